Background: an optimization exercise with open tools, aiming at small area. Do not read the settings as production practice. At most, simulation tests tie the RTL to the original design; equivalence was not proved. The runs stand in the order in which they began. Some may have run side by side, so a run need not build on the results above it, and the first need not be the original design. Not every run is shown, and edits may drop behaviour that the tests do not exercise. The RTL of runs 7, 8, 11 to 14 and 26 to 28 was laid out without a check of its function. The clock port is modelled as an ideal driver; clocking choices that lean on that would not hold on a real chip. Power is estimated from default activity; no workload was simulated.

`run.sh`:
```
#!/bin/bash
# synth_recipe.tcl (not shown) runs the flow's synth.tcl, then flattens the netlist and writes it again
# the make line also repeats each setting of config.mk as NAME=value (left out here)
make -C /OpenROAD-flow-scripts/flow DESIGN_CONFIG=/design/flow/config.mk WORK_HOME=/design/flow/orfs CLKGATE_MAP_FILE= SYNTH_SCRIPT=/design/flow/synth_recipe.tcl finish
```
`design.v`:
```
module psk_packer #(
    parameter EXTRA_GAP = 1
) (
    input  wire        clk,
    input  wire        rst,
    input  wire        tok_fire,     
    input  wire [2:0]  tok_tag,
    input  wire [15:0] tok_data,
    output reg  [1:0]  n_words,      
    output reg  [10:0] word0,
    output reg  [10:0] word1,
    output reg  [10:0] word2
);
    reg [7:0] acc_q;
    reg [3:0] fill_q;
    reg       last_zero_q;
    reg [7:0]  acc;
    reg [3:0]  fill;
    reg        last_zero;
    reg        stop;
    reg        b;
    reg [7:0]  u;
    reg [10:0] w [0:2];
    reg [1:0]  n;
    integer    i;
    always @* begin
        acc       = acc_q;
        fill      = fill_q;
        last_zero = last_zero_q;
        stop      = 1'b0;
        b         = 1'b0;
        u         = 8'd0;
        n         = 2'd0;
        w[0]      = 11'd0;
        w[1]      = 11'd0;
        w[2]      = 11'd0;
        if (tok_tag == 3'd0) begin
            for (i = 15; i >= 0; i = i - 1) begin
                if (!stop) begin
                    b    = tok_data[i];
                    acc  = {acc[6:0], b};
                    fill = fill + 4'd1;
                    if (fill == 4'd8) begin
                        w[n] = {3'b000, acc};
                        n    = n + 2'd1;
                        acc  = 8'd0;
                        fill = 4'd0;
                    end
                    stop      = !b && last_zero;
                    last_zero = !b;
                end
            end
        end else begin
            if (fill != 4'd0) begin
                u    = acc << (4'd8 - fill);
                w[n] = {3'b000, u};
                n    = n + 2'd1;
                if (EXTRA_GAP != 0 && u[1:0] == 2'b00 && u != 8'd0) begin
                    w[n] = 11'd0;
                    n    = n + 2'd1;
                end
                acc  = 8'd0;
                fill = 4'd0;
            end
            w[n] = {tok_tag, tok_data[7:0]};
            n    = n + 2'd1;
        end
        n_words = n;
        word0   = w[0];
        word1   = w[1];
        word2   = w[2];
    end
    always @(posedge clk) begin
        if (rst) begin
            acc_q       <= 8'd0;
            fill_q      <= 4'd0;
            last_zero_q <= 1'b0;
        end else if (tok_fire) begin
            acc_q       <= acc;
            fill_q      <= fill;
            last_zero_q <= last_zero;
        end
    end
endmodule
module psk_pq #(
    parameter DEPTH = 8,
    parameter AW    = 3
) (
    input  wire        clk,
    input  wire        rst,
    input  wire [1:0]  push_n,
    input  wire [10:0] push0,
    input  wire [10:0] push1,
    input  wire [10:0] push2,
    input  wire        pop,
    output wire [10:0] head,
    output wire        empty,
    output wire [AW:0] free
);
    reg [10:0] mem [0:DEPTH-1];
    reg [AW-1:0] rd_ptr;
    reg [AW-1:0] wr_ptr;
    reg [AW:0]   count;
    assign head  = mem[rd_ptr];
    assign empty = (count == 0);
    assign free  = DEPTH - count;
    always @(posedge clk) begin
        if (push_n >= 2'd1) mem[wr_ptr]          <= push0;
        if (push_n >= 2'd2) mem[wr_ptr + 1'b1]   <= push1;
        if (push_n >= 2'd3) mem[wr_ptr + 2'd2]   <= push2;
    end
    always @(posedge clk) begin
        if (rst) begin
            rd_ptr <= {AW{1'b0}};
            wr_ptr <= {AW{1'b0}};
            count  <= {(AW+1){1'b0}};
        end else begin
            wr_ptr <= wr_ptr + push_n;
            if (pop && !empty) rd_ptr <= rd_ptr + 1'b1;
            count  <= count + push_n - ((pop && !empty) ? 1'b1 : 1'b0);
        end
    end
endmodule
module psk_sampler #(
    parameter CELL_LEN   = 16000,
    parameter RAMP_W     = 4000,
    parameter AMP_ONE    = 255,
    parameter PRE_CYCLES = 32
) (
    input  wire        clk,
    input  wire        rst,
    input  wire        smp_fire,      
    input  wire [63:0] smp_t,
    input  wire        cancel,        
    input  wire [10:0] pq_head,
    input  wire        pq_empty,
    output reg         pq_pop,
    output wire        cancelled,
    output wire [1:0]  fault,
    output reg         res_valid,
    output reg  [7:0]  res_amp,
    output reg         res_phase,
    output reg         res_ack,
    output reg  [7:0]  res_handle
);
    localparam END_CYCLES = PRE_CYCLES;
    localparam [1:0] K_OFF = 2'd0;
    localparam [1:0] K_PRE = 2'd1;
    localparam [1:0] K_TX  = 2'd2;
    localparam [1:0] K_END = 2'd3;
    reg [1:0]  kind_q;
    reg        closed_q;
    reg [5:0]  rem_q;
    reg [7:0]  handle_q;
    reg        exh_q;
    reg [7:0]  unit_q;
    reg [3:0]  bidx_q;
    reg        phase_q;
    reg        switch_next_q;
    reg        cell_valid_q;
    reg [50:0] last_cell_q;
    reg        fall_en_q;
    reg        rise_en_q;
    reg        cancel_q;
    reg [1:0]  fault_q;
    assign cancelled = cancel_q;
    assign fault     = fault_q;
    reg [1:0]  kind;
    reg        closed;
    reg [5:0]  rem;
    reg [7:0]  handle;
    reg        exh;
    reg [7:0]  unit;
    reg [3:0]  bidx;
    reg        phase;
    reg        switch_next;
    reg        fall_en;
    reg        rise_en;
    reg [1:0]  flt;
    reg        fire;
    reg [7:0]  fire_h;
    reg        need_next;
    reg [2:0]  tag;
    reg [7:0]  d;
    reg        boundary;
    reg        flip;
    reg        bit_b;
    reg        in_b;
    reg        dip;
    reg [50:0] cell_idx;
    reg [13:0] pos;
    reg [13:0] r;
    reg [7:0]  base;
    reg [19:0] shape_prod;
    reg [13:0] gain_prod;
    reg [7:0]  amp;
    always @* begin
        kind        = kind_q;
        closed      = closed_q;
        rem         = rem_q;
        handle      = handle_q;
        exh         = exh_q;
        unit        = unit_q;
        bidx        = bidx_q;
        phase       = phase_q;
        switch_next = switch_next_q;
        fall_en     = fall_en_q;
        rise_en     = rise_en_q;
        flt         = 2'd0;
        fire        = 1'b0;
        fire_h      = 8'd0;
        pq_pop      = 1'b0;
        tag         = pq_head[10:8];
        d           = pq_head[7:0];
        boundary    = 1'b0;
        flip        = 1'b0;
        bit_b       = 1'b0;
        need_next = (kind_q == K_OFF) ? !closed_q : exh_q;
        if (cancel_q) begin
            kind   = K_OFF;
            closed = 1'b1;
        end else if (need_next) begin
            if (kind_q == K_END) begin
                kind   = K_OFF;
                closed = 1'b1;
            end else if (!pq_empty) begin
                pq_pop = smp_fire;
                case (tag)
                    3'd0: begin
                        if (kind_q == K_OFF) begin
                            flt = 2'd2;
                        end else begin
                            kind = K_TX;
                            unit = d;
                            bidx = 4'd0;
                            exh  = 1'b0;
                        end
                    end
                    3'd1: begin
                        if (kind_q == K_OFF) begin
                            kind   = K_PRE;
                            rem    = PRE_CYCLES;
                            handle = d;
                            exh    = 1'b0;
                        end else begin
                            fire   = 1'b1;
                            fire_h = d;
                        end
                    end
                    3'd2: begin
                        fire   = 1'b1;
                        fire_h = d;
                    end
                    3'd3: begin
                        if (kind_q == K_OFF) begin
                            fire   = 1'b1;
                            fire_h = d;
                            closed = 1'b1;
                        end else begin
                            kind   = K_END;
                            rem    = END_CYCLES;
                            handle = d;
                            exh    = 1'b0;
                        end
                    end
                    default: flt = 2'd1;
                endcase
            end
        end
        cell_idx = smp_t / CELL_LEN;
        pos  = smp_t - cell_idx * CELL_LEN;
        r    = pos;
        if (CELL_LEN - pos < r) r = CELL_LEN - pos;
        if (RAMP_W < r)         r = RAMP_W;
        if (!cell_valid_q || cell_idx != last_cell_q) begin
            boundary    = switch_next_q;
            switch_next = !switch_next_q;
            if (boundary) begin
                case (kind)
                    K_PRE: begin
                        if (rem != 6'd0) rem = rem - 6'd1;
                        if (rem == 6'd0) begin
                            if (!exh) begin
                                fire   = 1'b1;
                                fire_h = handle;
                            end
                            exh = 1'b1;
                        end
                        flip = 1'b1;
                    end
                    K_TX: begin
                        bit_b = (bidx < 4'd8) ? unit[3'd7 - bidx[2:0]] : 1'b0;
                        if (bidx < 4'd8) bidx = bidx + 4'd1;
                        if (bidx == 4'd8 || unit == 8'd0) exh = 1'b1;
                        flip = !bit_b;
                    end
                    K_END: begin
                        if (rem != 6'd0) begin
                            rem  = rem - 6'd1;
                            flip = 1'b1;
                            if (rem == 6'd0) begin
                                fire   = 1'b1;
                                fire_h = handle;
                                exh    = 1'b1;
                            end
                        end
                    end
                    default: flip = 1'b0;
                endcase
                phase   = phase_q ^ flip;
                rise_en = fall_en_q | flip;
            end else begin
                case (kind)
                    K_PRE:   fall_en = 1'b1;
                    K_TX:    fall_en = (bidx == 4'd8) || !unit[3'd7 - bidx[2:0]];
                    K_END:   fall_en = (rem != 6'd0);
                    default: fall_en = 1'b0;
                endcase
            end
        end
        in_b = !switch_next;
        dip  = (in_b && rise_en && pos < RAMP_W) ||
               (!in_b && fall_en && pos >= CELL_LEN - RAMP_W);
        shape_prod = r * AMP_ONE;
        base = dip ? shape_prod / RAMP_W : AMP_ONE;
        case (kind)
            K_PRE:   gain_prod = base * (PRE_CYCLES - rem);
            K_TX:    gain_prod = base * PRE_CYCLES;
            K_END:   gain_prod = base * rem;
            default: gain_prod = 14'd0;
        endcase
        amp = gain_prod / PRE_CYCLES;
    end
    always @(posedge clk) begin
        if (rst) begin
            kind_q        <= K_OFF;
            closed_q      <= 1'b0;
            rem_q         <= 6'd0;
            handle_q      <= 8'd0;
            exh_q         <= 1'b0;
            unit_q        <= 8'd0;
            bidx_q        <= 4'd0;
            phase_q       <= 1'b0;
            switch_next_q <= 1'b1;
            cell_valid_q  <= 1'b0;
            last_cell_q   <= 51'd0;
            fall_en_q     <= 1'b0;
            rise_en_q     <= 1'b0;
            cancel_q      <= 1'b0;
            fault_q       <= 2'd0;
            res_valid     <= 1'b0;
            res_amp       <= 8'd0;
            res_phase     <= 1'b0;
            res_ack       <= 1'b0;
            res_handle    <= 8'd0;
        end else begin
            res_valid <= smp_fire;
            if (cancel) cancel_q <= 1'b1;
            if (smp_fire) begin
                if (flt != 2'd0) begin
                    fault_q <= flt;
                end else begin
                    kind_q        <= kind;
                    closed_q      <= closed;
                    rem_q         <= rem;
                    handle_q      <= handle;
                    exh_q         <= exh;
                    unit_q        <= unit;
                    bidx_q        <= bidx;
                    phase_q       <= phase;
                    switch_next_q <= switch_next;
                    cell_valid_q  <= 1'b1;
                    last_cell_q   <= cell_idx;
                    fall_en_q     <= fall_en;
                    rise_en_q     <= rise_en;
                    res_amp       <= amp;
                    res_phase     <= phase;
                    res_ack       <= fire;
                    res_handle    <= fire_h;
                end
            end
        end
    end
endmodule
module psk_mod (
    input  wire        clk,
    input  wire        rst,
    input  wire        tok_valid,
    output wire        tok_ready,
    input  wire [2:0]  tok_tag,
    input  wire [15:0] tok_data,
    input  wire        cancel,
    input  wire        smp_valid,
    output wire        smp_ready,
    input  wire [63:0] smp_t,
    output wire        res_valid,
    output wire [7:0]  res_amp,
    output wire        res_phase,
    output wire [31:0] res_freq,
    output wire        res_ack,
    output wire [7:0]  res_handle,
    output wire [1:0]  fault
);
    localparam CELL_LEN   = 16000;
    localparam RAMP_W     = 4000;
    localparam AMP_ONE    = 255;
    localparam PRE_CYCLES = 32;
    localparam PQ_DEPTH   = 8;
    localparam CARRIER    = 1000;
    wire        cancelled;
    wire [1:0]  n_words;
    wire [10:0] word0, word1, word2;
    wire [10:0] pq_head;
    wire        pq_empty;
    wire [3:0]  pq_free;
    wire        pq_pop;
    assign tok_ready = !cancelled && (fault == 2'd0) && (pq_free >= 4'd3);
    assign smp_ready = (fault == 2'd0);
    assign res_freq  = CARRIER;
    wire tok_fire = tok_valid && tok_ready;
    wire smp_fire = smp_valid && smp_ready;
    psk_packer #(.EXTRA_GAP(1)) u_packer (
        .clk      (clk),
        .rst      (rst),
        .tok_fire (tok_fire),
        .tok_tag  (tok_tag),
        .tok_data (tok_data),
        .n_words  (n_words),
        .word0    (word0),
        .word1    (word1),
        .word2    (word2)
    );
    psk_pq #(.DEPTH(PQ_DEPTH), .AW(3)) u_pq (
        .clk    (clk),
        .rst    (rst),
        .push_n (tok_fire ? n_words : 2'd0),
        .push0  (word0),
        .push1  (word1),
        .push2  (word2),
        .pop    (pq_pop),
        .head   (pq_head),
        .empty  (pq_empty),
        .free   (pq_free)
    );
    psk_sampler #(
        .CELL_LEN   (CELL_LEN),
        .RAMP_W     (RAMP_W),
        .AMP_ONE    (AMP_ONE),
        .PRE_CYCLES (PRE_CYCLES)
    ) u_sampler (
        .clk        (clk),
        .rst        (rst),
        .smp_fire   (smp_fire),
        .smp_t      (smp_t),
        .cancel     (cancel),
        .pq_head    (pq_head),
        .pq_empty   (pq_empty),
        .pq_pop     (pq_pop),
        .cancelled  (cancelled),
        .fault      (fault),
        .res_valid  (res_valid),
        .res_amp    (res_amp),
        .res_phase  (res_phase),
        .res_ack    (res_ack),
        .res_handle (res_handle)
    );
endmodule
```
`constraint.sdc`:
```
create_clock -name core_clock -period 100.0 [get_ports {clk}]
set_input_delay 20.0000 -clock core_clock [delete_from_list [all_inputs] [get_ports {clk}]]
set_output_delay 20.0000 -clock core_clock [all_outputs]
set_load 0.01 [all_outputs]
```
`config.mk`:
```
export PLATFORM = sky130hd
export DESIGN_NAME = psk_mod
export DESIGN_NICKNAME = psk_mod
export VERILOG_FILES = /design/flow/design.v
export SDC_FILE = /design/flow/constraint.sdc
export NUM_CORES = 4
export LEC_CHECK = 0
export CAP_MARGIN = 20
export CORE_MARGIN = 2
export CORE_UTILIZATION = 40
export SLEW_MARGIN = 20
```
==> run notes, run 1 <==
Synth:
- The average instance in the mapped netlist occupies 7.25 µm².
- Summed over its instances, the top area cell type makes up 6.07% of the synthesized netlist area.
- Sequential cells were found to cover 11.8% of the synthesized design area.
- The most used flip-flop cell after synthesis is sky130_fd_sc_hd__dfxtp_1.
- The cell type contributing the most total cell area after synthesis is sky130_fd_sc_hd__nand2_1.
- The count of cell types in the netlist is 149.
- Synthesis handed over a netlist of 6,203 instances.
- The number of enable-type register cells in the synthesized netlist is 88.
- The netlist area before placement is 0.0450 mm².
- The total number of yosys warnings is 4.
- After synthesis the netlist holds a flip-flop and latch count of 221.
- Of all flip-flops after synthesis, the portion carrying an async set or reset was 0%.
- Yosys attributes the largest share of cell area to sky130_fd_sc_hd__nand2_1 (6.1%), sky130_fd_sc_hd__dfxtp_1 (5.9%), sky130_fd_sc_hd__edfxtp_1 (5.9%), sky130_fd_sc_hd__fa_1 (5.7%), sky130_fd_sc_hd__ha_1 (5.4%).

Placement:
- Buffers placed on the I/O ports in this run total 110.
- Detailed placement finished with a half-perimeter wire length of 111 mm.
- The congestion estimate from routability-driven global placement came to 0.924.

Drt:
- The final route contains 47,000 vias.
- Detailed routing placed a total of 8.90 mm of wire on met3.
- After detailed routing, the average wire length per cell comes to 19.3 µm.
- In the final routing, the length of wire on met1 measures 66.6 mm.
- The length of the first detailed-routing pass in iterations is 6.
- The total wirelength of the detailed-routed design is 146 mm.
- After detailed routing, the met2 layer carries 67.4 mm of wire.
- The count of nets left with antenna violations once routing finished came out at 0.
- After the first detailed-routing iteration, the DRC count stood at 4,626.
- The detailed-route DRC error count is 0.
- The highest metal layer with signal wires is met5.
- Dividing the detail-routed via count by the number of cells gives 6.19.

GRT:
- The number of global-route vias before repair is 43,400.
- The total global routing overflow is 0.
- The first-pass GRT wire length is 235 mm.
- The number of antenna violations at the first check in global routing is 7.
- Global routing used 24.0% of the available tracks across all layers.
- The maximum number of pins on one net before global-route repair is 77.

Setup path:
- The master of the slowest instance on the critical path is sky130_fd_sc_hd__clkdlybuf4s50_1.
- The cell with the most instances on the worst path is sky130_fd_sc_hd__a21oi_1.
- The delay contributed by the slowest stage of the critical path is 0.99 ns.
- The startpoint identified for the worst register-to-register timing path is u_packer.fill_q[0].
- The reg2reg setup slack is 75.97 ns.
- STA classifies the critical path endpoint as a register.
- Of all nets on the critical path, the largest fanout is 24.
- In this run the critical register-to-register path is captured at u_pq.mem[3][10].
- For the worst flop-to-flop path, the logic depth is 101.
- The critical path is of the input pin to register type.
- Data on the critical path is required at its endpoint by 100.54 ns.
- The type of origin of the critical path is an input pin.
- Data arrives at the worst endpoint at 89.72 ns.

Timing:
- Setup repair after global routing left no endpoint under its margin.
- On the final layout, the worst clock skew is 0.0367 ns.
- The setup violation total in the final timing report is 0.
- The sum of negative setup slack is 0 ns.
- The max-slew violation total from the final report is 0.
- The clock period minus worst slack is 89.18 ns.
- Dividing the final minimum period by the clock period gives 89.2%.
- Headroom to the max-slew limit came out at 24.9%.
- The slew at the pin with the worst max-slew slack is 1.12 ns.
- The total count of hold-check failures in the final report was 0.
- The timing-limited maximum frequency is 11.2 MHz.

Floorplan:
- The area enclosed by the die boundary is 0.115 mm².
- In this run the vertical extent of the chip is 339 µm.
- In this run the core area contains 123 standard-cell rows.
- The number of primary I/O pins is 143.
- The placeable core region is 0.112 mm².
- The x dimension of the die is 339 µm.
- For this configuration, the core starts out at a cell density of 40.2%.

Job:
- Max-cap violations in this run came to 0.

Layout:
- The net count reported at finish is 6,467.
- The share of layout cells above drive strength 1 is 7.34%.
- Leaving out fill and tap cells, the most frequent cells in the layout are sky130_fd_sc_hd__nand2_1 (727), sky130_fd_sc_hd__nor2_1 (601), sky130_fd_sc_hd__inv_1 (372), sky130_fd_sc_hd__a21oi_1 (372), sky130_fd_sc_hd__o21ai_0 (345).
- The layout-stage area growth over the synthesis result is 6.56%.
- The most frequent standard cell in the layout excluding fill and tap cells is sky130_fd_sc_hd__nand2_1.

Min path:
- The worst hold path begins at u_sampler.closed_q.
- The end of the worst hold path is u_sampler.closed_q.
- The min-delay analysis places its worst path in the category register to register.
- Counting instances, the worst hold path has a depth of 2.

Clock tree:
- In this run the clock root is driven by a sky130_fd_sc_hd__clkbuf_16.
- The clock drives 221 sinks.
- The total of cells resized after clock tree synthesis is 0.
- The number of hold buffers added after CTS was 0.
- The clock passes through at most 3 buffers.
- TritonCTS built the clock tree.
- The post-CTS repair timing setup buffer count is 0.
- The later-pin clock latency in the skew report is 0.63 ns.
- The number of clock buffers added by TritonCTS is 30.
- CTS built an H-tree with a depth of 1.
- After clock tree synthesis, the clock-pin slew on the worst setup and hold paths is 0.06 ns.

Status:
- The flow ran to the end and the layout has no timing, DRC or antenna violations.
==> flip-flops by register name, summed over array words and instances, names as in the netlist, 4 cells and up, named ones only <==
| register | count |
|---|---|
| u_sampler.handle_q | 8 |
| u_sampler.last_cell_q | 51 |
| u_sampler.rem_q | 6 |
| u_packer.acc_q | 8 |
| u_pq.mem | 88 |
| u_sampler.res_amp | 8 |
| u_sampler.bidx_q | 4 |
| u_packer.fill_q | 4 |
| u_sampler.res_handle | 8 |
| u_pq.count | 4 |
| u_sampler.unit_q | 8 |
==> per-stage QoR <==
stage               cells  util (%)  hold slack [ns]  setup WS (ns)  instance area, µm²
floorplan            6245         -            0.431          24.04               45100
global placement     7524      41.7            0.444          12.03               46700
detailed placement   7524      41.7            0.450          10.42               46700
CTS                  7580      42.7            0.457          10.94               47900
global route         7584      42.8            0.488           5.11               47900
finish               7584      42.8            0.454          10.82               47900
==> worst max-delay path: cells and delay by family <==
kind | cells | cell delay [ns]
buf+inv | 13 | 2.10
simple gates | 62 | 18.97
xor+xnor | 18 | 5.31
mux | 10 | 3.30
compound gates | 110 | 33.19
fa+ha+maj | 15 | 6.68
==> kinds of logic (layout without fill, tap and decap cells) <==
| group | count (synthesis) | count (layout) | share of synthesized area, % |
|---|---|---|---|
| and+or+nand+nor | 2276 | 2276 | 24.0 |
| AOI/OAI and AO/OA | 2044 | 2044 | 32.7 |
| buffers and inverters | 743 | 578 | 6.91 |
| adders and majority gates | 346 | 346 | 11.7 |
| xor gates and xnor gates | 334 | 334 | 6.62 |
| muxes | 237 | 237 | 6.27 |
| DFF | 221 | 221 | 11.8 |
| other | 2 | 48 | 0.0167 |
==> how the worst max path moves through the flow <==
stage / from / to / depth (start not counted)
floorplan: smp_t[56] / u_sampler.res_amp[7] / 241
global placement: smp_t[57] / u_sampler.res_amp[7] / 226
detailed placement: smp_t[57] / u_sampler.res_amp[7] / 226
CTS: smp_t[57] / u_sampler.res_amp[7] / 226
global route: smp_t[57] / u_sampler.res_amp[7] / 226
finish: smp_t[57] / u_sampler.res_amp[7] / 228
==> synth_stat cells, types with 56 or more instances <==
master / count
sky130_fd_sc_hd__mux2i_1: 104
sky130_fd_sc_hd__o21ai_0: 345
sky130_fd_sc_hd__xor2_1: 79
sky130_fd_sc_hd__a22oi_1: 67
sky130_fd_sc_hd__and2_1: 104
sky130_fd_sc_hd__nor3_1: 158
sky130_fd_sc_hd__a21oi_1: 372
sky130_fd_sc_hd__o211ai_1: 223
sky130_fd_sc_hd__fa_1: 129
sky130_fd_sc_hd__inv_1: 372
sky130_fd_sc_hd__dfxtp_1: 133
sky130_fd_sc_hd__edfxtp_1: 88
sky130_fd_sc_hd__xnor2_1: 248
sky130_fd_sc_hd__nand4_1: 63
sky130_fd_sc_hd__o21ai_1: 77
sky130_fd_sc_hd__and3_1: 67
sky130_fd_sc_hd__a31oi_1: 88
sky130_fd_sc_hd__nand3_1: 207
sky130_fd_sc_hd__mux2_2: 102
sky130_fd_sc_hd__clkbuf_1: 222
sky130_fd_sc_hd__nand2_1: 727
sky130_fd_sc_hd__buf_4: 56
sky130_fd_sc_hd__ha_1: 194
sky130_fd_sc_hd__nor2_1: 601
sky130_fd_sc_hd__a211oi_1: 82
==> per-layer routing <==
layer | GRT usage (%) | up-vias
met5 | 0 | -
met4 | 5.60 | 2
met3 | 2.42 | 239
met2 | 39.8 | 1708
met1 | 33.5 | 22300
li1 | - | 22700
==> final cells by class <==
type                            instances  area [µm²]
Clock inverter                         21         350
Fill cell                           11700       64100
Tap cell                             1500        1880
Clock buffer                           35         800
Sequential cell                       221        5310
Timing Repair Buffer                  139        1320
Antenna cell                            4        10.0
Inverter                              383        1440
Multi-Input combinational cell       5281       36800
Power of run 1 is left out: the tool's default activity adds up to more than one toggle a clock period on the data nets, which glitch-free logic cannot reach.
==> run 2, diff against run 1 <==
==> design.v (replaced) <==
module psk_mod (
    input  wire        clk,
    input  wire        rst,
    input  wire        tok_valid,
    output wire        tok_ready,
    input  wire [2:0]  tok_tag,
    input  wire [15:0] tok_data,
    input  wire        cancel,
    input  wire        smp_valid,
    output wire        smp_ready,
    input  wire [63:0] smp_t,
    output reg         res_valid,
    output reg  [7:0]  res_amp,
    output wire        res_phase,
    output wire [31:0] res_freq,
    output reg         res_ack,
    output wire [7:0]  res_handle,
    output wire [1:0]  fault
);
    localparam [1:0] K_OFF = 2'd0;
    localparam [1:0] K_PRE = 2'd1;
    localparam [1:0] K_TX  = 2'd2;
    localparam [1:0] K_END = 2'd3;
    assign res_freq = 32'd1000;
    reg        cancel_q;
    reg [1:0]  fault_q;
    assign fault = fault_q;
    reg [7:0]  acc_q;       
    reg        lz_q;
    reg [3:0]  bi_q;        
    reg [7:0]  s0_q;        
    reg [7:0]  s1_q;        
    reg [2:0]  t1_q;        
    reg        v0_q, v1_q, g_q;
    wire busy     = (bi_q != 4'd15);
    wire q_empty  = !v0_q && !v1_q && !g_q;
    wire is_data  = (tok_tag == 3'd0);
    wire a_empty  = (acc_q == 8'd1);
    wire pk_ok    = !cancel_q && (fault_q == 2'd0) && (busy || q_empty);
    wire pk_go    = tok_valid && pk_ok;
    wire pk_b     = is_data & tok_data[bi_q];
    wire pk_shift = pk_go && (is_data || !a_empty);
    wire [7:0] unit = {acc_q[6:0], pk_b};
    wire unit_done = pk_shift && acc_q[7];
    wire pk_stop  = is_data ? ((!pk_b && lz_q) || (bi_q == 4'd0)) : a_empty;
    assign tok_ready = pk_ok && pk_stop;
    wire tok_fire = tok_valid && tok_ready;
    wire        q_vis   = !busy && !q_empty;
    wire [2:0]  h_tag   = v0_q ? 3'd0 : (g_q ? 3'd0 : t1_q);
    wire [7:0]  h_d     = v0_q ? s0_q : (g_q ? 8'd0 : s1_q);
    wire        pop;
    always @(posedge clk) begin
        if (rst) begin
            acc_q <= 8'd1;
            lz_q  <= 1'b0;
            bi_q  <= 4'd15;
            v0_q  <= 1'b0;
            v1_q  <= 1'b0;
            g_q   <= 1'b0;
        end else begin
            if (pk_go) bi_q <= tok_fire ? 4'd15 : bi_q - 4'd1;
            if (pk_shift) begin
                acc_q <= acc_q[7] ? 8'd1 : unit;
                if (is_data) lz_q <= !pk_b;
            end
            if (unit_done) begin
                if (!v0_q) begin
                    s0_q <= unit;
                    v0_q <= 1'b1;
                    g_q  <= !is_data && (unit[1:0] == 2'b00) && (unit != 8'd0);
                end else begin
                    s1_q <= unit;
                    t1_q <= 3'd0;
                    v1_q <= 1'b1;
                end
            end
            if (pk_go && !is_data && a_empty) begin
                s1_q <= tok_data[7:0];
                t1_q <= tok_tag;
                v1_q <= 1'b1;
            end
            if (pop) begin
                if (v0_q)      v0_q <= 1'b0;
                else if (g_q)  g_q  <= 1'b0;
                else           v1_q <= 1'b0;
            end
        end
    end
    reg [4:0]  lc_q;        
    reg [6:0]  rem_q;
    reg [25:0] ce_q, co_q;  
    reg        diff_q;
    reg        pend_q;      
    wire lc0 = (lc_q == 5'd0);
    wire [6:0] rin = lc0 ? {2'b00, smp_t[63:59]} : rem_q;
    wire [31:0] dhi, dlo;
    genvar gi;
    generate
        for (gi = 0; gi < 32; gi = gi + 1) begin : g_dig
            if (gi < 26) begin : g_v
                assign dhi[gi] = smp_t[58 - 2*gi];
                assign dlo[gi] = smp_t[57 - 2*gi];
            end else begin : g_z
                assign dhi[gi] = 1'b0;
                assign dlo[gi] = 1'b0;
            end
        end
    endgenerate
    wire [1:0] dg  = {dhi[lc_q], dlo[lc_q]};
    wire [8:0] v   = {rin, dg};
    wire [1:0] qd  = (v >= 9'd375) ? 2'd3 : (v >= 9'd250) ? 2'd2 : (v >= 9'd125) ? 2'd1 : 2'd0;
    wire [8:0] vr  = v - qd * 9'd125;
    wire real_now  = lc0 ? (!pend_q && smp_valid && (fault_q == 2'd0)) : pend_q;
    wire dx = (qd[0] ^ ce_q[25]) | (qd[1] ^ co_q[25]);
    assign smp_ready = lc0 && pend_q;
    wire smp_fire = smp_valid && smp_ready;
    always @(posedge clk) begin
        if (rst) begin
            lc_q   <= 5'd0;
            pend_q <= 1'b0;
        end else begin
            lc_q   <= (lc_q == 5'd25) ? 5'd0 : lc_q + 5'd1;
            pend_q <= real_now;
        end
        rem_q  <= vr[6:0];
        ce_q   <= {ce_q[24:0], real_now ? qd[0] : ce_q[25]};
        co_q   <= {co_q[24:0], real_now ? qd[1] : co_q[25]};
        diff_q <= lc0 ? dx : (diff_q | dx);
    end
    reg [1:0] kind_q;
    reg [5:0] c_q;        
    reg [7:0] h_q;        
    reg       phase_q, sn_q, cv_q, fall_q, rise_q;
    assign res_phase  = phase_q;
    assign res_handle = h_q;
    reg [1:0] kind1;
    reg [5:0] c1, c2;
    reg [7:0] h1;
    reg [1:0] flt;
    reg       fire;
    reg       popr;
    reg       need;
    reg       tick, flip, bb, phase2, sn2, fall2, rise2;
    always @* begin
        kind1 = kind_q;
        c1    = c_q;
        h1    = h_q;
        flt   = 2'd0;
        fire  = 1'b0;
        popr  = 1'b0;
        need  = (kind_q == K_TX) ? c_q[3] : c_q[5];
        if (cancel_q) begin
            kind1 = K_OFF;
            c1    = 6'd0;
        end else if (need) begin
            if (kind_q == K_END) begin
                kind1 = K_OFF;
                c1    = 6'd0;
            end else if (q_vis) begin
                popr = 1'b1;
                case (h_tag)
                    3'd0: begin
                        if (kind_q == K_OFF) flt = 2'd2;
                        else begin
                            kind1 = K_TX;
                            h1    = h_d;
                            c1    = (h_d == 8'd0) ? 6'd7 : 6'd0;
                        end
                    end
                    3'd1: begin
                        h1 = h_d;
                        if (kind_q == K_OFF) begin
                            kind1 = K_PRE;
                            c1    = 6'd0;
                        end else fire = 1'b1;
                    end
                    3'd2: begin
                        h1   = h_d;
                        fire = 1'b1;
                    end
                    3'd3: begin
                        h1 = h_d;
                        if (kind_q == K_OFF) begin
                            fire = 1'b1;
                            c1   = 6'd0;
                        end else begin
                            kind1 = K_END;
                            c1    = 6'd0;
                        end
                    end
                    default: flt = 2'd1;
                endcase
            end
        end
        tick   = !cv_q || diff_q;
        c2     = c1;
        phase2 = phase_q;
        sn2    = sn_q;
        fall2  = fall_q;
        rise2  = rise_q;
        flip   = 1'b0;
        bb     = c1[3] ? 1'b0 : h1[3'd7 - c1[2:0]];
        if (tick) begin
            sn2 = !sn_q;
            if (sn_q) begin
                case (kind1)
                    K_PRE, K_END: begin
                        if (!c1[5]) c2 = c1 + 6'd1;
                        if (c1 == 6'd31) fire = 1'b1;
                        flip = 1'b1;
                    end
                    K_TX: begin
                        if (!c1[3]) c2 = c1 + 6'd1;
                        flip = !bb;
                    end
                    default: flip = 1'b0;
                endcase
                phase2 = phase_q ^ flip;
                rise2  = fall_q | flip;
            end else begin
                case (kind1)
                    K_PRE, K_END: fall2 = 1'b1;
                    K_TX:         fall2 = !bb;
                    default:      fall2 = 1'b0;
                endcase
            end
        end
    end
    assign pop = smp_fire && popr;
    wire [13:0] pos   = {rem_q, smp_t[6:0]};
    wire        lt4k  = (pos < 14'd4000);
    wire        ge12k = (pos >= 14'd12000);
    wire        in_b  = !sn2;
    wire        dip   = in_b ? (rise2 && lt4k) : (fall2 && ge12k);
    wire [11:0] r     = in_b ? pos[11:0] : (12'd3712 - pos[11:0]);
    wire [12:0] z     = r + 13'd50 * r[3:0];
    wire [2:0]  zk    = (z >= 13'd4000) ? 3'd5 : (z >= 13'd3200) ? 3'd4 :
                        (z >= 13'd2400) ? 3'd3 : (z >= 13'd1600) ? 3'd2 :
                        (z >= 13'd800)  ? 3'd1 : 3'd0;
    wire [7:0]  shape = r[11:4] + zk;
    wire [7:0]  base  = dip ? shape : 8'd255;
    wire [5:0]  g     = (kind1 == K_END) ? (6'd32 - c2) : c2;
    wire [12:0] prod  = base * g[4:0];
    wire [7:0]  amp   = (kind1 == K_OFF) ? 8'd0 :
                        ((kind1 == K_TX) || g[5]) ? base : prod[12:5];
    always @(posedge clk) begin
        if (rst) begin
            kind_q    <= K_OFF;
            c_q       <= 6'd32;
            phase_q   <= 1'b0;
            sn_q      <= 1'b1;
            cv_q      <= 1'b0;
            fall_q    <= 1'b0;
            rise_q    <= 1'b0;
            cancel_q  <= 1'b0;
            fault_q   <= 2'd0;
            res_valid <= 1'b0;
        end else begin
            res_valid <= smp_fire;
            if (cancel) cancel_q <= 1'b1;
            if (smp_fire) begin
                if (flt != 2'd0) begin
                    fault_q <= flt;
                end else begin
                    kind_q  <= kind1;
                    c_q     <= c2;
                    h_q     <= h1;
                    phase_q <= phase2;
                    sn_q    <= sn2;
                    cv_q    <= 1'b1;
                    fall_q  <= fall2;
                    rise_q  <= rise2;
                end
            end
        end
        res_amp <= amp;
        res_ack <= fire;
    end
endmodule
==> run 2 against run 1 <==
Against the previous run: critical path type is now input pin to primary output; die area shrank 79%; largest cell class unchanged; via count shrank 84%; clock-buffer cell count fell by 15; clock skew is 0.027 ns lower.
==> run notes, run 2 <==
Setup path:
- The total buffers and inverters traversed by the critical path is 2.
- The required time of the critical path is 80.00 ns.
- The reg2reg setup slack is 90.04 ns.
- The worst register-to-register path ends at res_amp[7].
- The family of cells with the greatest summed delay on the critical path is buffers and inverters.
- The worst register-to-register path begins at diff_q.
- The signal arrival time at the worst endpoint is 22.51 ns.
- Of all nets on the critical path, the largest fanout is 3.
- STA classifies the critical path endpoint as a primary output.
- The depth of the most critical reg-to-reg path is 36.
- The critical path in this run is classified as input pin to primary output.
- The critical path goes through clkdlybuf4s50_1 > mux4_2 > mux4_2 > nor2b_1 > o21ai_0 > nand2_1 > and2_1 > clkdlybuf4s50_1.
- STA classifies the critical path startpoint as an input pin.
- The delay contributed by the slowest stage of the critical path is 0.55 ns.
- For this design, the slowest cell found on the critical path is sky130_fd_sc_hd__clkdlybuf4s50_1.

Layout:
- The net count reported at finish is 1,249.
- The utilization of the core after routing is 48.1%.
- Leaving out fill and tap cells, the most frequent cell in the layout is sky130_fd_sc_hd__clkdlybuf4s50_1.
- The repair_antennas step left the layout with diodes totalling 0.
- The largest registers in the layout are ce_q: 26 flops, co_q: 26 flops.
- After filler insertion, the fill cell instance count of the layout stands at 2,166.
- The area of the multi-input gates is 0.00552 mm².
- From synthesis to final layout, the design area changed by 19.2%.
- The top cell types in the final layout, fill and taps aside, are sky130_fd_sc_hd__clkdlybuf4s50_1 (110), sky130_fd_sc_hd__dfxtp_1 (108), sky130_fd_sc_hd__nor2_1 (107), sky130_fd_sc_hd__inv_1 (78), sky130_fd_sc_hd__nand2_1 (61).
- The sequential cell area in the final layout is 0.00297 mm².
- The share of layout cells above drive strength 1 is 8.21%.

Synth:
- Ranked by instance count, the synthesized netlist is headed by sky130_fd_sc_hd__dfxtp_1 (108), sky130_fd_sc_hd__nor2_1 (107), sky130_fd_sc_hd__inv_1 (78).
- For this run, the number of Yosys warnings is 1.
- The synthesized design spends more area on one cell type than any other, namely sky130_fd_sc_hd__dfxtp_1.
- The sequential share of the synthesized area is 32.7%.
- The count of cell types in the netlist is 85.
- The number of enable-type register cells in the synthesized netlist is 27.
- The portion of synthesized cell area occupied by the leading cell type is 23.8%.
- sky130_fd_sc_hd__dfxtp_1 is the most common cell in the netlist.
- For this run, asynchronously set or reset flops after synthesis account for 0%.
- The count of mapped cells out of synthesis is 990.
- Dividing the synthesized area by the synthesized cell count gives 9.18 µm².
- The register bit total from synthesis is 135.
- The dominant synthesized flop cell is sky130_fd_sc_hd__dfxtp_1.
- Summing every instance area after synthesis gives 0.00909 mm².
- In the post-synthesis netlist, the biggest area contributors are sky130_fd_sc_hd__dfxtp_1 (24%), sky130_fd_sc_hd__edfxtp_1 (8.9%), sky130_fd_sc_hd__ha_1 (7.4%), sky130_fd_sc_hd__fa_1 (5.3%), sky130_fd_sc_hd__mux4_2 (4.7%).

Drt:
- The per-cell via count in the routed design is 5.29.
- The post-detailed-route wirelength per cell is 15.0 µm.
- The routed design has 20.7 mm of wire.
- The length of the first detailed-routing pass in iterations is 5.
- The antenna violation net count after detailed routing is 0.
- The detailed-route DRC error count is 0.
- The overall via count from detail_route is 7,310.
- The violation count after the first detailed-route iteration is 425.

Clock tree:
- The total of cells resized after clock tree synthesis is 0.
- TritonCTS built the clock tree.
- The count of hold-fix buffers inserted at cts is 0.
- The CTS H-tree depth is 4.
- Buffers inserted during clock tree synthesis total 17.
- The later-pin clock latency in the skew report is 0.41 ns.
- The post-CTS repair timing setup buffer count is 0.
- Clock-pin slew was measured on the worst setup and hold paths at 0.06 ns.
- The number of clock sinks seen by CTS is 135.
- The clock tree buffer depth is 2.
- The clock root buffer is sky130_fd_sc_hd__clkbuf_16.

Placement:
- The number of buffers added on ports is 110.
- The final estimated routing congestion in global placement is 0.846.
- Summed over all nets, the half-perimeter wirelength after detailed placement is 16.1 mm.

Pwr:
- In this run the power density over the cells is 20.5 mW/mm².
- The leakage power of the design is 4.51 nW.
- Cell internal power was estimated by the tool at 0.142 mW.
- The clock network fraction of total power is 25.6%.
- The combinational cell fraction of total power is 42.5%.
- The maximum VDD drop is 0.0000129 V.
- The share of total power dissipated in sequential elements is 31.9%.
- In this run the power spent charging and discharging nets is 0.0800 mW.
- The switching share of total power is 36.1%.

Floorplan:
- The overall die height is 155 µm.
- The number of primary I/O pins is 143.
- From left edge to right edge, the die measures 155 µm.
- The placeable core region is 0.0225 mm².
- The number of placement rows is 55.
- The floorplan step defined a die boundary enclosing 0.0240 mm².
- The starting density of the core is 40.4%.

Timing:
- For the pin with the worst max-slew slack, the measured transition is 0.991 ns.
- The sum of negative setup slack is 0 ns.
- The total count of hold-check failures in the final report is 0.
- The worst clock skew on the final layout is 0.00960 ns.
- The max-slew violation total from the final report is 0.
- The worst pin sits at a relative slew slack of 33.4%.
- After layout, the worst path uses 42.5% of the clock period.
- The setup violation total in the final timing report is 0.
- The timing-limited maximum frequency is 23.5 MHz.
- Setup repair after global routing left no endpoint under its margin.
- The clock period minus worst slack is 42.51 ns.

GRT:
- The number of antenna violations at the first check in global routing is 0.
- The number of global-route vias before repair is 7,061.
- The combined global-route utilization of all metal layers is 17.8%.
- The first global-routing pass estimated 34.7 mm of wire.
- Entering global routing, the biggest net connects 37 pins.
- The total global routing overflow is 0.

Min path:
- The startpoint of the lowest-slack hold path is co_q[21].
- Along the worst hold path, the cell count comes to 0.
- The path with the worst hold slack has its endpoint at co_q[22].
- The worst hold path belongs to the class register to register.

Job:
- The max-cap violation count is 0.

Status:
- The run finished with no timing, DRC or antenna violations.
run 2: cell count changes after synthesis, sizes merged, moves of 102 or more:
cell,previous run,this run
a21oi,385,49
clkbuf,226,29
fa,129,24
ha,194,54
inv,376,78
mux2,107,5
nand2,730,61
nand3,209,22
nor2,606,108
nor3,165,17
o211ai,229,12
o21ai,428,32
xnor2,250,29
run 2: layer usage:
layer / part of all wire (%) / track usage, % / vias up
met5: 0 / 0 / -
met4: 1.8 / 5.42 / 0
met3: 4.2 / 3.70 / 23
met2: 48 / 29.8 / 190
met1: 46 / 23.2 / 3433
li1: - / - / 3664
run 2: cells by family (layout without fill, tap and decap cells):
family                     Yosys count  count (layout)  share of synthesized area, %
DFF                                135             135                          32.7
and+or+nand+nor                    319             319                          17.8
xor gates and xnor gates            48              48                          4.62
adders and majority gates           78              78                          12.7
buffers and inverters              151             227                          7.87
other                                2              32                        0.0826
AOI/OAI and AO/OA                  205             205                          15.8
muxes                               52              52                          8.45
run 2: worst max-delay path by stage:
stage                            start         to  cells past startpoint  slack, ns
after CTS                  tok_data[5]  tok_ready                      8      57.50
after global placement     tok_data[1]  tok_ready                      8      57.51
after global routing       tok_data[7]  tok_ready                      8      57.44
after floorplan           tok_data[15]  tok_ready                      6      58.60
final                      tok_data[5]  tok_ready                      8      57.49
after detailed placement   tok_data[5]  tok_ready                      8      57.52
run 2: power groups by stage:
| stage | Combinational, mW | Sequential, mW | Clock [mW] |
|---|---|---|---|
| 2_1_floorplan | 0.0759 | 0.0695 | 0 |
| 3_3_place_gp | 0.0937 | 0.0716 | 0 |
| 3_5_place_dp | 0.0944 | 0.0717 | 0 |
| 4_1_cts | 0.0950 | 0.0707 | 0.0579 |
| 5_1_grt | 0.107 | 0.0719 | 0.0600 |
| 6_report | 0.0942 | 0.0706 | 0.0567 |
run 2: final cells by class:
type,instances,area share (%)
clock buffers,20,4.12
clock inverters,12,0.855
inverters,79,2.74
multi-input cells,734,51.0
flip-flops and latches,135,27.4
well taps,285,3.29
repair buffers,116,10.6
run 2: per-stage QoR:
step                      area, µm²  worst slack [ns]  hold WS [ns]  power (mW)  std cells
after floorplan                9200             58.60         0.310       0.145       1020
after global placement        10300             57.51         0.312       0.165       1349
after detailed placement      10300             57.52         0.312       0.166       1349
after CTS                     10800             57.50         0.326       0.224       1381
after global routing          10800             57.44         0.330       0.239       1381
final                         10800             57.49         0.322       0.222       1381
==> run 3, diff against run 2 <==
--- a/design.v
+++ b/design.v
@@ -37,5 +37,5 @@
     wire is_data  = (tok_tag == 3'd0);
     wire a_empty  = (acc_q == 8'd1);
-    wire pk_ok    = !cancel_q && (fault_q == 2'd0) && (busy || q_empty);
+    wire pk_ok    = !cancel_q && (fault_q == 2'd0) && (busy || q_empty) && !mul_q;
     wire pk_go    = tok_valid && pk_ok;
     wire pk_b     = is_data & tok_data[bi_q];
@@ -92,4 +92,5 @@
     reg        diff_q;
     reg        pend_q;      
+    reg        mul_q;       
     wire lc0 = (lc_q == 5'd0);
     wire [6:0] rin = lc0 ? {2'b00, smp_t[63:59]} : rem_q;
@@ -111,7 +112,9 @@
     wire [1:0] qd  = (v >= 9'd375) ? 2'd3 : (v >= 9'd250) ? 2'd2 : (v >= 9'd125) ? 2'd1 : 2'd0;
     wire [8:0] vr  = v - qd * 9'd125;
-    wire real_now  = lc0 ? (!pend_q && smp_valid && (fault_q == 2'd0)) : pend_q;
+    wire real_now  = lc0 ? (!mul_q && smp_valid && (fault_q == 2'd0)) : pend_q;
+    wire lc5 = (lc_q == 5'd5);
+    wire lc25 = (lc_q == 5'd25);
     wire dx = (qd[0] ^ ce_q[25]) | (qd[1] ^ co_q[25]);
-    assign smp_ready = lc0 && pend_q;
+    assign smp_ready = lc5 && mul_q;
     wire smp_fire = smp_valid && smp_ready;
     always @(posedge clk) begin
@@ -119,12 +122,17 @@
             lc_q   <= 5'd0;
             pend_q <= 1'b0;
+            mul_q  <= 1'b0;
         end else begin
-            lc_q   <= (lc_q == 5'd25) ? 5'd0 : lc_q + 5'd1;
-            pend_q <= real_now;
-        end
-        rem_q  <= vr[6:0];
+            lc_q   <= lc25 ? 5'd0 : lc_q + 5'd1;
+            pend_q <= real_now && !lc25;
+            if (lc25 && pend_q) mul_q <= 1'b1;
+            else if (lc5)       mul_q <= 1'b0;
+        end
+        if (!mul_q) begin
+            rem_q  <= vr[6:0];
+            diff_q <= lc0 ? dx : (diff_q | dx);
+        end
         ce_q   <= {ce_q[24:0], real_now ? qd[0] : ce_q[25]};
         co_q   <= {co_q[24:0], real_now ? qd[1] : co_q[25]};
-        diff_q <= lc0 ? dx : (diff_q | dx);
     end
     reg [1:0] kind_q;
@@ -241,7 +249,18 @@
     wire [7:0]  base  = dip ? shape : 8'd255;
     wire [5:0]  g     = (kind1 == K_END) ? (6'd32 - c2) : c2;
-    wire [12:0] prod  = base * g[4:0];
-    wire [7:0]  amp   = (kind1 == K_OFF) ? 8'd0 :
-                        ((kind1 == K_TX) || g[5]) ? base : prod[12:5];
+    wire        full  = (kind1 == K_TX) || g[5];
+    wire        off   = (kind1 == K_OFF);
+    reg         gbit;
+    always @* begin
+        case (lc_q[2:0])
+            3'd1:    gbit = g[0];
+            3'd2:    gbit = g[1];
+            3'd3:    gbit = g[2];
+            3'd4:    gbit = g[3];
+            default: gbit = g[4];
+        endcase
+    end
+    wire [8:0]  asum  = res_amp + ((gbit || full) ? base : 8'd0);
+    wire [7:0]  amp   = lc0 ? (full ? base : 8'd0) : (off ? 8'd0 : asum[8:1]);
     always @(posedge clk) begin
         if (rst) begin
==> run 3 against run 2 <==
Against the previous run: critical path depth is 1 higher; non-clock buffer count is 1 lower; sequential power grew 3.0%; final area is 4.1% lower; flip-flop and latch count is 1 higher; via count decreased by 4.5%; setup slack gained 0.17 ns; synthesized cell count decreased by 7.2%; clock power grew 19%; utilization up 1.3 points; critical path type unchanged; critical endpoint unchanged; largest power group unchanged.
==> run notes, run 3 <==
Layout:
- The largest registers in the layout are ce_q: 26 flops, co_q: 26 flops.
- The share of layout cells above drive strength 1 is 8.06%.
- 0 antenna diodes ended up in the layout.
- The count of placed standard cells in the final layout, fillers left out is 1,305.
- The layout has 1,933 filler cells.
- In the layout the commonest cells are sky130_fd_sc_hd__clkdlybuf4s50_1 (110), sky130_fd_sc_hd__dfxtp_1 (101), sky130_fd_sc_hd__nor2_1 (87), sky130_fd_sc_hd__nand2_1 (75), sky130_fd_sc_hd__a21oi_1 (66).
- Leaving out fill and tap cells, the most frequent cell in the layout is sky130_fd_sc_hd__clkdlybuf4s50_1.
- At the end of the flow, the number of nets in the layout was 1,157.
- Compared with the post-synthesis result, the final layout area differs by 21.5%.

GRT:
- The maximum number of pins on one net before global-route repair is 37.
- The total global routing overflow is 0.
- The global routing met2 resource utilization is 29.6%.
- The number of global-route vias before repair was 6,712.
- Global routing consumed, on the met3 layer, 3.94% of the routing resources.
- For this run, global-route usage on met1 was measured as 25.5%.
- The first global-routing pass estimated 33.6 mm of wire.
- The number of antenna violations at the first check in global routing is 0.
- The most used routing layer in global routing is met2.
- The combined global-route utilization of all metal layers is 18.8%.

Placement:
- The congestion estimate from routability-driven global placement came to 0.859.
- The number of buffers added on ports is 110.
- The HPWL reported at the end of detailed placement is 15.6 mm.
- Once placement completed, the tool counted placed cells totaling 1,273.

Setup path:
- Traced cell by cell, the critical path runs through clkdlybuf4s50_1 > mux4_2 > a22oi_1 > o21ai_0 > inv_1 > a22oi_1 > o21ai_0 > and2_1 > clkdlybuf4s50_1.
- STA classifies the critical path endpoint as a primary output.
- On the critical path the largest part of the delay comes from buffers and inverters.
- The master of the slowest instance on the critical path is sky130_fd_sc_hd__clkdlybuf4s50_1.
- The critical path in this run is classified as input pin to primary output.
- The largest single stage delay on the critical path is 0.54 ns.
- For the worst setup path, the data required time is 80.00 ns.
- STA classifies the critical path startpoint as an input pin.
- The signal arrival time at the worst endpoint is 22.34 ns.
- The highest net fanout along the worst path is 3.
- Together, buffers and inverters on the worst path number 3.

Pwr:
- The maximum VDD drop is 0.0000109 V.
- The leakage power of the design is 4.08 nW.
- The power per standard cell area is 21.0 mW/mm².

Timing:
- The timing-limited maximum frequency is 23.6 MHz.
- The max-slew violation total from the final report is 0.
- Setup violations remaining at the end of the flow were counted as 0.
- The total count of hold-check failures in the final report came to 0.
- At the pin with the least slew margin, the transition time is 1.12 ns.
- Setup repair after global routing left no endpoint under its margin.
- The part of the cycle the worst path needs is 42.3%.
- Headroom to the max-slew limit came out at 25.0%.
- The clock period minus worst slack is 42.34 ns.
- Setup total negative slack on the finished layout was measured at 0 ns.
- The worst clock skew on the final layout is 0.0110 ns.

Drt:
- The overall via count from detail_route is 6,979.
- In this run, the number of DRC markers left after iteration 0 of detailed routing was 395.
- Once detail routing completed, the nets flagged for antenna violations numbered 0.
- For this block, the routed nets add up to 20.3 mm of wire.
- The detailed-route DRC error count is 0.
- Dividing the detail-routed via count by the number of cells gives 5.35.
- The post-detailed-route wirelength per cell is 15.6 µm.
- The length of the first detailed-routing pass in iterations is 5.

Synth:
- Synthesis produced 919 cells.
- The register bit total from synthesis is 136.
- The per-instance average area after synthesis is 9.30 µm².
- Yosys mapped a number of flops with a built-in enable equal to 35.
- The netlist area before placement is 0.00855 mm².
- Of the post-synthesis cell area, the dominant cell type holds 23.7%.
- The total number of yosys warnings is 1.
- After synthesis, the share of flip-flops with an asynchronous set or reset is 0%.
- Ranked by total cell area, the synthesized netlist is headed by sky130_fd_sc_hd__dfxtp_1 (24%), sky130_fd_sc_hd__edfxtp_1 (12%), sky130_fd_sc_hd__ha_1 (6.4%), sky130_fd_sc_hd__mux4_2 (4.2%), sky130_fd_sc_hd__a21oi_1 (3.9%).
- Synthesis instantiated 87 different standard cells from the library.
- The most frequently used cell type in the post-synthesis netlist is sky130_fd_sc_hd__dfxtp_1.
- By count the netlist is led by sky130_fd_sc_hd__dfxtp_1 (101), sky130_fd_sc_hd__nor2_1 (87), sky130_fd_sc_hd__nand2_1 (75).
- The sequential share of the synthesized area is 35.9%.
- The cell type contributing the most total cell area after synthesis is sky130_fd_sc_hd__dfxtp_1.
- The dominant synthesized flop cell is sky130_fd_sc_hd__dfxtp_1.

Clock tree:
- After clock tree synthesis, the flow added hold-fix buffers numbering 0.
- At the later pin of the worst-skew pair, clock insertion delay measures 0.43 ns.
- The total CTS buffers is 17.
- The total of cells resized after clock tree synthesis is 0.
- The clock-pin slew reported for the worst setup and hold paths after clock tree synthesis is 0.06 ns.
- The clock tree buffer depth is 2.
- The post-CTS repair timing setup buffer count is 0.
- CTS placed an instance of sky130_fd_sc_hd__clkbuf_16 at the clock tree root.
- The clock net in this run drives a total of 136 sinks.
- The CTS H-tree depth is 4.
- TritonCTS built the clock tree.

Job:
- Across the run, the number of max-cap violations was 0.

Floorplan:
- The starting density of the core is 40.7%.
- From left edge to right edge, the die measures 150 µm.
- The die covers 0.0226 mm².
- 143 I/O pins were placed.
- The core region is 0.0210 mm².
- The die is 150 µm tall.
- The number of placement rows is 53.

Min path:
- The worst hold-check path type is register to register.

Status:
- The run finished with no timing, DRC or antenna violations.
## run 3: changes by cell type in the layout (fill, tap and decap cells not counted), moves of 7 or more
cell,previous run,this run
sky130_fd_sc_hd__inv_1,78,45
sky130_fd_sc_hd__nor2_1,107,87
sky130_fd_sc_hd__a21oi_1,49,66
sky130_fd_sc_hd__fa_1,24,8
sky130_fd_sc_hd__nand2_1,61,75
sky130_fd_sc_hd__mux2i_1,28,17
sky130_fd_sc_hd__ha_1,54,44
sky130_fd_sc_hd__or2_2,10,0
sky130_fd_sc_hd__o211ai_1,12,3
sky130_fd_sc_hd__edfxtp_1,27,35
sky130_fd_sc_hd__a311oi_1,7,0
sky130_fd_sc_hd__dfxtp_1,108,101
## run 3: layout make-up
| cell class | count | area (µm²) | area share, % |
|---|---|---|---|
| Clock buffer | 18 | 450 | 4.34 |
| Timing Repair Buffer | 115 | 1140 | 11.0 |
| Clock inverter | 14 | 193 | 1.85 |
| Tap cell | 275 | 344 | 3.31 |
| Sequential cell | 136 | 3070 | 29.6 |
| Inverter | 48 | 183 | 1.76 |
| Multi-Input combinational cell | 699 | 5010 | 48.2 |
## run 3: layer usage
layer	part of all wire (%)	routed length, µm
met1	47	9480
met2	45	9220
met3	5.9	1200
met4	2.0	412
met5	0	0
## run 3: metrics by stage
stage	setup slack (ns)	hold WS [ns]	cell area (µm²)	total power, mW	util [%]
after global placement	57.69	0.311	9740	0.152	46.4
after CTS	57.66	0.321	10400	0.220	49.4
after global routing	57.56	0.322	10400	0.233	49.4
after floorplan	58.76	0.310	8660	0.135	-
final	57.66	0.322	10400	0.218	49.4
after detailed placement	57.68	0.312	9740	0.152	46.4
## run 3: kinds of logic (layout without fill, tap and decap cells)
kind of cell / Yosys count / in the layout / share of synthesized area [%]
fa+ha+maj: 52 / 52 / 8.31
simple gates: 295 / 295 / 16.9
xor+xnor: 49 / 49 / 5.18
other cells: 2 / 32 / 0.0879
flops: 136 / 136 / 35.9
buf+inv: 114 / 195 / 6.81
compound gates: 235 / 235 / 20.2
mux: 36 / 36 / 6.65
## run 3: worst paths after layout
check / from / to / slack (ns) / cells after the start
hold reg to reg: co_q[7] / co_q[8] / 0.32 / 0
hold / removal: co_q[7] / co_q[8] / 0.32 / 0
setup / recovery: tok_data[15] / tok_ready / 57.66 / 9
setup reg to reg: diff_q / res_amp[7] / 92.55 / 31
## run 3: where the power goes
group | internal, mW | switching (mW) | total, mW
sequential | 0.0676 | 0.00515 | 0.0727
combinational | 0.0369 | 0.0406 | 0.0775
clock | 0.0398 | 0.0278 | 0.0676
total | 0.144 | 0.0735 | 0.218
==> run 4, diff against run 3 <==
==> flow/run.sh (new file) <==
#!/bin/bash
cp standard.sh standard_sh_copy.log
export BUFFER_PORTS_ARGS="-buffer_cell sky130_fd_sc_hd__buf_1"
export CTS_ARGS="-sink_clustering_enable -repair_clock_nets -dont_use_dummy_load"
bash standard.sh > standard.log 2>&1
==> standard.sh (new file) <==
#!/bin/bash
# synth_recipe.tcl (not shown) runs the flow's synth.tcl, then flattens the netlist and writes it again
# the make line also repeats each setting of config.mk as NAME=value (left out here)
make -C /OpenROAD-flow-scripts/flow DESIGN_CONFIG=/design/flow/config.mk WORK_HOME=/design/flow/orfs CLKGATE_MAP_FILE= SYNTH_SCRIPT=/design/flow/synth_recipe.tcl "${@:-finish}"
removed: run.sh
==> run 4 against run 3 <==
Against the previous run: die area did not move; utilization fell by 4.3 points; still clean; largest cell class unchanged; critical path type unchanged; clock power fell by 27%.
==> run notes, run 4 <==
Synth:
- The share of the Yosys chip area taken by registers is 35.9%.
- For this run, the leading register cell type out of synthesis is sky130_fd_sc_hd__dfxtp_1.
- For this run, the number of Yosys warnings is 1.
- Yosys mapped a number of flops with a built-in enable equal to 35.
- The count of mapped cells out of synthesis is 919.
- Yosys mapped the design onto 87 distinct sky130hd cell types.
- In this run, synthesis produced a sequential element count of 136.
- The cell type contributing the most total cell area after synthesis is sky130_fd_sc_hd__dfxtp_1.
- The synthesized netlist occupies a cell area of 0.00855 mm².
- In the post-synthesis netlist, the biggest area contributors are sky130_fd_sc_hd__dfxtp_1 (24%), sky130_fd_sc_hd__edfxtp_1 (12%), sky130_fd_sc_hd__ha_1 (6.4%), sky130_fd_sc_hd__mux4_2 (4.2%), sky130_fd_sc_hd__a21oi_1 (3.9%).
- The per-instance average area after synthesis is 9.30 µm².
- The share of synthesized registers carrying an async set or reset is 0%.
- After synthesis, the most frequently instantiated cells are sky130_fd_sc_hd__dfxtp_1 (101), sky130_fd_sc_hd__nor2_1 (87), sky130_fd_sc_hd__nand2_1 (75).
- The portion of synthesized cell area occupied by the leading cell type is 23.7%.
- The most frequently used cell type in the post-synthesis netlist is sky130_fd_sc_hd__dfxtp_1.

Clock tree:
- The clock tree buffer depth is 2.
- Buffers inserted to repair hold after CTS numbered 0.
- Once the clock tree was built, the resizer swapped 0 gates to a different size.
- The H-tree generated during clock tree synthesis spans 4 levels.
- In this run the post-CTS setup repair buffer count came out at 0.
- TritonCTS built the clock tree.
- The clock drives 136 sinks.
- The clock-pin slew reported for the worst setup and hold paths after clock tree synthesis is 0.05 ns.
- The clock root buffer is sky130_fd_sc_hd__clkbuf_16.
- The total CTS buffers is 17.
- At the later pin of the worst-skew pair, clock insertion delay measures 0.42 ns.

Setup path:
- STA classifies the critical path startpoint as an input pin.
- Among all stages on the critical path, the largest delay is contributed by sky130_fd_sc_hd__mux4_2.
- The signal arrival time at the worst endpoint is 21.66 ns.
- The critical path in this run is classified as input pin to primary output.
- The critical path goes through buf_1 > mux4_2 > a22oi_1 > o21ai_0 > inv_1 > a22oi_1 > o21ai_0 > and2_1 > buf_1.
- The delay contributed by the slowest stage of the critical path is 0.45 ns.
- The total buffers and inverters traversed by the critical path is 3.
- STA puts the critical path data required time at 80.00 ns.
- The family of cells with the greatest summed delay on the critical path is compound AO/OA/AOI/OAI gates.
- The worst setup path is captured at a primary output.
- The highest net fanout along the worst path is 3.

Placement:
- The congestion estimate from routability-driven global placement came to 0.887.
- During placement, the flow inserted port buffers numbering 110.
- The number of placed cells counting well taps is 1,272.
- The pre-CTS setup slack is 58.38 ns.
- The HPWL reported at the end of detailed placement is 15.4 mm.

Floorplan:
- The placeable core region is 0.0210 mm².
- The area enclosed by the die boundary is 0.0226 mm².
- The overall die height is 150 µm.
- Measured along the x axis, the die boundary spans 150 µm.
- The number of primary I/O pins is 143.
- The initial utilization of the core area, before any placement, comes to 40.7%.
- The number of placement rows is 53.

Drt:
- The post-detailed-route wirelength per cell is 15.6 µm.
- In the routed design, unresolved DRC markers number 0.
- The pre-antenna-repair detailed-routing pass consisted of 5 iterations.
- The per-cell via count in the routed design is 5.44.
- For this block, the initial DRC count from the detailed router was 468.
- The antenna violation net count after detailed routing is 0.
- Across all layers, the routed design uses 7,010 vias.
- The routed design has 20.2 mm of wire.

Pwr:
- In this run the power density over the cells is 21.0 mW/mm².
- In this run the static leakage power is 3.67 nW.
- IR analysis of the VDD net gives a maximum drop of 0.00000880 V.
- Overall power consumption after layout is estimated at 0.199 mW.

GRT:
- The maximum number of pins on one net before global-route repair is 37.
- The number of global-route vias before repair came to 6,532.
- The first-pass GRT wire length is 33.0 mm.
- The number of antenna violations at the first check in global routing is 0.
- The total global routing overflow is 0.
- Global routing used 18.5% of the available tracks.

Layout:
- The net count reported at finish is 1,156.
- For this run, the share of the core covered by cells in the final layout is 45.1%.
- Compared with the post-synthesis result, the final layout area differs by 10.8%.
- Leaving out fill and tap cells, the most frequent cell in the layout is sky130_fd_sc_hd__buf_1.
- In the final layout, the registers with the most flip-flops are ce_q: 26 flops, co_q: 26 flops.
- Leaving out fill and tap cells, the most frequent cells in the layout are sky130_fd_sc_hd__buf_1 (110), sky130_fd_sc_hd__dfxtp_1 (101), sky130_fd_sc_hd__nor2_1 (87), sky130_fd_sc_hd__nand2_1 (75), sky130_fd_sc_hd__a21oi_1 (66).
- The number of diodes added for antenna fixing is 0.
- Once layout is complete, the cells apart from fillers number 1,289.
- In the final layout, the share of cells above drive strength 1 is 6.61%.

Timing:
- The final critical path takes up 41.7% of the cycle.
- The clock period minus worst slack is 41.66 ns.
- The worst clock skew on the final layout is 0.0286 ns.
- The sum of negative setup slack is 0 ns.
- Setup repair after global routing left no endpoint under its margin.
- The setup violation total in the final timing report is 0.
- The max-slew violation total from the final report is 0.
- The worst path meets setup with 58.34 ns of slack.
- The worst slew margin relative to its limit is 27.7%.
- The total count of hold-check failures in the final report is 0.
- The timing-limited maximum frequency is 24.0 MHz.
- The slew at the pin with the worst max-slew slack is 1.08 ns.

Min path:
- The worst hold path belongs to the class register to register.

Status:
- The flow ran to the end and the layout has no timing, DRC or antenna violations.

Job:
- Max-cap violations in this run came to 0.
## run 4: stage by stage
step,hold slack [ns],area (µm²)
floorplan,0.310,8660
global placement,0.310,9050
detailed placement,0.312,9050
CTS,0.310,9470
global route,0.321,9470
finish,0.310,9470
## run 4: routing by layer
metal	GRT usage (%)	part of all wire, %
met1	25.4	48
met2	29.2	45
met3	3.67	5.4
met4	6.42	1.7
met5	0	0
## run 4: final cells by class
cell class | instances | area (µm²)
Fill cell | 2046 | 11500
Multi-Input combinational cell | 699 | 5010
Sequential cell | 136 | 3070
Timing Repair Buffer | 114 | 443
Clock buffer | 17 | 425
Tap cell | 275 | 344
Inverter | 48 | 183
## run 4: cell families after synthesis
family	count (synthesis)	share of synthesized area [%]
AOI/OAI and AO/OA	235	20.2
xor gates and xnor gates	49	5.18
adders and majority gates	52	8.31
buffers and inverters	114	6.81
DFF	136	35.9
muxes	36	6.65
other	2	0.0879
and+or+nand+nor	295	16.9
## run 4: path summary, 6_finish.rpt
path / slack (ns) / startpoint / depth (start not counted) / to
max: 58.34 / tok_data[15] / 9 / tok_ready
min: 0.31 / co_q[22] / 0 / co_q[23]
max reg2reg: 92.61 / diff_q / 31 / res_amp[7]
min reg2reg: 0.31 / co_q[22] / 0 / co_q[23]
## run 4: report_power, final
| part | internal (mW) | switching, mW |
|---|---|---|
| Combinational | 0.0340 | 0.0425 |
| Sequential | 0.0677 | 0.00506 |
| Clock | 0.0293 | 0.0200 |
| Total | 0.131 | 0.0676 |
==> run 5, diff against run 4 <==
==> run.sh (new file) <==
#!/bin/bash
# synth_recipe.tcl (not shown) runs the flow's synth.tcl, then flattens the netlist and writes it again
# the make line also repeats each setting of config.mk as NAME=value (left out here)
make -C /OpenROAD-flow-scripts/flow DESIGN_CONFIG=/design/flow/config.mk WORK_HOME=/design/flow/orfs CLKGATE_MAP_FILE= SYNTH_SCRIPT=/design/flow/synth_recipe.tcl finish
--- a/config.mk
+++ b/config.mk
@@ -9,3 +9,4 @@
 export CORE_MARGIN = 2
 export CORE_UTILIZATION = 40
+export CTS_BUF_LIST = sky130_fd_sc_hd__clkbuf_8
 export SLEW_MARGIN = 20
removed: flow/run.sh
removed: standard.sh
==> run 5 against run 4 <==
Against the previous run: power grew 1.8%; clock power grew 5.3%; still clean; register-to-register slack lost 0.05 ns; global-route usage is essentially flat; final area grew 7.7%; synthesized cell count is the same; clock-buffer cell count is the same; utilization grew 3.5 points; die area is the same; sequential power is essentially flat; setup slack lost 0.68 ns.
==> run notes, run 5 <==
Job:
- Max-cap violations in this run came to 0.

Layout:
- Registers take 0.00307 mm².
- The layout-stage area growth over the synthesis result is 19.3%.
- The largest registers in the layout are ce_q: 26 flops, co_q: 26 flops.
- The number of diodes added for antenna fixing is 0.
- The most frequent standard cell in the layout excluding fill and tap cells is sky130_fd_sc_hd__clkdlybuf4s50_1.
- After filler insertion, the fill cell instance count of the layout stands at 1,964.
- The share of layout cells above drive strength 1 is 8.06%.
- At the end of the flow, the number of nets in the layout was 1,157.
- The multi-input combinational cells in the finished layout cover a total of 0.00501 mm².
- The library cells used most frequently in the layout, excluding fill and tap cells, are sky130_fd_sc_hd__clkdlybuf4s50_1 (110), sky130_fd_sc_hd__dfxtp_1 (101), sky130_fd_sc_hd__nor2_1 (87), sky130_fd_sc_hd__nand2_1 (75), sky130_fd_sc_hd__a21oi_1 (66).

GRT:
- The combined global-route utilization of all metal layers is 18.6%.
- The number of global-route vias before repair is 6,668.
- Entering global routing, the biggest net connects 37 pins.
- The first global-routing pass estimated 33.4 mm of wire.
- The number of antenna violations at the first check in global routing was 0.
- The total global routing overflow is 0.

Drt:
- The violation count after the first detailed-route iteration is 386.
- The post-detailed-route wirelength per cell is 15.6 µm.
- The detailed router placed 6,997 vias in this run.
- The total wirelength of the detailed-routed design is 20.3 mm.
- The count of nets left with antenna violations once routing finished came out at 0.
- The length of the first detailed-routing pass in iterations is 5.
- The detailed-route DRC error count is 0.
- Using the TritonRoute via totals, the vias-per-cell ratio works out to 5.36.

Synth:
- The largest total area in the synthesized netlist belongs to sky130_fd_sc_hd__dfxtp_1.
- The cell area that synthesis handed to floorplanning was 0.00855 mm².
- The multiplexer area fraction after synthesis is 6.65%.
- The portion of synthesized cell area occupied by the leading cell type is 23.7%.
- The main combinational cell family by area after synthesis is compound AO/OA/AOI/OAI gates.
- After synthesis, the netlist uses 87 different library cells.
- For this run, the number of Yosys warnings is 1.
- Summing the areas of all fa, ha and maj instances in the mapped netlist gives 8.31% of the synthesized area.
- The number of enable-type register cells in the synthesized netlist is 35.
- The post-synthesis xor/xnor area fraction is 5.18%.
- The dominant synthesized flop cell is sky130_fd_sc_hd__dfxtp_1.
- Of the total synthesized cell area, the portion taken by AND, OR, NAND and NOR gates is 16.9%.
- Ranked by total cell area, the synthesized netlist is headed by sky130_fd_sc_hd__dfxtp_1 (24%), sky130_fd_sc_hd__edfxtp_1 (12%), sky130_fd_sc_hd__ha_1 (6.4%), sky130_fd_sc_hd__mux4_2 (4.2%), sky130_fd_sc_hd__a21oi_1 (3.9%).
- The register bit total from synthesis is 136.
- The per-instance average area after synthesis is 9.30 µm².
- After technology mapping, the gate count stands at 919.
- The share of synthesized registers carrying an async set or reset is 0%.
- sky130_fd_sc_hd__dfxtp_1 is the most common cell in the netlist.
- Sorting the synthesized cells by how often they occur yields sky130_fd_sc_hd__dfxtp_1 (101), sky130_fd_sc_hd__nor2_1 (87), sky130_fd_sc_hd__nand2_1 (75).
- The sequential share of the synthesized area is 35.9%.
- The area fraction in compound gates after synthesis is 20.2%.

Pwr:
- The analysis attributes to cell leakage a power of 3.99 nW.
- Dividing total power by cell area gives a power density of 19.8 mW/mm².
- The worst-case IR drop observed on VDD is 0.00000913 V.

Placement:
- Before CTS, the worst setup slack after placement is 57.68 ns.
- The number of buffers added on ports is 110.
- The congestion estimate from routability-driven global placement came to 0.859.
- The HPWL after detailed placement is 15.6 mm.

Floorplan:
- The x dimension of the die is 150 µm.
- Once the floorplan was initialized, standard cells occupied 40.7% of the core.
- After floorplanning, the core was sized to cover 0.0210 mm².
- After floorplanning, the core was divided into 53 placement rows.
- The area enclosed by the die boundary is 0.0226 mm².
- The overall die height is 150 µm.
- The number of primary I/O pins is 143.

Setup path:
- The required time of the critical path is 80.00 ns.
- The worst setup path is captured at a primary output.
- The type of origin of the critical path is an input pin.
- The critical path goes through clkdlybuf4s50_1 > mux4_2 > a22oi_1 > o21ai_0 > inv_1 > a22oi_1 > o21ai_0 > and2_1 > clkdlybuf4s50_1.
- The total buffers and inverters traversed by the critical path is 3.
- The critical path class is input pin to primary output.
- The highest net fanout along the worst path is 3.
- The family of cells with the greatest summed delay on the critical path is buffers and inverters.
- The signal arrival time at the worst endpoint is 22.34 ns.
- The delay contributed by the slowest stage of the critical path is 0.54 ns.
- The master of the slowest instance on the critical path is sky130_fd_sc_hd__clkdlybuf4s50_1.

Timing:
- The total count of hold-check failures in the final report is 0.
- The setup violation total in the final timing report is 0.
- The sum of negative setup slack is 0 ns.
- The worst path setup slack after routing is 57.66 ns.
- The timing-limited maximum frequency is 23.6 MHz.
- The part of the cycle the worst path needs is 42.3%.
- The clock period minus worst slack is 42.34 ns.
- The worst slew margin relative to its limit is 25.6%.
- The max-slew violation total from the final report is 0.
- The worst clock skew on the final layout is 0.0139 ns.
- The slew at the pin with the worst max-slew slack is 1.11 ns.
- Setup repair after global routing left no endpoint under its margin.
- The hold slack is 0.322 ns.

Status:
- The run finished with no timing, DRC or antenna violations.

Clock tree:
- The post-CTS repair timing setup buffer count is 0.
- TritonCTS built the clock tree.
- For this design, the CTS-stage hold fixing added 0 buffers.
- Clock latency on the worst-skew pair, taken at its later pin, is 0.46 ns.
- The clock tree buffer depth is 2.
- The total of cells resized after clock tree synthesis is 0.
- The clock root buffer is sky130_fd_sc_hd__clkbuf_8.
- The clock tree synthesis step divided the H-tree into 4 levels.
- The clock-pin slew reported for the worst setup and hold paths after clock tree synthesis is 0.08 ns.
- The number of clock sinks seen by CTS is 136.
- The total CTS buffers is 17.

Min path:
- The min-delay analysis places its worst path in the category register to register.
==> run 5: cell counts after synthesis <==
No cell type changed its count.
==> run 5: through the flow <==
stage,instances,instance area (µm²),power (mW),utilization (%)
2_1_floorplan,949,8660,0.135,-
3_3_place_gp,1273,9740,0.152,46.4
3_5_place_dp,1273,9740,0.152,46.4
4_1_cts,1305,10200,0.204,48.5
5_1_grt,1305,10200,0.217,48.5
6_report,1305,10200,0.202,48.5
==> run 5: final cells by class <==
| cell class | count | area share (%) |
|---|---|---|
| multi-input cells | 699 | 49.1 |
| flip-flops and latches | 136 | 30.1 |
| repair buffers | 115 | 11.2 |
| well taps | 275 | 3.37 |
| clock buffers | 17 | 2.29 |
| clock inverters | 15 | 2.18 |
| inverters | 48 | 1.79 |
==> run 5: final timing paths <==
check,start,end,slack [ns],cells after the start
setup / recovery,tok_data[11],tok_ready,57.66,9
hold / removal,co_q[7],co_q[8],0.32,0
setup reg to reg,diff_q,res_amp[6],92.56,28
hold reg to reg,co_q[7],co_q[8],0.32,0
==> run 5: where the power goes <==
group / switching, mW / total (mW) / leakage (nW) / internal (mW)
Sequential: 0.00515 / 0.0726 / 1.16 / 0.0675
Clock: 0.0257 / 0.0519 / 0.231 / 0.0262
Combinational: 0.0406 / 0.0776 / 2.60 / 0.0369
Total: 0.0715 / 0.202 / 3.99 / 0.131
==> run 5: metal layers <==
| metal | vias up | share of wire, % | track usage (%) |
|---|---|---|---|
| li1 | 3473 | - | - |
| met1 | 3261 | 47 | 25.3 |
| met2 | 236 | 46 | 29.4 |
| met3 | 27 | 6.1 | 4.39 |
| met4 | 0 | 1.6 | 5.42 |
| met5 | - | 0 | 0 |
==> run 5: cells by family after synthesis <==
group,Yosys count
AND/OR/NAND/NOR,295
AO/OA/AOI/OAI,235
flip-flops,136
buffers and inverters,114
adder cells (fa/ha/maj),52
XOR/XNOR,49
multiplexers,36
other,2
==> run 6, diff against run 5 <==
==> flow/run.sh (new file) <==
#!/bin/bash
# The standard layout (standard.sh, unchanged synthesis and steps), with
# two settings changed through the environment ORFS reads:
#  - the input and output port buffers use the smallest buffer cell
#  - clock tree synthesis inserts no dummy loads and uses clkbuf_8 buffers
# The full make output goes to standard.log; ORFS's own per-step logs are
# under orfs/logs/.
set -o pipefail
export BUFFER_PORTS_ARGS="-buffer_cell sky130_fd_sc_hd__buf_1"
export CTS_ARGS="-sink_clustering_enable -repair_clock_nets -dont_use_dummy_load -buf_list sky130_fd_sc_hd__clkbuf_8"
bash standard.sh > standard.log 2>&1
==> standard.sh (new file) <==
#!/bin/bash
# synth_recipe.tcl (not shown) runs the flow's synth.tcl, then flattens the netlist and writes it again
# the make line also repeats each setting of config.mk as NAME=value (left out here)
make -C /OpenROAD-flow-scripts/flow DESIGN_CONFIG=/design/flow/config.mk WORK_HOME=/design/flow/orfs CLKGATE_MAP_FILE= SYNTH_SCRIPT=/design/flow/synth_recipe.tcl "${@:-finish}"
--- a/config.mk
+++ b/config.mk
@@ -9,4 +9,3 @@
 export CORE_MARGIN = 2
 export CORE_UTILIZATION = 40
-export CTS_BUF_LIST = sky130_fd_sc_hd__clkbuf_8
 export SLEW_MARGIN = 20
removed: run.sh
==> run 6 against run 5 <==
Against the previous run: synthesized area unchanged; register-to-register slack improved by 0.04 ns; clock power fell by 37%; flip-flop and latch count unchanged; power decreased by 10%; utilization decreased by 4.4 points; via count down 0.51%; clock-buffer cell count did not move; sequential share of layout area rose by 3.0 points; setup slack better by 0.67 ns.
==> run notes, run 6 <==
Floorplan:
- The number of primary I/O pins is 143.
- The starting density of the core is 40.7%.
- The total area inside the core boundary comes to 0.0210 mm².
- The floorplan step set the die height to 150 µm.
- Row generation in the floorplan step produced 53 rows.
- The area enclosed by the die boundary is 0.0226 mm².
- Measured along the x axis, the die boundary spans 150 µm.

Synth:
- After synthesis, the mean cell area works out to 9.30 µm².
- The top cell type by area accounts for 23.7% of the synthesized area.
- The count of cell types in the netlist is 87.
- The cell type contributing the most total cell area after synthesis is sky130_fd_sc_hd__dfxtp_1.
- The synthesized design contains 136 register bits.
- Counting flops with a built-in enable in the synthesized netlist gives 35.
- The sequential share of the synthesized area is 35.9%.
- In the synthesized netlist the async set-or-reset flop fraction comes to 0%.
- Yosys attributes the largest share of cell area to sky130_fd_sc_hd__dfxtp_1 (24%), sky130_fd_sc_hd__edfxtp_1 (12%), sky130_fd_sc_hd__ha_1 (6.4%), sky130_fd_sc_hd__mux4_2 (4.2%), sky130_fd_sc_hd__a21oi_1 (3.9%).
- The netlist area before placement is 0.00855 mm².
- In the synthesized netlist, the cells that appear most often are sky130_fd_sc_hd__dfxtp_1 (101), sky130_fd_sc_hd__nor2_1 (87), sky130_fd_sc_hd__nand2_1 (75).
- The dominant synthesized flop cell is sky130_fd_sc_hd__dfxtp_1.
- The count of mapped cells out of synthesis is 919.
- The most common cell in the synthesized netlist is sky130_fd_sc_hd__dfxtp_1.
- For this run, the number of Yosys warnings is 1.

Timing:
- The clock period minus worst slack is 41.67 ns.
- The max-slew violation total from the final report is 0.
- Setup total negative slack on the finished layout was measured at 0 ns.
- In the finished design, the share of the clock period the worst path needs comes to 41.7%.
- The slew at the pin with the worst max-slew slack is 1.06 ns.
- Setup repair after global routing left no endpoint under its margin.
- The worst slew margin relative to its limit is 29.0%.
- For the final database, setup skew stands at 0.0370 ns.
- The timing-limited maximum frequency is 24.0 MHz.
- Setup violations remaining at the end of the flow were counted as 0.
- After layout, the worst setup slack is 58.33 ns.
- The total count of hold-check failures in the final report is 0.

Layout:
- The area growth from synthesis to layout is 8.59%.
- The largest registers in the layout are ce_q: 26 flops, co_q: 26 flops.
- The share of layout cells above drive strength 1 is 6.61%.
- The count of cells in the finished layout, fillers not included, comes to 1,289.
- The most frequent standard cell in the layout excluding fill and tap cells is sky130_fd_sc_hd__buf_1.
- The number of diodes added for antenna fixing is 0.
- In the layout the commonest cells are sky130_fd_sc_hd__buf_1 (110), sky130_fd_sc_hd__dfxtp_1 (101), sky130_fd_sc_hd__nor2_1 (87), sky130_fd_sc_hd__nand2_1 (75), sky130_fd_sc_hd__a21oi_1 (66).
- The net count reported at finish is 1,156.

Placement:
- Port buffering added 110 buffers.
- The pre-CTS setup slack is 58.38 ns.
- The HPWL reported at the end of detailed placement is 15.4 mm.
- The final estimated routing congestion in global placement is 0.887.
- The number of placed cells counting well taps is 1,272.

Pwr:
- The clock network fraction of total power is 18.0%.
- Combinational cells account for 42.0% of the total power.
- The power per standard cell area is 19.6 mW/mm².
- For this design the total switching power over the nets is 0.0654 mW.
- The share of power burned in registers is 39.9%.
- In this run switching power makes up 35.9% of total power.
- In this run the static leakage power is 3.58 nW.
- The internal portion of the total power is 0.117 mW.
- The maximum VDD drop is 0.00000724 V.

Setup path:
- The number of cells on the worst reg-to-reg path is 31.
- The launch instance of the worst register-to-register path is diff_q.
- STA classifies the critical path endpoint as a primary output.
- The setup path with the least slack is of type input pin to primary output.
- The most critical setup path has its startpoint at tok_data[15].
- The endpoint of the worst setup timing path is tok_ready.
- At the worst endpoint, the arrival time is 21.67 ns.
- The total buffers and inverters traversed by the critical path is 3.
- For this design, the slowest cell found on the critical path is sky130_fd_sc_hd__mux4_2.
- The setup check on the worst reg-to-reg path leaves a slack of 92.60 ns.
- The capture instance of the worst register-to-register path is res_amp[7].
- The delay contributed by the slowest stage of the critical path is 0.45 ns.
- The required time of the critical path is 80.00 ns.
- The family of cells with the greatest summed delay on the critical path is compound AO/OA/AOI/OAI gates.
- The worst setup path is launched from an input pin.
- The highest net fanout along the worst path is 3.
- Walking the worst path, the cells encountered are buf_1 > mux4_2 > a22oi_1 > o21ai_0 > inv_1 > a22oi_1 > o21ai_0 > and2_1 > buf_1.
- The count of cell instances traversed by the critical path is 9.

Clock tree:
- No sink is reached through more buffers than the 2 on the longest clock path.
- The number of gates resized after CTS was 0.
- Once the clock tree was built, the setup fixing pass inserted 0 buffers.
- The total CTS buffers is 17.
- TritonCTS built the clock tree.
- CTS built an H-tree with a depth of 4.
- Clock-pin slew was measured on the worst setup and hold paths at 0.06 ns.
- At the later pin of the worst-skew pair, clock insertion delay measures 0.44 ns.
- The count of hold-fix buffers inserted at cts is 0.
- CTS placed an instance of sky130_fd_sc_hd__clkbuf_8 at the clock tree root.
- The number of clock sinks seen by CTS is 136.

Drt:
- The overall via count from detail_route is 6,961.
- Using the TritonRoute via totals, the vias-per-cell ratio works out to 5.40.
- The antenna violation net count after detailed routing is 0.
- For this block, the routed nets add up to 20.1 mm of wire.
- The first routing iteration left 453 violations.
- The detailed-route DRC error count is 0.
- Dividing the detail-routed wire length by the instance count gives 15.6 µm.
- The first TritonRoute pass finished after 5 iterations.

Min path:
- The startpoint of the lowest-slack hold path is co_q[22].
- The min-delay analysis places its worst path in the category register to register.

GRT:
- Summed over all layers, the global routing overflow is 0.
- The number of global-route vias before repair is 6,508.
- The number of antenna violations at the first check in global routing is 0.
- The first-pass GRT wire length is 32.9 mm.
- Entering global routing, the biggest net connects 37 pins.
- The combined global-route utilization of all metal layers is 18.4%.

Status:
- The run finished with no timing, DRC or antenna violations.

Job:
- The max-cap violation count is 0.
==> run 6: cell counts after synthesis <==
Identical to the previous run, type by type.
==> run 6: kinds of logic after synthesis <==
| group | share of synthesized area, % |
|---|---|
| flops | 35.9 |
| xor+xnor | 5.18 |
| compound gates | 20.2 |
| mux | 6.65 |
| other cells | 0.0879 |
| buf+inv | 6.81 |
| fa+ha+maj | 8.31 |
| simple gates | 16.9 |
==> run 6: worst min-delay path by stage <==
stage          slack [ns]  cells past startpoint       end
4_1_cts              0.31                      0  co_q[23]
3_3_place_gp         0.31                      0   co_q[1]
3_5_place_dp         0.31                      0  ce_q[23]
5_1_grt              0.32                      0  co_q[11]
6_report             0.30                      0  co_q[23]
2_1_floorplan        0.31                      0  ce_q[10]
==> run 6: final cells by class <==
class / instances / area [µm²]
Fill cell: 2074 / 11700
Multi-Input combinational cell: 699 / 5010
Sequential cell: 136 / 3070
Timing Repair Buffer: 114 / 443
Tap cell: 275 / 344
Clock buffer: 17 / 234
Inverter: 48 / 183
==> run 6: worst register-to-register path, delay by kind of cell (launching register included) <==
family | cells | cell delay [ns]
AOI/OAI and AO/OA | 10 | 1.60
and+or+nand+nor | 9 | 1.80
xor gates and xnor gates | 3 | 0.56
adders and majority gates | 8 | 2.78
DFF | 1 | 0.38
buffers and inverters | 1 | 0.14
==> run 6: power by group through the flow <==
| stage | Combinational (mW) | Sequential, mW | Clock [mW] |
|---|---|---|---|
| after detailed placement | 0.0759 | 0.0737 | 0 |
| after floorplan | 0.0625 | 0.0721 | 0 |
| after CTS | 0.0769 | 0.0727 | 0.0339 |
| final | 0.0765 | 0.0726 | 0.0328 |
| after global routing | 0.0870 | 0.0737 | 0.0357 |
| after global placement | 0.0752 | 0.0737 | 0 |
==> run 6: stage by stage <==
step	hold slack [ns]	util [%]	area, µm²	total power [mW]
CTS	0.306	44.2	9280	0.183
floorplan	0.310	-	8660	0.135
finish	0.304	44.2	9280	0.182
detailed placement	0.312	43.0	9050	0.150
global placement	0.310	43.0	9050	0.149
global route	0.319	44.2	9280	0.196
==> run 6: metal layers <==
layer / track usage [%] / routed length [µm]
met5: 0 / 0
met1: 25.5 / 9570
met2: 28.9 / 9020
met4: 6.23 / 361
met3: 3.42 / 1120
==> run 7, diff against run 6 <==
--- a/design.v
+++ b/design.v
@@ -1,3 +1,3 @@
-module psk_mod (
+module psk_packer (
     input  wire        clk,
     input  wire        rst,
@@ -6,24 +6,10 @@
     input  wire [2:0]  tok_tag,
     input  wire [15:0] tok_data,
-    input  wire        cancel,
-    input  wire        smp_valid,
-    output wire        smp_ready,
-    input  wire [63:0] smp_t,
-    output reg         res_valid,
-    output reg  [7:0]  res_amp,
-    output wire        res_phase,
-    output wire [31:0] res_freq,
-    output reg         res_ack,
-    output wire [7:0]  res_handle,
-    output wire [1:0]  fault
+    input  wire        hold,        
+    input  wire        pop,
+    output wire        q_vis,       
+    output wire [2:0]  h_tag,
+    output wire [7:0]  h_d
 );
-    localparam [1:0] K_OFF = 2'd0;
-    localparam [1:0] K_PRE = 2'd1;
-    localparam [1:0] K_TX  = 2'd2;
-    localparam [1:0] K_END = 2'd3;
-    assign res_freq = 32'd1000;
-    reg        cancel_q;
-    reg [1:0]  fault_q;
-    assign fault = fault_q;
     reg [7:0]  acc_q;       
     reg        lz_q;
@@ -37,5 +23,5 @@
     wire is_data  = (tok_tag == 3'd0);
     wire a_empty  = (acc_q == 8'd1);
-    wire pk_ok    = !cancel_q && (fault_q == 2'd0) && (busy || q_empty) && !mul_q;
+    wire pk_ok    = !hold && (busy || q_empty);
     wire pk_go    = tok_valid && pk_ok;
     wire pk_b     = is_data & tok_data[bi_q];
@@ -46,8 +32,7 @@
     assign tok_ready = pk_ok && pk_stop;
     wire tok_fire = tok_valid && tok_ready;
-    wire        q_vis   = !busy && !q_empty;
-    wire [2:0]  h_tag   = v0_q ? 3'd0 : (g_q ? 3'd0 : t1_q);
-    wire [7:0]  h_d     = v0_q ? s0_q : (g_q ? 8'd0 : s1_q);
-    wire        pop;
+    assign q_vis = !busy && !q_empty;
+    assign h_tag = v0_q ? 3'd0 : (g_q ? 3'd0 : t1_q);
+    assign h_d   = v0_q ? s0_q : (g_q ? 8'd0 : s1_q);
     always @(posedge clk) begin
         if (rst) begin
@@ -87,12 +72,31 @@
         end
     end
-    reg [4:0]  lc_q;        
-    reg [6:0]  rem_q;
-    reg [25:0] ce_q, co_q;  
-    reg        diff_q;
-    reg        pend_q;      
-    reg        mul_q;       
-    wire lc0 = (lc_q == 5'd0);
-    wire [6:0] rin = lc0 ? {2'b00, smp_t[63:59]} : rem_q;
+endmodule
+module psk_pq (
+    input  wire        clk,
+    input  wire        rst,
+    input  wire        start_ok,    
+    input  wire [63:7] t,
+    output reg  [4:0]  lc_q,        
+    output reg         mul_q,       
+    output reg  [6:0]  rem_q,       
+    output reg         diff_q       
+);
+    reg [25:0] ce_q, co_q;
+    function automatic ge_c14(input [13:0] x, input [13:0] c);
+        integer i;
+        reg     r;
+        begin
+            r = 1'b1;
+            for (i = 0; i < 14; i = i + 1)
+                r = c[i] ? (x[i] & r) : (x[i] | r);
+            ge_c14 = r;
+        end
+    endfunction
+    reg        pend_q;
+    wire lc0  = (lc_q == 5'd0);
+    wire lc5  = (lc_q == 5'd5);
+    wire lc25 = (lc_q == 5'd25);
+    wire [6:0] rin = lc0 ? {2'b00, t[63:59]} : rem_q;
     wire [31:0] dhi, dlo;
     genvar gi;
@@ -100,6 +104,6 @@
         for (gi = 0; gi < 32; gi = gi + 1) begin : g_dig
             if (gi < 26) begin : g_v
-                assign dhi[gi] = smp_t[58 - 2*gi];
-                assign dlo[gi] = smp_t[57 - 2*gi];
+                assign dhi[gi] = t[58 - 2*gi];
+                assign dlo[gi] = t[57 - 2*gi];
             end else begin : g_z
                 assign dhi[gi] = 1'b0;
@@ -110,12 +114,11 @@
     wire [1:0] dg  = {dhi[lc_q], dlo[lc_q]};
     wire [8:0] v   = {rin, dg};
-    wire [1:0] qd  = (v >= 9'd375) ? 2'd3 : (v >= 9'd250) ? 2'd2 : (v >= 9'd125) ? 2'd1 : 2'd0;
+    wire ge1 = ge_c14({5'd0, v}, 14'd125);
+    wire ge2 = ge_c14({5'd0, v}, 14'd250);
+    wire ge3 = ge_c14({5'd0, v}, 14'd375);
+    wire [1:0] qd  = ge3 ? 2'd3 : ge2 ? 2'd2 : ge1 ? 2'd1 : 2'd0;
     wire [8:0] vr  = v - qd * 9'd125;
-    wire real_now  = lc0 ? (!mul_q && smp_valid && (fault_q == 2'd0)) : pend_q;
-    wire lc5 = (lc_q == 5'd5);
-    wire lc25 = (lc_q == 5'd25);
+    wire real_now  = lc0 ? (!mul_q && start_ok) : pend_q;
     wire dx = (qd[0] ^ ce_q[25]) | (qd[1] ^ co_q[25]);
-    assign smp_ready = lc5 && mul_q;
-    wire smp_fire = smp_valid && smp_ready;
     always @(posedge clk) begin
         if (rst) begin
@@ -133,7 +136,48 @@
             diff_q <= lc0 ? dx : (diff_q | dx);
         end
-        ce_q   <= {ce_q[24:0], real_now ? qd[0] : ce_q[25]};
-        co_q   <= {co_q[24:0], real_now ? qd[1] : co_q[25]};
+        ce_q <= {ce_q[24:0], real_now ? qd[0] : ce_q[25]};
+        co_q <= {co_q[24:0], real_now ? qd[1] : co_q[25]};
     end
+endmodule
+module psk_sampler (
+    input  wire        clk,
+    input  wire        rst,
+    input  wire        smp_valid,
+    output wire        smp_ready,
+    input  wire [6:0]  t_lo,        
+    input  wire        cancel,
+    input  wire [4:0]  lc_q,
+    input  wire        mul_q,
+    input  wire [6:0]  rem_q,
+    input  wire        diff_q,
+    input  wire        q_vis,
+    input  wire [2:0]  h_tag,
+    input  wire [7:0]  h_d,
+    output wire        pop,
+    output reg         cancel_q,
+    output reg  [1:0]  fault_q,
+    output reg         res_valid,
+    output reg  [7:0]  res_amp,
+    output wire        res_phase,
+    output reg         res_ack,
+    output wire [7:0]  res_handle
+);
+    localparam [1:0] K_OFF = 2'd0;
+    localparam [1:0] K_PRE = 2'd1;
+    localparam [1:0] K_TX  = 2'd2;
+    localparam [1:0] K_END = 2'd3;
+    wire lc0 = (lc_q == 5'd0);
+    assign smp_ready = mul_q && (lc_q == 5'd5);
+    wire smp_fire = smp_valid && smp_ready;
+    function automatic ge_c14(input [13:0] x, input [13:0] c);
+        integer i;
+        reg     r;
+        begin
+            r = 1'b1;
+            for (i = 0; i < 14; i = i + 1)
+                r = c[i] ? (x[i] & r) : (x[i] | r);
+            ge_c14 = r;
+        end
+    endfunction
     reg [1:0] kind_q;
     reg [5:0] c_q;        
@@ -236,14 +280,14 @@
     end
     assign pop = smp_fire && popr;
-    wire [13:0] pos   = {rem_q, smp_t[6:0]};
-    wire        lt4k  = (pos < 14'd4000);
-    wire        ge12k = (pos >= 14'd12000);
+    wire [13:0] pos   = {rem_q, t_lo};
+    wire        lt4k  = !ge_c14(pos, 14'd4000);
+    wire        ge12k = ge_c14(pos, 14'd12000);
     wire        in_b  = !sn2;
     wire        dip   = in_b ? (rise2 && lt4k) : (fall2 && ge12k);
     wire [11:0] r     = in_b ? pos[11:0] : (12'd3712 - pos[11:0]);
     wire [12:0] z     = r + 13'd50 * r[3:0];
-    wire [2:0]  zk    = (z >= 13'd4000) ? 3'd5 : (z >= 13'd3200) ? 3'd4 :
-                        (z >= 13'd2400) ? 3'd3 : (z >= 13'd1600) ? 3'd2 :
-                        (z >= 13'd800)  ? 3'd1 : 3'd0;
+    wire [2:0]  zk    = ge_c14({1'b0, z}, 14'd4000) ? 3'd5 : ge_c14({1'b0, z}, 14'd3200) ? 3'd4 :
+                        ge_c14({1'b0, z}, 14'd2400) ? 3'd3 : ge_c14({1'b0, z}, 14'd1600) ? 3'd2 :
+                        ge_c14({1'b0, z}, 14'd800)  ? 3'd1 : 3'd0;
     wire [7:0]  shape = r[11:4] + zk;
     wire [7:0]  base  = dip ? shape : 8'd255;
@@ -297,2 +341,78 @@
     end
 endmodule
+module psk_mod (
+    input  wire        clk,
+    input  wire        rst,
+    input  wire        tok_valid,
+    output wire        tok_ready,
+    input  wire [2:0]  tok_tag,
+    input  wire [15:0] tok_data,
+    input  wire        cancel,
+    input  wire        smp_valid,
+    output wire        smp_ready,
+    input  wire [63:0] smp_t,
+    output wire        res_valid,
+    output wire [7:0]  res_amp,
+    output wire        res_phase,
+    output wire [31:0] res_freq,
+    output wire        res_ack,
+    output wire [7:0]  res_handle,
+    output wire [1:0]  fault
+);
+    assign res_freq = 32'd1000;
+    wire        cancelled;
+    wire        q_vis;
+    wire [2:0]  h_tag;
+    wire [7:0]  h_d;
+    wire        pop;
+    wire [4:0]  lc;
+    wire        mul;
+    wire [6:0]  rem;
+    wire        diff;
+    psk_packer u_packer (
+        .clk       (clk),
+        .rst       (rst),
+        .tok_valid (tok_valid),
+        .tok_ready (tok_ready),
+        .tok_tag   (tok_tag),
+        .tok_data  (tok_data),
+        .hold      (cancelled || (fault != 2'd0) || mul),
+        .pop       (pop),
+        .q_vis     (q_vis),
+        .h_tag     (h_tag),
+        .h_d       (h_d)
+    );
+    psk_pq u_div (
+        .clk      (clk),
+        .rst      (rst),
+        .start_ok (smp_valid && (fault == 2'd0)),
+        .t        (smp_t[63:7]),
+        .lc_q     (lc),
+        .mul_q    (mul),
+        .rem_q    (rem),
+        .diff_q   (diff)
+    );
+    psk_sampler u_sampler (
+        .clk        (clk),
+        .rst        (rst),
+        .smp_valid  (smp_valid),
+        .smp_ready  (smp_ready),
+        .t_lo       (smp_t[6:0]),
+        .cancel     (cancel),
+        .lc_q       (lc),
+        .mul_q      (mul),
+        .rem_q      (rem),
+        .diff_q     (diff),
+        .q_vis      (q_vis),
+        .h_tag      (h_tag),
+        .h_d        (h_d),
+        .pop        (pop),
+        .cancel_q   (cancelled),
+        .fault_q    (fault),
+        .res_valid  (res_valid),
+        .res_amp    (res_amp),
+        .res_phase  (res_phase),
+        .res_ack    (res_ack),
+        .res_handle (res_handle)
+    );
+endmodule
==> run 7 against run 6 <==
Against the previous run: power down 3.6%; combinational power down 8.4%; critical path type unchanged; first-iteration DRC count down 9.9%; still clean.
==> run notes, run 7 <==
Timing:
- After routing, the total negative slack on setup checks comes to 0 ns.
- The worst clock skew on the final layout is 0.0244 ns.
- The part of the cycle the worst path needs is 41.8%.
- Setup repair after global routing left no endpoint under its margin.
- The timing-limited maximum frequency is 23.9 MHz.
- The total count of hold-check failures in the final report is 0.
- The clock period minus worst slack is 41.77 ns.
- For the pin with the worst max-slew slack, the measured transition is 1.09 ns.
- The worst slew margin relative to its limit is 27.4%.
- The setup violation total in the final timing report is 0.
- The max-slew violation total from the final report is 0.

Drt:
- The overall via count from detail_route is 6,852.
- The length of the first detailed-routing pass in iterations is 7.
- The violation count after the first detailed-route iteration is 408.
- The detailed-route DRC error count is 0.
- After detailed routing, the total wire length is 19.5 mm.
- After detailed routing, the number of vias per cell comes to 5.32.
- The detail route stage leaves a number of antenna-violating nets equal to 0.
- The post-detailed-route wirelength per cell is 15.1 µm.

Pwr:
- Dividing total power by cell area gives a power density of 18.9 mW/mm².
- Sequential cells burn 41.1% of the power.
- The clock network fraction of total power is 19.0%.
- Internal power comes to 0.113 mW.
- Combinational cells account for 40.0% of the total power.
- In this run the power spent charging and discharging nets is 0.0626 mW.
- The leakage power of the design is 3.57 nW.
- The switching share of total power is 35.7%.
- The maximum VDD drop is 0.00000959 V.
- The completed layout was analyzed and its total power is 0.175 mW.

Setup path:
- The delay contributed by the slowest stage of the critical path is 0.50 ns.
- The type of origin of the critical path is an input pin.
- The number of buffers and inverters on the critical path is 2.
- The slowest stage of the critical path is the sky130_fd_sc_hd__mux4_2 cell.
- The nature of the critical path endpoint is a primary output.
- For the worst setup path, the data required time is 80.00 ns.
- Walking the worst path, the cells encountered are buf_1 > mux4_2 > mux4_2 > nor2b_1 > o21ai_0 > nand2_1 > and2_1 > buf_1.
- The signal arrival time at the worst endpoint is 21.77 ns.
- Of all nets on the critical path, the largest fanout is 3.
- The setup path with the least slack is of type input pin to primary output.
- Broken down by cell family, the worst path's largest delay share belongs to multiplexers.

Clock tree:
- The total of cells resized after clock tree synthesis is 0.
- The count of hold-fix buffers inserted at cts is 0.
- TritonCTS built the clock tree.
- The total CTS buffers is 17.
- The cell sitting at the root of the clock tree is a sky130_fd_sc_hd__clkbuf_8.
- For the worst-skew pair, the clock arrives at the later sink with an insertion delay of 0.43 ns.
- Post-CTS timing repair inserted 0 buffers for setup.
- The clock-pin slew reported for the worst setup and hold paths after clock tree synthesis is 0.07 ns.
- The CTS H-tree depth is 4.
- The number of clock sinks seen by CTS is 136.
- The clock tree buffer depth is 2.

Floorplan:
- In this run the core area contains 53 standard-cell rows.
- The x dimension of the die is 150 µm.
- The area enclosed by the die boundary is 0.0225 mm².
- Once the floorplan was initialized, standard cells occupied 40.7% of the core.
- Pin placement for this block handled 143 I/O pins.
- Measured along the y axis, the die boundary spans 150 µm.
- The placeable core region is 0.0210 mm².

Min path:
- The path class of the tightest hold or removal check is register to register.

Synth:
- Yosys mapped a number of flops with a built-in enable equal to 35.
- Dividing the synthesized area by the synthesized cell count gives 9.22 µm².
- The synthesized netlist devotes 5.02% of its cell area to XOR and XNOR gates.
- The cell type contributing the most total cell area after synthesis is sky130_fd_sc_hd__dfxtp_1.
- The netlist area before placement is 0.00852 mm².
- The most frequently used cell type in the post-synthesis netlist is sky130_fd_sc_hd__dfxtp_1.
- The count of mapped cells out of synthesis is 924.
- The sequential share of the synthesized area is 36.1%.
- The dominant synthesized flop cell is sky130_fd_sc_hd__dfxtp_1.
- The area fraction in compound gates after synthesis is 17.6%.
- The share of synthesized registers carrying an async set or reset is 0%.
- Of the post-synthesis cell area, the part taken by muxes is 8.27%.
- By count the netlist is led by sky130_fd_sc_hd__dfxtp_1 (101), sky130_fd_sc_hd__nor2_1 (100), sky130_fd_sc_hd__nand2_1 (67).
- The total number of yosys warnings is 3.
- The synthesized netlist devotes 17.6% of its cell area to simple gates.
- In this run, synthesis produced a sequential element count of 136.
- Counting distinct cell types in the post-synthesis netlist gives 83.
- The synthesized netlist devotes 8.43% of its cell area to adder and majority cells.
- The synthesized design devotes to its leading area cell type 23.7% of total area.
- The main combinational cell family by area after synthesis is compound AO/OA/AOI/OAI gates.
- By area the synthesized netlist is led by sky130_fd_sc_hd__dfxtp_1 (24%), sky130_fd_sc_hd__edfxtp_1 (12%), sky130_fd_sc_hd__ha_1 (6.3%), sky130_fd_sc_hd__mux4_2 (5.0%), sky130_fd_sc_hd__nor2_1 (4.4%).

Placement:
- After legalization and detailed placement, the total HPWL measured 15.1 mm.
- The number of placed cells counting well taps is 1,272.
- The number of buffers added on ports is 110.
- The final estimated routing congestion in global placement is 0.856.

Layout:
- In the layout the commonest cells are sky130_fd_sc_hd__buf_1 (110), sky130_fd_sc_hd__dfxtp_1 (101), sky130_fd_sc_hd__nor2_1 (100), sky130_fd_sc_hd__nand2_1 (67), sky130_fd_sc_hd__a21oi_1 (63).
- The most frequent standard cell in the layout excluding fill and tap cells is sky130_fd_sc_hd__buf_1.
- The number of fill cells in the layout is 2,143.
- The count of placed standard cells in the final layout, fillers left out is 1,289.
- The number of diodes added for antenna fixing is 0.
- Compared with the post-synthesis result, the final layout area differs by 8.68%.
- The largest registers in the layout are u_div.ce_q: 26 flops, u_div.co_q: 26 flops.
- In the final layout, the share of cells above drive strength 1 is 7.30%.
- The net count reported at finish is 1,156.

GRT:
- The first-pass GRT wire length is 31.8 mm.
- The total global routing overflow is 0.
- The number of antenna violations at the first check in global routing came to 0.
- The number of global-route vias before repair is 6,333.
- Entering global routing, the biggest net connects 37 pins.
- The combined global-route utilization of all metal layers is 17.6%.

Job:
- The max-cap violation count is 0.

Status:
- The run finished with no timing, DRC or antenna violations.
run 7: cell types whose count changed after synthesis, sizes merged, moves of 6 or more:
cell and change:
nand2 -8, nand2b +7, nor3b -6, xnor2 -7
nor2 +11, clkbuf +6, xor2 +7
run 7: metal layers:
layer	GRT usage [%]	vias to the layer above	part of all wire (%)
met5	0	-	0
met4	3.96	0	1.2
met3	4.02	16	5.6
met2	27.1	219	45
met1	25.2	3193	48
li1	-	3424	-
run 7: power by group through the flow:
stage                     clock network, mW  registers, mW  logic [mW]
after global routing                 0.0363         0.0732      0.0796
final                                0.0332         0.0721      0.0701
after floorplan                           0         0.0709      0.0580
after global placement                    0         0.0731      0.0691
after detailed placement                  0         0.0731      0.0703
after CTS                            0.0343         0.0721      0.0706
run 7: cells by family (layout without fill, tap and decap cells):
logic type               after synthesis  count (layout)
AND/OR/NAND/NOR                      304             304
AO/OA/AOI/OAI                        217             217
multiplexers                          44              44
XOR/XNOR                              48              48
adder cells (fa/ha/maj)               52              52
flip-flops                           136             136
other                                  2              32
buffers and inverters                121             181
run 7: final cells by class:
cell class	count	area, µm²	area share (%)
multi-input combinational	697	4970	53.7
tap	275	344	3.72
inverter	48	180	1.95
clock buffer	17	234	2.53
sequential	136	3070	33.2
timing repair buffer	116	458	4.95
run 7: path summary, 6_finish.rpt:
check            startpoint                   end  slack [ns]  cells after the start
min          u_div.co_q[12]        u_div.co_q[13]        0.31                      0
max             tok_data[7]             tok_ready       58.23                      8
min reg2reg  u_div.co_q[12]        u_div.co_q[13]        0.31                      0
max reg2reg    u_div.diff_q  u_sampler.res_amp[6]       92.29                     35
run 7: metrics by stage:
step                      setup slack, ns  utilization (%)  hold slack [ns]  area (µm²)
after floorplan                     58.60                -            0.310        8630
after global placement              58.27             43.0            0.312        9020
after detailed placement            58.25             43.0            0.312        9020
after CTS                           58.25             44.2            0.314        9250
after global routing                58.10             44.2            0.324        9260
final                               58.23             44.2            0.308        9260
==> run 8, diff against run 7 <==
==> flow/run.sh (replaced) <==
#!/bin/bash
# The standard layout (standard.sh: ORFS synthesis, floorplan, place,
# CTS, route, finish), with these changes made through the environment that
# ORFS reads:
#  - synthesis maps the logic with the ABC script flow/abc_area.script (a
#    stronger area-oriented mapping; ABC only sees the combinational logic,
#    so the registers are those of the standard synthesis), and leaves the
#    adders to ABC instead of mapping them to fixed full/half adder cells;
#  - the input and output port buffers use the smallest buffer cell;
#  - clock tree synthesis inserts no dummy loads and uses clkbuf_8 buffers.
# The full make output goes to standard.log; ORFS's own per-step logs are
# under orfs/logs/.
set -o pipefail
rm -rf scripts_abc
cp -r "$FLOW_HOME/scripts" scripts_abc
cp flow/abc_area.script scripts_abc/abc_area.script
export SCRIPTS_DIR="$PWD/scripts_abc"
export ABC_AREA=1
export ADDER_MAP_FILE=
export BUFFER_PORTS_ARGS="-buffer_cell sky130_fd_sc_hd__buf_1"
export CTS_ARGS="-sink_clustering_enable -repair_clock_nets -dont_use_dummy_load -buf_list sky130_fd_sc_hd__clkbuf_8"
bash standard.sh > standard.log 2>&1
==> flow/abc_area.script (new file) <==
strash
&get -n
&fraig -x
&st
&syn2
&dch -f
&nf -R 1000
&st
&syn2
&dch -f
&nf -R 1000
&put
--- a/config.mk
+++ b/config.mk
@@ -6,4 +6,5 @@
 export NUM_CORES = 4
 export LEC_CHECK = 0
+export ABC_AREA = 1
 export CAP_MARGIN = 20
 export CORE_MARGIN = 2
==> run 8 against run 7 <==
Against the previous run: final area fell by 14%; still clean; combinational power down 33%; hold slack better by 0.012 ns; setup slack better by 0.17 ns; critical path type unchanged; global-route usage grew 2.3 points; critical path depth rose by 3; power shrank 14%; synthesized cell count decreased by 8.8%; sequential share of layout area is 5.2 points higher.
==> run notes, run 8 <==
GRT:
- Entering global routing, the biggest net connects 40 pins.
- For this run the aggregate overflow at the end of global routing stands at 0.
- The met1 usage is 28.1%.
- The number of global-route vias before repair was 5,771.
- The number of antenna violations at the first check in global routing is 0.
- The global routing met2 resource utilization is 31.1%.
- In this run the most used layer during global routing was met2.
- The met3 track utilization from global routing is 4.27%.
- The first-pass GRT wire length is 29.3 mm.
- Across every metal layer, demand over resource in global routing totals 19.9%.

Min path:
- The worst hold path was traced through 0 stages.
- The startpoint of the lowest-slack hold path is u_div.co_q[11].
- In this run the worst hold path is classified as register to register.
- The end of the worst hold path is u_div.co_q[12].

Layout:
- At the end of the flow, the number of nets in the layout was 1,066.
- From synthesis to final layout, the design area changed by 12.1%.
- Cells fill 46.1% of the core in the end.
- The top cell types in the final layout, fill and taps aside, are sky130_fd_sc_hd__nor2_1 (139), sky130_fd_sc_hd__buf_1 (109), sky130_fd_sc_hd__dfxtp_1 (101), sky130_fd_sc_hd__nand2_1 (71), sky130_fd_sc_hd__a21oi_1 (61).
- The most frequent standard cell in the layout excluding fill and tap cells is sky130_fd_sc_hd__nor2_1.
- The number of diodes added for antenna fixing is 0.
- In the final layout, the registers with the most flip-flops are u_div.ce_q: 26 flops, u_div.co_q: 26 flops.
- The share of layout cells above drive strength 1 is 2.87%.
- The area of all placed cells without fillers is 0.00800 mm².

Pwr:
- Registers are responsible for 47.3% of the overall power.
- The leakage power of the design is 2.94 nW.
- In this run, the combinational gates consume 31.4% of the power.
- The net switching power is 0.0501 mW.
- Net switching is 33.2% of the power.
- In this run, the clock network consumes 21.3% of the power.
- The internal power of the cells is 0.101 mW.
- Power spread over the standard cell area amounts to 18.8 mW/mm².
- Across the VDD grid, the largest voltage drop is 0.00000945 V.

Synth:
- The netlist area before placement is 0.00713 mm².
- The number of enable-type register cells in the synthesized netlist is 35.
- Each instance of the synthesized netlist takes up on average 8.46 µm².
- The share of synthesized registers carrying an async set or reset is 0%.
- In the post-synthesis netlist, the biggest area contributors are sky130_fd_sc_hd__dfxtp_1 (28%), sky130_fd_sc_hd__edfxtp_1 (15%), sky130_fd_sc_hd__nor2_1 (7.3%), sky130_fd_sc_hd__xnor2_1 (5.0%), sky130_fd_sc_hd__a21oi_1 (4.3%).
- The register bit total from synthesis is 136.
- The most frequently used cell type in the post-synthesis netlist is sky130_fd_sc_hd__nor2_1.
- Among all flip-flop cells after synthesis, the most frequent one is sky130_fd_sc_hd__dfxtp_1.
- The cell type contributing the most total cell area after synthesis is sky130_fd_sc_hd__dfxtp_1.
- The total number of yosys warnings is 3.
- The count of cell types in the netlist is 53.
- Counting instances in the post-synthesis netlist gives the leading cell types as sky130_fd_sc_hd__nor2_1 (139), sky130_fd_sc_hd__dfxtp_1 (101), sky130_fd_sc_hd__nand2_1 (71).
- Summed over its instances, the top area cell type makes up 28.4% of the synthesized netlist area.
- After synthesis, flip-flops and latches occupy 43.1% of the total area.
- The count of mapped cells out of synthesis is 843.

Setup path:
- The launch instance of the worst register-to-register path is u_packer.v0_q.
- The capture instance of the worst register-to-register path is u_sampler.res_amp[6].
- The highest net fanout along the worst path is 5.
- The critical path class is input pin to primary output.
- The worst setup path is launched from an input pin.
- STA puts the critical path data required time at 80.00 ns.
- The signal arrival time at the worst endpoint is 21.61 ns.
- Across all register-to-register paths, the minimum setup slack is 93.02 ns.
- The worst setup path is captured at a primary output.
- Counting cells, the worst reg-to-reg path comes to 25.

Timing:
- On the final layout, the worst clock skew is 0.0354 ns.
- Setup repair after global routing left no endpoint under its margin.
- The setup violation total in the final timing report is 0.
- At the pin with the least slew margin, the transition time is 0.889 ns.
- The timing-limited maximum frequency is 24.0 MHz.
- After routing, the total negative slack on setup checks comes to 0 ns.
- The total count of hold-check failures in the final report is 0.
- The worst path setup slack after routing is 58.39 ns.
- The part of the cycle the worst path needs is 41.6%.
- The clock period minus worst slack is 41.61 ns.
- Headroom to the max-slew limit came out at 40.5%.
- The max-slew violation total from the final report came to 0.

Job:
- The max-cap violation count is 0.

Clock tree:
- The total CTS buffers is 17.
- The number of clock sinks seen by CTS is 136.
- Clock-pin slew was measured on the worst setup and hold paths at 0.08 ns.
- Once the clock tree was built, the resizer swapped 0 gates to a different size.
- TritonCTS built the clock tree.
- At the later pin of the worst-skew pair, clock insertion delay measures 0.44 ns.
- The CTS H-tree depth is 4.
- The clock root buffer is sky130_fd_sc_hd__clkbuf_8.
- After clock tree synthesis, the setup repair step added 0 buffers.
- The count of hold-fix buffers inserted at cts is 0.
- The clock tree buffer depth is 2.

Floorplan:
- The number of primary I/O pins is 143.
- The number of placement rows is 48.
- The placeable core region is 0.0174 mm².
- The area enclosed by the die boundary is 0.0189 mm².
- The x dimension of the die is 138 µm.
- Once the floorplan was initialized, standard cells occupied 41.1% of the core.
- The overall die height is 138 µm.

Drt:
- In this run, the number of DRC markers left after iteration 0 of detailed routing was 322.
- The detailed-route DRC error count is 0.
- The per-cell via count in the routed design is 5.33.
- The overall via count from detail_route is 6,396.
- After detailed routing, the average wire length per cell comes to 15.2 µm.
- The pre-antenna-repair detailed-routing pass consisted of 4 iterations.
- The total wirelength of the detailed-routed design is 18.3 mm.
- In this run the remaining antenna-violating nets after routing total 0.

Status:
- The flow ran to the end and the layout has no timing, DRC or antenna violations.

Placement:
- The congestion estimate from routability-driven global placement came to 0.874.
- The number of buffers added on ports is 110.
- The HPWL reported at the end of detailed placement is 13.7 mm.
- Before CTS, the worst setup slack after placement is 58.41 ns.
- Summing all placed instances gives a cell area of 0.00775 mm².
[run 8: cell types whose count changed in the layout (fill, tap and decap cells not counted), moves of 9 or more]
cell / change
sky130_fd_sc_hd__inv_1: -48
sky130_fd_sc_hd__ha_1: -43
sky130_fd_sc_hd__nor2_1: +39
sky130_fd_sc_hd__clkinv_1: +22
sky130_fd_sc_hd__o21ai_0: +21
sky130_fd_sc_hd__nor3_1: +19
sky130_fd_sc_hd__o22ai_1: +19
sky130_fd_sc_hd__mux4_2: -18
sky130_fd_sc_hd__xnor2_1: +17
sky130_fd_sc_hd__and2_1: -12
sky130_fd_sc_hd__and2_0: +11
sky130_fd_sc_hd__or2_0: +10
sky130_fd_sc_hd__fa_1: -9
[run 8: kinds of logic after synthesis]
group,Yosys count,synth area share [%]
flops,136,43.1
buf+inv,54,4.53
fa+ha+maj,4,0.562
compound gates,234,20.4
simple gates,339,21.7
mux,15,2.30
xor+xnor,59,7.25
other cells,2,0.105
[run 8: routing by layer]
layer  share of wire, %  wire length (µm)  vias up
met1                 48              8810     2928
met3                6.2              1130       13
li1                   -                 -     3258
met2                 45              8170      197
met4               0.84               154        0
met5                  0                 0        -
[run 8: critical path, stage by stage]
cell and delay (ns):
sky130_fd_sc_hd__buf_1 0.11, sky130_fd_sc_hd__mux2i_1 0.08, sky130_fd_sc_hd__nand2_1 0.08, sky130_fd_sc_hd__o221ai_1 0.13, sky130_fd_sc_hd__mux4_2 0.52, sky130_fd_sc_hd__nand2_1 0.09
sky130_fd_sc_hd__o31ai_1 0.06, sky130_fd_sc_hd__nand2_1 0.09, sky130_fd_sc_hd__nand2_1 0.12, sky130_fd_sc_hd__and2_0 0.19, sky130_fd_sc_hd__buf_1 0.12
[run 8: stage by stage]
step           instances  hold slack [ns]  power (mW)
2_1_floorplan        873            0.310       0.109
3_3_place_gp        1183            0.310       0.119
3_5_place_dp        1183            0.312       0.119
4_1_cts             1200            0.323       0.152
5_1_grt             1201            0.321       0.160
6_report            1201            0.321       0.151
[run 8: cell type report]
class | count | area (µm²)
fill | 1767 | 9360
multi-input combinational | 683 | 3850
sequential | 136 | 3070
timing repair buffer | 118 | 472
tap | 225 | 282
clock buffer | 17 | 234
inverter | 22 | 82.6
[run 8: power by group through the flow]
| stage | logic [mW] | clock network [mW] | registers (mW) |
|---|---|---|---|
| 3_5_place_dp | 0.0472 | 0 | 0.0723 |
| 5_1_grt | 0.0533 | 0.0349 | 0.0723 |
| 2_1_floorplan | 0.0379 | 0 | 0.0709 |
| 3_3_place_gp | 0.0468 | 0 | 0.0722 |
| 6_report | 0.0473 | 0.0320 | 0.0713 |
| 4_1_cts | 0.0474 | 0.0329 | 0.0713 |
[run 8: worst max-delay path by stage]
stage | startpoint | endpoint | slack [ns]
floorplan | tok_data[15] | tok_ready | 58.80
global placement | tok_data[1] | tok_ready | 58.41
detailed placement | tok_data[7] | tok_ready | 58.41
CTS | tok_data[7] | tok_ready | 58.40
global route | tok_data[7] | tok_ready | 58.23
finish | tok_data[7] | tok_ready | 58.39
==> run 9, diff against run 8 <==
==> design.v: back to that of run 3 <==
==> run 9 against run 8 <==
Against the previous run: power up 1.0%; wire length down 11%; critical endpoint unchanged; register-to-register slack worse by 0.47 ns; flip-flop and latch count unchanged; sequential power up 1%; critical path type unchanged; clock power about the same; first-iteration DRC count up 7.1%; global-route usage down 1.9 points.
==> run notes, run 9 <==
Synth:
- Yosys mapped a number of flops with a built-in enable equal to 35.
- The total number of yosys warnings is 1.
- Counting instances in the post-synthesis netlist gives the leading cell types as sky130_fd_sc_hd__nor2_1 (121), sky130_fd_sc_hd__dfxtp_1 (101), sky130_fd_sc_hd__nand2_1 (85).
- The count of mapped cells out of synthesis is 819.
- The dominant synthesized flop cell is sky130_fd_sc_hd__dfxtp_1.
- The register bit total from synthesis is 136.
- The netlist area before placement is 0.00701 mm².
- For this run, asynchronously set or reset flops after synthesis account for 0%.
- After synthesis, the cell types taking the most area are sky130_fd_sc_hd__dfxtp_1 (29%), sky130_fd_sc_hd__edfxtp_1 (15%), sky130_fd_sc_hd__nor2_1 (6.5%), sky130_fd_sc_hd__xnor2_1 (5.1%), sky130_fd_sc_hd__o21ai_0 (4.9%).
- The most frequently used cell type in the post-synthesis netlist is sky130_fd_sc_hd__nor2_1.
- The cell type contributing the most total cell area after synthesis is sky130_fd_sc_hd__dfxtp_1.
- The sequential share of the synthesized area is 43.8%.
- The synthesized netlist contains 57 unique library cells.
- The per-instance average area after synthesis is 8.56 µm².
- The share of synthesized area in the top cell type comes to 28.9%.

Floorplan:
- In this run the vertical extent of the chip is 136 µm.
- The floorplan step defined a die boundary enclosing 0.0186 mm².
- The x dimension of the die is 136 µm.
- Once the floorplan was initialized, standard cells occupied 40.7% of the core.
- The placeable core region is 0.0172 mm².
- The number of primary I/O pins is 143.
- The number of placement rows is 48.

Setup path:
- The reg2reg setup slack is 92.55 ns.
- The count of cell instances traversed by the critical path is 10.
- The launch instance of the worst register-to-register path is v0_q.
- The signal arrival time at the worst endpoint is 21.66 ns.
- The cell that appears most often on the critical path is sky130_fd_sc_hd__o21ai_0.
- For this run, the slowest stage of the critical path takes 0.42 ns.
- The endpoint identified for the worst register-to-register timing path is res_amp[7].
- The signal on the critical path passes through buf_1 > o21ai_0 > a21oi_1 > o21ai_0 > o21ai_0 > o22ai_1 > a21oi_1 > o21ai_0 > and2_0 > buf_1.
- STA classifies the critical path startpoint as an input pin.
- The setup path with the least slack is of type input pin to primary output.
- The family of cells with the greatest summed delay on the critical path is compound AO/OA/AOI/OAI gates.
- The required time of the critical path is 80.00 ns.
- The depth of the most critical reg-to-reg path is 33.
- The total buffers and inverters traversed by the critical path is 2.
- The nature of the critical path endpoint is a primary output.
- For this design, the slowest cell found on the critical path is sky130_fd_sc_hd__o21ai_0.
- Of all nets on the critical path, the largest fanout is 6.

Placement:
- The pre-CTS setup slack is 58.35 ns.
- The number of buffers added on ports is 110.
- Routability-driven placement finished with a final weighted congestion of 0.840.
- In this run the cell area measured after placement is 0.00758 mm².
- In this run, placement finished with an instance count of 1,153.
- The HPWL after detailed placement is 12.3 mm.

Clock tree:
- Clock tree synthesis selected as its root buffer the cell sky130_fd_sc_hd__clkbuf_8.
- The CTS H-tree depth is 4.
- The number of setup buffers added after CTS is 0.
- The clock passes through at most 2 buffers.
- The total CTS buffers is 17.
- The later-pin clock latency in the skew report is 0.43 ns.
- The count of hold-fix buffers inserted at cts is 0.
- The clock-pin slew reported for the worst setup and hold paths after clock tree synthesis is 0.08 ns.
- TritonCTS built the clock tree.
- The total of cells resized after clock tree synthesis is 0.
- The number of clock sinks seen by CTS is 136.

GRT:
- The maximum number of pins on one net before global-route repair is 40.
- The first-pass GRT wire length is 26.9 mm.
- The combined global-route utilization of all metal layers is 18.1%.
- The number of antenna violations at the first check in global routing is 0.
- The number of global-route vias before repair came to 5,682.
- The total global routing overflow is 0.

Timing:
- Dividing the final minimum period by the clock period gives 41.7%.
- The timing-limited maximum frequency is 24.0 MHz.
- Setup repair after global routing left no endpoint under its margin.
- The setup violation total in the final timing report is 0.
- Clock skew on the completed layout was measured at 0.0313 ns.
- The clock period minus worst slack is 41.66 ns.
- The slew at the pin with the worst max-slew slack is 1.04 ns.
- The total count of hold-check failures in the final report is 0.
- The hold slack is 0.308 ns.
- The max-slew violation total from the final report came to 0.
- The sum of negative setup slack is 0 ns.
- The worst slew margin relative to its limit is 30.1%.
- In the post-route analysis, the smallest setup slack over all paths is 58.34 ns.

Pwr:
- The leakage power of the design is 2.88 nW.
- The power per standard cell area is 19.5 mW/mm².
- The maximum VDD drop is 0.0000123 V.
- After layout, the design draws a total of 0.152 mW.

Layout:
- The utilization of the core after routing is 45.4%.
- The net count reported at finish is 1,035.
- The finished cells cover 0.00782 mm².
- The share of layout cells above drive strength 1 is 2.12%.
- The layout-stage area growth over the synthesis result is 11.6%.
- Fill cells in the final layout number 1,732.
- After the flow finishes, the layout carries non-filler instances totaling 1,170.
- Leaving out fill and tap cells, the most frequent cell in the layout is sky130_fd_sc_hd__nor2_1.
- In the final layout, the registers with the most flip-flops are ce_q: 26 flops, co_q: 26 flops.
- In the layout the commonest cells are sky130_fd_sc_hd__nor2_1 (121), sky130_fd_sc_hd__buf_1 (109), sky130_fd_sc_hd__dfxtp_1 (101), sky130_fd_sc_hd__nand2_1 (85), sky130_fd_sc_hd__o21ai_0 (68).
- The number of antenna diodes in the final layout is 0.

Min path:
- The worst hold path belongs to the class register to register.
- Counting instances, the worst hold path has a depth of 0.
- The path with the worst hold slack has its endpoint at co_q[21].
- The startpoint of the lowest-slack hold path is co_q[20].

Job:
- The max-cap violation count is 0.

Drt:
- The count of nets left with antenna violations once routing finished came out at 0.
- Dividing the detail-routed wire length by the instance count gives 13.9 µm.
- The violation count after the first detailed-route iteration is 345.
- After detailed routing, the total wire length is 16.3 mm.
- The length of the first detailed-routing pass in iterations is 4.
- In the routed design, unresolved DRC markers number 0.
- The routed layout has 6,102 vias.
- Dividing the detail-routed via count by the number of cells gives 5.22.

Status:
- The run finished with no timing, DRC or antenna violations.
run 9: cell types whose count changed after synthesis, sizes merged, moves of 3 or more:
cell | previous run | this run
a32oi | 0 | 3
or3 | 9 | 6
o21ai | 58 | 68
a221oi | 5 | 1
and3 | 5 | 10
nor3 | 39 | 27
nand2b | 15 | 11
nor2 | 139 | 121
nand2 | 71 | 85
nand3 | 13 | 16
a211o | 3 | 0
a21oi | 61 | 43
o21bai | 1 | 4
a21boi | 1 | 4
run 9: routing by layer:
metal	global-route usage, %	wire length, µm	vias up
li1	-	-	3156
met1	23.9	7640	2806
met2	29.0	7710	125
met3	4.88	806	15
met4	4.86	148	0
met5	0	0	-
run 9: cell type report:
| type | count | area [µm²] | area share, % |
|---|---|---|---|
| well taps | 225 | 282 | 3.60 |
| clock buffers | 17 | 234 | 2.99 |
| repair buffers | 111 | 422 | 5.39 |
| multi-input cells | 659 | 3730 | 47.7 |
| flip-flops and latches | 136 | 3070 | 39.3 |
| inverters | 22 | 82.6 | 1.06 |
run 9: where the power goes:
| part | internal [mW] | total (mW) | leakage, nW | switching (mW) |
|---|---|---|---|---|
| clock | 0.0149 | 0.0319 | 0.122 | 0.0169 |
| sequential | 0.0665 | 0.0720 | 1.16 | 0.00555 |
| combinational | 0.0195 | 0.0483 | 1.60 | 0.0287 |
run 9: cell families (layout without fill, tap and decap cells):
kind of cell	after synthesis	count (layout)	share of synthesized area, %
mux	12	12	1.71
compound gates	232	232	20.9
flops	136	136	43.8
simple gates	320	320	20.8
fa+ha+maj	5	5	0.714
xor+xnor	58	58	7.25
buf+inv	54	150	4.61
other cells	2	32	0.107
run 9: how the worst max path moves through the flow:
stage / startpoint / end / slack, ns
5_1_grt: tok_data[10] / tok_ready / 58.07
2_1_floorplan: tok_data[11] / tok_ready / 58.82
3_3_place_gp: tok_data[11] / tok_ready / 58.40
3_5_place_dp: tok_data[10] / tok_ready / 58.35
4_1_cts: tok_data[10] / tok_ready / 58.34
6_report: tok_data[10] / tok_ready / 58.34
run 9: worst register-to-register path, delay by kind of cell (launching register included):
kind            cells  cell delay, ns
simple gates       18            3.68
flops               1            0.52
compound gates     15            3.18
==> run 10, diff against run 9 <==
--- a/flow/run.sh
+++ b/flow/run.sh
@@ -19,4 +19,4 @@
 export ADDER_MAP_FILE=
 export BUFFER_PORTS_ARGS="-buffer_cell sky130_fd_sc_hd__buf_1"
-export CTS_ARGS="-sink_clustering_enable -repair_clock_nets -dont_use_dummy_load -buf_list sky130_fd_sc_hd__clkbuf_8"
+export CTS_ARGS="-sink_clustering_enable -repair_clock_nets -dont_use_dummy_load -buf_list sky130_fd_sc_hd__clkbuf_8 -sink_clustering_size 30 -sink_clustering_max_diameter 100"
 bash standard.sh > standard.log 2>&1
==> run 10 against run 9 <==
Against the previous run: wire length unchanged; flip-flop and latch count unchanged; final area stayed put; critical path type unchanged; hold slack unchanged; fmax unchanged; still clean on timing, DRC and antenna; combinational power about the same; via count unchanged; highest routed layer unchanged; global-route usage unchanged.
==> run notes, run 10 <==
Setup path:
- The worst setup path is launched from an input pin.
- STA classifies the critical path endpoint as a primary output.
- The depth of the most critical reg-to-reg path is 33.
- The signal arrival time at the worst endpoint is 21.66 ns.
- The largest single stage delay on the critical path is 0.42 ns.
- The master of the slowest instance on the critical path is sky130_fd_sc_hd__o21ai_0.
- Walking the worst path, the cells encountered are buf_1 > o21ai_0 > a21oi_1 > o21ai_0 > o21ai_0 > o22ai_1 > a21oi_1 > o21ai_0 > and2_0 > buf_1.
- The cell with the most instances on the worst path is sky130_fd_sc_hd__o21ai_0.
- The critical path class is input pin to primary output.
- The required time of the critical path is 80.00 ns.
- For flop-to-flop paths, the worst setup slack is 92.55 ns.
- The capture instance of the worst register-to-register path is res_amp[7].
- The launch instance of the worst register-to-register path is v0_q.
- In this run the worst path has a maximum fanout of 6.

Clock tree:
- CTS saw 136 sinks.
- The total of cells resized after clock tree synthesis is 0.
- At the later pin of the worst-skew pair, clock insertion delay measures 0.43 ns.
- The clock root buffer is sky130_fd_sc_hd__clkbuf_8.
- The CTS tree is done.
- In this run the post-CTS setup repair buffer count came out at 0.
- The clock-pin slew reported for the worst setup and hold paths after clock tree synthesis is 0.08 ns.
- Clock tree synthesis inserted a total of 17 buffers.
- The clock tree synthesis step divided the H-tree into 4 levels.
- The clock tree buffer depth is 2.
- The count of hold-fix buffers inserted at cts is 0.

Layout:
- In the layout the commonest cells are sky130_fd_sc_hd__nor2_1 (121), sky130_fd_sc_hd__buf_1 (109), sky130_fd_sc_hd__dfxtp_1 (101), sky130_fd_sc_hd__nand2_1 (85), sky130_fd_sc_hd__o21ai_0 (68).
- The share of layout cells above drive strength 1 is 2.12%.
- The area of all placed cells without fillers is 0.00782 mm².
- The largest registers in the layout are ce_q: 26 flops, co_q: 26 flops.
- The number of diodes added for antenna fixing is 0.
- The layout-stage area growth over the synthesis result is 11.6%.
- The net count reported at finish is 1,035.
- Leaving out fill and tap cells, the most frequent cell in the layout is sky130_fd_sc_hd__nor2_1.

Synth:
- The portion of synthesized cell area occupied by the leading cell type is 28.9%.
- Summing the sequential cell areas from Yosys gives 43.8% of the chip area.
- The synthesized design contains 136 register bits.
- In the post-synthesis netlist, the biggest area contributors are sky130_fd_sc_hd__dfxtp_1 (29%), sky130_fd_sc_hd__edfxtp_1 (15%), sky130_fd_sc_hd__nor2_1 (6.5%), sky130_fd_sc_hd__xnor2_1 (5.1%), sky130_fd_sc_hd__o21ai_0 (4.9%).
- The netlist area before placement is 0.00701 mm².
- The per-instance average area after synthesis is 8.56 µm².
- The share of synthesized cell area in full adder, half adder and majority cells is 0.714%.
- The cell type contributing the most total cell area after synthesis is sky130_fd_sc_hd__dfxtp_1.
- The post-synthesis xor/xnor area fraction is 7.25%.
- The area fraction in compound gates after synthesis is 20.9%.
- The share of synthesized registers carrying an async set or reset is 0%.
- The total number of yosys warnings is 1.
- The most frequently used cell type in the post-synthesis netlist is sky130_fd_sc_hd__nor2_1.
- The dominant synthesized flop cell is sky130_fd_sc_hd__dfxtp_1.
- The number of enable-type register cells in the synthesized netlist is 35.
- Measured against the total synthesized area, the mux share comes to 1.71%.
- By area, the combinational part of the netlist is dominated by compound AO/OA/AOI/OAI gates.
- Sorting the synthesized cells by how often they occur yields sky130_fd_sc_hd__nor2_1 (121), sky130_fd_sc_hd__dfxtp_1 (101), sky130_fd_sc_hd__nand2_1 (85).
- The count of mapped cells out of synthesis is 819.
- The synthesized netlist devotes 20.8% of its cell area to simple gates.
- In this run, distinct cell masters in the synthesized netlist total 57.

Pwr:
- The maximum VDD drop is 0.0000123 V.
- The net switching power is 0.0512 mW.
- In this run, the clock network consumes 20.9% of the power.
- The internal power of the cells is 0.101 mW.
- Net switching is 33.7% of the power.
- In this run the power density over the cells is 19.5 mW/mm².
- Combinational logic is responsible for 31.7% of the overall power.
- The share of power burned in registers is 47.3%.
- The leakage power of the design is 2.88 nW.

Min path:
- The startpoint identified for the worst hold timing path is co_q[20].
- Counting instances, the worst hold path has a depth of 0.
- The end of the worst hold path is co_q[21].
- The worst hold-check path type is register to register.

Drt:
- The highest metal layer with signal wires is met4.
- The routed length on met1 is 7.64 mm.
- The post-detailed-route wirelength per cell is 13.9 µm.
- In the detailed route, the total length drawn on met2 is 7.71 mm.
- The total wirelength of the detailed-routed design is 16.3 mm.
- After detailed routing, the number of vias per cell comes to 5.22.
- The detailed-route DRC error count is 0.
- Summed over all nets, wire length on met3 after detailed routing comes to 806 µm.
- The length of the first detailed-routing pass in iterations is 4.
- The detailed router placed 6,102 vias in this run.
- After the first detailed-routing iteration, the DRC count stood at 345.
- The antenna violation net count after detailed routing is 0.

Floorplan:
- The x dimension of the die is 136 µm.
- After floorplanning, the core was divided into 48 placement rows.
- The area enclosed by the die boundary is 0.0186 mm².
- The placeable core region is 0.0172 mm².
- The number of primary I/O pins is 143.
- From bottom edge to top edge, the die measures 136 µm.
- The starting density of the core is 40.7%.

Status:
- The run finished with no timing, DRC or antenna violations.

Timing:
- For the finished layout, the period the worst path requires is 41.66 ns.
- In the finished design, the share of the clock period the worst path needs comes to 41.7%.
- Derived from the worst setup path, the maximum achievable clock frequency is 24.0 MHz.
- Summed over all failing endpoints, the final setup total negative slack is 0 ns.
- The total count of hold-check failures in the final report is 0.
- Setup repair after global routing left no endpoint under its margin.
- The max-slew violation total from the final report came to 0.
- Headroom to the max-slew limit came out at 30.1%.
- On the final layout, the worst clock skew is 0.0313 ns.
- For the pin with the worst max-slew slack, the measured transition is 1.04 ns.
- The setup violation total in the final timing report is 0.

GRT:
- The number of global-route vias before repair came to 5,682.
- The number of antenna violations at the first check in global routing is 0.
- The total global routing overflow is 0.
- The maximum number of pins on one net before global-route repair is 40.
- The first global-routing pass estimated 26.9 mm of wire.
- The combined global-route utilization of all metal layers is 18.1%.

Placement:
- The number of buffers added on ports is 110.
- The placement-stage cell area is 0.00758 mm².
- Detailed placement ended at an HPWL of 12.3 mm.
- The final estimated routing congestion in global placement is 0.840.

Job:
- The max-cap violation count is 0.
[run 10: through the flow]
stage	instances	utilization [%]	setup slack (ns)	hold WS [ns]	total power, mW
2_1_floorplan	849	-	58.82	0.310	0.111
3_3_place_gp	1153	44.0	58.40	0.310	0.121
3_5_place_dp	1153	44.0	58.35	0.312	0.121
4_1_cts	1170	45.4	58.34	0.308	0.154
5_1_grt	1170	45.4	58.07	0.309	0.164
6_report	1170	45.4	58.34	0.308	0.152
[run 10: logic make-up after synthesis]
kind of cell / count (synthesis)
AO/OA/AOI/OAI: 232
XOR/XNOR: 58
multiplexers: 12
other: 2
buffers and inverters: 54
adder cells (fa/ha/maj): 5
AND/OR/NAND/NOR: 320
flip-flops: 136
[run 10: layout make-up]
| class | count | area, µm² |
|---|---|---|
| fillers | 1732 | 9410 |
| multi-input cells | 659 | 3730 |
| flip-flops and latches | 136 | 3070 |
| repair buffers | 111 | 422 |
| well taps | 225 | 282 |
| clock buffers | 17 | 234 |
| inverters | 22 | 82.6 |
[run 10: how the worst max path moves through the flow]
stage / startpoint / to / cells past startpoint
detailed placement: tok_data[10] / tok_ready / 10
global route: tok_data[10] / tok_ready / 10
CTS: tok_data[10] / tok_ready / 10
finish: tok_data[10] / tok_ready / 10
global placement: tok_data[11] / tok_ready / 10
floorplan: tok_data[11] / tok_ready / 8
[run 10: metal layers]
metal | GRT usage [%] | vias up
li1 | - | 3156
met1 | 23.9 | 2806
met2 | 29.0 | 125
met3 | 4.88 | 15
met4 | 4.86 | 0
met5 | 0 | -
[run 10: power by group through the flow]
stage / Sequential, mW / Clock [mW] / Combinational [mW]
floorplan: 0.0715 / 0 / 0.0394
global placement: 0.0731 / 0 / 0.0477
detailed placement: 0.0732 / 0 / 0.0481
CTS: 0.0721 / 0.0334 / 0.0484
global route: 0.0731 / 0.0357 / 0.0549
finish: 0.0720 / 0.0319 / 0.0483
[run 10: worst max-delay path: cells and delay by family]
kind,cells,cell delay [ns]
buffers and inverters,2,0.21
AOI/OAI and AO/OA,7,1.24
and+or+nand+nor,1,0.20
==> run 11, diff against run 10 <==
--- a/design.v
+++ b/design.v
@@ -1,3 +1,3 @@
-module psk_mod (
+module psk_packer (
     input  wire        clk,
     input  wire        rst,
@@ -6,24 +6,10 @@
     input  wire [2:0]  tok_tag,
     input  wire [15:0] tok_data,
-    input  wire        cancel,
-    input  wire        smp_valid,
-    output wire        smp_ready,
-    input  wire [63:0] smp_t,
-    output reg         res_valid,
-    output reg  [7:0]  res_amp,
-    output wire        res_phase,
-    output wire [31:0] res_freq,
-    output reg         res_ack,
-    output wire [7:0]  res_handle,
-    output wire [1:0]  fault
+    input  wire        hold,        
+    input  wire        pop,
+    output wire        q_vis,       
+    output wire [2:0]  h_tag,
+    output wire [7:0]  h_d
 );
-    localparam [1:0] K_OFF = 2'd0;
-    localparam [1:0] K_PRE = 2'd1;
-    localparam [1:0] K_TX  = 2'd2;
-    localparam [1:0] K_END = 2'd3;
-    assign res_freq = 32'd1000;
-    reg        cancel_q;
-    reg [1:0]  fault_q;
-    assign fault = fault_q;
     reg [7:0]  acc_q;       
     reg        lz_q;
@@ -37,5 +23,5 @@
     wire is_data  = (tok_tag == 3'd0);
     wire a_empty  = (acc_q == 8'd1);
-    wire pk_ok    = !cancel_q && (fault_q == 2'd0) && (busy || q_empty) && !mul_q;
+    wire pk_ok    = !hold && (busy || q_empty);
     wire pk_go    = tok_valid && pk_ok;
     wire pk_b     = is_data & tok_data[bi_q];
@@ -46,8 +32,7 @@
     assign tok_ready = pk_ok && pk_stop;
     wire tok_fire = tok_valid && tok_ready;
-    wire        q_vis   = !busy && !q_empty;
-    wire [2:0]  h_tag   = v0_q ? 3'd0 : (g_q ? 3'd0 : t1_q);
-    wire [7:0]  h_d     = v0_q ? s0_q : (g_q ? 8'd0 : s1_q);
-    wire        pop;
+    assign q_vis = !busy && !q_empty;
+    assign h_tag = v0_q ? 3'd0 : (g_q ? 3'd0 : t1_q);
+    assign h_d   = v0_q ? s0_q : (g_q ? 8'd0 : s1_q);
     always @(posedge clk) begin
         if (rst) begin
@@ -87,12 +72,32 @@
         end
     end
-    reg [4:0]  lc_q;        
-    reg [6:0]  rem_q;
-    reg [25:0] ce_q, co_q;  
-    reg        diff_q;
-    reg        pend_q;      
-    reg        mul_q;       
-    wire lc0 = (lc_q == 5'd0);
-    wire [6:0] rin = lc0 ? {2'b00, smp_t[63:59]} : rem_q;
+endmodule
+module psk_pq (
+    input  wire        clk,
+    input  wire        rst,
+    input  wire        start_ok,    
+    input  wire        accepted,    
+    input  wire [63:7] t,
+    output reg  [4:0]  lc_q,        
+    output reg         mul_q,       
+    output reg  [6:0]  rem_q,       
+    output reg         diff_q       
+);
+    reg [25:0] ce_q, co_q;
+    function automatic ge_c14(input [13:0] x, input [13:0] c);
+        integer i;
+        reg     r;
+        begin
+            r = 1'b1;
+            for (i = 0; i < 14; i = i + 1)
+                r = c[i] ? (x[i] & r) : (x[i] | r);
+            ge_c14 = r;
+        end
+    endfunction
+    reg        pend_q;
+    wire lc0  = (lc_q == 5'd0);
+    wire lc5  = (lc_q == 5'd5);
+    wire lc25 = (lc_q == 5'd25);
+    wire [6:0] rin = lc0 ? {2'b00, t[63:59]} : rem_q;
     wire [31:0] dhi, dlo;
     genvar gi;
@@ -100,6 +105,6 @@
         for (gi = 0; gi < 32; gi = gi + 1) begin : g_dig
             if (gi < 26) begin : g_v
-                assign dhi[gi] = smp_t[58 - 2*gi];
-                assign dlo[gi] = smp_t[57 - 2*gi];
+                assign dhi[gi] = t[58 - 2*gi];
+                assign dlo[gi] = t[57 - 2*gi];
             end else begin : g_z
                 assign dhi[gi] = 1'b0;
@@ -109,13 +114,14 @@
     endgenerate
     wire [1:0] dg  = {dhi[lc_q], dlo[lc_q]};
-    wire [8:0] v   = {rin, dg};
-    wire [1:0] qd  = (v >= 9'd375) ? 2'd3 : (v >= 9'd250) ? 2'd2 : (v >= 9'd125) ? 2'd1 : 2'd0;
-    wire [8:0] vr  = v - qd * 9'd125;
-    wire real_now  = lc0 ? (!mul_q && smp_valid && (fault_q == 2'd0)) : pend_q;
-    wire lc5 = (lc_q == 5'd5);
-    wire lc25 = (lc_q == 5'd25);
+    wire [7:0] v1  = {rin, dg[1]};
+    wire       q1  = (v1 >= 8'd125);
+    wire [6:0] r1  = q1 ? (v1[6:0] + 7'd3) : v1[6:0];
+    wire [7:0] v0  = {r1, dg[0]};
+    wire       q0  = (v0 >= 8'd125);
+    wire [6:0] r0  = q0 ? (v0[6:0] + 7'd3) : v0[6:0];
+    wire [1:0] qd  = {q1, q0};
+    wire [8:0] vr  = {2'b00, r0};
+    wire real_now  = lc0 ? (!mul_q && start_ok) : pend_q;
     wire dx = (qd[0] ^ ce_q[25]) | (qd[1] ^ co_q[25]);
-    assign smp_ready = lc5 && mul_q;
-    wire smp_fire = smp_valid && smp_ready;
     always @(posedge clk) begin
         if (rst) begin
@@ -123,4 +129,5 @@
             pend_q <= 1'b0;
             mul_q  <= 1'b0;
+            diff_q <= 1'b1;
         end else begin
             lc_q   <= lc25 ? 5'd0 : lc_q + 5'd1;
@@ -128,16 +135,56 @@
             if (lc25 && pend_q) mul_q <= 1'b1;
             else if (lc5)       mul_q <= 1'b0;
+            if (accepted)      diff_q <= 1'b0;
+            else if (real_now) diff_q <= diff_q | dx;
         end
-        if (!mul_q) begin
-            rem_q  <= vr[6:0];
-            diff_q <= lc0 ? dx : (diff_q | dx);
-        end
-        ce_q   <= {ce_q[24:0], real_now ? qd[0] : ce_q[25]};
-        co_q   <= {co_q[24:0], real_now ? qd[1] : co_q[25]};
+        if (!mul_q) rem_q <= vr[6:0];
+        ce_q <= {ce_q[24:0], real_now ? qd[0] : ce_q[25]};
+        co_q <= {co_q[24:0], real_now ? qd[1] : co_q[25]};
     end
+endmodule
+module psk_sampler (
+    input  wire        clk,
+    input  wire        rst,
+    input  wire        smp_valid,
+    output wire        smp_ready,
+    input  wire [6:0]  t_lo,        
+    input  wire        cancel,
+    input  wire [4:0]  lc_q,
+    input  wire        mul_q,
+    input  wire [6:0]  rem_q,
+    input  wire        diff_q,
+    input  wire        q_vis,
+    input  wire [2:0]  h_tag,
+    input  wire [7:0]  h_d,
+    output wire        pop,
+    output reg         cancel_q,
+    output reg  [1:0]  fault_q,
+    output reg         res_valid,
+    output reg  [7:0]  res_amp,
+    output wire        res_phase,
+    output reg         res_ack,
+    output wire [7:0]  res_handle
+);
+    localparam [1:0] K_OFF = 2'd0;
+    localparam [1:0] K_PRE = 2'd1;
+    localparam [1:0] K_TX  = 2'd2;
+    localparam [1:0] K_END = 2'd3;
+    wire lc0 = (lc_q == 5'd0);
+    assign smp_ready = mul_q && (lc_q == 5'd5);
+    wire smp_fire = smp_valid && smp_ready;
+    function automatic ge_c14(input [13:0] x, input [13:0] c);
+        integer i;
+        reg     r;
+        begin
+            r = 1'b1;
+            for (i = 0; i < 14; i = i + 1)
+                r = c[i] ? (x[i] & r) : (x[i] | r);
+            ge_c14 = r;
+        end
+    endfunction
     reg [1:0] kind_q;
     reg [5:0] c_q;        
     reg [7:0] h_q;        
-    reg       phase_q, sn_q, cv_q, fall_q, rise_q;
+    reg       phase_q, sn_q, fall_q, rise_q;
     assign res_phase  = phase_q;
     assign res_handle = h_q;
@@ -201,5 +248,5 @@
             end
         end
-        tick   = !cv_q || diff_q;
+        tick   = diff_q;
         c2     = c1;
         phase2 = phase_q;
@@ -208,5 +255,5 @@
         rise2  = rise_q;
         flip   = 1'b0;
-        bb     = c1[3] ? 1'b0 : h1[3'd7 - c1[2:0]];
+        bb     = (popr && h_tag == 3'd0) ? h_d[7] : (c_q[3] ? 1'b0 : h_q[3'd7 - c_q[2:0]]);
         if (tick) begin
             sn2 = !sn_q;
@@ -236,31 +283,6 @@
     end
     assign pop = smp_fire && popr;
-    wire [13:0] pos   = {rem_q, smp_t[6:0]};
-    wire        lt4k  = (pos < 14'd4000);
-    wire        ge12k = (pos >= 14'd12000);
-    wire        in_b  = !sn2;
-    wire        dip   = in_b ? (rise2 && lt4k) : (fall2 && ge12k);
-    wire [11:0] r     = in_b ? pos[11:0] : (12'd3712 - pos[11:0]);
-    wire [12:0] z     = r + 13'd50 * r[3:0];
-    wire [2:0]  zk    = (z >= 13'd4000) ? 3'd5 : (z >= 13'd3200) ? 3'd4 :
-                        (z >= 13'd2400) ? 3'd3 : (z >= 13'd1600) ? 3'd2 :
-                        (z >= 13'd800)  ? 3'd1 : 3'd0;
-    wire [7:0]  shape = r[11:4] + zk;
-    wire [7:0]  base  = dip ? shape : 8'd255;
-    wire [5:0]  g     = (kind1 == K_END) ? (6'd32 - c2) : c2;
-    wire        full  = (kind1 == K_TX) || g[5];
-    wire        off   = (kind1 == K_OFF);
-    reg         gbit;
-    always @* begin
-        case (lc_q[2:0])
-            3'd1:    gbit = g[0];
-            3'd2:    gbit = g[1];
-            3'd3:    gbit = g[2];
-            3'd4:    gbit = g[3];
-            default: gbit = g[4];
-        endcase
-    end
-    wire [8:0]  asum  = res_amp + ((gbit || full) ? base : 8'd0);
-    wire [7:0]  amp   = lc0 ? (full ? base : 8'd0) : (off ? 8'd0 : asum[8:1]);
+    wire [7:0] amp;
+    psk_amp u_amp(.rem_q(rem_q), .t_lo(t_lo), .sn2(sn2), .rise2(rise2), .fall2(fall2), .kind1(kind1), .c2(c2), .lc_q(lc_q), .res_amp(res_amp), .amp(amp));
     always @(posedge clk) begin
         if (rst) begin
@@ -269,5 +291,4 @@
             phase_q   <= 1'b0;
             sn_q      <= 1'b1;
-            cv_q      <= 1'b0;
             fall_q    <= 1'b0;
             rise_q    <= 1'b0;
@@ -287,5 +308,4 @@
                     phase_q <= phase2;
                     sn_q    <= sn2;
-                    cv_q    <= 1'b1;
                     fall_q  <= fall2;
                     rise_q  <= rise2;
@@ -297,2 +317,123 @@
     end
 endmodule
+module psk_amp(input [6:0] rem_q, input [6:0] t_lo, input sn2, rise2, fall2, input [1:0] kind1, input [5:0] c2, input [4:0] lc_q, input [7:0] res_amp, output [7:0] amp);
+    localparam [1:0] K_OFF = 2'd0;
+    localparam [1:0] K_PRE = 2'd1;
+    localparam [1:0] K_TX  = 2'd2;
+    localparam [1:0] K_END = 2'd3;
+    wire lc0 = (lc_q == 5'd0);
+    function automatic ge_c14(input [13:0] x, input [13:0] c);
+        integer i;
+        reg     r;
+        begin
+            r = 1'b1;
+            for (i = 0; i < 14; i = i + 1)
+                r = c[i] ? (x[i] & r) : (x[i] | r);
+            ge_c14 = r;
+        end
+    endfunction
+    wire [13:0] pos   = {rem_q, t_lo};
+    wire        lt4k  = !ge_c14(pos, 14'd4000);
+    wire        ge12k = ge_c14(pos, 14'd12000);
+    wire        in_b  = !sn2;
+    wire        dip   = in_b ? (rise2 && lt4k) : (fall2 && ge12k);
+    wire [11:0] r     = in_b ? pos[11:0] : (12'd3712 - pos[11:0]);
+    wire [12:0] z     = r + 13'd50 * r[3:0];
+    wire [2:0]  zk    = ge_c14({1'b0, z}, 14'd4000) ? 3'd5 : ge_c14({1'b0, z}, 14'd3200) ? 3'd4 :
+                        ge_c14({1'b0, z}, 14'd2400) ? 3'd3 : ge_c14({1'b0, z}, 14'd1600) ? 3'd2 :
+                        ge_c14({1'b0, z}, 14'd800)  ? 3'd1 : 3'd0;
+    wire [7:0]  shape = r[11:4] + zk;
+    wire [7:0]  base  = dip ? shape : 8'd255;
+    wire [5:0]  g     = (kind1 == K_END) ? (6'd32 - c2) : c2;
+    wire        full  = (kind1 == K_TX) || g[5];
+    wire        off   = (kind1 == K_OFF);
+    reg         gbit;
+    always @* begin
+        case (lc_q[2:0])
+            3'd1:    gbit = g[0];
+            3'd2:    gbit = g[1];
+            3'd3:    gbit = g[2];
+            3'd4:    gbit = g[3];
+            default: gbit = g[4];
+        endcase
+    end
+    wire [8:0]  asum  = res_amp + ((gbit || full) ? base : 8'd0);
+    assign amp   = lc0 ? (full ? base : 8'd0) : (off ? 8'd0 : asum[8:1]);
+endmodule
+module psk_mod (
+    input  wire        clk,
+    input  wire        rst,
+    input  wire        tok_valid,
+    output wire        tok_ready,
+    input  wire [2:0]  tok_tag,
+    input  wire [15:0] tok_data,
+    input  wire        cancel,
+    input  wire        smp_valid,
+    output wire        smp_ready,
+    input  wire [63:0] smp_t,
+    output wire        res_valid,
+    output wire [7:0]  res_amp,
+    output wire        res_phase,
+    output wire [31:0] res_freq,
+    output wire        res_ack,
+    output wire [7:0]  res_handle,
+    output wire [1:0]  fault
+);
+    assign res_freq = 32'd1000;
+    wire        cancelled;
+    wire        q_vis;
+    wire [2:0]  h_tag;
+    wire [7:0]  h_d;
+    wire        pop;
+    wire [4:0]  lc;
+    wire        mul;
+    wire [6:0]  rem;
+    wire        diff;
+    psk_packer u_packer (
+        .clk       (clk),
+        .rst       (rst),
+        .tok_valid (tok_valid),
+        .tok_ready (tok_ready),
+        .tok_tag   (tok_tag),
+        .tok_data  (tok_data),
+        .hold      (cancelled || (fault != 2'd0) || mul),
+        .pop       (pop),
+        .q_vis     (q_vis),
+        .h_tag     (h_tag),
+        .h_d       (h_d)
+    );
+    psk_pq u_div (
+        .clk      (clk),
+        .rst      (rst),
+        .start_ok (smp_valid && (fault == 2'd0)),
+        .accepted (smp_valid && smp_ready),
+        .t        (smp_t[63:7]),
+        .lc_q     (lc),
+        .mul_q    (mul),
+        .rem_q    (rem),
+        .diff_q   (diff)
+    );
+    psk_sampler u_sampler (
+        .clk        (clk),
+        .rst        (rst),
+        .smp_valid  (smp_valid),
+        .smp_ready  (smp_ready),
+        .t_lo       (smp_t[6:0]),
+        .cancel     (cancel),
+        .lc_q       (lc),
+        .mul_q      (mul),
+        .rem_q      (rem),
+        .diff_q     (diff),
+        .q_vis      (q_vis),
+        .h_tag      (h_tag),
+        .h_d        (h_d),
+        .pop        (pop),
+        .cancel_q   (cancelled),
+        .fault_q    (fault),
+        .res_valid  (res_valid),
+        .res_amp    (res_amp),
+        .res_phase  (res_phase),
+        .res_ack    (res_ack),
+        .res_handle (res_handle)
+    );
+endmodule
--- a/flow/run.sh
+++ b/flow/run.sh
@@ -19,4 +19,4 @@
 export ADDER_MAP_FILE=
 export BUFFER_PORTS_ARGS="-buffer_cell sky130_fd_sc_hd__buf_1"
-export CTS_ARGS="-sink_clustering_enable -repair_clock_nets -dont_use_dummy_load -buf_list sky130_fd_sc_hd__clkbuf_8 -sink_clustering_size 30 -sink_clustering_max_diameter 100"
+export CTS_ARGS="-sink_clustering_enable -repair_clock_nets -dont_use_dummy_load -buf_list sky130_fd_sc_hd__clkbuf_8"
 bash standard.sh > standard.log 2>&1
==> run 11 against run 10 <==
Against the previous run: sequential share of layout area down 0.28 points; via count down 4.5%; final cell count down 2.6%; synthesized area down 1.0%; critical path depth unchanged; power down 3.3%; register-to-register slack better by 0.61 ns; wire length down 4.0%; fmax down 0.28%; flip-flop and latch count down 1; largest cell class unchanged; highest routed layer unchanged.
==> run notes, run 11 <==
Status:
- The flow ran to the end and the layout has no timing, DRC or antenna violations.

Clock tree:
- The number of setup buffers added after CTS is 0.
- The total CTS buffers is 17.
- Buffers inserted to repair hold after CTS numbered 0.
- The later pin in the worst-skew pair is clocked with a latency of 0.43 ns.
- The clock-pin slew reported for the worst setup and hold paths after clock tree synthesis is 0.08 ns.
- The longest clock path from root to sink contains 2 buffers.
- TritonCTS built the clock tree.
- The CTS H-tree depth is 4.
- The number of gates resized after CTS was 0.
- The number of clock sinks seen by CTS is 135.
- CTS placed an instance of sky130_fd_sc_hd__clkbuf_8 at the clock tree root.

Timing:
- The max-slew violation total from the final report is 0.
- Setup repair after global routing left no endpoint under its margin.
- The worst slew margin relative to its limit is 34.0%.
- The total count of hold-check failures in the final report is 0.
- The clock period minus worst slack is 41.77 ns.
- The setup violation total in the final timing report is 0.
- The slew at the pin with the worst max-slew slack is 0.979 ns.
- In the final timing run, aggregate negative setup slack is 0 ns.
- For this run, the top clock speed supported by timing is 23.9 MHz.
- The part of the cycle the worst path needs is 41.8%.
- Setup slack on the critical path of the routed design comes to 58.23 ns.
- The worst clock skew on the final layout is 0.0290 ns.

Floorplan:
- The overall die height is 136 µm.
- The number of placement rows is 48.
- The initial utilization of the core area, before any placement, comes to 40.5%.
- The region available for standard cell placement spans 0.0171 mm².
- The number of primary I/O pins is 143.
- Measured along the x axis, the die boundary spans 136 µm.
- The die covers 0.0184 mm².

GRT:
- Global routing used 27.3% of the available met2 tracks.
- The number of antenna violations at the first check in global routing came to 0.
- The maximum number of pins on one net before global-route repair is 40.
- Global routing used 4.68% of the available met3 tracks.
- The total global routing overflow is 0.
- The most used routing layer in global routing is met2.
- The first global-routing pass estimated 26.1 mm of wire.
- The met1 usage is 24.5%.
- The combined global-route utilization of all metal layers is 17.6%.
- The number of global-route vias before repair was 5,376.

Drt:
- The antenna violation net count after detailed routing is 0.
- In the routed layout, each cell is associated on average with a via count of 5.11.
- After detailed routing, the average wire length per cell comes to 13.7 µm.
- After the first detailed-routing iteration, the DRC count stood at 259.
- For this run, the detailed router's first-pass iteration total came to 5.
- The overall via count from detail_route is 5,829.
- The detailed-route DRC error count is 0.
- Wires add up to 15.7 mm.

Synth:
- The number of enable-type register cells in the synthesized netlist is 34.
- The synthesized netlist contains 55 unique library cells.
- The total number of yosys warnings is 4.
- A synthesized cell averages 8.86 µm².
- For this run, asynchronously set or reset flops after synthesis account for 0%.
- In the synthesized netlist, the cells that appear most often are sky130_fd_sc_hd__nor2_1 (112), sky130_fd_sc_hd__dfxtp_1 (101), sky130_fd_sc_hd__nand2_1 (56).
- The most frequently used cell type in the post-synthesis netlist is sky130_fd_sc_hd__nor2_1.
- By area the synthesized netlist is led by sky130_fd_sc_hd__dfxtp_1 (29%), sky130_fd_sc_hd__edfxtp_1 (15%), sky130_fd_sc_hd__nor2_1 (6.1%), sky130_fd_sc_hd__xnor2_1 (4.8%), sky130_fd_sc_hd__a21oi_1 (3.8%).
- Summing the sequential cell areas from Yosys gives 43.9% of the chip area.
- The dominant synthesized flop cell is sky130_fd_sc_hd__dfxtp_1.
- The netlist area before placement is 0.00694 mm².
- The portion of synthesized cell area occupied by the leading cell type is 29.2%.
- The count of mapped cells out of synthesis is 783.
- Synthesis inferred 135 register bits.
- The synthesized design spends more area on one cell type than any other, namely sky130_fd_sc_hd__dfxtp_1.

Setup path:
- In this run the worst path has a maximum fanout of 6.
- STA classifies the critical path startpoint as an input pin.
- For the worst setup path, the data required time is 80.00 ns.
- The critical path class is input pin to primary output.
- STA classifies the critical path endpoint as a primary output.
- The signal arrival time at the worst endpoint is 21.77 ns.

Layout:
- The post-route netlist has 3.17% of its cells at a drive strength greater than 1.
- The utilization of the core after routing is 45.6%.
- The number of diodes added for antenna fixing is 0.
- The largest registers in the layout are u_div.ce_q: 26 flops, u_div.co_q: 26 flops.
- Leaving out fill and tap cells, the most frequent cells in the layout are sky130_fd_sc_hd__nor2_1 (112), sky130_fd_sc_hd__buf_1 (109), sky130_fd_sc_hd__dfxtp_1 (101), sky130_fd_sc_hd__nand2_1 (56), sky130_fd_sc_hd__a21oi_1 (53).
- The layout has 1,681 filler cells.
- The layout-stage area growth over the synthesis result is 12.5%.
- The library cell used most frequently in the layout, excluding fill and tap cells, is sky130_fd_sc_hd__nor2_1.
- The net count reported at finish is 1,005.

Pwr:
- Summing internal, switching and leakage power gives 0.147 mW.
- The maximum VDD drop is 0.0000151 V.
- The leakage power of the design is 2.84 nW.
- Power spread over the standard cell area amounts to 18.9 mW/mm².

Min path:
- The worst hold-check path type is register to register.

Placement:
- The HPWL reported at the end of detailed placement is 11.6 mm.
- Prior to clock tree synthesis, the placed netlist has a worst setup slack of 58.25 ns.
- Buffers placed on the I/O ports in this run total 110.
- Routability-driven placement finished with a final weighted congestion of 0.800.

Job:
- The max-cap violation count is 0.
## run 11: cell types whose count changed after synthesis, moves of 6 or more
cell	before	now
sky130_fd_sc_hd__mux2i_1	12	19
sky130_fd_sc_hd__a21oi_1	43	53
sky130_fd_sc_hd__nand2_1	85	56
sky130_fd_sc_hd__xor2_1	17	23
sky130_fd_sc_hd__o21ai_0	68	45
sky130_fd_sc_hd__a22o_1	0	9
sky130_fd_sc_hd__a22oi_1	16	8
sky130_fd_sc_hd__a211oi_1	12	6
sky130_fd_sc_hd__nor2_1	121	112
## run 11: cell families after synthesis
logic type,after synthesis,synth area share [%]
AND/OR/NAND/NOR,295,20.1
AO/OA/AOI/OAI,213,19.5
flip-flops,135,43.9
XOR/XNOR,61,7.70
buffers and inverters,50,4.44
multiplexers,21,3.39
adder cells (fa/ha/maj),6,0.866
other,2,0.108
## run 11: layout make-up
| cell class | count | area (µm²) | area share (%) |
|---|---|---|---|
| clock buffers | 17 | 234 | 3.00 |
| flip-flops and latches | 135 | 3040 | 39.0 |
| inverters | 18 | 67.6 | 0.866 |
| repair buffers | 117 | 467 | 5.98 |
| multi-input cells | 628 | 3710 | 47.5 |
| well taps | 225 | 282 | 3.61 |
## run 11: worst paths after layout
path	start	endpoint	slack (ns)	cells past startpoint
max	tok_data[7]	tok_ready	58.23	10
min	u_div.co_q[0]	u_div.co_q[1]	0.32	0
max reg2reg	u_sampler.sn_q	u_sampler.res_amp[6]	93.16	29
min reg2reg	u_div.co_q[0]	u_div.co_q[1]	0.32	0
## run 11: report_power, final
group / switching [mW] / total (mW) / internal (mW) / leakage, nW
combinational: 0.0262 / 0.0454 / 0.0192 / 1.57
clock: 0.0171 / 0.0320 / 0.0149 / 0.122
sequential: 0.00483 / 0.0697 / 0.0649 / 1.15
## run 11: metrics by stage
stage,instances,hold slack [ns],cell area (µm²)
finish,1140,0.316,7800
global route,1140,0.324,7800
CTS,1140,0.321,7800
detailed placement,1123,0.312,7560
floorplan,813,0.310,7050
global placement,1123,0.311,7560
## run 11: critical path, cell delays in order
cell and delay (ns):
sky130_fd_sc_hd__buf_1 0.08, sky130_fd_sc_hd__mux2i_1 0.14, sky130_fd_sc_hd__a21oi_1 0.08, sky130_fd_sc_hd__o21ai_0 0.13, sky130_fd_sc_hd__o21ai_0 0.14, sky130_fd_sc_hd__o22ai_1 0.25
sky130_fd_sc_hd__a21oi_1 0.10, sky130_fd_sc_hd__o21ai_0 0.48, sky130_fd_sc_hd__and2_0 0.22, sky130_fd_sc_hd__buf_1 0.15
## run 11: layer usage
layer  routed length [µm]  part of all wire [%]
met2                 6830                    44
met4                  123                  0.79
met1                 7860                    50
met3                  842                   5.4
met5                    0                     0
==> run 12, diff against run 11 <==
--- a/design.v
+++ b/design.v
@@ -77,5 +77,4 @@
     input  wire        rst,
     input  wire        start_ok,    
-    input  wire        accepted,    
     input  wire [63:7] t,
     output reg  [4:0]  lc_q,        
@@ -129,5 +128,4 @@
             pend_q <= 1'b0;
             mul_q  <= 1'b0;
-            diff_q <= 1'b1;
         end else begin
             lc_q   <= lc25 ? 5'd0 : lc_q + 5'd1;
@@ -135,8 +133,9 @@
             if (lc25 && pend_q) mul_q <= 1'b1;
             else if (lc5)       mul_q <= 1'b0;
-            if (accepted)      diff_q <= 1'b0;
-            else if (real_now) diff_q <= diff_q | dx;
         end
-        if (!mul_q) rem_q <= vr[6:0];
+        if (!mul_q) begin
+            rem_q  <= vr[6:0];
+            diff_q <= lc0 ? dx : (diff_q | dx);
+        end
         ce_q <= {ce_q[24:0], real_now ? qd[0] : ce_q[25]};
         co_q <= {co_q[24:0], real_now ? qd[1] : co_q[25]};
@@ -186,5 +185,5 @@
     reg [5:0] c_q;        
     reg [7:0] h_q;        
-    reg       phase_q, sn_q, fall_q, rise_q;
+    reg       phase_q, sn_q, cv_q, fall_q, rise_q;
     assign res_phase  = phase_q;
     assign res_handle = h_q;
@@ -248,5 +247,5 @@
             end
         end
-        tick   = diff_q;
+        tick   = !cv_q || diff_q;
         c2     = c1;
         phase2 = phase_q;
@@ -291,4 +290,5 @@
             phase_q   <= 1'b0;
             sn_q      <= 1'b1;
+            cv_q      <= 1'b0;
             fall_q    <= 1'b0;
             rise_q    <= 1'b0;
@@ -308,4 +308,5 @@
                     phase_q <= phase2;
                     sn_q    <= sn2;
+                    cv_q    <= 1'b1;
                     fall_q  <= fall2;
                     rise_q  <= rise2;
@@ -407,5 +408,4 @@
         .rst      (rst),
         .start_ok (smp_valid && (fault == 2'd0)),
-        .accepted (smp_valid && smp_ready),
         .t        (smp_t[63:7]),
         .lc_q     (lc),
==> run 12 against run 11 <==
Against the previous run: final area is 1.3% higher; non-clock buffer count is 1 lower; via count is 4.5% higher; global-route usage is 0.18 points higher; largest cell class unchanged; critical path type unchanged; clock skew is 0.0097 ns lower; still clean on timing, DRC and antenna.
==> run notes, run 12 <==
Clock tree:
- The CTS H-tree depth is 4.
- The CTS tree is done.
- The clock tree buffer depth is 2.
- The tree built by TritonCTS fans out to 136 sinks.
- The clock root buffer is sky130_fd_sc_hd__clkbuf_8.
- The total of cells resized after clock tree synthesis is 0.
- The post-CTS repair timing setup buffer count is 0.
- Clock-pin slew was measured on the worst setup and hold paths at 0.07 ns.
- Buffers inserted to repair hold after CTS numbered 0.
- In this run, CTS created clock tree buffers numbering 17.
- The later-pin clock latency in the skew report is 0.43 ns.

GRT:
- The number of global-route vias before repair is 5,453.
- The number of antenna violations at the first check in global routing is 0.
- The maximum number of pins on one net before global-route repair is 40.
- Across every metal layer, demand over resource in global routing totals 17.8%.
- The first-pass GRT wire length is 26.4 mm.
- The total global routing overflow is 0.

Synth:
- The area fraction in compound gates after synthesis is 19.9%.
- Ranked by total cell area, the synthesized netlist is headed by sky130_fd_sc_hd__dfxtp_1 (29%), sky130_fd_sc_hd__edfxtp_1 (15%), sky130_fd_sc_hd__nor2_1 (6.1%), sky130_fd_sc_hd__xnor2_1 (5.6%), sky130_fd_sc_hd__a21oi_1 (4.2%).
- The cell area that synthesis handed to floorplanning was 0.00705 mm².
- The share of synthesized cell area in full adder, half adder and majority cells is 0.852%.
- The fraction of the mapped netlist area in simple logic gates is 20.1%.
- The synthesized netlist devotes 7.95% of its cell area to XOR and XNOR gates.
- Ranked by instance count, the synthesized netlist is headed by sky130_fd_sc_hd__nor2_1 (115), sky130_fd_sc_hd__dfxtp_1 (101), sky130_fd_sc_hd__nand2_1 (75).
- The sequential share of the synthesized area is 43.6%.
- The most common cell in the synthesized netlist is sky130_fd_sc_hd__nor2_1.
- The count of mapped cells out of synthesis is 812.
- The multiplexer area fraction after synthesis is 2.95%.
- The main combinational cell family by area after synthesis is simple AND/OR/NAND/NOR gates.
- Among all flip-flop cells after synthesis, the most frequent one is sky130_fd_sc_hd__dfxtp_1.
- The average instance in the mapped netlist occupies 8.68 µm².
- The count of cell types in the netlist is 50.
- The number of enable-type register cells in the synthesized netlist is 35.
- The share of synthesized registers carrying an async set or reset is 0%.
- The Yosys step of the flow raised 4 warnings.
- The register bit total from synthesis is 136.
- Summed over all instances, the cell type with the most area after synthesis is sky130_fd_sc_hd__dfxtp_1.
- The portion of synthesized cell area occupied by the leading cell type is 28.7%.

Layout:
- The net count reported at finish is 1,033.
- The number of diodes added for antenna fixing is 0.
- The post-route netlist has 2.86% of its cells at a drive strength greater than 1.
- Leaving out fill and tap cells, the most frequent cell in the layout is sky130_fd_sc_hd__nor2_1.
- The sequential cells in the finished layout cover a total of 0.00307 mm².
- The number of fill cells in the layout is 1,759.
- The largest registers in the layout are u_div.ce_q: 26 flops, u_div.co_q: 26 flops.
- The layout-stage area growth over the synthesis result is 12.1%.
- In the final layout, the multi-input gates occupy 0.00378 mm².
- The library cells used most frequently in the layout, excluding fill and tap cells, are sky130_fd_sc_hd__nor2_1 (115), sky130_fd_sc_hd__buf_1 (109), sky130_fd_sc_hd__dfxtp_1 (101), sky130_fd_sc_hd__nand2_1 (75), sky130_fd_sc_hd__a21oi_1 (59).

Floorplan:
- The x dimension of the die is 137 µm.
- The initialized floorplan defines 48 standard-cell rows.
- The die covers 0.0187 mm².
- Once the floorplan was initialized, standard cells occupied 40.9% of the core.
- The region available for standard cell placement spans 0.0172 mm².
- The number of primary I/O pins is 143.
- The overall die height is 137 µm.

Placement:
- The pre-CTS setup slack is 58.49 ns.
- The number of buffers added on ports is 110.
- The congestion estimate from routability-driven global placement came to 0.817.
- The HPWL reported at the end of detailed placement is 12.3 mm.

Setup path:
- The depth of the most critical reg-to-reg path is 30.
- The launch point of the critical path is tok_data[3].
- The largest single stage delay on the critical path is 0.32 ns.
- Across all register-to-register paths, the minimum setup slack is 92.77 ns.
- The slowest stage of the critical path belongs to the cell sky130_fd_sc_hd__o21ai_0.
- STA puts the critical path data required time at 80.00 ns.
- The worst setup path is captured at a primary output.
- The type of origin of the critical path is an input pin.
- The critical path ends at tok_ready.
- At the worst endpoint, the arrival time is 21.55 ns.
- The critical path class is input pin to primary output.
- The highest net fanout along the worst path is 4.
- The startpoint identified for the worst register-to-register timing path is u_div.diff_q.
- The endpoint identified for the worst register-to-register timing path is u_sampler.res_amp[7].
- The critical path goes through buf_1 > mux2i_1 > nand2_1 > o221ai_1 > o22ai_1 > o21ai_0 > a21oi_1 > nor2_1 > nor2_1 > nor2b_1 > buf_1.

Drt:
- The detailed router finished its first iteration with 275 violations.
- After detailed routing, the average wire length per cell comes to 14.0 µm.
- After detailed routing, the number of vias per cell comes to 5.22.
- The routed layout has 6,092 vias.
- The antenna violation net count after detailed routing is 0.
- Summed over all layers, the routed wires come to 16.4 mm.
- After detailed routing, the number of remaining DRC violations is 0.
- The length of the first detailed-routing pass in iterations is 4.

Min path:
- The worst hold-check path type is register to register.

Pwr:
- For this design the static power due to leakage is 2.86 nW.
- The power per standard cell area is 18.7 mW/mm².
- The maximum VDD drop is 0.0000107 V.

Timing:
- The clock period minus worst slack is 41.55 ns.
- The total count of hold-check failures in the final report is 0.
- Clock skew on the completed layout was measured at 0.0193 ns.
- Headroom to the max-slew limit came out at 29.6%.
- The sum of negative setup slack is 0 ns.
- Setup violations remaining at the end of the flow were counted as 0.
- Setup slack closes at 58.45 ns.
- The timing-limited maximum frequency is 24.1 MHz.
- The max-slew violation total from the final report is 0.
- The final critical path takes up 41.6% of the cycle.
- Setup repair after global routing left no endpoint under its margin.
- For the pin with the worst max-slew slack, the measured transition is 1.04 ns.

Status:
- The flow ran to the end and the layout has no timing, DRC or antenna violations.

Job:
- The tool flagged a number of max-cap violations equal to 0.
==> run 12: worst min-delay path by stage <==
stage,to,cells after the start,from,slack (ns)
2_1_floorplan,u_div.ce_q[10],0,u_div.ce_q[9],0.31
3_3_place_gp,u_div.ce_q[24],0,u_div.ce_q[23],0.31
3_5_place_dp,u_div.co_q[14],0,u_div.co_q[13],0.31
4_1_cts,u_div.co_q[16],0,u_div.co_q[15],0.33
5_1_grt,u_div.co_q[16],0,u_div.co_q[15],0.33
6_report,u_div.co_q[16],0,u_div.co_q[15],0.32
==> run 12: layout make-up <==
| type | instances | share of cell area, % |
|---|---|---|
| multi-input cells | 653 | 47.8 |
| flip-flops and latches | 136 | 38.9 |
| repair buffers | 116 | 5.78 |
| well taps | 225 | 3.56 |
| clock buffers | 17 | 2.96 |
| inverters | 21 | 0.997 |
==> run 12: cell families (layout without fill, tap and decap cells) <==
| logic type | Yosys count | after routing |
|---|---|---|
| compound gates | 223 | 223 |
| xor+xnor | 64 | 64 |
| fa+ha+maj | 6 | 6 |
| buf+inv | 53 | 154 |
| flops | 136 | 136 |
| mux | 18 | 18 |
| other cells | 2 | 32 |
| simple gates | 310 | 310 |
==> run 12: routing by layer <==
metal / vias up / global-route usage [%] / wire length, µm / share of wire [%]
met3: 8 / 4.41 / 1050 / 6.4
li1: 3156 / - / - / -
met4: 0 / 5.38 / 123 / 0.75
met1: 2734 / 24.5 / 7980 / 49
met5: - / 0 / 0 / 0
met2: 194 / 27.5 / 7230 / 44
==> run 12: power by group <==
part | internal (mW) | total (mW) | switching, mW | leakage [nW]
registers | 0.0656 | 0.0705 | 0.00492 | 1.16
logic | 0.0193 | 0.0455 | 0.0261 | 1.58
clock network | 0.0149 | 0.0320 | 0.0171 | 0.122
total | 0.0998 | 0.148 | 0.0481 | 2.86
==> run 12: worst max-delay path: cells and delay by family <==
kind	cells	cell delay [ns]
compound gates	4	0.63
simple gates	4	0.56
buf+inv	2	0.24
mux	1	0.13
==> run 12: through the flow <==
step	area, µm²	utilization, %	std cells	power (mW)	hold slack, ns
finish	7900	45.8	1168	0.148	0.318
global route	7900	45.8	1168	0.158	0.329
CTS	7900	45.8	1167	0.149	0.325
detailed placement	7660	44.5	1150	0.116	0.312
global placement	7660	44.5	1150	0.117	0.310
floorplan	7160	-	842	0.107	0.310
==> run 13, diff against run 12 <==
--- a/design.v
+++ b/design.v
@@ -77,4 +77,5 @@
     input  wire        rst,
     input  wire        start_ok,    
+    input  wire        accepted,    
     input  wire [63:7] t,
     output reg  [4:0]  lc_q,        
@@ -128,4 +129,5 @@
             pend_q <= 1'b0;
             mul_q  <= 1'b0;
+            diff_q <= 1'b1;
         end else begin
             lc_q   <= lc25 ? 5'd0 : lc_q + 5'd1;
@@ -133,9 +135,8 @@
             if (lc25 && pend_q) mul_q <= 1'b1;
             else if (lc5)       mul_q <= 1'b0;
+            if (accepted)      diff_q <= 1'b0;
+            else if (real_now) diff_q <= diff_q | dx;
         end
-        if (!mul_q) begin
-            rem_q  <= vr[6:0];
-            diff_q <= lc0 ? dx : (diff_q | dx);
-        end
+        if (!mul_q) rem_q <= vr[6:0];
         ce_q <= {ce_q[24:0], real_now ? qd[0] : ce_q[25]};
         co_q <= {co_q[24:0], real_now ? qd[1] : co_q[25]};
@@ -185,5 +186,5 @@
     reg [5:0] c_q;        
     reg [7:0] h_q;        
-    reg       phase_q, sn_q, cv_q, fall_q, rise_q;
+    reg       phase_q, sn_q, fall_q, rise_q;
     assign res_phase  = phase_q;
     assign res_handle = h_q;
@@ -247,5 +248,5 @@
             end
         end
-        tick   = !cv_q || diff_q;
+        tick   = diff_q;
         c2     = c1;
         phase2 = phase_q;
@@ -290,5 +291,4 @@
             phase_q   <= 1'b0;
             sn_q      <= 1'b1;
-            cv_q      <= 1'b0;
             fall_q    <= 1'b0;
             rise_q    <= 1'b0;
@@ -308,5 +308,4 @@
                     phase_q <= phase2;
                     sn_q    <= sn2;
-                    cv_q    <= 1'b1;
                     fall_q  <= fall2;
                     rise_q  <= rise2;
@@ -408,4 +407,5 @@
         .rst      (rst),
         .start_ok (smp_valid && (fault == 2'd0)),
+        .accepted (smp_valid && smp_ready),
         .t        (smp_t[63:7]),
         .lc_q     (lc),
--- a/config.mk
+++ b/config.mk
@@ -11,2 +11,3 @@
 export CORE_UTILIZATION = 40
 export SLEW_MARGIN = 20
+export SYNTH_HIERARCHICAL = 1
==> run 13 against run 12 <==
Against the previous run: still clean on timing, DRC and antenna; via count decreased by 1.1%; sequential power decreased by 2%; sequential share of layout area down 0.34 points; die area down 0.50%; hold slack worse by 0.0042 ns; clock-buffer cell count unchanged; first-iteration DRC count grew 35%; combinational power fell by 5.9%; critical path type unchanged; largest cell class unchanged.
==> run notes, run 13 <==
Status:
- The run finished with no timing, DRC or antenna violations.

Clock tree:
- The total of cells resized after clock tree synthesis is 0.
- In this run, CTS created clock tree buffers numbering 17.
- The later-pin clock latency in the skew report is 0.46 ns.
- Once the clock tree was built, the setup fixing pass inserted 0 buffers.
- In this run, post-CTS hold repair placed 0 buffers.
- The number of clock sinks seen by CTS is 135.
- The clock-pin slew reported for the worst setup and hold paths after clock tree synthesis is 0.07 ns.
- The CTS tree is done.
- The clock tree synthesis step divided the H-tree into 4 levels.
- The clock passes through at most 2 buffers.
- The tree is rooted in a sky130_fd_sc_hd__clkbuf_8.

Synth:
- The most frequently used cell type in the post-synthesis netlist is sky130_fd_sc_hd__nor2_1.
- The per-instance average area after synthesis is 8.82 µm².
- The total number of yosys warnings is 10.
- The count of cell types in the netlist is 55.
- The netlist area before placement is 0.00701 mm².
- Counting flops with an async set or reset pin after synthesis yields a share of 0%.
- Synthesis produced a netlist whose cell count is 795.
- The commonest cells after synthesis are sky130_fd_sc_hd__nor2_1 (108), sky130_fd_sc_hd__dfxtp_1 (101), sky130_fd_sc_hd__nand2_1 (65).
- By area the synthesized netlist is led by sky130_fd_sc_hd__dfxtp_1 (29%), sky130_fd_sc_hd__edfxtp_1 (15%), sky130_fd_sc_hd__nor2_1 (5.8%), sky130_fd_sc_hd__xnor2_1 (4.0%), sky130_fd_sc_hd__a21oi_1 (3.6%).
- sky130_fd_sc_hd__dfxtp_1 takes more of the synthesized area than any other cell.
- Yosys mapped a number of flops with a built-in enable equal to 34.
- Of the synthesized area, sequential elements account for 43.4%.
- The dominant synthesized flop cell is sky130_fd_sc_hd__dfxtp_1.
- The synthesized design contains 135 register bits.
- The portion of synthesized cell area occupied by the leading cell type is 28.8%.

Layout:
- The largest registers in the layout are u_div.ce_q: 26 flops, u_div.co_q: 26 flops.
- The final layout contains 1,019 nets.
- Once layout is done, the placed cells without fillers occupy 0.00789 mm².
- The most frequent standard cell in the layout excluding fill and tap cells is sky130_fd_sc_hd__buf_1.
- The utilization of the core after routing is 45.8%.
- 0 antenna diodes ended up in the layout.
- The share of layout cells above drive strength 1 is 3.44%.
- Leaving out fill and tap cells, the most frequent cells in the layout are sky130_fd_sc_hd__buf_1 (109), sky130_fd_sc_hd__nor2_1 (108), sky130_fd_sc_hd__dfxtp_1 (101), sky130_fd_sc_hd__nand2_1 (65), sky130_fd_sc_hd__a21oi_1 (51).
- The layout-stage area growth over the synthesis result is 12.5%.

Setup path:
- The worst register-to-register path begins at u_packer.v0_q.
- The launch point of the critical path is tok_data[1].
- The critical path class is input pin to primary output.
- The worst setup path is launched from an input pin.
- Measured in cells, the most critical reg-to-reg path has a length of 31.
- The nature of the critical path endpoint is a primary output.
- The required time of the critical path is 80.00 ns.
- The signal arrival time at the worst endpoint is 21.56 ns.
- The highest net fanout along the worst path is 4.

Job:
- The max-cap violation count is 0.

GRT:
- The number of antenna violations at the first check in global routing is 0.
- Global routing used 17.9% of the available tracks.
- Entering global routing, the biggest net connects 41 pins.
- The first global-routing pass estimated 26.2 mm of wire.
- The total global routing overflow is 0.
- The number of global-route vias before repair came to 5,277.

Drt:
- After detailed routing, the average wire length per cell comes to 14.1 µm.
- The final layout contains routed wiring with a total length of 16.3 mm.
- In this run, the number of DRC markers left after iteration 0 of detailed routing was 371.
- The antenna violation net count after detailed routing is 0.
- The overall via count from detail_route is 6,022.
- The per-cell via count in the routed design is 5.22.
- The first detailed-routing pass ran for 4 iterations.
- After detailed routing, the number of remaining DRC violations is 0.

Pwr:
- The combinational cell fraction of total power is 29.8%.
- The final total power is 0.144 mW.
- VDD sags by at most 0.0000117 V.
- The clock network fraction of total power is 22.3%.
- In this run, flip-flops and latches consume 47.9% of the power.
- Summed over all cells, the static leakage comes to 2.79 nW.
- Net switching is 32.5% of the power.
- The power per standard cell area is 18.2 mW/mm².
- Internal power comes to 0.0970 mW.
- The net switching power is 0.0467 mW.

Floorplan:
- The die is 136 µm wide.
- The core region is 0.0172 mm².
- The starting density of the core is 40.7%.
- The area enclosed by the die boundary is 0.0186 mm².
- The overall die height is 136 µm.
- 143 I/O pins were placed.
- The initialized floorplan defines 48 standard-cell rows.

Timing:
- At the pin with the least slew margin, the transition time is 1.07 ns.
- The worst slew margin relative to its limit is 28.1%.
- The sum of negative setup slack is 0 ns.
- The clock period minus worst slack is 41.56 ns.
- The part of the cycle the worst path needs is 41.6%.
- The max-slew violation total from the final report is 0.
- The timing-limited maximum frequency is 24.1 MHz.
- The worst clock skew on the final layout is 0.0367 ns.
- Setup repair after global routing left no endpoint under its margin.
- The setup violation total in the final timing report is 0.
- The total count of hold-check failures in the final report came to 0.

Min path:
- The startpoint of the lowest-slack hold path is u_div.co_q[11].
- The path class of the tightest hold or removal check is register to register.
- Along the worst hold path, the cell count comes to 0.

Placement:
- The placed instances occupy a cell area of 0.00766 mm².
- Summed over all nets, the half-perimeter wirelength after detailed placement is 12.0 mm.
- Routability-driven placement finished with a final weighted congestion of 0.848.
- During placement, the flow inserted port buffers numbering 110.
-- run 13: Yosys stat by module, one instance, submodules excluded --
module / times used / area (µm²)
psk_packer: 1 / 1560
psk_mod: 1 / 269
psk_pq: 1 / 2350
psk_amp: 1 / 1340
psk_sampler: 1 / 1500
-- run 13: cells by family after synthesis --
group | synth area share, %
compound gates | 19.5
xor+xnor | 7.12
fa+ha+maj | 0.856
buf+inv | 4.60
flops | 43.4
mux | 3.62
other cells | 0.107
simple gates | 20.8
-- run 13: worst paths after layout --
kind | endpoint | slack [ns]
worst max-delay path | tok_ready | 58.44
worst min-delay path | u_div.co_q[12] | 0.31
worst max register to register | u_sampler.res_amp[6] | 91.98
worst min register to register | u_div.co_q[12] | 0.31
-- run 13: power groups by stage --
stage | Clock, mW | Sequential [mW] | Combinational [mW]
after detailed placement | 0 | 0.0699 | 0.0427
after global routing | 0.0355 | 0.0699 | 0.0488
after floorplan | 0 | 0.0693 | 0.0342
after CTS | 0.0331 | 0.0689 | 0.0430
final | 0.0321 | 0.0688 | 0.0428
after global placement | 0 | 0.0698 | 0.0427
-- run 13: critical path, stage by stage --
cell,delay (ns)
sky130_fd_sc_hd__buf_1,0.08
sky130_fd_sc_hd__clkinv_1,0.05
sky130_fd_sc_hd__o21ai_0,0.06
sky130_fd_sc_hd__a21oi_1,0.20
sky130_fd_sc_hd__nor4_1,0.08
sky130_fd_sc_hd__o31ai_1,0.30
sky130_fd_sc_hd__a21oi_1,0.12
sky130_fd_sc_hd__nor2_1,0.16
sky130_fd_sc_hd__nor2_1,0.10
sky130_fd_sc_hd__nor3_1,0.23
sky130_fd_sc_hd__buf_1,0.18
-- run 13: area by class of cell --
type	instances	area [µm²]
clock buffers	17	234
well taps	225	282
multi-input cells	636	3770
flip-flops and latches	135	3040
repair buffers	119	482
inverters	22	82.6
fillers	1719	9340
-- run 13: routing by layer --
layer	GRT usage [%]	share of wire, %	routed length (µm)
met2	28.3	45	7300
met5	0	0	0
met3	4.47	5.1	830
met4	4.86	0.95	155
met1	24.4	49	7960
-- run 13: metrics by stage --
step	setup slack [ns]	instances	hold slack, ns
finish	58.44	1154	0.314
detailed placement	58.46	1137	0.312
global route	58.39	1154	0.316
CTS	58.46	1154	0.316
global placement	58.57	1137	0.310
floorplan	58.91	825	0.310
==> run 14, diff against run 13 <==
--- a/design.v
+++ b/design.v
@@ -7,4 +7,5 @@
     input  wire [15:0] tok_data,
     input  wire        hold,        
+    input  wire [4:0]  lc,          
     input  wire        pop,
     output wire        q_vis,       
@@ -14,20 +15,21 @@
     reg [7:0]  acc_q;       
     reg        lz_q;
-    reg [3:0]  bi_q;        
+    reg        run_q;       
     reg [7:0]  s0_q;        
     reg [7:0]  s1_q;        
     reg [2:0]  t1_q;        
     reg        v0_q, v1_q, g_q;
-    wire busy     = (bi_q != 4'd15);
+    wire busy     = run_q;
+    wire [3:0] bi = ~lc[3:0];   
     wire q_empty  = !v0_q && !v1_q && !g_q;
     wire is_data  = (tok_tag == 3'd0);
     wire a_empty  = (acc_q == 8'd1);
-    wire pk_ok    = !hold && (busy || q_empty);
+    wire pk_ok    = !hold && (busy || (q_empty && (lc == 5'd0)));
     wire pk_go    = tok_valid && pk_ok;
-    wire pk_b     = is_data & tok_data[bi_q];
+    wire pk_b     = is_data & tok_data[bi];
     wire pk_shift = pk_go && (is_data || !a_empty);
     wire [7:0] unit = {acc_q[6:0], pk_b};
     wire unit_done = pk_shift && acc_q[7];
-    wire pk_stop  = is_data ? ((!pk_b && lz_q) || (bi_q == 4'd0)) : a_empty;
+    wire pk_stop  = is_data ? ((!pk_b && lz_q) || (bi == 4'd0)) : a_empty;
     assign tok_ready = pk_ok && pk_stop;
     wire tok_fire = tok_valid && tok_ready;
@@ -39,10 +41,10 @@
             acc_q <= 8'd1;
             lz_q  <= 1'b0;
-            bi_q  <= 4'd15;
+            run_q <= 1'b0;
             v0_q  <= 1'b0;
             v1_q  <= 1'b0;
             g_q   <= 1'b0;
         end else begin
-            if (pk_go) bi_q <= tok_fire ? 4'd15 : bi_q - 4'd1;
+            if (pk_go) run_q <= !tok_fire;
             if (pk_shift) begin
                 acc_q <= acc_q[7] ? 8'd1 : unit;
@@ -97,5 +99,5 @@
     reg        pend_q;
     wire lc0  = (lc_q == 5'd0);
-    wire lc5  = (lc_q == 5'd5);
+    wire lc6  = (lc_q == 5'd6);
     wire lc25 = (lc_q == 5'd25);
     wire [6:0] rin = lc0 ? {2'b00, t[63:59]} : rem_q;
@@ -134,5 +136,5 @@
             pend_q <= real_now && !lc25;
             if (lc25 && pend_q) mul_q <= 1'b1;
-            else if (lc5)       mul_q <= 1'b0;
+            else if (lc6)       mul_q <= 1'b0;
             if (accepted)      diff_q <= 1'b0;
             else if (real_now) diff_q <= diff_q | dx;
@@ -160,5 +162,5 @@
     output reg         cancel_q,
     output reg  [1:0]  fault_q,
-    output reg         res_valid,
+    output wire        res_valid,
     output reg  [7:0]  res_amp,
     output wire        res_phase,
@@ -172,4 +174,5 @@
     wire lc0 = (lc_q == 5'd0);
     assign smp_ready = mul_q && (lc_q == 5'd5);
+    assign res_valid = mul_q && (lc_q == 5'd6);
     wire smp_fire = smp_valid && smp_ready;
     function automatic ge_c14(input [13:0] x, input [13:0] c);
@@ -295,7 +298,5 @@
             cancel_q  <= 1'b0;
             fault_q   <= 2'd0;
-            res_valid <= 1'b0;
         end else begin
-            res_valid <= smp_fire;
             if (cancel) cancel_q <= 1'b1;
             if (smp_fire) begin
@@ -398,4 +399,5 @@
         .tok_data  (tok_data),
         .hold      (cancelled || (fault != 2'd0) || mul),
+        .lc        (lc),
         .pop       (pop),
         .q_vis     (q_vis),
--- a/config.mk
+++ b/config.mk
@@ -11,3 +11,2 @@
 export CORE_UTILIZATION = 40
 export SLEW_MARGIN = 20
-export SYNTH_HIERARCHICAL = 1
==> run 14 against run 13 <==
Against the previous run: synthesized cell count fell by 3.3%; final area is 3.5% lower; hold slack better by 0.00079 ns; register-to-register slack better by 1.2 ns; fmax grew 0.30%; clock power is 2% lower.
==> run notes, run 14 <==
Status:
- The run finished with no timing, DRC or antenna violations.

Synth:
- The largest total area in the synthesized netlist belongs to sky130_fd_sc_hd__dfxtp_1.
- During synthesis, Yosys emitted a total of 4 warnings.
- The count of cell types in the netlist is 58.
- Synthesis produced a netlist whose cell count is 769.
- The netlist area before placement is 0.00675 mm².
- The most frequently used cell type in the post-synthesis netlist is sky130_fd_sc_hd__nor2_1.
- Among all flip-flop cells after synthesis, the most frequent one is sky130_fd_sc_hd__dfxtp_1.
- The register bit total from synthesis is 131.
- Of the post-synthesis cell area, the dominant cell type holds 28.8%.
- The per-instance average area after synthesis is 8.77 µm².
- The share of synthesized registers carrying an async set or reset is 0%.
- In the synthesized netlist, the cells that appear most often are sky130_fd_sc_hd__nor2_1 (107), sky130_fd_sc_hd__dfxtp_1 (97), sky130_fd_sc_hd__nand2_1 (73).
- Counting flops with a built-in enable in the synthesized netlist gives 34.
- The sequential share of the synthesized area is 43.9%.
- In the post-synthesis netlist, the biggest area contributors are sky130_fd_sc_hd__dfxtp_1 (29%), sky130_fd_sc_hd__edfxtp_1 (15%), sky130_fd_sc_hd__nor2_1 (6.0%), sky130_fd_sc_hd__xnor2_1 (5.6%), sky130_fd_sc_hd__nand2_1 (4.1%).

Placement:
- OpenSTA, run right after detailed placement, puts the worst setup slack at 58.59 ns.
- During placement, the flow inserted port buffers numbering 110.
- The final estimated routing congestion in global placement is 0.886.
- The wire-length estimate of the detail-placed layout is 12.4 mm.

Layout:
- After the last flow step, the layout net total stands at 992.
- Counting the fill cells in the layout gives 1,697.
- The largest registers in the layout are u_div.ce_q: 26 flops, u_div.co_q: 26 flops.
- In the layout the commonest cells are sky130_fd_sc_hd__buf_1 (110), sky130_fd_sc_hd__nor2_1 (107), sky130_fd_sc_hd__dfxtp_1 (97), sky130_fd_sc_hd__nand2_1 (73).
- The repair_antennas step left the layout with diodes totalling 0.
- The share of layout cells above drive strength 1 is 3.22%.
- The library cell used most frequently in the layout, excluding fill and tap cells, is sky130_fd_sc_hd__buf_1.
- Compared with the post-synthesis result, the final layout area differs by 12.8%.

Drt:
- The total wirelength of the detailed-routed design is 16.3 mm.
- The first TritonRoute pass finished after 7 iterations.
- The per-cell via count in the routed design is 5.21.
- In this run, the number of DRC markers left after iteration 0 of detailed routing was 231.
- Dividing the detail-routed wire length by the instance count gives 14.5 µm.
- The routed layout has 5,851 vias.
- The detailed-route DRC error count is 0.
- Once detail routing completed, the nets flagged for antenna violations numbered 0.

Floorplan:
- The number of primary I/O pins is 143.
- From bottom edge to top edge, the die measures 134 µm.
- The number of placement rows is 47.
- For this configuration, the core starts out at a cell density of 40.8%.
- From left edge to right edge, the die measures 134 µm.
- In this run the standard cell core region covers 0.0165 mm².
- The area enclosed by the die boundary is 0.0179 mm².

Timing:
- At the pin with the least slew margin, the transition time is 0.936 ns.
- The total count of hold-check failures in the final report was 0.
- Derived from the worst setup path, the maximum achievable clock frequency is 24.1 MHz.
- After layout, the worst setup slack is 58.57 ns.
- The sum of negative setup slack is 0 ns.
- Dividing the final minimum period by the clock period gives 41.4%.
- On the final layout, the worst clock skew is 0.0378 ns.
- The worst pin sits at a relative slew slack of 37.1%.
- Setup violations remaining at the end of the flow were counted as 0.
- Setup repair after global routing left no endpoint under its margin.
- The max-slew violation total from the final report is 0.
- The clock period could shrink to 41.44 ns.

Pwr:
- Across the VDD grid, the largest voltage drop is 0.00000906 V.
- The leakage power of the design is 2.70 nW.
- In this run the power density over the cells is 19.0 mW/mm².
- The completed layout was analyzed and its total power is 0.145 mW.

Clock tree:
- Clock tree synthesis inserted a total of 17 buffers.
- The clock tree buffer depth is 2.
- After clock tree synthesis, the clock-pin slew on the worst setup and hold paths is 0.07 ns.
- The clock net in this run drives a total of 131 sinks.
- The CTS H-tree depth is 4.
- The total of cells resized after clock tree synthesis is 0.
- The cell sitting at the root of the clock tree is a sky130_fd_sc_hd__clkbuf_8.
- For this design, the CTS-stage hold fixing added 0 buffers.
- After clock tree synthesis, the setup repair step added 0 buffers.
- The clock reaches the later pin of the worst-skew pair after 0.45 ns.
- TritonCTS built the clock tree.

Setup path:
- The highest net fanout along the worst path is 3.
- The master of the slowest instance on the critical path is sky130_fd_sc_hd__nor4_1.
- The launch instance of the worst register-to-register path is u_packer.v0_q.
- For this run, the slowest stage of the critical path takes 0.55 ns.
- The worst register-to-register path ends at u_sampler.res_amp[7].
- The count of cell instances traversed by the critical path is 8.
- The worst setup path is of the input pin to primary output kind.
- The total buffers and inverters traversed by the critical path is 2.
- The nature of the critical path endpoint is a primary output.
- The depth of the most critical reg-to-reg path is 29.
- The type of origin of the critical path is an input pin.
- At the worst endpoint, the arrival time is 21.44 ns.
- Grouping stages by cell kind, the critical path spends the most delay in simple AND/OR/NAND/NOR gates.
- Walking the worst path, the cells encountered are buf_1 > nor2_1 > nor4_1 > o32a_1 > nor2_1 > o21ai_0 > a21oi_1 > buf_1.
- For flop-to-flop paths, the worst setup slack is 93.18 ns.
- For the worst setup path, the data required time is 80.00 ns.

GRT:
- The first global-routing pass estimated 26.6 mm of wire.
- The number of antenna violations at the first check in global routing is 0.
- The total global routing overflow is 0.
- Global routing used 18.6% of the available tracks across all layers.
- Entering global routing, the biggest net connects 36 pins.
- The number of global-route vias before repair is 5,369.

Min path:
- In this run the worst hold path is classified as register to register.
- The path with the worst hold slack has its endpoint at u_div.co_q[23].
- The number of instances on the worst hold path is 0.
- The startpoint of the lowest-slack hold path is u_div.co_q[22].

Job:
- The max-cap violation count is 0.
## run 14: cell families (layout without fill, tap and decap cells)
kind of cell | after synthesis | after routing | share of synthesized area [%]
DFF | 131 | 131 | 43.9
buffers and inverters | 52 | 155 | 4.67
AOI/OAI and AO/OA | 211 | 211 | 20.2
other | 2 | 32 | 0.111
and+or+nand+nor | 295 | 295 | 20.3
adders and majority gates | 4 | 4 | 0.593
xor gates and xnor gates | 63 | 63 | 8.18
muxes | 11 | 11 | 2.02
## run 14: through the flow
step | area [µm²] | utilization (%) | hold slack, ns | std cells
2_1_floorplan | 6860 | - | 0.310 | 799
3_3_place_gp | 7380 | 44.7 | 0.311 | 1105
3_5_place_dp | 7380 | 44.7 | 0.312 | 1105
4_1_cts | 7610 | 46.1 | 0.311 | 1122
5_1_grt | 7610 | 46.1 | 0.330 | 1122
6_report | 7610 | 46.1 | 0.315 | 1122
## run 14: how the worst max path moves through the flow
| stage | start | end | slack (ns) |
|---|---|---|---|
| 2_1_floorplan | tok_data[6] | tok_ready | 59.02 |
| 3_3_place_gp | tok_data[10] | tok_ready | 58.57 |
| 3_5_place_dp | tok_data[8] | tok_ready | 58.59 |
| 4_1_cts | tok_data[8] | tok_ready | 58.57 |
| 5_1_grt | tok_data[10] | tok_ready | 58.52 |
| 6_report | tok_data[8] | tok_ready | 58.57 |
## run 14: worst reg2reg max path, delay by kind of cell (launching register included)
family          cells  cell delay, ns
flops               1            0.50
fa+ha+maj           1            0.40
compound gates     11            1.89
xor+xnor            1            0.17
buf+inv             1            0.21
simple gates       15            3.49
## run 14: cell type report
| class | count | area [µm²] | share of cell area (%) |
|---|---|---|---|
| Inverter | 20 | 75.1 | 0.986 |
| Multi-Input combinational cell | 616 | 3590 | 47.2 |
| Tap cell | 220 | 275 | 3.61 |
| Clock buffer | 17 | 234 | 3.07 |
| Sequential cell | 131 | 2960 | 38.9 |
| Timing Repair Buffer | 118 | 473 | 6.21 |
## run 14: where the power goes
part / internal [mW] / switching [mW]
sequential: 0.0635 / 0.00454
clock: 0.0149 / 0.0166
combinational: 0.0190 / 0.0262
## run 14: metal layers
metal	GRT usage, %	vias up	part of all wire [%]
met1	24.4	2640	46
met3	4.12	21	5.5
li1	-	3001	-
met5	0	-	0
met2	30.3	189	46
met4	6.74	0	1.7
==> run 15, diff against run 14 <==
--- a/design.v
+++ b/design.v
@@ -99,5 +99,5 @@
     reg        pend_q;
     wire lc0  = (lc_q == 5'd0);
-    wire lc6  = (lc_q == 5'd6);
+    wire lc5  = (lc_q == 5'd5);
     wire lc25 = (lc_q == 5'd25);
     wire [6:0] rin = lc0 ? {2'b00, t[63:59]} : rem_q;
@@ -136,5 +136,5 @@
             pend_q <= real_now && !lc25;
             if (lc25 && pend_q) mul_q <= 1'b1;
-            else if (lc6)       mul_q <= 1'b0;
+            else if (lc5)       mul_q <= 1'b0;
             if (accepted)      diff_q <= 1'b0;
             else if (real_now) diff_q <= diff_q | dx;
@@ -162,5 +162,5 @@
     output reg         cancel_q,
     output reg  [1:0]  fault_q,
-    output wire        res_valid,
+    output reg         res_valid,
     output reg  [7:0]  res_amp,
     output wire        res_phase,
@@ -174,5 +174,4 @@
     wire lc0 = (lc_q == 5'd0);
     assign smp_ready = mul_q && (lc_q == 5'd5);
-    assign res_valid = mul_q && (lc_q == 5'd6);
     wire smp_fire = smp_valid && smp_ready;
     function automatic ge_c14(input [13:0] x, input [13:0] c);
@@ -298,5 +297,7 @@
             cancel_q  <= 1'b0;
             fault_q   <= 2'd0;
+            res_valid <= 1'b0;
         end else begin
+            res_valid <= smp_fire;
             if (cancel) cancel_q <= 1'b1;
             if (smp_fire) begin
==> run 15 against run 14 <==
Against the previous run: utilization decreased by 0.15 points; wire length is 0.64% higher; clock-buffer cell count unchanged; highest routed layer unchanged; via count shrank 0.51%; global-route usage rose by 0.053 points; critical path depth unchanged; first-iteration DRC count rose by 6.5%; die area about the same; final cell count barely moved; power is 1.3% lower; hold slack worse by 0.0023 ns; clock skew decreased by 0.016 ns.
==> run notes, run 15 <==
Drt:
- The violation count after the first detailed-route iteration is 246.
- The detailed-route DRC error count is 0.
- The detailed router placed 5,821 vias in this run.
- Once detail routing completed, the nets flagged for antenna violations numbered 0.
- Dividing the detail-routed via count by the number of cells gives 5.19.
- Dividing the detail-routed wire length by the instance count gives 14.6 µm.
- The final layout contains routed wiring with a total length of 16.4 mm.
- The first detailed-routing pass took 5 iterations.

Setup path:
- STA classifies the critical path startpoint as an input pin.
- The master of the slowest instance on the critical path is sky130_fd_sc_hd__o32ai_1.
- The reg2reg setup slack is 92.85 ns.
- The required time of the critical path is 80.00 ns.
- At the worst endpoint, the arrival time is 21.43 ns.
- Counting stages on the worst path, the most repeated cell is sky130_fd_sc_hd__buf_1.
- The nature of the critical path endpoint is a primary output.
- The total buffers and inverters traversed by the critical path is 2.
- The critical path class is input pin to primary output.
- The family of cells with the greatest summed delay on the critical path is compound AO/OA/AOI/OAI gates.
- Of all nets on the critical path, the largest fanout is 3.
- The largest single stage delay on the critical path is 0.43 ns.
- The signal on the critical path passes through buf_1 > o22ai_1 > nor3_1 > o32ai_1 > a21o_1 > nand2_1 > a21boi_0 > buf_1.

Clock tree:
- TritonCTS built the clock tree.
- The total of cells resized after clock tree synthesis is 0.
- Counting the buffers created by CTS gives 17.
- After clock tree synthesis, the flow added hold-fix buffers numbering 0.
- The CTS H-tree depth is 4.
- After clock tree synthesis, the clock-pin slew on the worst setup and hold paths is 0.07 ns.
- Clock tree synthesis selected as its root buffer the cell sky130_fd_sc_hd__clkbuf_8.
- The clock tree buffer depth is 2.
- The number of clock sinks seen by CTS is 132.
- For the worst-skew pair, the clock arrives at the later sink with an insertion delay of 0.44 ns.
- In this run the post-CTS setup repair buffer count came out at 0.

Floorplan:
- In this run the vertical extent of the chip is 134 µm.
- The x dimension of the die is 134 µm.
- The area enclosed by the die boundary is 0.0179 mm².
- The starting density of the core is 40.8%.
- The number of placement rows is 47.
- 143 I/O pins were placed.
- The floorplan step defined a core boundary enclosing 0.0165 mm².

Layout:
- The repair_antennas step left the layout with diodes totalling 0.
- The library cells used most frequently in the layout, excluding fill and tap cells, are sky130_fd_sc_hd__nor2_1 (119), sky130_fd_sc_hd__buf_1 (110), sky130_fd_sc_hd__dfxtp_1 (98), sky130_fd_sc_hd__nand2_1 (58), sky130_fd_sc_hd__a21oi_1 (48).
- The filler cells instantiated in the layout total 1,690.
- The sequential cell area in the final layout is 0.00298 mm².
- In the final layout, the registers with the most flip-flops are u_div.ce_q: 26 flops, u_div.co_q: 26 flops.
- Compared with the post-synthesis result, the final layout area differs by 12.5%.
- The library cell used most frequently in the layout, excluding fill and tap cells, is sky130_fd_sc_hd__nor2_1.
- The area of the multi-input gates is 0.00356 mm².
- After the last flow step, the layout net total stands at 991.
- The share of layout cells above drive strength 1 is 2.89%.

Placement:
- The number of buffers added on ports is 110.
- Routability-driven placement finished with a final weighted congestion of 0.869.
- The HPWL reported at the end of detailed placement is 12.4 mm.

Timing:
- Setup violations remaining at the end of the flow were counted as 0.
- The total count of hold-check failures in the final report is 0.
- The max-slew violation total from the final report is 0.
- For the pin with the worst max-slew slack, the measured transition is 1.07 ns.
- The timing-limited maximum frequency is 24.1 MHz.
- The worst slew margin relative to its limit is 28.4%.
- Between clock sinks in the finished design, the worst skew comes to 0.0213 ns.
- The worst path uses 41.4% of the clock period.
- The sum of negative setup slack is 0 ns.
- Hold timing on the final database bottoms out at a slack of 0.312 ns.
- Setup repair after global routing left no endpoint under its margin.
- The clock period minus worst slack is 41.43 ns.

Min path:
- The worst hold-check path type is register to register.

GRT:
- The number of antenna violations at the first check in global routing is 0.
- The first-pass GRT wire length is 26.6 mm.
- The combined global-route utilization of all metal layers is 18.7%.
- The number of global-route vias before repair is 5,414.
- Entering global routing, the biggest net connects 37 pins.
- The total global routing overflow is 0.

Synth:
- The per-instance average area after synthesis is 8.75 µm².
- The cell type contributing the most total cell area after synthesis is sky130_fd_sc_hd__dfxtp_1.
- The multiplexer area fraction after synthesis is 2.06%.
- In the synthesized netlist, the cells that appear most often are sky130_fd_sc_hd__nor2_1 (119), sky130_fd_sc_hd__dfxtp_1 (98), sky130_fd_sc_hd__nand2_1 (58).
- The netlist area before placement is 0.00675 mm².
- For this run, the number of Yosys warnings is 4.
- The netlist uses 53 different library cells.
- After Yosys synthesis, full adders, half adders and majority gates account for 0.742% of the synthesized area.
- After synthesis, the cell types taking the most area are sky130_fd_sc_hd__dfxtp_1 (29%), sky130_fd_sc_hd__edfxtp_1 (15%), sky130_fd_sc_hd__nor2_1 (6.6%), sky130_fd_sc_hd__xnor2_1 (4.2%), sky130_fd_sc_hd__a21oi_1 (3.6%).
- By area, the combinational part of the netlist is dominated by simple AND/OR/NAND/NOR gates.
- The sequential share of the synthesized area is 44.2%.
- By instance count, the leading cell after synthesis is sky130_fd_sc_hd__nor2_1.
- The share of synthesized registers carrying an async set or reset is 0%.
- The portion of synthesized cell area occupied by the leading cell type is 29.1%.
- The fraction of the mapped netlist area in simple logic gates is 20.7%.
- For this run, the leading register cell type out of synthesis is sky130_fd_sc_hd__dfxtp_1.
- The synthesized netlist devotes 7.66% of its cell area to XOR and XNOR gates.
- The register bit total from synthesis is 132.
- The number of enable-type register cells in the synthesized netlist is 34.
- The count of mapped cells out of synthesis is 771.
- The area fraction in compound gates after synthesis is 19.7%.

Job:
- Max-cap violations in this run came to 0.

Pwr:
- The leakage power of the design is 2.70 nW.
- Power spread over the standard cell area amounts to 18.8 mW/mm².
- Across the VDD grid, the largest voltage drop is 0.00000939 V.

Status:
- The run finished with no timing, DRC or antenna violations.
[run 15: metrics by stage]
stage / area [µm²] / std cells / power, mW / utilization, % / setup WS [ns]
final: 7590 / 1121 / 0.143 / 45.9 / 58.57
after global routing: 7590 / 1121 / 0.152 / 45.9 / 58.36
after CTS: 7580 / 1121 / 0.144 / 45.9 / 58.53
after detailed placement: 7350 / 1104 / 0.112 / 44.5 / 58.54
after global placement: 7350 / 1104 / 0.112 / 44.5 / 58.58
after floorplan: 6860 / 801 / 0.103 / - / 58.90
[run 15: area by class of cell]
type	count	share of cell area [%]
multi-input cells	615	47.0
flip-flops and latches	132	39.3
repair buffers	115	5.93
well taps	220	3.63
clock buffers	17	3.08
inverters	22	1.09
[run 15: cells by family after synthesis]
group / count (synthesis)
compound gates: 207
xor+xnor: 59
fa+ha+maj: 5
buf+inv: 54
flops: 132
mux: 11
other cells: 2
simple gates: 301
[run 15: power breakdown]
group | internal [mW] | switching (mW) | total [mW]
clock | 0.0149 | 0.0168 | 0.0317
combinational | 0.0180 | 0.0251 | 0.0432
sequential | 0.0635 | 0.00450 | 0.0680
total | 0.0965 | 0.0464 | 0.143
[run 15: path summary, 6_finish.rpt]
| check | from | depth (start not counted) | end |
|---|---|---|---|
| worst max-delay path | tok_data[7] | 8 | tok_ready |
| worst min-delay path | u_div.ce_q[22] | 0 | u_div.ce_q[23] |
| worst min register to register | u_div.ce_q[22] | 0 | u_div.ce_q[23] |
| worst max register to register | u_packer.v0_q | 25 | u_sampler.res_amp[5] |
[run 15: routing by layer]
metal / part of all wire (%) / GRT usage, % / vias to the layer above / wire [µm]
li1: - / - / 3005 / -
met1: 49 / 25.0 / 2626 / 7990
met2: 45 / 29.8 / 172 / 7310
met3: 4.9 / 4.38 / 18 / 810
met4: 1.6 / 6.26 / 0 / 267
met5: 0 / 0 / - / 0
==> run 16, diff against run 15 <==
--- a/config.mk
+++ b/config.mk
@@ -9,4 +9,4 @@
 export CAP_MARGIN = 20
 export CORE_MARGIN = 2
-export CORE_UTILIZATION = 40
+export CORE_UTILIZATION = 65
 export SLEW_MARGIN = 20
==> run 16 against run 15 <==
Against the previous run: wire length fell by 1.0%; non-clock buffer count decreased by 1; fmax is essentially flat; combinational power increased by 1%; largest cell class unchanged; clock-buffer cell count is the same; synthesized area is the same; global-route usage up 11 points; final area decreased by 1.4%.
==> run notes, run 16 <==
Status:
- The run finished with no timing, DRC or antenna violations.

Layout:
- The library cells used most frequently in the layout, excluding fill and tap cells, are sky130_fd_sc_hd__nor2_1 (118), sky130_fd_sc_hd__buf_1 (110), sky130_fd_sc_hd__dfxtp_1 (98), sky130_fd_sc_hd__nand2_1 (58), sky130_fd_sc_hd__a21oi_1 (48).
- Cells with a size suffix above 1 make up 3.00% of the layout.
- The area growth from synthesis to layout is 11.0%.
- In the final layout, the registers with the most flip-flops are u_div.ce_q: 26 flops, u_div.co_q: 26 flops.
- The most frequent standard cell in the layout excluding fill and tap cells is sky130_fd_sc_hd__nor2_1.
- The number of fill cells in the layout is 791.
- Across the whole layout, storage elements account for 0.00298 mm².
- The repair_antennas step left the layout with diodes totalling 0.
- The net count reported at finish is 990.
- The multi-input combinational cells in the finished layout cover a total of 0.00357 mm².

Synth:
- The share of synthesized registers carrying an async set or reset is 0%.
- The cell type contributing the most total cell area after synthesis is sky130_fd_sc_hd__dfxtp_1.
- By count the netlist is led by sky130_fd_sc_hd__nor2_1 (119), sky130_fd_sc_hd__dfxtp_1 (98), sky130_fd_sc_hd__nand2_1 (58).
- In the post-synthesis netlist, the biggest area contributors are sky130_fd_sc_hd__dfxtp_1 (29%), sky130_fd_sc_hd__edfxtp_1 (15%), sky130_fd_sc_hd__nor2_1 (6.6%), sky130_fd_sc_hd__xnor2_1 (4.2%), sky130_fd_sc_hd__a21oi_1 (3.6%).
- Yosys instantiated no cell more often than sky130_fd_sc_hd__nor2_1.
- The count of cell types in the netlist is 53.
- The register bit total from synthesis is 132.
- Synthesis handed over a netlist of 771 instances.
- The per-instance average area after synthesis is 8.75 µm².
- The synthesized design contains 34 enable-type register cells.
- In this run the cell area of the synthesized design comes to 0.00675 mm².
- Yosys printed 4 warnings.
- In the synthesized netlist the dominant register cell turns out to be sky130_fd_sc_hd__dfxtp_1.
- Of the post-synthesis cell area, the dominant cell type holds 29.1%.
- Summing the sequential cell areas from Yosys gives 44.2% of the chip area.

Timing:
- The slew at the pin with the worst max-slew slack is 0.945 ns.
- The timing-limited maximum frequency is 24.1 MHz.
- Adding up every negative setup slack in the final design gives 0 ns.
- Setup repair after global routing left no endpoint under its margin.
- In the post-route analysis, the smallest setup slack over all paths is 58.57 ns.
- Of the available clock period, the critical path in the final layout requires 41.4%.
- Subtracting the final worst setup slack from the clock period gives 41.43 ns.
- The max-slew violation total from the final report came to 0.
- Setup violations remaining at the end of the flow were counted as 0.
- The total count of hold-check failures in the final report is 0.
- The worst clock skew on the final layout is 0.0257 ns.
- In this run the tightest slew margin relative to its limit is 36.8%.

Floorplan:
- Once the floorplan was initialized, standard cells occupied 66.2% of the core.
- In this run the count of I/O pins placed on the die edge is 143.
- The number of placement rows is 37.
- The area enclosed by the die boundary is 0.0112 mm².
- The x dimension of the die is 106 µm.
- The floorplan step defined a core boundary enclosing 0.0102 mm².
- The floorplan step set the die height to 106 µm.

Setup path:
- For this design, the slowest cell found on the critical path is sky130_fd_sc_hd__o32ai_1.
- The startpoint identified for the worst register-to-register timing path is u_div.diff_q.
- The signal arrival time at the worst endpoint is 21.43 ns.
- The most critical setup path has its startpoint at tok_data[15].
- STA classifies the critical path endpoint as a primary output.
- Across all register-to-register paths, the minimum setup slack is 93.07 ns.
- The worst register-to-register path ends at u_sampler.res_amp[6].
- The required time of the critical path is 80.00 ns.
- The critical path goes through buf_1 > o22ai_1 > nor4_1 > o32ai_1 > a21o_1 > nand2_1 > a21boi_0 > buf_1.
- The depth of the most critical reg-to-reg path is 30.
- Counting stages on the worst path, the most repeated cell is sky130_fd_sc_hd__buf_1.
- The total buffers and inverters traversed by the critical path is 2.
- STA classifies the critical path startpoint as an input pin.
- The critical path is of the input pin to primary output type.
- The delay contributed by the slowest stage of the critical path is 0.43 ns.
- The highest net fanout along the worst path is 3.
- The family of cells with the greatest summed delay on the critical path is compound AO/OA/AOI/OAI gates.

Placement:
- The congestion estimate from routability-driven global placement came to 0.933.
- The number of buffers added on ports is 110.
- The HPWL after detailed placement is 12.1 mm.
- The pre-CTS setup slack is 58.60 ns.

Clock tree:
- The tree built by TritonCTS fans out to 132 sinks.
- The CTS H-tree depth is 4.
- Gates resized during post-CTS repair numbered 0.
- The later-pin clock latency in the skew report is 0.42 ns.
- Hold repair after CTS inserted 0 buffers.
- The clock tree buffer depth is 2.
- Once the clock tree was built, the setup fixing pass inserted 0 buffers.
- The clock root buffer is sky130_fd_sc_hd__clkbuf_8.
- TritonCTS built the clock tree.
- The clock-pin slew reported for the worst setup and hold paths after clock tree synthesis is 0.09 ns.
- Counting the buffers created by CTS gives 17.

GRT:
- Across every metal layer, demand over resource in global routing totals 29.6%.
- The first-pass GRT wire length is 26.5 mm.
- The maximum number of pins on one net before global-route repair is 37.
- The total global routing overflow is 0.
- The number of antenna violations at the first check in global routing is 0.
- The number of global-route vias before repair is 5,715.

Min path:
- The startpoint of the lowest-slack hold path is u_div.ce_q[6].
- The worst hold path passes through 0 cells.
- The end of the worst hold path is u_div.ce_q[7].
- The worst hold-check path type is register to register.

Pwr:
- After layout, the design draws a total of 0.144 mW.
- For this design the ratio of total power to cell area is 19.2 mW/mm².
- The leakage power of the design is 2.70 nW.
- The maximum VDD drop is 0.0000108 V.

Drt:
- The length of the first detailed-routing pass in iterations is 5.
- The violation count after the first detailed-route iteration is 395.
- For this run, design rule violations remaining after detail routing come to 0.
- The per-cell via count in the routed design is 5.96.
- The antenna violation net count after detailed routing is 0.
- The post-detailed-route wirelength per cell is 15.7 µm.
- Wires add up to 16.2 mm.
- The routed layout has 6,171 vias.

Job:
- The max-cap violation count is 0.
run 16: worst max path at each step:
stage	end	slack [ns]	cells past startpoint
4_1_cts	tok_ready	58.60	8
3_5_place_dp	tok_ready	58.60	8
3_3_place_gp	tok_ready	58.64	8
5_1_grt	tok_ready	58.41	8
6_report	tok_ready	58.57	8
2_1_floorplan	tok_ready	58.90	6
run 16: power breakdown:
group	switching (mW)	total, mW	internal [mW]
Combinational	0.0258	0.0438	0.0180
Clock	0.0167	0.0317	0.0149
Sequential	0.00456	0.0681	0.0635
run 16: layer usage:
layer  wire length [µm]  global-route usage [%]  share of wire [%]
met1               7120                    38.9                 44
met3               1200                    6.00                7.4
met5                  0                       0                  0
met4                238                    9.96                1.5
met2               7650                    49.1                 47
run 16: logic make-up after synthesis:
family	after synthesis	share of synthesized area, %
flops	132	44.2
fa+ha+maj	5	0.742
xor+xnor	59	7.66
compound gates	207	19.7
mux	11	2.06
buf+inv	54	4.78
simple gates	301	20.7
other cells	2	0.111
run 16: final cells by class:
type | instances | area share, %
repair buffers | 114 | 5.92
multi-input cells | 615 | 47.7
inverters | 22 | 1.10
clock buffers | 17 | 3.13
flip-flops and latches | 132 | 39.8
well taps | 136 | 2.27
run 16: worst register-to-register path, delay by kind of cell, from the launching register on:
kind | cells | cell delay, ns
and+or+nand+nor | 14 | 2.49
buffers and inverters | 1 | 0.12
AOI/OAI and AO/OA | 10 | 1.68
adders and majority gates | 1 | 0.39
xor gates and xnor gates | 4 | 1.60
DFF | 1 | 0.55
run 16: per-stage QoR:
stage	cell area, µm²	utilization [%]	std cells	hold WS [ns]
final	7490	73.5	1036	0.312
after global routing	7490	73.5	1036	0.326
after CTS	7480	73.4	1036	0.316
after detailed placement	7240	71.1	1019	0.312
after global placement	7240	71.1	1019	0.311
after floorplan	6860	-	801	0.310
==> run 17, diff against run 16 <==
--- a/design.v
+++ b/design.v
@@ -99,5 +99,5 @@
     reg        pend_q;
     wire lc0  = (lc_q == 5'd0);
-    wire lc5  = (lc_q == 5'd5);
+    wire lc6  = (lc_q == 5'd6);
     wire lc25 = (lc_q == 5'd25);
     wire [6:0] rin = lc0 ? {2'b00, t[63:59]} : rem_q;
@@ -136,5 +136,5 @@
             pend_q <= real_now && !lc25;
             if (lc25 && pend_q) mul_q <= 1'b1;
-            else if (lc5)       mul_q <= 1'b0;
+            else if (lc6)       mul_q <= 1'b0;
             if (accepted)      diff_q <= 1'b0;
             else if (real_now) diff_q <= diff_q | dx;
@@ -161,6 +161,6 @@
     output wire        pop,
     output reg         cancel_q,
-    output reg  [1:0]  fault_q,
-    output reg         res_valid,
+    output wire [1:0]  fault_q,
+    output wire        res_valid,
     output reg  [7:0]  res_amp,
     output wire        res_phase,
@@ -174,4 +174,5 @@
     wire lc0 = (lc_q == 5'd0);
     assign smp_ready = mul_q && (lc_q == 5'd5);
+    assign res_valid = mul_q && (lc_q == 5'd6);
     wire smp_fire = smp_valid && smp_ready;
     function automatic ge_c14(input [13:0] x, input [13:0] c);
@@ -284,5 +285,7 @@
         end
     end
-    assign pop = smp_fire && popr;
+    assign pop = smp_fire && popr && (flt == 2'd0);
+    reg faulted_q;
+    assign fault_q = faulted_q ? ((h_tag == 3'd0) ? 2'd2 : 2'd1) : 2'd0;
     wire [7:0] amp;
     psk_amp u_amp(.rem_q(rem_q), .t_lo(t_lo), .sn2(sn2), .rise2(rise2), .fall2(fall2), .kind1(kind1), .c2(c2), .lc_q(lc_q), .res_amp(res_amp), .amp(amp));
@@ -296,12 +299,10 @@
             rise_q    <= 1'b0;
             cancel_q  <= 1'b0;
-            fault_q   <= 2'd0;
-            res_valid <= 1'b0;
+            faulted_q <= 1'b0;
         end else begin
-            res_valid <= smp_fire;
             if (cancel) cancel_q <= 1'b1;
             if (smp_fire) begin
                 if (flt != 2'd0) begin
-                    fault_q <= flt;
+                    faulted_q <= 1'b1;
                 end else begin
                     kind_q  <= kind1;
@@ -347,6 +348,7 @@
     wire [7:0]  shape = r[11:4] + zk;
     wire [7:0]  base  = dip ? shape : 8'd255;
-    wire [5:0]  g     = (kind1 == K_END) ? (6'd32 - c2) : c2;
-    wire        full  = (kind1 == K_TX) || g[5];
+    wire        is_end = (kind1 == K_END);
+    wire        full  = (kind1 == K_TX) || (c2[5] ^ is_end);
+    wire [5:0]  g     = (kind1 == K_TX) ? 6'd31 : is_end ? (c2[5] ? 6'd0 : {1'b0, ~c2[4:0]}) : (c2[5] ? 6'd31 : c2);
     wire        off   = (kind1 == K_OFF);
     reg         gbit;
@@ -360,5 +362,5 @@
         endcase
     end
-    wire [8:0]  asum  = res_amp + ((gbit || full) ? base : 8'd0);
+    wire [8:0]  asum  = res_amp + (gbit ? base : 8'd0);
     assign amp   = lc0 ? (full ? base : 8'd0) : (off ? 8'd0 : asum[8:1]);
 endmodule
--- a/config.mk
+++ b/config.mk
@@ -9,4 +9,4 @@
 export CAP_MARGIN = 20
 export CORE_MARGIN = 2
-export CORE_UTILIZATION = 65
+export CORE_UTILIZATION = 40
 export SLEW_MARGIN = 20
==> run 17 against run 16 <==
Against the previous run: clock skew decreased by 0.0020 ns; power decreased by 1.1%; flip-flop and latch count decreased by 2; critical path type unchanged; highest routed layer unchanged.
==> run notes, run 17 <==
Status:
- The flow ran to the end and the layout has no timing, DRC or antenna violations.

Clock tree:
- Once the clock tree was built, the resizer swapped 0 gates to a different size.
- In this run the clock root is driven by a sky130_fd_sc_hd__clkbuf_8.
- The CTS H-tree depth is 4.
- The clock-pin slew reported for the worst setup and hold paths after clock tree synthesis is 0.08 ns.
- The later-pin clock latency in the skew report is 0.42 ns.
- The tree built by TritonCTS fans out to 130 sinks.
- The total CTS buffers is 17.
- After clock tree synthesis, the setup repair step added 0 buffers.
- The CTS tree is done.
- In this run the deepest clock path goes through 2 buffers.
- The count of hold-fix buffers inserted at cts is 0.

Timing:
- Setup repair after global routing left no endpoint under its margin.
- The slew at the pin with the worst max-slew slack is 0.971 ns.
- The worst slew margin relative to its limit is 35.1%.
- The total count of hold-check failures in the final report is 0.
- For the finished layout, the period the worst path requires is 41.33 ns.
- The max-slew violation total from the final report is 0.
- The worst clock skew on the final layout is 0.0236 ns.
- The final critical path takes up 41.3% of the cycle.
- Static timing analysis puts the maximum clock frequency at 24.2 MHz.
- Setup violations remaining at the end of the flow were counted as 0.
- The sum of negative setup slack is 0 ns.

Synth:
- The number of enable-type register cells in the synthesized netlist is 34.
- By count the netlist is led by sky130_fd_sc_hd__nor2_1 (111), sky130_fd_sc_hd__dfxtp_1 (96), sky130_fd_sc_hd__nand2_1 (75).
- In this run, synthesis produced a sequential element count of 130.
- By area the synthesized netlist is led by sky130_fd_sc_hd__dfxtp_1 (28%), sky130_fd_sc_hd__edfxtp_1 (15%), sky130_fd_sc_hd__nor2_1 (6.2%), sky130_fd_sc_hd__xnor2_1 (4.8%), sky130_fd_sc_hd__nand2_1 (4.2%).
- The cell type contributing the most total cell area after synthesis is sky130_fd_sc_hd__dfxtp_1.
- The main combinational cell family by area after synthesis is simple AND/OR/NAND/NOR gates.
- After synthesis, the share of flip-flops with an asynchronous set or reset is 0%.
- In the synthesized netlist, the number of instances is 777.
- The portion of synthesized cell area occupied by the leading cell type is 28.4%.
- The total number of yosys warnings is 4.
- The synthesized netlist devotes 21.4% of its cell area to simple gates.
- The most frequently used cell type in the post-synthesis netlist is sky130_fd_sc_hd__nor2_1.
- Summing the areas of all xor and xnor instances in the mapped netlist gives 6.86% of the synthesized area.
- The dominant synthesized flop cell is sky130_fd_sc_hd__dfxtp_1.
- The multiplexer area fraction after synthesis is 2.16%.
- The netlist area before placement is 0.00677 mm².
- Yosys mapped the design onto 59 distinct sky130hd cell types.
- Of the total synthesized cell area, the portion taken by full adders, half adders and majority gates is 0.296%.
- Of the synthesized area, sequential elements account for 43.5%.
- The area fraction in compound gates after synthesis is 21.0%.
- Averaged over all synthesized cells, the footprint is 8.71 µm².

Job:
- The tool flagged a number of max-cap violations equal to 0.

Setup path:
- The worst setup path is of the input pin to primary output kind.
- STA classifies the critical path startpoint as an input pin.
- The cell with the most instances on the worst path is sky130_fd_sc_hd__buf_1.
- The delay contributed by the slowest stage of the critical path is 0.38 ns.
- The master of the slowest instance on the critical path is sky130_fd_sc_hd__o41ai_1.
- For the worst setup path, the data required time is 80.00 ns.
- At the worst endpoint, the arrival time is 21.33 ns.
- Traced cell by cell, the critical path runs through buf_1 > nor2_1 > o41ai_1 > o32a_1 > o21bai_1 > a21oi_1 > nor2b_1 > buf_1.
- In this run the worst path has a maximum fanout of 3.
- STA classifies the critical path endpoint as a primary output.
- The number of buffers and inverters on the critical path is 2.
- The critical path starts at tok_data[5].
- In this run the critical register-to-register path is launched from u_div.diff_q.
- The family of cells with the greatest summed delay on the critical path is compound AO/OA/AOI/OAI gates.

Layout:
- Relative to the synthesized area, the layout overhead comes to 13.4%.
- The most frequent standard cell in the layout excluding fill and tap cells is sky130_fd_sc_hd__nor2_1.
- The share of layout cells above drive strength 1 is 3.72%.
- The number of fill cells in the layout is 1,688.
- The number of diodes added for antenna fixing is 0.
- The top cell types in the final layout, fill and taps aside, are sky130_fd_sc_hd__nor2_1 (111), sky130_fd_sc_hd__buf_1 (110), sky130_fd_sc_hd__dfxtp_1 (96), sky130_fd_sc_hd__nand2_1 (75), sky130_fd_sc_hd__a21oi_1 (43).
- The utilization of the core after routing is 46.3%.
- The largest registers in the layout are u_div.ce_q: 26 flops, u_div.co_q: 26 flops.
- The count of placed standard cells in the final layout, fillers left out is 1,135.
- The area of all placed cells without fillers is 0.00767 mm².
- The final layout contains 1,005 nets.

Placement:
- The number of buffers added on ports is 110.
- The placement-stage cell area is 0.00744 mm².
- Once placement completed, the tool counted placed cells totaling 1,118.
- At the end of routability-driven placement, the weighted congestion stood at 0.837.
- Detailed placement finished with a half-perimeter wire length of 12.0 mm.

Drt:
- The detailed-route DRC error count is 0.
- The antenna violation net count after detailed routing is 0.
- The per-cell via count in the routed design is 5.22.
- The detailed router finished its first iteration with 215 violations.
- The total wirelength of the detailed-routed design is 16.0 mm.
- The post-detailed-route wirelength per cell is 14.1 µm.
- Before antenna repair, the detailed router went through 5 iterations.
- Summing over every cut layer, the via total after detailed routing is 5,928.

Floorplan:
- The area enclosed by the die boundary is 0.0180 mm².
- For this configuration, the core starts out at a cell density of 40.8%.
- The initialized floorplan defines 47 standard-cell rows.
- The overall die height is 134 µm.
- The x dimension of the die is 134 µm.
- The placeable core region is 0.0166 mm².
- During I/O placement, the number of pins put on the boundary was 143.

Pwr:
- The final total power is 0.142 mW.
- The power per standard cell area is 18.5 mW/mm².
- The analysis attributes to cell leakage a power of 2.76 nW.
- The maximum VDD drop is 0.00000714 V.

GRT:
- The maximum number of pins on one net before global-route repair is 32.
- The first global-routing pass estimated 26.2 mm of wire.
- The total global routing overflow is 0.
- The number of antenna violations at the first check in global routing is 0.
- The number of global-route vias before repair is 5,365.
- In the global route stage, overall resource usage came out at 17.9%.

Min path:
- The worst hold-check path type is register to register.
- In this run the most critical hold path is launched from u_div.co_q[3].
==> run 17: cell count changes after synthesis, moves of 5 or more <==
| cell | change |
|---|---|
| sky130_fd_sc_hd__nand2_1 | +17 |
| sky130_fd_sc_hd__xor2_1 | -11 |
| sky130_fd_sc_hd__nor2_1 | -8 |
| sky130_fd_sc_hd__nand2b_1 | +7 |
| sky130_fd_sc_hd__a21o_1 | -6 |
| sky130_fd_sc_hd__o31ai_1 | +6 |
| sky130_fd_sc_hd__a21oi_1 | -5 |
| sky130_fd_sc_hd__o221ai_1 | +5 |
| sky130_fd_sc_hd__o22ai_1 | -5 |
| sky130_fd_sc_hd__xnor2_1 | +5 |
==> run 17: stage by stage <==
stage,hold slack [ns],setup WS [ns]
6_report,0.310,58.67
5_1_grt,0.318,58.59
4_1_cts,0.318,58.68
3_5_place_dp,0.312,58.67
3_3_place_gp,0.311,58.72
2_1_floorplan,0.310,59.03
==> run 17: report_power, final <==
part	switching (mW)	leakage (nW)	internal, mW	total (mW)
Clock	0.0162	0.122	0.0149	0.0311
Sequential	0.00417	1.10	0.0615	0.0657
Combinational	0.0263	1.54	0.0189	0.0453
==> run 17: path summary, 6_finish.rpt <==
check,slack [ns],to,cells past startpoint
worst min-delay path,0.31,u_div.co_q[4],0
worst min register to register,0.31,u_div.co_q[4],0
worst max-delay path,58.67,tok_ready,8
worst max register to register,93.29,u_sampler.res_amp[6],33
==> run 17: area by class of cell <==
class / instances / area (µm²) / share of cell area (%)
multi-input combinational: 625 / 3630 / 47.4
clock buffer: 17 / 234 / 3.05
sequential: 130 / 2940 / 38.4
tap: 220 / 275 / 3.59
timing repair buffer: 123 / 510 / 6.65
inverter: 20 / 75.1 / 0.979
==> run 17: kinds of logic (layout without fill, tap and decap cells) <==
kind of cell	count (synthesis)	after routing
fa+ha+maj	2	2
compound gates	215	215
other cells	2	32
xor+xnor	53	53
buf+inv	52	160
flops	130	130
mux	12	12
simple gates	311	311
==> run 17: per-layer routing <==
layer | routed length, µm | track usage [%] | vias to the layer above
met5 | 0 | 0 | -
met4 | 198 | 5.32 | 0
met3 | 772 | 3.10 | 14
met2 | 7380 | 29.5 | 174
met1 | 7630 | 24.3 | 2682
li1 | - | - | 3058
==> run 18, diff against run 17 <==
==> design.v: back to that of run 15 <==
--- a/flow/run.sh
+++ b/flow/run.sh
@@ -18,4 +18,5 @@
 export ABC_AREA=1
 export ADDER_MAP_FILE=
+export REMOVE_ABC_BUFFERS=1
 export BUFFER_PORTS_ARGS="-buffer_cell sky130_fd_sc_hd__buf_1"
 export CTS_ARGS="-sink_clustering_enable -repair_clock_nets -dont_use_dummy_load -buf_list sky130_fd_sc_hd__clkbuf_8"
--- a/config.mk
+++ b/config.mk
@@ -10,3 +10,4 @@
 export CORE_MARGIN = 2
 export CORE_UTILIZATION = 40
+export GPL_TIMING_DRIVEN = 0
 export SLEW_MARGIN = 20
==> run 18 against run 17 <==
Against the previous run: first-iteration DRC count up 50%; wire length up 1.4%; global-route usage up 0.50 points; clock-buffer cell count unchanged; sequential share of layout area up 0.99 points; final cell count down 1.4%; critical path type unchanged; largest cell class unchanged; highest routed layer unchanged.
==> run notes, run 18 <==
Synth:
- The sequential share of the synthesized area is 44.2%.
- The main combinational cell family by area after synthesis is simple AND/OR/NAND/NOR gates.
- The multiplexer area fraction after synthesis is 2.06%.
- The cell type contributing the most total cell area after synthesis is sky130_fd_sc_hd__dfxtp_1.
- The dominant synthesized flop cell is sky130_fd_sc_hd__dfxtp_1.
- Of the total synthesized cell area, the portion taken by full adders, half adders and majority gates is 0.742%.
- The fraction of the mapped netlist area in simple logic gates is 20.7%.
- The synthesized design contains 34 enable-type register cells.
- After synthesis, the share of flip-flops with an asynchronous set or reset is 0%.
- The per-instance average area after synthesis is 8.75 µm².
- Counting flops and latches in the post-synthesis netlist gives 132.
- The portion of synthesized cell area occupied by the leading cell type is 29.1%.
- The count of cell types in the netlist is 53.
- After synthesis, the cell types taking the most area are sky130_fd_sc_hd__dfxtp_1 (29%), sky130_fd_sc_hd__edfxtp_1 (15%), sky130_fd_sc_hd__nor2_1 (6.6%), sky130_fd_sc_hd__xnor2_1 (4.2%), sky130_fd_sc_hd__a21oi_1 (3.6%).
- The most frequently used cell type in the post-synthesis netlist is sky130_fd_sc_hd__nor2_1.
- Ranked by instance count, the synthesized netlist is headed by sky130_fd_sc_hd__nor2_1 (119), sky130_fd_sc_hd__dfxtp_1 (98), sky130_fd_sc_hd__nand2_1 (58).
- Summing every instance area after synthesis gives 0.00675 mm².
- The area fraction in compound gates after synthesis is 19.7%.
- The count of mapped cells out of synthesis is 771.
- The post-synthesis xor/xnor area fraction is 7.66%.
- During synthesis, Yosys emitted a total of 4 warnings.

Timing:
- The total count of hold-check failures in the final report is 0.
- The worst slew margin relative to its limit is 37.3%.
- The max-slew violation total from the final report is 0.
- The hold slack is 0.301 ns.
- Once routing completed, OpenROAD measured the worst setup slack at 58.45 ns.
- The worst clock skew on the final layout is 0.0271 ns.
- The slew at the pin with the worst max-slew slack is 0.938 ns.
- After layout, the minimum clock period comes to 41.55 ns.
- The part of the cycle the worst path needs is 41.5%.
- Setup repair after global routing left no endpoint under its margin.
- Setup violations remaining at the end of the flow were counted as 0.
- For the final routed database, the setup TNS stands at 0 ns.
- The timing-limited maximum frequency is 24.1 MHz.

Min path:
- The number of instances on the worst hold path is 0.
- The path with the worst hold slack has its endpoint at u_div.ce_q[5].
- The startpoint of the lowest-slack hold path is u_div.ce_q[4].
- In this run the worst hold path is classified as register to register.

Layout:
- Cells with a size suffix above 1 make up 3.00% of the layout.
- In the layout the commonest cells are sky130_fd_sc_hd__nor2_1 (118), sky130_fd_sc_hd__buf_1 (109), sky130_fd_sc_hd__dfxtp_1 (98), sky130_fd_sc_hd__nand2_1 (58), sky130_fd_sc_hd__a21oi_1 (48).
- The sequential cell area in the final layout is 0.00298 mm².
- The largest registers in the layout are u_div.ce_q: 26 flops, u_div.co_q: 26 flops.
- The layout-stage area growth over the synthesis result is 12.4%.
- Summing all multi-input logic gate instances after layout gives 0.00357 mm².
- The repair_antennas step left the layout with diodes totalling 0.
- The net count reported at finish is 989.
- Leaving out fill and tap cells, the most frequent cell in the layout is sky130_fd_sc_hd__nor2_1.
- The number of fill cells in the layout is 1,630.
- The count of placed standard cells in the final layout, fillers left out is 1,119.

Clock tree:
- In this run the clock root is driven by a sky130_fd_sc_hd__clkbuf_8.
- The clock-pin slew reported for the worst setup and hold paths after clock tree synthesis is 0.08 ns.
- Counting along the longest clock path gives a buffer depth of 2.
- Post-CTS timing repair inserted 0 buffers for setup.
- The number of clock buffers added by TritonCTS is 17.
- Gates resized during post-CTS repair numbered 0.
- The H-tree generated during clock tree synthesis spans 4 levels.
- The CTS tree is done.
- At the later pin of the worst-skew pair, clock insertion delay measures 0.44 ns.
- The count of hold-fix buffers inserted at cts is 0.
- Counting every sink on the clock net gives 132.

GRT:
- For this run the aggregate overflow at the end of global routing stands at 0.
- The number of global-route vias before repair is 5,397.
- The first global-routing pass estimated 26.4 mm of wire.
- The number of antenna violations at the first check in global routing was 0.
- The combined global-route utilization of all metal layers is 18.4%.
- Entering global routing, the biggest net connects 37 pins.

Setup path:
- The delay contributed by the slowest stage of the critical path is 0.48 ns.
- STA classifies the critical path startpoint as an input pin.
- The reg2reg setup slack is 93.13 ns.
- The capture instance of the worst register-to-register path is u_sampler.res_amp[5].
- The most numerous cell type found on the critical path is sky130_fd_sc_hd__buf_1.
- The worst register-to-register path begins at u_packer.v0_q.
- The critical path goes through buf_1 > o22ai_1 > nor3_1 > o32ai_1 > a21o_1 > nand2_1 > a21boi_0 > buf_1.
- The critical path class is input pin to primary output.
- In this run the worst path has a maximum fanout of 3.
- Data on the critical path is required at its endpoint by 80.00 ns.
- The worst setup path is captured at a primary output.
- The master of the slowest instance on the critical path is sky130_fd_sc_hd__o32ai_1.
- The signal arrival time at the worst endpoint is 21.55 ns.
- The depth of the most critical reg-to-reg path is 25.

Drt:
- The overall via count from detail_route is 5,867.
- Summed over all layers, the routed wires come to 16.2 mm.
- After detailed routing, the number of vias per cell comes to 5.24.
- The antenna violation net count after detailed routing is 0.
- The length of the first detailed-routing pass in iterations is 5.
- The post-detailed-route wirelength per cell is 14.5 µm.
- After the first detailed-routing iteration, the DRC count stood at 322.
- The detailed-route DRC error count is 0.

Status:
- The flow ran to the end and the layout has no timing, DRC or antenna violations.

Pwr:
- The maximum VDD drop is 0.00000966 V.
- For this design the ratio of total power to cell area is 18.7 mW/mm².
- The final total power is 0.142 mW.
- The leakage power of the design is 2.70 nW.

Placement:
- The final estimated routing congestion in global placement is 0.853.
- After detailed placement, the design holds a cell count of 1,101.
- Prior to clock tree synthesis, the placed netlist has a worst setup slack of 58.51 ns.
- The number of buffers added on ports is 110.
- Detailed placement ended at an HPWL of 12.1 mm.

Floorplan:
- The die covers 0.0179 mm².
- Row generation in the floorplan step produced 47 rows.
- After floorplanning, the core was sized to cover 0.0165 mm².
- For this configuration, the core starts out at a cell density of 40.8%.
- The die is 134 µm wide.
- 143 I/O pins were placed.
- The die is 134 µm tall.

Job:
- The max-cap violation count is 0.
## run 18: changes by cell type after synthesis, moves of 6 or more
| cell | change |
|---|---|
| sky130_fd_sc_hd__a21o_1 | +6 |
| sky130_fd_sc_hd__nand2_1 | -17 |
| sky130_fd_sc_hd__nand2b_1 | -7 |
| sky130_fd_sc_hd__nor2_1 | +8 |
| sky130_fd_sc_hd__o31ai_1 | -6 |
| sky130_fd_sc_hd__xor2_1 | +11 |
## run 18: cell type report
cell class	count	share of cell area [%]
clock buffer	17	3.09
sequential	132	39.4
tap	220	3.63
multi-input combinational	615	47.1
inverter	22	1.09
timing repair buffer	113	5.69
## run 18: power breakdown
group | switching (mW) | internal, mW
clock | 0.0166 | 0.0149
sequential | 0.00446 | 0.0635
combinational | 0.0247 | 0.0179
## run 18: worst max-delay path, delay by kind of cell
family	cells	cell delay (ns)
compound gates	4	1.10
buf+inv	2	0.29
simple gates	2	0.15
## run 18: stage by stage
step                      utilization [%]  cell area [µm²]
final                                45.9             7580
after global routing                 45.9             7580
after CTS                            45.8             7570
after floorplan                         -             6620
after detailed placement             44.4             7340
after global placement               44.2             7310
## run 18: worst max path at each step
stage                 from        end  cells past startpoint
2_1_floorplan  tok_data[6]  tok_ready                      6
3_3_place_gp   tok_data[7]  tok_ready                      8
3_5_place_dp   tok_data[7]  tok_ready                      8
4_1_cts        tok_data[7]  tok_ready                      8
5_1_grt        tok_data[6]  tok_ready                      8
6_report       tok_data[7]  tok_ready                      8
## run 18: logic make-up after synthesis
family,count (synthesis)
buffers and inverters,54
AND/OR/NAND/NOR,301
AO/OA/AOI/OAI,207
multiplexers,11
flip-flops,132
XOR/XNOR,59
other,2
adder cells (fa/ha/maj),5
## run 18: layer usage
layer	track usage (%)	vias up	share of wire [%]
met2	29.3	165	46
met3	3.51	15	4.7
met4	5.73	0	1.1
met5	0	-	0
met1	25.5	2689	49
li1	-	2998	-
==> run 19, diff against run 18 <==
==> design.v: back to that of run 17 <==
==> run 19 against run 18 <==
Against the previous run: via count grew 0.43%; flip-flop and latch count shrank 2; global-route usage shrank 0.28 points; critical path depth shrank 2; largest cell class unchanged; final cell count grew 0.45%; register-to-register slack lost 0.17 ns; still clean; clock skew shrank 0.0017 ns; setup slack gained 0.16 ns; sequential power shrank 3.1%.
==> run notes, run 19 <==
Drt:
- The total wirelength of the detailed-routed design is 16.1 mm.
- Dividing the detail-routed via count by the number of cells gives 5.24.
- The post-detailed-route wirelength per cell is 14.3 µm.
- The overall via count from detail_route is 5,892.
- The first TritonRoute pass finished after 6 iterations.
- The antenna violation net count after detailed routing is 0.
- The detailed-route DRC error count is 0.
- For this block, the initial DRC count from the detailed router was 281.

Clock tree:
- No sink is reached through more buffers than the 2 on the longest clock path.
- TritonCTS built the clock tree.
- The number of clock sinks seen by CTS is 130.
- After clock tree synthesis, the clock-pin slew on the worst setup and hold paths is 0.08 ns.
- For the worst-skew pair, the clock arrives at the later sink with an insertion delay of 0.43 ns.
- The CTS H-tree depth is 4.
- The total of cells resized after clock tree synthesis is 0.
- The count of hold-fix buffers inserted at cts is 0.
- TritonCTS created 17 clock buffers.
- The clock root buffer is sky130_fd_sc_hd__clkbuf_8.
- The post-CTS repair timing setup buffer count is 0.

Job:
- Max-cap violations in this run came to 0.

Layout:
- Summing all flip-flop and latch instances after layout gives 0.00294 mm².
- After filler insertion, the fill cell instance count of the layout stands at 1,700.
- Leaving out fill and tap cells, the most frequent cells in the layout are sky130_fd_sc_hd__nor2_1 (111), sky130_fd_sc_hd__buf_1 (109), sky130_fd_sc_hd__dfxtp_1 (95), sky130_fd_sc_hd__nand2_1 (75), sky130_fd_sc_hd__a21oi_1 (43).
- In the final layout, the registers with the most flip-flops are u_div.ce_q: 26 flops, u_div.co_q: 26 flops.
- 0 antenna diodes ended up in the layout.
- The most frequent standard cell in the layout excluding fill and tap cells is sky130_fd_sc_hd__nor2_1.
- In the final layout, the multi-input gates occupy 0.00365 mm².
- The share of layout cells above drive strength 1 is 3.10%.
- The layout-stage area growth over the synthesis result is 12.4%.
- Cells fill 45.9% of the core in the end.
- After the last flow step, the layout net total stands at 994.

Pwr:
- Power comes to 0.142 mW.
- The power per standard cell area is 18.7 mW/mm².
- For this design the static power due to leakage is 2.72 nW.
- Across the VDD grid, the largest voltage drop is 0.00000730 V.

Setup path:
- The signal on the critical path passes through buf_1 > nor3_1 > nor3b_1 > a21oi_1 > nor2b_1 > buf_1.
- The cell with the most instances on the worst path is sky130_fd_sc_hd__buf_1.
- The critical path is of the input pin to primary output type.
- STA puts the critical path data required time at 80.00 ns.
- The startpoint identified for the worst register-to-register timing path is u_div.diff_q.
- The worst setup path is captured at a primary output.
- The master of the slowest instance on the critical path is sky130_fd_sc_hd__nor3_1.
- Counting cells, the worst reg-to-reg path comes to 33.
- Counting buffers and inverters, the worst setup path is 6 cells deep.
- The critical path contains buffers and inverters numbering 2 combined.
- Of all nets on the critical path, the largest fanout is 6.
- On the worst path, the slowest cell contributes a delay of 0.72 ns.
- The family of cells with the greatest summed delay on the critical path is simple AND/OR/NAND/NOR gates.
- The worst setup path is launched from an input pin.
- The launch point of the critical path is tok_tag[1].
- Data on the critical path arrives at its endpoint at 21.39 ns.

Placement:
- The final estimated routing congestion in global placement is 0.848.
- Input and output buffers added on the ports amount to 110.
- The HPWL after detailed placement is 12.0 mm.

Synth:
- The share of synthesized registers carrying an async set or reset is 0%.
- Counting distinct cell types in the post-synthesis netlist gives 59.
- The number of enable-type register cells in the synthesized netlist is 34.
- In the synthesized netlist, the cells that appear most often are sky130_fd_sc_hd__nor2_1 (111), sky130_fd_sc_hd__dfxtp_1 (96), sky130_fd_sc_hd__nand2_1 (75).
- After synthesis, the mean cell area works out to 8.71 µm².
- The share of the Yosys chip area taken by registers is 43.5%.
- Ranked by total cell area, the synthesized netlist is headed by sky130_fd_sc_hd__dfxtp_1 (28%), sky130_fd_sc_hd__edfxtp_1 (15%), sky130_fd_sc_hd__nor2_1 (6.2%), sky130_fd_sc_hd__xnor2_1 (4.8%), sky130_fd_sc_hd__nand2_1 (4.2%).
- The synthesized netlist occupies a cell area of 0.00677 mm².
- The most used flip-flop cell after synthesis is sky130_fd_sc_hd__dfxtp_1.
- By instance count, the leading cell after synthesis is sky130_fd_sc_hd__nor2_1.
- Synthesis produced a netlist whose cell count is 777.
- The total number of yosys warnings is 4.
- The portion of synthesized cell area occupied by the leading cell type is 28.4%.
- The register bit total from synthesis is 130.
- The cell type contributing the most total cell area after synthesis is sky130_fd_sc_hd__dfxtp_1.

Min path:
- The startpoint of the lowest-slack hold path is u_div.co_q[5].
- The tightest min-delay check is of the register to register type.
- The number of instances on the worst hold path is 0.

Floorplan:
- The x dimension of the die is 134 µm.
- The die is 134 µm tall.
- Once the floorplan was initialized, standard cells occupied 40.8% of the core.
- The number of primary I/O pins is 143.
- The placeable core region is 0.0166 mm².
- The area enclosed by the die boundary is 0.0180 mm².
- The number of placement rows is 47.

GRT:
- Entering global routing, the biggest net connects 32 pins.
- The number of antenna violations at the first check in global routing is 0.
- The first-pass GRT wire length is 26.3 mm.
- The combined global-route utilization of all metal layers is 18.2%.
- The number of global-route vias before repair is 5,363.
- The total global routing overflow is 0.

Timing:
- The worst slew margin relative to its limit is 30.0%.
- The worst path uses 41.4% of the clock period.
- On the final layout, the worst clock skew is 0.0254 ns.
- The timing-limited maximum frequency is 24.2 MHz.
- The total count of hold-check failures in the final report is 0.
- Hold is met by 0.296 ns.
- At the pin with the least slew margin, the transition time is 1.05 ns.
- The sum of negative setup slack is 0 ns.
- The clock period minus worst slack is 41.39 ns.
- The max-slew violation total from the final report came to 0.
- Setup repair after global routing left no endpoint under its margin.
- The setup violation total in the final timing report is 0.

Status:
- The flow ran to the end and the layout has no timing, DRC or antenna violations.
[run 19: per-layer routing]
| metal | GRT usage (%) | routed length, µm | up-vias | share of wire, % |
|---|---|---|---|---|
| li1 | - | - | 3029 | - |
| met1 | 24.3 | 7760 | 2699 | 48 |
| met4 | 5.09 | 209 | 0 | 1.3 |
| met5 | 0 | 0 | - | 0 |
| met3 | 3.93 | 726 | 15 | 4.5 |
| met2 | 29.8 | 7400 | 149 | 46 |
[run 19: final timing paths]
path / slack [ns] / end
worst max register to register: 92.96 / u_sampler.res_amp[6]
worst max-delay path: 58.61 / tok_ready
worst min-delay path: 0.30 / u_div.co_q[6]
worst min register to register: 0.30 / u_div.co_q[6]
[run 19: report_power, final]
group | switching [mW] | internal [mW] | leakage [nW]
logic | 0.0263 | 0.0184 | 1.49
registers | 0.00441 | 0.0615 | 1.10
clock network | 0.0164 | 0.0149 | 0.122
total | 0.0471 | 0.0948 | 2.72
[run 19: cell families (layout without fill, tap and decap cells)]
kind of cell | Yosys count | in the layout | synth area share, %
DFF | 130 | 130 | 43.5
muxes | 12 | 12 | 2.16
and+or+nand+nor | 311 | 311 | 21.4
other | 2 | 32 | 0.111
adders and majority gates | 2 | 2 | 0.296
AOI/OAI and AO/OA | 215 | 215 | 21.0
buffers and inverters | 52 | 149 | 4.66
xor gates and xnor gates | 53 | 53 | 6.86
[run 19: area by class of cell]
cell class	instances	area share (%)
Clock buffer	17	3.08
Inverter	20	0.987
Multi-Input combinational cell	625	48.0
Sequential cell	130	38.7
Tap cell	220	3.62
Timing Repair Buffer	112	5.58
[run 19: through the flow]
step / instances / setup slack [ns] / cell area (µm²)
final: 1124 / 58.61 / 7600
after global routing: 1124 / 58.41 / 7600
after CTS: 1124 / 58.66 / 7600
after detailed placement: 1107 / 58.66 / 7360
after global placement: 1105 / 58.67 / 7330
after floorplan: 775 / 59.03 / 6640
[run 19: worst reg2reg max path: cells and delay by family (launching register included)]
family / cells / cell delay [ns]
and+or+nand+nor: 12 / 1.80
AOI/OAI and AO/OA: 16 / 3.07
xor gates and xnor gates: 2 / 0.97
buffers and inverters: 1 / 0.11
adders and majority gates: 2 / 0.59
DFF: 1 / 0.41
==> run 20, diff against run 19 <==
==> design.v: back to that of run 15 <==
==> flow/abc_area.script (replaced) <==
strash
&get -n
&fraig -x
&st
&dc2
&syn2
&dch -f
&nf -R 1000
&st
&dc2
&syn2
&dch -f
&nf -R 1000
&st
&dc2
&syn2
&dch -f
&nf -R 1000
&put
==> run 20 against run 19 <==
Against the previous run: final area increased by 0.36%; utilization rose by 0.17 points; die area is 0.45% higher; still clean; largest cell class unchanged; clock-buffer cell count unchanged; synthesized cell count rose by 1.3%; flip-flop and latch count up 2; clock power is 3% higher.
==> run notes, run 20 <==
Synth:
- The most frequently used cell type in the post-synthesis netlist is sky130_fd_sc_hd__nor2_1.
- The sequential share of the synthesized area is 43.9%.
- The cell type contributing the most total cell area after synthesis is sky130_fd_sc_hd__dfxtp_1.
- The netlist area before placement is 0.00680 mm².
- In this run, synthesis produced a sequential element count of 132.
- After synthesis, the largest area contributor takes up 28.9% of total cell area.
- The fraction of the mapped netlist area in simple logic gates is 20.8%.
- Each instance of the synthesized netlist takes up on average 8.64 µm².
- For this run, the number of Yosys warnings is 4.
- The post-synthesis xor/xnor area fraction is 7.34%.
- In the post-synthesis netlist, the biggest area contributors are sky130_fd_sc_hd__dfxtp_1 (29%), sky130_fd_sc_hd__edfxtp_1 (15%), sky130_fd_sc_hd__nor2_1 (7.0%), sky130_fd_sc_hd__xnor2_1 (4.4%), sky130_fd_sc_hd__a21oi_1 (3.6%).
- Counting flops with an async set or reset pin after synthesis yields a share of 0%.
- The area fraction in compound gates after synthesis is 19.9%.
- The count of cell types in the netlist is 51.
- The main combinational cell family by area after synthesis is simple AND/OR/NAND/NOR gates.
- The count of mapped cells out of synthesis is 787.
- The most used flip-flop cell after synthesis is sky130_fd_sc_hd__dfxtp_1.
- In the synthesized netlist, mux cells make up 2.15% of the area.
- After Yosys synthesis, full adders, half adders and majority gates account for 0.883% of the synthesized area.
- By count the netlist is led by sky130_fd_sc_hd__nor2_1 (126), sky130_fd_sc_hd__dfxtp_1 (98), sky130_fd_sc_hd__nand2_1 (60).
- The synthesized design contains 34 enable-type register cells.

Setup path:
- Along the worst path, the maximum fanout reaches 3.
- The capture instance of the worst register-to-register path is u_sampler.res_amp[6].
- For this run, the slowest stage of the critical path takes 0.32 ns.
- The nature of the critical path endpoint is a primary output.
- The type of origin of the critical path is an input pin.
- Traced cell by cell, the critical path runs through buf_1 > o22ai_1 > nor3_1 > o21ai_0 > o21ai_0 > nor3_1 > a21oi_1 > o21a_1 > nor2b_1 > buf_1.
- For the worst setup path, the data arrival time is 21.38 ns.
- In this run the critical register-to-register path is launched from u_sampler.sn_q.
- The number of buffers and inverters on the critical path is 2.
- The critical path ends at tok_ready.
- Data on the critical path is required at its endpoint by 80.00 ns.
- The family of cells with the greatest summed delay on the critical path is compound AO/OA/AOI/OAI gates.
- The master of the slowest instance on the critical path is sky130_fd_sc_hd__nor3_1.
- The critical path in this run is classified as input pin to primary output.
- The reg2reg setup slack is 92.36 ns.
- The worst register-to-register path has a depth of 32.
- The most critical setup path has its startpoint at tok_data[1].
- Counting buffers and inverters, the worst setup path is 10 cells deep.

Layout:
- The area of all placed cells without fillers is 0.00763 mm².
- In the final design database the tool counted 1,005 nets.
- In the final layout, the share of cells above drive strength 1 is 2.62%.
- In the final layout, the registers with the most flip-flops are u_div.ce_q: 26 flops, u_div.co_q: 26 flops.
- In the layout the commonest cells are sky130_fd_sc_hd__nor2_1 (126), sky130_fd_sc_hd__buf_1 (109), sky130_fd_sc_hd__dfxtp_1 (98), sky130_fd_sc_hd__nand2_1 (60), sky130_fd_sc_hd__a21oi_1 (49).
- The count of placed standard cells in the final layout, fillers left out is 1,135.
- The library cell used most frequently in the layout, excluding fill and tap cells, is sky130_fd_sc_hd__nor2_1.
- From synthesis to final layout, the design area changed by 12.3%.
- The number of diodes added for antenna fixing is 0.

GRT:
- The total global routing overflow is 0.
- The number of antenna violations at the first check in global routing is 0.
- The first-pass GRT wire length is 27.5 mm.
- The combined global-route utilization of all metal layers is 19.1%.
- The number of global-route vias before repair is 5,524.
- Entering global routing, the biggest net connects 33 pins.

Drt:
- The per-cell via count in the routed design is 5.24.
- After detailed routing, the number of remaining DRC violations is 0.
- The length of the first detailed-routing pass in iterations is 5.
- The detailed router finished its first iteration with 266 violations.
- The antenna violation net count after detailed routing is 0.
- Detailed routing inserted a total of 5,943 vias.
- The final layout contains routed wiring with a total length of 17.0 mm.
- Dividing the detail-routed wire length by the instance count gives 14.9 µm.

Timing:
- The routed design could run at a clock period as short as 41.38 ns.
- The hold slack is 0.314 ns.
- Setup violations remaining at the end of the flow were counted as 0.
- The worst slew margin relative to its limit is 25.9%.
- The max-slew violation total from the final report is 0.
- The sum of negative setup slack is 0 ns.
- Based on the critical path, the design can be clocked at up to 24.2 MHz.
- The worst path uses 41.4% of the clock period.
- The clock arrives with 0.0208 ns of skew.
- The slew at the pin with the worst max-slew slack is 1.10 ns.
- Setup repair after global routing left no endpoint under its margin.
- The total count of hold-check failures in the final report is 0.

Clock tree:
- TritonCTS built the clock tree.
- The number of gates resized after CTS was 0.
- The total CTS buffers is 17.
- The H-tree was split into 4 levels.
- The number of clock sinks seen by CTS is 132.
- The post-CTS repair timing setup buffer count is 0.
- The clock-pin slew reported for the worst setup and hold paths after clock tree synthesis is 0.08 ns.
- For the worst-skew pair, the clock arrives at the later sink with an insertion delay of 0.43 ns.
- The clock root buffer is sky130_fd_sc_hd__clkbuf_8.
- The count of hold-fix buffers inserted at cts is 0.
- In this run the deepest clock path goes through 2 buffers.

Job:
- The max-cap violation count is 0.

Floorplan:
- The starting density of the core is 41.0%.
- The area enclosed by the die boundary is 0.0181 mm².
- For this design the top-level I/O count stands at 143.
- The placeable core region is 0.0166 mm².
- The overall die height is 134 µm.
- The x dimension of the die is 134 µm.
- The floorplan has 47 rows.

Placement:
- In this run, placement finished with an instance count of 1,117.
- The number of buffers added on ports is 110.
- Detailed placement ended at an HPWL of 12.7 mm.
- After detailed placement, the total cell area comes to 0.00738 mm².
- The final estimated routing congestion in global placement is 0.863.

Pwr:
- The maximum VDD drop is 0.00000943 V.
- The final total power is 0.143 mW.
- In this run the power density over the cells is 18.8 mW/mm².
- The leakage power of the design is 2.69 nW.

Min path:
- The worst hold path belongs to the class register to register.

Status:
- The flow ran to the end and the layout has no timing, DRC or antenna violations.
==> run 20: cell count changes after synthesis, moves of 5 or more <==
| cell | delta |
|---|---|
| sky130_fd_sc_hd__a21oi_1 | +6 |
| sky130_fd_sc_hd__clkinv_1 | +5 |
| sky130_fd_sc_hd__nand2_1 | -15 |
| sky130_fd_sc_hd__nand2b_1 | -11 |
| sky130_fd_sc_hd__nand3_1 | +10 |
| sky130_fd_sc_hd__nor2_1 | +15 |
| sky130_fd_sc_hd__nor3b_1 | -6 |
| sky130_fd_sc_hd__o21ai_0 | +7 |
| sky130_fd_sc_hd__o31ai_1 | -6 |
| sky130_fd_sc_hd__xor2_1 | +7 |
==> run 20: area by class of cell <==
cell class              count  area (µm²)
flip-flops and latches    132        2980
repair buffers            113         442
inverters                  25        93.8
multi-input cells         628        3600
fillers                  1703        8950
well taps                 220         275
clock buffers              17         234
==> run 20: logic make-up (layout without fill, tap and decap cells) <==
kind of cell               Yosys count  after routing
xor gates and xnor gates            57             57
adders and majority gates            6              6
AOI/OAI and AO/OA                  211            211
buffers and inverters               57            155
muxes                               12             12
other                                2             32
and+or+nand+nor                    310            310
DFF                                132            132
==> run 20: stage by stage <==
stage	utilization [%]	worst slack, ns
5_1_grt	46.0	58.45
4_1_cts	45.9	58.60
6_report	46.0	58.62
3_5_place_dp	44.5	58.61
2_1_floorplan	-	58.96
3_3_place_gp	44.4	58.61
==> run 20: how the worst min path moves through the flow <==
| stage | from | end | slack, ns | cells after the start |
|---|---|---|---|---|
| 3_5_place_dp | u_div.ce_q[7] | u_div.ce_q[8] | 0.31 | 0 |
| 5_1_grt | u_div.co_q[1] | u_div.co_q[2] | 0.32 | 0 |
| 3_3_place_gp | u_div.co_q[16] | u_div.co_q[17] | 0.31 | 0 |
| 4_1_cts | u_div.ce_q[3] | u_div.ce_q[4] | 0.31 | 0 |
| 6_report | u_div.ce_q[3] | u_div.ce_q[4] | 0.31 | 0 |
| 2_1_floorplan | u_div.ce_q[9] | u_div.ce_q[10] | 0.31 | 0 |
==> run 20: power by group <==
part	internal [mW]	switching [mW]	leakage [nW]	total, mW
combinational	0.0174	0.0250	1.45	0.0424
sequential	0.0636	0.00484	1.12	0.0685
clock	0.0149	0.0173	0.122	0.0322
total	0.0960	0.0472	2.69	0.143
==> run 20: routing by layer <==
layer / vias to the layer above / global-route usage [%] / share of wire [%] / wire length (µm)
li1: 3048 / - / - / -
met1: 2718 / 25.6 / 48 / 8160
met2: 157 / 31.4 / 46 / 7830
met3: 20 / 3.59 / 4.2 / 716
met4: 0 / 5.91 / 1.5 / 246
met5: - / 0 / 0 / 0
==> run 21, diff against run 20 <==
==> design.v: back to that of run 17 <==
==> run 21 against run 20 <==
Against the previous run: final cell count shrank 1.8%; critical path depth is the same; first-iteration DRC count grew 8.6%; flip-flop and latch count shrank 2; fmax shrank 0.96%; sequential share of layout area is essentially flat; clock-buffer cell count is the same; via count shrank 1.5%; largest power group unchanged.
==> run notes, run 21 <==
Status:
- The flow ran to the end and the layout has no timing, DRC or antenna violations.

GRT:
- Global routing used 18.7% of the available tracks across all layers.
- The number of antenna violations at the first check in global routing is 0.
- The maximum number of pins on one net before global-route repair is 35.
- Summed over all layers, the global routing overflow is 0.
- The first-pass GRT wire length is 26.6 mm.
- The number of global-route vias before repair is 5,415.

Clock tree:
- The count of hold-fix buffers inserted at cts is 0.
- The number of clock sinks seen by CTS is 130.
- After clock tree synthesis, the clock-pin slew on the worst setup and hold paths is 0.06 ns.
- The CTS H-tree depth is 4.
- The later pin in the worst-skew pair is clocked with a latency of 0.44 ns.
- No sink is reached through more buffers than the 2 on the longest clock path.
- TritonCTS built the clock tree.
- Buffers added to address setup during post-CTS repair amount to 0.
- The total of cells resized after clock tree synthesis is 0.
- The total CTS buffers is 17.
- The clock root buffer is sky130_fd_sc_hd__clkbuf_8.

Min path:
- The number of instances on the worst hold path is 0.
- The min-delay analysis places its worst path in the category register to register.
- In this run the most critical hold path is launched from u_div.co_q[18].

Pwr:
- The analysis attributes to cell leakage a power of 2.70 nW.
- The worst-case IR drop observed on VDD is 0.00000912 V.
- The power per standard cell area is 19.0 mW/mm².
- The design draws 0.143 mW.

Synth:
- The share of synthesized registers carrying an async set or reset is 0%.
- The count of cell types in the netlist is 56.
- The number of enable-type register cells in the synthesized netlist is 34.
- The netlist area before placement is 0.00671 mm².
- The per-instance average area after synthesis is 8.74 µm².
- In the synthesized netlist, the cells that appear most often are sky130_fd_sc_hd__nor2_1 (113), sky130_fd_sc_hd__dfxtp_1 (96), sky130_fd_sc_hd__nand2_1 (68).
- By area the synthesized netlist is led by sky130_fd_sc_hd__dfxtp_1 (29%), sky130_fd_sc_hd__edfxtp_1 (15%), sky130_fd_sc_hd__nor2_1 (6.3%), sky130_fd_sc_hd__xnor2_1 (4.7%), sky130_fd_sc_hd__o21ai_0 (4.2%).
- The total number of yosys warnings is 4.
- The count of mapped cells out of synthesis is 768.
- The dominant synthesized flop cell is sky130_fd_sc_hd__dfxtp_1.
- Summing the sequential cell areas from Yosys gives 43.9% of the chip area.
- The largest total area in the synthesized netlist belongs to sky130_fd_sc_hd__dfxtp_1.
- The synthesized design devotes to its leading area cell type 28.6% of total area.
- The most frequently used cell type in the post-synthesis netlist is sky130_fd_sc_hd__nor2_1.
- The synthesized design contains 130 register bits.

Job:
- The max-cap violation count is 0.

Setup path:
- The launch point of the critical path is tok_data[9].
- Along the worst path, the maximum fanout reaches 3.
- The signal arrival time at the worst endpoint is 21.78 ns.
- The critical path ends at tok_ready.
- Setup slack on the worst reg-to-reg path comes out at 91.92 ns.
- The worst setup path is captured at a primary output.
- STA classifies the critical path startpoint as an input pin.
- Counting cells, the worst reg-to-reg path comes to 31.
- The critical path class is input pin to primary output.
- The endpoint identified for the worst register-to-register timing path is u_sampler.res_amp[7].
- The worst register-to-register path begins at u_sampler.sn_q.
- Data on the critical path is required at its endpoint by 80.00 ns.

Timing:
- Setup repair after global routing left no endpoint under its margin.
- The slew at the pin with the worst max-slew slack is 1.03 ns.
- The part of the cycle the worst path needs is 41.8%.
- Across the routed clock network, the largest skew measured is 0.0306 ns.
- For this run, the top clock speed supported by timing is 23.9 MHz.
- The worst slew margin relative to its limit is 30.9%.
- The worst path in the final design needs a cycle of 41.78 ns, including I/O delays and setup.
- The max-slew violation total from the final report came to 0.
- The total count of hold-check failures in the final report came to 0.
- Setup violations remaining at the end of the flow were counted as 0.
- The sum of negative setup slack is 0 ns.

Floorplan:
- The floorplan has 47 rows.
- The area enclosed by the die boundary is 0.0178 mm².
- The die is 134 µm wide.
- The starting density of the core is 40.8%.
- The number of primary I/O pins is 143.
- The overall die height is 134 µm.
- The core region is 0.0165 mm².

Layout:
- The largest registers in the layout are u_div.ce_q: 26 flops, u_div.co_q: 26 flops.
- After filler insertion, the fill cell instance count of the layout stands at 1,668.
- The net count reported at finish is 985.
- The most frequent standard cell in the layout excluding fill and tap cells is sky130_fd_sc_hd__nor2_1.
- The number of diodes added for antenna fixing is 0.
- Measured on the finished design, the core utilization comes to 45.8%.
- Compared with the post-synthesis result, the final layout area differs by 12.3%.
- In the layout the commonest cells are sky130_fd_sc_hd__nor2_1 (113), sky130_fd_sc_hd__buf_1 (109), sky130_fd_sc_hd__dfxtp_1 (96), sky130_fd_sc_hd__nand2_1 (68), sky130_fd_sc_hd__o21ai_0 (56).
- The share of layout cells above drive strength 1 is 2.79%.

Placement:
- The final estimated routing congestion in global placement is 0.846.
- After legalization and detailed placement, the total HPWL measured 12.0 mm.
- The number of buffers added on ports is 110.

Drt:
- The count of nets left with antenna violations once routing finished came out at 0.
- After detailed routing, the number of vias per cell comes to 5.25.
- The length of the first detailed-routing pass in iterations is 4.
- The post-detailed-route wirelength per cell is 14.3 µm.
- The total wirelength of the detailed-routed design is 16.0 mm.
- For this run, design rule violations remaining after detail routing come to 0.
- The overall via count from detail_route is 5,851.
- The violation count after the first detailed-route iteration is 289.
==> run 21: cell types whose count changed after synthesis, moves of 6 or more <==
cell	before	now
sky130_fd_sc_hd__a21oi_1	49	40
sky130_fd_sc_hd__o21ai_0	45	56
sky130_fd_sc_hd__nor2_1	126	113
sky130_fd_sc_hd__clkinv_1	25	15
sky130_fd_sc_hd__xor2_1	23	17
sky130_fd_sc_hd__nor3_1	34	28
sky130_fd_sc_hd__nand3_1	19	10
sky130_fd_sc_hd__nand2b_1	8	17
sky130_fd_sc_hd__nand2_1	60	68
sky130_fd_sc_hd__o221ai_1	7	1
==> run 21: cell type report <==
class                   instances  area (µm²)  share of cell area (%)
flip-flops and latches        130        2940                    39.1
clock buffers                  17         234                    3.10
multi-input cells             621        3600                    47.8
inverters                      15        56.3                   0.747
well taps                     220         275                    3.65
repair buffers                112         424                    5.63
==> run 21: routing by layer <==
layer | track usage, % | share of wire [%]
met5 | 0 | 0
met4 | 7.57 | 1.9
met3 | 5.14 | 5.0
met2 | 29.5 | 46
met1 | 24.4 | 47
==> run 21: logic make-up (layout without fill, tap and decap cells) <==
group	after synthesis	after routing	share of synthesized area (%)
xor gates and xnor gates	53	53	6.92
buffers and inverters	47	144	4.42
adders and majority gates	7	7	1.04
muxes	14	14	2.50
other	2	32	0.112
DFF	130	130	43.9
AOI/OAI and AO/OA	211	211	20.0
and+or+nand+nor	304	304	21.1
==> run 21: worst max-delay path, stage by stage <==
cell	delay (ns)
sky130_fd_sc_hd__buf_1	0.08
sky130_fd_sc_hd__o22ai_1	0.17
sky130_fd_sc_hd__nor2_1	0.06
sky130_fd_sc_hd__o21ai_0	0.08
sky130_fd_sc_hd__a21oi_1	0.11
sky130_fd_sc_hd__nor3_1	0.34
sky130_fd_sc_hd__a21oi_1	0.15
sky130_fd_sc_hd__o41ai_1	0.44
sky130_fd_sc_hd__and2_0	0.20
sky130_fd_sc_hd__buf_1	0.17
==> run 21: worst min-delay path by stage <==
stage,end,slack [ns]
after global placement,u_div.ce_q[24],0.31
after floorplan,u_div.ce_q[10],0.31
after CTS,u_div.co_q[19],0.32
after detailed placement,u_div.ce_q[17],0.31
after global routing,u_div.ce_q[14],0.32
final,u_div.co_q[19],0.32
==> run 21: per-stage QoR <==
stage               cell area, µm²  instances  worst slack [ns]  hold slack, ns
detailed placement            7290       1098             58.23           0.312
global placement              7270       1096             58.24           0.311
finish                        7540       1115             58.22           0.320
floorplan                     6580        766             58.77           0.310
CTS                           7530       1115             58.20           0.320
global route                  7540       1115             57.99           0.324
==> run 21: power by group <==
| part | internal [mW] | total [mW] | switching (mW) |
|---|---|---|---|
| Clock | 0.0149 | 0.0316 | 0.0167 |
| Sequential | 0.0623 | 0.0671 | 0.00480 |
| Combinational | 0.0186 | 0.0443 | 0.0257 |
| Total | 0.0958 | 0.143 | 0.0472 |
==> run 22, diff against run 21 <==
==> design.v: back to that of run 15 <==
--- a/flow/run.sh
+++ b/flow/run.sh
@@ -19,4 +19,5 @@
 export ADDER_MAP_FILE=
 export REMOVE_ABC_BUFFERS=1
+export SKIP_REPAIR_TIE_FANOUT=1
 export BUFFER_PORTS_ARGS="-buffer_cell sky130_fd_sc_hd__buf_1"
 export CTS_ARGS="-sink_clustering_enable -repair_clock_nets -dont_use_dummy_load -buf_list sky130_fd_sc_hd__clkbuf_8"
==> flow/abc_area.script (replaced) <==
strash
&get -n
&fraig -x
&st
&syn2
&dch -f
&nf -R 1000
&st
&syn2
&dch -f
&nf -R 1000
&put
==> run 22 against run 21 <==
Against the previous run: first-iteration DRC count is 54% higher; clock-buffer cell count stayed put; synthesized area is 0.54% higher; largest power group unchanged; final cell count is 2.3% lower; die area is 0.53% higher.
==> run notes, run 22 <==
Status:
- The run finished with no timing, DRC or antenna violations.

Setup path:
- The cell with the most instances on the worst path is sky130_fd_sc_hd__buf_1.
- The delay contributed by the slowest stage of the critical path is 0.45 ns.
- The worst setup path is captured at a primary output.
- Walking the worst path, the cells encountered are buf_1 > o22ai_1 > nor3_1 > o32ai_1 > a21o_1 > nand2_1 > a21boi_0 > buf_1.
- Of all nets on the critical path, the largest fanout is 3.
- The required time of the critical path is 80.00 ns.
- The type of origin of the critical path is an input pin.
- The signal arrival time at the worst endpoint is 21.43 ns.
- The worst setup path is of the input pin to primary output kind.
- The master of the slowest instance on the critical path is sky130_fd_sc_hd__o32ai_1.

Timing:
- The max-slew violation total from the final report is 0.
- Setup violations remaining at the end of the flow were counted as 0.
- The final critical path takes up 41.4% of the cycle.
- The total count of hold-check failures in the final report is 0.
- For the pin with the worst max-slew slack, the measured transition is 1.11 ns.
- Setup repair after global routing left no endpoint under its margin.
- The routed design could run at a clock period as short as 41.43 ns.
- Timing would allow up to 24.1 MHz.
- The worst slew margin relative to its limit is 25.4%.
- The sum of negative setup slack is 0 ns.
- For the final database, setup skew stands at 0.0264 ns.

Layout:
- In the layout the commonest cells are sky130_fd_sc_hd__nor2_1 (118), sky130_fd_sc_hd__buf_1 (109), sky130_fd_sc_hd__dfxtp_1 (98), sky130_fd_sc_hd__nand2_1 (58), sky130_fd_sc_hd__a21oi_1 (48).
- For this run, the post-layout net count is 958.
- Leaving out fill and tap cells, the most frequent cell in the layout is sky130_fd_sc_hd__nor2_1.
- The largest registers in the layout are u_div.ce_q: 26 flops, u_div.co_q: 26 flops.
- The share of layout cells above drive strength 1 is 3.00%.
- The area of all placed cells without fillers is 0.00746 mm².
- Compared with the post-synthesis result, the final layout area differs by 10.6%.

Synth:
- By area the synthesized netlist is led by sky130_fd_sc_hd__dfxtp_1 (29%), sky130_fd_sc_hd__edfxtp_1 (15%), sky130_fd_sc_hd__nor2_1 (6.6%), sky130_fd_sc_hd__xnor2_1 (4.2%), sky130_fd_sc_hd__a21oi_1 (3.6%).
- The register bit total from synthesis is 132.
- In the synthesized netlist, the cells that appear most often are sky130_fd_sc_hd__nor2_1 (119), sky130_fd_sc_hd__dfxtp_1 (98), sky130_fd_sc_hd__nand2_1 (58).
- Among all cell types in the netlist, the one instantiated most often is sky130_fd_sc_hd__nor2_1.
- Summed over its instances, the top area cell type makes up 29.1% of the synthesized netlist area.
- The dominant synthesized flop cell is sky130_fd_sc_hd__dfxtp_1.
- For this run, the number of Yosys warnings is 4.
- The count of mapped cells out of synthesis is 771.
- Sequential cells were found to cover 44.2% of the synthesized design area.
- The cell type contributing the most total cell area after synthesis is sky130_fd_sc_hd__dfxtp_1.
- The per-instance average area after synthesis is 8.75 µm².
- The share of synthesized registers carrying an async set or reset is 0%.
- The number of enable-type register cells in the synthesized netlist is 34.
- The netlist uses 53 different library cells.
- The netlist area before placement is 0.00675 mm².

GRT:
- For this run, global-route usage on met2 was measured as 29.9%.
- The number of antenna violations at the first check in global routing is 0.
- The total global routing overflow is 0.
- The number of global-route vias before repair is 5,322.
- The layer flagged by global routing as most heavily used is met2.
- Global routing consumed, on the met3 layer, 4.35% of the routing resources.
- The maximum number of pins on one net before global-route repair is 37.
- For this run, the total global-route usage over all layers was measured as 18.1%.
- The first-pass GRT wire length is 25.9 mm.
- The met1 usage is 23.7%.

Clock tree:
- The number of gates resized after CTS was 0.
- The count of hold-fix buffers inserted at cts is 0.
- For this design, the sink count on the clock tree is 132.
- The post-CTS repair timing setup buffer count is 0.
- Buffers inserted during clock tree synthesis total 17.
- The later-pin clock latency in the skew report is 0.45 ns.
- The clock-pin slew reported for the worst setup and hold paths after clock tree synthesis is 0.08 ns.
- CTS built an H-tree with a depth of 4.
- The root buffer cell chosen for the clock tree is sky130_fd_sc_hd__clkbuf_8.
- The clock tree buffer depth is 2.
- The CTS tree is done.

Drt:
- The per-cell via count in the routed design is 5.30.
- The post-detailed-route wirelength per cell is 14.5 µm.
- The overall via count from detail_route is 5,776.
- The detailed-route DRC error count is 0.
- The length of the first detailed-routing pass in iterations is 4.
- For this block, the routed nets add up to 15.8 mm of wire.
- The antenna violation net count after detailed routing is 0.
- In this run, the number of DRC markers left after iteration 0 of detailed routing was 445.

Floorplan:
- Pin placement for this block handled 143 I/O pins.
- The die is 134 µm tall.
- Measured along the x axis, the die boundary spans 134 µm.
- The total area inside the core boundary comes to 0.0165 mm².
- The number of placement rows is 47.
- The area enclosed by the die boundary is 0.0179 mm².
- The initial utilization of the core area, before any placement, comes to 40.8%.

Placement:
- The HPWL reported at the end of detailed placement is 11.7 mm.
- The count of buffers added on input and output ports is 110.
- At the end of routability-driven placement, the weighted congestion stood at 0.857.
- The placement-stage cell area is 0.00723 mm².

Min path:
- The tightest min-delay check is of the register to register type.

Pwr:
- The final total power is 0.142 mW.
- The maximum VDD drop is 0.00000828 V.
- Dividing total power by cell area gives a power density of 19.0 mW/mm².
- The leakage power of the design is 2.60 nW.

Job:
- Across the run, the number of max-cap violations was 0.
==> run 22: changes by cell type after synthesis, sizes merged, moves of 5 or more <==
cell,before,now
o22ai,26,34
nand2b,17,12
clkinv,15,22
nor3,28,38
nand2,68,58
a21o,7,16
xor2,17,27
o21ai,56,37
a21oi,40,48
nor2,113,119
==> run 22: where the power goes <==
group	internal [mW]	total (mW)	switching, mW
clock	0.0149	0.0316	0.0167
combinational	0.0179	0.0423	0.0244
sequential	0.0635	0.0679	0.00435
==> run 22: final cells by class <==
class                           count  area, µm²
Fill cell                        1631       9060
Multi-Input combinational cell    585       3460
Sequential cell                   132       2980
Timing Repair Buffer              112        427
Tap cell                          220        275
Clock buffer                       17        234
Inverter                           22       82.6
Antenna cell                        1       2.50
==> run 22: cells by family after synthesis <==
| logic type | count (synthesis) | share of synthesized area [%] |
|---|---|---|
| adder cells (fa/ha/maj) | 5 | 0.742 |
| buffers and inverters | 54 | 4.78 |
| other | 2 | 0.111 |
| XOR/XNOR | 59 | 7.66 |
| AO/OA/AOI/OAI | 207 | 19.7 |
| AND/OR/NAND/NOR | 301 | 20.7 |
| multiplexers | 11 | 2.06 |
| flip-flops | 132 | 44.2 |
==> run 22: metal layers <==
metal / routed length (µm) / share of wire (%)
met1: 7510 / 47
met2: 7310 / 46
met3: 837 / 5.3
met4: 157 / 0.99
met5: 0 / 0
==> run 22: worst max-delay path: cells and delay by family <==
| family | cells | cell delay (ns) |
|---|---|---|
| compound gates | 4 | 1.01 |
| buf+inv | 2 | 0.28 |
| simple gates | 2 | 0.14 |
==> run 22: final timing paths <==
check	startpoint	endpoint	slack, ns	depth (start not counted)
max	tok_data[7]	tok_ready	58.57	8
min	u_div.co_q[24]	u_div.co_q[25]	0.31	0
max reg2reg	u_packer.v0_q	u_sampler.res_amp[7]	93.13	24
min reg2reg	u_div.co_q[24]	u_div.co_q[25]	0.31	0
==> run 22: per-stage QoR <==
stage                     hold slack [ns]  utilization [%]  cells  worst slack (ns)
after floorplan                     0.310                -    739             58.90
after global placement              0.311             43.5   1069             58.48
after detailed placement            0.312             43.7   1071             58.55
after CTS                           0.313             45.1   1088             58.54
after global routing                0.309             45.2   1088             58.38
final                               0.310             45.2   1089             58.57
==> run 23, diff against run 22 <==
==> flow/abc_area.script (replaced) <==
strash
&get -n
&fraig -x
&st
&dc2
&syn2
&dch -f
&nf -R 1000
&st
&dc2
&syn2
&dch -f
&nf -R 1000
&st
&dc2
&syn2
&dch -f
&nf -R 1000
&put
==> run 23 against run 22 <==
Against the previous run: still clean; clock skew down 0.0020 ns; final cell count increased by 1.4%; global-route usage is 1.0 points higher; fmax down 0.13%; highest routed layer unchanged.
==> run notes, run 23 <==
Clock tree:
- TritonCTS built the clock tree.
- The clock-pin slew reported for the worst setup and hold paths after clock tree synthesis is 0.08 ns.
- The clock root buffer is sky130_fd_sc_hd__clkbuf_8.
- The later-pin clock latency in the skew report is 0.45 ns.
- The total CTS buffers is 17.
- The clock tree buffer depth is 2.
- The tree built by TritonCTS fans out to 132 sinks.
- The count of hold-fix buffers inserted at cts is 0.
- The total of cells resized after clock tree synthesis is 0.
- The clock tree synthesis step divided the H-tree into 4 levels.
- The post-CTS repair timing setup buffer count is 0.

Min path:
- The path class of the tightest hold or removal check is register to register.
- The startpoint of the lowest-slack hold path is u_div.ce_q[8].

Floorplan:
- For this configuration, the core starts out at a cell density of 41.0%.
- The area enclosed by the die boundary is 0.0181 mm².
- During I/O placement, the number of pins put on the boundary was 143.
- The overall die height is 134 µm.
- The floorplan has 47 rows.
- Measured along the x axis, the die boundary spans 134 µm.
- The region available for standard cell placement spans 0.0166 mm².

Timing:
- The setup violation total in the final timing report is 0.
- Summed over all failing endpoints, the final setup total negative slack is 0 ns.
- For the pin with the worst max-slew slack, the measured transition is 1.04 ns.
- In the finished design, the share of the clock period the worst path needs comes to 41.5%.
- The clock period minus worst slack is 41.48 ns.
- The worst clock skew on the final layout is 0.0245 ns.
- Setup repair after global routing left no endpoint under its margin.
- Derived from the worst setup path, the maximum achievable clock frequency is 24.1 MHz.
- Once routing completed, OpenROAD measured the worst setup slack at 58.52 ns.
- The total count of hold-check failures in the final report came to 0.
- The worst slew margin relative to its limit is 29.8%.
- The max-slew violation total from the final report is 0.

Synth:
- Synthesis handed over a netlist of 787 instances.
- The netlist uses 51 different library cells.
- The most frequently used cell type in the post-synthesis netlist is sky130_fd_sc_hd__nor2_1.
- The synthesized design spends more area on one cell type than any other, namely sky130_fd_sc_hd__dfxtp_1.
- In the synthesized netlist the dominant register cell turns out to be sky130_fd_sc_hd__dfxtp_1.
- After synthesis, the largest area contributor takes up 28.9% of total cell area.
- In the synthesized netlist, the cells that appear most often are sky130_fd_sc_hd__nor2_1 (126), sky130_fd_sc_hd__dfxtp_1 (98), sky130_fd_sc_hd__nand2_1 (60).
- The synthesized design contains 132 register bits.
- Of all flip-flops after synthesis, the portion carrying an async set or reset was 0%.
- The per-instance average area after synthesis is 8.64 µm².
- For this run, the number of Yosys warnings is 4.
- The synthesized design contains 34 enable-type register cells.
- The sequential share of the synthesized area is 43.9%.
- By area the synthesized netlist is led by sky130_fd_sc_hd__dfxtp_1 (29%), sky130_fd_sc_hd__edfxtp_1 (15%), sky130_fd_sc_hd__nor2_1 (7.0%), sky130_fd_sc_hd__xnor2_1 (4.4%), sky130_fd_sc_hd__a21oi_1 (3.6%).
- The netlist area before placement is 0.00680 mm².

Setup path:
- The nature of the critical path endpoint is a primary output.
- The launch point of the critical path is tok_data[1].
- The master of the slowest instance on the critical path is sky130_fd_sc_hd__nor3_1.
- The startpoint identified for the worst register-to-register timing path is u_sampler.sn_q.
- The delay contributed by the slowest stage of the critical path is 0.33 ns.
- The signal on the critical path passes through buf_1 > o22ai_1 > nor3_1 > o21ai_0 > o21ai_0 > nor3_1 > a21oi_1 > o21a_1 > nor2b_1 > buf_1.
- The required time of the critical path is 80.00 ns.
- Together, buffers and inverters on the worst path number 2.
- STA classifies the critical path startpoint as an input pin.
- The kind of cell with the highest combined delay along the critical path is compound AO/OA/AOI/OAI gates.
- In this run the worst path has a maximum fanout of 3.
- The signal arrival time at the worst endpoint is 21.48 ns.
- The critical path class is input pin to primary output.

Placement:
- Port buffering added 110 buffers.
- At the end of routability-driven placement, the weighted congestion stood at 0.869.
- The pre-CTS setup slack is 58.54 ns.
- The HPWL reported at the end of detailed placement is 12.6 mm.

Drt:
- In the final routing, the length of wire on met1 measures 7.98 mm.
- In the detailed route, the total length drawn on met2 is 7.83 mm.
- The violation count after the first detailed-route iteration is 326.
- In this run the remaining antenna-violating nets after routing total 0.
- The per-cell via count in the routed design is 5.45.
- Summing over every cut layer, the via total after detailed routing is 6,018.
- Summed over all nets, wire length on met3 after detailed routing comes to 918 µm.
- The total wirelength of the detailed-routed design is 17.0 mm.
- The length of the first detailed-routing pass in iterations is 5.
- The highest metal layer with signal wires is met4.
- In the routed design, unresolved DRC markers number 0.
- Dividing the detail-routed wire length by the instance count gives 15.4 µm.

GRT:
- The first global-routing pass estimated 27.5 mm of wire.
- The number of global-route vias before repair is 5,589.
- The total global routing overflow is 0.
- The number of antenna violations at the first check in global routing is 0.
- Global routing used 19.1% of the available tracks.
- Entering global routing, the biggest net connects 33 pins.

Layout:
- After the last flow step, the layout net total stands at 974.
- The post-route netlist has 2.71% of its cells at a drive strength greater than 1.
- The utilization of the core after routing is 45.3%.
- The number of antenna diodes in the final layout is 0.
- The filler cells instantiated in the layout total 1,722.
- The library cell used most frequently in the layout, excluding fill and tap cells, is sky130_fd_sc_hd__nor2_1.
- The library cells used most frequently in the layout, excluding fill and tap cells, are sky130_fd_sc_hd__nor2_1 (126), sky130_fd_sc_hd__buf_1 (109), sky130_fd_sc_hd__dfxtp_1 (98), sky130_fd_sc_hd__nand2_1 (60), sky130_fd_sc_hd__a21oi_1 (49).
- In the final layout, the registers with the most flip-flops are u_div.ce_q: 26 flops, u_div.co_q: 26 flops.
- The area growth from synthesis to layout is 10.5%.

Status:
- The run finished with no timing, DRC or antenna violations.

Pwr:
- The combinational cell fraction of total power is 29.9%.
- The share of power burned in registers is 47.9%.
- The switching share of total power is 33.0%.
- The clock network fraction of total power is 22.3%.
- Cell internal power was estimated by the tool at 0.0959 mW.
- Power spread over the standard cell area amounts to 19.1 mW/mm².
- The analysis attributes to cell leakage a power of 2.57 nW.
- The net switching power is 0.0472 mW.
- The worst-case IR drop observed on VDD is 0.0000102 V.

Job:
- The max-cap violation count is 0.
[run 23: layout make-up]
cell class	instances	area, µm²	share of cell area, %
inverters	25	93.8	1.25
multi-input cells	598	3490	46.5
flip-flops and latches	132	2980	39.7
clock buffers	17	234	3.12
well taps	220	275	3.67
repair buffers	112	433	5.76
[run 23: worst paths after layout]
path / endpoint / slack [ns] / depth (start not counted)
max: tok_ready / 58.52 / 10
min: u_div.ce_q[9] / 0.30 / 0
max reg2reg: u_sampler.res_amp[6] / 92.29 / 33
min reg2reg: u_div.ce_q[9] / 0.30 / 0
[run 23: cells by family (layout without fill, tap and decap cells)]
group                    Yosys count  in the layout  synth area share, %
AND/OR/NAND/NOR                  310            310                 20.8
AO/OA/AOI/OAI                    211            211                 19.9
other                              2              2                0.110
adder cells (fa/ha/maj)            6              6                0.884
flip-flops                       132            132                 43.9
XOR/XNOR                          57             57                 7.34
multiplexers                      12             12                 2.15
buffers and inverters             57            154                 4.91
[run 23: stage by stage]
step	power, mW	hold WS (ns)	cells	area, µm²
after floorplan	0.101	0.310	755	6560
after global placement	0.111	0.311	1085	7250
after detailed placement	0.112	0.312	1087	7280
after CTS	0.144	0.302	1104	7510
after global routing	0.152	0.303	1104	7510
final	0.143	0.298	1104	7510
[run 23: layer usage]
layer,global-route usage [%],vias up
met3,3.85,24
met1,25.5,2800
met2,31.1,177
li1,-,3017
met4,6.20,0
met5,0,-
[run 23: power by group through the flow]
stage                     clock [mW]  sequential, mW  combinational [mW]
after detailed placement           0          0.0696              0.0420
after CTS                     0.0330          0.0686              0.0423
after global placement             0          0.0695              0.0417
after global routing          0.0351          0.0696              0.0478
after floorplan                    0          0.0681              0.0328
final                         0.0319          0.0685              0.0427
==> run 24, diff against run 23 <==
==> design.v: back to that of run 17 <==
==> run 24 against run 23 <==
Against the previous run: still clean; non-clock buffer count unchanged; final area decreased by 1.1%; power about the same; critical endpoint unchanged.
==> run notes, run 24 <==
Clock tree:
- The number of gates resized after CTS was 0.
- TritonCTS built the clock tree.
- CTS placed an instance of sky130_fd_sc_hd__clkbuf_8 at the clock tree root.
- Clock latency on the worst-skew pair, taken at its later pin, is 0.43 ns.
- No sink is reached through more buffers than the 2 on the longest clock path.
- The count of hold-fix buffers inserted at cts is 0.
- The H-tree was split into 4 levels.
- CTS saw 130 sinks.
- The clock-pin slew reported for the worst setup and hold paths after clock tree synthesis is 0.06 ns.
- TritonCTS created 17 clock buffers.
- Post-CTS timing repair inserted 0 buffers for setup.

Setup path:
- The nature of the critical path endpoint is a primary output.
- The reg2reg setup slack is 91.90 ns.
- The required time of the critical path is 80.00 ns.
- The setup path with the least slack is of type input pin to primary output.
- The worst setup path is launched from an input pin.
- At the worst endpoint, the arrival time is 21.73 ns.
- Of all nets on the critical path, the largest fanout is 3.

Drt:
- Dividing the detail-routed wire length by the instance count gives 14.8 µm.
- The violation count after the first detailed-route iteration is 257.
- The length of the first detailed-routing pass in iterations is 5.
- The total wirelength of the detailed-routed design is 16.1 mm.
- The per-cell via count in the routed design is 5.34.
- In this run the remaining antenna-violating nets after routing total 0.
- The overall via count from detail_route is 5,799.
- For this run, design rule violations remaining after detail routing come to 0.

GRT:
- The number of antenna violations at the first check in global routing is 0.
- The number of global-route vias before repair was 5,517.
- Entering global routing, the biggest net connects 35 pins.
- Global routing finished with a remaining overflow of 0.
- The first global-routing pass estimated 26.9 mm of wire.
- The combined global-route utilization of all metal layers is 18.7%.

Timing:
- Setup repair after global routing left no endpoint under its margin.
- Adding up every negative setup slack in the final design gives 0 ns.
- The worst clock skew on the final layout is 0.0316 ns.
- The worst path uses 41.7% of the clock period.
- The total count of hold-check failures in the final report is 0.
- After layout, the minimum clock period comes to 41.73 ns.
- The setup violation total in the final timing report is 0.
- The max-slew violation total from the final report is 0.
- Once routing completed, OpenROAD measured the worst setup slack at 58.27 ns.
- For the pin with the worst max-slew slack, the measured transition is 0.992 ns.
- The worst slew margin relative to its limit is 33.6%.
- Static timing analysis puts the maximum clock frequency at 24.0 MHz.

Layout:
- The repair_antennas step left the layout with diodes totalling 0.
- The largest registers in the layout are u_div.ce_q: 26 flops, u_div.co_q: 26 flops.
- Leaving out fill and tap cells, the most frequent cells in the layout are sky130_fd_sc_hd__nor2_1 (113), sky130_fd_sc_hd__buf_1 (109), sky130_fd_sc_hd__dfxtp_1 (96), sky130_fd_sc_hd__nand2_1 (68), sky130_fd_sc_hd__o21ai_0 (56).
- The most frequent standard cell in the layout excluding fill and tap cells is sky130_fd_sc_hd__nor2_1.
- Compared with the post-synthesis result, the final layout area differs by 10.6%.
- The net count reported at finish is 955.
- The number of fill cells in the layout is 1,675.
- Cells with a size suffix above 1 make up 2.89% of the layout.

Placement:
- The congestion estimate from routability-driven global placement came to 0.853.
- The HPWL after detailed placement is 12.0 mm.
- The pre-CTS setup slack is 58.29 ns.
- The number of buffers added on ports is 110.

Synth:
- The portion of synthesized cell area occupied by the leading cell type is 28.6%.
- After synthesis, the cell types taking the most area are sky130_fd_sc_hd__dfxtp_1 (29%), sky130_fd_sc_hd__edfxtp_1 (15%), sky130_fd_sc_hd__nor2_1 (6.3%), sky130_fd_sc_hd__xnor2_1 (4.7%), sky130_fd_sc_hd__o21ai_0 (4.2%).
- The number of enable-type register cells in the synthesized netlist is 34.
- During synthesis, Yosys emitted a total of 4 warnings.
- The cell type contributing the most total cell area after synthesis is sky130_fd_sc_hd__dfxtp_1.
- The per-instance average area after synthesis is 8.74 µm².
- The register bit total from synthesis is 130.
- Summing every instance area after synthesis gives 0.00671 mm².
- In the synthesized netlist the dominant register cell turns out to be sky130_fd_sc_hd__dfxtp_1.
- By count the netlist is led by sky130_fd_sc_hd__nor2_1 (113), sky130_fd_sc_hd__dfxtp_1 (96), sky130_fd_sc_hd__nand2_1 (68).
- The most frequently used cell type in the post-synthesis netlist is sky130_fd_sc_hd__nor2_1.
- Counting flops with an async set or reset pin after synthesis yields a share of 0%.
- Sequential elements use 43.9% of the synthesized area.
- The number of different library cells used by synthesis comes to 56.
- Synthesis handed over a netlist of 768 instances.

Floorplan:
- The placeable core region is 0.0165 mm².
- The floorplan has 47 rows.
- Measured along the x axis, the die boundary spans 134 µm.
- The starting density of the core is 40.8%.
- The die covers 0.0178 mm².
- In this run the vertical extent of the chip is 134 µm.
- 143 I/O pins were placed.

Min path:
- The tightest min-delay check is of the register to register type.

Pwr:
- Dividing total power by cell area gives a power density of 19.3 mW/mm².
- For this design the static power due to leakage is 2.61 nW.
- IR analysis of the VDD net gives a maximum drop of 0.00000782 V.

Status:
- The flow ran to the end and the layout has no timing, DRC or antenna violations.

Job:
- The max-cap violation count is 0.
## run 24: worst paths after layout
kind,from,endpoint,depth (start not counted)
setup / recovery,tok_data[9],tok_ready,10
setup reg to reg,u_sampler.sn_q,u_sampler.res_amp[7],31
hold reg to reg,u_div.co_q[5],u_div.co_q[6],0
hold / removal,u_div.co_q[5],u_div.co_q[6],0
## run 24: cells by family after synthesis
kind of cell / after synthesis / share of synthesized area, %
buffers and inverters: 47 / 4.42
multiplexers: 14 / 2.50
other: 2 / 0.112
XOR/XNOR: 53 / 6.92
flip-flops: 130 / 43.9
AO/OA/AOI/OAI: 211 / 20.0
AND/OR/NAND/NOR: 304 / 21.1
adder cells (fa/ha/maj): 7 / 1.04
## run 24: power breakdown
group / leakage (nW) / internal, mW / switching (mW) / total [mW]
Combinational: 1.36 / 0.0186 / 0.0256 / 0.0442
Sequential: 1.12 / 0.0623 / 0.00490 / 0.0672
Clock: 0.122 / 0.0149 / 0.0169 / 0.0318
## run 24: final cells by class
| class | count | area [µm²] | share of cell area [%] |
|---|---|---|---|
| Inverter | 15 | 56.3 | 0.758 |
| Tap cell | 220 | 275 | 3.71 |
| Timing Repair Buffer | 112 | 424 | 5.71 |
| Sequential cell | 130 | 2940 | 39.6 |
| Multi-Input combinational cell | 591 | 3490 | 47.0 |
| Clock buffer | 17 | 234 | 3.15 |
## run 24: through the flow
| stage | std cells | hold slack [ns] | power, mW | area [µm²] | utilization [%] |
|---|---|---|---|---|---|
| global placement | 1066 | 0.310 | 0.112 | 7160 | 43.5 |
| finish | 1085 | 0.307 | 0.143 | 7420 | 45.1 |
| CTS | 1085 | 0.308 | 0.144 | 7420 | 45.0 |
| global route | 1085 | 0.319 | 0.153 | 7420 | 45.1 |
| floorplan | 736 | 0.310 | 0.102 | 6470 | - |
| detailed placement | 1068 | 0.313 | 0.112 | 7180 | 43.6 |
## run 24: routing by layer
| metal | wire length [µm] | track usage (%) |
|---|---|---|
| met5 | 0 | 0 |
| met4 | 170 | 5.14 |
| met3 | 798 | 4.11 |
| met2 | 7400 | 30.5 |
| met1 | 7730 | 25.1 |
## run 24: worst max-delay path, cell delays in order
cell	delay, ns
sky130_fd_sc_hd__buf_1	0.07
sky130_fd_sc_hd__o22ai_1	0.15
sky130_fd_sc_hd__nor2_1	0.06
sky130_fd_sc_hd__o21ai_0	0.07
sky130_fd_sc_hd__a21oi_1	0.11
sky130_fd_sc_hd__nor3_1	0.35
sky130_fd_sc_hd__a21oi_1	0.12
sky130_fd_sc_hd__o41ai_1	0.42
sky130_fd_sc_hd__and2_0	0.22
sky130_fd_sc_hd__buf_1	0.16
==> run 25, diff against run 24 <==
--- a/flow/run.sh
+++ b/flow/run.sh
@@ -8,5 +8,7 @@
 #    adders to ABC instead of mapping them to fixed full/half adder cells;
 #  - the input and output port buffers use the smallest buffer cell;
-#  - clock tree synthesis inserts no dummy loads and uses clkbuf_8 buffers.
+#  - clock tree synthesis inserts no dummy loads and uses clkbuf_8 buffers;
+#    after it, flow/cts_size.tcl sizes each leaf clock buffer down to the
+#    smallest clkbuf that keeps the register clock-pin slew at 0.10 ns or less.
 # The full make output goes to standard.log; ORFS's own per-step logs are
 # under orfs/logs/.
@@ -21,4 +23,5 @@
 export SKIP_REPAIR_TIE_FANOUT=1
 export BUFFER_PORTS_ARGS="-buffer_cell sky130_fd_sc_hd__buf_1"
+export POST_CTS_TCL="$PWD/flow/cts_size.tcl"
 export CTS_ARGS="-sink_clustering_enable -repair_clock_nets -dont_use_dummy_load -buf_list sky130_fd_sc_hd__clkbuf_8"
 bash standard.sh > standard.log 2>&1
==> flow/cts_size.tcl (new file) <==
proc cts_leaf_max_slew { inst } {
  set mx 0
  foreach t [$inst getITerms] {
    if {![$t isOutputSignal]} { continue }
    foreach s [[$t getNet] getITerms] {
      if {![$s isInputSignal]} { continue }
      set pin [get_pins [[$s getInst] getName]/[[$s getMTerm] getName]]
      foreach prop {slew_max_rise slew_max_fall} {
        set v [get_property $pin $prop]
        if {$v > $mx} { set mx $v }
      }
    }
  }
  return $mx
}
proc cts_leaf_is_leaf { inst } {
  foreach t [$inst getITerms] {
    if {![$t isOutputSignal]} { continue }
    foreach s [[$t getNet] getITerms] {
      if {[$s isInputSignal] && [[$s getMTerm] getName] ne "CLK"} { return 0 }
    }
  }
  return 1
}
estimate_parasitics -placement
set cts_sized 0
foreach inst [[ord::get_db_block] getInsts] {
  if {![string match "clkbuf_*" [$inst getName]]} { continue }
  set master [[$inst getMaster] getName]
  if {![string match "sky130_fd_sc_hd__clkbuf_*" $master]} { continue }
  if {![cts_leaf_is_leaf $inst]} { continue }
  foreach c {sky130_fd_sc_hd__clkbuf_2 sky130_fd_sc_hd__clkbuf_4 sky130_fd_sc_hd__clkbuf_8} {
    replace_cell [get_cells [$inst getName]] $c
    estimate_parasitics -placement
    if {[cts_leaf_max_slew $inst] <= 0.10 || $c eq $master} { break }
  }
  if {$c ne $master} { incr cts_sized }
  puts "cts_size: [$inst getName] $master -> $c, slew [cts_leaf_max_slew $inst]"
}
puts "cts_size: resized $cts_sized leaf clock buffers"
==> run 25 against run 24 <==
Against the previous run: critical path type unchanged; power shrank 3.9%; final cell count is the same; hold slack lost 0.010 ns; non-clock buffer count is the same; clock skew grew 0.0094 ns; sequential power is essentially flat; still clean; largest cell class unchanged; wire length shrank 0.13%; clock power shrank 17%; utilization shrank 0.45 points; clock-buffer cell count is the same; die area is the same.
==> run notes, run 25 <==
Status:
- The flow ran to the end and the layout has no timing, DRC or antenna violations.

GRT:
- Entering global routing, the biggest net connects 35 pins.
- The number of antenna violations at the first check in global routing is 0.
- The combined global-route utilization of all metal layers is 18.7%.
- The first global-routing pass estimated 26.9 mm of wire.
- The total global routing overflow is 0.
- The number of global-route vias before repair is 5,522.

Setup path:
- Data on the critical path arrives at its endpoint at 21.73 ns.
- The critical path class is input pin to primary output.
- Along the worst path, the maximum fanout reaches 3.
- The depth of the most critical reg-to-reg path is 31.
- Following the worst setup path forward leads to its endpoint at tok_ready.
- The nature of the critical path endpoint is a primary output.
- Tracing the worst setup path back leads to its startpoint at tok_data[9].
- The startpoint identified for the worst register-to-register timing path is u_sampler.sn_q.
- The capture instance of the worst register-to-register path is u_sampler.res_amp[7].
- The reg2reg setup slack is 91.88 ns.
- At the worst endpoint, the required time is 80.00 ns.
- The worst setup path is launched from an input pin.

Placement:
- The final estimated routing congestion in global placement is 0.853.
- Buffers placed on the I/O ports in this run total 110.
- Summed over all nets, the half-perimeter wirelength after detailed placement is 12.0 mm.
- The number of placed instances, taps included, is 1,068.
- OpenSTA, run right after detailed placement, puts the worst setup slack at 58.29 ns.
- After detailed placement, the total cell area comes to 0.00718 mm².

Floorplan:
- The placeable core region is 0.0165 mm².
- The die covers 0.0178 mm².
- The overall die height is 134 µm.
- The die is 134 µm wide.
- The number of primary I/O pins is 143.
- The floorplan has 47 rows.
- For this configuration, the core starts out at a cell density of 40.8%.

Timing:
- The routed design could run at a clock period as short as 41.73 ns.
- Setup repair after global routing left no endpoint under its margin.
- The setup violation total in the final timing report is 0.
- The worst path setup slack after routing is 58.27 ns.
- For the final routed database, the setup TNS stands at 0 ns.
- The total count of hold-check failures in the final report was 0.
- The slew at the pin with the worst max-slew slack is 0.986 ns.
- Based on the critical path, the design can be clocked at up to 24.0 MHz.
- Headroom to the max-slew limit came out at 34.0%.
- For the final database, setup skew stands at 0.0410 ns.
- The max-slew violation total from the final report was 0.
- The part of the cycle the worst path needs is 41.7%.

Drt:
- The detail route stage leaves a number of antenna-violating nets equal to 0.
- The length of the first detailed-routing pass in iterations is 5.
- The post-detailed-route wirelength per cell is 14.8 µm.
- In the routed design, unresolved DRC markers number 0.
- In the routed layout, each cell is associated on average with a via count of 5.31.
- After the first detailed-routing iteration, the DRC count stood at 264.
- For this block, the via count after detailed routing is 5,756.
- The total wirelength of the detailed-routed design is 16.1 mm.

Synth:
- The portion of synthesized cell area occupied by the leading cell type is 28.6%.
- After synthesis the netlist holds a flip-flop and latch count of 130.
- In the synthesized netlist, the cells that appear most often are sky130_fd_sc_hd__nor2_1 (113), sky130_fd_sc_hd__dfxtp_1 (96), sky130_fd_sc_hd__nand2_1 (68).
- The count of mapped cells out of synthesis is 768.
- The most frequently used cell type in the post-synthesis netlist is sky130_fd_sc_hd__nor2_1.
- The netlist area before placement is 0.00671 mm².
- In this run, distinct cell masters in the synthesized netlist total 56.
- The number of enable-type register cells in the synthesized netlist is 34.
- The cell type contributing the most total cell area after synthesis is sky130_fd_sc_hd__dfxtp_1.
- Sequential elements use 43.9% of the synthesized area.
- For this run, the number of Yosys warnings is 4.
- A synthesized cell averages 8.74 µm².
- By area the synthesized netlist is led by sky130_fd_sc_hd__dfxtp_1 (29%), sky130_fd_sc_hd__edfxtp_1 (15%), sky130_fd_sc_hd__nor2_1 (6.3%), sky130_fd_sc_hd__xnor2_1 (4.7%), sky130_fd_sc_hd__o21ai_0 (4.2%).
- The share of synthesized registers carrying an async set or reset is 0%.
- For this run, the leading register cell type out of synthesis is sky130_fd_sc_hd__dfxtp_1.

Layout:
- Summing all multi-input logic gate instances after layout gives 0.00349 mm².
- Leaving out fill and tap cells, the most frequent cell in the layout is sky130_fd_sc_hd__nor2_1.
- The count of placed standard cells in the final layout, fillers left out is 1,085.
- The layout-stage area growth over the synthesis result is 9.53%.
- The number of diodes added for antenna fixing is 0.
- The largest registers in the layout are u_div.ce_q: 26 flops, u_div.co_q: 26 flops.
- Summing all non-filler instances in the final layout gives an area of 0.00735 mm².
- The net count reported at finish is 955.
- Leaving out fill and tap cells, the most frequent cells in the layout are sky130_fd_sc_hd__nor2_1 (113), sky130_fd_sc_hd__buf_1 (109), sky130_fd_sc_hd__dfxtp_1 (96), sky130_fd_sc_hd__nand2_1 (68), sky130_fd_sc_hd__o21ai_0 (56).
- Summing all flip-flop and latch instances after layout gives 0.00294 mm².
- The number of fill cells in the layout is 1,685.
- The post-route netlist has 2.89% of its cells at a drive strength greater than 1.

Pwr:
- Across the VDD grid, the largest voltage drop is 0.00000783 V.
- The final total power is 0.138 mW.
- The power per standard cell area is 18.7 mW/mm².
- The analysis attributes to cell leakage a power of 2.58 nW.

Clock tree:
- The CTS tree is done.
- The later pin in the worst-skew pair is clocked with a latency of 0.41 ns.
- Clock tree synthesis found a total of 130 sinks.
- After clock tree synthesis, the clock-pin slew on the worst setup and hold paths is 0.09 ns.

Min path:
- The worst hold-check path type is register to register.

Job:
- The max-cap violation count is 0.
## run 25: report_power, final
part           leakage (nW)  switching [mW]  internal, mW
Sequential             1.12         0.00486        0.0622
Combinational          1.36          0.0256        0.0186
Clock                0.0929          0.0163        0.0100
Total                  2.58          0.0468        0.0909
## run 25: logic make-up after synthesis
family,count (synthesis),share of synthesized area (%)
simple gates,304,21.1
compound gates,211,20.0
flops,130,43.9
xor+xnor,53,6.92
buf+inv,47,4.42
mux,14,2.50
fa+ha+maj,7,1.04
other cells,2,0.112
## run 25: routing by layer
metal,GRT usage [%],wire [µm]
met1,25.0,7750
met2,30.5,7370
met3,4.11,784
met4,5.14,177
met5,0,0
## run 25: final cells by class
class                   count  share of cell area [%]
clock buffers              17                    2.18
well taps                 220                    3.75
inverters                  15                   0.766
multi-input cells         591                    47.5
repair buffers            112                    5.77
flip-flops and latches    130                    40.0
## run 25: worst min-delay path by stage
stage                       start        endpoint  slack [ns]  cells after the start
floorplan           u_div.ce_q[9]  u_div.ce_q[10]        0.31                      0
global placement    u_div.co_q[2]   u_div.co_q[3]        0.31                      0
detailed placement  u_div.ce_q[4]   u_div.ce_q[5]        0.31                      0
global route        u_div.co_q[5]   u_div.co_q[6]        0.31                      0
finish              u_div.co_q[5]   u_div.co_q[6]        0.30                      0
## run 25: stage by stage
step                      utilization, %  hold slack (ns)
after floorplan                        -            0.310
after global placement              43.5            0.310
after detailed placement            43.6            0.313
after global routing                44.6            0.312
final                               44.6            0.297
## run 25: worst max-delay path: stages
cell and delay, ns:
sky130_fd_sc_hd__buf_1 0.07, sky130_fd_sc_hd__o22ai_1 0.15, sky130_fd_sc_hd__nor2_1 0.06, sky130_fd_sc_hd__o21ai_0 0.07
sky130_fd_sc_hd__a21oi_1 0.11, sky130_fd_sc_hd__nor3_1 0.35, sky130_fd_sc_hd__a21oi_1 0.12, sky130_fd_sc_hd__o41ai_1 0.42
sky130_fd_sc_hd__and2_0 0.22, sky130_fd_sc_hd__buf_1 0.16
==> run 26, diff against run 25 <==
--- a/design.v
+++ b/design.v
@@ -347,5 +347,5 @@
                         ge_c14({1'b0, z}, 14'd800)  ? 3'd1 : 3'd0;
     wire [7:0]  shape = r[11:4] + zk;
-    wire [7:0]  base  = dip ? shape : 8'd255;
+    wire [7:0]  base  = dip ? {rem_q, t_lo[0]} : 8'd255;
     wire        is_end = (kind1 == K_END);
     wire        full  = (kind1 == K_TX) || (c2[5] ^ is_end);
==> run 26 against run 25 <==
Against the previous run: sequential share of layout area rose by 6.1 points; hold slack improved by 0.0031 ns; via count fell by 15%; flip-flop and latch count did not move; combinational power fell by 55%; non-clock buffer count fell by 6; highest routed layer unchanged.
==> run notes, run 26 <==
Floorplan:
- The initial utilization of the core area, before any placement, comes to 40.5%.
- The overall die height is 125 µm.
- The area enclosed by the die boundary is 0.0155 mm².
- The number of placement rows is 44.
- The region available for standard cell placement spans 0.0144 mm².
- The x dimension of the die is 125 µm.
- 143 I/O pins were placed.

Pwr:
- The final total power is 0.111 mW.
- In this run, flip-flops and latches consume 59.3% of the power.
- The combinational cell fraction of total power is 18.1%.
- For this design the total switching power over the nets is 0.0315 mW.
- IR analysis of the VDD net gives a maximum drop of 0.00000648 V.
- Summed over all cells, the static leakage comes to 2.28 nW.
- The switching share of total power is 28.3%.
- The internal power of the cells is 0.0797 mW.
- The share of total power dissipated in the clock network is 22.6%.
- In this run the power density over the cells is 17.4 mW/mm².

Clock tree:
- TritonCTS built the clock tree.
- Clock tree synthesis found a total of 130 sinks.
- The later pin in the worst-skew pair is clocked with a latency of 0.42 ns.
- The clock-pin slew reported for the worst setup and hold paths after clock tree synthesis is 0.10 ns.

Setup path:
- The capture instance of the worst register-to-register path is u_sampler.res_amp[6].
- The critical path ends at tok_ready.
- The nature of the critical path endpoint is a primary output.
- The type of origin of the critical path is an input pin.
- The reg2reg setup slack is 93.74 ns.
- At the worst endpoint, the required time is 80.00 ns.
- The depth of the most critical reg-to-reg path is 24.
- Of all nets on the critical path, the largest fanout is 3.
- The signal arrival time at the worst endpoint is 21.36 ns.
- The critical path class is input pin to primary output.
- The most critical setup path has its startpoint at tok_data[9].
- The launch instance of the worst register-to-register path is u_packer.v0_q.

Timing:
- The worst slew margin relative to its limit is 35.8%.
- Setup repair after global routing left no endpoint under its margin.
- The timing-limited maximum frequency is 24.2 MHz.
- The slew at the pin with the worst max-slew slack is 0.963 ns.
- The worst clock skew on the final layout is 0.0283 ns.
- Hold is met by 0.300 ns.
- After layout, the worst path uses 41.4% of the clock period.
- The total count of hold-check failures in the final report is 0.
- For the finished layout, the period the worst path requires is 41.36 ns.
- The max-slew violation total from the final report was 0.
- For the final routed database, the setup TNS stands at 0 ns.
- The setup violation total in the final timing report is 0.

Layout:
- The number of antenna diodes in the final layout is 0.
- The area of all placed cells without fillers is 0.00638 mm².
- The share of layout cells above drive strength 1 is 3.20%.
- The most frequent standard cell in the layout excluding fill and tap cells is sky130_fd_sc_hd__nor2_1.
- The count of placed standard cells in the final layout, fillers left out is 902.
- For this run, the post-layout net count is 808.
- The area of the multi-input gates is 0.00259 mm².
- In the layout the commonest cells are sky130_fd_sc_hd__nor2_1 (107), sky130_fd_sc_hd__buf_1 (105), sky130_fd_sc_hd__dfxtp_1 (96), sky130_fd_sc_hd__nand2_1 (50), sky130_fd_sc_hd__edfxtp_1 (34).
- The sequential cell area in the final layout is 0.00294 mm².
- The largest registers in the layout are u_div.ce_q: 26 flops, u_div.co_q: 26 flops.
- From synthesis to final layout, the design area changed by 9.52%.
- The number of fill cells in the layout is 1,406.

GRT:
- The number of global-route vias before repair is 4,835.
- The first-pass GRT wire length is 23.6 mm.
- Entering global routing, the biggest net connects 35 pins.
- The total global routing overflow is 0.
- Global routing used 18.9% of the available tracks across all layers.
- The number of antenna violations at the first check in global routing is 0.

Placement:
- Detailed placement ended at an HPWL of 10.4 mm.
- In this run, placement finished with an instance count of 885.
- The final estimated routing congestion in global placement is 0.844.
- The count of buffers added on input and output ports is 106.
- The placement-stage cell area is 0.00622 mm².

Synth:
- The share of synthesized registers carrying an async set or reset is 0%.
- Among all cell types in the netlist, the one instantiated most often is sky130_fd_sc_hd__nor2_1.
- After synthesis the cells add up to 0.00582 mm².
- The synthesized design contains 34 enable-type register cells.
- Summed over all instances, the cell type with the most area after synthesis is sky130_fd_sc_hd__dfxtp_1.
- The total number of yosys warnings is 4.
- The most used flip-flop cell after synthesis is sky130_fd_sc_hd__dfxtp_1.
- The register bit total from synthesis is 130.
- The sequential share of the synthesized area is 50.5%.
- The per-instance average area after synthesis is 9.29 µm².
- After synthesis, the cell types taking the most area are sky130_fd_sc_hd__dfxtp_1 (33%), sky130_fd_sc_hd__edfxtp_1 (18%), sky130_fd_sc_hd__nor2_1 (7.0%), sky130_fd_sc_hd__buf_4 (4.1%), sky130_fd_sc_hd__nand2_1 (3.2%).
- After synthesis, the largest area contributor takes up 33.0% of total cell area.
- After synthesis, the most frequently instantiated cells are sky130_fd_sc_hd__nor2_1 (108), sky130_fd_sc_hd__dfxtp_1 (96), sky130_fd_sc_hd__nand2_1 (50).
- The count of mapped cells out of synthesis is 627.
- The count of cell types in the netlist is 48.

Drt:
- The total wirelength of the detailed-routed design is 14.2 mm.
- The overall via count from detail_route is 4,865.
- The per-cell via count in the routed design is 5.39.
- The detailed-route DRC error count is 0.
- The antenna violation net count after detailed routing is 0.
- The length of the first detailed-routing pass in iterations is 6.
- The violation count after the first detailed-route iteration is 363.
- After detailed routing, the average wire length per cell comes to 15.7 µm.

Min path:
- The number of instances on the worst hold path is 0.
- The worst hold-check path type is register to register.

Status:
- The run finished with no timing, DRC or antenna violations.

Job:
- Across the run, the number of max-cap violations was 0.
-- run 26: cell count changes in the layout (fill, tap and decap cells not counted), sizes merged, moves of 6 or more --
cell    previous run  this run
a211oi            13         4
nand2b            17        10
xnor2             36        17
o21ai             56        26
and2              13         5
a21oi             40        26
buf              112       106
nand2             68        50
-- run 26: stage by stage --
step                util [%]  worst slack (ns)
detailed placement      43.3             58.66
finish                  44.4             58.64
floorplan                  -             58.99
global placement        43.2             58.67
global route            44.4             58.36
-- run 26: layer usage --
metal | wire length (µm) | track usage (%) | vias up | share of wire [%]
li1 | - | - | 2414 | -
met1 | 6280 | 23.3 | 2269 | 44
met2 | 6810 | 32.3 | 158 | 48
met3 | 785 | 4.38 | 24 | 5.5
met4 | 295 | 6.74 | 0 | 2.1
met5 | 0 | 0 | - | 0
-- run 26: power by group through the flow --
stage	registers (mW)	clock network (mW)	logic (mW)
final	0.0659	0.0252	0.0201
after global routing	0.0667	0.0285	0.0226
after detailed placement	0.0670	0	0.0199
after global placement	0.0669	0	0.0194
after floorplan	0.0656	0	0.0147
-- run 26: kinds of logic (layout without fill, tap and decap cells) --
| group | count (synthesis) | after routing | share of synthesized area (%) |
|---|---|---|---|
| xor gates and xnor gates | 31 | 31 | 4.66 |
| muxes | 13 | 13 | 2.69 |
| adders and majority gates | 3 | 3 | 0.516 |
| other | 2 | 2 | 0.129 |
| and+or+nand+nor | 260 | 260 | 20.5 |
| AOI/OAI and AO/OA | 141 | 141 | 15.8 |
| DFF | 130 | 130 | 50.5 |
| buffers and inverters | 47 | 138 | 5.09 |
-- run 26: how the worst min path moves through the flow --
stage / startpoint / end / slack [ns]
after floorplan: u_div.ce_q[9] / u_div.ce_q[10] / 0.31
after global placement: u_div.ce_q[24] / u_div.ce_q[25] / 0.31
after detailed placement: u_div.ce_q[15] / u_div.ce_q[16] / 0.31
after global routing: u_div.ce_q[22] / u_div.ce_q[23] / 0.31
final: u_div.ce_q[22] / u_div.ce_q[23] / 0.30
-- run 26: worst max-delay path: stages --
cell,delay [ns]
sky130_fd_sc_hd__buf_1,0.07
sky130_fd_sc_hd__o22ai_1,0.17
sky130_fd_sc_hd__nor2_1,0.08
sky130_fd_sc_hd__o21ai_0,0.13
sky130_fd_sc_hd__o21ai_0,0.11
sky130_fd_sc_hd__o22ai_1,0.22
sky130_fd_sc_hd__nand2_1,0.09
sky130_fd_sc_hd__a21oi_1,0.17
sky130_fd_sc_hd__nor2_1,0.06
sky130_fd_sc_hd__nor2_1,0.09
sky130_fd_sc_hd__buf_1,0.18
-- run 26: area by class of cell --
class / count / area share [%]
Inverter: 15 / 0.883
Multi-Input combinational cell: 450 / 40.7
Timing Repair Buffer: 106 / 6.26
Clock buffer: 17 / 2.39
Tap cell: 184 / 3.61
Sequential cell: 130 / 46.2
==> run 27, diff against run 26 <==
--- a/design.v
+++ b/design.v
@@ -80,26 +80,17 @@
     input  wire        start_ok,    
     input  wire        accepted,    
-    input  wire [63:7] t,
+    input  wire [63:0] t,
     output reg  [4:0]  lc_q,        
     output reg         mul_q,       
     output reg  [6:0]  rem_q,       
+    output wire [1:0]  qd,          
     output reg         diff_q       
 );
     reg [25:0] ce_q, co_q;
-    function automatic ge_c14(input [13:0] x, input [13:0] c);
-        integer i;
-        reg     r;
-        begin
-            r = 1'b1;
-            for (i = 0; i < 14; i = i + 1)
-                r = c[i] ? (x[i] & r) : (x[i] | r);
-            ge_c14 = r;
-        end
-    endfunction
     reg        pend_q;
     wire lc0  = (lc_q == 5'd0);
-    wire lc6  = (lc_q == 5'd6);
+    wire lc11 = (lc_q == 5'd11);
     wire lc25 = (lc_q == 5'd25);
-    wire [6:0] rin = lc0 ? {2'b00, t[63:59]} : rem_q;
+    wire [6:0] rin = (lc0 && !mul_q) ? {2'b00, t[63:59]} : rem_q;
     wire [31:0] dhi, dlo;
     genvar gi;
@@ -115,5 +106,15 @@
         end
     endgenerate
-    wire [1:0] dg  = {dhi[lc_q], dlo[lc_q]};
+    reg  [1:0] fdg;
+    always @* begin
+        case (lc_q[2:0])
+            3'd0:    fdg = t[6:5];
+            3'd1:    fdg = t[4:3];
+            3'd2:    fdg = t[2:1];
+            3'd3:    fdg = {t[0], 1'b0};
+            default: fdg = 2'b00;
+        endcase
+    end
+    wire [1:0] dg  = mul_q ? fdg : {dhi[lc_q], dlo[lc_q]};
     wire [7:0] v1  = {rin, dg[1]};
     wire       q1  = (v1 >= 8'd125);
@@ -122,6 +123,5 @@
     wire       q0  = (v0 >= 8'd125);
     wire [6:0] r0  = q0 ? (v0[6:0] + 7'd3) : v0[6:0];
-    wire [1:0] qd  = {q1, q0};
-    wire [8:0] vr  = {2'b00, r0};
+    assign qd = {q1, q0};
     wire real_now  = lc0 ? (!mul_q && start_ok) : pend_q;
     wire dx = (qd[0] ^ ce_q[25]) | (qd[1] ^ co_q[25]);
@@ -136,9 +136,9 @@
             pend_q <= real_now && !lc25;
             if (lc25 && pend_q) mul_q <= 1'b1;
-            else if (lc6)       mul_q <= 1'b0;
+            else if (lc11)      mul_q <= 1'b0;
             if (accepted)      diff_q <= 1'b0;
             else if (real_now) diff_q <= diff_q | dx;
         end
-        if (!mul_q) rem_q <= vr[6:0];
+        rem_q <= r0;
         ce_q <= {ce_q[24:0], real_now ? qd[0] : ce_q[25]};
         co_q <= {co_q[24:0], real_now ? qd[1] : co_q[25]};
@@ -150,9 +150,10 @@
     input  wire        smp_valid,
     output wire        smp_ready,
-    input  wire [6:0]  t_lo,        
+    input  wire [4:0]  t_lo,        
     input  wire        cancel,
     input  wire [4:0]  lc_q,
     input  wire        mul_q,
     input  wire [6:0]  rem_q,
+    input  wire [1:0]  qd,
     input  wire        diff_q,
     input  wire        q_vis,
@@ -173,6 +174,6 @@
     localparam [1:0] K_END = 2'd3;
     wire lc0 = (lc_q == 5'd0);
-    assign smp_ready = mul_q && (lc_q == 5'd5);
-    assign res_valid = mul_q && (lc_q == 5'd6);
+    assign smp_ready = mul_q && (lc_q == 5'd10);
+    assign res_valid = mul_q && (lc_q == 5'd11);
     wire smp_fire = smp_valid && smp_ready;
     function automatic ge_c14(input [13:0] x, input [13:0] c);
@@ -289,5 +290,5 @@
     assign fault_q = faulted_q ? ((h_tag == 3'd0) ? 2'd2 : 2'd1) : 2'd0;
     wire [7:0] amp;
-    psk_amp u_amp(.rem_q(rem_q), .t_lo(t_lo), .sn2(sn2), .rise2(rise2), .fall2(fall2), .kind1(kind1), .c2(c2), .lc_q(lc_q), .res_amp(res_amp), .amp(amp));
+    psk_amp u_amp(.clk(clk), .mul_q(mul_q), .rem_q(rem_q), .qd(qd), .t_lo(t_lo), .sn2(sn2), .rise2(rise2), .fall2(fall2), .kind1(kind1), .c2(c2), .lc_q(lc_q), .res_amp(res_amp), .amp(amp));
     always @(posedge clk) begin
         if (rst) begin
@@ -320,32 +321,53 @@
     end
 endmodule
-module psk_amp(input [6:0] rem_q, input [6:0] t_lo, input sn2, rise2, fall2, input [1:0] kind1, input [5:0] c2, input [4:0] lc_q, input [7:0] res_amp, output [7:0] amp);
+module psk_amp (
+    input  wire       clk,
+    input  wire       mul_q,
+    input  wire [6:0] rem_q,
+    input  wire [1:0] qd,
+    input  wire [4:0] t_lo,
+    input  wire       sn2,
+    input  wire       rise2,
+    input  wire       fall2,
+    input  wire [1:0] kind1,
+    input  wire [5:0] c2,
+    input  wire [4:0] lc_q,
+    input  wire [7:0] res_amp,
+    output wire [7:0] amp
+);
     localparam [1:0] K_OFF = 2'd0;
     localparam [1:0] K_PRE = 2'd1;
     localparam [1:0] K_TX  = 2'd2;
     localparam [1:0] K_END = 2'd3;
-    wire lc0 = (lc_q == 5'd0);
-    function automatic ge_c14(input [13:0] x, input [13:0] c);
-        integer i;
-        reg     r;
-        begin
-            r = 1'b1;
-            for (i = 0; i < 14; i = i + 1)
-                r = c[i] ? (x[i] & r) : (x[i] | r);
-            ge_c14 = r;
+    reg  [1:0] quarter_q;
+    reg  [7:0] b_q;
+    wire [6:0] beta  = b_q[7:1];
+    wire       b0    = b_q[0];
+    wire [7:0] d     = {1'b0, beta} - {1'b0, rem_q};
+    wire       e_lt  = (!d[7] && (d[6:0] >= 7'd3)) ||
+                       ((d == 8'd2) && (beta < (b0 ? 7'd127 : 7'd102))) ||
+                       ((d == 8'd1) && (beta < (b0 ? 7'd76 : 7'd51))) ||
+                       ((d == 8'd0) && b0 && (beta < 7'd25));
+    wire       e_eq  = ((rem_q == 7'd0)   && (b_q == 8'd0))   ||
+                       ((rem_q == 7'd25)  && (b_q == 8'd51))  ||
+                       ((rem_q == 7'd50)  && (b_q == 8'd102)) ||
+                       ((rem_q == 7'd75)  && (b_q == 8'd153)) ||
+                       ((rem_q == 7'd100) && (b_q == 8'd204));
+    wire       q3    = (quarter_q == 2'd3);
+    wire [7:0] shape = q3 ? (~b_q - {7'd0, !e_lt && !e_eq}) : (b_q - {7'd0, e_lt});
+    wire       in_b  = !sn2;
+    wire       dip   = in_b ? (rise2 && (quarter_q == 2'd0)) : (fall2 && q3);
+    wire [7:0] base  = dip ? shape : 8'd255;
+    wire       lc5   = (lc_q == 5'd5);
+    always @(posedge clk) begin
+        if (mul_q) begin
+            if (lc_q == 5'd0)
+                quarter_q <= qd;
+            if ((lc_q >= 5'd1) && (lc_q <= 5'd4))
+                b_q <= {b_q[5:0], qd};
+            else if (lc5)
+                b_q <= base;
         end
-    endfunction
-    wire [13:0] pos   = {rem_q, t_lo};
-    wire        lt4k  = !ge_c14(pos, 14'd4000);
-    wire        ge12k = ge_c14(pos, 14'd12000);
-    wire        in_b  = !sn2;
-    wire        dip   = in_b ? (rise2 && lt4k) : (fall2 && ge12k);
-    wire [11:0] r     = in_b ? pos[11:0] : (12'd3712 - pos[11:0]);
-    wire [12:0] z     = r + 13'd50 * r[3:0];
-    wire [2:0]  zk    = ge_c14({1'b0, z}, 14'd4000) ? 3'd5 : ge_c14({1'b0, z}, 14'd3200) ? 3'd4 :
-                        ge_c14({1'b0, z}, 14'd2400) ? 3'd3 : ge_c14({1'b0, z}, 14'd1600) ? 3'd2 :
-                        ge_c14({1'b0, z}, 14'd800)  ? 3'd1 : 3'd0;
-    wire [7:0]  shape = r[11:4] + zk;
-    wire [7:0]  base  = dip ? {rem_q, t_lo[0]} : 8'd255;
+    end
     wire        is_end = (kind1 == K_END);
     wire        full  = (kind1 == K_TX) || (c2[5] ^ is_end);
@@ -355,13 +377,13 @@
     always @* begin
         case (lc_q[2:0])
-            3'd1:    gbit = g[0];
-            3'd2:    gbit = g[1];
-            3'd3:    gbit = g[2];
-            3'd4:    gbit = g[3];
+            3'd6:    gbit = g[0];
+            3'd7:    gbit = g[1];
+            3'd0:    gbit = g[2];
+            3'd1:    gbit = g[3];
             default: gbit = g[4];
         endcase
     end
-    wire [8:0]  asum  = res_amp + (gbit ? base : 8'd0);
-    assign amp   = lc0 ? (full ? base : 8'd0) : (off ? 8'd0 : asum[8:1]);
+    wire [8:0]  asum  = res_amp + (gbit ? b_q : 8'd0);
+    assign amp   = lc5 ? (full ? base : 8'd0) : (off ? 8'd0 : asum[8:1]);
 endmodule
 module psk_mod (
@@ -393,4 +415,5 @@
     wire        mul;
     wire [6:0]  rem;
+    wire [1:0]  qd;
     wire        diff;
     psk_packer u_packer (
@@ -413,8 +436,9 @@
         .start_ok (smp_valid && (fault == 2'd0)),
         .accepted (smp_valid && smp_ready),
-        .t        (smp_t[63:7]),
+        .t        (smp_t),
         .lc_q     (lc),
         .mul_q    (mul),
         .rem_q    (rem),
+        .qd       (qd),
         .diff_q   (diff)
     );
@@ -424,9 +448,10 @@
         .smp_valid  (smp_valid),
         .smp_ready  (smp_ready),
-        .t_lo       (smp_t[6:0]),
+        .t_lo       (smp_t[4:0]),
         .cancel     (cancel),
         .lc_q       (lc),
         .mul_q      (mul),
         .rem_q      (rem),
+        .qd         (qd),
         .diff_q     (diff),
         .q_vis      (q_vis),
==> run 27 against run 26 <==
Against the previous run: final area is 18% higher; final cell count is 21% higher; first-iteration DRC count is 25% higher; sequential share of layout area is 3.9 points lower; largest cell class is now multi-input combinational cells.
==> run notes, run 27 <==
Timing:
- Setup violations remaining at the end of the flow were counted as 0.
- The total count of hold-check failures in the final report is 0.
- Setup repair after global routing left no endpoint under its margin.
- The max-slew violation total from the final report came to 0.
- Setup slack closes at 58.44 ns.
- For the final database, setup skew stands at 0.0325 ns.
- The worst path in the final design needs a cycle of 41.56 ns, including I/O delays and setup.
- In the final timing run, aggregate negative setup slack is 0 ns.
- The timing-limited maximum frequency is 24.1 MHz.
- The slew at the pin with the worst max-slew slack is 1.00 ns.
- Of the available clock period, the critical path in the final layout requires 41.6%.
- The worst slew margin relative to its limit is 32.7%.

Floorplan:
- The number of placement rows is 47.
- The area enclosed by the die boundary is 0.0182 mm².
- Measured along the x axis, the die boundary spans 135 µm.
- The starting density of the core is 41.1%.
- The number of primary I/O pins is 143.
- The floorplan step set the die height to 135 µm.
- The region available for standard cell placement spans 0.0167 mm².

Synth:
- The commonest cells after synthesis are sky130_fd_sc_hd__nor2_1 (114), sky130_fd_sc_hd__dfxtp_1 (103), sky130_fd_sc_hd__nand2_1 (89).
- The share of synthesized registers carrying an async set or reset is 0%.
- For this run, the register share of the synthesized area comes to 46.2%.
- By area, the combinational part of the netlist is dominated by simple AND/OR/NAND/NOR gates.
- The multiplexer area fraction after synthesis is 2.00%.
- The total number of yosys warnings is 4.
- Among all cell types in the netlist, the one instantiated most often is sky130_fd_sc_hd__nor2_1.
- Among all flip-flop cells after synthesis, the most frequent one is sky130_fd_sc_hd__dfxtp_1.
- The share of synthesized cell area in full adder, half adder and majority cells is 0.728%.
- The netlist uses 61 different library cells.
- The synthesized netlist devotes 20.8% of its cell area to compound gates.
- After Yosys synthesis, XOR and XNOR cells account for 3.57% of the synthesized area.
- Yosys attributes the largest share of cell area to sky130_fd_sc_hd__dfxtp_1 (30%), sky130_fd_sc_hd__edfxtp_1 (16%), sky130_fd_sc_hd__nor2_1 (6.2%), sky130_fd_sc_hd__nand2_1 (4.9%), sky130_fd_sc_hd__a21oi_1 (3.9%).
- The fraction of the mapped netlist area in simple logic gates is 22.6%.
- The cell type contributing the most total cell area after synthesis is sky130_fd_sc_hd__dfxtp_1.
- The per-instance average area after synthesis is 8.84 µm².
- The number of enable-type register cells in the synthesized netlist is 37.
- The netlist area before placement is 0.00687 mm².
- Of the post-synthesis cell area, the dominant cell type holds 30.0%.
- The cell count after synthesis came out at 777.
- The register bit total from synthesis is 140.

Layout:
- After the last flow step, the layout net total stands at 963.
- In the final layout, the multi-input gates occupy 0.00343 mm².
- The top cell types in the final layout, fill and taps aside, are sky130_fd_sc_hd__nor2_1 (113), sky130_fd_sc_hd__buf_1 (109), sky130_fd_sc_hd__dfxtp_1 (103), sky130_fd_sc_hd__nand2_1 (89), sky130_fd_sc_hd__a21oi_1 (54).
- The number of fill cells in the layout is 1,680.
- The largest registers in the layout are u_div.ce_q: 26 flops, u_div.co_q: 26 flops.
- Cells fill 44.9% of the core in the end.
- Cells with a size suffix above 1 make up 2.63% of the layout.
- The most frequent standard cell in the layout excluding fill and tap cells is sky130_fd_sc_hd__nor2_1.
- The area of all placed cells without fillers is 0.00750 mm².
- Registers take 0.00317 mm².
- Relative to the synthesized area, the layout overhead comes to 9.16%.
- The number of antenna diodes in the final layout is 0.

Status:
- The flow ran to the end and the layout has no timing, DRC or antenna violations.

Pwr:
- The maximum VDD drop is 0.00000780 V.
- For this design the ratio of total power to cell area is 16.2 mW/mm².
- The leakage power of the design is 2.63 nW.
- The final total power is 0.122 mW.

Drt:
- The antenna violation net count after detailed routing is 0.
- The final route contains 5,990 vias.
- The per-cell via count in the routed design is 5.48.
- The routed design has 17.1 mm of wire.
- The detailed-route DRC error count is 0.
- The length of the first detailed-routing pass in iterations is 6.
- In this run, the number of DRC markers left after iteration 0 of detailed routing was 454.
- After detailed routing, the average wire length per cell comes to 15.7 µm.

Setup path:
- The cell with the most instances on the worst path is sky130_fd_sc_hd__a21oi_1.
- The family of cells with the greatest summed delay on the critical path is compound AO/OA/AOI/OAI gates.
- The largest individual stage delay along the critical path comes from the cell sky130_fd_sc_hd__a21oi_1.
- The delay contributed by the slowest stage of the critical path is 0.28 ns.
- Together, buffers and inverters on the worst path number 2.
- The nature of the critical path endpoint is a primary output.
- The highest net fanout along the worst path is 3.
- The critical path class is input pin to primary output.
- STA puts the critical path data required time at 80.00 ns.
- The signal on the critical path passes through buf_1 > a221oi_1 > nand2_1 > a21oi_1 > a311oi_1 > a21oi_1 > a21oi_1 > nor2_1 > nor2_1 > nor2b_1 > buf_1.
- Data on the critical path arrives at its endpoint at 21.56 ns.
- The worst setup path is launched from an input pin.

Placement:
- The final estimated routing congestion in global placement is 0.935.
- Detailed placement finished with a half-perimeter wire length of 12.5 mm.
- The pre-CTS setup slack is 58.47 ns.
- The placed instances occupy a cell area of 0.00733 mm².
- In this run the tool buffered the top-level ports with 110 buffer cells.

Clock tree:
- The later-pin clock latency in the skew report is 0.42 ns.
- Clock tree synthesis found a total of 140 sinks.
- The CTS tree is done.
- After clock tree synthesis, the clock-pin slew on the worst setup and hold paths is 0.10 ns.

Min path:
- The worst hold path belongs to the class register to register.

GRT:
- The number of global-route vias before repair is 5,465.
- The total global routing overflow is 0.
- The maximum number of pins on one net before global-route repair is 35.
- The first global-routing pass estimated 28.1 mm of wire.
- The number of antenna violations at the first check in global routing is 0.
- The combined global-route utilization of all metal layers is 19.5%.

Job:
- Across the run, the number of max-cap violations was 0.
-- run 27: cell count changes after synthesis, moves of 9 or more --
cell / delta
sky130_fd_sc_hd__nand2_1: +39
sky130_fd_sc_hd__nand3_1: +12
sky130_fd_sc_hd__a211oi_1: +11
sky130_fd_sc_hd__a21oi_1: +28
sky130_fd_sc_hd__and2_0: +9
sky130_fd_sc_hd__o21ai_0: +12
sky130_fd_sc_hd__o22ai_1: -11
-- run 27: report_power, final --
group / leakage (nW) / switching, mW / internal [mW]
registers: 1.18 / 0.00504 / 0.0652
logic: 1.35 / 0.0140 / 0.00987
clock network: 0.0937 / 0.0171 / 0.0104
total: 2.63 / 0.0361 / 0.0855
-- run 27: kinds of logic after synthesis --
family / Yosys count
and+or+nand+nor: 335
AOI/OAI and AO/OA: 214
DFF: 140
buffers and inverters: 42
xor gates and xnor gates: 28
muxes: 11
adders and majority gates: 5
other: 2
-- run 27: stage by stage --
stage / hold slack [ns] / cells
floorplan: 0.310 / 745
global placement: 0.310 / 1075
detailed placement: 0.312 / 1076
global route: 0.312 / 1093
finish: 0.308 / 1093
-- run 27: area by class of cell --
type	instances	share of cell area (%)
multi-input combinational	595	45.7
clock buffer	17	2.20
inverter	10	0.500
tap	220	3.67
timing repair buffer	111	5.62
sequential	140	42.3
-- run 27: path summary, 6_finish.rpt --
| kind | startpoint | to | slack, ns | cells past startpoint |
|---|---|---|---|---|
| max reg2reg | u_packer.v0_q | u_sampler.res_amp[6] | 93.50 | 27 |
| max | tok_data[15] | tok_ready | 58.44 | 11 |
| min | u_div.ce_q[24] | u_div.ce_q[25] | 0.31 | 0 |
| min reg2reg | u_div.ce_q[24] | u_div.ce_q[25] | 0.31 | 0 |
-- run 27: worst reg2reg max path: stages, from the launching register on --
cell	delay (ns)
sky130_fd_sc_hd__dfxtp_1	0.66
sky130_fd_sc_hd__nor2_1	0.37
sky130_fd_sc_hd__a21oi_1	0.45
sky130_fd_sc_hd__o211a_1	0.24
sky130_fd_sc_hd__nand2_1	0.09
sky130_fd_sc_hd__or2_0	0.31
sky130_fd_sc_hd__nand2b_1	0.23
sky130_fd_sc_hd__nand3_1	0.13
sky130_fd_sc_hd__clkinv_1	0.08
sky130_fd_sc_hd__nor2_1	0.18
sky130_fd_sc_hd__nand2_1	0.09
sky130_fd_sc_hd__a21oi_1	0.29
sky130_fd_sc_hd__nand2_1	0.11
sky130_fd_sc_hd__xor2_1	0.35
sky130_fd_sc_hd__a22oi_1	0.13
sky130_fd_sc_hd__nor3b_1	0.21
sky130_fd_sc_hd__a21oi_1	0.07
sky130_fd_sc_hd__o21ai_1	0.69
sky130_fd_sc_hd__a21boi_0	0.39
sky130_fd_sc_hd__maj3_1	0.24
sky130_fd_sc_hd__and2_0	0.22
sky130_fd_sc_hd__o21ai_0	0.09
sky130_fd_sc_hd__o21ai_0	0.11
sky130_fd_sc_hd__a22oi_1	0.11
sky130_fd_sc_hd__and2_0	0.21
sky130_fd_sc_hd__nor2_1	0.13
sky130_fd_sc_hd__xnor2_1	0.13
sky130_fd_sc_hd__o22ai_1	0.08
-- run 27: routing by layer --
metal / share of wire (%) / vias up / global-route usage [%]
li1: - / 3026 / -
met1: 46 / 2706 / 26.9
met2: 45 / 230 / 30.2
met3: 6.6 / 28 / 4.02
met4: 2.4 / 0 / 7.29
met5: 0 / - / 0
==> run 28, diff against run 27 <==
--- a/design.v
+++ b/design.v
@@ -345,15 +345,11 @@
     wire       b0    = b_q[0];
     wire [7:0] d     = {1'b0, beta} - {1'b0, rem_q};
-    wire       e_lt  = (!d[7] && (d[6:0] >= 7'd3)) ||
-                       ((d == 8'd2) && (beta < (b0 ? 7'd127 : 7'd102))) ||
-                       ((d == 8'd1) && (beta < (b0 ? 7'd76 : 7'd51))) ||
-                       ((d == 8'd0) && b0 && (beta < 7'd25));
-    wire       e_eq  = ((rem_q == 7'd0)   && (b_q == 8'd0))   ||
-                       ((rem_q == 7'd25)  && (b_q == 8'd51))  ||
-                       ((rem_q == 7'd50)  && (b_q == 8'd102)) ||
-                       ((rem_q == 7'd75)  && (b_q == 8'd153)) ||
-                       ((rem_q == 7'd100) && (b_q == 8'd204));
+    wire       d_neg = d[7];
+    wire       d_big = !d[7] && (d[6:2] != 5'd0 || d[1:0] == 2'd3);
+    wire [6:0] thr   = (d[1:0] == 2'd0) ? {2'b00, b0, b0, 1'b0, 1'b0, b0} :       
+                       (d[1:0] == 2'd1) ? (b0 ? 7'd76 : 7'd51) : (b0 ? 7'd127 : 7'd102);
     wire       q3    = (quarter_q == 2'd3);
-    wire [7:0] shape = q3 ? (~b_q - {7'd0, !e_lt && !e_eq}) : (b_q - {7'd0, e_lt});
+    wire       e     = q3 ? (d_neg || (!d_big && (beta > thr))) : (d_big || (!d_neg && (beta < thr)));
+    wire [7:0] shape = (b_q ^ {8{q3}}) - {7'd0, e};
     wire       in_b  = !sn2;
     wire       dip   = in_b ? (rise2 && (quarter_q == 2'd0)) : (fall2 && q3);
==> run 28 against run 27 <==
Against the previous run: register-to-register slack improved by 0.64 ns; synthesized area is 1.4% higher; sequential share of layout area is 0.69 points lower; highest routed layer unchanged.
==> run notes, run 28 <==
Layout:
- Leaving out fill and tap cells, the most frequent cell in the layout is sky130_fd_sc_hd__nor2_1.
- Relative to the synthesized area, the layout overhead comes to 9.43%.
- The largest registers in the layout are u_div.ce_q: 26 flops, u_div.co_q: 26 flops.
- After the last flow step, the layout net total stands at 975.
- Of the cells placed in the final design, the portion with a size suffix greater than 1 is 2.71%.
- The area of all placed cells without fillers is 0.00763 mm².
- In the layout the commonest cells are sky130_fd_sc_hd__nor2_1 (120), sky130_fd_sc_hd__buf_1 (109), sky130_fd_sc_hd__dfxtp_1 (103), sky130_fd_sc_hd__nand2_1 (77), sky130_fd_sc_hd__a21oi_1 (54).

Pwr:
- For this design the ratio of total power to cell area is 16.7 mW/mm².
- The maximum VDD drop is 0.00000931 V.
- The leakage power of the design is 2.71 nW.

Setup path:
- Of all nets on the critical path, the largest fanout is 3.
- In this run the register-to-register setup slack is 94.14 ns.
- STA puts the critical path data arrival time at 21.66 ns.
- The depth of the most critical reg-to-reg path is 20.
- The worst register-to-register path ends at u_div.rem_q[5].
- The critical path class is input pin to primary output.
- The type of origin of the critical path is an input pin.
- The worst setup path is captured at a primary output.
- In this run the critical register-to-register path is launched from u_div.lc_q[0].
- The launch point of the critical path is tok_data[13].
- The endpoint of the worst setup timing path is tok_ready.
- The required time of the critical path is 80.00 ns.

Placement:
- The HPWL reported at the end of detailed placement is 12.8 mm.
- During placement, the flow inserted port buffers numbering 110.
- The congestion estimate from routability-driven global placement came to 0.844.
- The placed instances occupy a cell area of 0.00744 mm².

Min path:
- The tightest min-delay check is of the register to register type.
- The number of instances on the worst hold path is 0.

GRT:
- The number of antenna violations at the first check in global routing is 1.
- The number of global-route vias before repair came to 5,486.
- The combined global-route utilization of all metal layers is 19.6%.
- Entering global routing, the biggest net connects 35 pins.
- After global routing the overflow that remains totals 0.
- The first global-routing pass estimated 28.2 mm of wire.

Status:
- The flow ran to the end and the layout has no timing, DRC or antenna violations.

Synth:
- The commonest cells after synthesis are sky130_fd_sc_hd__nor2_1 (120), sky130_fd_sc_hd__dfxtp_1 (103), sky130_fd_sc_hd__nand2_1 (77).
- The total number of yosys warnings is 4.
- Yosys attributes the largest share of cell area to sky130_fd_sc_hd__dfxtp_1 (30%), sky130_fd_sc_hd__edfxtp_1 (16%), sky130_fd_sc_hd__nor2_1 (6.5%), sky130_fd_sc_hd__xnor2_1 (4.5%), sky130_fd_sc_hd__nand2_1 (4.1%).
- The most frequently used cell type in the post-synthesis netlist is sky130_fd_sc_hd__nor2_1.
- The synthesized netlist occupies a cell area of 0.00697 mm².
- By area, the combinational part of the netlist is dominated by simple AND/OR/NAND/NOR gates.
- The per-instance average area after synthesis is 8.83 µm².
- Yosys mapped a number of flops with a built-in enable equal to 37.
- The post-synthesis xor/xnor area fraction is 5.53%.
- Summing the areas of all and, or, nand and nor instances in the mapped netlist gives 21.7% of the synthesized area.
- The count of mapped cells out of synthesis is 789.
- The dominant synthesized flop cell is sky130_fd_sc_hd__dfxtp_1.
- The cell type contributing the most total cell area after synthesis is sky130_fd_sc_hd__dfxtp_1.
- The multiplexer area fraction after synthesis is 2.60%.
- The top cell type by area accounts for 29.6% of the synthesized area.
- Counting flops with an async set or reset pin after synthesis yields a share of 0%.
- Sequential cells were found to cover 45.5% of the synthesized design area.
- The register bit total from synthesis is 140.
- The count of cell types in the netlist is 57.
- The synthesized netlist devotes 19.4% of its cell area to compound gates.
- After Yosys synthesis, full adders, half adders and majority gates account for 1.15% of the synthesized area.

Timing:
- Counting I/O delays and the setup requirement, the final critical path takes 41.66 ns.
- The total count of hold-check failures in the final report is 0.
- For the pin with the worst max-slew slack, the measured transition is 1.12 ns.
- Setup repair after global routing left no endpoint under its margin.
- Between clock sinks in the finished design, the worst skew comes to 0.0297 ns.
- The part of the cycle the worst path needs is 41.7%.
- The worst pin sits at a relative slew slack of 24.9%.
- Timing would allow up to 24.0 MHz.
- The setup violation total in the final timing report is 0.
- The max-slew violation total from the final report is 0.
- The sum of negative setup slack is 0 ns.

Drt:
- The total wirelength of the detailed-routed design is 17.7 mm.
- After the first detailed-routing iteration, the DRC count stood at 413.
- The final route contains 5,982 vias.
- The per-cell via count in the routed design is 5.38.
- In the routed design, unresolved DRC markers number 0.
- The length of the first detailed-routing pass in iterations is 6.
- Dividing the detail-routed wire length by the instance count gives 15.9 µm.
- In this run the remaining antenna-violating nets after routing total 0.

Clock tree:
- The clock-pin slew reported for the worst setup and hold paths after clock tree synthesis is 0.08 ns.
- The CTS tree is done.
- The later-pin clock latency in the skew report is 0.43 ns.
- Clock tree synthesis found a total of 140 sinks.

Floorplan:
- In this run the count of I/O pins placed on the die edge is 143.
- The floorplan step set the die height to 136 µm.
- The area enclosed by the die boundary is 0.0185 mm².
- The placeable core region is 0.0172 mm².
- The starting density of the core is 40.6%.
- The x dimension of the die is 136 µm.
- The number of placement rows is 48.

Job:
- Max-cap violations in this run came to 0.
## run 28: critical path, cell delays in order
cell and delay, ns:
sky130_fd_sc_hd__buf_1 0.07, sky130_fd_sc_hd__a221o_1 0.30, sky130_fd_sc_hd__a21oi_1 0.17, sky130_fd_sc_hd__a221oi_1 0.11
sky130_fd_sc_hd__a21oi_1 0.30, sky130_fd_sc_hd__a21oi_1 0.11, sky130_fd_sc_hd__o21ai_0 0.23, sky130_fd_sc_hd__and2_0 0.19
sky130_fd_sc_hd__buf_1 0.17
## run 28: final cells by class
class / count / area [µm²]
Tap cell: 225 / 282
Multi-Input combinational cell: 607 / 3530
Clock buffer: 17 / 178
Fill cell: 1749 / 9550
Sequential cell: 140 / 3170
Antenna cell: 1 / 2.50
Timing Repair Buffer: 111 / 419
Inverter: 10 / 37.5
## run 28: stage by stage
stage / hold slack (ns) / utilization [%] / setup slack, ns / cells / total power, mW
final: 0.312 / 44.4 / 58.34 / 1111 / 0.127
after floorplan: 0.310 / - / 58.83 / 757 / 0.0912
after detailed placement: 0.313 / 43.3 / 58.35 / 1093 / 0.0993
after global placement: 0.311 / 43.2 / 58.34 / 1092 / 0.0990
after global routing: 0.314 / 44.4 / 58.11 / 1111 / 0.135
## run 28: worst min-delay path by stage
stage                     slack, ns           start              to
after detailed placement       0.31  u_div.ce_q[17]  u_div.ce_q[18]
after global routing           0.31  u_div.co_q[24]  u_div.co_q[25]
final                          0.31  u_div.co_q[24]  u_div.co_q[25]
after floorplan                0.31   u_div.ce_q[9]  u_div.ce_q[10]
after global placement         0.31   u_div.ce_q[5]   u_div.ce_q[6]
## run 28: kinds of logic after synthesis
family	count (synthesis)
compound gates	212
fa+ha+maj	8
mux	15
simple gates	326
buf+inv	42
flops	140
other cells	2
xor+xnor	44
## run 28: per-layer routing
layer  global-route usage (%)  routed length [µm]  vias up
li1                         -                   -     3030
met1                     26.3                8470     2774
met2                     31.0                8010      156
met3                     4.77                 850       22
met4                     6.48                 314        0
met5                        0                   0        -
## run 28: where the power goes
| group | total [mW] | internal, mW | switching, mW |
|---|---|---|---|
| Sequential | 0.0704 | 0.0658 | 0.00458 |
| Clock | 0.0288 | 0.0113 | 0.0176 |
| Combinational | 0.0279 | 0.0115 | 0.0163 |
| Total | 0.127 | 0.0886 | 0.0385 |
==> run 29, diff against run 28 <==
==> design.v: back to that of run 17 <==
--- a/flow/run.sh
+++ b/flow/run.sh
@@ -10,5 +10,5 @@
 #  - clock tree synthesis inserts no dummy loads and uses clkbuf_8 buffers;
 #    after it, flow/cts_size.tcl sizes each leaf clock buffer down to the
-#    smallest clkbuf that keeps the register clock-pin slew at 0.10 ns or less.
+#    smallest clkbuf that keeps the register clock-pin slew at 0.115 ns or less.
 # The full make output goes to standard.log; ORFS's own per-step logs are
 # under orfs/logs/.
--- a/flow/cts_size.tcl
+++ b/flow/cts_size.tcl
@@ -33,5 +33,5 @@
     replace_cell [get_cells [$inst getName]] $c
     estimate_parasitics -placement
-    if {[cts_leaf_max_slew $inst] <= 0.10 || $c eq $master} { break }
+    if {[cts_leaf_max_slew $inst] <= 0.115 || $c eq $master} { break }
   }
   if {$c ne $master} { incr cts_sized }
==> run 29 against run 28 <==
Against the previous run: global-route usage decreased by 0.97 points; fmax decreased by 0.17%; synthesized area decreased by 3.7%; critical endpoint unchanged; sequential power decreased by 4.7%; non-clock buffer count increased by 1; clock power decreased by 14%.
==> run notes, run 29 <==
Drt:
- After detailed routing, the total wire length is 16.1 mm.
- The first detailed-routing pass took 5 iterations.
- In this run the remaining antenna-violating nets after routing total 0.
- The detailed-route DRC error count is 0.
- Detailed routing inserted a total of 5,763 vias.
- The first routing iteration left 257 violations.
- The per-cell via count in the routed design is 5.31.
- After detailed routing, the average wire length per cell comes to 14.8 µm.

Job:
- The max-cap violation count is 0.

Timing:
- The max-slew violation total from the final report is 0.
- The worst path needs 41.73 ns of the cycle, external delays included.
- Setup violations remaining at the end of the flow were counted as 0.
- Dividing the final minimum period by the clock period gives 41.7%.
- For the pin with the worst max-slew slack, the measured transition is 0.993 ns.
- After routing, the total negative slack on setup checks comes to 0 ns.
- The hold slack is 0.303 ns.
- The worst clock skew on the final layout is 0.0531 ns.
- The worst path setup slack after routing is 58.27 ns.
- The total count of hold-check failures in the final report is 0.
- The worst slew margin relative to its limit is 33.5%.
- Setup repair after global routing left no endpoint under its margin.
- The timing-limited maximum frequency is 24.0 MHz.

Layout:
- The number of diodes added for antenna fixing is 0.
- The utilization of the core after routing is 44.5%.
- From synthesis to final layout, the design area changed by 9.25%.
- Leaving out fill and tap cells, the most frequent cells in the layout are sky130_fd_sc_hd__nor2_1 (113), sky130_fd_sc_hd__buf_1 (109), sky130_fd_sc_hd__dfxtp_1 (96), sky130_fd_sc_hd__nand2_1 (68), sky130_fd_sc_hd__o21ai_0 (56).
- In the final layout, the registers with the most flip-flops are u_div.ce_q: 26 flops, u_div.co_q: 26 flops.
- The count of placed standard cells in the final layout, fillers left out is 1,085.
- The sequential cells in the finished layout cover a total of 0.00294 mm².
- The net count reported at finish is 955.
- The number of fill cells in the layout is 1,686.
- In the final layout, the share of cells above drive strength 1 is 2.89%.
- The most frequent standard cell in the layout excluding fill and tap cells is sky130_fd_sc_hd__nor2_1.
- Summing all multi-input logic gate instances after layout gives 0.00349 mm².

Clock tree:
- Counting every sink on the clock net gives 130.
- The clock reaches the later pin of the worst-skew pair after 0.42 ns.
- The clock-pin slew reported for the worst setup and hold paths after clock tree synthesis is 0.09 ns.
- The CTS tree is done.

Placement:
- Before CTS, the worst setup slack after placement is 58.29 ns.
- Counting tap cells, the placed design contains a total of 1,068 instances.
- Summed over all nets, the half-perimeter wirelength after detailed placement is 12.0 mm.
- The number of buffers added on ports is 110.
- Routability-driven placement finished with a final weighted congestion of 0.853.

Synth:
- The count of cell types in the netlist is 56.
- The per-instance average area after synthesis is 8.74 µm².
- In this run, synthesis produced a sequential element count of 130.
- The cell area that synthesis handed to floorplanning was 0.00671 mm².
- Ranked by total cell area, the synthesized netlist is headed by sky130_fd_sc_hd__dfxtp_1 (29%), sky130_fd_sc_hd__edfxtp_1 (15%), sky130_fd_sc_hd__nor2_1 (6.3%), sky130_fd_sc_hd__xnor2_1 (4.7%), sky130_fd_sc_hd__o21ai_0 (4.2%).
- The share of synthesized registers carrying an async set or reset is 0%.
- The number of enable-type register cells in the synthesized netlist is 34.
- In the synthesized netlist, the cells that appear most often are sky130_fd_sc_hd__nor2_1 (113), sky130_fd_sc_hd__dfxtp_1 (96), sky130_fd_sc_hd__nand2_1 (68).
- Summing the sequential cell areas from Yosys gives 43.9% of the chip area.
- The portion of synthesized cell area occupied by the leading cell type is 28.6%.
- The dominant synthesized flop cell is sky130_fd_sc_hd__dfxtp_1.
- The cell type contributing the most total cell area after synthesis is sky130_fd_sc_hd__dfxtp_1.
- Yosys printed 4 warnings.
- Yosys instantiated no cell more often than sky130_fd_sc_hd__nor2_1.
- Counting every instance in the synthesized netlist gives 768.

Status:
- The run finished with no timing, DRC or antenna violations.

GRT:
- The maximum number of pins on one net before global-route repair is 35.
- Summed over all layers, the global routing overflow is 0.
- The number of global-route vias before repair was 5,516.
- The combined global-route utilization of all metal layers is 18.6%.
- The number of antenna violations at the first check in global routing is 0.
- The first-pass GRT wire length is 26.8 mm.

Setup path:
- The required time of the critical path is 80.00 ns.
- The type of origin of the critical path is an input pin.
- The nature of the critical path endpoint is a primary output.
- For the worst setup path, the data arrival time is 21.73 ns.
- In this run the worst path has a maximum fanout of 3.
- The setup path with the least slack is of type input pin to primary output.

Floorplan:
- The initialized floorplan defines 47 standard-cell rows.
- The die covers 0.0178 mm².
- The number of primary I/O pins is 143.
- Once the floorplan was initialized, standard cells occupied 40.8% of the core.
- The die is 134 µm wide.
- The die is 134 µm tall.
- The placeable core region is 0.0165 mm².

Min path:
- The min-delay analysis places its worst path in the category register to register.

Pwr:
- The power per standard cell area is 18.6 mW/mm².
- The maximum VDD drop is 0.00000758 V.
- The leakage power of the design is 2.57 nW.
[run 29: changes by cell type in the layout (fill, tap and decap cells not counted), moves of 6 or more]
cell / change
sky130_fd_sc_hd__nor2b_1: -7
sky130_fd_sc_hd__xor2_1: +9
sky130_fd_sc_hd__nand2_1: -9
sky130_fd_sc_hd__o22ai_1: +7
sky130_fd_sc_hd__o21ai_0: +9
sky130_fd_sc_hd__o211ai_1: +6
sky130_fd_sc_hd__a21oi_1: -14
sky130_fd_sc_hd__dfxtp_1: -7
sky130_fd_sc_hd__nor2_1: -7
[run 29: cell families after synthesis]
kind of cell | Yosys count | share of synthesized area [%]
xor+xnor | 53 | 6.92
simple gates | 304 | 21.1
fa+ha+maj | 7 | 1.04
mux | 14 | 2.50
other cells | 2 | 0.112
flops | 130 | 43.9
compound gates | 211 | 20.0
buf+inv | 47 | 4.42
[run 29: area by class of cell]
class	instances	share of cell area [%]
timing repair buffer	112	5.79
tap	220	3.75
multi-input combinational	591	47.6
inverter	15	0.768
sequential	130	40.1
clock buffer	17	1.93
[run 29: path summary, 6_finish.rpt]
kind                                     from                    to  slack (ns)  cells after the start
worst max-delay path              tok_data[9]             tok_ready       58.27                     10
worst min-delay path            u_div.co_q[5]         u_div.co_q[6]        0.30                      0
worst max register to register   u_div.diff_q  u_sampler.res_amp[7]       91.84                     31
worst min register to register  u_div.co_q[5]         u_div.co_q[6]        0.30                      0
[run 29: worst max-delay path, cell delays in order]
cell                      delay, ns
sky130_fd_sc_hd__buf_1         0.07
sky130_fd_sc_hd__o22ai_1       0.15
sky130_fd_sc_hd__nor2_1        0.06
sky130_fd_sc_hd__o21ai_0       0.07
sky130_fd_sc_hd__a21oi_1       0.11
sky130_fd_sc_hd__nor3_1        0.35
sky130_fd_sc_hd__a21oi_1       0.12
sky130_fd_sc_hd__o41ai_1       0.42
sky130_fd_sc_hd__and2_0        0.22
sky130_fd_sc_hd__buf_1         0.16
[run 29: layer usage]
metal / up-vias / GRT usage [%] / share of wire [%]
li1: 2954 / - / -
met1: 2651 / 25.0 / 48
met2: 144 / 30.5 / 46
met3: 14 / 4.00 / 4.7
met4: 0 / 5.14 / 1.1
met5: - / 0 / 0
[run 29: per-stage QoR]
stage,total power [mW],area (µm²)
finish,0.136,7330
floorplan,0.102,6470
detailed placement,0.112,7180
global placement,0.112,7160
global route,0.146,7330
[run 29: report_power, final]
part | switching [mW] | total, mW | internal, mW
clock | 0.0161 | 0.0249 | 0.00880
combinational | 0.0256 | 0.0442 | 0.0186
sequential | 0.00484 | 0.0671 | 0.0622
total | 0.0465 | 0.136 | 0.0896
==> run 30, diff against run 29 <==
==> design.v: back to that of run 15 <==
==> flow/abc_area.script (replaced) <==
strash
&get -n
&fraig -x
&st
&syn3
&dch -f
&nf -R 1000
&st
&syn3
&dch -f
&nf -R 1000
&put
strash
&get -n
&st
&syn3
&dch -f
&nf -R 1000
&put
==> run 30 against run 29 <==
Against the previous run: still clean; synthesized cell count down 1.7%; via count down 3.0%; global-route usage down 0.52 points; highest routed layer unchanged.
==> run notes, run 30 <==
Status:
- The flow ran to the end and the layout has no timing, DRC or antenna violations.

Timing:
- The setup violation total in the final timing report is 0.
- Setup repair after global routing left no endpoint under its margin.
- The max-slew violation total from the final report came to 0.
- Summed over all failing endpoints, the final setup total negative slack is 0 ns.
- In the finished design, the share of the clock period the worst path needs comes to 42.0%.
- The timing-limited maximum frequency is 23.8 MHz.
- The total count of hold-check failures in the final report was 0.
- The worst clock skew on the final layout is 0.0593 ns.
- The worst slew margin relative to its limit is 33.4%.
- The hold slack is 0.303 ns.
- For the pin with the worst max-slew slack, the measured transition is 0.989 ns.
- After layout, the minimum clock period comes to 41.97 ns.

Floorplan:
- Measured along the x axis, the die boundary spans 133 µm.
- The starting density of the core is 40.6%.
- The die covers 0.0177 mm².
- The floorplan has 47 rows.
- The placeable core region is 0.0164 mm².
- Measured along the y axis, the die boundary spans 133 µm.
- For this design the top-level I/O count stands at 143.

GRT:
- The maximum number of pins on one net before global-route repair is 37.
- The first global-routing pass estimated 25.8 mm of wire.
- The number of global-route vias before repair came to 5,339.
- The combined global-route utilization of all metal layers is 18.1%.
- After global routing the overflow that remains totals 0.
- The number of antenna violations at the first check in global routing is 0.

Synth:
- After synthesis, the cell types taking the most area are sky130_fd_sc_hd__dfxtp_1 (29%), sky130_fd_sc_hd__edfxtp_1 (15%), sky130_fd_sc_hd__nor2_1 (6.5%), sky130_fd_sc_hd__xnor2_1 (5.5%), sky130_fd_sc_hd__buf_4 (3.6%).
- The largest total area in the synthesized netlist belongs to sky130_fd_sc_hd__dfxtp_1.
- The most frequently used cell type in the post-synthesis netlist is sky130_fd_sc_hd__nor2_1.
- The share of synthesized area in the top cell type comes to 29.4%.
- The synthesized netlist contains 56 unique library cells.
- Counting flops with an async set or reset pin after synthesis yields a share of 0%.
- The sequential share of the synthesized area is 44.8%.
- The commonest cells after synthesis are sky130_fd_sc_hd__nor2_1 (116), sky130_fd_sc_hd__dfxtp_1 (98), sky130_fd_sc_hd__nand2_1 (60).
- After synthesis the cells add up to 0.00667 mm².
- The register bit total from synthesis is 132.
- The total number of yosys warnings is 4.
- The per-instance average area after synthesis is 8.83 µm².
- For this run, the leading register cell type out of synthesis is sky130_fd_sc_hd__dfxtp_1.
- Counting flops with a built-in enable in the synthesized netlist gives 34.
- Synthesis produced 755 cells.

Clock tree:
- TritonCTS built the clock tree.
- For the worst-skew pair, the clock arrives at the later sink with an insertion delay of 0.42 ns.
- Clock-pin slew was measured on the worst setup and hold paths at 0.09 ns.
- The number of clock sinks seen by CTS is 132.

Setup path:
- Data arrives at the worst endpoint at 21.97 ns.
- On the critical path, the stage with the largest delay is an instance of sky130_fd_sc_hd__nor3_1.
- The family of cells with the greatest summed delay on the critical path is compound AO/OA/AOI/OAI gates.
- The delay contributed by the slowest stage of the critical path is 0.64 ns.
- Along the worst path, the maximum fanout reaches 6.
- The critical path class is input pin to primary output.
- The signal on the critical path passes through buf_1 > nor3_1 > o21ai_0 > a21oi_1 > nor2b_1 > o21ai_0 > a21oi_1 > buf_1.
- STA classifies the critical path endpoint as a primary output.
- Together, buffers and inverters on the worst path number 2.
- The worst setup path is launched from an input pin.
- The required time of the critical path is 80.00 ns.

Job:
- Max-cap violations in this run came to 0.

Pwr:
- IR analysis of the VDD net gives a maximum drop of 0.00000737 V.
- Of the total power, registers draw 50.0%.
- The combinational cell fraction of total power is 32.1%.
- The leakage power of the design is 2.59 nW.
- The internal power of the cells is 0.0896 mW.
- Power spread over the standard cell area amounts to 18.5 mW/mm².
- For this design the total switching power over the nets is 0.0449 mW.
- The clock network fraction of total power is 17.9%.
- The switching share of total power is 33.4%.

Placement:
- Once detailed placement completed, the half-perimeter wirelength came to 11.5 mm.
- The count of buffers added on input and output ports is 110.
- The final estimated routing congestion in global placement is 0.826.

Layout:
- The number of fill cells in the layout is 1,649.
- In the layout the commonest cells are sky130_fd_sc_hd__nor2_1 (115), sky130_fd_sc_hd__buf_1 (109), sky130_fd_sc_hd__dfxtp_1 (98), sky130_fd_sc_hd__nand2_1 (60), sky130_fd_sc_hd__xnor2_1 (42).
- The utilization of the core after routing is 44.3%.
- In the final layout, the share of cells above drive strength 1 is 2.82%.
- At the end of the flow, the number of nets in the layout was 941.
- The most frequent standard cell in the layout excluding fill and tap cells is sky130_fd_sc_hd__nor2_1.
- The largest registers in the layout are u_div.ce_q: 26 flops, u_div.co_q: 26 flops.
- The repair_antennas step left the layout with diodes totalling 0.
- The layout-stage area growth over the synthesis result is 9.07%.

Drt:
- Using the TritonRoute via totals, the vias-per-cell ratio works out to 5.22.
- For this run, design rule violations remaining after detail routing come to 0.
- The antenna violation net count after detailed routing is 0.
- The first detailed-routing pass took 5 iterations.
- The total wirelength of the detailed-routed design is 15.4 mm.
- For this block, the initial DRC count from the detailed router was 300.
- Dividing the detail-routed wire length by the instance count gives 14.4 µm.
- The overall via count from detail_route is 5,590.

Min path:
- The path class of the tightest hold or removal check is register to register.
run 30: changes by cell type after synthesis, moves of 4 or more:
| cell | change |
|---|---|
| sky130_fd_sc_hd__o21ai_0 | -16 |
| sky130_fd_sc_hd__clkinv_1 | +12 |
| sky130_fd_sc_hd__nand2b_1 | -9 |
| sky130_fd_sc_hd__nand2_1 | -8 |
| sky130_fd_sc_hd__xnor2_1 | +6 |
| sky130_fd_sc_hd__a211oi_1 | -5 |
| sky130_fd_sc_hd__nand3b_1 | -5 |
| sky130_fd_sc_hd__nor2b_1 | -4 |
run 30: cells by family (layout without fill, tap and decap cells):
family / after synthesis / after routing / synth area share (%)
multiplexers: 12 / 12 / 2.20
adder cells (fa/ha/maj): 5 / 5 / 0.751
flip-flops: 132 / 132 / 44.8
AND/OR/NAND/NOR: 291 / 291 / 20.2
buffers and inverters: 59 / 155 / 5.12
XOR/XNOR: 61 / 61 / 8.02
other: 2 / 2 / 0.113
AO/OA/AOI/OAI: 193 / 193 / 18.8
run 30: power by group through the flow:
stage                     clock network (mW)  logic (mW)  registers (mW)
final                                 0.0241      0.0432          0.0672
after global routing                  0.0271      0.0488          0.0682
after detailed placement                   0      0.0432          0.0683
after global placement                     0      0.0425          0.0683
after floorplan                            0      0.0345          0.0672
run 30: area by class of cell:
cell class | instances | area [µm²] | share of cell area (%)
Inverter | 27 | 101 | 1.39
Timing Repair Buffer | 111 | 419 | 5.77
Tap cell | 220 | 275 | 3.79
Multi-Input combinational cell | 564 | 3350 | 46.1
Clock buffer | 17 | 136 | 1.88
Sequential cell | 132 | 2980 | 41.0
run 30: path summary, 6_finish.rpt:
check | slack [ns] | cells after the start | end | from
max | 58.03 | 8 | tok_ready | tok_tag[1]
min | 0.30 | 0 | u_div.co_q[15] | u_div.co_q[14]
max reg2reg | 92.55 | 33 | u_sampler.res_amp[6] | u_div.diff_q
min reg2reg | 0.30 | 0 | u_div.co_q[15] | u_div.co_q[14]
run 30: through the flow:
stage | std cells | cell area [µm²] | setup slack [ns] | power [mW]
finish | 1071 | 7270 | 58.03 | 0.134
global route | 1071 | 7270 | 57.83 | 0.144
detailed placement | 1054 | 7130 | 58.04 | 0.111
global placement | 1053 | 7110 | 57.98 | 0.111
floorplan | 723 | 6420 | 58.83 | 0.102
run 30: metal layers:
metal | GRT usage (%) | wire, µm
met1 | 24.1 | 7410
met2 | 29.6 | 7110
met3 | 3.95 | 732
met4 | 5.56 | 175
met5 | 0 | 0
==> run 31, diff against run 30 <==
==> design.v: back to that of run 17 <==
==> run 31 against run 30 <==
Against the previous run: fmax barely moved; wire length fell by 1.1%; first-iteration DRC count fell by 6.3%; clock power barely moved; largest cell class unchanged.
==> run notes, run 31 <==
Setup path:
- The worst register-to-register path ends at u_sampler.res_amp[6].
- The critical path class is input pin to primary output.
- Across all register-to-register paths, the minimum setup slack is 92.33 ns.
- STA classifies the critical path endpoint as a primary output.
- On the critical path, the stage with the largest delay is an instance of sky130_fd_sc_hd__nor3_1.
- The delay contributed by the slowest stage of the critical path is 0.59 ns.
- For the worst setup path, the data arrival time is 21.98 ns.
- The startpoint identified for the worst register-to-register timing path is u_div.diff_q.
- The critical path goes through buf_1 > nor3_1 > o21ai_0 > a21oi_1 > nor2b_1 > o21ai_0 > a21oi_1 > buf_1.
- The depth of the most critical reg-to-reg path is 28.
- Along the worst path, the maximum fanout reaches 5.
- The required time of the critical path is 80.00 ns.
- The worst setup path is launched from an input pin.

Synth:
- Of the total synthesized cell area, the portion taken by XOR and XNOR cells is 7.31%.
- The multiplexer area fraction after synthesis is 2.44%.
- In this run the mean area of a mapped cell was 8.86 µm².
- Sorting the synthesized cells by how often they occur yields sky130_fd_sc_hd__nor2_1 (122), sky130_fd_sc_hd__dfxtp_1 (96), sky130_fd_sc_hd__nand2_1 (52).
- The total number of yosys warnings is 4.
- The register bit total from synthesis is 130.
- The most frequently used cell type in the post-synthesis netlist is sky130_fd_sc_hd__nor2_1.
- The number of enable-type register cells in the synthesized netlist is 34.
- The count of cell types in the netlist is 51.
- The share of synthesized registers carrying an async set or reset is 0%.
- The fraction of the mapped netlist area in simple logic gates is 20.2%.
- The sequential share of the synthesized area is 45.5%.
- The area fraction in compound gates after synthesis is 18.4%.
- sky130_fd_sc_hd__dfxtp_1 takes more of the synthesized area than any other cell.
- In this run the cell area of the synthesized design comes to 0.00647 mm².
- Among all flip-flop cells after synthesis, the most frequent one is sky130_fd_sc_hd__dfxtp_1.
- The portion of synthesized cell area occupied by the leading cell type is 29.7%.
- The main combinational cell family by area after synthesis is simple AND/OR/NAND/NOR gates.
- Of the total synthesized cell area, the portion taken by full adders, half adders and majority gates is 1.24%.
- After synthesis, the cell types taking the most area are sky130_fd_sc_hd__dfxtp_1 (30%), sky130_fd_sc_hd__edfxtp_1 (16%), sky130_fd_sc_hd__nor2_1 (7.1%), sky130_fd_sc_hd__xnor2_1 (4.5%), sky130_fd_sc_hd__o21ai_0 (3.8%).
- The count of mapped cells out of synthesis is 730.

Floorplan:
- For this design the top-level I/O count stands at 143.
- The area enclosed by the die boundary is 0.0172 mm².
- In this run the standard cell core region covers 0.0158 mm².
- The overall die height is 131 µm.
- The starting density of the core is 40.9%.
- The number of placement rows is 46.
- The die is 131 µm wide.

Layout:
- The utilization of the core after routing is 44.7%.
- The share of layout cells above drive strength 1 is 3.02%.
- In the layout the commonest cells are sky130_fd_sc_hd__nor2_1 (122), sky130_fd_sc_hd__buf_1 (109), sky130_fd_sc_hd__dfxtp_1 (96), sky130_fd_sc_hd__nand2_1 (52), sky130_fd_sc_hd__o21ai_0 (49).
- 0 antenna diodes ended up in the layout.
- The largest registers in the layout are u_div.ce_q: 26 flops, u_div.co_q: 26 flops.
- Leaving out fill and tap cells, the most frequent cell in the layout is sky130_fd_sc_hd__nor2_1.
- The area growth from synthesis to layout is 9.44%.
- The net count reported at finish is 917.

GRT:
- The first-pass GRT wire length is 25.5 mm.
- The maximum number of pins on one net before global-route repair is 31.
- The number of global-route vias before repair was 5,254.
- The total global routing overflow is 0.
- The number of antenna violations at the first check in global routing is 0.
- For this run, the total global-route usage over all layers was measured as 18.1%.

Pwr:
- The maximum VDD drop is 0.00000906 V.
- The leakage power of the design is 2.48 nW.
- Power spread over the standard cell area amounts to 18.6 mW/mm².
- The final total power is 0.132 mW.

Drt:
- Summed over all layers, the routed wires come to 15.3 mm.
- The post-detailed-route wirelength per cell is 14.6 µm.
- Summing over every cut layer, the via total after detailed routing is 5,493.
- In the routed design, unresolved DRC markers number 0.
- The antenna violation net count after detailed routing is 0.
- Before antenna repair, the detailed router went through 4 iterations.
- For this block, the initial DRC count from the detailed router was 281.
- In the routed layout, each cell is associated on average with a via count of 5.27.

Timing:
- Of the available clock period, the critical path in the final layout requires 42.0%.
- Setup repair after global routing left no endpoint under its margin.
- The total count of hold-check failures in the final report is 0.
- The worst path setup slack after routing is 58.02 ns.
- In the final timing run, aggregate negative setup slack is 0 ns.
- Setup violations remaining at the end of the flow were counted as 0.
- At the pin with the least slew margin, the transition time is 0.988 ns.
- On the final layout, the worst clock skew is 0.0487 ns.
- The max-slew violation total from the final report is 0.
- The clock period minus worst slack is 41.98 ns.
- Final hold analysis gives a worst-case slack of 0.315 ns.
- The worst slew margin relative to its limit is 33.9%.
- The timing-limited maximum frequency is 23.8 MHz.

Min path:
- The number of instances on the worst hold path is 0.
- For hold timing, the worst endpoint is u_div.co_q[4].
- In this run the most critical hold path is launched from u_div.co_q[3].
- The tightest min-delay check is of the register to register type.

Placement:
- At the end of routability-driven placement, the weighted congestion stood at 0.900.
- Buffers placed on the I/O ports in this run total 110.
- The HPWL reported at the end of detailed placement is 11.3 mm.
- The pre-CTS setup slack is 58.06 ns.

Clock tree:
- Clock-pin slew was measured on the worst setup and hold paths at 0.10 ns.
- TritonCTS built the clock tree.
- The number of clock sinks seen by CTS is 130.
- The later pin in the worst-skew pair is clocked with a latency of 0.43 ns.

Job:
- The max-cap violation count is 0.

Status:
- The run finished with no timing, DRC or antenna violations.
-- run 31: layout make-up --
class | instances | area, µm²
fill | 1593 | 8750
multi-input combinational | 550 | 3240
sequential | 130 | 2940
timing repair buffer | 112 | 424
tap | 216 | 270
clock buffer | 17 | 139
inverter | 18 | 67.6
-- run 31: critical path, delay by kind of cell --
family | cells | cell delay [ns]
AO/OA/AOI/OAI | 4 | 1.07
buffers and inverters | 2 | 0.23
AND/OR/NAND/NOR | 2 | 0.67
-- run 31: layer usage --
metal / vias to the layer above / global-route usage [%] / part of all wire (%)
met4: 0 / 5.74 / 0.88
met1: 2516 / 24.4 / 47
li1: 2812 / - / -
met3: 12 / 3.82 / 5.5
met2: 153 / 29.2 / 46
met5: - / 0 / 0
-- run 31: where the power goes --
group	internal (mW)	switching, mW	total, mW
clock	0.00857	0.0155	0.0241
sequential	0.0617	0.00401	0.0657
combinational	0.0177	0.0241	0.0418
total	0.0880	0.0436	0.132
-- run 31: kinds of logic (layout without fill, tap and decap cells) --
family          Yosys count  after routing
flops                   130            130
compound gates          190            190
mux                      13             13
other cells               2              2
xor+xnor                 54             54
buf+inv                  50            147
simple gates            283            283
fa+ha+maj                 8              8
-- run 31: per-stage QoR --
| stage | cells | instance area [µm²] |
|---|---|---|
| after floorplan | 698 | 6230 |
| after global routing | 1043 | 7080 |
| after global placement | 1024 | 6910 |
| final | 1043 | 7080 |
| after detailed placement | 1026 | 6940 |
-- run 31: worst max-delay path by stage --
stage	from	endpoint	slack [ns]	cells past startpoint
6_report	tok_tag[1]	tok_ready	58.02	8
5_1_grt	tok_tag[1]	tok_ready	57.90	8
3_5_place_dp	tok_tag[1]	tok_ready	58.06	8
3_3_place_gp	tok_tag[1]	tok_ready	58.03	8
2_1_floorplan	tok_tag[1]	tok_ready	58.91	6
==> run 32, diff against run 31 <==
==> flow/abc_area.script (replaced) <==
strash
&get -n
&fraig -x
&st
&deepsyn -T 60
&dch -f
&nf -R 1000
&put
==> run 32 against run 31 <==
Against the previous run: combinational power fell by about 10%; final cell count fell by 7.9%; clock skew rose by 0.022 ns; flip-flop and latch count did not move; die area fell by 3.7%; hold slack got worse by 0.017 ns; non-clock buffer count rose by 1; global-route usage rose by 0.84 points; critical path depth rose by 2; critical path type unchanged.
==> run notes, run 32 <==
Setup path:
- The launch instance of the worst register-to-register path is u_packer.v0_q.
- The critical path crosses 10 cells after its start point.
- Together, buffers and inverters on the worst path number 2.
- The type of origin of the critical path is an input pin.
- The critical path goes through buf_1 > o22ai_1 > nor2_1 > o21ai_0 > o21ai_0 > nor3_1 > a21oi_1 > o21a_1 > nor2_1 > buf_1.
- In this run the worst setup path terminates at tok_ready.
- The nature of the critical path endpoint is a primary output.
- The reg2reg setup slack is 92.31 ns.
- The critical path starts at tok_data[6].
- At the worst endpoint, the required time is 80.00 ns.
- For the worst setup path, the data arrival time is 21.34 ns.
- The family of cells with the greatest summed delay on the critical path is compound AO/OA/AOI/OAI gates.
- In this run the worst path has a maximum fanout of 2.
- The endpoint identified for the worst register-to-register timing path is u_sampler.res_amp[6].
- The depth of the most critical reg-to-reg path is 32.
- The master of the slowest instance on the critical path is sky130_fd_sc_hd__nor3_1.
- The critical path is of the input pin to primary output type.
- For this run, the slowest stage of the critical path takes 0.25 ns.

Timing:
- The setup violation total in the final timing report is 0.
- The max-slew violation total from the final report is 0.
- The worst path in the final design needs a cycle of 41.34 ns, including I/O delays and setup.
- The timing-limited maximum frequency is 24.2 MHz.
- Setup repair after global routing left no endpoint under its margin.
- On the final layout, the worst hold slack is 0.298 ns.
- Measured against its own limit, the worst slew margin works out to 29.4%.
- The total count of hold-check failures in the final report is 0.
- The slew at the pin with the worst max-slew slack is 1.05 ns.
- After routing, the total negative slack on setup checks comes to 0 ns.
- In the finished design, the share of the clock period the worst path needs comes to 41.3%.
- Clock skew on the completed layout was measured at 0.0711 ns.

Layout:
- The multi-input combinational cells in the finished layout cover a total of 0.00297 mm².
- The net count reported at finish is 863.
- In the layout the commonest cells are sky130_fd_sc_hd__buf_1 (110), sky130_fd_sc_hd__dfxtp_1 (96), sky130_fd_sc_hd__nor2_1 (87), sky130_fd_sc_hd__o21ai_0 (47).
- The largest registers in the layout are u_div.ce_q: 26 flops, u_div.co_q: 26 flops.
- The number of diodes added for antenna fixing is 0.
- The area growth from synthesis to layout is 9.33%.
- The number of fill cells in the layout is 1,541.
- The utilization of the core after routing is 44.7%.
- The share of layout cells above drive strength 1 is 3.23%.
- The most frequent standard cell in the layout excluding fill and tap cells is sky130_fd_sc_hd__buf_1.
- The count of placed standard cells in the final layout, fillers left out is 961.
- In the final layout, flip-flops and latches occupy 0.00294 mm².

Placement:
- The wire-length estimate of the detail-placed layout is 11.7 mm.
- The number of buffers added on ports is 110.
- The number of placed cells counting well taps is 944.
- The congestion estimate from routability-driven global placement came to 0.889.

Drt:
- Using the TritonRoute via totals, the vias-per-cell ratio works out to 5.57.
- The detailed-route DRC error count is 0.
- Across all layers, the routed design uses 5,349 vias.
- In this run the remaining antenna-violating nets after routing total 0.
- The violation count after the first detailed-route iteration is 396.
- After detailed routing, the average wire length per cell comes to 15.9 µm.
- The total wirelength of the detailed-routed design is 15.3 mm.
- The length of the first detailed-routing pass in iterations is 5.

Synth:
- The share of synthesized registers carrying an async set or reset is 0%.
- Synthesis handed over a netlist of 675 instances.
- The cell type contributing the most total cell area after synthesis is sky130_fd_sc_hd__dfxtp_1.
- The portion of synthesized cell area occupied by the leading cell type is 30.9%.
- The synthesized design contains 130 register bits.
- The per-instance average area after synthesis is 9.22 µm².
- The dominant synthesized flop cell is sky130_fd_sc_hd__dfxtp_1.
- By count the netlist is led by sky130_fd_sc_hd__dfxtp_1 (96), sky130_fd_sc_hd__nor2_1 (87), sky130_fd_sc_hd__o21ai_0 (47).
- The number of enable-type register cells in the synthesized netlist is 34.
- The total number of yosys warnings is 4.
- By area the synthesized netlist is led by sky130_fd_sc_hd__dfxtp_1 (31%), sky130_fd_sc_hd__edfxtp_1 (16%), sky130_fd_sc_hd__nor2_1 (5.2%), sky130_fd_sc_hd__buf_4 (3.9%), sky130_fd_sc_hd__o21ai_0 (3.8%).
- The most frequently used cell type in the post-synthesis netlist is sky130_fd_sc_hd__dfxtp_1.
- The netlist area before placement is 0.00622 mm².
- The sequential share of the synthesized area is 47.3%.
- In this run, distinct cell masters in the synthesized netlist total 51.

Clock tree:
- The clock-pin slew reported for the worst setup and hold paths after clock tree synthesis is 0.11 ns.
- The later-pin clock latency in the skew report is 0.43 ns.
- The tree built by TritonCTS fans out to 130 sinks.
- TritonCTS built the clock tree.

GRT:
- Entering global routing, the biggest net connects 27 pins.
- The number of antenna violations at the first check in global routing is 0.
- The first-pass GRT wire length is 24.6 mm.
- The number of global-route vias before repair was 5,166.
- Across every metal layer, demand over resource in global routing totals 18.9%.
- The total global routing overflow is 0.

Pwr:
- The worst-case IR drop observed on VDD is 0.00000688 V.
- The final total power is 0.128 mW.
- In this run the power density over the cells is 18.8 mW/mm².
- The leakage power of the design is 2.46 nW.

Job:
- The max-cap violation count is 0.

Floorplan:
- The x dimension of the die is 129 µm.
- Row generation in the floorplan step produced 45 rows.
- The total area inside the core boundary comes to 0.0152 mm².
- The die is 129 µm tall.
- The area enclosed by the die boundary is 0.0166 mm².
- The number of primary I/O pins is 143.
- Once the floorplan was initialized, standard cells occupied 40.9% of the core.

Min path:
- The min-delay analysis places its worst path in the category register to register.

Status:
- The flow ran to the end and the layout has no timing, DRC or antenna violations.
run 32: cell types whose count changed in the layout (fill, tap and decap cells not counted), moves of 7 or more:
cell                      previous run  this run
sky130_fd_sc_hd__a22o_1              6        25
sky130_fd_sc_hd__nand2_1            52        42
sky130_fd_sc_hd__xor2_1             21        14
sky130_fd_sc_hd__nor2_1            122        87
sky130_fd_sc_hd__xnor2_1            33        25
run 32: cells by family after synthesis:
kind of cell / synth area share, %
and+or+nand+nor: 17.0
AOI/OAI and AO/OA: 23.1
DFF: 47.3
buffers and inverters: 5.31
xor gates and xnor gates: 5.63
muxes: 1.21
adders and majority gates: 0.322
other: 0.121
run 32: through the flow:
step | setup WS, ns | instance area, µm²
3_5_place_dp | 58.67 | 6660
3_3_place_gp | 58.63 | 6630
2_1_floorplan | 59.06 | 5980
5_1_grt | 58.48 | 6800
6_report | 58.66 | 6800
run 32: worst min path at each step:
stage	startpoint	end	slack, ns	depth (start not counted)
floorplan	u_div.ce_q[9]	u_div.ce_q[10]	0.31	0
global placement	u_div.co_q[24]	u_div.co_q[25]	0.31	0
detailed placement	u_div.co_q[16]	u_div.co_q[17]	0.31	0
global route	u_div.co_q[3]	u_div.co_q[4]	0.31	0
finish	u_div.co_q[15]	u_div.co_q[16]	0.30	0
run 32: power breakdown:
group | internal (mW) | switching, mW | total [mW]
logic | 0.0153 | 0.0221 | 0.0375
clock network | 0.00816 | 0.0152 | 0.0233
registers | 0.0622 | 0.00471 | 0.0669
run 32: area by class of cell:
| cell class | count | area share, % |
|---|---|---|
| well taps | 188 | 3.46 |
| flip-flops and latches | 130 | 43.3 |
| inverters | 24 | 1.32 |
| clock buffers | 17 | 1.95 |
| multi-input cells | 489 | 43.6 |
| repair buffers | 113 | 6.36 |
run 32: metal layers:
metal | vias to the layer above | part of all wire, % | track usage (%)
met5 | - | 0 | 0
met4 | 0 | 2.8 | 9.65
met2 | 179 | 47 | 31.2
met3 | 30 | 4.8 | 3.95
met1 | 2489 | 45 | 23.6
li1 | 2651 | - | -
==> run 33, diff against run 32 <==
--- a/flow/run.sh
+++ b/flow/run.sh
@@ -10,5 +10,5 @@
 #  - clock tree synthesis inserts no dummy loads and uses clkbuf_8 buffers;
 #    after it, flow/cts_size.tcl sizes each leaf clock buffer down to the
-#    smallest clkbuf that keeps the register clock-pin slew at 0.115 ns or less.
+#    smallest clkbuf that keeps the register clock-pin slew at 0.10 ns or less.
 # The full make output goes to standard.log; ORFS's own per-step logs are
 # under orfs/logs/.
--- a/flow/cts_size.tcl
+++ b/flow/cts_size.tcl
@@ -33,5 +33,5 @@
     replace_cell [get_cells [$inst getName]] $c
     estimate_parasitics -placement
-    if {[cts_leaf_max_slew $inst] <= 0.115 || $c eq $master} { break }
+    if {[cts_leaf_max_slew $inst] <= 0.10 || $c eq $master} { break }
   }
   if {$c ne $master} { incr cts_sized }
==> run 33 against run 32 <==
Against the previous run: utilization grew 0.12 points; synthesized cell count is the same; sequential power is essentially flat; sequential share of layout area shrank 0.12 points; global-route usage is essentially flat; wire length shrank 0.16%; final area grew 0.28%; critical path depth is the same; clock skew shrank 0.023 ns; via count grew 0.32%; first-iteration DRC count shrank 2.8%; critical endpoint unchanged; largest power group unchanged.
==> run notes, run 33 <==
Status:
- The flow ran to the end and the layout has no timing, DRC or antenna violations.

Timing:
- Across all setup checks in the final design, the least slack found is 58.66 ns.
- For the final database, setup skew stands at 0.0481 ns.
- The sum of negative setup slack is 0 ns.
- Of the available clock period, the critical path in the final layout requires 41.3%.
- The max-slew violation total from the final report was 0.
- Derived from the worst setup path, the maximum achievable clock frequency is 24.2 MHz.
- The slew at the pin with the worst max-slew slack is 1.05 ns.
- The worst path in the final design needs a cycle of 41.34 ns, including I/O delays and setup.
- The setup violation total in the final timing report is 0.
- The total count of hold-check failures in the final report is 0.
- Headroom to the max-slew limit came out at 29.3%.
- Setup repair after global routing left no endpoint under its margin.

Layout:
- The number of antenna diodes in the final layout is 0.
- In the final layout, flip-flops and latches occupy 0.00294 mm².
- The top cell types in the final layout, fill and taps aside, are sky130_fd_sc_hd__buf_1 (110), sky130_fd_sc_hd__dfxtp_1 (96), sky130_fd_sc_hd__nor2_1 (87), sky130_fd_sc_hd__o21ai_0 (47).
- The number of fill cells in the layout is 1,538.
- The largest registers in the layout are u_div.ce_q: 26 flops, u_div.co_q: 26 flops.
- The most frequent standard cell in the layout excluding fill and tap cells is sky130_fd_sc_hd__buf_1.
- After the last flow step, the layout net total stands at 863.
- Relative to the synthesized area, the layout overhead comes to 9.63%.
- The share of layout cells above drive strength 1 is 3.23%.
- The area of the multi-input gates is 0.00297 mm².

Min path:
- The number of instances on the worst hold path is 0.
- The end of the worst hold path is u_div.ce_q[10].
- The startpoint of the lowest-slack hold path is u_div.ce_q[9].
- The worst hold path belongs to the class register to register.

Setup path:
- The required time of the critical path is 80.00 ns.
- The worst register-to-register path begins at u_packer.v0_q.
- The worst setup path is launched from an input pin.
- The critical path goes through buf_1 > o22ai_1 > nor2_1 > o21ai_0 > o21ai_0 > nor3_1 > a21oi_1 > o21a_1 > nor2_1 > buf_1.
- On the critical path, the stage with the largest delay is an instance of sky130_fd_sc_hd__nor3_1.
- The critical path is of the input pin to primary output type.
- The total buffers and inverters traversed by the critical path is 2.
- The depth of the most critical reg-to-reg path is 32.
- The delay contributed by the slowest stage of the critical path is 0.25 ns.
- The nature of the critical path endpoint is a primary output.
- Grouping stages by cell kind, the critical path spends the most delay in compound AO/OA/AOI/OAI gates.
- The signal arrival time at the worst endpoint is 21.34 ns.
- Along the worst path, the maximum fanout reaches 2.
- The capture instance of the worst register-to-register path is u_sampler.res_amp[6].
- The reg2reg setup slack is 92.32 ns.

Pwr:
- The leakage power of the design is 2.47 nW.
- For this design the ratio of total power to cell area is 18.9 mW/mm².
- The maximum VDD drop is 0.00000713 V.
- The final total power is 0.129 mW.

GRT:
- The first global-routing pass estimated 24.6 mm of wire.
- The total global routing overflow is 0.
- Entering global routing, the biggest net connects 27 pins.
- The number of global-route vias before repair came to 5,163.
- The number of antenna violations at the first check in global routing is 0.
- The combined global-route utilization of all metal layers is 18.9%.

Floorplan:
- The placeable core region is 0.0152 mm².
- The floorplan has 45 rows.
- The die covers 0.0166 mm².
- In this run the count of I/O pins placed on the die edge is 143.
- The overall die height is 129 µm.
- The x dimension of the die is 129 µm.
- For this configuration, the core starts out at a cell density of 40.9%.

Drt:
- Across all layers, the routed design uses 5,366 vias.
- The length of the first detailed-routing pass in iterations is 5.
- Wires add up to 15.3 mm.
- The antenna violation net count after detailed routing is 0.
- The post-detailed-route wirelength per cell is 15.9 µm.
- The per-cell via count in the routed design is 5.58.
- In the routed design, unresolved DRC markers number 0.
- After the first detailed-routing iteration, the DRC count stood at 385.

Synth:
- The multiplexer area fraction after synthesis is 1.21%.
- Summing the sequential cell areas from Yosys gives 47.3% of the chip area.
- By count the netlist is led by sky130_fd_sc_hd__dfxtp_1 (96), sky130_fd_sc_hd__nor2_1 (87), sky130_fd_sc_hd__o21ai_0 (47).
- The portion of synthesized cell area occupied by the leading cell type is 30.9%.
- Of the total synthesized cell area, the portion taken by full adders, half adders and majority gates is 0.322%.
- The dominant synthesized flop cell is sky130_fd_sc_hd__dfxtp_1.
- The share of synthesized registers carrying an async set or reset is 0%.
- The register bit total from synthesis is 130.
- The post-synthesis xor/xnor area fraction is 5.63%.
- By area, the combinational part of the netlist is dominated by compound AO/OA/AOI/OAI gates.
- By area the synthesized netlist is led by sky130_fd_sc_hd__dfxtp_1 (31%), sky130_fd_sc_hd__edfxtp_1 (16%), sky130_fd_sc_hd__nor2_1 (5.2%), sky130_fd_sc_hd__buf_4 (3.9%), sky130_fd_sc_hd__o21ai_0 (3.8%).
- Of the total synthesized cell area, the portion taken by AND, OR, NAND and NOR gates is 17.0%.
- The area fraction in compound gates after synthesis is 23.1%.
- sky130_fd_sc_hd__dfxtp_1 is the most common cell in the netlist.
- The mapped netlist covers 0.00622 mm².
- Yosys mapped a number of flops with a built-in enable equal to 34.
- The count of mapped cells out of synthesis is 675.
- The per-instance average area after synthesis is 9.22 µm².
- The count of cell types in the netlist is 51.
- The Yosys step of the flow raised 4 warnings.
- The biggest area contributor in the post-synthesis netlist is sky130_fd_sc_hd__dfxtp_1.

Clock tree:
- The number of clock sinks seen by CTS is 130.
- The later-pin clock latency in the skew report is 0.42 ns.
- After clock tree synthesis, the clock-pin slew on the worst setup and hold paths is 0.10 ns.
- The CTS tree is done.

Job:
- Across the run, the number of max-cap violations was 0.

Placement:
- The congestion estimate from routability-driven global placement came to 0.889.
- The pre-CTS setup slack is 58.67 ns.
- The number of buffers added on ports is 110.
- The HPWL reported at the end of detailed placement is 11.7 mm.
-- run 33: changes by cell type in the layout (fill, tap and decap cells not counted) --
cell	delta
sky130_fd_sc_hd__clkbuf_4	-3
sky130_fd_sc_hd__clkbuf_8	+3
-- run 33: cell families after synthesis --
group / Yosys count
fa+ha+maj: 2
buf+inv: 56
compound gates: 215
xor+xnor: 40
mux: 5
simple gates: 225
other cells: 2
flops: 130
-- run 33: worst register-to-register path, delay by kind of cell, from the launching register on --
| kind | cells | cell delay (ns) |
|---|---|---|
| AOI/OAI and AO/OA | 14 | 2.90 |
| xor gates and xnor gates | 1 | 0.32 |
| adders and majority gates | 1 | 0.37 |
| buffers and inverters | 1 | 0.33 |
| DFF | 1 | 0.46 |
| and+or+nand+nor | 15 | 3.14 |
-- run 33: final cells by class --
type                    count  area share [%]
multi-input cells         489            43.5
flip-flops and latches    130            43.1
repair buffers            113            6.35
well taps                 188            3.45
clock buffers              17            2.22
inverters                  24            1.32
-- run 33: power by group --
| part | switching [mW] | internal [mW] |
|---|---|---|
| Combinational | 0.0221 | 0.0153 |
| Sequential | 0.00471 | 0.0622 |
| Clock | 0.0153 | 0.00941 |
| Total | 0.0422 | 0.0870 |
-- run 33: metrics by stage --
step,cell area (µm²),hold WS [ns],utilization (%),std cells
global route,6820,0.320,44.9,961
floorplan,5980,0.310,-,643
finish,6820,0.312,44.9,961
detailed placement,6660,0.313,43.8,944
global placement,6630,0.311,43.6,941
-- run 33: how the worst max path moves through the flow --
| stage | startpoint | endpoint | slack, ns | cells after the start |
|---|---|---|---|---|
| 3_5_place_dp | tok_data[6] | tok_ready | 58.67 | 10 |
| 3_3_place_gp | tok_data[6] | tok_ready | 58.63 | 10 |
| 6_report | tok_data[6] | tok_ready | 58.66 | 10 |
| 2_1_floorplan | tok_data[4] | tok_ready | 59.06 | 8 |
| 5_1_grt | tok_data[4] | tok_ready | 58.48 | 10 |
-- run 33: per-layer routing --
| metal | part of all wire (%) | track usage, % | vias to the layer above |
|---|---|---|---|
| li1 | - | - | 2647 |
| met1 | 45 | 23.6 | 2505 |
| met2 | 48 | 31.2 | 185 |
| met3 | 5.1 | 3.95 | 29 |
| met4 | 2.7 | 9.65 | 0 |
| met5 | 0 | 0 | - |
==> run 34, diff against run 33 <==
--- a/flow/run.sh
+++ b/flow/run.sh
@@ -10,5 +10,5 @@
 #  - clock tree synthesis inserts no dummy loads and uses clkbuf_8 buffers;
 #    after it, flow/cts_size.tcl sizes each leaf clock buffer down to the
-#    smallest clkbuf that keeps the register clock-pin slew at 0.10 ns or less.
+#    smallest clkbuf that keeps the register clock-pin slew at 0.115 ns or less.
 # The full make output goes to standard.log; ORFS's own per-step logs are
 # under orfs/logs/.
--- a/flow/cts_size.tcl
+++ b/flow/cts_size.tcl
@@ -33,5 +33,5 @@
     replace_cell [get_cells [$inst getName]] $c
     estimate_parasitics -placement
-    if {[cts_leaf_max_slew $inst] <= 0.10 || $c eq $master} { break }
+    if {[cts_leaf_max_slew $inst] <= 0.115 || $c eq $master} { break }
   }
   if {$c ne $master} { incr cts_sized }
--- a/config.mk
+++ b/config.mk
@@ -9,5 +9,5 @@
 export CAP_MARGIN = 20
 export CORE_MARGIN = 2
-export CORE_UTILIZATION = 40
+export CORE_UTILIZATION = 60
 export GPL_TIMING_DRIVEN = 0
 export SLEW_MARGIN = 20
==> run 34 against run 33 <==
Against the previous run: clock-buffer cell count unchanged; register-to-register slack worse by 0.19 ns; final area down 1.3%; synthesized area unchanged; highest routed layer unchanged; clock power down 6%; largest cell class unchanged; combinational power about the same; sequential power about the same.
==> run notes, run 34 <==
GRT:
- The number of global-route vias before repair was 4,915.
- After global routing, the most crowded layer is met2.
- The first global-routing pass estimated 23.4 mm of wire.
- The met3 track utilization from global routing is 5.50%.
- The total global routing overflow is 0.
- The met1 usage is 35.3%.
- Global routing used 26.6% of the available tracks across all layers.
- The number of antenna violations at the first check in global routing is 0.
- Entering global routing, the biggest net connects 27 pins.
- The global routing met2 resource utilization is 43.7%.

Drt:
- The final layout contains routed wiring with a total length of 14.6 mm.
- The detailed-route DRC error count is 0.
- The detailed router placed 5,409 vias in this run.
- The length of the first detailed-routing pass in iterations is 5.
- The post-detailed-route wirelength per cell is 16.1 µm.
- The per-cell via count in the routed design is 5.94.
- The count of nets left with antenna violations once routing finished came out at 0.
- The violation count after the first detailed-route iteration is 393.

Floorplan:
- The placeable core region is 0.0102 mm².
- Measured along the y axis, the die boundary spans 106 µm.
- The x dimension of the die is 106 µm.
- The initial utilization of the core area, before any placement, comes to 61.1%.
- Pin placement for this block handled 143 I/O pins.
- The number of placement rows is 37.
- The area enclosed by the die boundary is 0.0112 mm².

Synth:
- Synthesis produced 675 cells.
- The portion of synthesized cell area occupied by the leading cell type is 30.9%.
- For this run, the leading register cell type out of synthesis is sky130_fd_sc_hd__dfxtp_1.
- The synthesized design contains 130 register bits.
- The sequential share of the synthesized area is 47.3%.
- After synthesis, the cell types taking the most area are sky130_fd_sc_hd__dfxtp_1 (31%), sky130_fd_sc_hd__edfxtp_1 (16%), sky130_fd_sc_hd__nor2_1 (5.2%), sky130_fd_sc_hd__buf_4 (3.9%), sky130_fd_sc_hd__o21ai_0 (3.8%).
- The most frequently used cell type in the post-synthesis netlist is sky130_fd_sc_hd__dfxtp_1.
- Yosys mapped the design onto 51 distinct sky130hd cell types.
- The netlist area before placement is 0.00622 mm².
- The commonest cells after synthesis are sky130_fd_sc_hd__dfxtp_1 (96), sky130_fd_sc_hd__nor2_1 (87), sky130_fd_sc_hd__o21ai_0 (47).
- In the synthesized netlist the async set-or-reset flop fraction comes to 0%.
- Averaged over all synthesized cells, the footprint is 9.22 µm².
- The total number of yosys warnings is 4.
- The cell type contributing the most total cell area after synthesis is sky130_fd_sc_hd__dfxtp_1.
- The synthesized design contains 34 enable-type register cells.

Layout:
- The number of fill cells in the layout is 885.
- The largest registers in the layout are u_div.ce_q: 26 flops, u_div.co_q: 26 flops.
- Relative to the synthesized area, the layout overhead comes to 8.16%.
- The area of the multi-input gates is 0.00296 mm².
- 0 antenna diodes ended up in the layout.
- The count of placed standard cells in the final layout, fillers left out is 910.
- The utilization of the core after routing is 66.1%.
- The post-route netlist has 3.23% of its cells at a drive strength greater than 1.
- In the final design database the tool counted 864 nets.
- In the layout the commonest cells are sky130_fd_sc_hd__buf_1 (110), sky130_fd_sc_hd__dfxtp_1 (96), sky130_fd_sc_hd__nor2_1 (87), sky130_fd_sc_hd__o21ai_0 (47).
- Leaving out fill and tap cells, the most frequent cell in the layout is sky130_fd_sc_hd__buf_1.
- The sequential cell area in the final layout is 0.00294 mm².

Setup path:
- The type of origin of the critical path is an input pin.
- The total buffers and inverters traversed by the critical path is 2.
- The signal on the critical path passes through buf_1 > o22ai_1 > nor2_1 > o21ai_0 > o21ai_0 > nor3_1 > a21oi_1 > o21a_1 > nor2_1 > buf_1.
- The nature of the critical path endpoint is a primary output.
- The delay contributed by the slowest stage of the critical path is 0.34 ns.
- Grouping stages by cell kind, the critical path spends the most delay in compound AO/OA/AOI/OAI gates.
- The critical path class is input pin to primary output.
- Data arrives at the worst endpoint at 21.65 ns.
- The largest individual stage delay along the critical path comes from the cell sky130_fd_sc_hd__nor3_1.
- Data on the critical path is required at its endpoint by 80.00 ns.
- The highest net fanout along the worst path is 2.

Timing:
- The total count of hold-check failures in the final report is 0.
- The clock period could shrink to 41.65 ns.
- Measured against its own limit, the worst slew margin works out to 31.9%.
- The slew at the pin with the worst max-slew slack is 1.01 ns.
- Between clock sinks in the finished design, the worst skew comes to 0.0522 ns.
- For this run, the top clock speed supported by timing is 24.0 MHz.
- After layout, the worst path uses 41.6% of the clock period.
- Setup repair after global routing left no endpoint under its margin.
- The setup violation total in the final timing report is 0.
- Summed over all failing endpoints, the final setup total negative slack is 0 ns.
- The max-slew violation total from the final report is 0.

Pwr:
- The maximum VDD drop is 0.0000145 V.
- In this run the power density over the cells is 19.0 mW/mm².
- The leakage power of the design is 2.46 nW.

Min path:
- In this run the worst hold path is classified as register to register.

Clock tree:
- The later pin in the worst-skew pair is clocked with a latency of 0.41 ns.
- After clock tree synthesis, the clock-pin slew on the worst setup and hold paths is 0.10 ns.
- The number of clock sinks seen by CTS is 130.
- The CTS tree is done.

Status:
- The run finished with no timing, DRC or antenna violations.

Placement:
- The final estimated routing congestion in global placement is 0.906.
- In this run the tool buffered the top-level ports with 110 buffer cells.
- The HPWL reported at the end of detailed placement is 11.0 mm.
- In this run, placement finished with an instance count of 892.

Job:
- Across the run, the number of max-cap violations was 0.
==> run 34: changes by cell type in the layout (fill, tap and decap cells not counted), sizes merged <==
cell | before | now
clkbuf | 17 | 18
==> run 34: per-layer routing <==
layer,vias up,wire [µm]
met5,-,0
met4,0,224
met3,25,1050
met2,253,6820
met1,2478,6530
li1,2653,-
==> run 34: layout make-up <==
class                      count  area share (%)
sequential                   130            43.7
clock buffer                  17            1.93
timing repair buffer         114            6.47
inverter                      24            1.34
tap                          136            2.53
multi-input combinational    489            44.0
==> run 34: cell families after synthesis <==
group	after synthesis	share of synthesized area, %
simple gates	225	17.0
compound gates	215	23.1
flops	130	47.3
buf+inv	56	5.31
xor+xnor	40	5.63
mux	5	1.21
fa+ha+maj	2	0.322
other cells	2	0.121
==> run 34: path summary, 6_finish.rpt <==
path                  startpoint              endpoint  slack [ns]  depth (start not counted)
setup / recovery     tok_data[6]             tok_ready       58.35                         10
hold / removal    u_div.co_q[14]        u_div.co_q[15]        0.31                          0
setup reg to reg    u_div.diff_q  u_sampler.res_amp[6]       92.13                         36
hold reg to reg   u_div.co_q[14]        u_div.co_q[15]        0.31                          0
==> run 34: report_power, final <==
part / switching, mW / internal, mW
combinational: 0.0221 / 0.0153
sequential: 0.00498 / 0.0622
clock: 0.0154 / 0.00798
total: 0.0425 / 0.0855
==> run 34: through the flow <==
step           total power [mW]  hold WS [ns]  setup WS [ns]  cell area [µm²]
3_3_place_gp              0.103         0.314          58.53             6570
3_5_place_dp              0.105         0.312          58.48             6600
6_report                  0.128         0.312          58.35             6730
2_1_floorplan            0.0955         0.310          59.06             5980
5_1_grt                   0.136         0.328          58.31             6730

==> static timing again, ports no longer ideal <==
The results above use ideal ports. As a check the final layouts listed here were re-extracted and re-timed, cells and wires unchanged. Step 1 (the two cells are an assumption about what drives the block):
set clk [get_ports {clk}]
set_driving_cell -lib_cell sky130_fd_sc_hd__clkbuf_16 $clk
set_driving_cell -lib_cell sky130_fd_sc_hd__buf_2 [delete_from_list [all_inputs] $clk]
Step 2 also shifts input and output timing later by t, the mid clock arrival at the registers, as if the neighbouring blocks saw the same clock. Three values: ideal, step 1, step 2; two values: the first two.
run	t (ns)	slack for setup (ns)	worst setup path after step 2	worst register clock-pin slew, ns	worst data-port slew with drivers (ns)
run 1	0.682	10.821 / 10.862 / 10.180	input to register	0.07 / 0.07	0.12
run 2	0.451	57.492 / 57.466 / 57.466	input to output	0.06 / 0.06	0.05
run 3	0.464	57.663 / 57.636 / 57.636	input to output	0.07 / 0.07	0.05
run 4	0.458	58.339 / 58.319 / 58.319	input to output	0.06 / 0.06	0.05
run 5	0.489	57.660 / 57.633 / 57.633	input to output	0.09 / 0.09	0.05
run 6	0.461	58.333 / 58.313 / 58.313	input to output	0.08 / 0.08	0.05
run 7	0.450	58.226 / 58.204 / 58.204	input to output	0.08 / 0.08	0.04
run 8	0.461	58.391 / 58.370 / 58.370	input to output	0.09 / 0.09	0.05
run 9	0.454	58.344 / 58.323 / 58.323	input to output	0.08 / 0.08	0.05
run 10	0.454	58.344 / 58.323 / 58.323	input to output	0.08 / 0.08	0.05
run 11	0.449	58.226 / 58.204 / 58.204	input to output	0.08 / 0.08	0.04
run 12	0.453	58.446 / 58.426 / 58.426	input to output	0.07 / 0.07	0.05
run 13	0.476	58.439 / 58.419 / 58.419	input to output	0.08 / 0.08	0.08
run 14	0.468	58.565 / 58.541 / 58.541	input to output	0.09 / 0.09	0.05
run 15	0.466	58.568 / 58.548 / 58.548	input to output	0.07 / 0.07	0.04
run 16	0.453	58.574 / 58.554 / 58.554	input to output	0.09 / 0.09	0.05
run 17	0.450	58.674 / 58.651 / 58.651	input to output	0.08 / 0.08	0.06
run 18	0.463	58.453 / 58.433 / 58.433	input to output	0.08 / 0.08	0.04
run 19	0.448	58.611 / 58.592 / 58.592	input to output	0.08 / 0.08	0.06
run 20	0.460	58.621 / 58.597 / 58.597	input to output	0.08 / 0.08	0.06
run 21	0.468	58.222 / 58.201 / 58.201	input to output	0.08 / 0.08	0.06
run 22	0.464	58.568 / 58.542 / 58.542	input to output	0.08 / 0.08	0.04
run 23	0.470	58.516 / 58.493 / 58.493	input to output	0.08 / 0.08	0.04
run 24	0.453	58.273 / 58.254 / 58.254	input to output	0.08 / 0.08	0.04
run 25	0.427	58.270 / 58.251 / 58.251	input to output	0.09 / 0.09	0.04
run 26	0.440	58.636 / 58.615 / 58.615	input to output	0.10 / 0.10	0.04
run 27	0.448	58.436 / 58.413 / 58.413	input to output	0.10 / 0.10	0.06
run 28	0.449	58.343 / 58.323 / 58.323	input to output	0.09 / 0.09	0.07
run 29	0.424	58.270 / 58.251 / 58.251	input to output	0.11 / 0.11	0.04
run 30	0.427	58.033 / 58.013 / 58.013	input to output	0.11 / 0.11	0.04
run 31	0.440	58.024 / 58.003 / 58.003	input to output	0.11 / 0.11	0.08
run 32	0.427	58.659 / 58.639 / 58.639	input to output	0.11 / 0.11	0.04
run 33	0.430	58.662 / 58.639 / 58.639	input to output	0.10 / 0.10	0.04
run 34	0.413	58.354 / 58.334 / 58.334	input to output	0.12 / 0.12	0.06
After both steps setup and hold are still met in every run listed. The setup slack of run 1, which loses most, moves by +0.041 ns with the drivers and by -0.641 ns with both steps.
